Background: an optimization exercise with open tools, aiming at small area, a short achievable clock period and few clock cycles. Do not read the settings as production practice.
RTL that was checked went through simulation tests only; none was proved equivalent to the original.
The runs stand in the order in which they began. Some may have run side by side, so a run need not build on the results above it, and the first need not be the original design.
The series may have gaps, and a smaller design here may also do less where the tests do not look.
Function not checked in runs 8 to 10, 12, 15, 16 and 18 to 21: the RTL went through the layout flow alone.

File: design/flow/design.v
module gcx_enc (
    input  wire        clk,
    input  wire        rst,         
    input  wire        in_valid,
    output wire        in_ready,
    input  wire [15:0] in_data,
    input  wire        in_key,
    input  wire        in_last,
    output wire        out_valid,
    input  wire        out_ready,
    output wire [31:0] out_data,
    output wire        out_last,
    output wire        done,
    output wire [31:0] hash,
    output wire [31:0] lcg
);
    localparam [2:0] S_KEY  = 3'd0,   
                     S_BYTE = 3'd1,   
                     S_SYM  = 3'd2,   
                     S_OUT  = 3'd3,   
                     S_FIN  = 3'd4,   
                     S_DONE = 3'd5;   
    reg  [2:0]  state;
    reg  [31:0] h;           
    reg  [31:0] s;           
    reg  [7:0]  byte_r;      
    reg  [1:0]  sym_idx;     
    reg         last_r;      
    reg  [23:0] grp;         
    reg  [1:0]  grp_cnt;     
    wire [45:0] lcg_prod = {14'd0, s} * 46'd9301 + 46'd49297;
    wire [45:0] lcg_mod  = lcg_prod % 46'd233280;
    wire [17:0] s_next   = lcg_mod[17:0];
    wire [1:0]  key_sym  = (s_next >= 18'd174960) ? 2'd3 :
                           (s_next >= 18'd116640) ? 2'd2 :
                           (s_next >= 18'd58320)  ? 2'd1 : 2'd0;
    reg [1:0] data_sym;
    always @(*) begin
        case (sym_idx)
            2'd0: data_sym = byte_r[7:6];
            2'd1: data_sym = byte_r[5:4];
            2'd2: data_sym = byte_r[3:2];
            default: data_sym = byte_r[1:0];
        endcase
    end
    wire [1:0] cipher_sym = key_sym ^ data_sym;
    function [7:0] sym_char;
        input [1:0] sym;
        case (sym)
            2'd0: sym_char = 8'h41;    
            2'd1: sym_char = 8'h47;    
            2'd2: sym_char = 8'h43;    
            default: sym_char = 8'h54;  
        endcase
    endfunction
    function [7:0] b64_char;
        input [5:0] v;
        if (v < 6'd26)      b64_char = 8'h41 + {2'b00, v};           
        else if (v < 6'd52) b64_char = 8'h61 + {2'b00, v} - 8'd26;   
        else if (v < 6'd62) b64_char = 8'h30 + {2'b00, v} - 8'd52;   
        else if (v == 6'd62) b64_char = 8'h2B;                       
        else                b64_char = 8'h2F;                        
    endfunction
    wire [7:0] q0 = b64_char(grp[23:18]);
    wire [7:0] q1 = b64_char(grp[17:12]);
    wire [7:0] q2 = (grp_cnt == 2'd1) ? 8'h3D : b64_char(grp[11:6]);
    wire [7:0] q3 = (grp_cnt != 2'd3) ? 8'h3D : b64_char(grp[5:0]);
    assign out_data  = {q3, q2, q1, q0};
    assign out_valid = (state == S_OUT) || (state == S_FIN && grp_cnt != 2'd0);
    assign out_last  = (state == S_FIN) || (last_r && sym_idx == 2'd0);
    assign in_ready  = (state == S_KEY) || (state == S_BYTE);
    assign done      = (state == S_DONE);
    assign hash      = h;
    assign lcg       = s;
    wire [31:0] h_next = h * 32'd31 + {16'd0, in_data};
    wire        in_fire = in_valid && in_ready;
    always @(posedge clk) begin
        if (rst) begin
            state   <= S_KEY;
            h       <= 32'd0;
            s       <= 32'd0;
            sym_idx <= 2'd0;
            last_r  <= 1'b0;
            grp     <= 24'd0;
            grp_cnt <= 2'd0;
        end else begin
            case (state)
                S_KEY: begin
                    if (in_fire) begin
                        if (in_key) begin
                            h <= h_next;
                            if (in_last) begin
                                s     <= h_next;
                                state <= S_FIN;
                            end
                        end else begin
                            s       <= h;
                            byte_r  <= in_data[7:0];
                            last_r  <= in_last;
                            sym_idx <= 2'd0;
                            state   <= S_SYM;
                        end
                    end
                end
                S_BYTE: begin
                    if (in_fire) begin
                        byte_r  <= in_data[7:0];
                        last_r  <= in_last;
                        sym_idx <= 2'd0;
                        state   <= S_SYM;
                    end
                end
                S_SYM: begin
                    s       <= {14'd0, s_next};
                    sym_idx <= sym_idx + 2'd1;
                    case (grp_cnt)
                        2'd0: grp[23:16] <= sym_char(cipher_sym);
                        2'd1: grp[15:8]  <= sym_char(cipher_sym);
                        default: grp[7:0] <= sym_char(cipher_sym);
                    endcase
                    if (grp_cnt == 2'd2) begin
                        grp_cnt <= 2'd3;
                        state   <= S_OUT;
                    end else begin
                        grp_cnt <= grp_cnt + 2'd1;
                        if (sym_idx == 2'd3)
                            state <= last_r ? S_FIN : S_BYTE;
                    end
                end
                S_OUT: begin
                    if (out_ready) begin
                        grp     <= 24'd0;
                        grp_cnt <= 2'd0;
                        if (sym_idx != 2'd0)
                            state <= S_SYM;
                        else
                            state <= last_r ? S_FIN : S_BYTE;
                    end
                end
                S_FIN: begin
                    if (grp_cnt == 2'd0 || out_ready) begin
                        grp     <= 24'd0;
                        grp_cnt <= 2'd0;
                        state   <= S_DONE;
                    end
                end
                default: begin  
                    h       <= 32'd0;
                    last_r  <= 1'b0;
                    state   <= S_KEY;
                end
            endcase
        end
    end
endmodule
File: design/flow/run.sh
#!/bin/bash
# synth_recipe.tcl (not shown) runs the flow's synth.tcl, then flattens the netlist and writes it again
# the make line also repeats each setting of config.mk as NAME=value (left out here)
make -C /OpenROAD-flow-scripts/flow DESIGN_CONFIG=/design/flow/config.mk WORK_HOME=/design/flow/orfs CLKGATE_MAP_FILE= SYNTH_SCRIPT=/design/flow/synth_recipe.tcl finish
File: design/flow/config.mk
export PLATFORM = sky130hd
export DESIGN_NAME = gcx_enc
export DESIGN_NICKNAME = gcx_enc
export VERILOG_FILES = /design/flow/design.v
export SDC_FILE = /design/flow/constraint.sdc
export NUM_CORES = 4
export LEC_CHECK = 0
export CAP_MARGIN = 20
export CORE_MARGIN = 2
export CORE_UTILIZATION = 40
export SLEW_MARGIN = 20
File: design/flow/constraint.sdc
create_clock -name core_clock -period 36.0 [get_ports {clk}]
set_input_delay 7.2000 -clock core_clock [delete_from_list [all_inputs] [get_ports {clk}]]
set_output_delay 7.2000 -clock core_clock [all_outputs]
set_load 0.01 [all_outputs]
==> load_flow_metrics.sql, run 1 <==
INSERT INTO impl_metrics (metric_group, metric, value, unit) VALUES
('sta', 'timing.slew.headroom', '25.7', '%'),
('place', 'hpwl', '81.6', 'mm'),
('synthesis', 'ys.warnings.count', '1', ''),
('clock_tree', 'cts_sinks', '95', ''),
('global_route', 'global_route_total_usage_across_every_layer', '22.9', '%'),
('global_route', 'global_route_wire_length_before_repair', '161', 'mm'),
('setup_path', 'crit_path_max_fanout', '12', ''),
('global_route', 'grt_overflow_total', '0', ''),
('synthesis', 'count_of_flip_flops_with_a_built_in_enable_after_synthesis', '8', ''),
('synthesis', 'synth_comb_area_leader', 'compound AO/OA/AOI/OAI gates', ''),
('detailed_routing', 'routedWlPerCell', '17.8', 'um'),
('detailed_routing', 'drt_iter0_markers', '2058', ''),
('sta', 'final_hold_viol_count', '0', ''),
('synthesis', 'synth.lib_cells_used.distinct', '157', ''),
('detailed_routing', 'antenna_left', '0', ''),
('clock_tree', 'cts-root-to-sink-buffers', '2', ''),
('synthesis', 'netlist_area', '0.0322', 'sq mm'),
('die', 'die_height', '288', 'um'),
('sta', 'period_share', '95.9', '%'),
('global_route', 'grt_antenna_before_repair', '0', ''),
('die', 'std_cell_rows', '103', ''),
('setup_path', 'critical-path-slowest-cell', 'sky130_fd_sc_hd__or4b_4', ''),
('cells_and_area', 'final_layout_size_suffix_gt1_share', '18.7', '%'),
('setup_path', 'cp_top_family', 'compound AO/OA/AOI/OAI gates', ''),
('detailed_routing', 'total_via_count_in_the_routed_design', '32600', ''),
('setup_path', 'worstSetupStartpointType', 'flop', ''),
('synthesis', 'post_synthesis_compound_gate_area_fraction', '30.5', '%'),
('cells_and_area', 'share_of_the_core_filled_with_cells', '48.5', '%'),
('min_path', 'hp-class', 'reg -> reg', ''),
('global_route', 'first_global_vias', '31100', ''),
('global_route', 'maximum_number_of_pins_on_one_net_before_global_route_repair', '88', ''),
('clock_tree', 'clk-insertion-delay-late', '0.35', 'ns'),
('place', 'portBuffers', '114', ''),
('synthesis', 'area_share_of_and_or_nand_nor_cells_after_synthesis', '21.1', '%'),
('sta', 'setup-violations-final', '0', ''),
('die', 'floorplan.initialDensity', '40.6', '%'),
('status', 'outcome', 'finished clean', ''),
('synthesis', 'synth_adder_area_share', '23.9', '%'),
('clock_tree', 'clk_pin_slew', '0.07', 'ns'),
('synthesis', 'post-synth-top-count-cell', 'sky130_fd_sc_hd__nor2_1', ''),
('clock_tree', 'cts.htree.levels', '3', ''),
('cells_and_area', 'layout_overhead_on_the_synthesized_area', '19.7', '%'),
('synthesis', 'synth.mux.area_fraction', '4.94', '%'),
('die', 'core-area', '0.0793', 'sq mm'),
('setup_path', 'setup.worst_path.class', 'reg -> reg', ''),
('synthesis', 'synth_top_flop_cell', 'sky130_fd_sc_hd__dfxtp_1', ''),
('setup_path', 'critical_path.endpoint_type', 'flop', ''),
('job', 'maxCapViolations', '0', ''),
('cells_and_area', 'n_antenna_cell', '0', ''),
('die', 'design.die.area', '0.0827', 'sq mm'),
('sta', 'worst_clock_skew', '0.0122', 'ns'),
('die', 'die_x', '288', 'um'),
('detailed_routing', 'per_cell_via_count_in_the_routed_design', '5.89', ''),
('synthesis', 'synth_top_cells_by_area', 'sky130_fd_sc_hd__fa_1 13%, sky130_fd_sc_hd__ha_1 10%, sky130_fd_sc_hd__dfxtp_1 5.4%, sky130_fd_sc_hd__xnor2_1 4.6%, sky130_fd_sc_hd__nor2_1 4.2%', ''),
('setup_path', 'worstPathRequired', '36.27', 'ns'),
('synthesis', 'synthTopCellsByCount', '359 x sky130_fd_sc_hd__nor2_1, 312 x sky130_fd_sc_hd__inv_1, 283 x sky130_fd_sc_hd__nand2_1', ''),
('synthesis', 'yosys_top_cell_by_area', 'sky130_fd_sc_hd__fa_1', ''),
('synthesis', 'yosysSeqAreaShare', '6.16', '%'),
('synthesis', 'syn_area_per_cell', '7.86', 'sq um'),
('place', 'last_weighted_congestion_value_of_the_routability_driven_placer', '0.936', ''),
('synthesis', 'yosys_register_bits', '95', ''),
('sta', 'clock.fmax', '0.0290', 'GHz'),
('detailed_routing', 'drc_errors', '0', ''),
('setup_path', 'crit_buf_inv', '12', ''),
('clock_tree', 'tritoncts', 'built', ''),
('detailed_routing', 'postRouteWirelength', '98.7', 'mm'),
('synthesis', 'synth.top_cell.area_share', '13.0', '%'),
('clock_tree', 'clock_tree_root_driver_cell', 'sky130_fd_sc_hd__clkbuf_16', ''),
('synthesis', 'async_reset_ff_share', '0', '%'),
('sta', 'post-route-min-period', '34.51', 'ns'),
('die', 'num_io_pins', '122', '');
routing by layer:
metal  up-vias  wire length [um]  track usage, %
met5         -                 0               0
met4         0              1410            3.66
met1     15700             47400            32.8
met3        96              4150            2.04
li1      16100                 -               -
met2       713             45700            38.0
cell families (layout without fill, tap and decap cells):
family / Yosys count / count (layout)
simple gates: 1321 / 1321
compound gates: 1296 / 1297
fa+ha+maj: 491 / 491
buf+inv: 476 / 876
xor+xnor: 258 / 258
mux: 151 / 151
flops: 95 / 95
other cells: 2 / 7
cell usage in the layout, fill, tap and decap left out, types with 45 or more instances in the layout:
master and instances:
sky130_fd_sc_hd__and3_1 54, sky130_fd_sc_hd__o21ai_0 142, sky130_fd_sc_hd__o211ai_1 54, sky130_fd_sc_hd__xor2_1 69, sky130_fd_sc_hd__nand3_1 104, sky130_fd_sc_hd__a21o_1 49
sky130_fd_sc_hd__a22oi_1 51, sky130_fd_sc_hd__clkdlybuf4s50_1 112, sky130_fd_sc_hd__o21a_1 52, sky130_fd_sc_hd__inv_1 312, sky130_fd_sc_hd__xnor2_1 163, sky130_fd_sc_hd__nor3_1 107
sky130_fd_sc_hd__fa_1 209, sky130_fd_sc_hd__a21oi_1 257, sky130_fd_sc_hd__a31oi_1 57, sky130_fd_sc_hd__ha_1 263, sky130_fd_sc_hd__mux2i_1 95, sky130_fd_sc_hd__nand4_1 51
sky130_fd_sc_hd__nand2_1 281, sky130_fd_sc_hd__buf_4 432, sky130_fd_sc_hd__dfxtp_1 67, sky130_fd_sc_hd__a211oi_1 49, sky130_fd_sc_hd__o21ai_1 45, sky130_fd_sc_hd__and2_1 56
sky130_fd_sc_hd__nor2_1 350
final timing paths:
check / startpoint / end / slack (ns) / cells after the start
hold / removal: grp[4] / grp[4] / 0.47 / 2
setup reg to reg: s[2] / grp[0] / 1.49 / 124
hold reg to reg: grp[4] / grp[4] / 0.47 / 2
setup / recovery: s[2] / grp[0] / 1.49 / 124
area by class of cell:
class                           count  area (sq um)  share of cell area, %
Tap cell                         1050          1310                   3.41
Clock inverter                      7          72.6                  0.189
Multi-Input combinational cell   3525         29300                   76.1
Sequential cell                    95          2010                   5.22
Timing Repair Buffer              548          4410                   11.5
Inverter                          312          1170                   3.04
Clock buffer                        9           225                  0.585
state kept, by name (all words and copies together) (netlist names):
| name | cells |
|---|---|
| h | 32 |
| s | 32 |
| grp | 15 |
| byte_r | 8 |
| state | 3 |
| grp_cnt | 2 |
| sym_idx | 2 |
| last_r | 1 |
worst min-delay path: stages (launching register included):
cell and delay [ns]:
sky130_fd_sc_hd__dfxtp_1 0.31, sky130_fd_sc_hd__nand2_1 0.05, sky130_fd_sc_hd__a21oi_1 0.06
metrics by stage:
stage	hold slack (ns)	instance area [sq um]	TNS [ns]	setup slack (ns)	cells
3_3_place_gp	0.442	36900	0	0.267	5489
2_1_floorplan	0.431	32200	0	2.68	4095
5_1_grt	0.489	38500	-0.734	-0.146	5546
3_5_place_dp	0.458	36900	0	0.00138	5489
4_1_cts	0.470	37200	0	0.0135	5505
6_report	0.467	38500	0	1.49	5546
repair_timing:
action	4_1_cts	5_1_grt
gates cloned	0	1
setup buffers	0	40
endpoints found under the setup margin	7	24
pin swaps	0	33
hold buffers	0	0
gates resized for setup	3	181
endpoints found under the hold margin	0	0
Testbench counts, summed over its fixed seeds: cycles 44,656.
Power of run 1 is not shown: default switching activity piles up to over one toggle a cycle in this logic, so the estimate is an artifact.
==> inputs of run 2 (changes only) <==
==> design/flow/design.v (replaced) <==
module gcx_enc (
    input  wire        clk,
    input  wire        rst,         
    input  wire        in_valid,
    output wire        in_ready,
    input  wire [15:0] in_data,
    input  wire        in_key,
    input  wire        in_last,
    output wire        out_valid,
    input  wire        out_ready,
    output wire [31:0] out_data,
    output wire        out_last,
    output wire        done,
    output wire [31:0] hash,
    output wire [31:0] lcg
);
    localparam [95:0] T1_0_TBL = 96'b010110000001101111100011010000001000101001101010001010001111100011110001000100010110011101111000;
    function [11:0] t1_0;
        input [2:0] d;
        t1_0 = T1_0_TBL[d * 12 +: 12];
    endfunction
    localparam [95:0] T1_1_TBL = 96'b110011000010011011011110000011111010100101010011001101101111101111001000010111100100000000000000;
    function [11:0] t1_1;
        input [2:0] d;
        t1_1 = T1_1_TBL[d * 12 +: 12];
    endfunction
    localparam [95:0] T1_2_TBL = 96'b001001100101110000111001011111010000001101100111110100111011100011010010010001101001000000000000;
    function [11:0] t1_2;
        input [2:0] d;
        t1_2 = T1_2_TBL[d * 12 +: 12];
    endfunction
    localparam [95:0] T1_3_TBL = 96'b010011101011110001011010010110001100110011111011011000101101110110011100011011001110000000000000;
    function [11:0] t1_3;
        input [2:0] d;
        t1_3 = T1_3_TBL[d * 12 +: 12];
    endfunction
    localparam [95:0] T1_4_TBL = 96'b101011011110110101100010000110101001010000101101011010110001100100110101101110111001000000000000;
    function [11:0] t1_4;
        input [2:0] d;
        t1_4 = T1_4_TBL[d * 12 +: 12];
    endfunction
    localparam [383:0] ZN1_TBL = 384'b111100100111010010111101101000010011111110101001010100111111101010010101000000101011010110000001101100010111000010101101011000000011101110011001000100101111011010000101110000011011000110110001011100000111110010011101001000110011011110001001110100011111001010110101100000001011110110100001001100110111100010001101111000100011001110111001100100001111111010100101010000111011100110010001;
    function [5:0] zn1;
        input [5:0] d;
        zn1 = ZN1_TBL[d * 6 +: 6];
    endfunction
    localparam [383:0] WN1_TBL = 384'b101100110011111010000001001000001111010110011101100100101011110010111001000000000111001110010101011100100011101010110001111000111111000110001101010100011011100010101001110000110111111110000101001100010011011010100001101000101111110110111101000100001011010010011001100000100111101110110101111100000011001010010001011000011111100110101101110100111011000010001001010000010111011110100101;
    function [5:0] wn1;
        input [5:0] d;
        wn1 = WN1_TBL[d * 6 +: 6];
    endfunction
    localparam [95:0] T2_0_TBL = 96'b110010101110010110010110110010111011010110100011110011001000010110110000110011010101010110111101;
    function [11:0] t2_0;
        input [2:0] d;
        t2_0 = T2_0_TBL[d * 12 +: 12];
    endfunction
    localparam [95:0] T2_1_TBL = 96'b110011010001110100000101110100111001110101101101110110100001110111010101111000001001000000000000;
    function [11:0] t2_1;
        input [2:0] d;
        t2_1 = T2_1_TBL[d * 12 +: 12];
    endfunction
    localparam [95:0] T2_2_TBL = 96'b001011011101010001111101011000011101011110111101100101011101101011111101110010011101000000000000;
    function [11:0] t2_2;
        input [2:0] d;
        t2_2 = T2_2_TBL[d * 12 +: 12];
    endfunction
    localparam [95:0] T2_3_TBL = 96'b100010101011011101101110011000110001010011110100001110110111001001111010000100111101000000000000;
    function [11:0] t2_3;
        input [2:0] d;
        t2_3 = T2_3_TBL[d * 12 +: 12];
    endfunction
    localparam [95:0] T2_4_TBL = 96'b110001100100001001111100011011010001101100100110000100111110010110010011100111101000000000000000;
    function [11:0] t2_4;
        input [2:0] d;
        t2_4 = T2_4_TBL[d * 12 +: 12];
    endfunction
    localparam [383:0] ZN2_TBL = 384'b111101000100001011010010011001100000100111101110110101111100000011001010010001011000011111100110101101110100111011000010001001010000010111011110100101101100110011111010000001001000001111010110011101100100101011110010111001000000000111001110010101011100100011101010110001111000111111000110001101010100011011100010101001110000110111111110000101001100010011011010100001101000101111110110;
    function [5:0] zn2;
        input [5:0] d;
        zn2 = ZN2_TBL[d * 6 +: 6];
    endfunction
    localparam [383:0] WN2_TBL = 384'b000001010100100111111010001101100000110011000110011001101100111111010010100101111000001011011110110001000100010111101010111101010000100011110110001001011100101111000010010101101000111011001110100001110100000111011010101101000000010011100110111001001100011111110010000101011000101011111110010001100100110111001010011101110000000011010110101001111100001111100010110101001000011011101110;
    function [5:0] wn2;
        input [5:0] d;
        wn2 = WN2_TBL[d * 6 +: 6];
    endfunction
    localparam [95:0] T3_0_TBL = 96'b010110001111011011001001100000000011100100111101101001110111101110110001110011101011111000100101;
    function [11:0] t3_0;
        input [2:0] d;
        t3_0 = T3_0_TBL[d * 12 +: 12];
    endfunction
    localparam [95:0] T3_1_TBL = 96'b001010000001110001010001011111100100001101110111110101000111100011011010010001101101000000000000;
    function [11:0] t3_1;
        input [2:0] d;
        t3_1 = T3_1_TBL[d * 12 +: 12];
    endfunction
    localparam [95:0] T3_2_TBL = 96'b010111001011110100011010011000101100110101111011011010001101110111011100011011101110000000000000;
    function [11:0] t3_2;
        input [2:0] d;
        t3_2 = T3_2_TBL[d * 12 +: 12];
    endfunction
    localparam [95:0] T3_3_TBL = 96'b001110100001010100100101011010101001100000101101100110110001101100110101110010111001000000000000;
    function [11:0] t3_3;
        input [2:0] d;
        t3_3 = T3_3_TBL[d * 12 +: 12];
    endfunction
    localparam [95:0] T3_4_TBL = 96'b000010001110110010101110101010010001100001110100011001010111010000111010001000011101000000000000;
    function [11:0] t3_4;
        input [2:0] d;
        t3_4 = T3_4_TBL[d * 12 +: 12];
    endfunction
    localparam [383:0] ZN3_TBL = 384'b010010100101111000001011011110110001000100010111101010111101010000100011110110001001011100101111000010010101101000111011001110100001110100000111011010101101000000010011100110111001001100011111110010000101011000101011111110010001100100110111001010011101110000000011010110101001111100001111100010110101001000011011101110000001010100100111111010001101100000110011000110011001101100111111;
    function [5:0] zn3;
        input [5:0] d;
        zn3 = ZN3_TBL[d * 6 +: 6];
    endfunction
    localparam [383:0] WN3_TBL = 384'b111010001001011000100111110110000101010100100011110010000001010000011111101110111101001100011011101010111001001000010111100110110101000100010011100010110001000000001111011110101101111100001011011010101001111000000111010110100101110100000011010010100001110000111111001110011101101100111011001010011001101000110111000110010101100100110011000010010001100000101111111110001101011100101011;
    function [5:0] wn3;
        input [5:0] d;
        wn3 = WN3_TBL[d * 6 +: 6];
    endfunction
    localparam [95:0] R4_TBL = 96'b110001010101101010010010100011001111011100001100010101001001001110000110000111000011000000000000;
    function [11:0] r4;
        input [2:0] d;
        r4 = R4_TBL[d * 12 +: 12];
    endfunction
    localparam [95:0] R5_TBL = 96'b110100111010110101011111110110000100110110101001110111001110110111110011111000011000000000000000;
    function [11:0] r5;
        input [2:0] d;
        r5 = R5_TBL[d * 12 +: 12];
    endfunction
    localparam [95:0] R6_TBL = 96'b011000100101011101001101100001110101100110011101101011000101101111101101110100010101000000000000;
    function [11:0] r6;
        input [2:0] d;
        r6 = R6_TBL[d * 12 +: 12];
    endfunction
    localparam [95:0] R7_TBL = 96'b011001110001000101110100101010110100010110110111000010111010100111111010010011111101000000000000;
    function [11:0] r7;
        input [2:0] d;
        r7 = R7_TBL[d * 12 +: 12];
    endfunction
    localparam [95:0] R8_TBL = 96'b100011010001101110100000000000110010001100000001010111010000100010011111101101101110000000000000;
    function [11:0] r8;
        input [2:0] d;
        r8 = R8_TBL[d * 12 +: 12];
    endfunction
    localparam [95:0] R9_TBL = 96'b110110010100011110010010000110010000100111001011001111001001110000000100011000000010000000000000;
    function [11:0] r9;
        input [2:0] d;
        r9 = R9_TBL[d * 12 +: 12];
    endfunction
    localparam [47:0] R10_TBL = 48'b000111001110101010110010010101011001000000000000;
    function [11:0] r10;
        input [1:0] d;
        r10 = R10_TBL[d * 12 +: 12];
    endfunction
    localparam [143:0] CA_TBL = 144'b110001110101011000101010101101110000100011100110001000011100011110100000010101010110111000001110001111010000000111000111101000000000000000000000;
    function [17:0] ca;
        input [2:0] d;
        ca = CA_TBL[d * 18 +: 18];
    endfunction
    localparam [119:0] CB_TBL = 120'b110001110101011101010101101110100011100110001011100011110100010101010110111001110001111010000111000111101000000000000000;
    function [14:0] cb;
        input [2:0] d;
        cb = CB_TBL[d * 15 +: 15];
    endfunction
    function ge15;
        input [14:0] y;
        input [14:0] k;
        integer i;
        reg bw;
        begin
            bw = 1'b0;
            for (i = 0; i < 15; i = i + 1)
                bw = (~y[i] & k[i]) | (~(y[i] ^ k[i]) & bw);
            ge15 = ~bw;
        end
    endfunction
    function [7:0] sym_char;
        input [1:0] sym;
        case (sym)
            2'd0: sym_char = 8'h41;    
            2'd1: sym_char = 8'h47;    
            2'd2: sym_char = 8'h43;    
            default: sym_char = 8'h54;  
        endcase
    endfunction
    function [7:0] b64_char;
        input [5:0] v;
        if (v < 6'd26)      b64_char = 8'h41 + {2'b00, v};           
        else if (v < 6'd52) b64_char = 8'h61 + {2'b00, v} - 8'd26;   
        else if (v < 6'd62) b64_char = 8'h30 + {2'b00, v} - 8'd52;   
        else if (v == 6'd62) b64_char = 8'h2B;                       
        else                b64_char = 8'h2F;                        
    endfunction
    reg  [31:0] h;           
    reg         hclr;        
    reg  [14:0] Y;           
    reg  [5:0]  z;           
    reg         conv;        
    reg  [13:0] sbuf;        
    reg  [2:0]  L;           
    reg         inpay;       
    reg         lastin;      
    reg         rdy;
    reg         ov;          
    reg  [5:0]  osym;        
    reg  [1:0]  ocnt;        
    reg         olast;
    reg         dn;
    wire fire  = in_valid & rdy;
    wire fkey  = fire & in_key;
    wire fbyte = fire & ~in_key;
    wire adv   = ~ov | out_ready;
    wire [11:0] a1_0 = t1_0(Y[2:0]);
    wire [11:0] a1_1 = t1_1(Y[5:3]);
    wire [11:0] a1_2 = t1_2(Y[8:6]);
    wire [11:0] a1_3 = t1_3(Y[11:9]);
    wire [11:0] a1_4 = t1_4(Y[14:12]);
    wire u1_0 = a1_0[0] ^ a1_1[0] ^ a1_2[0];
    wire u1_1 = (a1_0[0] & a1_1[0]) | (a1_0[0] & a1_2[0]) | (a1_1[0] & a1_2[0]);
    wire u1_2 = a1_0[1] ^ a1_1[1] ^ a1_2[1];
    wire u1_3 = (a1_0[1] & a1_1[1]) | (a1_0[1] & a1_2[1]) | (a1_1[1] & a1_2[1]);
    wire u1_4 = a1_0[2] ^ a1_1[2] ^ a1_2[2];
    wire u1_5 = (a1_0[2] & a1_1[2]) | (a1_0[2] & a1_2[2]) | (a1_1[2] & a1_2[2]);
    wire u1_6 = a1_0[3] ^ a1_1[3] ^ a1_2[3];
    wire u1_7 = (a1_0[3] & a1_1[3]) | (a1_0[3] & a1_2[3]) | (a1_1[3] & a1_2[3]);
    wire u1_8 = a1_0[4] ^ a1_1[4] ^ a1_2[4];
    wire u1_9 = (a1_0[4] & a1_1[4]) | (a1_0[4] & a1_2[4]) | (a1_1[4] & a1_2[4]);
    wire u1_10 = a1_0[5] ^ a1_1[5] ^ a1_2[5];
    wire u1_11 = (a1_0[5] & a1_1[5]) | (a1_0[5] & a1_2[5]) | (a1_1[5] & a1_2[5]);
    wire u1_12 = a1_0[6] ^ a1_1[6] ^ a1_2[6];
    wire u1_13 = (a1_0[6] & a1_1[6]) | (a1_0[6] & a1_2[6]) | (a1_1[6] & a1_2[6]);
    wire u1_14 = a1_0[7] ^ a1_1[7] ^ a1_2[7];
    wire u1_15 = (a1_0[7] & a1_1[7]) | (a1_0[7] & a1_2[7]) | (a1_1[7] & a1_2[7]);
    wire u1_16 = a1_0[8] ^ a1_1[8] ^ a1_2[8];
    wire u1_17 = (a1_0[8] & a1_1[8]) | (a1_0[8] & a1_2[8]) | (a1_1[8] & a1_2[8]);
    wire u1_18 = a1_0[9] ^ a1_1[9] ^ a1_2[9];
    wire u1_19 = (a1_0[9] & a1_1[9]) | (a1_0[9] & a1_2[9]) | (a1_1[9] & a1_2[9]);
    wire u1_20 = a1_0[10] ^ a1_1[10] ^ a1_2[10];
    wire u1_21 = (a1_0[10] & a1_1[10]) | (a1_0[10] & a1_2[10]) | (a1_1[10] & a1_2[10]);
    wire u1_22 = a1_0[11] ^ a1_1[11] ^ a1_2[11];
    wire u1_23 = (a1_0[11] & a1_1[11]) | (a1_0[11] & a1_2[11]) | (a1_1[11] & a1_2[11]);
    wire u1_24 = u1_0 ^ a1_3[0] ^ a1_4[0];
    wire u1_25 = (u1_0 & a1_3[0]) | (u1_0 & a1_4[0]) | (a1_3[0] & a1_4[0]);
    wire u1_26 = u1_1 ^ u1_2 ^ a1_3[1];
    wire u1_27 = (u1_1 & u1_2) | (u1_1 & a1_3[1]) | (u1_2 & a1_3[1]);
    wire u1_28 = u1_3 ^ u1_4 ^ a1_3[2];
    wire u1_29 = (u1_3 & u1_4) | (u1_3 & a1_3[2]) | (u1_4 & a1_3[2]);
    wire u1_30 = u1_5 ^ u1_6 ^ a1_3[3];
    wire u1_31 = (u1_5 & u1_6) | (u1_5 & a1_3[3]) | (u1_6 & a1_3[3]);
    wire u1_32 = u1_7 ^ u1_8 ^ a1_3[4];
    wire u1_33 = (u1_7 & u1_8) | (u1_7 & a1_3[4]) | (u1_8 & a1_3[4]);
    wire u1_34 = u1_9 ^ u1_10 ^ a1_3[5];
    wire u1_35 = (u1_9 & u1_10) | (u1_9 & a1_3[5]) | (u1_10 & a1_3[5]);
    wire u1_36 = u1_11 ^ u1_12 ^ a1_3[6];
    wire u1_37 = (u1_11 & u1_12) | (u1_11 & a1_3[6]) | (u1_12 & a1_3[6]);
    wire u1_38 = u1_13 ^ u1_14 ^ a1_3[7];
    wire u1_39 = (u1_13 & u1_14) | (u1_13 & a1_3[7]) | (u1_14 & a1_3[7]);
    wire u1_40 = u1_15 ^ u1_16 ^ a1_3[8];
    wire u1_41 = (u1_15 & u1_16) | (u1_15 & a1_3[8]) | (u1_16 & a1_3[8]);
    wire u1_42 = u1_17 ^ u1_18 ^ a1_3[9];
    wire u1_43 = (u1_17 & u1_18) | (u1_17 & a1_3[9]) | (u1_18 & a1_3[9]);
    wire u1_44 = u1_19 ^ u1_20 ^ a1_3[10];
    wire u1_45 = (u1_19 & u1_20) | (u1_19 & a1_3[10]) | (u1_20 & a1_3[10]);
    wire u1_46 = u1_21 ^ u1_22 ^ a1_3[11];
    wire u1_47 = (u1_21 & u1_22) | (u1_21 & a1_3[11]) | (u1_22 & a1_3[11]);
    wire u1_48 = u1_25 ^ u1_26 ^ a1_4[1];
    wire u1_49 = (u1_25 & u1_26) | (u1_25 & a1_4[1]) | (u1_26 & a1_4[1]);
    wire u1_50 = u1_27 ^ u1_28 ^ a1_4[2];
    wire u1_51 = (u1_27 & u1_28) | (u1_27 & a1_4[2]) | (u1_28 & a1_4[2]);
    wire u1_52 = u1_29 ^ u1_30 ^ a1_4[3];
    wire u1_53 = (u1_29 & u1_30) | (u1_29 & a1_4[3]) | (u1_30 & a1_4[3]);
    wire u1_54 = u1_31 ^ u1_32 ^ a1_4[4];
    wire u1_55 = (u1_31 & u1_32) | (u1_31 & a1_4[4]) | (u1_32 & a1_4[4]);
    wire u1_56 = u1_33 ^ u1_34 ^ a1_4[5];
    wire u1_57 = (u1_33 & u1_34) | (u1_33 & a1_4[5]) | (u1_34 & a1_4[5]);
    wire u1_58 = u1_35 ^ u1_36 ^ a1_4[6];
    wire u1_59 = (u1_35 & u1_36) | (u1_35 & a1_4[6]) | (u1_36 & a1_4[6]);
    wire u1_60 = u1_37 ^ u1_38 ^ a1_4[7];
    wire u1_61 = (u1_37 & u1_38) | (u1_37 & a1_4[7]) | (u1_38 & a1_4[7]);
    wire u1_62 = u1_39 ^ u1_40 ^ a1_4[8];
    wire u1_63 = (u1_39 & u1_40) | (u1_39 & a1_4[8]) | (u1_40 & a1_4[8]);
    wire u1_64 = u1_41 ^ u1_42 ^ a1_4[9];
    wire u1_65 = (u1_41 & u1_42) | (u1_41 & a1_4[9]) | (u1_42 & a1_4[9]);
    wire u1_66 = u1_43 ^ u1_44 ^ a1_4[10];
    wire u1_67 = (u1_43 & u1_44) | (u1_43 & a1_4[10]) | (u1_44 & a1_4[10]);
    wire u1_68 = u1_45 ^ u1_46 ^ a1_4[11];
    wire u1_69 = (u1_45 & u1_46) | (u1_45 & a1_4[11]) | (u1_46 & a1_4[11]);
    wire u1_70 = u1_69 ^ u1_47 ^ u1_23;
    wire u1_71 = (u1_69 & u1_47) | (u1_69 & u1_23) | (u1_47 & u1_23);
    wire u1_72 = u1_49 ^ u1_50;
    wire u1_73 = u1_49 & u1_50;
    wire u1_74 = u1_51 ^ u1_52 ^ u1_73;
    wire u1_75 = (u1_51 & u1_52) | (u1_51 & u1_73) | (u1_52 & u1_73);
    wire u1_76 = u1_53 ^ u1_54 ^ u1_75;
    wire u1_77 = (u1_53 & u1_54) | (u1_53 & u1_75) | (u1_54 & u1_75);
    wire u1_78 = u1_55 ^ u1_56;
    wire u1_79 = u1_55 & u1_56;
    wire u1_80 = u1_57 ^ u1_58 ^ u1_79;
    wire u1_81 = (u1_57 & u1_58) | (u1_57 & u1_79) | (u1_58 & u1_79);
    wire u1_82 = u1_59 ^ u1_60 ^ u1_81;
    wire u1_83 = (u1_59 & u1_60) | (u1_59 & u1_81) | (u1_60 & u1_81);
    wire u1_84 = u1_61 ^ u1_62 ^ u1_83;
    wire u1_85 = (u1_61 & u1_62) | (u1_61 & u1_83) | (u1_62 & u1_83);
    wire u1_86 = u1_63 ^ u1_64 ^ u1_85;
    wire u1_87 = (u1_63 & u1_64) | (u1_63 & u1_85) | (u1_64 & u1_85);
    wire u1_88 = u1_55 ^ u1_56 ^ 1'b1;
    wire u1_89 = (u1_55 & u1_56) | (u1_55 & 1'b1) | (u1_56 & 1'b1);
    wire u1_90 = u1_57 ^ u1_58 ^ u1_89;
    wire u1_91 = (u1_57 & u1_58) | (u1_57 & u1_89) | (u1_58 & u1_89);
    wire u1_92 = u1_59 ^ u1_60 ^ u1_91;
    wire u1_93 = (u1_59 & u1_60) | (u1_59 & u1_91) | (u1_60 & u1_91);
    wire u1_94 = u1_61 ^ u1_62 ^ u1_93;
    wire u1_95 = (u1_61 & u1_62) | (u1_61 & u1_93) | (u1_62 & u1_93);
    wire u1_96 = u1_63 ^ u1_64 ^ u1_95;
    wire u1_97 = (u1_63 & u1_64) | (u1_63 & u1_95) | (u1_64 & u1_95);
    wire u1_98 = u1_77 ? u1_88 : u1_78;
    wire u1_99 = u1_77 ? u1_90 : u1_80;
    wire u1_100 = u1_77 ? u1_92 : u1_82;
    wire u1_101 = u1_77 ? u1_94 : u1_84;
    wire u1_102 = u1_77 ? u1_96 : u1_86;
    wire u1_103 = u1_77 ? u1_97 : u1_87;
    wire u1_104 = u1_65 ^ u1_66;
    wire u1_105 = u1_65 & u1_66;
    wire u1_106 = u1_67 ^ u1_68 ^ u1_105;
    wire u1_107 = (u1_67 & u1_68) | (u1_67 & u1_105) | (u1_68 & u1_105);
    wire u1_108 = u1_70 ^ u1_107;
    wire u1_109 = u1_70 & u1_107;
    wire u1_110 = u1_71 ^ u1_109;
    wire u1_111 = u1_71 & u1_109;
    wire u1_112 = 1'b0 ^ u1_111;
    wire u1_113 = 1'b0 & u1_111;
    wire u1_114 = u1_65 ^ u1_66 ^ 1'b1;
    wire u1_115 = (u1_65 & u1_66) | (u1_65 & 1'b1) | (u1_66 & 1'b1);
    wire u1_116 = u1_67 ^ u1_68 ^ u1_115;
    wire u1_117 = (u1_67 & u1_68) | (u1_67 & u1_115) | (u1_68 & u1_115);
    wire u1_118 = u1_70 ^ u1_117;
    wire u1_119 = u1_70 & u1_117;
    wire u1_120 = u1_71 ^ u1_119;
    wire u1_121 = u1_71 & u1_119;
    wire u1_122 = 1'b0 ^ u1_121;
    wire u1_123 = 1'b0 & u1_121;
    wire u1_124 = u1_103 ? u1_114 : u1_104;
    wire u1_125 = u1_103 ? u1_116 : u1_106;
    wire u1_126 = u1_103 ? u1_118 : u1_108;
    wire u1_127 = u1_103 ? u1_120 : u1_110;
    wire u1_128 = u1_103 ? u1_122 : u1_112;
    wire u1_129 = u1_103 ? u1_123 : u1_113;
    wire [14:0] y1 = {u1_128, u1_127, u1_126, u1_125, u1_124, u1_102, u1_101, u1_100, u1_99, u1_98, u1_76, u1_74, u1_72, u1_48, u1_24};
    wire [2:0]  n1 = {2'd0, ge15(y1, 15'd3645)} + {2'd0, ge15(y1, 15'd7290)} +
                      {2'd0, ge15(y1, 15'd10935)} + {2'd0, ge15(y1, 15'd14580)};
    wire [5:0]  z1 = zn1(z);
    wire [5:0]  w1 = wn1(z);
    wire b1_0 = w1[0] ^ ~y1[0] ^ 1'b1;
    wire b1_1 = (w1[0] & ~y1[0]) | (w1[0] & 1'b1) | (~y1[0] & 1'b1);
    wire b1_2 = w1[2] ^ ~y1[2] ^ ~y1[0];
    wire b1_3 = (w1[2] & ~y1[2]) | (w1[2] & ~y1[0]) | (~y1[2] & ~y1[0]);
    wire b1_4 = w1[3] ^ ~y1[3] ^ ~y1[1];
    wire b1_5 = (w1[3] & ~y1[3]) | (w1[3] & ~y1[1]) | (~y1[3] & ~y1[1]);
    wire b1_6 = w1[4] ^ ~y1[4] ^ ~y1[2];
    wire b1_7 = (w1[4] & ~y1[4]) | (w1[4] & ~y1[2]) | (~y1[4] & ~y1[2]);
    wire b1_8 = w1[5] ^ ~y1[5] ^ ~y1[3];
    wire b1_9 = (w1[5] & ~y1[5]) | (w1[5] & ~y1[3]) | (~y1[5] & ~y1[3]);
    wire b1_10 = b1_1 ^ w1[1] ^ ~y1[1];
    wire b1_11 = (b1_1 & w1[1]) | (b1_1 & ~y1[1]) | (w1[1] & ~y1[1]);
    wire b1_12 = b1_5 ^ b1_6 ^ ~y1[0];
    wire b1_13 = (b1_5 & b1_6) | (b1_5 & ~y1[0]) | (b1_6 & ~y1[0]);
    wire b1_14 = b1_7 ^ b1_8 ^ ~y1[1];
    wire b1_15 = (b1_7 & b1_8) | (b1_7 & ~y1[1]) | (b1_8 & ~y1[1]);
    wire b1_16 = b1_11 ^ b1_2 ^ 1'b1;
    wire b1_17 = (b1_11 & b1_2) | (b1_11 & 1'b1) | (b1_2 & 1'b1);
    wire b1_18 = b1_17 ^ b1_3 ^ b1_4;
    wire b1_19 = (b1_17 & b1_3) | (b1_17 & b1_4) | (b1_3 & b1_4);
    wire b1_20 = b1_19 ^ b1_12 ^ 1'b1;
    wire b1_21 = (b1_19 & b1_12) | (b1_19 & 1'b1) | (b1_12 & 1'b1);
    wire b1_22 = b1_21 ^ b1_13 ^ b1_14;
    wire b1_23 = (b1_21 & b1_13) | (b1_21 & b1_14) | (b1_13 & b1_14);
    wire [5:0] bt1 = {b1_22, b1_20, b1_18, b1_16, b1_10, b1_0};
    wire [5:0]  t1 = bt1 + {3'd0, n1};           
    wire [1:0]  k1 = t1[5:4];                        
    wire [11:0] a2_0 = t2_0(Y[2:0]);
    wire [11:0] a2_1 = t2_1(Y[5:3]);
    wire [11:0] a2_2 = t2_2(Y[8:6]);
    wire [11:0] a2_3 = t2_3(Y[11:9]);
    wire [11:0] a2_4 = t2_4(Y[14:12]);
    wire u2_0 = a2_0[0] ^ a2_1[0] ^ a2_2[0];
    wire u2_1 = (a2_0[0] & a2_1[0]) | (a2_0[0] & a2_2[0]) | (a2_1[0] & a2_2[0]);
    wire u2_2 = a2_0[1] ^ a2_1[1] ^ a2_2[1];
    wire u2_3 = (a2_0[1] & a2_1[1]) | (a2_0[1] & a2_2[1]) | (a2_1[1] & a2_2[1]);
    wire u2_4 = a2_0[2] ^ a2_1[2] ^ a2_2[2];
    wire u2_5 = (a2_0[2] & a2_1[2]) | (a2_0[2] & a2_2[2]) | (a2_1[2] & a2_2[2]);
    wire u2_6 = a2_0[3] ^ a2_1[3] ^ a2_2[3];
    wire u2_7 = (a2_0[3] & a2_1[3]) | (a2_0[3] & a2_2[3]) | (a2_1[3] & a2_2[3]);
    wire u2_8 = a2_0[4] ^ a2_1[4] ^ a2_2[4];
    wire u2_9 = (a2_0[4] & a2_1[4]) | (a2_0[4] & a2_2[4]) | (a2_1[4] & a2_2[4]);
    wire u2_10 = a2_0[5] ^ a2_1[5] ^ a2_2[5];
    wire u2_11 = (a2_0[5] & a2_1[5]) | (a2_0[5] & a2_2[5]) | (a2_1[5] & a2_2[5]);
    wire u2_12 = a2_0[6] ^ a2_1[6] ^ a2_2[6];
    wire u2_13 = (a2_0[6] & a2_1[6]) | (a2_0[6] & a2_2[6]) | (a2_1[6] & a2_2[6]);
    wire u2_14 = a2_0[7] ^ a2_1[7] ^ a2_2[7];
    wire u2_15 = (a2_0[7] & a2_1[7]) | (a2_0[7] & a2_2[7]) | (a2_1[7] & a2_2[7]);
    wire u2_16 = a2_0[8] ^ a2_1[8] ^ a2_2[8];
    wire u2_17 = (a2_0[8] & a2_1[8]) | (a2_0[8] & a2_2[8]) | (a2_1[8] & a2_2[8]);
    wire u2_18 = a2_0[9] ^ a2_1[9] ^ a2_2[9];
    wire u2_19 = (a2_0[9] & a2_1[9]) | (a2_0[9] & a2_2[9]) | (a2_1[9] & a2_2[9]);
    wire u2_20 = a2_0[10] ^ a2_1[10] ^ a2_2[10];
    wire u2_21 = (a2_0[10] & a2_1[10]) | (a2_0[10] & a2_2[10]) | (a2_1[10] & a2_2[10]);
    wire u2_22 = a2_0[11] ^ a2_1[11] ^ a2_2[11];
    wire u2_23 = (a2_0[11] & a2_1[11]) | (a2_0[11] & a2_2[11]) | (a2_1[11] & a2_2[11]);
    wire u2_24 = u2_0 ^ a2_3[0] ^ a2_4[0];
    wire u2_25 = (u2_0 & a2_3[0]) | (u2_0 & a2_4[0]) | (a2_3[0] & a2_4[0]);
    wire u2_26 = u2_1 ^ u2_2 ^ a2_3[1];
    wire u2_27 = (u2_1 & u2_2) | (u2_1 & a2_3[1]) | (u2_2 & a2_3[1]);
    wire u2_28 = u2_3 ^ u2_4 ^ a2_3[2];
    wire u2_29 = (u2_3 & u2_4) | (u2_3 & a2_3[2]) | (u2_4 & a2_3[2]);
    wire u2_30 = u2_5 ^ u2_6 ^ a2_3[3];
    wire u2_31 = (u2_5 & u2_6) | (u2_5 & a2_3[3]) | (u2_6 & a2_3[3]);
    wire u2_32 = u2_7 ^ u2_8 ^ a2_3[4];
    wire u2_33 = (u2_7 & u2_8) | (u2_7 & a2_3[4]) | (u2_8 & a2_3[4]);
    wire u2_34 = u2_9 ^ u2_10 ^ a2_3[5];
    wire u2_35 = (u2_9 & u2_10) | (u2_9 & a2_3[5]) | (u2_10 & a2_3[5]);
    wire u2_36 = u2_11 ^ u2_12 ^ a2_3[6];
    wire u2_37 = (u2_11 & u2_12) | (u2_11 & a2_3[6]) | (u2_12 & a2_3[6]);
    wire u2_38 = u2_13 ^ u2_14 ^ a2_3[7];
    wire u2_39 = (u2_13 & u2_14) | (u2_13 & a2_3[7]) | (u2_14 & a2_3[7]);
    wire u2_40 = u2_15 ^ u2_16 ^ a2_3[8];
    wire u2_41 = (u2_15 & u2_16) | (u2_15 & a2_3[8]) | (u2_16 & a2_3[8]);
    wire u2_42 = u2_17 ^ u2_18 ^ a2_3[9];
    wire u2_43 = (u2_17 & u2_18) | (u2_17 & a2_3[9]) | (u2_18 & a2_3[9]);
    wire u2_44 = u2_19 ^ u2_20 ^ a2_3[10];
    wire u2_45 = (u2_19 & u2_20) | (u2_19 & a2_3[10]) | (u2_20 & a2_3[10]);
    wire u2_46 = u2_21 ^ u2_22 ^ a2_3[11];
    wire u2_47 = (u2_21 & u2_22) | (u2_21 & a2_3[11]) | (u2_22 & a2_3[11]);
    wire u2_48 = u2_25 ^ u2_26 ^ a2_4[1];
    wire u2_49 = (u2_25 & u2_26) | (u2_25 & a2_4[1]) | (u2_26 & a2_4[1]);
    wire u2_50 = u2_27 ^ u2_28 ^ a2_4[2];
    wire u2_51 = (u2_27 & u2_28) | (u2_27 & a2_4[2]) | (u2_28 & a2_4[2]);
    wire u2_52 = u2_29 ^ u2_30 ^ a2_4[3];
    wire u2_53 = (u2_29 & u2_30) | (u2_29 & a2_4[3]) | (u2_30 & a2_4[3]);
    wire u2_54 = u2_31 ^ u2_32 ^ a2_4[4];
    wire u2_55 = (u2_31 & u2_32) | (u2_31 & a2_4[4]) | (u2_32 & a2_4[4]);
    wire u2_56 = u2_33 ^ u2_34 ^ a2_4[5];
    wire u2_57 = (u2_33 & u2_34) | (u2_33 & a2_4[5]) | (u2_34 & a2_4[5]);
    wire u2_58 = u2_35 ^ u2_36 ^ a2_4[6];
    wire u2_59 = (u2_35 & u2_36) | (u2_35 & a2_4[6]) | (u2_36 & a2_4[6]);
    wire u2_60 = u2_37 ^ u2_38 ^ a2_4[7];
    wire u2_61 = (u2_37 & u2_38) | (u2_37 & a2_4[7]) | (u2_38 & a2_4[7]);
    wire u2_62 = u2_39 ^ u2_40 ^ a2_4[8];
    wire u2_63 = (u2_39 & u2_40) | (u2_39 & a2_4[8]) | (u2_40 & a2_4[8]);
    wire u2_64 = u2_41 ^ u2_42 ^ a2_4[9];
    wire u2_65 = (u2_41 & u2_42) | (u2_41 & a2_4[9]) | (u2_42 & a2_4[9]);
    wire u2_66 = u2_43 ^ u2_44 ^ a2_4[10];
    wire u2_67 = (u2_43 & u2_44) | (u2_43 & a2_4[10]) | (u2_44 & a2_4[10]);
    wire u2_68 = u2_45 ^ u2_46 ^ a2_4[11];
    wire u2_69 = (u2_45 & u2_46) | (u2_45 & a2_4[11]) | (u2_46 & a2_4[11]);
    wire u2_70 = u2_69 ^ u2_47 ^ u2_23;
    wire u2_71 = (u2_69 & u2_47) | (u2_69 & u2_23) | (u2_47 & u2_23);
    wire u2_72 = u2_49 ^ u2_50;
    wire u2_73 = u2_49 & u2_50;
    wire u2_74 = u2_51 ^ u2_52 ^ u2_73;
    wire u2_75 = (u2_51 & u2_52) | (u2_51 & u2_73) | (u2_52 & u2_73);
    wire u2_76 = u2_53 ^ u2_54 ^ u2_75;
    wire u2_77 = (u2_53 & u2_54) | (u2_53 & u2_75) | (u2_54 & u2_75);
    wire u2_78 = u2_55 ^ u2_56;
    wire u2_79 = u2_55 & u2_56;
    wire u2_80 = u2_57 ^ u2_58 ^ u2_79;
    wire u2_81 = (u2_57 & u2_58) | (u2_57 & u2_79) | (u2_58 & u2_79);
    wire u2_82 = u2_59 ^ u2_60 ^ u2_81;
    wire u2_83 = (u2_59 & u2_60) | (u2_59 & u2_81) | (u2_60 & u2_81);
    wire u2_84 = u2_61 ^ u2_62 ^ u2_83;
    wire u2_85 = (u2_61 & u2_62) | (u2_61 & u2_83) | (u2_62 & u2_83);
    wire u2_86 = u2_63 ^ u2_64 ^ u2_85;
    wire u2_87 = (u2_63 & u2_64) | (u2_63 & u2_85) | (u2_64 & u2_85);
    wire u2_88 = u2_55 ^ u2_56 ^ 1'b1;
    wire u2_89 = (u2_55 & u2_56) | (u2_55 & 1'b1) | (u2_56 & 1'b1);
    wire u2_90 = u2_57 ^ u2_58 ^ u2_89;
    wire u2_91 = (u2_57 & u2_58) | (u2_57 & u2_89) | (u2_58 & u2_89);
    wire u2_92 = u2_59 ^ u2_60 ^ u2_91;
    wire u2_93 = (u2_59 & u2_60) | (u2_59 & u2_91) | (u2_60 & u2_91);
    wire u2_94 = u2_61 ^ u2_62 ^ u2_93;
    wire u2_95 = (u2_61 & u2_62) | (u2_61 & u2_93) | (u2_62 & u2_93);
    wire u2_96 = u2_63 ^ u2_64 ^ u2_95;
    wire u2_97 = (u2_63 & u2_64) | (u2_63 & u2_95) | (u2_64 & u2_95);
    wire u2_98 = u2_77 ? u2_88 : u2_78;
    wire u2_99 = u2_77 ? u2_90 : u2_80;
    wire u2_100 = u2_77 ? u2_92 : u2_82;
    wire u2_101 = u2_77 ? u2_94 : u2_84;
    wire u2_102 = u2_77 ? u2_96 : u2_86;
    wire u2_103 = u2_77 ? u2_97 : u2_87;
    wire u2_104 = u2_65 ^ u2_66;
    wire u2_105 = u2_65 & u2_66;
    wire u2_106 = u2_67 ^ u2_68 ^ u2_105;
    wire u2_107 = (u2_67 & u2_68) | (u2_67 & u2_105) | (u2_68 & u2_105);
    wire u2_108 = u2_70 ^ u2_107;
    wire u2_109 = u2_70 & u2_107;
    wire u2_110 = u2_71 ^ u2_109;
    wire u2_111 = u2_71 & u2_109;
    wire u2_112 = 1'b0 ^ u2_111;
    wire u2_113 = 1'b0 & u2_111;
    wire u2_114 = u2_65 ^ u2_66 ^ 1'b1;
    wire u2_115 = (u2_65 & u2_66) | (u2_65 & 1'b1) | (u2_66 & 1'b1);
    wire u2_116 = u2_67 ^ u2_68 ^ u2_115;
    wire u2_117 = (u2_67 & u2_68) | (u2_67 & u2_115) | (u2_68 & u2_115);
    wire u2_118 = u2_70 ^ u2_117;
    wire u2_119 = u2_70 & u2_117;
    wire u2_120 = u2_71 ^ u2_119;
    wire u2_121 = u2_71 & u2_119;
    wire u2_122 = 1'b0 ^ u2_121;
    wire u2_123 = 1'b0 & u2_121;
    wire u2_124 = u2_103 ? u2_114 : u2_104;
    wire u2_125 = u2_103 ? u2_116 : u2_106;
    wire u2_126 = u2_103 ? u2_118 : u2_108;
    wire u2_127 = u2_103 ? u2_120 : u2_110;
    wire u2_128 = u2_103 ? u2_122 : u2_112;
    wire u2_129 = u2_103 ? u2_123 : u2_113;
    wire [14:0] y2 = {u2_128, u2_127, u2_126, u2_125, u2_124, u2_102, u2_101, u2_100, u2_99, u2_98, u2_76, u2_74, u2_72, u2_48, u2_24};
    wire [2:0]  n2 = {2'd0, ge15(y2, 15'd3645)} + {2'd0, ge15(y2, 15'd7290)} +
                      {2'd0, ge15(y2, 15'd10935)} + {2'd0, ge15(y2, 15'd14580)};
    wire [5:0]  z2 = zn2(z);
    wire [5:0]  w2 = wn2(z);
    wire b2_0 = w2[0] ^ ~y2[0] ^ 1'b1;
    wire b2_1 = (w2[0] & ~y2[0]) | (w2[0] & 1'b1) | (~y2[0] & 1'b1);
    wire b2_2 = w2[2] ^ ~y2[2] ^ ~y2[0];
    wire b2_3 = (w2[2] & ~y2[2]) | (w2[2] & ~y2[0]) | (~y2[2] & ~y2[0]);
    wire b2_4 = w2[3] ^ ~y2[3] ^ ~y2[1];
    wire b2_5 = (w2[3] & ~y2[3]) | (w2[3] & ~y2[1]) | (~y2[3] & ~y2[1]);
    wire b2_6 = w2[4] ^ ~y2[4] ^ ~y2[2];
    wire b2_7 = (w2[4] & ~y2[4]) | (w2[4] & ~y2[2]) | (~y2[4] & ~y2[2]);
    wire b2_8 = w2[5] ^ ~y2[5] ^ ~y2[3];
    wire b2_9 = (w2[5] & ~y2[5]) | (w2[5] & ~y2[3]) | (~y2[5] & ~y2[3]);
    wire b2_10 = b2_1 ^ w2[1] ^ ~y2[1];
    wire b2_11 = (b2_1 & w2[1]) | (b2_1 & ~y2[1]) | (w2[1] & ~y2[1]);
    wire b2_12 = b2_5 ^ b2_6 ^ ~y2[0];
    wire b2_13 = (b2_5 & b2_6) | (b2_5 & ~y2[0]) | (b2_6 & ~y2[0]);
    wire b2_14 = b2_7 ^ b2_8 ^ ~y2[1];
    wire b2_15 = (b2_7 & b2_8) | (b2_7 & ~y2[1]) | (b2_8 & ~y2[1]);
    wire b2_16 = b2_11 ^ b2_2 ^ 1'b1;
    wire b2_17 = (b2_11 & b2_2) | (b2_11 & 1'b1) | (b2_2 & 1'b1);
    wire b2_18 = b2_17 ^ b2_3 ^ b2_4;
    wire b2_19 = (b2_17 & b2_3) | (b2_17 & b2_4) | (b2_3 & b2_4);
    wire b2_20 = b2_19 ^ b2_12 ^ 1'b1;
    wire b2_21 = (b2_19 & b2_12) | (b2_19 & 1'b1) | (b2_12 & 1'b1);
    wire b2_22 = b2_21 ^ b2_13 ^ b2_14;
    wire b2_23 = (b2_21 & b2_13) | (b2_21 & b2_14) | (b2_13 & b2_14);
    wire [5:0] bt2 = {b2_22, b2_20, b2_18, b2_16, b2_10, b2_0};
    wire [5:0]  t2 = bt2 + {3'd0, n2};           
    wire [1:0]  k2 = t2[5:4];                        
    wire [11:0] a3_0 = t3_0(Y[2:0]);
    wire [11:0] a3_1 = t3_1(Y[5:3]);
    wire [11:0] a3_2 = t3_2(Y[8:6]);
    wire [11:0] a3_3 = t3_3(Y[11:9]);
    wire [11:0] a3_4 = t3_4(Y[14:12]);
    wire u3_0 = a3_0[0] ^ a3_1[0] ^ a3_2[0];
    wire u3_1 = (a3_0[0] & a3_1[0]) | (a3_0[0] & a3_2[0]) | (a3_1[0] & a3_2[0]);
    wire u3_2 = a3_0[1] ^ a3_1[1] ^ a3_2[1];
    wire u3_3 = (a3_0[1] & a3_1[1]) | (a3_0[1] & a3_2[1]) | (a3_1[1] & a3_2[1]);
    wire u3_4 = a3_0[2] ^ a3_1[2] ^ a3_2[2];
    wire u3_5 = (a3_0[2] & a3_1[2]) | (a3_0[2] & a3_2[2]) | (a3_1[2] & a3_2[2]);
    wire u3_6 = a3_0[3] ^ a3_1[3] ^ a3_2[3];
    wire u3_7 = (a3_0[3] & a3_1[3]) | (a3_0[3] & a3_2[3]) | (a3_1[3] & a3_2[3]);
    wire u3_8 = a3_0[4] ^ a3_1[4] ^ a3_2[4];
    wire u3_9 = (a3_0[4] & a3_1[4]) | (a3_0[4] & a3_2[4]) | (a3_1[4] & a3_2[4]);
    wire u3_10 = a3_0[5] ^ a3_1[5] ^ a3_2[5];
    wire u3_11 = (a3_0[5] & a3_1[5]) | (a3_0[5] & a3_2[5]) | (a3_1[5] & a3_2[5]);
    wire u3_12 = a3_0[6] ^ a3_1[6] ^ a3_2[6];
    wire u3_13 = (a3_0[6] & a3_1[6]) | (a3_0[6] & a3_2[6]) | (a3_1[6] & a3_2[6]);
    wire u3_14 = a3_0[7] ^ a3_1[7] ^ a3_2[7];
    wire u3_15 = (a3_0[7] & a3_1[7]) | (a3_0[7] & a3_2[7]) | (a3_1[7] & a3_2[7]);
    wire u3_16 = a3_0[8] ^ a3_1[8] ^ a3_2[8];
    wire u3_17 = (a3_0[8] & a3_1[8]) | (a3_0[8] & a3_2[8]) | (a3_1[8] & a3_2[8]);
    wire u3_18 = a3_0[9] ^ a3_1[9] ^ a3_2[9];
    wire u3_19 = (a3_0[9] & a3_1[9]) | (a3_0[9] & a3_2[9]) | (a3_1[9] & a3_2[9]);
    wire u3_20 = a3_0[10] ^ a3_1[10] ^ a3_2[10];
    wire u3_21 = (a3_0[10] & a3_1[10]) | (a3_0[10] & a3_2[10]) | (a3_1[10] & a3_2[10]);
    wire u3_22 = a3_0[11] ^ a3_1[11] ^ a3_2[11];
    wire u3_23 = (a3_0[11] & a3_1[11]) | (a3_0[11] & a3_2[11]) | (a3_1[11] & a3_2[11]);
    wire u3_24 = u3_0 ^ a3_3[0] ^ a3_4[0];
    wire u3_25 = (u3_0 & a3_3[0]) | (u3_0 & a3_4[0]) | (a3_3[0] & a3_4[0]);
    wire u3_26 = u3_1 ^ u3_2 ^ a3_3[1];
    wire u3_27 = (u3_1 & u3_2) | (u3_1 & a3_3[1]) | (u3_2 & a3_3[1]);
    wire u3_28 = u3_3 ^ u3_4 ^ a3_3[2];
    wire u3_29 = (u3_3 & u3_4) | (u3_3 & a3_3[2]) | (u3_4 & a3_3[2]);
    wire u3_30 = u3_5 ^ u3_6 ^ a3_3[3];
    wire u3_31 = (u3_5 & u3_6) | (u3_5 & a3_3[3]) | (u3_6 & a3_3[3]);
    wire u3_32 = u3_7 ^ u3_8 ^ a3_3[4];
    wire u3_33 = (u3_7 & u3_8) | (u3_7 & a3_3[4]) | (u3_8 & a3_3[4]);
    wire u3_34 = u3_9 ^ u3_10 ^ a3_3[5];
    wire u3_35 = (u3_9 & u3_10) | (u3_9 & a3_3[5]) | (u3_10 & a3_3[5]);
    wire u3_36 = u3_11 ^ u3_12 ^ a3_3[6];
    wire u3_37 = (u3_11 & u3_12) | (u3_11 & a3_3[6]) | (u3_12 & a3_3[6]);
    wire u3_38 = u3_13 ^ u3_14 ^ a3_3[7];
    wire u3_39 = (u3_13 & u3_14) | (u3_13 & a3_3[7]) | (u3_14 & a3_3[7]);
    wire u3_40 = u3_15 ^ u3_16 ^ a3_3[8];
    wire u3_41 = (u3_15 & u3_16) | (u3_15 & a3_3[8]) | (u3_16 & a3_3[8]);
    wire u3_42 = u3_17 ^ u3_18 ^ a3_3[9];
    wire u3_43 = (u3_17 & u3_18) | (u3_17 & a3_3[9]) | (u3_18 & a3_3[9]);
    wire u3_44 = u3_19 ^ u3_20 ^ a3_3[10];
    wire u3_45 = (u3_19 & u3_20) | (u3_19 & a3_3[10]) | (u3_20 & a3_3[10]);
    wire u3_46 = u3_21 ^ u3_22 ^ a3_3[11];
    wire u3_47 = (u3_21 & u3_22) | (u3_21 & a3_3[11]) | (u3_22 & a3_3[11]);
    wire u3_48 = u3_25 ^ u3_26 ^ a3_4[1];
    wire u3_49 = (u3_25 & u3_26) | (u3_25 & a3_4[1]) | (u3_26 & a3_4[1]);
    wire u3_50 = u3_27 ^ u3_28 ^ a3_4[2];
    wire u3_51 = (u3_27 & u3_28) | (u3_27 & a3_4[2]) | (u3_28 & a3_4[2]);
    wire u3_52 = u3_29 ^ u3_30 ^ a3_4[3];
    wire u3_53 = (u3_29 & u3_30) | (u3_29 & a3_4[3]) | (u3_30 & a3_4[3]);
    wire u3_54 = u3_31 ^ u3_32 ^ a3_4[4];
    wire u3_55 = (u3_31 & u3_32) | (u3_31 & a3_4[4]) | (u3_32 & a3_4[4]);
    wire u3_56 = u3_33 ^ u3_34 ^ a3_4[5];
    wire u3_57 = (u3_33 & u3_34) | (u3_33 & a3_4[5]) | (u3_34 & a3_4[5]);
    wire u3_58 = u3_35 ^ u3_36 ^ a3_4[6];
    wire u3_59 = (u3_35 & u3_36) | (u3_35 & a3_4[6]) | (u3_36 & a3_4[6]);
    wire u3_60 = u3_37 ^ u3_38 ^ a3_4[7];
    wire u3_61 = (u3_37 & u3_38) | (u3_37 & a3_4[7]) | (u3_38 & a3_4[7]);
    wire u3_62 = u3_39 ^ u3_40 ^ a3_4[8];
    wire u3_63 = (u3_39 & u3_40) | (u3_39 & a3_4[8]) | (u3_40 & a3_4[8]);
    wire u3_64 = u3_41 ^ u3_42 ^ a3_4[9];
    wire u3_65 = (u3_41 & u3_42) | (u3_41 & a3_4[9]) | (u3_42 & a3_4[9]);
    wire u3_66 = u3_43 ^ u3_44 ^ a3_4[10];
    wire u3_67 = (u3_43 & u3_44) | (u3_43 & a3_4[10]) | (u3_44 & a3_4[10]);
    wire u3_68 = u3_45 ^ u3_46 ^ a3_4[11];
    wire u3_69 = (u3_45 & u3_46) | (u3_45 & a3_4[11]) | (u3_46 & a3_4[11]);
    wire u3_70 = u3_69 ^ u3_47 ^ u3_23;
    wire u3_71 = (u3_69 & u3_47) | (u3_69 & u3_23) | (u3_47 & u3_23);
    wire u3_72 = u3_49 ^ u3_50;
    wire u3_73 = u3_49 & u3_50;
    wire u3_74 = u3_51 ^ u3_52 ^ u3_73;
    wire u3_75 = (u3_51 & u3_52) | (u3_51 & u3_73) | (u3_52 & u3_73);
    wire u3_76 = u3_53 ^ u3_54 ^ u3_75;
    wire u3_77 = (u3_53 & u3_54) | (u3_53 & u3_75) | (u3_54 & u3_75);
    wire u3_78 = u3_55 ^ u3_56;
    wire u3_79 = u3_55 & u3_56;
    wire u3_80 = u3_57 ^ u3_58 ^ u3_79;
    wire u3_81 = (u3_57 & u3_58) | (u3_57 & u3_79) | (u3_58 & u3_79);
    wire u3_82 = u3_59 ^ u3_60 ^ u3_81;
    wire u3_83 = (u3_59 & u3_60) | (u3_59 & u3_81) | (u3_60 & u3_81);
    wire u3_84 = u3_61 ^ u3_62 ^ u3_83;
    wire u3_85 = (u3_61 & u3_62) | (u3_61 & u3_83) | (u3_62 & u3_83);
    wire u3_86 = u3_63 ^ u3_64 ^ u3_85;
    wire u3_87 = (u3_63 & u3_64) | (u3_63 & u3_85) | (u3_64 & u3_85);
    wire u3_88 = u3_55 ^ u3_56 ^ 1'b1;
    wire u3_89 = (u3_55 & u3_56) | (u3_55 & 1'b1) | (u3_56 & 1'b1);
    wire u3_90 = u3_57 ^ u3_58 ^ u3_89;
    wire u3_91 = (u3_57 & u3_58) | (u3_57 & u3_89) | (u3_58 & u3_89);
    wire u3_92 = u3_59 ^ u3_60 ^ u3_91;
    wire u3_93 = (u3_59 & u3_60) | (u3_59 & u3_91) | (u3_60 & u3_91);
    wire u3_94 = u3_61 ^ u3_62 ^ u3_93;
    wire u3_95 = (u3_61 & u3_62) | (u3_61 & u3_93) | (u3_62 & u3_93);
    wire u3_96 = u3_63 ^ u3_64 ^ u3_95;
    wire u3_97 = (u3_63 & u3_64) | (u3_63 & u3_95) | (u3_64 & u3_95);
    wire u3_98 = u3_77 ? u3_88 : u3_78;
    wire u3_99 = u3_77 ? u3_90 : u3_80;
    wire u3_100 = u3_77 ? u3_92 : u3_82;
    wire u3_101 = u3_77 ? u3_94 : u3_84;
    wire u3_102 = u3_77 ? u3_96 : u3_86;
    wire u3_103 = u3_77 ? u3_97 : u3_87;
    wire u3_104 = u3_65 ^ u3_66;
    wire u3_105 = u3_65 & u3_66;
    wire u3_106 = u3_67 ^ u3_68 ^ u3_105;
    wire u3_107 = (u3_67 & u3_68) | (u3_67 & u3_105) | (u3_68 & u3_105);
    wire u3_108 = u3_70 ^ u3_107;
    wire u3_109 = u3_70 & u3_107;
    wire u3_110 = u3_71 ^ u3_109;
    wire u3_111 = u3_71 & u3_109;
    wire u3_112 = 1'b0 ^ u3_111;
    wire u3_113 = 1'b0 & u3_111;
    wire u3_114 = u3_65 ^ u3_66 ^ 1'b1;
    wire u3_115 = (u3_65 & u3_66) | (u3_65 & 1'b1) | (u3_66 & 1'b1);
    wire u3_116 = u3_67 ^ u3_68 ^ u3_115;
    wire u3_117 = (u3_67 & u3_68) | (u3_67 & u3_115) | (u3_68 & u3_115);
    wire u3_118 = u3_70 ^ u3_117;
    wire u3_119 = u3_70 & u3_117;
    wire u3_120 = u3_71 ^ u3_119;
    wire u3_121 = u3_71 & u3_119;
    wire u3_122 = 1'b0 ^ u3_121;
    wire u3_123 = 1'b0 & u3_121;
    wire u3_124 = u3_103 ? u3_114 : u3_104;
    wire u3_125 = u3_103 ? u3_116 : u3_106;
    wire u3_126 = u3_103 ? u3_118 : u3_108;
    wire u3_127 = u3_103 ? u3_120 : u3_110;
    wire u3_128 = u3_103 ? u3_122 : u3_112;
    wire u3_129 = u3_103 ? u3_123 : u3_113;
    wire [14:0] y3 = {u3_128, u3_127, u3_126, u3_125, u3_124, u3_102, u3_101, u3_100, u3_99, u3_98, u3_76, u3_74, u3_72, u3_48, u3_24};
    wire [2:0]  n3 = {2'd0, ge15(y3, 15'd3645)} + {2'd0, ge15(y3, 15'd7290)} +
                      {2'd0, ge15(y3, 15'd10935)} + {2'd0, ge15(y3, 15'd14580)};
    wire [5:0]  z3 = zn3(z);
    wire [5:0]  w3 = wn3(z);
    wire b3_0 = w3[0] ^ ~y3[0] ^ 1'b1;
    wire b3_1 = (w3[0] & ~y3[0]) | (w3[0] & 1'b1) | (~y3[0] & 1'b1);
    wire b3_2 = w3[2] ^ ~y3[2] ^ ~y3[0];
    wire b3_3 = (w3[2] & ~y3[2]) | (w3[2] & ~y3[0]) | (~y3[2] & ~y3[0]);
    wire b3_4 = w3[3] ^ ~y3[3] ^ ~y3[1];
    wire b3_5 = (w3[3] & ~y3[3]) | (w3[3] & ~y3[1]) | (~y3[3] & ~y3[1]);
    wire b3_6 = w3[4] ^ ~y3[4] ^ ~y3[2];
    wire b3_7 = (w3[4] & ~y3[4]) | (w3[4] & ~y3[2]) | (~y3[4] & ~y3[2]);
    wire b3_8 = w3[5] ^ ~y3[5] ^ ~y3[3];
    wire b3_9 = (w3[5] & ~y3[5]) | (w3[5] & ~y3[3]) | (~y3[5] & ~y3[3]);
    wire b3_10 = b3_1 ^ w3[1] ^ ~y3[1];
    wire b3_11 = (b3_1 & w3[1]) | (b3_1 & ~y3[1]) | (w3[1] & ~y3[1]);
    wire b3_12 = b3_5 ^ b3_6 ^ ~y3[0];
    wire b3_13 = (b3_5 & b3_6) | (b3_5 & ~y3[0]) | (b3_6 & ~y3[0]);
    wire b3_14 = b3_7 ^ b3_8 ^ ~y3[1];
    wire b3_15 = (b3_7 & b3_8) | (b3_7 & ~y3[1]) | (b3_8 & ~y3[1]);
    wire b3_16 = b3_11 ^ b3_2 ^ 1'b1;
    wire b3_17 = (b3_11 & b3_2) | (b3_11 & 1'b1) | (b3_2 & 1'b1);
    wire b3_18 = b3_17 ^ b3_3 ^ b3_4;
    wire b3_19 = (b3_17 & b3_3) | (b3_17 & b3_4) | (b3_3 & b3_4);
    wire b3_20 = b3_19 ^ b3_12 ^ 1'b1;
    wire b3_21 = (b3_19 & b3_12) | (b3_19 & 1'b1) | (b3_12 & 1'b1);
    wire b3_22 = b3_21 ^ b3_13 ^ b3_14;
    wire b3_23 = (b3_21 & b3_13) | (b3_21 & b3_14) | (b3_13 & b3_14);
    wire [5:0] bt3 = {b3_22, b3_20, b3_18, b3_16, b3_10, b3_0};
    wire [5:0]  t3 = bt3 + {3'd0, n3};           
    wire [1:0]  k3 = t3[5:4];                        
    wire [11:0] sd4 = r4(h[14:12]);
    wire [11:0] sd5 = r5(h[17:15]);
    wire [11:0] sd6 = r6(h[20:18]);
    wire [11:0] sd7 = r7(h[23:21]);
    wire [11:0] sd8 = r8(h[26:24]);
    wire [11:0] sd9 = r9(h[29:27]);
    wire [11:0] sd10 = r10(h[31:30]);
    wire sd_0 = h[0] ^ sd4[0] ^ sd5[0];
    wire sd_1 = (h[0] & sd4[0]) | (h[0] & sd5[0]) | (sd4[0] & sd5[0]);
    wire sd_2 = sd6[0] ^ sd7[0] ^ sd8[0];
    wire sd_3 = (sd6[0] & sd7[0]) | (sd6[0] & sd8[0]) | (sd7[0] & sd8[0]);
    wire sd_4 = h[1] ^ sd4[1] ^ sd5[1];
    wire sd_5 = (h[1] & sd4[1]) | (h[1] & sd5[1]) | (sd4[1] & sd5[1]);
    wire sd_6 = sd6[1] ^ sd7[1] ^ sd8[1];
    wire sd_7 = (sd6[1] & sd7[1]) | (sd6[1] & sd8[1]) | (sd7[1] & sd8[1]);
    wire sd_8 = h[2] ^ sd4[2] ^ sd5[2];
    wire sd_9 = (h[2] & sd4[2]) | (h[2] & sd5[2]) | (sd4[2] & sd5[2]);
    wire sd_10 = sd6[2] ^ sd7[2] ^ sd8[2];
    wire sd_11 = (sd6[2] & sd7[2]) | (sd6[2] & sd8[2]) | (sd7[2] & sd8[2]);
    wire sd_12 = h[3] ^ sd4[3] ^ sd5[3];
    wire sd_13 = (h[3] & sd4[3]) | (h[3] & sd5[3]) | (sd4[3] & sd5[3]);
    wire sd_14 = sd6[3] ^ sd7[3] ^ sd8[3];
    wire sd_15 = (sd6[3] & sd7[3]) | (sd6[3] & sd8[3]) | (sd7[3] & sd8[3]);
    wire sd_16 = h[4] ^ sd4[4] ^ sd5[4];
    wire sd_17 = (h[4] & sd4[4]) | (h[4] & sd5[4]) | (sd4[4] & sd5[4]);
    wire sd_18 = sd6[4] ^ sd7[4] ^ sd8[4];
    wire sd_19 = (sd6[4] & sd7[4]) | (sd6[4] & sd8[4]) | (sd7[4] & sd8[4]);
    wire sd_20 = h[5] ^ sd4[5] ^ sd5[5];
    wire sd_21 = (h[5] & sd4[5]) | (h[5] & sd5[5]) | (sd4[5] & sd5[5]);
    wire sd_22 = sd6[5] ^ sd7[5] ^ sd8[5];
    wire sd_23 = (sd6[5] & sd7[5]) | (sd6[5] & sd8[5]) | (sd7[5] & sd8[5]);
    wire sd_24 = h[6] ^ sd4[6] ^ sd5[6];
    wire sd_25 = (h[6] & sd4[6]) | (h[6] & sd5[6]) | (sd4[6] & sd5[6]);
    wire sd_26 = sd6[6] ^ sd7[6] ^ sd8[6];
    wire sd_27 = (sd6[6] & sd7[6]) | (sd6[6] & sd8[6]) | (sd7[6] & sd8[6]);
    wire sd_28 = h[7] ^ sd4[7] ^ sd5[7];
    wire sd_29 = (h[7] & sd4[7]) | (h[7] & sd5[7]) | (sd4[7] & sd5[7]);
    wire sd_30 = sd6[7] ^ sd7[7] ^ sd8[7];
    wire sd_31 = (sd6[7] & sd7[7]) | (sd6[7] & sd8[7]) | (sd7[7] & sd8[7]);
    wire sd_32 = h[8] ^ sd4[8] ^ sd5[8];
    wire sd_33 = (h[8] & sd4[8]) | (h[8] & sd5[8]) | (sd4[8] & sd5[8]);
    wire sd_34 = sd6[8] ^ sd7[8] ^ sd8[8];
    wire sd_35 = (sd6[8] & sd7[8]) | (sd6[8] & sd8[8]) | (sd7[8] & sd8[8]);
    wire sd_36 = h[9] ^ sd4[9] ^ sd5[9];
    wire sd_37 = (h[9] & sd4[9]) | (h[9] & sd5[9]) | (sd4[9] & sd5[9]);
    wire sd_38 = sd6[9] ^ sd7[9] ^ sd8[9];
    wire sd_39 = (sd6[9] & sd7[9]) | (sd6[9] & sd8[9]) | (sd7[9] & sd8[9]);
    wire sd_40 = h[10] ^ sd4[10] ^ sd5[10];
    wire sd_41 = (h[10] & sd4[10]) | (h[10] & sd5[10]) | (sd4[10] & sd5[10]);
    wire sd_42 = sd6[10] ^ sd7[10] ^ sd8[10];
    wire sd_43 = (sd6[10] & sd7[10]) | (sd6[10] & sd8[10]) | (sd7[10] & sd8[10]);
    wire sd_44 = h[11] ^ sd4[11] ^ sd5[11];
    wire sd_45 = (h[11] & sd4[11]) | (h[11] & sd5[11]) | (sd4[11] & sd5[11]);
    wire sd_46 = sd6[11] ^ sd7[11] ^ sd8[11];
    wire sd_47 = (sd6[11] & sd7[11]) | (sd6[11] & sd8[11]) | (sd7[11] & sd8[11]);
    wire sd_48 = sd_0 ^ sd_2 ^ sd9[0];
    wire sd_49 = (sd_0 & sd_2) | (sd_0 & sd9[0]) | (sd_2 & sd9[0]);
    wire sd_50 = sd_1 ^ sd_3 ^ sd_4;
    wire sd_51 = (sd_1 & sd_3) | (sd_1 & sd_4) | (sd_3 & sd_4);
    wire sd_52 = sd_6 ^ sd9[1] ^ sd10[1];
    wire sd_53 = (sd_6 & sd9[1]) | (sd_6 & sd10[1]) | (sd9[1] & sd10[1]);
    wire sd_54 = sd_5 ^ sd_7 ^ sd_8;
    wire sd_55 = (sd_5 & sd_7) | (sd_5 & sd_8) | (sd_7 & sd_8);
    wire sd_56 = sd_10 ^ sd9[2] ^ sd10[2];
    wire sd_57 = (sd_10 & sd9[2]) | (sd_10 & sd10[2]) | (sd9[2] & sd10[2]);
    wire sd_58 = sd_9 ^ sd_11 ^ sd_12;
    wire sd_59 = (sd_9 & sd_11) | (sd_9 & sd_12) | (sd_11 & sd_12);
    wire sd_60 = sd_14 ^ sd9[3] ^ sd10[3];
    wire sd_61 = (sd_14 & sd9[3]) | (sd_14 & sd10[3]) | (sd9[3] & sd10[3]);
    wire sd_62 = sd_13 ^ sd_15 ^ sd_16;
    wire sd_63 = (sd_13 & sd_15) | (sd_13 & sd_16) | (sd_15 & sd_16);
    wire sd_64 = sd_18 ^ sd9[4] ^ sd10[4];
    wire sd_65 = (sd_18 & sd9[4]) | (sd_18 & sd10[4]) | (sd9[4] & sd10[4]);
    wire sd_66 = sd_17 ^ sd_19 ^ sd_20;
    wire sd_67 = (sd_17 & sd_19) | (sd_17 & sd_20) | (sd_19 & sd_20);
    wire sd_68 = sd_22 ^ sd9[5] ^ sd10[5];
    wire sd_69 = (sd_22 & sd9[5]) | (sd_22 & sd10[5]) | (sd9[5] & sd10[5]);
    wire sd_70 = sd_21 ^ sd_23 ^ sd_24;
    wire sd_71 = (sd_21 & sd_23) | (sd_21 & sd_24) | (sd_23 & sd_24);
    wire sd_72 = sd_26 ^ sd9[6] ^ sd10[6];
    wire sd_73 = (sd_26 & sd9[6]) | (sd_26 & sd10[6]) | (sd9[6] & sd10[6]);
    wire sd_74 = sd_25 ^ sd_27 ^ sd_28;
    wire sd_75 = (sd_25 & sd_27) | (sd_25 & sd_28) | (sd_27 & sd_28);
    wire sd_76 = sd_30 ^ sd9[7] ^ sd10[7];
    wire sd_77 = (sd_30 & sd9[7]) | (sd_30 & sd10[7]) | (sd9[7] & sd10[7]);
    wire sd_78 = sd_29 ^ sd_31 ^ sd_32;
    wire sd_79 = (sd_29 & sd_31) | (sd_29 & sd_32) | (sd_31 & sd_32);
    wire sd_80 = sd_34 ^ sd9[8] ^ sd10[8];
    wire sd_81 = (sd_34 & sd9[8]) | (sd_34 & sd10[8]) | (sd9[8] & sd10[8]);
    wire sd_82 = sd_33 ^ sd_35 ^ sd_36;
    wire sd_83 = (sd_33 & sd_35) | (sd_33 & sd_36) | (sd_35 & sd_36);
    wire sd_84 = sd_38 ^ sd9[9] ^ sd10[9];
    wire sd_85 = (sd_38 & sd9[9]) | (sd_38 & sd10[9]) | (sd9[9] & sd10[9]);
    wire sd_86 = sd_37 ^ sd_39 ^ sd_40;
    wire sd_87 = (sd_37 & sd_39) | (sd_37 & sd_40) | (sd_39 & sd_40);
    wire sd_88 = sd_42 ^ sd9[10] ^ sd10[10];
    wire sd_89 = (sd_42 & sd9[10]) | (sd_42 & sd10[10]) | (sd9[10] & sd10[10]);
    wire sd_90 = sd_41 ^ sd_43 ^ sd_44;
    wire sd_91 = (sd_41 & sd_43) | (sd_41 & sd_44) | (sd_43 & sd_44);
    wire sd_92 = sd_46 ^ sd9[11] ^ sd10[11];
    wire sd_93 = (sd_46 & sd9[11]) | (sd_46 & sd10[11]) | (sd9[11] & sd10[11]);
    wire sd_94 = sd_49 ^ sd_50 ^ sd_52;
    wire sd_95 = (sd_49 & sd_50) | (sd_49 & sd_52) | (sd_50 & sd_52);
    wire sd_96 = sd_51 ^ sd_53 ^ sd_54;
    wire sd_97 = (sd_51 & sd_53) | (sd_51 & sd_54) | (sd_53 & sd_54);
    wire sd_98 = sd_55 ^ sd_57 ^ sd_58;
    wire sd_99 = (sd_55 & sd_57) | (sd_55 & sd_58) | (sd_57 & sd_58);
    wire sd_100 = sd_59 ^ sd_61 ^ sd_62;
    wire sd_101 = (sd_59 & sd_61) | (sd_59 & sd_62) | (sd_61 & sd_62);
    wire sd_102 = sd_63 ^ sd_65 ^ sd_66;
    wire sd_103 = (sd_63 & sd_65) | (sd_63 & sd_66) | (sd_65 & sd_66);
    wire sd_104 = sd_67 ^ sd_69 ^ sd_70;
    wire sd_105 = (sd_67 & sd_69) | (sd_67 & sd_70) | (sd_69 & sd_70);
    wire sd_106 = sd_71 ^ sd_73 ^ sd_74;
    wire sd_107 = (sd_71 & sd_73) | (sd_71 & sd_74) | (sd_73 & sd_74);
    wire sd_108 = sd_75 ^ sd_77 ^ sd_78;
    wire sd_109 = (sd_75 & sd_77) | (sd_75 & sd_78) | (sd_77 & sd_78);
    wire sd_110 = sd_79 ^ sd_81 ^ sd_82;
    wire sd_111 = (sd_79 & sd_81) | (sd_79 & sd_82) | (sd_81 & sd_82);
    wire sd_112 = sd_83 ^ sd_85 ^ sd_86;
    wire sd_113 = (sd_83 & sd_85) | (sd_83 & sd_86) | (sd_85 & sd_86);
    wire sd_114 = sd_87 ^ sd_89 ^ sd_90;
    wire sd_115 = (sd_87 & sd_89) | (sd_87 & sd_90) | (sd_89 & sd_90);
    wire sd_116 = sd_91 ^ sd_93 ^ sd_45;
    wire sd_117 = (sd_91 & sd_93) | (sd_91 & sd_45) | (sd_93 & sd_45);
    wire sd_118 = sd_95 ^ sd_96 ^ sd_56;
    wire sd_119 = (sd_95 & sd_96) | (sd_95 & sd_56) | (sd_96 & sd_56);
    wire sd_120 = sd_97 ^ sd_98 ^ sd_60;
    wire sd_121 = (sd_97 & sd_98) | (sd_97 & sd_60) | (sd_98 & sd_60);
    wire sd_122 = sd_99 ^ sd_100 ^ sd_64;
    wire sd_123 = (sd_99 & sd_100) | (sd_99 & sd_64) | (sd_100 & sd_64);
    wire sd_124 = sd_101 ^ sd_102 ^ sd_68;
    wire sd_125 = (sd_101 & sd_102) | (sd_101 & sd_68) | (sd_102 & sd_68);
    wire sd_126 = sd_103 ^ sd_104 ^ sd_72;
    wire sd_127 = (sd_103 & sd_104) | (sd_103 & sd_72) | (sd_104 & sd_72);
    wire sd_128 = sd_105 ^ sd_106 ^ sd_76;
    wire sd_129 = (sd_105 & sd_106) | (sd_105 & sd_76) | (sd_106 & sd_76);
    wire sd_130 = sd_107 ^ sd_108 ^ sd_80;
    wire sd_131 = (sd_107 & sd_108) | (sd_107 & sd_80) | (sd_108 & sd_80);
    wire sd_132 = sd_109 ^ sd_110 ^ sd_84;
    wire sd_133 = (sd_109 & sd_110) | (sd_109 & sd_84) | (sd_110 & sd_84);
    wire sd_134 = sd_111 ^ sd_112 ^ sd_88;
    wire sd_135 = (sd_111 & sd_112) | (sd_111 & sd_88) | (sd_112 & sd_88);
    wire sd_136 = sd_113 ^ sd_114 ^ sd_92;
    wire sd_137 = (sd_113 & sd_114) | (sd_113 & sd_92) | (sd_114 & sd_92);
    wire sd_138 = sd_115 ^ sd_116 ^ sd_47;
    wire sd_139 = (sd_115 & sd_116) | (sd_115 & sd_47) | (sd_116 & sd_47);
    wire sd_140 = sd_48 ^ sd10[0];
    wire sd_141 = sd_48 & sd10[0];
    wire sd_142 = sd_94 ^ sd_141;
    wire sd_143 = sd_94 & sd_141;
    wire sd_144 = sd_118 ^ sd_143;
    wire sd_145 = sd_118 & sd_143;
    wire sd_146 = sd_119 ^ sd_120 ^ sd_145;
    wire sd_147 = (sd_119 & sd_120) | (sd_119 & sd_145) | (sd_120 & sd_145);
    wire sd_148 = sd_121 ^ sd_122 ^ sd_147;
    wire sd_149 = (sd_121 & sd_122) | (sd_121 & sd_147) | (sd_122 & sd_147);
    wire sd_150 = sd_123 ^ sd_124;
    wire sd_151 = sd_123 & sd_124;
    wire sd_152 = sd_125 ^ sd_126 ^ sd_151;
    wire sd_153 = (sd_125 & sd_126) | (sd_125 & sd_151) | (sd_126 & sd_151);
    wire sd_154 = sd_127 ^ sd_128 ^ sd_153;
    wire sd_155 = (sd_127 & sd_128) | (sd_127 & sd_153) | (sd_128 & sd_153);
    wire sd_156 = sd_129 ^ sd_130 ^ sd_155;
    wire sd_157 = (sd_129 & sd_130) | (sd_129 & sd_155) | (sd_130 & sd_155);
    wire sd_158 = sd_131 ^ sd_132 ^ sd_157;
    wire sd_159 = (sd_131 & sd_132) | (sd_131 & sd_157) | (sd_132 & sd_157);
    wire sd_160 = sd_123 ^ sd_124 ^ 1'b1;
    wire sd_161 = (sd_123 & sd_124) | (sd_123 & 1'b1) | (sd_124 & 1'b1);
    wire sd_162 = sd_125 ^ sd_126 ^ sd_161;
    wire sd_163 = (sd_125 & sd_126) | (sd_125 & sd_161) | (sd_126 & sd_161);
    wire sd_164 = sd_127 ^ sd_128 ^ sd_163;
    wire sd_165 = (sd_127 & sd_128) | (sd_127 & sd_163) | (sd_128 & sd_163);
    wire sd_166 = sd_129 ^ sd_130 ^ sd_165;
    wire sd_167 = (sd_129 & sd_130) | (sd_129 & sd_165) | (sd_130 & sd_165);
    wire sd_168 = sd_131 ^ sd_132 ^ sd_167;
    wire sd_169 = (sd_131 & sd_132) | (sd_131 & sd_167) | (sd_132 & sd_167);
    wire sd_170 = sd_149 ? sd_160 : sd_150;
    wire sd_171 = sd_149 ? sd_162 : sd_152;
    wire sd_172 = sd_149 ? sd_164 : sd_154;
    wire sd_173 = sd_149 ? sd_166 : sd_156;
    wire sd_174 = sd_149 ? sd_168 : sd_158;
    wire sd_175 = sd_149 ? sd_169 : sd_159;
    wire sd_176 = sd_133 ^ sd_134;
    wire sd_177 = sd_133 & sd_134;
    wire sd_178 = sd_135 ^ sd_136 ^ sd_177;
    wire sd_179 = (sd_135 & sd_136) | (sd_135 & sd_177) | (sd_136 & sd_177);
    wire sd_180 = sd_137 ^ sd_138 ^ sd_179;
    wire sd_181 = (sd_137 & sd_138) | (sd_137 & sd_179) | (sd_138 & sd_179);
    wire sd_182 = sd_139 ^ sd_117 ^ sd_181;
    wire sd_183 = (sd_139 & sd_117) | (sd_139 & sd_181) | (sd_117 & sd_181);
    wire sd_184 = 1'b0 ^ sd_183;
    wire sd_185 = 1'b0 & sd_183;
    wire sd_186 = sd_133 ^ sd_134 ^ 1'b1;
    wire sd_187 = (sd_133 & sd_134) | (sd_133 & 1'b1) | (sd_134 & 1'b1);
    wire sd_188 = sd_135 ^ sd_136 ^ sd_187;
    wire sd_189 = (sd_135 & sd_136) | (sd_135 & sd_187) | (sd_136 & sd_187);
    wire sd_190 = sd_137 ^ sd_138 ^ sd_189;
    wire sd_191 = (sd_137 & sd_138) | (sd_137 & sd_189) | (sd_138 & sd_189);
    wire sd_192 = sd_139 ^ sd_117 ^ sd_191;
    wire sd_193 = (sd_139 & sd_117) | (sd_139 & sd_191) | (sd_117 & sd_191);
    wire sd_194 = 1'b0 ^ sd_193;
    wire sd_195 = 1'b0 & sd_193;
    wire sd_196 = sd_175 ? sd_186 : sd_176;
    wire sd_197 = sd_175 ? sd_188 : sd_178;
    wire sd_198 = sd_175 ? sd_190 : sd_180;
    wire sd_199 = sd_175 ? sd_192 : sd_182;
    wire sd_200 = sd_175 ? sd_194 : sd_184;
    wire sd_201 = sd_175 ? sd_195 : sd_185;
    wire [14:0] seedY = {sd_200, sd_199, sd_198, sd_197, sd_196, sd_174, sd_173, sd_172, sd_171, sd_170, sd_148, sd_146, sd_144, sd_142, sd_140};
    wire cv_0 = z[0] ^ ~Y[0] ^ 1'b1;
    wire cv_1 = (z[0] & ~Y[0]) | (z[0] & 1'b1) | (~Y[0] & 1'b1);
    wire cv_2 = z[2] ^ z[0] ^ ~Y[2];
    wire cv_3 = (z[2] & z[0]) | (z[2] & ~Y[2]) | (z[0] & ~Y[2]);
    wire cv_4 = z[3] ^ z[1] ^ ~Y[3];
    wire cv_5 = (z[3] & z[1]) | (z[3] & ~Y[3]) | (z[1] & ~Y[3]);
    wire cv_6 = z[4] ^ z[2] ^ z[0];
    wire cv_7 = (z[4] & z[2]) | (z[4] & z[0]) | (z[2] & z[0]);
    wire cv_8 = ~Y[4] ^ ~Y[2] ^ ~Y[0];
    wire cv_9 = (~Y[4] & ~Y[2]) | (~Y[4] & ~Y[0]) | (~Y[2] & ~Y[0]);
    wire cv_10 = z[5] ^ z[3] ^ z[1];
    wire cv_11 = (z[5] & z[3]) | (z[5] & z[1]) | (z[3] & z[1]);
    wire cv_12 = ~Y[5] ^ ~Y[3] ^ ~Y[1];
    wire cv_13 = (~Y[5] & ~Y[3]) | (~Y[5] & ~Y[1]) | (~Y[3] & ~Y[1]);
    wire cv_14 = cv_1 ^ z[1] ^ ~Y[1];
    wire cv_15 = (cv_1 & z[1]) | (cv_1 & ~Y[1]) | (z[1] & ~Y[1]);
    wire cv_16 = cv_2 ^ ~Y[0] ^ 1'b1;
    wire cv_17 = (cv_2 & ~Y[0]) | (cv_2 & 1'b1) | (~Y[0] & 1'b1);
    wire cv_18 = cv_3 ^ cv_4 ^ ~Y[1];
    wire cv_19 = (cv_3 & cv_4) | (cv_3 & ~Y[1]) | (cv_4 & ~Y[1]);
    wire cv_20 = cv_5 ^ cv_6 ^ cv_8;
    wire cv_21 = (cv_5 & cv_6) | (cv_5 & cv_8) | (cv_6 & cv_8);
    wire cv_22 = cv_7 ^ cv_9 ^ cv_10;
    wire cv_23 = (cv_7 & cv_9) | (cv_7 & cv_10) | (cv_9 & cv_10);
    wire cv_24 = cv_19 ^ cv_20 ^ 1'b1;
    wire cv_25 = (cv_19 & cv_20) | (cv_19 & 1'b1) | (cv_20 & 1'b1);
    wire cv_26 = cv_21 ^ cv_22 ^ cv_12;
    wire cv_27 = (cv_21 & cv_22) | (cv_21 & cv_12) | (cv_22 & cv_12);
    wire cv_28 = cv_15 ^ cv_16;
    wire cv_29 = cv_15 & cv_16;
    wire cv_30 = cv_17 ^ cv_18 ^ cv_29;
    wire cv_31 = (cv_17 & cv_18) | (cv_17 & cv_29) | (cv_18 & cv_29);
    wire cv_32 = cv_24 ^ cv_31;
    wire cv_33 = cv_24 & cv_31;
    wire cv_34 = cv_25 ^ cv_26 ^ cv_33;
    wire cv_35 = (cv_25 & cv_26) | (cv_25 & cv_33) | (cv_26 & cv_33);
    wire [5:0] tc = {cv_34, cv_32, cv_30, cv_28, cv_14, cv_0};
    wire [17:0] cva = ca(tc[5:3]);
    wire [14:0] cvb = cb(tc[2:0]);
    wire cx_0 = Y[0] ^ cva[0] ^ cvb[0];
    wire cx_1 = (Y[0] & cva[0]) | (Y[0] & cvb[0]) | (cva[0] & cvb[0]);
    wire cx_2 = Y[1] ^ cva[1] ^ cvb[1];
    wire cx_3 = (Y[1] & cva[1]) | (Y[1] & cvb[1]) | (cva[1] & cvb[1]);
    wire cx_4 = Y[2] ^ cva[2] ^ cvb[2];
    wire cx_5 = (Y[2] & cva[2]) | (Y[2] & cvb[2]) | (cva[2] & cvb[2]);
    wire cx_6 = Y[3] ^ cva[3] ^ cvb[3];
    wire cx_7 = (Y[3] & cva[3]) | (Y[3] & cvb[3]) | (cva[3] & cvb[3]);
    wire cx_8 = Y[4] ^ cva[4] ^ cvb[4];
    wire cx_9 = (Y[4] & cva[4]) | (Y[4] & cvb[4]) | (cva[4] & cvb[4]);
    wire cx_10 = Y[5] ^ cva[5] ^ cvb[5];
    wire cx_11 = (Y[5] & cva[5]) | (Y[5] & cvb[5]) | (cva[5] & cvb[5]);
    wire cx_12 = Y[6] ^ cva[6] ^ cvb[6];
    wire cx_13 = (Y[6] & cva[6]) | (Y[6] & cvb[6]) | (cva[6] & cvb[6]);
    wire cx_14 = Y[7] ^ cva[7] ^ cvb[7];
    wire cx_15 = (Y[7] & cva[7]) | (Y[7] & cvb[7]) | (cva[7] & cvb[7]);
    wire cx_16 = Y[8] ^ cva[8] ^ cvb[8];
    wire cx_17 = (Y[8] & cva[8]) | (Y[8] & cvb[8]) | (cva[8] & cvb[8]);
    wire cx_18 = Y[9] ^ cva[9] ^ cvb[9];
    wire cx_19 = (Y[9] & cva[9]) | (Y[9] & cvb[9]) | (cva[9] & cvb[9]);
    wire cx_20 = Y[10] ^ cva[10] ^ cvb[10];
    wire cx_21 = (Y[10] & cva[10]) | (Y[10] & cvb[10]) | (cva[10] & cvb[10]);
    wire cx_22 = Y[11] ^ cva[11] ^ cvb[11];
    wire cx_23 = (Y[11] & cva[11]) | (Y[11] & cvb[11]) | (cva[11] & cvb[11]);
    wire cx_24 = Y[12] ^ cva[12] ^ cvb[12];
    wire cx_25 = (Y[12] & cva[12]) | (Y[12] & cvb[12]) | (cva[12] & cvb[12]);
    wire cx_26 = Y[13] ^ cva[13] ^ cvb[13];
    wire cx_27 = (Y[13] & cva[13]) | (Y[13] & cvb[13]) | (cva[13] & cvb[13]);
    wire cx_28 = Y[14] ^ cva[14] ^ cvb[14];
    wire cx_29 = (Y[14] & cva[14]) | (Y[14] & cvb[14]) | (cva[14] & cvb[14]);
    wire cx_30 = cx_1 ^ cx_2;
    wire cx_31 = cx_1 & cx_2;
    wire cx_32 = cx_3 ^ cx_4 ^ cx_31;
    wire cx_33 = (cx_3 & cx_4) | (cx_3 & cx_31) | (cx_4 & cx_31);
    wire cx_34 = cx_5 ^ cx_6 ^ cx_33;
    wire cx_35 = (cx_5 & cx_6) | (cx_5 & cx_33) | (cx_6 & cx_33);
    wire cx_36 = cx_7 ^ cx_8 ^ cx_35;
    wire cx_37 = (cx_7 & cx_8) | (cx_7 & cx_35) | (cx_8 & cx_35);
    wire cx_38 = cx_9 ^ cx_10 ^ cx_37;
    wire cx_39 = (cx_9 & cx_10) | (cx_9 & cx_37) | (cx_10 & cx_37);
    wire cx_40 = cx_11 ^ cx_12;
    wire cx_41 = cx_11 & cx_12;
    wire cx_42 = cx_13 ^ cx_14 ^ cx_41;
    wire cx_43 = (cx_13 & cx_14) | (cx_13 & cx_41) | (cx_14 & cx_41);
    wire cx_44 = cx_15 ^ cx_16 ^ cx_43;
    wire cx_45 = (cx_15 & cx_16) | (cx_15 & cx_43) | (cx_16 & cx_43);
    wire cx_46 = cx_17 ^ cx_18 ^ cx_45;
    wire cx_47 = (cx_17 & cx_18) | (cx_17 & cx_45) | (cx_18 & cx_45);
    wire cx_48 = cx_19 ^ cx_20 ^ cx_47;
    wire cx_49 = (cx_19 & cx_20) | (cx_19 & cx_47) | (cx_20 & cx_47);
    wire cx_50 = cx_21 ^ cx_22 ^ cx_49;
    wire cx_51 = (cx_21 & cx_22) | (cx_21 & cx_49) | (cx_22 & cx_49);
    wire cx_52 = cx_11 ^ cx_12 ^ 1'b1;
    wire cx_53 = (cx_11 & cx_12) | (cx_11 & 1'b1) | (cx_12 & 1'b1);
    wire cx_54 = cx_13 ^ cx_14 ^ cx_53;
    wire cx_55 = (cx_13 & cx_14) | (cx_13 & cx_53) | (cx_14 & cx_53);
    wire cx_56 = cx_15 ^ cx_16 ^ cx_55;
    wire cx_57 = (cx_15 & cx_16) | (cx_15 & cx_55) | (cx_16 & cx_55);
    wire cx_58 = cx_17 ^ cx_18 ^ cx_57;
    wire cx_59 = (cx_17 & cx_18) | (cx_17 & cx_57) | (cx_18 & cx_57);
    wire cx_60 = cx_19 ^ cx_20 ^ cx_59;
    wire cx_61 = (cx_19 & cx_20) | (cx_19 & cx_59) | (cx_20 & cx_59);
    wire cx_62 = cx_21 ^ cx_22 ^ cx_61;
    wire cx_63 = (cx_21 & cx_22) | (cx_21 & cx_61) | (cx_22 & cx_61);
    wire cx_64 = cx_39 ? cx_52 : cx_40;
    wire cx_65 = cx_39 ? cx_54 : cx_42;
    wire cx_66 = cx_39 ? cx_56 : cx_44;
    wire cx_67 = cx_39 ? cx_58 : cx_46;
    wire cx_68 = cx_39 ? cx_60 : cx_48;
    wire cx_69 = cx_39 ? cx_62 : cx_50;
    wire cx_70 = cx_39 ? cx_63 : cx_51;
    wire cx_71 = cx_23 ^ cx_24;
    wire cx_72 = cx_23 & cx_24;
    wire cx_73 = cx_25 ^ cx_26 ^ cx_72;
    wire cx_74 = (cx_25 & cx_26) | (cx_25 & cx_72) | (cx_26 & cx_72);
    wire cx_75 = cx_27 ^ cx_28 ^ cx_74;
    wire cx_76 = (cx_27 & cx_28) | (cx_27 & cx_74) | (cx_28 & cx_74);
    wire cx_77 = cx_29 ^ cva[15] ^ cx_76;
    wire cx_78 = (cx_29 & cva[15]) | (cx_29 & cx_76) | (cva[15] & cx_76);
    wire cx_79 = cva[16] ^ cx_78;
    wire cx_80 = cva[16] & cx_78;
    wire cx_81 = cva[17] ^ cx_80;
    wire cx_82 = cva[17] & cx_80;
    wire cx_83 = cx_23 ^ cx_24 ^ 1'b1;
    wire cx_84 = (cx_23 & cx_24) | (cx_23 & 1'b1) | (cx_24 & 1'b1);
    wire cx_85 = cx_25 ^ cx_26 ^ cx_84;
    wire cx_86 = (cx_25 & cx_26) | (cx_25 & cx_84) | (cx_26 & cx_84);
    wire cx_87 = cx_27 ^ cx_28 ^ cx_86;
    wire cx_88 = (cx_27 & cx_28) | (cx_27 & cx_86) | (cx_28 & cx_86);
    wire cx_89 = cx_29 ^ cva[15] ^ cx_88;
    wire cx_90 = (cx_29 & cva[15]) | (cx_29 & cx_88) | (cva[15] & cx_88);
    wire cx_91 = cva[16] ^ cx_90;
    wire cx_92 = cva[16] & cx_90;
    wire cx_93 = cva[17] ^ cx_92;
    wire cx_94 = cva[17] & cx_92;
    wire cx_95 = cx_70 ? cx_83 : cx_71;
    wire cx_96 = cx_70 ? cx_85 : cx_73;
    wire cx_97 = cx_70 ? cx_87 : cx_75;
    wire cx_98 = cx_70 ? cx_89 : cx_77;
    wire cx_99 = cx_70 ? cx_91 : cx_79;
    wire cx_100 = cx_70 ? cx_93 : cx_81;
    wire cx_101 = cx_70 ? cx_94 : cx_82;
    wire [17:0] cx = {cx_100, cx_99, cx_98, cx_97, cx_96, cx_95, cx_69, cx_68, cx_67, cx_66, cx_65, cx_64, cx_38, cx_36, cx_34, cx_32, cx_30, cx_0};
    wire cy_0 = Y[0] ^ cva[0] ^ cvb[0];
    wire cy_1 = (Y[0] & cva[0]) | (Y[0] & cvb[0]) | (cva[0] & cvb[0]);
    wire cy_2 = Y[1] ^ cva[1] ^ cvb[1];
    wire cy_3 = (Y[1] & cva[1]) | (Y[1] & cvb[1]) | (cva[1] & cvb[1]);
    wire cy_4 = Y[2] ^ cva[2] ^ cvb[2];
    wire cy_5 = (Y[2] & cva[2]) | (Y[2] & cvb[2]) | (cva[2] & cvb[2]);
    wire cy_6 = Y[3] ^ cva[3] ^ cvb[3];
    wire cy_7 = (Y[3] & cva[3]) | (Y[3] & cvb[3]) | (cva[3] & cvb[3]);
    wire cy_8 = Y[4] ^ cva[4] ^ cvb[4];
    wire cy_9 = (Y[4] & cva[4]) | (Y[4] & cvb[4]) | (cva[4] & cvb[4]);
    wire cy_10 = Y[5] ^ cva[5] ^ cvb[5];
    wire cy_11 = (Y[5] & cva[5]) | (Y[5] & cvb[5]) | (cva[5] & cvb[5]);
    wire cy_12 = Y[6] ^ cva[6] ^ cvb[6];
    wire cy_13 = (Y[6] & cva[6]) | (Y[6] & cvb[6]) | (cva[6] & cvb[6]);
    wire cy_14 = Y[7] ^ cva[7] ^ cvb[7];
    wire cy_15 = (Y[7] & cva[7]) | (Y[7] & cvb[7]) | (cva[7] & cvb[7]);
    wire cy_16 = Y[8] ^ cva[8] ^ cvb[8];
    wire cy_17 = (Y[8] & cva[8]) | (Y[8] & cvb[8]) | (cva[8] & cvb[8]);
    wire cy_18 = Y[9] ^ cva[9] ^ cvb[9];
    wire cy_19 = (Y[9] & cva[9]) | (Y[9] & cvb[9]) | (cva[9] & cvb[9]);
    wire cy_20 = Y[10] ^ cva[10] ^ cvb[10];
    wire cy_21 = (Y[10] & cva[10]) | (Y[10] & cvb[10]) | (cva[10] & cvb[10]);
    wire cy_22 = Y[11] ^ cva[11] ^ cvb[11];
    wire cy_23 = (Y[11] & cva[11]) | (Y[11] & cvb[11]) | (cva[11] & cvb[11]);
    wire cy_24 = Y[12] ^ cva[12] ^ cvb[12];
    wire cy_25 = (Y[12] & cva[12]) | (Y[12] & cvb[12]) | (cva[12] & cvb[12]);
    wire cy_26 = Y[13] ^ cva[13] ^ cvb[13];
    wire cy_27 = (Y[13] & cva[13]) | (Y[13] & cvb[13]) | (cva[13] & cvb[13]);
    wire cy_28 = Y[14] ^ cva[14] ^ cvb[14];
    wire cy_29 = (Y[14] & cva[14]) | (Y[14] & cvb[14]) | (cva[14] & cvb[14]);
    wire cy_30 = cy_11 ^ cy_12 ^ 1'b1;
    wire cy_31 = (cy_11 & cy_12) | (cy_11 & 1'b1) | (cy_12 & 1'b1);
    wire cy_32 = cy_13 ^ cy_14 ^ 1'b1;
    wire cy_33 = (cy_13 & cy_14) | (cy_13 & 1'b1) | (cy_14 & 1'b1);
    wire cy_34 = cy_23 ^ cy_24 ^ 1'b1;
    wire cy_35 = (cy_23 & cy_24) | (cy_23 & 1'b1) | (cy_24 & 1'b1);
    wire cy_36 = cy_25 ^ cy_26 ^ 1'b1;
    wire cy_37 = (cy_25 & cy_26) | (cy_25 & 1'b1) | (cy_26 & 1'b1);
    wire cy_38 = cy_27 ^ cy_28 ^ 1'b1;
    wire cy_39 = (cy_27 & cy_28) | (cy_27 & 1'b1) | (cy_28 & 1'b1);
    wire cy_40 = cy_33 ^ cy_15 ^ cy_16;
    wire cy_41 = (cy_33 & cy_15) | (cy_33 & cy_16) | (cy_15 & cy_16);
    wire cy_42 = cy_39 ^ cy_29 ^ cva[15];
    wire cy_43 = (cy_39 & cy_29) | (cy_39 & cva[15]) | (cy_29 & cva[15]);
    wire cy_44 = cy_41 ^ cy_17 ^ cy_18;
    wire cy_45 = (cy_41 & cy_17) | (cy_41 & cy_18) | (cy_17 & cy_18);
    wire cy_46 = cy_45 ^ cy_19 ^ cy_20;
    wire cy_47 = (cy_45 & cy_19) | (cy_45 & cy_20) | (cy_19 & cy_20);
    wire cy_48 = cy_47 ^ cy_21 ^ cy_22;
    wire cy_49 = (cy_47 & cy_21) | (cy_47 & cy_22) | (cy_21 & cy_22);
    wire cy_50 = cy_1 ^ cy_2;
    wire cy_51 = cy_1 & cy_2;
    wire cy_52 = cy_3 ^ cy_4 ^ cy_51;
    wire cy_53 = (cy_3 & cy_4) | (cy_3 & cy_51) | (cy_4 & cy_51);
    wire cy_54 = cy_5 ^ cy_6 ^ cy_53;
    wire cy_55 = (cy_5 & cy_6) | (cy_5 & cy_53) | (cy_6 & cy_53);
    wire cy_56 = cy_7 ^ cy_8 ^ cy_55;
    wire cy_57 = (cy_7 & cy_8) | (cy_7 & cy_55) | (cy_8 & cy_55);
    wire cy_58 = cy_9 ^ cy_10 ^ cy_57;
    wire cy_59 = (cy_9 & cy_10) | (cy_9 & cy_57) | (cy_10 & cy_57);
    wire cy_60 = cy_31 ^ cy_32;
    wire cy_61 = cy_31 & cy_32;
    wire cy_62 = cy_40 ^ cy_61;
    wire cy_63 = cy_40 & cy_61;
    wire cy_64 = cy_44 ^ cy_63;
    wire cy_65 = cy_44 & cy_63;
    wire cy_66 = cy_46 ^ cy_65;
    wire cy_67 = cy_46 & cy_65;
    wire cy_68 = cy_48 ^ cy_67;
    wire cy_69 = cy_48 & cy_67;
    wire cy_70 = cy_30 ^ 1'b1;
    wire cy_71 = cy_30 & 1'b1;
    wire cy_72 = cy_31 ^ cy_32 ^ cy_71;
    wire cy_73 = (cy_31 & cy_32) | (cy_31 & cy_71) | (cy_32 & cy_71);
    wire cy_74 = cy_40 ^ cy_73;
    wire cy_75 = cy_40 & cy_73;
    wire cy_76 = cy_44 ^ cy_75;
    wire cy_77 = cy_44 & cy_75;
    wire cy_78 = cy_46 ^ cy_77;
    wire cy_79 = cy_46 & cy_77;
    wire cy_80 = cy_48 ^ cy_79;
    wire cy_81 = cy_48 & cy_79;
    wire cy_82 = cy_59 ? cy_70 : cy_30;
    wire cy_83 = cy_59 ? cy_72 : cy_60;
    wire cy_84 = cy_59 ? cy_74 : cy_62;
    wire cy_85 = cy_59 ? cy_76 : cy_64;
    wire cy_86 = cy_59 ? cy_78 : cy_66;
    wire cy_87 = cy_59 ? cy_80 : cy_68;
    wire cy_88 = cy_59 ? cy_81 : cy_69;
    wire cy_89 = cy_49 ^ cy_34;
    wire cy_90 = cy_49 & cy_34;
    wire cy_91 = cy_35 ^ cy_36 ^ cy_90;
    wire cy_92 = (cy_35 & cy_36) | (cy_35 & cy_90) | (cy_36 & cy_90);
    wire cy_93 = cy_37 ^ cy_38 ^ cy_92;
    wire cy_94 = (cy_37 & cy_38) | (cy_37 & cy_92) | (cy_38 & cy_92);
    wire cy_95 = cy_42 ^ cy_94;
    wire cy_96 = cy_42 & cy_94;
    wire cy_97 = cy_43 ^ cva[16] ^ cy_96;
    wire cy_98 = (cy_43 & cva[16]) | (cy_43 & cy_96) | (cva[16] & cy_96);
    wire cy_99 = cva[17] ^ cy_98;
    wire cy_100 = cva[17] & cy_98;
    wire cy_101 = cy_49 ^ cy_34 ^ 1'b1;
    wire cy_102 = (cy_49 & cy_34) | (cy_49 & 1'b1) | (cy_34 & 1'b1);
    wire cy_103 = cy_35 ^ cy_36 ^ cy_102;
    wire cy_104 = (cy_35 & cy_36) | (cy_35 & cy_102) | (cy_36 & cy_102);
    wire cy_105 = cy_37 ^ cy_38 ^ cy_104;
    wire cy_106 = (cy_37 & cy_38) | (cy_37 & cy_104) | (cy_38 & cy_104);
    wire cy_107 = cy_42 ^ cy_106;
    wire cy_108 = cy_42 & cy_106;
    wire cy_109 = cy_43 ^ cva[16] ^ cy_108;
    wire cy_110 = (cy_43 & cva[16]) | (cy_43 & cy_108) | (cva[16] & cy_108);
    wire cy_111 = cva[17] ^ cy_110;
    wire cy_112 = cva[17] & cy_110;
    wire cy_113 = cy_88 ? cy_101 : cy_89;
    wire cy_114 = cy_88 ? cy_103 : cy_91;
    wire cy_115 = cy_88 ? cy_105 : cy_93;
    wire cy_116 = cy_88 ? cy_107 : cy_95;
    wire cy_117 = cy_88 ? cy_109 : cy_97;
    wire cy_118 = cy_88 ? cy_111 : cy_99;
    wire cy_119 = cy_88 ? cy_112 : cy_100;
    wire cy_120 = 1'b0 ^ 1'b1;
    wire cy_121 = 1'b0 & 1'b1;
    wire cy_122 = cy_119 ? cy_120 : 1'b0;
    wire cy_123 = cy_119 ? cy_121 : 1'b0;
    wire [18:0] cy = {cy_122, cy_118, cy_117, cy_116, cy_115, cy_114, cy_113, cy_87, cy_86, cy_85, cy_84, cy_83, cy_82, cy_58, cy_56, cy_54, cy_52, cy_50, cy_0};
    wire [17:0] sc = cy[18] ? cy[17:0] : cx;
    wire [21:0] qv = {sbuf, 8'd0} | ({in_data[7:0], 14'd0} >> {L[1:0], 1'b0});
    wire [21:0] qe = fbyte ? qv : {sbuf, 8'd0};
    wire [3:0]  T  = {1'b0, L} + (fbyte ? 4'd4 : 4'd0);
    wire        lastE = lastin | (fbyte & in_last);
    wire        beat  = adv & inpay & ((T >= 4'd3) | (lastE & (T != 4'd0)));
    wire [1:0]  c     = (T >= 4'd3) ? 2'd3 : T[1:0];
    wire [3:0]  Ln    = beat ? T - {2'd0, c} : T;
    wire        lastn = ~dn & lastE;
    wire        dnn   = (ov & out_ready & olast) | (fkey & in_last);
    wire [31:0] hb = (hclr | dn) ? 32'd0 : h;
    always @(posedge clk) begin
        if (fkey)
            h <= {hb[26:0], 5'd0} - hb + {16'd0, in_data};
        if (fbyte & ~inpay) begin
            Y <= seedY;
            z <= h[5:0];
        end else if (beat) begin
            Y <= (c == 2'd3) ? y3 : (c == 2'd2) ? y2 : y1;
            z <= (c == 2'd3) ? z3 : (c == 2'd2) ? z2 : z1;
        end else if (conv) begin
            Y[11:0] <= sc[17:6];
            z <= sc[5:0];
        end
        if (beat) begin
            osym  <= qe[21:16] ^ {k1, k2, k3};
            ocnt  <= c;
            olast <= lastE & (T <= 4'd3);
        end
        if (rst) begin
            hclr   <= 1'b1;
            sbuf   <= 14'd0;
            L      <= 3'd0;
            inpay  <= 1'b0;
            lastin <= 1'b0;
            rdy    <= 1'b1;
            ov     <= 1'b0;
            dn     <= 1'b0;
            conv   <= 1'b0;
        end else begin
            hclr   <= ~fkey & (hclr | dn);
            sbuf   <= beat ? qe[15:2] : qe[21:8];
            L      <= Ln[2:0];
            inpay  <= ~dn & (inpay | fbyte);
            lastin <= lastn;
            rdy    <= dnn | (~lastn & (Ln <= 4'd3));
            ov     <= beat | (ov & ~out_ready);
            dn     <= dnn;
            conv   <= beat & lastE & (T <= 4'd3);
        end
    end
    wire [7:0] ch0 = sym_char(osym[5:4]);
    wire [7:0] ch1 = (ocnt == 2'd1) ? 8'd0 : sym_char(osym[3:2]);
    wire [7:0] ch2 = (ocnt != 2'd3) ? 8'd0 : sym_char(osym[1:0]);
    wire [7:0] q0 = b64_char(ch0[7:2]);
    wire [7:0] q1 = b64_char({ch0[1:0], ch1[7:4]});
    wire [7:0] q2 = (ocnt == 2'd1) ? 8'h3D : b64_char({ch1[3:0], ch2[7:6]});
    wire [7:0] q3 = (ocnt != 2'd3) ? 8'h3D : b64_char(ch2[5:0]);
    assign out_data  = {q3, q2, q1, q0};
    assign out_valid = ov;
    assign out_last  = olast;
    assign in_ready  = rdy;
    assign done      = dn;
    assign hash      = h;
    assign lcg       = inpay ? {14'd0, Y[11:0], z} : h;
endmodule
==> load_flow_metrics.sql, run 2 <==
INSERT INTO impl_metrics (metric_group, metric, value, unit) VALUES
('clock_tree', 'cts_sinks', '86', ''),
('global_route', 'grt_overflow_total', '0', ''),
('clock_tree', 'post_cts_resize_count', '0', ''),
('clock_tree', 'cts.htree.levels', '3', ''),
('detailed_routing', 'met3RoutedLength', '3.44', 'mm'),
('global_route', 'maximum_number_of_pins_on_one_net_before_global_route_repair', '49', ''),
('clock_tree', 'clk_pin_slew', '0.08', 'ns'),
('synthesis', 'count_of_flip_flops_with_a_built_in_enable_after_synthesis', '62', ''),
('sta', 'setup-violations-final', '0', ''),
('die', 'design.die.area', '0.0502', 'sq mm'),
('place', 'last_weighted_congestion_value_of_the_routability_driven_placer', '0.932', ''),
('cells_and_area', 'layout_overhead_on_the_synthesized_area', '10.3', '%'),
('setup_path', 'crit_path_end', 'z[5]', ''),
('die', 'floorplan.initialDensity', '40.6', '%'),
('setup_path', 'critPathArrivalTime', '10.98', 'ns'),
('cells_and_area', 'largest_register_ffs', '32', ''),
('setup_path', 'timing.reg2reg.setup_slack', '26.46', 'ns'),
('cells_and_area', 'mostFrequentLayoutCells', '445 x sky130_fd_sc_hd__inv_1, 247 x sky130_fd_sc_hd__ha_1, 239 x sky130_fd_sc_hd__fa_1, 180 x sky130_fd_sc_hd__nand2_1, 148 x sky130_fd_sc_hd__nor2_1', ''),
('sta', 'rsz0062_at_grt', 'false', ''),
('clock_tree', 'cts-buffers-inserted', '9', ''),
('setup_path', 'worstSetupStartpointType', 'input pin', ''),
('sta', 'tightest_slew', '1.10', 'ns'),
('cells_and_area', 'biggestRegsByFlops', 'h: 32 flops, Y: 15 flops, sbuf: 14 flops', ''),
('setup_path', 'reg2reg_depth', '33', ''),
('cells_and_area', 'final_layout_size_suffix_gt1_share', '3.42', '%'),
('sta', 'timing.slew.headroom', '26.1', '%'),
('synthesis', 'synth.top_cell.area_share', '24.7', '%'),
('synthesis', 'ys.warnings.count', '1', ''),
('synthesis', 'synth_top_cells_by_area', 'sky130_fd_sc_hd__fa_1 25%, sky130_fd_sc_hd__ha_1 16%, sky130_fd_sc_hd__edfxtp_1 9.6%, sky130_fd_sc_hd__inv_1 8.6%, sky130_fd_sc_hd__xnor2_1 4.0%', ''),
('cells_and_area', 'regMostFlops', 'h', ''),
('status', 'outcome', 'finished clean', ''),
('die', 'core-area', '0.0477', 'sq mm'),
('job', 'maxCapViolations', '0', ''),
('synthesis', 'async_reset_ff_share', '0', '%'),
('detailed_routing', 'drt_iter0_markers', '1036', ''),
('die', 'std_cell_rows', '80', ''),
('sta', 'worst_clock_skew', '0.0154', 'ns'),
('synthesis', 'yosysSeqAreaShare', '12.1', '%'),
('setup_path', 'crit_path_max_fanout', '19', ''),
('sta', 'drv_slew', '0', ''),
('detailed_routing', 'total_via_count_in_the_routed_design', '15800', ''),
('setup_path', 'regToRegStartpoint', 'z[2]', ''),
('clock_tree', 'clock_tree_root_driver_cell', 'sky130_fd_sc_hd__clkbuf_16', ''),
('min_path', 'hp-class', 'reg -> reg', ''),
('sta', 'final_hold_viol_count', '0', ''),
('global_route', 'grt_antenna_before_repair', '1', ''),
('cells_and_area', 'finish.net_count', '2839', ''),
('place', 'portBuffers', '114', ''),
('global_route', 'first_global_vias', '16200', ''),
('setup_path', 'cp-startpoint', 'in_valid', ''),
('detailed_routing', 'highest-signal-layer', 'met4', ''),
('setup_path', 'critical_path.endpoint_type', 'flop', ''),
('detailed_routing', 'routedWlPerCell', '19.9', 'um'),
('synthesis', 'yosys_top_cell_by_area', 'sky130_fd_sc_hd__fa_1', ''),
('detailed_routing', 'drc_errors', '0', ''),
('global_route', 'global_route_total_usage_across_every_layer', '23.9', '%'),
('synthesis', 'netlist_area', '0.0194', 'sq mm'),
('synthesis', 'synth_cells', '2267', ''),
('detailed_routing', 'route.met2.wl', '28.1', 'mm'),
('global_route', 'global_route_wire_length_before_repair', '92.2', 'mm'),
('setup_path', 'setup.worst_path.class', 'in -> reg', ''),
('synthesis', 'syn_area_per_cell', '8.55', 'sq um'),
('clock_tree', 'cts-root-to-sink-buffers', '2', ''),
('die', 'num_io_pins', '122', ''),
('detailed_routing', 'firstDrtPassIters', '6', ''),
('die', 'die_height', '224', 'um'),
('synthesis', 'synthTopCellsByCount', '445 x sky130_fd_sc_hd__inv_1, 247 x sky130_fd_sc_hd__ha_1, 239 x sky130_fd_sc_hd__fa_1', ''),
('sta', 'clock.fmax', '0.0919', 'GHz'),
('clock_tree', 'tritoncts', 'built', ''),
('synthesis', 'synth_top_flop_cell', 'sky130_fd_sc_hd__edfxtp_1', ''),
('setup_path', 'crit-reg2reg-capture', 'Y[10]', ''),
('detailed_routing', 'postRouteWirelength', '58.7', 'mm'),
('die', 'die_x', '224', 'um'),
('detailed_routing', 'per_cell_via_count_in_the_routed_design', '5.36', ''),
('clock_tree', 'cts_hold_buffers', '0', ''),
('sta', 'post-route-min-period', '10.88', 'ns'),
('cells_and_area', 'final_common_cell', 'sky130_fd_sc_hd__inv_1', ''),
('sta', 'period_share', '30.2', '%'),
('synthesis', 'post-synth-top-count-cell', 'sky130_fd_sc_hd__inv_1', ''),
('clock_tree', 'clk-insertion-delay-late', '0.38', 'ns'),
('synthesis', 'synth.lib_cells_used.distinct', '78', ''),
('detailed_routing', 'routedLengthMet1', '24.9', 'mm'),
('clock_tree', 'post-cts-setup-buffer-count', '0', ''),
('sta', 'setup_tns', '0', 'ns'),
('place', 'hpwl', '49.5', 'mm'),
('setup_path', 'worstPathRequired', '36.10', 'ns'),
('synthesis', 'yosys_register_bits', '86', ''),
('detailed_routing', 'antenna_left', '0', '');
[run 2: worst min-delay path by stage]
stage,startpoint,end,slack [ns],depth (start not counted)
after floorplan,sbuf[3],sbuf[3],0.43,2
after global placement,sbuf[5],sbuf[5],0.46,2
after detailed placement,sbuf[5],sbuf[5],0.46,2
after CTS,sbuf[5],sbuf[5],0.48,2
after global routing,sbuf[2],sbuf[2],0.51,2
final,sbuf[5],sbuf[5],0.48,2
[run 2: per-stage QoR]
stage	cells	hold WS (ns)	worst slack [ns]	area, sq um	util [%]
6_report	2952	0.480	25.12	21400	44.8
4_1_cts	2951	0.483	25.17	21400	44.8
3_5_place_dp	2935	0.461	24.77	21100	44.1
3_3_place_gp	2935	0.456	24.89	21100	44.1
5_1_grt	2951	0.506	24.79	21400	44.8
2_1_floorplan	2272	0.435	25.91	19400	-
[run 2: kinds of logic after synthesis]
family,share of synthesized area [%]
buffers and inverters,10.6
AND/OR/NAND/NOR,11.9
adder cells (fa/ha/maj),40.6
AO/OA/AOI/OAI,15.1
XOR/XNOR,6.23
flip-flops,12.1
multiplexers,3.47
other,0.0388
[run 2: final cells by class]
type,instances,area (sq um)
multi-input cells,1655,15000
clock inverters,7,88.8
repair buffers,127,1240
clock buffers,9,225
diodes,1,2.50
well taps,615,769
fillers,4647,26400
flip-flops and latches,86,2340
inverters,452,1700
[run 2: routing by layer]
metal,up-vias,GRT usage [%]
met2,547,40.7
met4,0,8.97
li1,7536,-
met1,7643,31.0
met5,-,0
met3,95,2.98
[run 2: worst max-delay path, stage by stage]
cell and delay, ns:
sky130_fd_sc_hd__clkdlybuf4s50_1 0.47, sky130_fd_sc_hd__nand2_1 0.06, sky130_fd_sc_hd__or2_2 0.36, sky130_fd_sc_hd__ha_1 0.43, sky130_fd_sc_hd__nor2b_1 0.27, sky130_fd_sc_hd__and2_1 0.33
sky130_fd_sc_hd__nor2_1 0.72, sky130_fd_sc_hd__o21ai_0 0.21, sky130_fd_sc_hd__a2111oi_0 0.45, sky130_fd_sc_hd__a221oi_1 0.15, sky130_fd_sc_hd__xor2_1 0.18, sky130_fd_sc_hd__o221ai_1 0.13
Testbench counts for the RTL of run 2, summed over its fixed seeds: cycles 13,038.
Power of run 2 is left out for the same reason.
==> inputs of run 3 (changes only) <==
--- a/design/flow/design.v
+++ b/design/flow/design.v
@@ -154,9 +154,9 @@
         input [1:0] d;
         r10 = R10_TBL[d * 12 +: 12];
     endfunction
-    localparam [143:0] CA_TBL = 144'b110001110101011000101010101101110000100011100110001000011100011110100000010101010110111000001110001111010000000111000111101000000000000000000000;
+    localparam [287:0] CA_TBL = 288'b111000111000011000110001110000110000101010101001001000100011100001100000011100011001111000010101010010010000001110001010101000000111000011000000110001110101011000101010101101110000100011100110001000011100011110100000010101010110111000001110001111010000000111000111101000000000000000000000;
     function [17:0] ca;
-        input [2:0] d;
+        input [3:0] d;
         ca = CA_TBL[d * 18 +: 18];
     endfunction
     localparam [119:0] CB_TBL = 120'b110001110101011101010101101110100011100110001011100011110100010101010110111001110001111010000111000111101000000000000000;
@@ -164,6 +164,26 @@
         input [2:0] d;
         cb = CB_TBL[d * 15 +: 15];
     endfunction
+    localparam [31:0] E0_TBL = 32'b01010110010100010101001001010001;
+    function [7:0] e0;
+        input [1:0] d;
+        e0 = E0_TBL[d * 8 +: 8];
+    endfunction
+    localparam [255:0] E1_TBL = 256'b0100000101000110010000010100010101000001010001010100000101000101011101110011000101110111001100000111011100110000011101110011000001110111001100010111011100110000011101110011000001110111001100000101000101010110010100010101010101010001010101010101000101010101;
+    function [7:0] e1;
+        input [4:0] d;
+        e1 = E1_TBL[d * 8 +: 8];
+    endfunction
+    localparam [511:0] E2_TBL = 512'b01010010010100100101001001010010010011100100111001001110010011100110010001100100011001000110010001000110010001100100011001000110010100010101000101010001010100010100110101001101010011010100110101100011011000110110001101100011010001010100010101000101010001010011110100111101001111010011110100111101001111010011110100111101001111010011110100111101001111010011110100111101001111010011110100111101001111010011110100111101001111010011110100111101001111010011110100111101001111010011110100111101001111010011110100111101;
+    function [7:0] e2;
+        input [5:0] d;
+        e2 = E2_TBL[d * 8 +: 8];
+    endfunction
+    localparam [63:0] E3_TBL = 64'b0101010101000100010010000100001000111101001111010011110100111101;
+    function [7:0] e3;
+        input [2:0] d;
+        e3 = E3_TBL[d * 8 +: 8];
+    endfunction
     function ge15;
         input [14:0] y;
         input [14:0] k;
@@ -176,36 +196,24 @@
             ge15 = ~bw;
         end
     endfunction
-    function [7:0] sym_char;
-        input [1:0] sym;
-        case (sym)
-            2'd0: sym_char = 8'h41;    
-            2'd1: sym_char = 8'h47;    
-            2'd2: sym_char = 8'h43;    
-            default: sym_char = 8'h54;  
-        endcase
-    endfunction
-    function [7:0] b64_char;
-        input [5:0] v;
-        if (v < 6'd26)      b64_char = 8'h41 + {2'b00, v};           
-        else if (v < 6'd52) b64_char = 8'h61 + {2'b00, v} - 8'd26;   
-        else if (v < 6'd62) b64_char = 8'h30 + {2'b00, v} - 8'd52;   
-        else if (v == 6'd62) b64_char = 8'h2B;                       
-        else                b64_char = 8'h2F;                        
-    endfunction
     reg  [31:0] h;           
     reg         hclr;        
+    reg  [15:0] u;           
+    reg         uv;          
+    reg         uf;          
+    reg         seedp;       
     reg  [14:0] Y;           
     reg  [5:0]  z;           
+    reg  [2:0]  qY;          
     reg         conv;        
+    reg         np1, np;     
     reg  [13:0] sbuf;        
     reg  [2:0]  L;           
     reg         inpay;       
     reg         lastin;      
     reg         rdy;
     reg         ov;          
-    reg  [5:0]  osym;        
-    reg  [1:0]  ocnt;        
+    reg  [31:0] odat;        
     reg         olast;
     reg         dn;
     wire fire  = in_valid & rdy;
@@ -348,8 +356,8 @@
     wire u1_128 = u1_103 ? u1_122 : u1_112;
     wire u1_129 = u1_103 ? u1_123 : u1_113;
     wire [14:0] y1 = {u1_128, u1_127, u1_126, u1_125, u1_124, u1_102, u1_101, u1_100, u1_99, u1_98, u1_76, u1_74, u1_72, u1_48, u1_24};
-    wire [2:0]  n1 = {2'd0, ge15(y1, 15'd3645)} + {2'd0, ge15(y1, 15'd7290)} +
-                      {2'd0, ge15(y1, 15'd10935)} + {2'd0, ge15(y1, 15'd14580)};
+    wire [4:1]  g1 = {ge15(y1, 15'd14580), ge15(y1, 15'd10935), ge15(y1, 15'd7290), ge15(y1, 15'd3645)};
+    wire [2:0]  n1 = g1[4] ? 3'd4 : g1[3] ? 3'd3 : g1[2] ? 3'd2 : {2'd0, g1[1]};
     wire [5:0]  z1 = zn1(z);
     wire [5:0]  w1 = wn1(z);
     wire b1_0 = w1[0] ^ ~y1[0] ^ 1'b1;
@@ -377,8 +385,9 @@
     wire b1_22 = b1_21 ^ b1_13 ^ b1_14;
     wire b1_23 = (b1_21 & b1_13) | (b1_21 & b1_14) | (b1_13 & b1_14);
     wire [5:0] bt1 = {b1_22, b1_20, b1_18, b1_16, b1_10, b1_0};
-    wire [5:0]  t1 = bt1 + {3'd0, n1};           
-    wire [1:0]  k1 = t1[5:4];                        
+    wire        cy1 = (g1[1] & (bt1[3:0] == 4'd15)) | (g1[2] & (bt1[3:0] >= 4'd14)) |
+                       (g1[3] & (bt1[3:0] >= 4'd13)) | (g1[4] & (bt1[3:0] >= 4'd12));
+    wire [1:0]  k1 = {bt1[5] ^ (bt1[4] & cy1), bt1[4] ^ cy1};
     wire [11:0] a2_0 = t2_0(Y[2:0]);
     wire [11:0] a2_1 = t2_1(Y[5:3]);
     wire [11:0] a2_2 = t2_2(Y[8:6]);
@@ -515,8 +524,8 @@
     wire u2_128 = u2_103 ? u2_122 : u2_112;
     wire u2_129 = u2_103 ? u2_123 : u2_113;
     wire [14:0] y2 = {u2_128, u2_127, u2_126, u2_125, u2_124, u2_102, u2_101, u2_100, u2_99, u2_98, u2_76, u2_74, u2_72, u2_48, u2_24};
-    wire [2:0]  n2 = {2'd0, ge15(y2, 15'd3645)} + {2'd0, ge15(y2, 15'd7290)} +
-                      {2'd0, ge15(y2, 15'd10935)} + {2'd0, ge15(y2, 15'd14580)};
+    wire [4:1]  g2 = {ge15(y2, 15'd14580), ge15(y2, 15'd10935), ge15(y2, 15'd7290), ge15(y2, 15'd3645)};
+    wire [2:0]  n2 = g2[4] ? 3'd4 : g2[3] ? 3'd3 : g2[2] ? 3'd2 : {2'd0, g2[1]};
     wire [5:0]  z2 = zn2(z);
     wire [5:0]  w2 = wn2(z);
     wire b2_0 = w2[0] ^ ~y2[0] ^ 1'b1;
@@ -544,8 +553,9 @@
     wire b2_22 = b2_21 ^ b2_13 ^ b2_14;
     wire b2_23 = (b2_21 & b2_13) | (b2_21 & b2_14) | (b2_13 & b2_14);
     wire [5:0] bt2 = {b2_22, b2_20, b2_18, b2_16, b2_10, b2_0};
-    wire [5:0]  t2 = bt2 + {3'd0, n2};           
-    wire [1:0]  k2 = t2[5:4];                        
+    wire        cy2 = (g2[1] & (bt2[3:0] == 4'd15)) | (g2[2] & (bt2[3:0] >= 4'd14)) |
+                       (g2[3] & (bt2[3:0] >= 4'd13)) | (g2[4] & (bt2[3:0] >= 4'd12));
+    wire [1:0]  k2 = {bt2[5] ^ (bt2[4] & cy2), bt2[4] ^ cy2};
     wire [11:0] a3_0 = t3_0(Y[2:0]);
     wire [11:0] a3_1 = t3_1(Y[5:3]);
     wire [11:0] a3_2 = t3_2(Y[8:6]);
@@ -682,8 +692,8 @@
     wire u3_128 = u3_103 ? u3_122 : u3_112;
     wire u3_129 = u3_103 ? u3_123 : u3_113;
     wire [14:0] y3 = {u3_128, u3_127, u3_126, u3_125, u3_124, u3_102, u3_101, u3_100, u3_99, u3_98, u3_76, u3_74, u3_72, u3_48, u3_24};
-    wire [2:0]  n3 = {2'd0, ge15(y3, 15'd3645)} + {2'd0, ge15(y3, 15'd7290)} +
-                      {2'd0, ge15(y3, 15'd10935)} + {2'd0, ge15(y3, 15'd14580)};
+    wire [4:1]  g3 = {ge15(y3, 15'd14580), ge15(y3, 15'd10935), ge15(y3, 15'd7290), ge15(y3, 15'd3645)};
+    wire [2:0]  n3 = g3[4] ? 3'd4 : g3[3] ? 3'd3 : g3[2] ? 3'd2 : {2'd0, g3[1]};
     wire [5:0]  z3 = zn3(z);
     wire [5:0]  w3 = wn3(z);
     wire b3_0 = w3[0] ^ ~y3[0] ^ 1'b1;
@@ -711,8 +721,9 @@
     wire b3_22 = b3_21 ^ b3_13 ^ b3_14;
     wire b3_23 = (b3_21 & b3_13) | (b3_21 & b3_14) | (b3_13 & b3_14);
     wire [5:0] bt3 = {b3_22, b3_20, b3_18, b3_16, b3_10, b3_0};
-    wire [5:0]  t3 = bt3 + {3'd0, n3};           
-    wire [1:0]  k3 = t3[5:4];                        
+    wire        cy3 = (g3[1] & (bt3[3:0] == 4'd15)) | (g3[2] & (bt3[3:0] >= 4'd14)) |
+                       (g3[3] & (bt3[3:0] >= 4'd13)) | (g3[4] & (bt3[3:0] >= 4'd12));
+    wire [1:0]  k3 = {bt3[5] ^ (bt3[4] & cy3), bt3[4] ^ cy3};
     wire [11:0] sd4 = r4(h[14:12]);
     wire [11:0] sd5 = r5(h[17:15]);
     wire [11:0] sd6 = r6(h[20:18]);
@@ -960,7 +971,8 @@
     wire cv_34 = cv_25 ^ cv_26 ^ cv_33;
     wire cv_35 = (cv_25 & cv_26) | (cv_25 & cv_33) | (cv_26 & cv_33);
     wire [5:0] tc = {cv_34, cv_32, cv_30, cv_28, cv_14, cv_0};
-    wire [17:0] cva = ca(tc[5:3]);
+    wire [6:0]  tq = {1'b0, tc} + {4'd0, qY};
+    wire [17:0] cva = ca({tq[6], tc[5:3]});
     wire [14:0] cvb = cb(tc[2:0]);
     wire cx_0 = Y[0] ^ cva[0] ^ cvb[0];
     wire cx_1 = (Y[0] & cva[0]) | (Y[0] & cvb[0]) | (cva[0] & cvb[0]);
@@ -992,232 +1004,206 @@
     wire cx_27 = (Y[13] & cva[13]) | (Y[13] & cvb[13]) | (cva[13] & cvb[13]);
     wire cx_28 = Y[14] ^ cva[14] ^ cvb[14];
     wire cx_29 = (Y[14] & cva[14]) | (Y[14] & cvb[14]) | (cva[14] & cvb[14]);
-    wire cx_30 = cx_1 ^ cx_2;
-    wire cx_31 = cx_1 & cx_2;
-    wire cx_32 = cx_3 ^ cx_4 ^ cx_31;
-    wire cx_33 = (cx_3 & cx_4) | (cx_3 & cx_31) | (cx_4 & cx_31);
-    wire cx_34 = cx_5 ^ cx_6 ^ cx_33;
-    wire cx_35 = (cx_5 & cx_6) | (cx_5 & cx_33) | (cx_6 & cx_33);
-    wire cx_36 = cx_7 ^ cx_8 ^ cx_35;
-    wire cx_37 = (cx_7 & cx_8) | (cx_7 & cx_35) | (cx_8 & cx_35);
-    wire cx_38 = cx_9 ^ cx_10 ^ cx_37;
-    wire cx_39 = (cx_9 & cx_10) | (cx_9 & cx_37) | (cx_10 & cx_37);
-    wire cx_40 = cx_11 ^ cx_12;
-    wire cx_41 = cx_11 & cx_12;
-    wire cx_42 = cx_13 ^ cx_14 ^ cx_41;
-    wire cx_43 = (cx_13 & cx_14) | (cx_13 & cx_41) | (cx_14 & cx_41);
-    wire cx_44 = cx_15 ^ cx_16 ^ cx_43;
-    wire cx_45 = (cx_15 & cx_16) | (cx_15 & cx_43) | (cx_16 & cx_43);
-    wire cx_46 = cx_17 ^ cx_18 ^ cx_45;
-    wire cx_47 = (cx_17 & cx_18) | (cx_17 & cx_45) | (cx_18 & cx_45);
-    wire cx_48 = cx_19 ^ cx_20 ^ cx_47;
-    wire cx_49 = (cx_19 & cx_20) | (cx_19 & cx_47) | (cx_20 & cx_47);
-    wire cx_50 = cx_21 ^ cx_22 ^ cx_49;
-    wire cx_51 = (cx_21 & cx_22) | (cx_21 & cx_49) | (cx_22 & cx_49);
-    wire cx_52 = cx_11 ^ cx_12 ^ 1'b1;
-    wire cx_53 = (cx_11 & cx_12) | (cx_11 & 1'b1) | (cx_12 & 1'b1);
-    wire cx_54 = cx_13 ^ cx_14 ^ cx_53;
-    wire cx_55 = (cx_13 & cx_14) | (cx_13 & cx_53) | (cx_14 & cx_53);
-    wire cx_56 = cx_15 ^ cx_16 ^ cx_55;
-    wire cx_57 = (cx_15 & cx_16) | (cx_15 & cx_55) | (cx_16 & cx_55);
-    wire cx_58 = cx_17 ^ cx_18 ^ cx_57;
-    wire cx_59 = (cx_17 & cx_18) | (cx_17 & cx_57) | (cx_18 & cx_57);
-    wire cx_60 = cx_19 ^ cx_20 ^ cx_59;
-    wire cx_61 = (cx_19 & cx_20) | (cx_19 & cx_59) | (cx_20 & cx_59);
-    wire cx_62 = cx_21 ^ cx_22 ^ cx_61;
-    wire cx_63 = (cx_21 & cx_22) | (cx_21 & cx_61) | (cx_22 & cx_61);
-    wire cx_64 = cx_39 ? cx_52 : cx_40;
-    wire cx_65 = cx_39 ? cx_54 : cx_42;
-    wire cx_66 = cx_39 ? cx_56 : cx_44;
-    wire cx_67 = cx_39 ? cx_58 : cx_46;
-    wire cx_68 = cx_39 ? cx_60 : cx_48;
-    wire cx_69 = cx_39 ? cx_62 : cx_50;
-    wire cx_70 = cx_39 ? cx_63 : cx_51;
-    wire cx_71 = cx_23 ^ cx_24;
-    wire cx_72 = cx_23 & cx_24;
-    wire cx_73 = cx_25 ^ cx_26 ^ cx_72;
-    wire cx_74 = (cx_25 & cx_26) | (cx_25 & cx_72) | (cx_26 & cx_72);
-    wire cx_75 = cx_27 ^ cx_28 ^ cx_74;
-    wire cx_76 = (cx_27 & cx_28) | (cx_27 & cx_74) | (cx_28 & cx_74);
-    wire cx_77 = cx_29 ^ cva[15] ^ cx_76;
-    wire cx_78 = (cx_29 & cva[15]) | (cx_29 & cx_76) | (cva[15] & cx_76);
-    wire cx_79 = cva[16] ^ cx_78;
-    wire cx_80 = cva[16] & cx_78;
-    wire cx_81 = cva[17] ^ cx_80;
-    wire cx_82 = cva[17] & cx_80;
-    wire cx_83 = cx_23 ^ cx_24 ^ 1'b1;
-    wire cx_84 = (cx_23 & cx_24) | (cx_23 & 1'b1) | (cx_24 & 1'b1);
-    wire cx_85 = cx_25 ^ cx_26 ^ cx_84;
-    wire cx_86 = (cx_25 & cx_26) | (cx_25 & cx_84) | (cx_26 & cx_84);
-    wire cx_87 = cx_27 ^ cx_28 ^ cx_86;
-    wire cx_88 = (cx_27 & cx_28) | (cx_27 & cx_86) | (cx_28 & cx_86);
-    wire cx_89 = cx_29 ^ cva[15] ^ cx_88;
-    wire cx_90 = (cx_29 & cva[15]) | (cx_29 & cx_88) | (cva[15] & cx_88);
-    wire cx_91 = cva[16] ^ cx_90;
-    wire cx_92 = cva[16] & cx_90;
-    wire cx_93 = cva[17] ^ cx_92;
-    wire cx_94 = cva[17] & cx_92;
-    wire cx_95 = cx_70 ? cx_83 : cx_71;
-    wire cx_96 = cx_70 ? cx_85 : cx_73;
-    wire cx_97 = cx_70 ? cx_87 : cx_75;
-    wire cx_98 = cx_70 ? cx_89 : cx_77;
-    wire cx_99 = cx_70 ? cx_91 : cx_79;
-    wire cx_100 = cx_70 ? cx_93 : cx_81;
-    wire cx_101 = cx_70 ? cx_94 : cx_82;
-    wire [17:0] cx = {cx_100, cx_99, cx_98, cx_97, cx_96, cx_95, cx_69, cx_68, cx_67, cx_66, cx_65, cx_64, cx_38, cx_36, cx_34, cx_32, cx_30, cx_0};
-    wire cy_0 = Y[0] ^ cva[0] ^ cvb[0];
-    wire cy_1 = (Y[0] & cva[0]) | (Y[0] & cvb[0]) | (cva[0] & cvb[0]);
-    wire cy_2 = Y[1] ^ cva[1] ^ cvb[1];
-    wire cy_3 = (Y[1] & cva[1]) | (Y[1] & cvb[1]) | (cva[1] & cvb[1]);
-    wire cy_4 = Y[2] ^ cva[2] ^ cvb[2];
-    wire cy_5 = (Y[2] & cva[2]) | (Y[2] & cvb[2]) | (cva[2] & cvb[2]);
-    wire cy_6 = Y[3] ^ cva[3] ^ cvb[3];
-    wire cy_7 = (Y[3] & cva[3]) | (Y[3] & cvb[3]) | (cva[3] & cvb[3]);
-    wire cy_8 = Y[4] ^ cva[4] ^ cvb[4];
-    wire cy_9 = (Y[4] & cva[4]) | (Y[4] & cvb[4]) | (cva[4] & cvb[4]);
-    wire cy_10 = Y[5] ^ cva[5] ^ cvb[5];
-    wire cy_11 = (Y[5] & cva[5]) | (Y[5] & cvb[5]) | (cva[5] & cvb[5]);
-    wire cy_12 = Y[6] ^ cva[6] ^ cvb[6];
-    wire cy_13 = (Y[6] & cva[6]) | (Y[6] & cvb[6]) | (cva[6] & cvb[6]);
-    wire cy_14 = Y[7] ^ cva[7] ^ cvb[7];
-    wire cy_15 = (Y[7] & cva[7]) | (Y[7] & cvb[7]) | (cva[7] & cvb[7]);
-    wire cy_16 = Y[8] ^ cva[8] ^ cvb[8];
-    wire cy_17 = (Y[8] & cva[8]) | (Y[8] & cvb[8]) | (cva[8] & cvb[8]);
-    wire cy_18 = Y[9] ^ cva[9] ^ cvb[9];
-    wire cy_19 = (Y[9] & cva[9]) | (Y[9] & cvb[9]) | (cva[9] & cvb[9]);
-    wire cy_20 = Y[10] ^ cva[10] ^ cvb[10];
-    wire cy_21 = (Y[10] & cva[10]) | (Y[10] & cvb[10]) | (cva[10] & cvb[10]);
-    wire cy_22 = Y[11] ^ cva[11] ^ cvb[11];
-    wire cy_23 = (Y[11] & cva[11]) | (Y[11] & cvb[11]) | (cva[11] & cvb[11]);
-    wire cy_24 = Y[12] ^ cva[12] ^ cvb[12];
-    wire cy_25 = (Y[12] & cva[12]) | (Y[12] & cvb[12]) | (cva[12] & cvb[12]);
-    wire cy_26 = Y[13] ^ cva[13] ^ cvb[13];
-    wire cy_27 = (Y[13] & cva[13]) | (Y[13] & cvb[13]) | (cva[13] & cvb[13]);
-    wire cy_28 = Y[14] ^ cva[14] ^ cvb[14];
-    wire cy_29 = (Y[14] & cva[14]) | (Y[14] & cvb[14]) | (cva[14] & cvb[14]);
-    wire cy_30 = cy_11 ^ cy_12 ^ 1'b1;
-    wire cy_31 = (cy_11 & cy_12) | (cy_11 & 1'b1) | (cy_12 & 1'b1);
-    wire cy_32 = cy_13 ^ cy_14 ^ 1'b1;
-    wire cy_33 = (cy_13 & cy_14) | (cy_13 & 1'b1) | (cy_14 & 1'b1);
-    wire cy_34 = cy_23 ^ cy_24 ^ 1'b1;
-    wire cy_35 = (cy_23 & cy_24) | (cy_23 & 1'b1) | (cy_24 & 1'b1);
-    wire cy_36 = cy_25 ^ cy_26 ^ 1'b1;
-    wire cy_37 = (cy_25 & cy_26) | (cy_25 & 1'b1) | (cy_26 & 1'b1);
-    wire cy_38 = cy_27 ^ cy_28 ^ 1'b1;
-    wire cy_39 = (cy_27 & cy_28) | (cy_27 & 1'b1) | (cy_28 & 1'b1);
-    wire cy_40 = cy_33 ^ cy_15 ^ cy_16;
-    wire cy_41 = (cy_33 & cy_15) | (cy_33 & cy_16) | (cy_15 & cy_16);
-    wire cy_42 = cy_39 ^ cy_29 ^ cva[15];
-    wire cy_43 = (cy_39 & cy_29) | (cy_39 & cva[15]) | (cy_29 & cva[15]);
-    wire cy_44 = cy_41 ^ cy_17 ^ cy_18;
-    wire cy_45 = (cy_41 & cy_17) | (cy_41 & cy_18) | (cy_17 & cy_18);
-    wire cy_46 = cy_45 ^ cy_19 ^ cy_20;
-    wire cy_47 = (cy_45 & cy_19) | (cy_45 & cy_20) | (cy_19 & cy_20);
-    wire cy_48 = cy_47 ^ cy_21 ^ cy_22;
-    wire cy_49 = (cy_47 & cy_21) | (cy_47 & cy_22) | (cy_21 & cy_22);
-    wire cy_50 = cy_1 ^ cy_2;
-    wire cy_51 = cy_1 & cy_2;
-    wire cy_52 = cy_3 ^ cy_4 ^ cy_51;
-    wire cy_53 = (cy_3 & cy_4) | (cy_3 & cy_51) | (cy_4 & cy_51);
-    wire cy_54 = cy_5 ^ cy_6 ^ cy_53;
-    wire cy_55 = (cy_5 & cy_6) | (cy_5 & cy_53) | (cy_6 & cy_53);
-    wire cy_56 = cy_7 ^ cy_8 ^ cy_55;
-    wire cy_57 = (cy_7 & cy_8) | (cy_7 & cy_55) | (cy_8 & cy_55);
-    wire cy_58 = cy_9 ^ cy_10 ^ cy_57;
-    wire cy_59 = (cy_9 & cy_10) | (cy_9 & cy_57) | (cy_10 & cy_57);
-    wire cy_60 = cy_31 ^ cy_32;
-    wire cy_61 = cy_31 & cy_32;
-    wire cy_62 = cy_40 ^ cy_61;
-    wire cy_63 = cy_40 & cy_61;
-    wire cy_64 = cy_44 ^ cy_63;
-    wire cy_65 = cy_44 & cy_63;
-    wire cy_66 = cy_46 ^ cy_65;
-    wire cy_67 = cy_46 & cy_65;
-    wire cy_68 = cy_48 ^ cy_67;
-    wire cy_69 = cy_48 & cy_67;
-    wire cy_70 = cy_30 ^ 1'b1;
-    wire cy_71 = cy_30 & 1'b1;
-    wire cy_72 = cy_31 ^ cy_32 ^ cy_71;
-    wire cy_73 = (cy_31 & cy_32) | (cy_31 & cy_71) | (cy_32 & cy_71);
-    wire cy_74 = cy_40 ^ cy_73;
-    wire cy_75 = cy_40 & cy_73;
-    wire cy_76 = cy_44 ^ cy_75;
-    wire cy_77 = cy_44 & cy_75;
-    wire cy_78 = cy_46 ^ cy_77;
-    wire cy_79 = cy_46 & cy_77;
-    wire cy_80 = cy_48 ^ cy_79;
-    wire cy_81 = cy_48 & cy_79;
-    wire cy_82 = cy_59 ? cy_70 : cy_30;
-    wire cy_83 = cy_59 ? cy_72 : cy_60;
-    wire cy_84 = cy_59 ? cy_74 : cy_62;
-    wire cy_85 = cy_59 ? cy_76 : cy_64;
-    wire cy_86 = cy_59 ? cy_78 : cy_66;
-    wire cy_87 = cy_59 ? cy_80 : cy_68;
-    wire cy_88 = cy_59 ? cy_81 : cy_69;
-    wire cy_89 = cy_49 ^ cy_34;
-    wire cy_90 = cy_49 & cy_34;
-    wire cy_91 = cy_35 ^ cy_36 ^ cy_90;
-    wire cy_92 = (cy_35 & cy_36) | (cy_35 & cy_90) | (cy_36 & cy_90);
-    wire cy_93 = cy_37 ^ cy_38 ^ cy_92;
-    wire cy_94 = (cy_37 & cy_38) | (cy_37 & cy_92) | (cy_38 & cy_92);
-    wire cy_95 = cy_42 ^ cy_94;
-    wire cy_96 = cy_42 & cy_94;
-    wire cy_97 = cy_43 ^ cva[16] ^ cy_96;
-    wire cy_98 = (cy_43 & cva[16]) | (cy_43 & cy_96) | (cva[16] & cy_96);
-    wire cy_99 = cva[17] ^ cy_98;
-    wire cy_100 = cva[17] & cy_98;
-    wire cy_101 = cy_49 ^ cy_34 ^ 1'b1;
-    wire cy_102 = (cy_49 & cy_34) | (cy_49 & 1'b1) | (cy_34 & 1'b1);
-    wire cy_103 = cy_35 ^ cy_36 ^ cy_102;
-    wire cy_104 = (cy_35 & cy_36) | (cy_35 & cy_102) | (cy_36 & cy_102);
-    wire cy_105 = cy_37 ^ cy_38 ^ cy_104;
-    wire cy_106 = (cy_37 & cy_38) | (cy_37 & cy_104) | (cy_38 & cy_104);
-    wire cy_107 = cy_42 ^ cy_106;
-    wire cy_108 = cy_42 & cy_106;
-    wire cy_109 = cy_43 ^ cva[16] ^ cy_108;
-    wire cy_110 = (cy_43 & cva[16]) | (cy_43 & cy_108) | (cva[16] & cy_108);
-    wire cy_111 = cva[17] ^ cy_110;
-    wire cy_112 = cva[17] & cy_110;
-    wire cy_113 = cy_88 ? cy_101 : cy_89;
-    wire cy_114 = cy_88 ? cy_103 : cy_91;
-    wire cy_115 = cy_88 ? cy_105 : cy_93;
-    wire cy_116 = cy_88 ? cy_107 : cy_95;
-    wire cy_117 = cy_88 ? cy_109 : cy_97;
-    wire cy_118 = cy_88 ? cy_111 : cy_99;
-    wire cy_119 = cy_88 ? cy_112 : cy_100;
-    wire cy_120 = 1'b0 ^ 1'b1;
-    wire cy_121 = 1'b0 & 1'b1;
-    wire cy_122 = cy_119 ? cy_120 : 1'b0;
-    wire cy_123 = cy_119 ? cy_121 : 1'b0;
-    wire [18:0] cy = {cy_122, cy_118, cy_117, cy_116, cy_115, cy_114, cy_113, cy_87, cy_86, cy_85, cy_84, cy_83, cy_82, cy_58, cy_56, cy_54, cy_52, cy_50, cy_0};
-    wire [17:0] sc = cy[18] ? cy[17:0] : cx;
+    wire [17:0] cx0 = {cva[17], cva[16], cx_29, cx_27, cx_25, cx_23, cx_21, cx_19, cx_17, cx_15, cx_13, cx_11, cx_9, cx_7, cx_5, cx_3, cx_1, cx_0};
+    wire [17:0] cx1 = {1'b0, 1'b0, cva[15], cx_28, cx_26, cx_24, cx_22, cx_20, cx_18, cx_16, cx_14, cx_12, cx_10, cx_8, cx_6, cx_4, cx_2, 1'b0};
+    wire [17:0] sc = cx0 + cx1;
     wire [21:0] qv = {sbuf, 8'd0} | ({in_data[7:0], 14'd0} >> {L[1:0], 1'b0});
     wire [21:0] qe = fbyte ? qv : {sbuf, 8'd0};
     wire [3:0]  T  = {1'b0, L} + (fbyte ? 4'd4 : 4'd0);
-    wire        lastE = lastin | (fbyte & in_last);
-    wire        beat  = adv & inpay & ((T >= 4'd3) | (lastE & (T != 4'd0)));
-    wire [1:0]  c     = (T >= 4'd3) ? 2'd3 : T[1:0];
-    wire [3:0]  Ln    = beat ? T - {2'd0, c} : T;
-    wire        lastn = ~dn & lastE;
-    wire        dnn   = (ov & out_ready & olast) | (fkey & in_last);
-    wire [31:0] hb = (hclr | dn) ? 32'd0 : h;
+    wire        full = L[2] | (L[1] & L[0]);
+    wire [1:0]  c    = (lastin & ~full) ? L[1:0] : 2'd3;
+    wire        beat = adv & inpay & (full | fbyte | (lastin & (L != 3'd0)));
+    wire [3:0]  Ln   = beat ? T - {2'd0, c} : T;
+    wire        lastn = (fbyte & in_last) | (lastin & ~dn);
+    wire        np1n  = fkey & in_last;
+    wire        npn   = np1 | (np & ~dn);
+    wire        dnn   = (ov & out_ready & olast) | (np & ~dn);
+    wire [31:0] hb = uf ? 32'd0 : h;
+    wire hm_0 = ~hb[0] ^ u[0] ^ 1'b1;
+    wire hm_1 = (~hb[0] & u[0]) | (~hb[0] & 1'b1) | (u[0] & 1'b1);
+    wire hm_2 = hb[0] ^ ~hb[5] ^ u[5];
+    wire hm_3 = (hb[0] & ~hb[5]) | (hb[0] & u[5]) | (~hb[5] & u[5]);
+    wire hm_4 = hb[1] ^ ~hb[6] ^ u[6];
+    wire hm_5 = (hb[1] & ~hb[6]) | (hb[1] & u[6]) | (~hb[6] & u[6]);
+    wire hm_6 = hb[2] ^ ~hb[7] ^ u[7];
+    wire hm_7 = (hb[2] & ~hb[7]) | (hb[2] & u[7]) | (~hb[7] & u[7]);
+    wire hm_8 = hb[3] ^ ~hb[8] ^ u[8];
+    wire hm_9 = (hb[3] & ~hb[8]) | (hb[3] & u[8]) | (~hb[8] & u[8]);
+    wire hm_10 = hb[4] ^ ~hb[9] ^ u[9];
+    wire hm_11 = (hb[4] & ~hb[9]) | (hb[4] & u[9]) | (~hb[9] & u[9]);
+    wire hm_12 = hb[5] ^ ~hb[10] ^ u[10];
+    wire hm_13 = (hb[5] & ~hb[10]) | (hb[5] & u[10]) | (~hb[10] & u[10]);
+    wire hm_14 = hb[6] ^ ~hb[11] ^ u[11];
+    wire hm_15 = (hb[6] & ~hb[11]) | (hb[6] & u[11]) | (~hb[11] & u[11]);
+    wire hm_16 = hb[7] ^ ~hb[12] ^ u[12];
+    wire hm_17 = (hb[7] & ~hb[12]) | (hb[7] & u[12]) | (~hb[12] & u[12]);
+    wire hm_18 = hb[8] ^ ~hb[13] ^ u[13];
+    wire hm_19 = (hb[8] & ~hb[13]) | (hb[8] & u[13]) | (~hb[13] & u[13]);
+    wire hm_20 = hb[9] ^ ~hb[14] ^ u[14];
+    wire hm_21 = (hb[9] & ~hb[14]) | (hb[9] & u[14]) | (~hb[14] & u[14]);
+    wire hm_22 = hb[10] ^ ~hb[15] ^ u[15];
+    wire hm_23 = (hb[10] & ~hb[15]) | (hb[10] & u[15]) | (~hb[15] & u[15]);
+    wire hm_24 = hm_1 ^ ~hb[1] ^ u[1];
+    wire hm_25 = (hm_1 & ~hb[1]) | (hm_1 & u[1]) | (~hb[1] & u[1]);
+    wire hm_26 = hm_23 ^ hb[11] ^ ~hb[16];
+    wire hm_27 = (hm_23 & hb[11]) | (hm_23 & ~hb[16]) | (hb[11] & ~hb[16]);
+    wire hm_28 = hm_25 ^ ~hb[2] ^ u[2];
+    wire hm_29 = (hm_25 & ~hb[2]) | (hm_25 & u[2]) | (~hb[2] & u[2]);
+    wire hm_30 = hm_27 ^ hb[12] ^ ~hb[17];
+    wire hm_31 = (hm_27 & hb[12]) | (hm_27 & ~hb[17]) | (hb[12] & ~hb[17]);
+    wire hm_32 = hm_29 ^ ~hb[3] ^ u[3];
+    wire hm_33 = (hm_29 & ~hb[3]) | (hm_29 & u[3]) | (~hb[3] & u[3]);
+    wire hm_34 = hm_31 ^ hb[13] ^ ~hb[18];
+    wire hm_35 = (hm_31 & hb[13]) | (hm_31 & ~hb[18]) | (hb[13] & ~hb[18]);
+    wire hm_36 = hm_33 ^ ~hb[4] ^ u[4];
+    wire hm_37 = (hm_33 & ~hb[4]) | (hm_33 & u[4]) | (~hb[4] & u[4]);
+    wire hm_38 = hm_35 ^ hb[14] ^ ~hb[19];
+    wire hm_39 = (hm_35 & hb[14]) | (hm_35 & ~hb[19]) | (hb[14] & ~hb[19]);
+    wire hm_40 = hm_39 ^ hb[15] ^ ~hb[20];
+    wire hm_41 = (hm_39 & hb[15]) | (hm_39 & ~hb[20]) | (hb[15] & ~hb[20]);
+    wire hm_42 = hm_41 ^ hb[16] ^ ~hb[21];
+    wire hm_43 = (hm_41 & hb[16]) | (hm_41 & ~hb[21]) | (hb[16] & ~hb[21]);
+    wire hm_44 = hm_43 ^ hb[17] ^ ~hb[22];
+    wire hm_45 = (hm_43 & hb[17]) | (hm_43 & ~hb[22]) | (hb[17] & ~hb[22]);
+    wire hm_46 = hm_45 ^ hb[18] ^ ~hb[23];
+    wire hm_47 = (hm_45 & hb[18]) | (hm_45 & ~hb[23]) | (hb[18] & ~hb[23]);
+    wire hm_48 = hm_47 ^ hb[19] ^ ~hb[24];
+    wire hm_49 = (hm_47 & hb[19]) | (hm_47 & ~hb[24]) | (hb[19] & ~hb[24]);
+    wire hm_50 = hm_49 ^ hb[20] ^ ~hb[25];
+    wire hm_51 = (hm_49 & hb[20]) | (hm_49 & ~hb[25]) | (hb[20] & ~hb[25]);
+    wire hm_52 = hm_51 ^ hb[21] ^ ~hb[26];
+    wire hm_53 = (hm_51 & hb[21]) | (hm_51 & ~hb[26]) | (hb[21] & ~hb[26]);
+    wire hm_54 = hm_53 ^ hb[22] ^ ~hb[27];
+    wire hm_55 = (hm_53 & hb[22]) | (hm_53 & ~hb[27]) | (hb[22] & ~hb[27]);
+    wire hm_56 = hm_55 ^ hb[23] ^ ~hb[28];
+    wire hm_57 = (hm_55 & hb[23]) | (hm_55 & ~hb[28]) | (hb[23] & ~hb[28]);
+    wire hm_58 = hm_57 ^ hb[24] ^ ~hb[29];
+    wire hm_59 = (hm_57 & hb[24]) | (hm_57 & ~hb[29]) | (hb[24] & ~hb[29]);
+    wire hm_60 = hm_59 ^ hb[25] ^ ~hb[30];
+    wire hm_61 = (hm_59 & hb[25]) | (hm_59 & ~hb[30]) | (hb[25] & ~hb[30]);
+    wire hm_62 = hm_61 ^ hb[26] ^ ~hb[31];
+    wire hm_63 = (hm_61 & hb[26]) | (hm_61 & ~hb[31]) | (hb[26] & ~hb[31]);
+    wire hm_64 = hm_37 ^ hm_2;
+    wire hm_65 = hm_37 & hm_2;
+    wire hm_66 = hm_3 ^ hm_4 ^ hm_65;
+    wire hm_67 = (hm_3 & hm_4) | (hm_3 & hm_65) | (hm_4 & hm_65);
+    wire hm_68 = hm_5 ^ hm_6 ^ hm_67;
+    wire hm_69 = (hm_5 & hm_6) | (hm_5 & hm_67) | (hm_6 & hm_67);
+    wire hm_70 = hm_7 ^ hm_8;
+    wire hm_71 = hm_7 & hm_8;
+    wire hm_72 = hm_9 ^ hm_10 ^ hm_71;
+    wire hm_73 = (hm_9 & hm_10) | (hm_9 & hm_71) | (hm_10 & hm_71);
+    wire hm_74 = hm_11 ^ hm_12 ^ hm_73;
+    wire hm_75 = (hm_11 & hm_12) | (hm_11 & hm_73) | (hm_12 & hm_73);
+    wire hm_76 = hm_13 ^ hm_14 ^ hm_75;
+    wire hm_77 = (hm_13 & hm_14) | (hm_13 & hm_75) | (hm_14 & hm_75);
+    wire hm_78 = hm_15 ^ hm_16 ^ hm_77;
+    wire hm_79 = (hm_15 & hm_16) | (hm_15 & hm_77) | (hm_16 & hm_77);
+    wire hm_80 = hm_17 ^ hm_18 ^ hm_79;
+    wire hm_81 = (hm_17 & hm_18) | (hm_17 & hm_79) | (hm_18 & hm_79);
+    wire hm_82 = hm_19 ^ hm_20 ^ hm_81;
+    wire hm_83 = (hm_19 & hm_20) | (hm_19 & hm_81) | (hm_20 & hm_81);
+    wire hm_84 = hm_21 ^ hm_22 ^ hm_83;
+    wire hm_85 = (hm_21 & hm_22) | (hm_21 & hm_83) | (hm_22 & hm_83);
+    wire hm_86 = hm_7 ^ hm_8 ^ 1'b1;
+    wire hm_87 = (hm_7 & hm_8) | (hm_7 & 1'b1) | (hm_8 & 1'b1);
+    wire hm_88 = hm_9 ^ hm_10 ^ hm_87;
+    wire hm_89 = (hm_9 & hm_10) | (hm_9 & hm_87) | (hm_10 & hm_87);
+    wire hm_90 = hm_11 ^ hm_12 ^ hm_89;
+    wire hm_91 = (hm_11 & hm_12) | (hm_11 & hm_89) | (hm_12 & hm_89);
+    wire hm_92 = hm_13 ^ hm_14 ^ hm_91;
+    wire hm_93 = (hm_13 & hm_14) | (hm_13 & hm_91) | (hm_14 & hm_91);
+    wire hm_94 = hm_15 ^ hm_16 ^ hm_93;
+    wire hm_95 = (hm_15 & hm_16) | (hm_15 & hm_93) | (hm_16 & hm_93);
+    wire hm_96 = hm_17 ^ hm_18 ^ hm_95;
+    wire hm_97 = (hm_17 & hm_18) | (hm_17 & hm_95) | (hm_18 & hm_95);
+    wire hm_98 = hm_19 ^ hm_20 ^ hm_97;
+    wire hm_99 = (hm_19 & hm_20) | (hm_19 & hm_97) | (hm_20 & hm_97);
+    wire hm_100 = hm_21 ^ hm_22 ^ hm_99;
+    wire hm_101 = (hm_21 & hm_22) | (hm_21 & hm_99) | (hm_22 & hm_99);
+    wire hm_102 = hm_69 ? hm_86 : hm_70;
+    wire hm_103 = hm_69 ? hm_88 : hm_72;
+    wire hm_104 = hm_69 ? hm_90 : hm_74;
+    wire hm_105 = hm_69 ? hm_92 : hm_76;
+    wire hm_106 = hm_69 ? hm_94 : hm_78;
+    wire hm_107 = hm_69 ? hm_96 : hm_80;
+    wire hm_108 = hm_69 ? hm_98 : hm_82;
+    wire hm_109 = hm_69 ? hm_100 : hm_84;
+    wire hm_110 = hm_69 ? hm_101 : hm_85;
+    wire hm_111 = hm_26 ^ 1'b1;
+    wire hm_112 = hm_26 & 1'b1;
+    wire hm_113 = hm_30 ^ hm_112;
+    wire hm_114 = hm_30 & hm_112;
+    wire hm_115 = hm_34 ^ hm_114;
+    wire hm_116 = hm_34 & hm_114;
+    wire hm_117 = hm_38 ^ hm_116;
+    wire hm_118 = hm_38 & hm_116;
+    wire hm_119 = hm_40 ^ hm_118;
+    wire hm_120 = hm_40 & hm_118;
+    wire hm_121 = hm_42 ^ hm_120;
+    wire hm_122 = hm_42 & hm_120;
+    wire hm_123 = hm_44 ^ hm_122;
+    wire hm_124 = hm_44 & hm_122;
+    wire hm_125 = hm_46 ^ hm_124;
+    wire hm_126 = hm_46 & hm_124;
+    wire hm_127 = hm_110 ? hm_111 : hm_26;
+    wire hm_128 = hm_110 ? hm_113 : hm_30;
+    wire hm_129 = hm_110 ? hm_115 : hm_34;
+    wire hm_130 = hm_110 ? hm_117 : hm_38;
+    wire hm_131 = hm_110 ? hm_119 : hm_40;
+    wire hm_132 = hm_110 ? hm_121 : hm_42;
+    wire hm_133 = hm_110 ? hm_123 : hm_44;
+    wire hm_134 = hm_110 ? hm_125 : hm_46;
+    wire hm_135 = hm_110 ? hm_126 : 1'b0;
+    wire hm_136 = hm_48 ^ 1'b1;
+    wire hm_137 = hm_48 & 1'b1;
+    wire hm_138 = hm_50 ^ hm_137;
+    wire hm_139 = hm_50 & hm_137;
+    wire hm_140 = hm_52 ^ hm_139;
+    wire hm_141 = hm_52 & hm_139;
+    wire hm_142 = hm_54 ^ hm_141;
+    wire hm_143 = hm_54 & hm_141;
+    wire hm_144 = hm_56 ^ hm_143;
+    wire hm_145 = hm_56 & hm_143;
+    wire hm_146 = hm_58 ^ hm_145;
+    wire hm_147 = hm_58 & hm_145;
+    wire hm_148 = hm_60 ^ hm_147;
+    wire hm_149 = hm_60 & hm_147;
+    wire hm_150 = hm_62 ^ hm_149;
+    wire hm_151 = hm_62 & hm_149;
+    wire hm_152 = hm_135 ? hm_136 : hm_48;
+    wire hm_153 = hm_135 ? hm_138 : hm_50;
+    wire hm_154 = hm_135 ? hm_140 : hm_52;
+    wire hm_155 = hm_135 ? hm_142 : hm_54;
+    wire hm_156 = hm_135 ? hm_144 : hm_56;
+    wire hm_157 = hm_135 ? hm_146 : hm_58;
+    wire hm_158 = hm_135 ? hm_148 : hm_60;
+    wire hm_159 = hm_135 ? hm_150 : hm_62;
+    wire hm_160 = hm_135 ? hm_151 : 1'b0;
+    wire [31:0] hn = {hm_159, hm_158, hm_157, hm_156, hm_155, hm_154, hm_153, hm_152, hm_134, hm_133, hm_132, hm_131, hm_130, hm_129, hm_128, hm_127, hm_109, hm_108, hm_107, hm_106, hm_105, hm_104, hm_103, hm_102, hm_68, hm_66, hm_64, hm_36, hm_32, hm_28, hm_24, hm_0};
+    wire [5:0] cs = qe[21:16] ^ {k1, k2, k3};
+    wire [7:0] q0 = e0(cs[5:4]);
+    wire [7:0] q1 = e1({cs[5:2], c == 2'd1});
+    wire [7:0] q2 = e2({c, cs[3:0]});
+    wire [7:0] q3 = e3({c == 2'd3, cs[1:0]});
     always @(posedge clk) begin
-        if (fkey)
-            h <= {hb[26:0], 5'd0} - hb + {16'd0, in_data};
-        if (fbyte & ~inpay) begin
+        u <= in_data;
+        if (uv)
+            h <= hn;
+        if (conv | np) begin
+            Y[11:0] <= np ? h[17:6] : sc[17:6];
+            z <= np ? h[5:0] : sc[5:0];
+        end else if (seedp) begin
             Y <= seedY;
             z <= h[5:0];
         end else if (beat) begin
-            Y <= (c == 2'd3) ? y3 : (c == 2'd2) ? y2 : y1;
-            z <= (c == 2'd3) ? z3 : (c == 2'd2) ? z2 : z1;
-        end else if (conv) begin
-            Y[11:0] <= sc[17:6];
-            z <= sc[5:0];
+            Y  <= (c == 2'd3) ? y3 : (c == 2'd2) ? y2 : y1;
+            z  <= (c == 2'd3) ? z3 : (c == 2'd2) ? z2 : z1;
+            qY <= (c == 2'd3) ? n3 : (c == 2'd2) ? n2 : n1;
         end
         if (beat) begin
-            osym  <= qe[21:16] ^ {k1, k2, k3};
-            ocnt  <= c;
-            olast <= lastE & (T <= 4'd3);
+            odat  <= {q3, q2, q1, q0};
+            olast <= lastin & ~L[2];
         end
         if (rst) begin
             hclr   <= 1'b1;
@@ -1225,34 +1211,36 @@
             L      <= 3'd0;
             inpay  <= 1'b0;
             lastin <= 1'b0;
+            np1    <= 1'b0;
+            np     <= 1'b0;
+            uv     <= 1'b0;
+            seedp  <= 1'b0;
             rdy    <= 1'b1;
             ov     <= 1'b0;
             dn     <= 1'b0;
             conv   <= 1'b0;
         end else begin
             hclr   <= ~fkey & (hclr | dn);
+            uv     <= fkey;
+            uf     <= fkey & (hclr | dn);
+            seedp  <= fbyte & ~inpay & ~seedp;
             sbuf   <= beat ? qe[15:2] : qe[21:8];
             L      <= Ln[2:0];
-            inpay  <= ~dn & (inpay | fbyte);
+            inpay  <= seedp | (inpay & ~dn);
             lastin <= lastn;
-            rdy    <= dnn | (~lastn & (Ln <= 4'd3));
+            np1    <= np1n;
+            np     <= npn;
+            rdy    <= dnn | (~lastn & ~np1n & ~npn & (Ln <= 4'd3));
             ov     <= beat | (ov & ~out_ready);
             dn     <= dnn;
-            conv   <= beat & lastE & (T <= 4'd3);
+            conv   <= beat & lastin & ~L[2];
         end
     end
-    wire [7:0] ch0 = sym_char(osym[5:4]);
-    wire [7:0] ch1 = (ocnt == 2'd1) ? 8'd0 : sym_char(osym[3:2]);
-    wire [7:0] ch2 = (ocnt != 2'd3) ? 8'd0 : sym_char(osym[1:0]);
-    wire [7:0] q0 = b64_char(ch0[7:2]);
-    wire [7:0] q1 = b64_char({ch0[1:0], ch1[7:4]});
-    wire [7:0] q2 = (ocnt == 2'd1) ? 8'h3D : b64_char({ch1[3:0], ch2[7:6]});
-    wire [7:0] q3 = (ocnt != 2'd3) ? 8'h3D : b64_char(ch2[5:0]);
-    assign out_data  = {q3, q2, q1, q0};
+    assign out_data  = odat;
     assign out_valid = ov;
     assign out_last  = olast;
     assign in_ready  = rdy;
     assign done      = dn;
     assign hash      = h;
-    assign lcg       = inpay ? {14'd0, Y[11:0], z} : h;
+    assign lcg       = {h[31:18] & {14{np}}, Y[11:0], z};
 endmodule
==> load_flow_metrics.sql, run 3 <==
INSERT INTO impl_metrics (metric_group, metric, value, unit) VALUES
('status', 'outcome', 'finished clean', ''),
('cells_and_area', 'n_antenna_cell', '0', ''),
('setup_path', 'cp_top_family', 'simple AND/OR/NAND/NOR gates', ''),
('synthesis', 'yosys_top_cell_by_area', 'sky130_fd_sc_hd__fa_1', ''),
('global_route', 'maximum_number_of_pins_on_one_net_before_global_route_repair', '35', ''),
('detailed_routing', 'antenna_left', '0', ''),
('setup_path', 'crit_path_max_fanout', '19', ''),
('sta', 'timing.slew.headroom', '25.9', '%'),
('place', 'portBuffers', '112', ''),
('clock_tree', 'cts_sinks', '124', ''),
('sta', 'rsz0062_at_grt', 'false', ''),
('setup_path', 'cpPeakStageDelay', '0.78', 'ns'),
('place', 'numPlacedInstances', '2796', ''),
('synthesis', 'synth_cells', '2134', ''),
('detailed_routing', 'drc_errors', '0', ''),
('clock_tree', 'cts-buffers-inserted', '17', ''),
('detailed_routing', 'firstDrtPassIters', '6', ''),
('die', 'std_cell_rows', '80', ''),
('sta', 'setup-violations-final', '0', ''),
('clock_tree', 'cts_hold_buffers', '0', ''),
('die', 'die_height', '224', 'um'),
('setup_path', 'critical-path-slowest-cell', 'sky130_fd_sc_hd__nand3_1', ''),
('die', 'num_io_pins', '122', ''),
('synthesis', 'async_reset_ff_share', '0', '%'),
('synthesis', 'yosys_register_bits', '124', ''),
('clock_tree', 'post_cts_resize_count', '0', ''),
('detailed_routing', 'per_cell_via_count_in_the_routed_design', '5.44', ''),
('cells_and_area', 'share_of_the_core_filled_with_cells', '45.3', '%'),
('die', 'core-area', '0.0478', 'sq mm'),
('clock_tree', 'post-cts-setup-buffer-count', '0', ''),
('clock_tree', 'cts.htree.levels', '4', ''),
('setup_path', 'critPathArrivalTime', '9.92', 'ns'),
('sta', 'layout_setup_ws', '26.13', 'ns'),
('cells_and_area', 'largest_register_ffs', '32', ''),
('sta', 'period_share', '27.4', '%'),
('die', 'die_x', '224', 'um'),
('die', 'floorplan.initialDensity', '40.6', '%'),
('cells_and_area', 'biggestRegsByFlops', 'h: 32 flops, odat: 22 flops, u: 16 flops', ''),
('synthesis', 'netlist_area', '0.0194', 'sq mm'),
('global_route', 'grt_antenna_before_repair', '1', ''),
('cells_and_area', 'layout.cells.non_filler', '2828', ''),
('detailed_routing', 'drt_iter0_markers', '1379', ''),
('sta', 'tightest_slew', '1.10', 'ns'),
('synthesis', 'synth_top_cells_by_area', 'sky130_fd_sc_hd__fa_1 25%, sky130_fd_sc_hd__edfxtp_1 12%, sky130_fd_sc_hd__ha_1 12%, sky130_fd_sc_hd__inv_1 7.7%, sky130_fd_sc_hd__dfxtp_1 4.5%', ''),
('sta', 'post-route-min-period', '9.87', 'ns'),
('place', 'last_weighted_congestion_value_of_the_routability_driven_placer', '0.932', ''),
('detailed_routing', 'postRouteWirelength', '57.2', 'mm'),
('sta', 'worst_clock_skew', '0.0113', 'ns'),
('global_route', 'first_global_vias', '15400', ''),
('synthesis', 'synth.top_cell.area_share', '25.3', '%'),
('sta', 'setup_tns', '0', 'ns'),
('clock_tree', 'cts-root-to-sink-buffers', '2', ''),
('clock_tree', 'clk-insertion-delay-late', '0.44', 'ns'),
('place', 'hpwl', '46.8', 'mm'),
('synthesis', 'syn_area_per_cell', '9.10', 'sq um'),
('detailed_routing', 'total_via_count_in_the_routed_design', '15400', ''),
('setup_path', 'path_cells', 'clkdlybuf4s50_1 -> nand2_1 -> nor2_1 -> o31ai_1 -> nand2b_1 -> buf_4 -> nand3_1', ''),
('place', 'place_ws', '25.71', 'ns'),
('setup_path', 'setup.worst_path.class', 'in -> reg', ''),
('cells_and_area', 'mostFrequentLayoutCells', '400 x sky130_fd_sc_hd__inv_1, 245 x sky130_fd_sc_hd__fa_1, 190 x sky130_fd_sc_hd__ha_1, 138 x sky130_fd_sc_hd__nand2_1, 132 x sky130_fd_sc_hd__nor2_1', ''),
('global_route', 'global_route_total_usage_across_every_layer', '23.1', '%'),
('clock_tree', 'clock_tree_root_driver_cell', 'sky130_fd_sc_hd__clkbuf_16', ''),
('setup_path', 'crit_buf_inv', '2', ''),
('cells_and_area', 'regMostFlops', 'h', ''),
('clock_tree', 'clk_pin_slew', '0.06', 'ns'),
('sta', 'final_hold_viol_count', '0', ''),
('sta', 'drv_slew', '0', ''),
('cells_and_area', 'layout_overhead_on_the_synthesized_area', '11.6', '%'),
('cells_and_area', 'finish.net_count', '2657', ''),
('clock_tree', 'tritoncts', 'built', ''),
('synthesis', 'synthTopCellsByCount', '400 x sky130_fd_sc_hd__inv_1, 245 x sky130_fd_sc_hd__fa_1, 190 x sky130_fd_sc_hd__ha_1', ''),
('min_path', 'hp-class', 'reg -> reg', ''),
('setup_path', 'critical_path.endpoint_type', 'flop', ''),
('global_route', 'global_route_wire_length_before_repair', '89.2', 'mm'),
('synthesis', 'synth.lib_cells_used.distinct', '94', ''),
('synthesis', 'count_of_flip_flops_with_a_built_in_enable_after_synthesis', '80', ''),
('cells_and_area', 'final_layout_size_suffix_gt1_share', '5.69', '%'),
('synthesis', 'synth_top_flop_cell', 'sky130_fd_sc_hd__edfxtp_1', ''),
('synthesis', 'yosysSeqAreaShare', '16.9', '%'),
('job', 'maxCapViolations', '0', ''),
('detailed_routing', 'routedWlPerCell', '20.2', 'um'),
('die', 'design.die.area', '0.0503', 'sq mm'),
('synthesis', 'ys.warnings.count', '1', ''),
('synthesis', 'post-synth-top-count-cell', 'sky130_fd_sc_hd__inv_1', ''),
('sta', 'clock.fmax', '0.101', 'GHz'),
('setup_path', 'worstSetupStartpointType', 'input pin', ''),
('global_route', 'grt_overflow_total', '0', ''),
('cells_and_area', 'final_common_cell', 'sky130_fd_sc_hd__inv_1', ''),
('setup_path', 'worstPathRequired', '36.05', 'ns');
[run 3: changes by cell type after synthesis, moves of 10 or more]
| cell | before | now |
|---|---|---|
| sky130_fd_sc_hd__dfxtp_1 | 24 | 44 |
| sky130_fd_sc_hd__mux2_2 | 22 | 32 |
| sky130_fd_sc_hd__nand2b_1 | 33 | 61 |
| sky130_fd_sc_hd__buf_4 | 8 | 22 |
| sky130_fd_sc_hd__nor2_1 | 149 | 132 |
| sky130_fd_sc_hd__edfxtp_1 | 62 | 80 |
| sky130_fd_sc_hd__inv_1 | 445 | 400 |
| sky130_fd_sc_hd__nand2_1 | 180 | 138 |
| sky130_fd_sc_hd__a21o_1 | 34 | 24 |
| sky130_fd_sc_hd__o21ai_0 | 125 | 78 |
| sky130_fd_sc_hd__ha_1 | 247 | 190 |
[run 3: tightest hold or removal path: cells and delay by family, from the launching register on]
family | cells | cell delay [ns]
compound gates | 1 | 0.05
flops | 1 | 0.31
simple gates | 1 | 0.09
[run 3: cell families (layout without fill, tap and decap cells)]
family                     count (synthesis)  in the layout  share of synthesized area, %
buffers and inverters                    497            569                          10.1
and+or+nand+nor                          480            480                          12.0
adders and majority gates                436            436                          37.5
AOI/OAI and AO/OA                        408            408                          14.0
DFF                                      124            124                          16.9
xor gates and xnor gates                 121            121                          5.46
muxes                                     66             66                          3.93
other                                      2              9                        0.0387
[run 3: cell type report]
class	count	area (sq um)
Fill cell	4668	26200
Multi-Input combinational cell	1520	14200
Sequential cell	124	3280
Inverter	407	1530
Timing Repair Buffer	130	1260
Tap cell	615	769
Clock buffer	17	425
Clock inverter	15	210
[run 3: worst paths after layout]
kind	startpoint	to	slack [ns]	depth (start not counted)
min	sbuf[1]	sbuf[1]	0.48	2
max	in_valid	z[1]	26.13	7
max reg2reg	Y[1]	odat[8]	26.77	34
min reg2reg	sbuf[1]	sbuf[1]	0.48	2
[run 3: metal layers]
metal  routed length, um  global-route usage, %  up-vias
met5                   0                      0        -
met4                1320                   6.28        0
li1                    -                      -     7117
met1               25800                   32.7     7692
met2               27100                   37.8      510
met3                2970                   2.18       76
[run 3: per-stage QoR]
step / instance area [sq um] / hold WS [ns]
detailed placement: 21000 / 0.469
global route: 21700 / 0.512
finish: 21700 / 0.477
floorplan: 19400 / 0.426
CTS: 21700 / 0.483
global placement: 21000 / 0.457
Testbench counts for the RTL of run 3, summed over its fixed seeds: cycles 13,294.
Power of run 3 is left out for the same reason.
==> inputs of run 4 (changes only) <==
--- a/design/flow/config.mk
+++ b/design/flow/config.mk
@@ -5,7 +5,7 @@
 export SDC_FILE = /design/flow/constraint.sdc
 export NUM_CORES = 4
 export LEC_CHECK = 0
-export CAP_MARGIN = 20
+export CAP_MARGIN = 50
 export CORE_MARGIN = 2
 export CORE_UTILIZATION = 40
-export SLEW_MARGIN = 20
+export SLEW_MARGIN = 85
==> load_flow_metrics.sql, run 4 <==
INSERT INTO impl_metrics (metric_group, metric, value, unit) VALUES
('status', 'outcome', 'finished clean', ''),
('clock_tree', 'cts_sinks', '124', ''),
('clock_tree', 'clk_pin_slew', '0.07', 'ns'),
('detailed_routing', 'drc_errors', '0', ''),
('detailed_routing', 'per_cell_via_count_in_the_routed_design', '5.31', ''),
('synthesis', 'synth.top_cell.area_share', '25.3', '%'),
('synthesis', 'post-synth-top-count-cell', 'sky130_fd_sc_hd__inv_1', ''),
('global_route', 'grt_overflow_total', '0', ''),
('cells_and_area', 'share_of_the_core_filled_with_cells', '55.2', '%'),
('setup_path', 'worstSetupStartpointType', 'flop', ''),
('sta', 'final_hold_viol_count', '0', ''),
('synthesis', 'synth_cells', '2134', ''),
('sta', 'worst_clock_skew', '0.0133', 'ns'),
('setup_path', 'critPathArrivalTime', '11.48', 'ns'),
('setup_path', 'cp-startpoint', 'z[1]', ''),
('detailed_routing', 'drt_iter0_markers', '1051', ''),
('synthesis', 'yosysSeqAreaShare', '16.9', '%'),
('global_route', 'grt_antenna_before_repair', '0', ''),
('sta', 'clock.fmax', '0.0885', 'GHz'),
('cells_and_area', 'n_antenna_cell', '0', ''),
('setup_path', 'critical_path.endpoint_type', 'flop', ''),
('cells_and_area', 'finish.net_count', '2958', ''),
('min_path', 'hp-class', 'reg -> reg', ''),
('synthesis', 'synth_top_cells_by_area', 'sky130_fd_sc_hd__fa_1 25%, sky130_fd_sc_hd__edfxtp_1 12%, sky130_fd_sc_hd__ha_1 12%, sky130_fd_sc_hd__inv_1 7.7%, sky130_fd_sc_hd__dfxtp_1 4.5%', ''),
('place', 'numPlacedInstances', '3074', ''),
('detailed_routing', 'total_via_count_in_the_routed_design', '16600', ''),
('synthesis', 'syn_area_per_cell', '9.10', 'sq um'),
('detailed_routing', 'postRouteWirelength', '61.6', 'mm'),
('place', 'last_weighted_congestion_value_of_the_routability_driven_placer', '0.932', ''),
('synthesis', 'synthTopCellsByCount', '400 x sky130_fd_sc_hd__inv_1, 245 x sky130_fd_sc_hd__fa_1, 190 x sky130_fd_sc_hd__ha_1', ''),
('die', 'floorplan.initialDensity', '40.6', '%'),
('clock_tree', 'cts-buffers-inserted', '17', ''),
('sta', 'post-route-min-period', '11.30', 'ns'),
('sta', 'period_share', '31.4', '%'),
('clock_tree', 'cts-root-to-sink-buffers', '2', ''),
('cells_and_area', 'final_common_cell', 'sky130_fd_sc_hd__inv_1', ''),
('clock_tree', 'tritoncts', 'built', ''),
('min_path', 'hp-start', 'sbuf[2]', ''),
('cells_and_area', 'biggestRegsByFlops', 'h: 32 flops, odat: 22 flops, u: 16 flops', ''),
('setup_path', 'crit_path_max_fanout', '20', ''),
('clock_tree', 'cts_hold_buffers', '0', ''),
('die', 'core-area', '0.0478', 'sq mm'),
('die', 'std_cell_rows', '80', ''),
('job', 'maxCapViolations', '0', ''),
('synthesis', 'ys.warnings.count', '1', ''),
('die', 'num_io_pins', '122', ''),
('cells_and_area', 'mostFrequentLayoutCells', '370 x sky130_fd_sc_hd__inv_1, 229 x sky130_fd_sc_hd__fa_1, 155 x sky130_fd_sc_hd__clkdlybuf4s50_1, 146 x sky130_fd_sc_hd__ha_1, 127 x sky130_fd_sc_hd__buf_1', ''),
('cells_and_area', 'final_layout_size_suffix_gt1_share', '27.0', '%'),
('cells_and_area', 'layout.cells.non_filler', '3129', ''),
('place', 'portBuffers', '112', ''),
('place', 'hpwl', '51.4', 'mm'),
('cells_and_area', 'layout_overhead_on_the_synthesized_area', '36.0', '%'),
('detailed_routing', 'routedWlPerCell', '19.7', 'um'),
('synthesis', 'netlist_area', '0.0194', 'sq mm'),
('die', 'design.die.area', '0.0503', 'sq mm'),
('setup_path', 'cpPeakStageDelay', '0.53', 'ns'),
('sta', 'setup_tns', '0', 'ns'),
('setup_path', 'worstPathRequired', '36.18', 'ns'),
('synthesis', 'count_of_flip_flops_with_a_built_in_enable_after_synthesis', '80', ''),
('die', 'die_height', '224', 'um'),
('clock_tree', 'cts.htree.levels', '4', ''),
('sta', 'drv_slew', '0', ''),
('global_route', 'global_route_total_usage_across_every_layer', '24.6', '%'),
('synthesis', 'yosys_top_cell_by_area', 'sky130_fd_sc_hd__fa_1', ''),
('cells_and_area', 'largest_register_ffs', '32', ''),
('global_route', 'global_route_wire_length_before_repair', '96.1', 'mm'),
('synthesis', 'yosys_register_bits', '124', ''),
('sta', 'setup-violations-final', '0', ''),
('global_route', 'maximum_number_of_pins_on_one_net_before_global_route_repair', '33', ''),
('synthesis', 'synth_top_flop_cell', 'sky130_fd_sc_hd__edfxtp_1', ''),
('synthesis', 'synth.lib_cells_used.distinct', '94', ''),
('setup_path', 'setup.worst_path.class', 'reg -> reg', ''),
('detailed_routing', 'firstDrtPassIters', '5', ''),
('synthesis', 'async_reset_ff_share', '0', '%'),
('clock_tree', 'clk-insertion-delay-late', '0.43', 'ns'),
('clock_tree', 'clock_tree_root_driver_cell', 'sky130_fd_sc_hd__clkbuf_16', ''),
('sta', 'rsz0062_at_grt', 'false', ''),
('detailed_routing', 'antenna_left', '0', ''),
('clock_tree', 'post_cts_resize_count', '0', ''),
('global_route', 'first_global_vias', '17400', ''),
('die', 'die_x', '224', 'um'),
('cells_and_area', 'regMostFlops', 'h', ''),
('setup_path', 'timing.critical_path.mode_cell', 'sky130_fd_sc_hd__clkdlybuf4s50_1', ''),
('setup_path', 'regToRegStartpoint', 'z[1]', ''),
('clock_tree', 'post-cts-setup-buffer-count', '0', ''),
('setup_path', 'critical-path-slowest-cell', 'sky130_fd_sc_hd__fa_1', '');
run 4: worst max-delay path: cells and delay by family, from the launching register on:
| family | cells | cell delay [ns] |
|---|---|---|
| AO/OA/AOI/OAI | 6 | 1.03 |
| XOR/XNOR | 4 | 0.66 |
| adder cells (fa/ha/maj) | 6 | 2.29 |
| buffers and inverters | 18 | 6.46 |
| flip-flops | 1 | 0.36 |
| AND/OR/NAND/NOR | 2 | 0.27 |
run 4: final timing paths:
kind                                end  slack, ns  cells past startpoint
worst max register to register     Y[8]      24.70                     36
worst min register to register  sbuf[2]       0.49                      2
worst max-delay path               Y[8]      24.70                     36
worst min-delay path            sbuf[2]       0.49                      2
run 4: cells by family (layout without fill, tap and decap cells):
family	after synthesis	after routing	synth area share (%)
AOI/OAI and AO/OA	408	408	14.0
xor gates and xnor gates	121	121	5.46
muxes	66	66	3.93
other	2	9	0.0387
and+or+nand+nor	480	480	12.0
adders and majority gates	436	436	37.5
DFF	124	124	16.9
buffers and inverters	497	870	10.1
run 4: layer usage:
layer,global-route usage [%],part of all wire (%),vias to the layer above
met2,41.2,49,479
met4,7.54,2.8,0
met3,3.23,4.6,90
met5,0,0,-
met1,33.2,44,8315
li1,-,-,7738
run 4: stage by stage:
| step | cell area (sq um) | hold slack, ns | setup slack [ns] |
|---|---|---|---|
| 6_report | 26400 | 0.494 | 24.70 |
| 4_1_cts | 25500 | 0.484 | 25.47 |
| 5_1_grt | 26400 | 0.515 | 24.27 |
| 2_1_floorplan | 19400 | 0.426 | 26.80 |
| 3_5_place_dp | 24900 | 0.466 | 25.54 |
| 3_3_place_gp | 21000 | 0.457 | 25.87 |
run 4: final cells by class:
cell class	count	area [sq um]
fillers	4158	21400
clock buffers	17	425
repair buffers	431	3240
clock inverters	15	149
inverters	407	1600
flip-flops and latches	124	3290
well taps	615	769
multi-input cells	1520	16900
Power of run 4 is left out for the same reason.
==> inputs of run 5 (changes only) <==
--- a/design/flow/config.mk
+++ b/design/flow/config.mk
@@ -8,4 +8,4 @@
 export CAP_MARGIN = 50
 export CORE_MARGIN = 2
 export CORE_UTILIZATION = 40
-export SLEW_MARGIN = 85
+export SLEW_MARGIN = 60
==> load_flow_metrics.sql, run 5 <==
INSERT INTO impl_metrics (metric_group, metric, value, unit) VALUES
('place', 'place_ws', '26.25', 'ns'),
('clock_tree', 'clock_tree_root_driver_cell', 'sky130_fd_sc_hd__clkbuf_16', ''),
('global_route', 'first_global_vias', '15400', ''),
('setup_path', 'crit_path_max_fanout', '4', ''),
('sta', 'worst_clock_skew', '0.00942', 'ns'),
('clock_tree', 'clk-insertion-delay-late', '0.43', 'ns'),
('setup_path', 'worstSetupStartpointType', 'input pin', ''),
('synthesis', 'ys.warnings.count', '1', ''),
('status', 'outcome', 'finished clean', ''),
('die', 'design.die.area', '0.0503', 'sq mm'),
('min_path', 'hp-class', 'reg -> reg', ''),
('detailed_routing', 'total_via_count_in_the_routed_design', '15300', ''),
('sta', 'clock.fmax', '0.108', 'GHz'),
('detailed_routing', 'drt_iter0_markers', '1207', ''),
('clock_tree', 'post-cts-setup-buffer-count', '0', ''),
('detailed_routing', 'antenna_left', '0', ''),
('place', 'last_weighted_congestion_value_of_the_routability_driven_placer', '0.932', ''),
('setup_path', 'timing.reg2reg.setup_slack', '26.76', 'ns'),
('die', 'std_cell_rows', '80', ''),
('synthesis', 'yosysSeqAreaShare', '16.9', '%'),
('die', 'die_height', '224', 'um'),
('sta', 'drv_slew', '0', ''),
('synthesis', 'syn_area_per_cell', '9.10', 'sq um'),
('synthesis', 'post-synth-top-count-cell', 'sky130_fd_sc_hd__inv_1', ''),
('synthesis', 'synth.lib_cells_used.distinct', '94', ''),
('sta', 'post-route-min-period', '9.29', 'ns'),
('sta', 'setup_tns', '0', 'ns'),
('global_route', 'global_route_total_usage_across_every_layer', '23.1', '%'),
('cells_and_area', 'regMostFlops', 'h', ''),
('clock_tree', 'cts-buffers-inserted', '17', ''),
('clock_tree', 'cts_hold_buffers', '0', ''),
('synthesis', 'synth_top_flop_cell', 'sky130_fd_sc_hd__edfxtp_1', ''),
('synthesis', 'count_of_flip_flops_with_a_built_in_enable_after_synthesis', '80', ''),
('sta', 'tightest_slew', '0.580', 'ns'),
('clock_tree', 'clk_pin_slew', '0.07', 'ns'),
('global_route', 'global_route_wire_length_before_repair', '89.1', 'mm'),
('detailed_routing', 'drc_errors', '0', ''),
('sta', 'rsz0062_at_grt', 'false', ''),
('synthesis', 'async_reset_ff_share', '0', '%'),
('die', 'die_x', '224', 'um'),
('cells_and_area', 'final_common_cell', 'sky130_fd_sc_hd__inv_1', ''),
('detailed_routing', 'per_cell_via_count_in_the_routed_design', '5.39', ''),
('synthesis', 'synth.top_cell.area_share', '25.3', '%'),
('clock_tree', 'cts-root-to-sink-buffers', '2', ''),
('synthesis', 'synthTopCellsByCount', '400 x sky130_fd_sc_hd__inv_1, 245 x sky130_fd_sc_hd__fa_1, 190 x sky130_fd_sc_hd__ha_1', ''),
('global_route', 'grt_overflow_total', '0', ''),
('sta', 'layout_setup_ws', '26.71', 'ns'),
('die', 'floorplan.initialDensity', '40.6', '%'),
('clock_tree', 'post_cts_resize_count', '0', ''),
('synthesis', 'netlist_area', '0.0194', 'sq mm'),
('synthesis', 'yosys_register_bits', '124', ''),
('setup_path', 'setup.worst_path.class', 'in -> reg', ''),
('setup_path', 'critical_path.endpoint_type', 'flop', ''),
('cells_and_area', 'largest_register_ffs', '32', ''),
('clock_tree', 'cts.htree.levels', '4', ''),
('setup_path', 'worstPathRequired', '36.18', 'ns'),
('global_route', 'maximum_number_of_pins_on_one_net_before_global_route_repair', '35', ''),
('cells_and_area', 'n_antenna_cell', '0', ''),
('clock_tree', 'tritoncts', 'built', ''),
('detailed_routing', 'firstDrtPassIters', '5', ''),
('sta', 'timing.slew.headroom', '61.3', '%'),
('clock_tree', 'cts_sinks', '124', ''),
('setup_path', 'critPathArrivalTime', '9.48', 'ns'),
('cells_and_area', 'layout_overhead_on_the_synthesized_area', '12.4', '%'),
('detailed_routing', 'routedWlPerCell', '20.2', 'um'),
('cells_and_area', 'biggestRegsByFlops', 'h: 32 flops, odat: 22 flops, u: 16 flops', ''),
('die', 'num_io_pins', '122', ''),
('synthesis', 'yosys_top_cell_by_area', 'sky130_fd_sc_hd__fa_1', ''),
('synthesis', 'synth_cells', '2134', ''),
('sta', 'setup-violations-final', '0', ''),
('job', 'maxCapViolations', '0', ''),
('cells_and_area', 'num-fill-cells', '4703', ''),
('sta', 'final_hold_viol_count', '0', ''),
('detailed_routing', 'postRouteWirelength', '57.2', 'mm'),
('die', 'core-area', '0.0478', 'sq mm'),
('cells_and_area', 'finish.net_count', '2668', ''),
('sta', 'period_share', '25.8', '%'),
('place', 'hpwl', '47.2', 'mm'),
('global_route', 'grt_antenna_before_repair', '0', ''),
('cells_and_area', 'final_layout_size_suffix_gt1_share', '7.10', '%'),
('synthesis', 'synth_top_cells_by_area', 'sky130_fd_sc_hd__fa_1 25%, sky130_fd_sc_hd__edfxtp_1 12%, sky130_fd_sc_hd__ha_1 12%, sky130_fd_sc_hd__inv_1 7.7%, sky130_fd_sc_hd__dfxtp_1 4.5%', ''),
('place', 'portBuffers', '112', ''),
('cells_and_area', 'mostFrequentLayoutCells', '397 x sky130_fd_sc_hd__inv_1, 245 x sky130_fd_sc_hd__fa_1, 190 x sky130_fd_sc_hd__ha_1, 138 x sky130_fd_sc_hd__nand2_1, 130 x sky130_fd_sc_hd__nor2_1', '');
==> run 5: cell counts after synthesis <==
No cell type changed its count.
==> run 5: cell families after synthesis <==
logic type                 share of synthesized area, %
AOI/OAI and AO/OA                                  14.0
xor gates and xnor gates                           5.46
adders and majority gates                          37.5
buffers and inverters                              10.1
DFF                                                16.9
muxes                                              3.93
other                                            0.0387
and+or+nand+nor                                    12.0
==> run 5: worst max-delay path, stage by stage <==
cell	delay (ns)
sky130_fd_sc_hd__clkdlybuf4s50_1	0.54
sky130_fd_sc_hd__nand2_1	0.13
sky130_fd_sc_hd__nor3_1	0.38
sky130_fd_sc_hd__a21oi_1	0.18
sky130_fd_sc_hd__xnor2_1	0.18
sky130_fd_sc_hd__xnor2_1	0.39
sky130_fd_sc_hd__xnor2_1	0.24
sky130_fd_sc_hd__xor2_1	0.17
sky130_fd_sc_hd__nand2_1	0.06
==> run 5: layout make-up <==
| type | count | area (sq um) | area share [%] |
|---|---|---|---|
| Clock buffer | 17 | 425 | 1.95 |
| Clock inverter | 15 | 154 | 0.705 |
| Inverter | 407 | 1530 | 7.01 |
| Multi-Input combinational cell | 1520 | 14300 | 65.6 |
| Sequential cell | 124 | 3280 | 15.0 |
| Tap cell | 615 | 769 | 3.52 |
| Timing Repair Buffer | 141 | 1340 | 6.13 |
==> run 5: layer usage <==
metal  global-route usage [%]  wire, um
met4                     6.49      1390
met1                     32.1     25700
met3                     3.08      3140
met2                     37.7     27000
met5                        0         0
==> run 5: path summary, 6_finish.rpt <==
path / from / to / cells after the start
max: in_valid / odat[8] / 9
min: sbuf[1] / sbuf[1] / 2
max reg2reg: Y[1] / odat[8] / 34
min reg2reg: sbuf[1] / sbuf[1] / 2
==> run 5: through the flow <==
stage / utilization, % / hold slack [ns] / cell area (sq um) / std cells
6_report: 45.6 / 0.474 / 21800 / 2839
5_1_grt: 45.6 / 0.504 / 21800 / 2839
4_1_cts: 45.6 / 0.481 / 21800 / 2838
3_5_place_dp: 44.3 / 0.466 / 21200 / 2806
3_3_place_gp: 44.0 / 0.457 / 21000 / 2796
2_1_floorplan: - / 0.426 / 19400 / 2141
Power of run 5 is left out for the same reason.
==> inputs of run 6 (changes only) <==
--- a/design/flow/config.mk
+++ b/design/flow/config.mk
@@ -8,4 +8,4 @@
 export CAP_MARGIN = 50
 export CORE_MARGIN = 2
 export CORE_UTILIZATION = 40
-export SLEW_MARGIN = 60
+export SLEW_MARGIN = 45
==> load_flow_metrics.sql, run 6 <==
INSERT INTO impl_metrics (metric_group, metric, value, unit) VALUES
('status', 'outcome', 'finished clean', ''),
('detailed_routing', 'per_cell_via_count_in_the_routed_design', '5.44', ''),
('die', 'std_cell_rows', '80', ''),
('synthesis', 'yosys_register_bits', '124', ''),
('global_route', 'global_route_wire_length_before_repair', '89.8', 'mm'),
('cells_and_area', 'mostFrequentLayoutCells', '400 x sky130_fd_sc_hd__inv_1, 245 x sky130_fd_sc_hd__fa_1, 190 x sky130_fd_sc_hd__ha_1, 138 x sky130_fd_sc_hd__nand2_1, 132 x sky130_fd_sc_hd__nor2_1', ''),
('detailed_routing', 'drt_iter0_markers', '1347', ''),
('global_route', 'first_global_vias', '15500', ''),
('sta', 'clock.fmax', '0.108', 'GHz'),
('sta', 'worst_clock_skew', '0.0105', 'ns'),
('cells_and_area', 'num-fill-cells', '4649', ''),
('detailed_routing', 'drc_errors', '0', ''),
('detailed_routing', 'postRouteWirelength', '57.2', 'mm'),
('cells_and_area', 'final_common_cell', 'sky130_fd_sc_hd__inv_1', ''),
('synthesis', 'synth_cells', '2134', ''),
('clock_tree', 'post-cts-setup-buffer-count', '0', ''),
('die', 'num_io_pins', '122', ''),
('sta', 'timing.hold.ws', '0.476', 'ns'),
('global_route', 'global_route_total_usage_across_every_layer', '23.2', '%'),
('synthesis', 'synth.top_cell.area_share', '25.3', '%'),
('sta', 'final_hold_viol_count', '0', ''),
('setup_path', 'critical_path.endpoint_type', 'flop', ''),
('clock_tree', 'clk-insertion-delay-late', '0.44', 'ns'),
('sta', 'post-route-min-period', '9.30', 'ns'),
('clock_tree', 'post_cts_resize_count', '0', ''),
('clock_tree', 'cts-root-to-sink-buffers', '2', ''),
('synthesis', 'async_reset_ff_share', '0', '%'),
('clock_tree', 'cts_sinks', '124', ''),
('cells_and_area', 'layout_overhead_on_the_synthesized_area', '12.1', '%'),
('synthesis', 'post-synth-top-count-cell', 'sky130_fd_sc_hd__inv_1', ''),
('place', 'numPlacedInstances', '2802', ''),
('detailed_routing', 'routedWlPerCell', '20.1', 'um'),
('cells_and_area', 'biggestRegsByFlops', 'h: 32 flops, odat: 22 flops, u: 16 flops', ''),
('sta', 'timing.slew.headroom', '49.3', '%'),
('synthesis', 'yosysSeqAreaShare', '16.9', '%'),
('detailed_routing', 'met3RoutedLength', '3.01', 'mm'),
('setup_path', 'worstSetupStartpointType', 'input pin', ''),
('die', 'core-area', '0.0478', 'sq mm'),
('clock_tree', 'cts.htree.levels', '4', ''),
('place', 'hpwl', '47.0', 'mm'),
('synthesis', 'synth.lib_cells_used.distinct', '94', ''),
('synthesis', 'yosys_top_cell_by_area', 'sky130_fd_sc_hd__fa_1', ''),
('detailed_routing', 'routedLengthMet1', '25.8', 'mm'),
('setup_path', 'crit_path_max_fanout', '4', ''),
('clock_tree', 'cts_hold_buffers', '0', ''),
('setup_path', 'critPathArrivalTime', '9.48', 'ns'),
('detailed_routing', 'route.met2.wl', '26.8', 'mm'),
('sta', 'setup_tns', '0', 'ns'),
('sta', 'tightest_slew', '0.741', 'ns'),
('synthesis', 'syn_area_per_cell', '9.10', 'sq um'),
('cells_and_area', 'regMostFlops', 'h', ''),
('clock_tree', 'tritoncts', 'built', ''),
('place', 'portBuffers', '112', ''),
('synthesis', 'count_of_flip_flops_with_a_built_in_enable_after_synthesis', '80', ''),
('global_route', 'grt_overflow_total', '0', ''),
('cells_and_area', 'share_of_the_core_filled_with_cells', '45.5', '%'),
('detailed_routing', 'total_via_count_in_the_routed_design', '15400', ''),
('die', 'die_x', '224', 'um'),
('synthesis', 'ys.warnings.count', '1', ''),
('clock_tree', 'cts-buffers-inserted', '17', ''),
('global_route', 'grt_antenna_before_repair', '0', ''),
('setup_path', 'setup.worst_path.class', 'in -> reg', ''),
('place', 'last_weighted_congestion_value_of_the_routability_driven_placer', '0.932', ''),
('die', 'floorplan.initialDensity', '40.6', '%'),
('die', 'design.die.area', '0.0503', 'sq mm'),
('sta', 'setup-violations-final', '0', ''),
('sta', 'period_share', '25.8', '%'),
('cells_and_area', 'n_antenna_cell', '0', ''),
('detailed_routing', 'antenna_left', '0', ''),
('detailed_routing', 'highest-signal-layer', 'met4', ''),
('setup_path', 'worstPathRequired', '36.18', 'ns'),
('synthesis', 'synth_top_flop_cell', 'sky130_fd_sc_hd__edfxtp_1', ''),
('synthesis', 'netlist_area', '0.0194', 'sq mm'),
('sta', 'drv_slew', '0', ''),
('sta', 'rsz0062_at_grt', 'false', ''),
('cells_and_area', 'final_layout_size_suffix_gt1_share', '6.29', '%'),
('cells_and_area', 'largest_register_ffs', '32', ''),
('cells_and_area', 'finish.net_count', '2668', ''),
('min_path', 'hp-class', 'reg -> reg', ''),
('clock_tree', 'clock_tree_root_driver_cell', 'sky130_fd_sc_hd__clkbuf_16', ''),
('clock_tree', 'clk_pin_slew', '0.06', 'ns'),
('cells_and_area', 'layout.cells.non_filler', '2839', ''),
('synthesis', 'synthTopCellsByCount', '400 x sky130_fd_sc_hd__inv_1, 245 x sky130_fd_sc_hd__fa_1, 190 x sky130_fd_sc_hd__ha_1', ''),
('detailed_routing', 'firstDrtPassIters', '5', ''),
('synthesis', 'synth_top_cells_by_area', 'sky130_fd_sc_hd__fa_1 25%, sky130_fd_sc_hd__edfxtp_1 12%, sky130_fd_sc_hd__ha_1 12%, sky130_fd_sc_hd__inv_1 7.7%, sky130_fd_sc_hd__dfxtp_1 4.5%', ''),
('job', 'maxCapViolations', '0', ''),
('die', 'die_height', '224', 'um'),
('global_route', 'maximum_number_of_pins_on_one_net_before_global_route_repair', '35', '');
run 6: cell count changes in the layout (fill, tap and decap cells not counted), moves of 3 or more:
cell	previous run	this run
sky130_fd_sc_hd__buf_4	28	21
sky130_fd_sc_hd__clkinvlp_4	5	2
sky130_fd_sc_hd__inv_1	397	400
sky130_fd_sc_hd__o21ai_0	74	78
sky130_fd_sc_hd__o21ai_1	5	2
run 6: logic make-up after synthesis:
logic type      Yosys count  share of synthesized area (%)
fa+ha+maj               436                           37.5
simple gates            480                           12.0
buf+inv                 497                           10.1
compound gates          408                           14.0
other cells               2                         0.0387
mux                      66                           3.93
xor+xnor                121                           5.46
flops                   124                           16.9
run 6: final cells by class:
cell class | instances | area, sq um | share of cell area [%]
timing repair buffer | 141 | 1350 | 6.20
clock buffer | 17 | 425 | 1.95
tap | 615 | 769 | 3.53
inverter | 407 | 1530 | 7.01
clock inverter | 15 | 186 | 0.856
multi-input combinational | 1520 | 14200 | 65.4
sequential | 124 | 3280 | 15.1
run 6: path summary, 6_finish.rpt:
| kind | from | to | slack, ns | cells past startpoint |
|---|---|---|---|---|
| worst max-delay path | in_valid | odat[8] | 26.70 | 9 |
| worst min-delay path | sbuf[1] | sbuf[1] | 0.48 | 2 |
| worst max register to register | Y[1] | odat[8] | 26.81 | 34 |
| worst min register to register | sbuf[1] | sbuf[1] | 0.48 | 2 |
run 6: stage by stage:
step	area (sq um)	setup slack (ns)
2_1_floorplan	19400	26.80
3_3_place_gp	21000	25.87
3_5_place_dp	21100	26.22
4_1_cts	21700	26.70
5_1_grt	21800	26.19
6_report	21800	26.70
run 6: critical path, cell delays in order:
cell and delay, ns:
sky130_fd_sc_hd__clkdlybuf4s50_1 0.53, sky130_fd_sc_hd__nand2_1 0.12, sky130_fd_sc_hd__nor3_1 0.39, sky130_fd_sc_hd__a21oi_1 0.18, sky130_fd_sc_hd__xnor2_1 0.19, sky130_fd_sc_hd__xnor2_1 0.39, sky130_fd_sc_hd__xnor2_1 0.25, sky130_fd_sc_hd__xor2_1 0.17
sky130_fd_sc_hd__nand2_1 0.06
run 6: layer usage:
metal  track usage [%]  up-vias
met5                 0        -
met4              6.81        0
met3              2.31       75
met2              37.7      490
met1              32.7     7735
li1                  -     7144
Power of run 6 is left out for the same reason.
==> inputs of run 7 (changes only) <==
--- a/design/flow/config.mk
+++ b/design/flow/config.mk
@@ -7,5 +7,5 @@
 export LEC_CHECK = 0
 export CAP_MARGIN = 50
 export CORE_MARGIN = 2
-export CORE_UTILIZATION = 40
-export SLEW_MARGIN = 45
+export CORE_UTILIZATION = 60
+export SLEW_MARGIN = 60
==> load_flow_metrics.sql, run 7 <==
INSERT INTO impl_metrics (metric_group, metric, value, unit) VALUES
('place', 'portBuffers', '112', ''),
('clock_tree', 'post-cts-setup-buffer-count', '0', ''),
('clock_tree', 'cts.htree.levels', '4', ''),
('setup_path', 'cpPeakStageDelay', '0.52', 'ns'),
('sta', 'period_share', '26.0', '%'),
('sta', 'rsz0062_at_grt', 'false', ''),
('synthesis', 'synth.lib_cells_used.distinct', '94', ''),
('detailed_routing', 'per_cell_via_count_in_the_routed_design', '5.93', ''),
('sta', 'worst_clock_skew', '0.00896', 'ns'),
('setup_path', 'cp_top_family', 'XOR/XNOR gates', ''),
('synthesis', 'yosysSeqAreaShare', '16.9', '%'),
('global_route', 'maximum_number_of_pins_on_one_net_before_global_route_repair', '35', ''),
('cells_and_area', 'final_layout_size_suffix_gt1_share', '7.20', '%'),
('clock_tree', 'tritoncts', 'built', ''),
('min_path', 'hp-class', 'reg -> reg', ''),
('cells_and_area', 'regMostFlops', 'h', ''),
('synthesis', 'synth.top_cell.area_share', '25.3', '%'),
('sta', 'clock.fmax', '0.107', 'GHz'),
('clock_tree', 'clk-insertion-delay-late', '0.43', 'ns'),
('sta', 'final_hold_viol_count', '0', ''),
('cells_and_area', 'layout_overhead_on_the_synthesized_area', '11.0', '%'),
('die', 'floorplan.initialDensity', '61.2', '%'),
('detailed_routing', 'firstDrtPassIters', '6', ''),
('detailed_routing', 'drc_errors', '0', ''),
('sta', 'tightest_slew', '0.593', 'ns'),
('synthesis', 'synth_cells', '2134', ''),
('clock_tree', 'cts_hold_buffers', '0', ''),
('synthesis', 'count_of_flip_flops_with_a_built_in_enable_after_synthesis', '80', ''),
('setup_path', 'crit_buf_inv', '1', ''),
('synthesis', 'synth_top_flop_cell', 'sky130_fd_sc_hd__edfxtp_1', ''),
('setup_path', 'critical-path-slowest-cell', 'sky130_fd_sc_hd__clkdlybuf4s50_1', ''),
('cells_and_area', 'mostFrequentLayoutCells', '395 x sky130_fd_sc_hd__inv_1, 245 x sky130_fd_sc_hd__fa_1, 190 x sky130_fd_sc_hd__ha_1, 138 x sky130_fd_sc_hd__nand2_1, 130 x sky130_fd_sc_hd__nor2_1', ''),
('synthesis', 'yosys_register_bits', '124', ''),
('clock_tree', 'post_cts_resize_count', '0', ''),
('clock_tree', 'clk_pin_slew', '0.06', 'ns'),
('synthesis', 'synth_top_cells_by_area', 'sky130_fd_sc_hd__fa_1 25%, sky130_fd_sc_hd__edfxtp_1 12%, sky130_fd_sc_hd__ha_1 12%, sky130_fd_sc_hd__inv_1 7.7%, sky130_fd_sc_hd__dfxtp_1 4.5%', ''),
('detailed_routing', 'antenna_left', '0', ''),
('cells_and_area', 'layout.cells.non_filler', '2625', ''),
('clock_tree', 'clock_tree_root_driver_cell', 'sky130_fd_sc_hd__clkbuf_16', ''),
('synthesis', 'async_reset_ff_share', '0', '%'),
('sta', 'post-route-min-period', '9.37', 'ns'),
('setup_path', 'crit_path_max_fanout', '4', ''),
('global_route', 'global_route_total_usage_across_every_layer', '34.5', '%'),
('detailed_routing', 'postRouteWirelength', '55.9', 'mm'),
('setup_path', 'setup.worst_path.class', 'in -> reg', ''),
('synthesis', 'netlist_area', '0.0194', 'sq mm'),
('job', 'maxCapViolations', '0', ''),
('cells_and_area', 'biggestRegsByFlops', 'h: 32 flops, odat: 22 flops, u: 16 flops', ''),
('status', 'outcome', 'finished clean', ''),
('setup_path', 'timing.critical_path.mode_cell', 'sky130_fd_sc_hd__xnor2_1', ''),
('clock_tree', 'cts-buffers-inserted', '17', ''),
('setup_path', 'worstPathRequired', '36.17', 'ns'),
('die', 'num_io_pins', '122', ''),
('die', 'std_cell_rows', '65', ''),
('cells_and_area', 'largest_register_ffs', '32', ''),
('sta', 'drv_slew', '0', ''),
('sta', 'setup_tns', '0', 'ns'),
('cells_and_area', 'final_common_cell', 'sky130_fd_sc_hd__inv_1', ''),
('global_route', 'grt_antenna_before_repair', '1', ''),
('place', 'last_weighted_congestion_value_of_the_routability_driven_placer', '0.969', ''),
('global_route', 'first_global_vias', '15600', ''),
('synthesis', 'ys.warnings.count', '1', ''),
('synthesis', 'post-synth-top-count-cell', 'sky130_fd_sc_hd__inv_1', ''),
('die', 'design.die.area', '0.0338', 'sq mm'),
('detailed_routing', 'drt_iter0_markers', '1296', ''),
('setup_path', 'critPathArrivalTime', '9.55', 'ns'),
('global_route', 'global_route_wire_length_before_repair', '87.7', 'mm'),
('synthesis', 'synthTopCellsByCount', '400 x sky130_fd_sc_hd__inv_1, 245 x sky130_fd_sc_hd__fa_1, 190 x sky130_fd_sc_hd__ha_1', ''),
('setup_path', 'critical_path.endpoint_type', 'flop', ''),
('detailed_routing', 'routedWlPerCell', '21.3', 'um'),
('setup_path', 'path_cells', 'clkdlybuf4s50_1 -> nand2_1 -> nor3_1 -> a21oi_1 -> xnor2_1 -> xnor2_1 -> xnor2_1 -> xor2_1 -> nand2_1', ''),
('cells_and_area', 'finish.net_count', '2666', ''),
('setup_path', 'timing.reg2reg.setup_slack', '26.80', 'ns'),
('die', 'die_height', '184', 'um'),
('global_route', 'grt_overflow_total', '0', ''),
('clock_tree', 'cts_sinks', '124', ''),
('die', 'die_x', '184', 'um'),
('place', 'placed_area', '0.0209', 'sq mm'),
('die', 'core-area', '0.0317', 'sq mm'),
('place', 'hpwl', '46.4', 'mm'),
('sta', 'timing.slew.headroom', '60.2', '%'),
('sta', 'setup-violations-final', '0', ''),
('place', 'numPlacedInstances', '2591', ''),
('synthesis', 'syn_area_per_cell', '9.10', 'sq um'),
('cells_and_area', 'total_non_filler_cell_area_in_the_finished_layout', '0.0216', 'sq mm'),
('synthesis', 'yosys_top_cell_by_area', 'sky130_fd_sc_hd__fa_1', ''),
('clock_tree', 'cts-root-to-sink-buffers', '2', ''),
('detailed_routing', 'total_via_count_in_the_routed_design', '15600', ''),
('setup_path', 'worstSetupStartpointType', 'input pin', '');
[run 7: changes by cell type in the layout (fill, tap and decap cells not counted), moves of 3 or more]
cell | previous run | this run
sky130_fd_sc_hd__inv_4 | 0 | 3
sky130_fd_sc_hd__o21ai_0 | 78 | 75
sky130_fd_sc_hd__a211oi_1 | 26 | 23
sky130_fd_sc_hd__inv_1 | 400 | 395
sky130_fd_sc_hd__a211oi_2 | 1 | 4
sky130_fd_sc_hd__inv_6 | 4 | 1
sky130_fd_sc_hd__clkinv_2 | 1 | 4
[run 7: per-stage QoR]
stage          hold WS (ns)  worst slack [ns]  util, %
6_report              0.474             26.63     68.0
5_1_grt               0.504             26.27     68.0
4_1_cts               0.482             26.67     67.9
3_5_place_dp          0.462             26.22     66.0
3_3_place_gp          0.453             25.65     65.3
2_1_floorplan         0.426             26.80        -
[run 7: path summary, 6_finish.rpt]
| path | startpoint | endpoint | depth (start not counted) |
|---|---|---|---|
| worst max-delay path | in_valid | odat[8] | 9 |
| worst min-delay path | sbuf[1] | sbuf[1] | 2 |
| worst max register to register | Y[0] | odat[8] | 35 |
| worst min register to register | sbuf[1] | sbuf[1] | 2 |
[run 7: final cells by class]
| cell class | count | area, sq um |
|---|---|---|
| inverter | 407 | 1530 |
| sequential | 124 | 3280 |
| antenna | 1 | 2.50 |
| multi-input combinational | 1520 | 14300 |
| clock inverter | 12 | 110 |
| fill | 2568 | 10200 |
| tap | 402 | 503 |
| clock buffer | 20 | 478 |
| timing repair buffer | 139 | 1330 |
[run 7: logic make-up (layout without fill, tap and decap cells)]
group	after synthesis	after routing	synth area share, %
buf+inv	497	578	10.1
fa+ha+maj	436	436	37.5
compound gates	408	408	14.0
xor+xnor	121	121	5.46
simple gates	480	480	12.0
mux	66	66	3.93
flops	124	124	16.9
other cells	2	10	0.0387
[run 7: metal layers]
| metal | global-route usage [%] | share of wire, % |
|---|---|---|
| met5 | 0 | 0 |
| met4 | 13.9 | 3.8 |
| met3 | 8.28 | 8.5 |
| met2 | 54.8 | 46 |
| met1 | 45.8 | 41 |
[run 7: worst register-to-register path: cells and delay by family, from the launching register on]
family | cells | cell delay, ns
fa+ha+maj | 8 | 3.23
compound gates | 7 | 1.62
xor+xnor | 7 | 1.56
simple gates | 6 | 0.99
buf+inv | 6 | 0.86
flops | 1 | 0.43
mux | 1 | 0.29
Power of run 7 is left out for the same reason.
==> inputs of run 8 (changes only) <==
--- a/design/flow/design.v
+++ b/design/flow/design.v
@@ -197,18 +197,19 @@
         end
     endfunction
     reg  [31:0] h;           
-    reg         hclr;        
+    reg         hfirst;      
     reg  [15:0] u;           
     reg         uv;          
     reg         uf;          
+    reg         ul;          
     reg         seedp;       
     reg  [14:0] Y;           
     reg  [5:0]  z;           
     reg  [2:0]  qY;          
     reg         conv;        
-    reg         np1, np;     
-    reg  [13:0] sbuf;        
-    reg  [2:0]  L;           
+    reg         np;          
+    reg  [19:0] sbuf;        
+    reg  [3:0]  L;           
     reg         inpay;       
     reg         lastin;      
     reg         rdy;
@@ -1007,16 +1008,19 @@
     wire [17:0] cx0 = {cva[17], cva[16], cx_29, cx_27, cx_25, cx_23, cx_21, cx_19, cx_17, cx_15, cx_13, cx_11, cx_9, cx_7, cx_5, cx_3, cx_1, cx_0};
     wire [17:0] cx1 = {1'b0, 1'b0, cva[15], cx_28, cx_26, cx_24, cx_22, cx_20, cx_18, cx_16, cx_14, cx_12, cx_10, cx_8, cx_6, cx_4, cx_2, 1'b0};
     wire [17:0] sc = cx0 + cx1;
-    wire [21:0] qv = {sbuf, 8'd0} | ({in_data[7:0], 14'd0} >> {L[1:0], 1'b0});
-    wire [21:0] qe = fbyte ? qv : {sbuf, 8'd0};
-    wire [3:0]  T  = {1'b0, L} + (fbyte ? 4'd4 : 4'd0);
-    wire        full = L[2] | (L[1] & L[0]);
+    wire        full = (L >= 4'd3);
     wire [1:0]  c    = (lastin & ~full) ? L[1:0] : 2'd3;
-    wire        beat = adv & inpay & (full | fbyte | (lastin & (L != 3'd0)));
-    wire [3:0]  Ln   = beat ? T - {2'd0, c} : T;
+    wire        beat = adv & inpay & (full | (lastin & (L != 4'd0)));
+    wire [19:0] qv = sbuf | (fbyte ? ({in_data[7:0], 12'd0} >> {L[2:0], 1'b0}) : 20'd0);
+    wire [3:0]  Lb = L - {2'd0, c}, Lf = L + 4'd4, Lbf = L + 4'd1;
+    wire [3:0]  Ln = beat ? (fbyte ? Lbf : Lb) : (fbyte ? Lf : L);
+    wire        room0 = (L <= 4'd6), room1 = (L <= 4'd2), room2 = (L <= 4'd9), room3 = (L <= 4'd5);
+    wire        roomn = beat ? (fbyte ? room3 : room2) : (fbyte ? room1 : room0);
     wire        lastn = (fbyte & in_last) | (lastin & ~dn);
-    wire        np1n  = fkey & in_last;
-    wire        npn   = np1 | (np & ~dn);
+    wire        upd   = uv & (~lastin | dn);
+    wire        uvn   = fkey | (uv & ~upd);
+    wire        uln   = fkey ? in_last : ul;
+    wire        npn   = (upd & ul) | (np & ~dn);
     wire        dnn   = (ov & out_ready & olast) | (np & ~dn);
     wire [31:0] hb = uf ? 32'd0 : h;
     wire hm_0 = ~hb[0] ^ u[0] ^ 1'b1;
@@ -1181,14 +1185,18 @@
     wire hm_159 = hm_135 ? hm_150 : hm_62;
     wire hm_160 = hm_135 ? hm_151 : 1'b0;
     wire [31:0] hn = {hm_159, hm_158, hm_157, hm_156, hm_155, hm_154, hm_153, hm_152, hm_134, hm_133, hm_132, hm_131, hm_130, hm_129, hm_128, hm_127, hm_109, hm_108, hm_107, hm_106, hm_105, hm_104, hm_103, hm_102, hm_68, hm_66, hm_64, hm_36, hm_32, hm_28, hm_24, hm_0};
-    wire [5:0] cs = qe[21:16] ^ {k1, k2, k3};
+    wire [5:0] cs = sbuf[19:14] ^ {k1, k2, k3};
     wire [7:0] q0 = e0(cs[5:4]);
     wire [7:0] q1 = e1({cs[5:2], c == 2'd1});
     wire [7:0] q2 = e2({c, cs[3:0]});
     wire [7:0] q3 = e3({c == 2'd3, cs[1:0]});
     always @(posedge clk) begin
-        u <= in_data;
-        if (uv)
+        if (fkey) begin
+            u  <= in_data;
+            uf <= hfirst;
+        end
+        ul <= uln;
+        if (upd)
             h <= hn;
         if (conv | np) begin
             Y[11:0] <= np ? h[17:6] : sc[17:6];
@@ -1201,17 +1209,16 @@
             z  <= (c == 2'd3) ? z3 : (c == 2'd2) ? z2 : z1;
             qY <= (c == 2'd3) ? n3 : (c == 2'd2) ? n2 : n1;
         end
-        if (beat) begin
+        if (adv) begin
             odat  <= {q3, q2, q1, q0};
-            olast <= lastin & ~L[2];
+            olast <= lastin & (L <= 4'd3);
         end
         if (rst) begin
-            hclr   <= 1'b1;
-            sbuf   <= 14'd0;
+            hfirst <= 1'b1;
+            sbuf   <= 20'd0;
             L      <= 3'd0;
             inpay  <= 1'b0;
             lastin <= 1'b0;
-            np1    <= 1'b0;
             np     <= 1'b0;
             uv     <= 1'b0;
             seedp  <= 1'b0;
@@ -1220,20 +1227,18 @@
             dn     <= 1'b0;
             conv   <= 1'b0;
         end else begin
-            hclr   <= ~fkey & (hclr | dn);
-            uv     <= fkey;
-            uf     <= fkey & (hclr | dn);
+            hfirst <= (fire & in_last) | (hfirst & ~fkey);
+            uv     <= uvn;
             seedp  <= fbyte & ~inpay & ~seedp;
-            sbuf   <= beat ? qe[15:2] : qe[21:8];
-            L      <= Ln[2:0];
-            inpay  <= seedp | (inpay & ~dn);
+            sbuf   <= beat ? {qv[13:0], 6'd0} : qv;
+            L      <= Ln;
+            inpay  <= seedp | (inpay & ~conv);
             lastin <= lastn;
-            np1    <= np1n;
             np     <= npn;
-            rdy    <= dnn | (~lastn & ~np1n & ~npn & (Ln <= 4'd3));
+            rdy    <= ~((uvn & uln) | npn) & (dnn | (lastn ? ~uvn : roomn));
             ov     <= beat | (ov & ~out_ready);
             dn     <= dnn;
-            conv   <= beat & lastin & ~L[2];
+            conv   <= beat & lastin & (L <= 4'd3);
         end
     end
     assign out_data  = odat;
--- a/design/flow/config.mk
+++ b/design/flow/config.mk
@@ -7,5 +7,5 @@
 export LEC_CHECK = 0
 export CAP_MARGIN = 50
 export CORE_MARGIN = 2
-export CORE_UTILIZATION = 60
+export CORE_UTILIZATION = 40
 export SLEW_MARGIN = 60
==> load_flow_metrics.sql, run 8 <==
INSERT INTO impl_metrics (metric_group, metric, value, unit) VALUES
('sta', 'setup_tns', '0', 'ns'),
('clock_tree', 'clk-insertion-delay-late', '0.44', 'ns'),
('sta', 'timing.slew.headroom', '59.7', '%'),
('setup_path', 'worstSetupStartpointType', 'input pin', ''),
('sta', 'worst_clock_skew', '0.00805', 'ns'),
('synthesis', 'count_of_flip_flops_with_a_built_in_enable_after_synthesis', '96', ''),
('cells_and_area', 'biggestRegsByFlops', 'h: 32 flops, odat: 22 flops, sbuf: 20 flops', ''),
('synthesis', 'synth_top_cells_by_area', 'sky130_fd_sc_hd__fa_1 24%, sky130_fd_sc_hd__edfxtp_1 14%, sky130_fd_sc_hd__ha_1 12%, sky130_fd_sc_hd__inv_1 7.4%, sky130_fd_sc_hd__dfxtp_1 3.4%', ''),
('cells_and_area', 'share_of_the_core_filled_with_cells', '45.4', '%'),
('place', 'portBuffers', '112', ''),
('clock_tree', 'cts-buffers-inserted', '17', ''),
('clock_tree', 'clock_tree_root_driver_cell', 'sky130_fd_sc_hd__clkbuf_16', ''),
('detailed_routing', 'firstDrtPassIters', '5', ''),
('die', 'die_height', '230', 'um'),
('detailed_routing', 'antenna_left', '0', ''),
('cells_and_area', 'seq_area', '0.00358', 'sq mm'),
('cells_and_area', 'multi_input_area', '0.0150', 'sq mm'),
('clock_tree', 'post_cts_resize_count', '0', ''),
('clock_tree', 'tritoncts', 'built', ''),
('die', 'floorplan.initialDensity', '40.7', '%'),
('detailed_routing', 'total_via_count_in_the_routed_design', '16200', ''),
('sta', 'post-route-min-period', '9.43', 'ns'),
('clock_tree', 'cts.htree.levels', '4', ''),
('detailed_routing', 'routedWlPerCell', '19.5', 'um'),
('global_route', 'grt_antenna_before_repair', '1', ''),
('cells_and_area', 'final_layout_size_suffix_gt1_share', '5.57', '%'),
('die', 'die_x', '230', 'um'),
('place', 'hpwl', '48.9', 'mm'),
('global_route', 'global_route_total_usage_across_every_layer', '22.7', '%'),
('synthesis', 'post-synth-top-count-cell', 'sky130_fd_sc_hd__inv_1', ''),
('synthesis', 'yosysSeqAreaShare', '17.5', '%'),
('synthesis', 'synth.lib_cells_used.distinct', '89', ''),
('die', 'core-area', '0.0503', 'sq mm'),
('cells_and_area', 'n_antenna_cell', '0', ''),
('cells_and_area', 'layout_overhead_on_the_synthesized_area', '11.7', '%'),
('detailed_routing', 'postRouteWirelength', '59.4', 'mm'),
('synthesis', 'syn_area_per_cell', '8.94', 'sq um'),
('cells_and_area', 'largest_register_ffs', '32', ''),
('sta', 'rsz0062_at_grt', 'false', ''),
('sta', 'final_hold_viol_count', '0', ''),
('synthesis', 'synth_cells', '2287', ''),
('sta', 'period_share', '26.2', '%'),
('clock_tree', 'cts_hold_buffers', '0', ''),
('cells_and_area', 'num-fill-cells', '4969', ''),
('cells_and_area', 'final_common_cell', 'sky130_fd_sc_hd__inv_1', ''),
('sta', 'clock.fmax', '0.106', 'GHz'),
('synthesis', 'synth.top_cell.area_share', '24.1', '%'),
('min_path', 'hp-class', 'reg -> reg', ''),
('setup_path', 'critPathArrivalTime', '9.80', 'ns'),
('sta', 'tightest_slew', '0.603', 'ns'),
('setup_path', 'worstPathRequired', '36.37', 'ns'),
('setup_path', 'setup.worst_path.class', 'in -> reg', ''),
('setup_path', 'crit_path_max_fanout', '9', ''),
('place', 'last_weighted_congestion_value_of_the_routability_driven_placer', '0.943', ''),
('synthesis', 'netlist_area', '0.0204', 'sq mm'),
('clock_tree', 'post-cts-setup-buffer-count', '0', ''),
('sta', 'drv_slew', '0', ''),
('global_route', 'global_route_wire_length_before_repair', '93.2', 'mm'),
('synthesis', 'async_reset_ff_share', '0', '%'),
('sta', 'setup-violations-final', '0', ''),
('setup_path', 'timing.reg2reg.setup_slack', '27.04', 'ns'),
('setup_path', 'critical_path.endpoint_type', 'flop', ''),
('sta', 'timing.hold.ws', '0.451', 'ns'),
('die', 'design.die.area', '0.0529', 'sq mm'),
('synthesis', 'synth_top_flop_cell', 'sky130_fd_sc_hd__edfxtp_1', ''),
('die', 'std_cell_rows', '82', ''),
('detailed_routing', 'drc_errors', '0', ''),
('synthesis', 'ys.warnings.count', '1', ''),
('status', 'outcome', 'finished clean', ''),
('synthesis', 'yosys_top_cell_by_area', 'sky130_fd_sc_hd__fa_1', ''),
('die', 'num_io_pins', '122', ''),
('detailed_routing', 'drt_iter0_markers', '1289', ''),
('synthesis', 'yosys_register_bits', '131', ''),
('global_route', 'grt_overflow_total', '0', ''),
('cells_and_area', 'finish.net_count', '2827', ''),
('clock_tree', 'cts-root-to-sink-buffers', '2', ''),
('global_route', 'first_global_vias', '16400', ''),
('cells_and_area', 'regMostFlops', 'h', ''),
('clock_tree', 'clk_pin_slew', '0.06', 'ns'),
('clock_tree', 'cts_sinks', '131', ''),
('global_route', 'maximum_number_of_pins_on_one_net_before_global_route_repair', '40', ''),
('cells_and_area', 'mostFrequentLayoutCells', '401 x sky130_fd_sc_hd__inv_1, 246 x sky130_fd_sc_hd__fa_1, 202 x sky130_fd_sc_hd__ha_1, 165 x sky130_fd_sc_hd__nand2_1, 147 x sky130_fd_sc_hd__nor2_1', ''),
('detailed_routing', 'per_cell_via_count_in_the_routed_design', '5.34', ''),
('job', 'maxCapViolations', '0', ''),
('synthesis', 'synthTopCellsByCount', '405 x sky130_fd_sc_hd__inv_1, 246 x sky130_fd_sc_hd__fa_1, 202 x sky130_fd_sc_hd__ha_1', '');
## run 8: worst max-delay path, cell delays in order
cell and delay (ns):
sky130_fd_sc_hd__clkdlybuf4s50_1 0.50, sky130_fd_sc_hd__nand2_1 0.07, sky130_fd_sc_hd__or2_2 0.40, sky130_fd_sc_hd__and2_1 0.23, sky130_fd_sc_hd__ha_1 0.28, sky130_fd_sc_hd__a21o_1 0.15
sky130_fd_sc_hd__a21oi_1 0.36, sky130_fd_sc_hd__o21ai_0 0.13, sky130_fd_sc_hd__a211oi_1 0.23, sky130_fd_sc_hd__o21ai_0 0.11, sky130_fd_sc_hd__a21oi_1 0.13
## run 8: metal layers
layer	track usage (%)	vias up	share of wire (%)
li1	-	7650	-
met4	6.83	2	2.6
met5	0	-	0.024
met2	38.3	489	48
met1	30.3	8022	44
met3	3.26	84	5.0
## run 8: area by class of cell
class | count | area share (%)
multi-input cells | 1654 | 65.5
clock inverters | 13 | 0.510
inverters | 409 | 6.72
repair buffers | 144 | 5.98
clock buffers | 19 | 1.90
well taps | 672 | 3.68
flip-flops and latches | 131 | 15.7
## run 8: per-stage QoR
step,instances,instance area [sq um],worst slack [ns]
after floorplan,2294,20500,26.82
after global placement,2997,22100,26.03
after detailed placement,3009,22300,26.16
after CTS,3041,22800,26.64
after global routing,3042,22800,26.44
final,3042,22800,26.57
## run 8: logic make-up (layout without fill, tap and decap cells)
| family | Yosys count | after routing | synth area share [%] |
|---|---|---|---|
| and+or+nand+nor | 542 | 542 | 12.7 |
| buffers and inverters | 509 | 585 | 9.78 |
| AOI/OAI and AO/OA | 464 | 464 | 14.7 |
| adders and majority gates | 449 | 449 | 36.5 |
| DFF | 131 | 131 | 17.5 |
| xor gates and xnor gates | 116 | 116 | 5.01 |
| muxes | 74 | 74 | 3.79 |
| other | 2 | 9 | 0.0367 |
## run 8: final timing paths
kind | endpoint | depth (start not counted) | from
worst min-delay path | sbuf[0] | 2 | sbuf[0]
worst min register to register | sbuf[0] | 2 | sbuf[0]
worst max-delay path | L[3] | 11 | in_valid
worst max register to register | odat[8] | 34 | Y[1]
Power of run 8 is left out for the same reason.
==> inputs of run 9 (changes only) <==
--- a/design/flow/design.v
+++ b/design/flow/design.v
@@ -208,8 +208,8 @@
     reg  [2:0]  qY;          
     reg         conv;        
     reg         np;          
-    reg  [19:0] sbuf;        
-    reg  [3:0]  L;           
+    reg  [13:0] sbuf;        
+    reg  [2:0]  L;           
     reg         inpay;       
     reg         lastin;      
     reg         rdy;
@@ -1008,14 +1008,13 @@
     wire [17:0] cx0 = {cva[17], cva[16], cx_29, cx_27, cx_25, cx_23, cx_21, cx_19, cx_17, cx_15, cx_13, cx_11, cx_9, cx_7, cx_5, cx_3, cx_1, cx_0};
     wire [17:0] cx1 = {1'b0, 1'b0, cva[15], cx_28, cx_26, cx_24, cx_22, cx_20, cx_18, cx_16, cx_14, cx_12, cx_10, cx_8, cx_6, cx_4, cx_2, 1'b0};
     wire [17:0] sc = cx0 + cx1;
-    wire        full = (L >= 4'd3);
+    wire [21:0] qv = {sbuf, 8'd0} | ({in_data[7:0], 14'd0} >> {L[1:0], 1'b0});
+    wire [21:0] qe = fbyte ? qv : {sbuf, 8'd0};
+    wire [3:0]  T  = {1'b0, L} + (fbyte ? 4'd4 : 4'd0);
+    wire        full = L[2] | (L[1] & L[0]);
     wire [1:0]  c    = (lastin & ~full) ? L[1:0] : 2'd3;
-    wire        beat = adv & inpay & (full | (lastin & (L != 4'd0)));
-    wire [19:0] qv = sbuf | (fbyte ? ({in_data[7:0], 12'd0} >> {L[2:0], 1'b0}) : 20'd0);
-    wire [3:0]  Lb = L - {2'd0, c}, Lf = L + 4'd4, Lbf = L + 4'd1;
-    wire [3:0]  Ln = beat ? (fbyte ? Lbf : Lb) : (fbyte ? Lf : L);
-    wire        room0 = (L <= 4'd6), room1 = (L <= 4'd2), room2 = (L <= 4'd9), room3 = (L <= 4'd5);
-    wire        roomn = beat ? (fbyte ? room3 : room2) : (fbyte ? room1 : room0);
+    wire        beat = adv & inpay & (full | fbyte | (lastin & (L != 3'd0)));
+    wire [3:0]  Ln   = beat ? T - {2'd0, c} : T;
     wire        lastn = (fbyte & in_last) | (lastin & ~dn);
     wire        upd   = uv & (~lastin | dn);
     wire        uvn   = fkey | (uv & ~upd);
@@ -1185,7 +1184,7 @@
     wire hm_159 = hm_135 ? hm_150 : hm_62;
     wire hm_160 = hm_135 ? hm_151 : 1'b0;
     wire [31:0] hn = {hm_159, hm_158, hm_157, hm_156, hm_155, hm_154, hm_153, hm_152, hm_134, hm_133, hm_132, hm_131, hm_130, hm_129, hm_128, hm_127, hm_109, hm_108, hm_107, hm_106, hm_105, hm_104, hm_103, hm_102, hm_68, hm_66, hm_64, hm_36, hm_32, hm_28, hm_24, hm_0};
-    wire [5:0] cs = sbuf[19:14] ^ {k1, k2, k3};
+    wire [5:0] cs = qe[21:16] ^ {k1, k2, k3};
     wire [7:0] q0 = e0(cs[5:4]);
     wire [7:0] q1 = e1({cs[5:2], c == 2'd1});
     wire [7:0] q2 = e2({c, cs[3:0]});
@@ -1211,11 +1210,11 @@
         end
         if (adv) begin
             odat  <= {q3, q2, q1, q0};
-            olast <= lastin & (L <= 4'd3);
+            olast <= lastin & ~L[2];
         end
         if (rst) begin
             hfirst <= 1'b1;
-            sbuf   <= 20'd0;
+            sbuf   <= 14'd0;
             L      <= 3'd0;
             inpay  <= 1'b0;
             lastin <= 1'b0;
@@ -1230,15 +1229,15 @@
             hfirst <= (fire & in_last) | (hfirst & ~fkey);
             uv     <= uvn;
             seedp  <= fbyte & ~inpay & ~seedp;
-            sbuf   <= beat ? {qv[13:0], 6'd0} : qv;
-            L      <= Ln;
+            sbuf   <= beat ? qe[15:2] : qe[21:8];
+            L      <= Ln[2:0];
             inpay  <= seedp | (inpay & ~conv);
             lastin <= lastn;
             np     <= npn;
-            rdy    <= ~((uvn & uln) | npn) & (dnn | (lastn ? ~uvn : roomn));
+            rdy    <= ~((uvn & uln) | npn) & (dnn | (lastn ? ~uvn : (Ln <= 4'd3)));
             ov     <= beat | (ov & ~out_ready);
             dn     <= dnn;
-            conv   <= beat & lastin & (L <= 4'd3);
+            conv   <= beat & lastin & ~L[2];
         end
     end
     assign out_data  = odat;
==> load_flow_metrics.sql, run 9 <==
INSERT INTO impl_metrics (metric_group, metric, value, unit) VALUES
('place', 'place_ws', '26.18', 'ns'),
('detailed_routing', 'per_cell_via_count_in_the_routed_design', '5.34', ''),
('die', 'floorplan.initialDensity', '40.6', '%'),
('sta', 'final_hold_viol_count', '0', ''),
('cells_and_area', 'mostFrequentLayoutCells', '392 x sky130_fd_sc_hd__inv_1, 245 x sky130_fd_sc_hd__fa_1, 190 x sky130_fd_sc_hd__ha_1, 145 x sky130_fd_sc_hd__nand2_1, 134 x sky130_fd_sc_hd__nor2_1', ''),
('sta', 'timing.slew.headroom', '58.0', '%'),
('synthesis', 'synth.top_cell.area_share', '25.3', '%'),
('synthesis', 'yosys_top_cell_by_area', 'sky130_fd_sc_hd__fa_1', ''),
('job', 'maxCapViolations', '0', ''),
('synthesis', 'synth_cells', '2124', ''),
('synthesis', 'ys.warnings.count', '1', ''),
('synthesis', 'synth_top_cells_by_area', 'sky130_fd_sc_hd__fa_1 25%, sky130_fd_sc_hd__edfxtp_1 15%, sky130_fd_sc_hd__ha_1 12%, sky130_fd_sc_hd__inv_1 7.6%, sky130_fd_sc_hd__xnor2_1 3.8%', ''),
('detailed_routing', 'routedWlPerCell', '19.9', 'um'),
('global_route', 'first_global_vias', '15400', ''),
('detailed_routing', 'total_via_count_in_the_routed_design', '15100', ''),
('clock_tree', 'post_cts_resize_count', '0', ''),
('detailed_routing', 'antenna_left', '0', ''),
('clock_tree', 'cts-root-to-sink-buffers', '2', ''),
('sta', 'tightest_slew', '0.621', 'ns'),
('die', 'core-area', '0.0477', 'sq mm'),
('clock_tree', 'cts-buffers-inserted', '17', ''),
('setup_path', 'timing.reg2reg.setup_slack', '27.00', 'ns'),
('synthesis', 'count_of_flip_flops_with_a_built_in_enable_after_synthesis', '96', ''),
('setup_path', 'crit-reg2reg-capture', 'odat[17]', ''),
('sta', 'rsz0062_at_grt', 'false', ''),
('global_route', 'grt_overflow_total', '0', ''),
('setup_path', 'worstPathRequired', '28.80', 'ns'),
('synthesis', 'async_reset_ff_share', '0', '%'),
('sta', 'setup-violations-final', '0', ''),
('cells_and_area', 'largest_register_ffs', '32', ''),
('synthesis', 'yosysSeqAreaShare', '17.8', '%'),
('synthesis', 'netlist_area', '0.0194', 'sq mm'),
('sta', 'layout_setup_ws', '26.57', 'ns'),
('cells_and_area', 'layout_overhead_on_the_synthesized_area', '12.0', '%'),
('sta', 'timing.hold.ws', '0.431', 'ns'),
('clock_tree', 'post-cts-setup-buffer-count', '0', ''),
('clock_tree', 'clock_tree_root_driver_cell', 'sky130_fd_sc_hd__clkbuf_16', ''),
('sta', 'setup_tns', '0', 'ns'),
('detailed_routing', 'firstDrtPassIters', '5', ''),
('synthesis', 'syn_area_per_cell', '9.12', 'sq um'),
('synthesis', 'yosys_register_bits', '124', ''),
('min_path', 'worst_hold_path_depth', '0', ''),
('cells_and_area', 'biggestRegsByFlops', 'h: 32 flops, odat: 22 flops, u: 16 flops', ''),
('setup_path', 'regToRegStartpoint', 'Y[1]', ''),
('clock_tree', 'cts.htree.levels', '4', ''),
('die', 'num_io_pins', '122', ''),
('clock_tree', 'cts_hold_buffers', '0', ''),
('sta', 'period_share', '26.2', '%'),
('cells_and_area', 'final_layout_size_suffix_gt1_share', '7.16', '%'),
('clock_tree', 'tritoncts', 'built', ''),
('die', 'die_x', '224', 'um'),
('cells_and_area', 'num-fill-cells', '4594', ''),
('setup_path', 'crit_path_max_fanout', '25', ''),
('cells_and_area', 'finish.net_count', '2651', ''),
('setup_path', 'critical_path.endpoint_type', 'output pin', ''),
('detailed_routing', 'drt_iter0_markers', '1152', ''),
('setup_path', 'setup.worst_path.class', 'reg -> out', ''),
('global_route', 'global_route_total_usage_across_every_layer', '22.9', '%'),
('detailed_routing', 'drc_errors', '0', ''),
('place', 'last_weighted_congestion_value_of_the_routability_driven_placer', '0.915', ''),
('synthesis', 'synth_top_flop_cell', 'sky130_fd_sc_hd__edfxtp_1', ''),
('global_route', 'grt_antenna_before_repair', '0', ''),
('sta', 'post-route-min-period', '9.43', 'ns'),
('die', 'design.die.area', '0.0502', 'sq mm'),
('min_path', 'hp-class', 'reg -> reg', ''),
('min_path', 'worst_hold_path.endpoint', 'uf', ''),
('setup_path', 'critPathArrivalTime', '2.23', 'ns'),
('cells_and_area', 'final_common_cell', 'sky130_fd_sc_hd__inv_1', ''),
('min_path', 'hp-start', 'hfirst', ''),
('sta', 'clock.fmax', '0.106', 'GHz'),
('global_route', 'maximum_number_of_pins_on_one_net_before_global_route_repair', '38', ''),
('die', 'die_height', '224', 'um'),
('status', 'outcome', 'finished clean', ''),
('sta', 'drv_slew', '0', ''),
('setup_path', 'reg2reg_depth', '33', ''),
('place', 'portBuffers', '112', ''),
('cells_and_area', 'n_antenna_cell', '0', ''),
('setup_path', 'worstSetupStartpointType', 'flop', ''),
('synthesis', 'synthTopCellsByCount', '393 x sky130_fd_sc_hd__inv_1, 245 x sky130_fd_sc_hd__fa_1, 190 x sky130_fd_sc_hd__ha_1', ''),
('clock_tree', 'cts_sinks', '124', ''),
('global_route', 'global_route_wire_length_before_repair', '88.2', 'mm'),
('die', 'std_cell_rows', '80', ''),
('cells_and_area', 'regMostFlops', 'h', ''),
('place', 'hpwl', '46.3', 'mm'),
('clock_tree', 'clk-insertion-delay-late', '0.43', 'ns'),
('sta', 'worst_clock_skew', '0.0105', 'ns'),
('clock_tree', 'clk_pin_slew', '0.06', 'ns'),
('synthesis', 'synth.lib_cells_used.distinct', '88', ''),
('synthesis', 'post-synth-top-count-cell', 'sky130_fd_sc_hd__inv_1', ''),
('detailed_routing', 'postRouteWirelength', '56.1', 'mm');
-- run 9: cell count changes after synthesis, moves of 8 or more --
cell,previous run,this run
sky130_fd_sc_hd__nand2_1,166,146
sky130_fd_sc_hd__o22ai_1,13,3
sky130_fd_sc_hd__a21oi_1,138,118
sky130_fd_sc_hd__ha_1,202,190
sky130_fd_sc_hd__mux2i_1,46,30
sky130_fd_sc_hd__nor3_1,40,29
sky130_fd_sc_hd__xnor2_1,76,84
sky130_fd_sc_hd__inv_1,405,393
sky130_fd_sc_hd__or3_1,12,3
sky130_fd_sc_hd__a211oi_1,38,28
sky130_fd_sc_hd__o21ai_1,12,3
sky130_fd_sc_hd__nor2_1,147,134
sky130_fd_sc_hd__nand2b_1,59,51
-- run 9: kinds of logic after synthesis --
logic type	synth area share (%)
DFF	17.8
and+or+nand+nor	11.7
xor gates and xnor gates	5.74
muxes	3.53
other	0.0388
buffers and inverters	10.1
adders and majority gates	37.6
AOI/OAI and AO/OA	13.5
-- run 9: worst max-delay path: stages, from the launching register on --
cell                              delay, ns
sky130_fd_sc_hd__dfxtp_1               0.30
sky130_fd_sc_hd__buf_4                 0.26
sky130_fd_sc_hd__clkinv_2              0.41
sky130_fd_sc_hd__nor2_1                0.24
sky130_fd_sc_hd__clkdlybuf4s50_1       0.56
-- run 9: routing by layer --
metal  global-route usage (%)  routed length (um)  up-vias
li1                         -                   -     7057
met1                     31.9               24900     7409
met2                     36.4               25800      522
met3                     3.11                3360       91
met4                     8.52                2040        0
met5                        0                   0        -
-- run 9: layout make-up --
cell class / instances / area [sq um] / area share (%)
multi-input cells: 1513 / 14100 / 65.0
well taps: 615 / 769 / 3.54
flip-flops and latches: 124 / 3450 / 15.9
clock buffers: 21 / 482 / 2.22
inverters: 398 / 1500 / 6.89
clock inverters: 11 / 77.6 / 0.357
repair buffers: 140 / 1320 / 6.10
-- run 9: through the flow --
step                      cells  area [sq um]  utilization, %
after global placement     2780         21000            43.9
final                      2822         21700            45.5
after detailed placement   2789         21100            44.2
after CTS                  2821         21700            45.4
after floorplan            2131         19400               -
after global routing       2822         21700            45.5
-- run 9: worst max-delay path by stage --
stage | slack (ns) | depth (start not counted) | endpoint | startpoint
6_report | 26.57 | 4 | lcg[20] | np
5_1_grt | 26.36 | 33 | odat[8] | Y[1]
4_1_cts | 26.57 | 4 | lcg[19] | np
3_5_place_dp | 26.18 | 9 | odat[8] | in_key
3_3_place_gp | 26.01 | 9 | odat[8] | in_valid
2_1_floorplan | 26.81 | 4 | Y[0] | out_ready
Power of run 9 is left out for the same reason.
--- run 10: outline of the changes from run 9 ---
design/flow/design.v: 1250 -> 1142 lines; modules unchanged: 0
  gcx_enc: edited, 1250 -> 1142 lines, shown in part
==> module gcx_enc, changes in run 10, first 26 of 977 lines <==
@@ -14,107 +14,77 @@
     output wire [31:0] hash,
     output wire [31:0] lcg
 );
-    localparam [95:0] T1_0_TBL = 96'b010110000001101111100011010000001000101001101010001010001111100011110001000100010110011101111000;
+    localparam [191:0] T1_0_TBL = 192'b101101100101001110001010100111101100001000010001100001110011000010011000011011111010110101011100010110000001101111100011010000001000101001101010001010001111100011110001000100010110011101111000;
     function [11:0] t1_0;
-        input [2:0] d;
+        input [3:0] d;
         t1_0 = T1_0_TBL[d * 12 +: 12];
     endfunction
-    localparam [95:0] T1_1_TBL = 96'b110011000010011011011110000011111010100101010011001101101111101111001000010111100100000000000000;
+    localparam [191:0] T1_1_TBL = 192'b010111011100100001010001101011000110110100111011000101110011001111101000011001011101100011010010101101000111110110111100000111110100010001101001011011011110100101010011101111001000000000000000;
     function [11:0] t1_1;
-        input [2:0] d;
+        input [3:0] d;
         t1_1 = T1_1_TBL[d * 12 +: 12];
     endfunction
-    localparam [95:0] T1_2_TBL = 96'b001001100101110000111001011111010000001101100111110100111011100011010010010001101001000000000000;
+    localparam [191:0] T1_2_TBL = 192'b100001010010010011101011000110000100110001011010100011110011010110001100001000100101110011111011100110010100011000101101001011000110110110011100101000110101011011001110001101100111000000000000;
     function [11:0] t1_2;
-        input [2:0] d;
+        input [3:0] d;
         t1_2 = T1_2_TBL[d * 12 +: 12];
     endfunction
-    localparam [95:0] T1_3_TBL = 96'b010011101011110001011010010110001100110011111011011000101101110110011100011011001110000000000000;
==> load_flow_metrics.sql, run 10 <==
INSERT INTO impl_metrics (metric_group, metric, value, unit) VALUES
('sta', 'setup-violations-final', '0', ''),
('sta', 'drv_slew', '0', ''),
('clock_tree', 'cts-root-to-sink-buffers', '2', ''),
('setup_path', 'worstSetupStartpointType', 'input pin', ''),
('die', 'num_io_pins', '122', ''),
('die', 'design.die.area', '0.0509', 'sq mm'),
('synthesis', 'synth_cells', '2213', ''),
('cells_and_area', 'n_antenna_cell', '0', ''),
('min_path', 'worst_hold_path_depth', '0', ''),
('detailed_routing', 'drt_iter0_markers', '1110', ''),
('setup_path', 'worstPathRequired', '36.37', 'ns'),
('synthesis', 'netlist_area', '0.0196', 'sq mm'),
('synthesis', 'count_of_flip_flops_with_a_built_in_enable_after_synthesis', '95', ''),
('synthesis', 'ys.warnings.count', '1', ''),
('setup_path', 'critPathArrivalTime', '9.92', 'ns'),
('place', 'numPlacedInstances', '2911', ''),
('cells_and_area', 'layout.cells.non_filler', '2947', ''),
('status', 'outcome', 'finished clean', ''),
('synthesis', 'synth_top_cells_by_area', 'sky130_fd_sc_hd__fa_1 22%, sky130_fd_sc_hd__edfxtp_1 15%, sky130_fd_sc_hd__ha_1 12%, sky130_fd_sc_hd__inv_1 6.7%, sky130_fd_sc_hd__a21oi_1 3.6%', ''),
('setup_path', 'critical-path-slowest-cell', 'sky130_fd_sc_hd__clkdlybuf4s50_1', ''),
('sta', 'timing.slew.headroom', '58.7', '%'),
('setup_path', 'cpPeakStageDelay', '0.50', 'ns'),
('synthesis', 'yosys_register_bits', '130', ''),
('cells_and_area', 'layout_overhead_on_the_synthesized_area', '12.1', '%'),
('global_route', 'grt_antenna_before_repair', '0', ''),
('sta', 'timing.hold.ws', '0.437', 'ns'),
('sta', 'tightest_slew', '0.613', 'ns'),
('clock_tree', 'cts.htree.levels', '4', ''),
('sta', 'rsz0062_at_grt', 'false', ''),
('sta', 'clock.fmax', '0.105', 'GHz'),
('detailed_routing', 'routedWlPerCell', '19.5', 'um'),
('global_route', 'global_route_total_usage_across_every_layer', '23.3', '%'),
('die', 'die_x', '226', 'um'),
('place', 'hpwl', '47.5', 'mm'),
('clock_tree', 'cts-buffers-inserted', '17', ''),
('sta', 'layout_setup_ws', '26.45', 'ns'),
('cells_and_area', 'largest_register_ffs', '32', ''),
('cells_and_area', 'final_layout_size_suffix_gt1_share', '6.57', '%'),
('global_route', 'grt_overflow_total', '0', ''),
('die', 'floorplan.initialDensity', '40.3', '%'),
('die', 'die_height', '226', 'um'),
('synthesis', 'synth_top_flop_cell', 'sky130_fd_sc_hd__edfxtp_1', ''),
('setup_path', 'critical_path.endpoint_type', 'flop', ''),
('clock_tree', 'tritoncts', 'built', ''),
('synthesis', 'post-synth-top-count-cell', 'sky130_fd_sc_hd__inv_1', ''),
('die', 'std_cell_rows', '81', ''),
('setup_path', 'reg2reg_depth', '29', ''),
('setup_path', 'crit_path_max_fanout', '7', ''),
('cells_and_area', 'biggestRegsByFlops', 'h: 32 flops, odat: 22 flops, sbuf: 20 flops', ''),
('synthesis', 'yosys_top_cell_by_area', 'sky130_fd_sc_hd__fa_1', ''),
('die', 'core-area', '0.0487', 'sq mm'),
('sta', 'final_hold_viol_count', '0', ''),
('synthesis', 'synth.lib_cells_used.distinct', '79', ''),
('clock_tree', 'clk-insertion-delay-late', '0.44', 'ns'),
('global_route', 'first_global_vias', '15800', ''),
('detailed_routing', 'drc_errors', '0', ''),
('clock_tree', 'post-cts-setup-buffer-count', '0', ''),
('clock_tree', 'cts_hold_buffers', '0', ''),
('place', 'place_ws', '26.06', 'ns'),
('place', 'portBuffers', '112', ''),
('sta', 'setup_tns', '0', 'ns'),
('synthesis', 'synthTopCellsByCount', '349 x sky130_fd_sc_hd__inv_1, 213 x sky130_fd_sc_hd__fa_1, 196 x sky130_fd_sc_hd__ha_1', ''),
('clock_tree', 'cts_sinks', '130', ''),
('cells_and_area', 'regMostFlops', 'h', ''),
('clock_tree', 'clk_pin_slew', '0.06', 'ns'),
('synthesis', 'synth.top_cell.area_share', '21.7', '%'),
('synthesis', 'yosysSeqAreaShare', '18.1', '%'),
('place', 'last_weighted_congestion_value_of_the_routability_driven_placer', '0.973', ''),
('setup_path', 'timing.critical_path.mode_cell', 'sky130_fd_sc_hd__a21oi_1', ''),
('setup_path', 'path_cells', 'clkdlybuf4s50_1 -> nand2_1 -> or2_2 -> and2_1 -> ha_1 -> a21o_1 -> a21oi_1 -> xnor2_1 -> nor2_1 -> a21oi_1 -> a221o_1 -> a21oi_1', ''),
('detailed_routing', 'firstDrtPassIters', '6', ''),
('sta', 'post-route-min-period', '9.55', 'ns'),
('synthesis', 'syn_area_per_cell', '8.87', 'sq um'),
('global_route', 'global_route_wire_length_before_repair', '90.4', 'mm'),
('sta', 'worst_clock_skew', '0.00814', 'ns'),
('sta', 'period_share', '26.5', '%'),
('cells_and_area', 'finish.net_count', '2701', ''),
('cells_and_area', 'mostFrequentLayoutCells', '347 x sky130_fd_sc_hd__inv_1, 213 x sky130_fd_sc_hd__fa_1, 196 x sky130_fd_sc_hd__ha_1, 166 x sky130_fd_sc_hd__nand2_1, 153 x sky130_fd_sc_hd__nor2_1', ''),
('clock_tree', 'clock_tree_root_driver_cell', 'sky130_fd_sc_hd__clkbuf_16', ''),
('global_route', 'maximum_number_of_pins_on_one_net_before_global_route_repair', '43', ''),
('setup_path', 'setup.worst_path.class', 'in -> reg', ''),
('detailed_routing', 'postRouteWirelength', '57.6', 'mm'),
('min_path', 'hp-class', 'reg -> reg', ''),
('detailed_routing', 'antenna_left', '0', ''),
('detailed_routing', 'total_via_count_in_the_routed_design', '15600', ''),
('detailed_routing', 'per_cell_via_count_in_the_routed_design', '5.31', ''),
('job', 'maxCapViolations', '0', ''),
('clock_tree', 'post_cts_resize_count', '0', ''),
('synthesis', 'async_reset_ff_share', '0', '%'),
('cells_and_area', 'final_common_cell', 'sky130_fd_sc_hd__inv_1', ''),
('cells_and_area', 'num-fill-cells', '4696', '');
## run 10: changes by cell type in the layout (fill, tap and decap cells not counted), moves of 9 or more
cell / change
sky130_fd_sc_hd__xor2_1: +9
sky130_fd_sc_hd__a21oi_1: +25
sky130_fd_sc_hd__nor2_1: +19
sky130_fd_sc_hd__xnor2_1: -9
sky130_fd_sc_hd__a31oi_1: -10
sky130_fd_sc_hd__mux2i_1: +18
sky130_fd_sc_hd__nand2_1: +21
sky130_fd_sc_hd__and2_1: +16
sky130_fd_sc_hd__fa_1: -32
sky130_fd_sc_hd__inv_1: -45
sky130_fd_sc_hd__a211oi_1: +29
## run 10: path summary, 6_finish.rpt
path	startpoint	endpoint	slack [ns]
setup reg to reg	Y[8]	odat[21]	27.59
setup / recovery	in_valid	L[3]	26.45
hold reg to reg	hfirst	uf	0.44
hold / removal	hfirst	uf	0.44
## run 10: cells by family (layout without fill, tap and decap cells)
kind of cell | Yosys count | in the layout | synth area share (%)
simple gates | 526 | 526 | 12.5
compound gates | 470 | 470 | 15.4
buf+inv | 466 | 529 | 9.33
fa+ha+maj | 410 | 410 | 34.3
flops | 130 | 130 | 18.1
xor+xnor | 126 | 126 | 5.80
mux | 83 | 83 | 4.58
other cells | 2 | 9 | 0.0382
## run 10: metrics by stage
stage,area [sq um],util (%)
2_1_floorplan,19700,-
3_3_place_gp,21300,43.6
3_5_place_dp,21400,43.9
4_1_cts,22000,45.1
5_1_grt,22000,45.2
6_report,22000,45.2
## run 10: worst max-delay path: cells and delay by family
kind | cells | cell delay, ns
buffers and inverters | 1 | 0.50
adder cells (fa/ha/maj) | 1 | 0.27
AO/OA/AOI/OAI | 5 | 1.05
XOR/XNOR | 1 | 0.13
AND/OR/NAND/NOR | 4 | 0.77
## run 10: per-layer routing
metal  part of all wire, %  vias up  wire, um  track usage (%)
li1                      -     7425         -                -
met1                    45     7702     25700             31.1
met2                    47      436     26900             38.4
met3                   5.6       82      3240             4.31
met4                   2.9        0      1660             7.39
met5                     0        -         0                0
## run 10: layout make-up
class,count,area (sq um),area share [%]
Multi-Input combinational cell,1624,14300,65.1
Sequential cell,130,3560,16.2
Timing Repair Buffer,145,1380,6.26
Inverter,352,1320,6.00
Tap cell,664,831,3.77
Clock buffer,18,429,1.95
Clock inverter,14,163,0.739
Power of run 10 is left out for the same reason.
==> inputs of run 11 (changes only) <==
--- a/design/flow/design.v
+++ b/design/flow/design.v
@@ -89,40 +89,35 @@
         input [5:0] d;
         wn3 = WN3_TBL[d * 6 +: 6];
     endfunction
-    localparam [95:0] R4_TBL = 96'b110001010101101010010010100011001111011100001100010101001001001110000110000111000011000000000000;
-    function [11:0] r4;
-        input [2:0] d;
-        r4 = R4_TBL[d * 12 +: 12];
-    endfunction
-    localparam [95:0] R5_TBL = 96'b110100111010110101011111110110000100110110101001110111001110110111110011111000011000000000000000;
-    function [11:0] r5;
+    localparam [95:0] R0_TBL = 96'b101001101101011011100111001101100001111000011000101010010010011100001100001110000110000000000000;
+    function [11:0] r0;
         input [2:0] d;
-        r5 = R5_TBL[d * 12 +: 12];
+        r0 = R0_TBL[d * 12 +: 12];
     endfunction
-    localparam [95:0] R6_TBL = 96'b011000100101011101001101100001110101100110011101101011000101101111101101110100010101000000000000;
-    function [11:0] r6;
+    localparam [95:0] R1_TBL = 96'b110000110111110010000001110011001011110100010101110101011111110110101001110111110011000000000000;
+    function [11:0] r1;
         input [2:0] d;
-        r6 = R6_TBL[d * 12 +: 12];
+        r1 = R1_TBL[d * 12 +: 12];
     endfunction
-    localparam [95:0] R7_TBL = 96'b011001110001000101110100101010110100010110110111000010111010100111111010010011111101000000000000;
-    function [11:0] r7;
+    localparam [95:0] R2_TBL = 96'b110001001010000001011101001010101101010011111101011101001101100110011101101111101101000000000000;
+    function [11:0] r2;
         input [2:0] d;
-        r7 = R7_TBL[d * 12 +: 12];
+        r2 = R2_TBL[d * 12 +: 12];
     endfunction
-    localparam [95:0] R8_TBL = 96'b100011010001101110100000000000110010001100000001010111010000100010011111101101101110000000000000;
-    function [11:0] r8;
+    localparam [95:0] R3_TBL = 96'b110011100010001011101000011100101011101101101110000101110100010110110111100111111010000000000000;
+    function [11:0] r3;
         input [2:0] d;
-        r8 = R8_TBL[d * 12 +: 12];
+        r3 = R3_TBL[d * 12 +: 12];
     endfunction
-    localparam [95:0] R9_TBL = 96'b110110010100011110010010000110010000100111001011001111001001110000000100011000000010000000000000;
-    function [11:0] r9;
+    localparam [95:0] R4_TBL = 96'b001101100101100100000011000001100100011000000010101110100000001100000001100010011111000000000000;
+    function [11:0] r4;
         input [2:0] d;
-        r9 = R9_TBL[d * 12 +: 12];
+        r4 = R4_TBL[d * 12 +: 12];
     endfunction
-    localparam [47:0] R10_TBL = 48'b000111001110101010110010010101011001000000000000;
-    function [11:0] r10;
-        input [1:0] d;
-        r10 = R10_TBL[d * 12 +: 12];
+    localparam [191:0] R5_TBL = 192'b100101100000101110011001110111010010000111001110010000000111011001000000100001111001101010110010110011101011000011100111001100100000010101011001011110010010100111001011110000000100000000000000;
+    function [11:0] r5;
+        input [3:0] d;
+        r5 = R5_TBL[d * 12 +: 12];
     endfunction
     localparam [287:0] CA_TBL = 288'b111000111000011000110001110000110000101010101001001000100011100001100000011100011001111000010101010010010000001110001010101000000111000011000000110001110101011000101010101101110000100011100110001000011100011110100000010101010110111000001110001111010000000111000111101000000000000000000000;
     function [17:0] ca;
@@ -183,8 +178,8 @@
     reg  [2:0]  qY;          
     reg         conv;        
     reg         np;          
-    reg  [19:0] sbuf;        
-    reg  [3:0]  L;           
+    reg  [13:0] sbuf;        
+    reg  [2:0]  L;           
     reg         inpay;       
     reg         lastin;      
     reg         rdy;
@@ -628,216 +623,181 @@
     wire        cy3 = (g3[1] & (bt3[3:0] == 4'd15)) | (g3[2] & (bt3[3:0] >= 4'd14)) |
                        (g3[3] & (bt3[3:0] >= 4'd13)) | (g3[4] & (bt3[3:0] >= 4'd12));
     wire [1:0]  k3 = {bt3[5] ^ (bt3[4] & cy3), bt3[4] ^ cy3};
-    wire [11:0] sd4 = r4(h[14:12]);
-    wire [11:0] sd5 = r5(h[17:15]);
-    wire [11:0] sd6 = r6(h[20:18]);
-    wire [11:0] sd7 = r7(h[23:21]);
-    wire [11:0] sd8 = r8(h[26:24]);
-    wire [11:0] sd9 = r9(h[29:27]);
-    wire [11:0] sd10 = r10(h[31:30]);
-    wire sd_0 = h[0] ^ sd4[0] ^ sd5[0];
-    wire sd_1 = (h[0] & sd4[0]) | (h[0] & sd5[0]) | (sd4[0] & sd5[0]);
-    wire sd_2 = sd6[0] ^ sd7[0] ^ sd8[0];
-    wire sd_3 = (sd6[0] & sd7[0]) | (sd6[0] & sd8[0]) | (sd7[0] & sd8[0]);
-    wire sd_4 = h[1] ^ sd4[1] ^ sd5[1];
-    wire sd_5 = (h[1] & sd4[1]) | (h[1] & sd5[1]) | (sd4[1] & sd5[1]);
-    wire sd_6 = sd6[1] ^ sd7[1] ^ sd8[1];
-    wire sd_7 = (sd6[1] & sd7[1]) | (sd6[1] & sd8[1]) | (sd7[1] & sd8[1]);
-    wire sd_8 = h[2] ^ sd4[2] ^ sd5[2];
-    wire sd_9 = (h[2] & sd4[2]) | (h[2] & sd5[2]) | (sd4[2] & sd5[2]);
-    wire sd_10 = sd6[2] ^ sd7[2] ^ sd8[2];
-    wire sd_11 = (sd6[2] & sd7[2]) | (sd6[2] & sd8[2]) | (sd7[2] & sd8[2]);
-    wire sd_12 = h[3] ^ sd4[3] ^ sd5[3];
-    wire sd_13 = (h[3] & sd4[3]) | (h[3] & sd5[3]) | (sd4[3] & sd5[3]);
-    wire sd_14 = sd6[3] ^ sd7[3] ^ sd8[3];
-    wire sd_15 = (sd6[3] & sd7[3]) | (sd6[3] & sd8[3]) | (sd7[3] & sd8[3]);
-    wire sd_16 = h[4] ^ sd4[4] ^ sd5[4];
-    wire sd_17 = (h[4] & sd4[4]) | (h[4] & sd5[4]) | (sd4[4] & sd5[4]);
-    wire sd_18 = sd6[4] ^ sd7[4] ^ sd8[4];
-    wire sd_19 = (sd6[4] & sd7[4]) | (sd6[4] & sd8[4]) | (sd7[4] & sd8[4]);
-    wire sd_20 = h[5] ^ sd4[5] ^ sd5[5];
-    wire sd_21 = (h[5] & sd4[5]) | (h[5] & sd5[5]) | (sd4[5] & sd5[5]);
-    wire sd_22 = sd6[5] ^ sd7[5] ^ sd8[5];
-    wire sd_23 = (sd6[5] & sd7[5]) | (sd6[5] & sd8[5]) | (sd7[5] & sd8[5]);
-    wire sd_24 = h[6] ^ sd4[6] ^ sd5[6];
-    wire sd_25 = (h[6] & sd4[6]) | (h[6] & sd5[6]) | (sd4[6] & sd5[6]);
-    wire sd_26 = sd6[6] ^ sd7[6] ^ sd8[6];
-    wire sd_27 = (sd6[6] & sd7[6]) | (sd6[6] & sd8[6]) | (sd7[6] & sd8[6]);
-    wire sd_28 = h[7] ^ sd4[7] ^ sd5[7];
-    wire sd_29 = (h[7] & sd4[7]) | (h[7] & sd5[7]) | (sd4[7] & sd5[7]);
-    wire sd_30 = sd6[7] ^ sd7[7] ^ sd8[7];
-    wire sd_31 = (sd6[7] & sd7[7]) | (sd6[7] & sd8[7]) | (sd7[7] & sd8[7]);
-    wire sd_32 = h[8] ^ sd4[8] ^ sd5[8];
-    wire sd_33 = (h[8] & sd4[8]) | (h[8] & sd5[8]) | (sd4[8] & sd5[8]);
-    wire sd_34 = sd6[8] ^ sd7[8] ^ sd8[8];
-    wire sd_35 = (sd6[8] & sd7[8]) | (sd6[8] & sd8[8]) | (sd7[8] & sd8[8]);
-    wire sd_36 = h[9] ^ sd4[9] ^ sd5[9];
-    wire sd_37 = (h[9] & sd4[9]) | (h[9] & sd5[9]) | (sd4[9] & sd5[9]);
-    wire sd_38 = sd6[9] ^ sd7[9] ^ sd8[9];
-    wire sd_39 = (sd6[9] & sd7[9]) | (sd6[9] & sd8[9]) | (sd7[9] & sd8[9]);
-    wire sd_40 = h[10] ^ sd4[10] ^ sd5[10];
-    wire sd_41 = (h[10] & sd4[10]) | (h[10] & sd5[10]) | (sd4[10] & sd5[10]);
-    wire sd_42 = sd6[10] ^ sd7[10] ^ sd8[10];
-    wire sd_43 = (sd6[10] & sd7[10]) | (sd6[10] & sd8[10]) | (sd7[10] & sd8[10]);
-    wire sd_44 = h[11] ^ sd4[11] ^ sd5[11];
-    wire sd_45 = (h[11] & sd4[11]) | (h[11] & sd5[11]) | (sd4[11] & sd5[11]);
-    wire sd_46 = sd6[11] ^ sd7[11] ^ sd8[11];
-    wire sd_47 = (sd6[11] & sd7[11]) | (sd6[11] & sd8[11]) | (sd7[11] & sd8[11]);
-    wire sd_48 = sd_0 ^ sd_2 ^ sd9[0];
-    wire sd_49 = (sd_0 & sd_2) | (sd_0 & sd9[0]) | (sd_2 & sd9[0]);
+    wire [11:0] sd0 = r0(h[15:13]);
+    wire [11:0] sd1 = r1(h[18:16]);
+    wire [11:0] sd2 = r2(h[21:19]);
+    wire [11:0] sd3 = r3(h[24:22]);
+    wire [11:0] sd4 = r4(h[27:25]);
+    wire [11:0] sd5 = r5(h[31:28]);
+    wire sd_0 = h[0] ^ sd0[0] ^ sd1[0];
+    wire sd_1 = (h[0] & sd0[0]) | (h[0] & sd1[0]) | (sd0[0] & sd1[0]);
+    wire sd_2 = sd2[0] ^ sd3[0] ^ sd4[0];
+    wire sd_3 = (sd2[0] & sd3[0]) | (sd2[0] & sd4[0]) | (sd3[0] & sd4[0]);
+    wire sd_4 = h[1] ^ sd0[1] ^ sd1[1];
+    wire sd_5 = (h[1] & sd0[1]) | (h[1] & sd1[1]) | (sd0[1] & sd1[1]);
+    wire sd_6 = sd2[1] ^ sd3[1] ^ sd4[1];
+    wire sd_7 = (sd2[1] & sd3[1]) | (sd2[1] & sd4[1]) | (sd3[1] & sd4[1]);
+    wire sd_8 = h[2] ^ sd0[2] ^ sd1[2];
+    wire sd_9 = (h[2] & sd0[2]) | (h[2] & sd1[2]) | (sd0[2] & sd1[2]);
+    wire sd_10 = sd2[2] ^ sd3[2] ^ sd4[2];
+    wire sd_11 = (sd2[2] & sd3[2]) | (sd2[2] & sd4[2]) | (sd3[2] & sd4[2]);
+    wire sd_12 = h[3] ^ sd0[3] ^ sd1[3];
+    wire sd_13 = (h[3] & sd0[3]) | (h[3] & sd1[3]) | (sd0[3] & sd1[3]);
+    wire sd_14 = sd2[3] ^ sd3[3] ^ sd4[3];
+    wire sd_15 = (sd2[3] & sd3[3]) | (sd2[3] & sd4[3]) | (sd3[3] & sd4[3]);
+    wire sd_16 = h[4] ^ sd0[4] ^ sd1[4];
+    wire sd_17 = (h[4] & sd0[4]) | (h[4] & sd1[4]) | (sd0[4] & sd1[4]);
+    wire sd_18 = sd2[4] ^ sd3[4] ^ sd4[4];
+    wire sd_19 = (sd2[4] & sd3[4]) | (sd2[4] & sd4[4]) | (sd3[4] & sd4[4]);
+    wire sd_20 = h[5] ^ sd0[5] ^ sd1[5];
+    wire sd_21 = (h[5] & sd0[5]) | (h[5] & sd1[5]) | (sd0[5] & sd1[5]);
+    wire sd_22 = sd2[5] ^ sd3[5] ^ sd4[5];
+    wire sd_23 = (sd2[5] & sd3[5]) | (sd2[5] & sd4[5]) | (sd3[5] & sd4[5]);
+    wire sd_24 = h[6] ^ sd0[6] ^ sd1[6];
+    wire sd_25 = (h[6] & sd0[6]) | (h[6] & sd1[6]) | (sd0[6] & sd1[6]);
+    wire sd_26 = sd2[6] ^ sd3[6] ^ sd4[6];
+    wire sd_27 = (sd2[6] & sd3[6]) | (sd2[6] & sd4[6]) | (sd3[6] & sd4[6]);
+    wire sd_28 = h[7] ^ sd0[7] ^ sd1[7];
+    wire sd_29 = (h[7] & sd0[7]) | (h[7] & sd1[7]) | (sd0[7] & sd1[7]);
+    wire sd_30 = sd2[7] ^ sd3[7] ^ sd4[7];
+    wire sd_31 = (sd2[7] & sd3[7]) | (sd2[7] & sd4[7]) | (sd3[7] & sd4[7]);
+    wire sd_32 = h[8] ^ sd0[8] ^ sd1[8];
+    wire sd_33 = (h[8] & sd0[8]) | (h[8] & sd1[8]) | (sd0[8] & sd1[8]);
+    wire sd_34 = sd2[8] ^ sd3[8] ^ sd4[8];
+    wire sd_35 = (sd2[8] & sd3[8]) | (sd2[8] & sd4[8]) | (sd3[8] & sd4[8]);
+    wire sd_36 = h[9] ^ sd0[9] ^ sd1[9];
+    wire sd_37 = (h[9] & sd0[9]) | (h[9] & sd1[9]) | (sd0[9] & sd1[9]);
+    wire sd_38 = sd2[9] ^ sd3[9] ^ sd4[9];
+    wire sd_39 = (sd2[9] & sd3[9]) | (sd2[9] & sd4[9]) | (sd3[9] & sd4[9]);
+    wire sd_40 = h[10] ^ sd0[10] ^ sd1[10];
+    wire sd_41 = (h[10] & sd0[10]) | (h[10] & sd1[10]) | (sd0[10] & sd1[10]);
+    wire sd_42 = sd2[10] ^ sd3[10] ^ sd4[10];
+    wire sd_43 = (sd2[10] & sd3[10]) | (sd2[10] & sd4[10]) | (sd3[10] & sd4[10]);
+    wire sd_44 = h[11] ^ sd0[11] ^ sd1[11];
+    wire sd_45 = (h[11] & sd0[11]) | (h[11] & sd1[11]) | (sd0[11] & sd1[11]);
+    wire sd_46 = sd2[11] ^ sd3[11] ^ sd4[11];
+    wire sd_47 = (sd2[11] & sd3[11]) | (sd2[11] & sd4[11]) | (sd3[11] & sd4[11]);
+    wire sd_48 = sd_0 ^ sd_2 ^ sd5[0];
+    wire sd_49 = (sd_0 & sd_2) | (sd_0 & sd5[0]) | (sd_2 & sd5[0]);
     wire sd_50 = sd_1 ^ sd_3 ^ sd_4;
     wire sd_51 = (sd_1 & sd_3) | (sd_1 & sd_4) | (sd_3 & sd_4);
-    wire sd_52 = sd_6 ^ sd9[1] ^ sd10[1];
-    wire sd_53 = (sd_6 & sd9[1]) | (sd_6 & sd10[1]) | (sd9[1] & sd10[1]);
-    wire sd_54 = sd_5 ^ sd_7 ^ sd_8;
-    wire sd_55 = (sd_5 & sd_7) | (sd_5 & sd_8) | (sd_7 & sd_8);
-    wire sd_56 = sd_10 ^ sd9[2] ^ sd10[2];
-    wire sd_57 = (sd_10 & sd9[2]) | (sd_10 & sd10[2]) | (sd9[2] & sd10[2]);
-    wire sd_58 = sd_9 ^ sd_11 ^ sd_12;
-    wire sd_59 = (sd_9 & sd_11) | (sd_9 & sd_12) | (sd_11 & sd_12);
-    wire sd_60 = sd_14 ^ sd9[3] ^ sd10[3];
-    wire sd_61 = (sd_14 & sd9[3]) | (sd_14 & sd10[3]) | (sd9[3] & sd10[3]);
-    wire sd_62 = sd_13 ^ sd_15 ^ sd_16;
-    wire sd_63 = (sd_13 & sd_15) | (sd_13 & sd_16) | (sd_15 & sd_16);
-    wire sd_64 = sd_18 ^ sd9[4] ^ sd10[4];
-    wire sd_65 = (sd_18 & sd9[4]) | (sd_18 & sd10[4]) | (sd9[4] & sd10[4]);
-    wire sd_66 = sd_17 ^ sd_19 ^ sd_20;
-    wire sd_67 = (sd_17 & sd_19) | (sd_17 & sd_20) | (sd_19 & sd_20);
-    wire sd_68 = sd_22 ^ sd9[5] ^ sd10[5];
-    wire sd_69 = (sd_22 & sd9[5]) | (sd_22 & sd10[5]) | (sd9[5] & sd10[5]);
-    wire sd_70 = sd_21 ^ sd_23 ^ sd_24;
-    wire sd_71 = (sd_21 & sd_23) | (sd_21 & sd_24) | (sd_23 & sd_24);
-    wire sd_72 = sd_26 ^ sd9[6] ^ sd10[6];
-    wire sd_73 = (sd_26 & sd9[6]) | (sd_26 & sd10[6]) | (sd9[6] & sd10[6]);
-    wire sd_74 = sd_25 ^ sd_27 ^ sd_28;
-    wire sd_75 = (sd_25 & sd_27) | (sd_25 & sd_28) | (sd_27 & sd_28);
-    wire sd_76 = sd_30 ^ sd9[7] ^ sd10[7];
-    wire sd_77 = (sd_30 & sd9[7]) | (sd_30 & sd10[7]) | (sd9[7] & sd10[7]);
-    wire sd_78 = sd_29 ^ sd_31 ^ sd_32;
-    wire sd_79 = (sd_29 & sd_31) | (sd_29 & sd_32) | (sd_31 & sd_32);
-    wire sd_80 = sd_34 ^ sd9[8] ^ sd10[8];
-    wire sd_81 = (sd_34 & sd9[8]) | (sd_34 & sd10[8]) | (sd9[8] & sd10[8]);
-    wire sd_82 = sd_33 ^ sd_35 ^ sd_36;
-    wire sd_83 = (sd_33 & sd_35) | (sd_33 & sd_36) | (sd_35 & sd_36);
-    wire sd_84 = sd_38 ^ sd9[9] ^ sd10[9];
-    wire sd_85 = (sd_38 & sd9[9]) | (sd_38 & sd10[9]) | (sd9[9] & sd10[9]);
-    wire sd_86 = sd_37 ^ sd_39 ^ sd_40;
-    wire sd_87 = (sd_37 & sd_39) | (sd_37 & sd_40) | (sd_39 & sd_40);
-    wire sd_88 = sd_42 ^ sd9[10] ^ sd10[10];
-    wire sd_89 = (sd_42 & sd9[10]) | (sd_42 & sd10[10]) | (sd9[10] & sd10[10]);
-    wire sd_90 = sd_41 ^ sd_43 ^ sd_44;
-    wire sd_91 = (sd_41 & sd_43) | (sd_41 & sd_44) | (sd_43 & sd_44);
-    wire sd_92 = sd_46 ^ sd9[11] ^ sd10[11];
-    wire sd_93 = (sd_46 & sd9[11]) | (sd_46 & sd10[11]) | (sd9[11] & sd10[11]);
-    wire sd_94 = sd_49 ^ sd_50 ^ sd_52;
-    wire sd_95 = (sd_49 & sd_50) | (sd_49 & sd_52) | (sd_50 & sd_52);
-    wire sd_96 = sd_51 ^ sd_53 ^ sd_54;
-    wire sd_97 = (sd_51 & sd_53) | (sd_51 & sd_54) | (sd_53 & sd_54);
-    wire sd_98 = sd_55 ^ sd_57 ^ sd_58;
-    wire sd_99 = (sd_55 & sd_57) | (sd_55 & sd_58) | (sd_57 & sd_58);
-    wire sd_100 = sd_59 ^ sd_61 ^ sd_62;
-    wire sd_101 = (sd_59 & sd_61) | (sd_59 & sd_62) | (sd_61 & sd_62);
-    wire sd_102 = sd_63 ^ sd_65 ^ sd_66;
-    wire sd_103 = (sd_63 & sd_65) | (sd_63 & sd_66) | (sd_65 & sd_66);
-    wire sd_104 = sd_67 ^ sd_69 ^ sd_70;
-    wire sd_105 = (sd_67 & sd_69) | (sd_67 & sd_70) | (sd_69 & sd_70);
-    wire sd_106 = sd_71 ^ sd_73 ^ sd_74;
-    wire sd_107 = (sd_71 & sd_73) | (sd_71 & sd_74) | (sd_73 & sd_74);
-    wire sd_108 = sd_75 ^ sd_77 ^ sd_78;
-    wire sd_109 = (sd_75 & sd_77) | (sd_75 & sd_78) | (sd_77 & sd_78);
-    wire sd_110 = sd_79 ^ sd_81 ^ sd_82;
-    wire sd_111 = (sd_79 & sd_81) | (sd_79 & sd_82) | (sd_81 & sd_82);
-    wire sd_112 = sd_83 ^ sd_85 ^ sd_86;
-    wire sd_113 = (sd_83 & sd_85) | (sd_83 & sd_86) | (sd_85 & sd_86);
-    wire sd_114 = sd_87 ^ sd_89 ^ sd_90;
-    wire sd_115 = (sd_87 & sd_89) | (sd_87 & sd_90) | (sd_89 & sd_90);
-    wire sd_116 = sd_91 ^ sd_93 ^ sd_45;
-    wire sd_117 = (sd_91 & sd_93) | (sd_91 & sd_45) | (sd_93 & sd_45);
-    wire sd_118 = sd_95 ^ sd_96 ^ sd_56;
-    wire sd_119 = (sd_95 & sd_96) | (sd_95 & sd_56) | (sd_96 & sd_56);
-    wire sd_120 = sd_97 ^ sd_98 ^ sd_60;
-    wire sd_121 = (sd_97 & sd_98) | (sd_97 & sd_60) | (sd_98 & sd_60);
-    wire sd_122 = sd_99 ^ sd_100 ^ sd_64;
-    wire sd_123 = (sd_99 & sd_100) | (sd_99 & sd_64) | (sd_100 & sd_64);
-    wire sd_124 = sd_101 ^ sd_102 ^ sd_68;
-    wire sd_125 = (sd_101 & sd_102) | (sd_101 & sd_68) | (sd_102 & sd_68);
-    wire sd_126 = sd_103 ^ sd_104 ^ sd_72;
-    wire sd_127 = (sd_103 & sd_104) | (sd_103 & sd_72) | (sd_104 & sd_72);
-    wire sd_128 = sd_105 ^ sd_106 ^ sd_76;
-    wire sd_129 = (sd_105 & sd_106) | (sd_105 & sd_76) | (sd_106 & sd_76);
-    wire sd_130 = sd_107 ^ sd_108 ^ sd_80;
-    wire sd_131 = (sd_107 & sd_108) | (sd_107 & sd_80) | (sd_108 & sd_80);
-    wire sd_132 = sd_109 ^ sd_110 ^ sd_84;
-    wire sd_133 = (sd_109 & sd_110) | (sd_109 & sd_84) | (sd_110 & sd_84);
-    wire sd_134 = sd_111 ^ sd_112 ^ sd_88;
-    wire sd_135 = (sd_111 & sd_112) | (sd_111 & sd_88) | (sd_112 & sd_88);
-    wire sd_136 = sd_113 ^ sd_114 ^ sd_92;
-    wire sd_137 = (sd_113 & sd_114) | (sd_113 & sd_92) | (sd_114 & sd_92);
-    wire sd_138 = sd_115 ^ sd_116 ^ sd_47;
-    wire sd_139 = (sd_115 & sd_116) | (sd_115 & sd_47) | (sd_116 & sd_47);
-    wire sd_140 = sd_48 ^ sd10[0];
-    wire sd_141 = sd_48 & sd10[0];
-    wire sd_142 = sd_94 ^ sd_141;
-    wire sd_143 = sd_94 & sd_141;
-    wire sd_144 = sd_118 ^ sd_143;
-    wire sd_145 = sd_118 & sd_143;
-    wire sd_146 = sd_119 ^ sd_120 ^ sd_145;
-    wire sd_147 = (sd_119 & sd_120) | (sd_119 & sd_145) | (sd_120 & sd_145);
-    wire sd_148 = sd_121 ^ sd_122 ^ sd_147;
-    wire sd_149 = (sd_121 & sd_122) | (sd_121 & sd_147) | (sd_122 & sd_147);
-    wire sd_150 = sd_123 ^ sd_124;
-    wire sd_151 = sd_123 & sd_124;
-    wire sd_152 = sd_125 ^ sd_126 ^ sd_151;
-    wire sd_153 = (sd_125 & sd_126) | (sd_125 & sd_151) | (sd_126 & sd_151);
-    wire sd_154 = sd_127 ^ sd_128 ^ sd_153;
-    wire sd_155 = (sd_127 & sd_128) | (sd_127 & sd_153) | (sd_128 & sd_153);
-    wire sd_156 = sd_129 ^ sd_130 ^ sd_155;
-    wire sd_157 = (sd_129 & sd_130) | (sd_129 & sd_155) | (sd_130 & sd_155);
-    wire sd_158 = sd_131 ^ sd_132 ^ sd_157;
-    wire sd_159 = (sd_131 & sd_132) | (sd_131 & sd_157) | (sd_132 & sd_157);
-    wire sd_160 = sd_123 ^ sd_124 ^ 1'b1;
-    wire sd_161 = (sd_123 & sd_124) | (sd_123 & 1'b1) | (sd_124 & 1'b1);
-    wire sd_162 = sd_125 ^ sd_126 ^ sd_161;
-    wire sd_163 = (sd_125 & sd_126) | (sd_125 & sd_161) | (sd_126 & sd_161);
-    wire sd_164 = sd_127 ^ sd_128 ^ sd_163;
-    wire sd_165 = (sd_127 & sd_128) | (sd_127 & sd_163) | (sd_128 & sd_163);
-    wire sd_166 = sd_129 ^ sd_130 ^ sd_165;
-    wire sd_167 = (sd_129 & sd_130) | (sd_129 & sd_165) | (sd_130 & sd_165);
-    wire sd_168 = sd_131 ^ sd_132 ^ sd_167;
-    wire sd_169 = (sd_131 & sd_132) | (sd_131 & sd_167) | (sd_132 & sd_167);
-    wire sd_170 = sd_149 ? sd_160 : sd_150;
-    wire sd_171 = sd_149 ? sd_162 : sd_152;
-    wire sd_172 = sd_149 ? sd_164 : sd_154;
-    wire sd_173 = sd_149 ? sd_166 : sd_156;
-    wire sd_174 = sd_149 ? sd_168 : sd_158;
-    wire sd_175 = sd_149 ? sd_169 : sd_159;
-    wire sd_176 = sd_133 ^ sd_134;
-    wire sd_177 = sd_133 & sd_134;
-    wire sd_178 = sd_135 ^ sd_136 ^ sd_177;
-    wire sd_179 = (sd_135 & sd_136) | (sd_135 & sd_177) | (sd_136 & sd_177);
-    wire sd_180 = sd_137 ^ sd_138 ^ sd_179;
-    wire sd_181 = (sd_137 & sd_138) | (sd_137 & sd_179) | (sd_138 & sd_179);
-    wire sd_182 = sd_139 ^ sd_117 ^ sd_181;
-    wire sd_183 = (sd_139 & sd_117) | (sd_139 & sd_181) | (sd_117 & sd_181);
-    wire sd_184 = 1'b0 ^ sd_183;
-    wire sd_185 = 1'b0 & sd_183;
-    wire sd_186 = sd_133 ^ sd_134 ^ 1'b1;
-    wire sd_187 = (sd_133 & sd_134) | (sd_133 & 1'b1) | (sd_134 & 1'b1);
-    wire sd_188 = sd_135 ^ sd_136 ^ sd_187;
-    wire sd_189 = (sd_135 & sd_136) | (sd_135 & sd_187) | (sd_136 & sd_187);
-    wire sd_190 = sd_137 ^ sd_138 ^ sd_189;
-    wire sd_191 = (sd_137 & sd_138) | (sd_137 & sd_189) | (sd_138 & sd_189);
-    wire sd_192 = sd_139 ^ sd_117 ^ sd_191;
-    wire sd_193 = (sd_139 & sd_117) | (sd_139 & sd_191) | (sd_117 & sd_191);
-    wire sd_194 = 1'b0 ^ sd_193;
-    wire sd_195 = 1'b0 & sd_193;
-    wire sd_196 = sd_175 ? sd_186 : sd_176;
-    wire sd_197 = sd_175 ? sd_188 : sd_178;
-    wire sd_198 = sd_175 ? sd_190 : sd_180;
-    wire sd_199 = sd_175 ? sd_192 : sd_182;
-    wire sd_200 = sd_175 ? sd_194 : sd_184;
-    wire sd_201 = sd_175 ? sd_195 : sd_185;
-    wire [14:0] seedY = {sd_200, sd_199, sd_198, sd_197, sd_196, sd_174, sd_173, sd_172, sd_171, sd_170, sd_148, sd_146, sd_144, sd_142, sd_140};
+    wire sd_52 = sd_5 ^ sd_7 ^ sd_8;
+    wire sd_53 = (sd_5 & sd_7) | (sd_5 & sd_8) | (sd_7 & sd_8);
+    wire sd_54 = sd_9 ^ sd_11 ^ sd_12;
+    wire sd_55 = (sd_9 & sd_11) | (sd_9 & sd_12) | (sd_11 & sd_12);
+    wire sd_56 = sd_13 ^ sd_15 ^ sd_16;
+    wire sd_57 = (sd_13 & sd_15) | (sd_13 & sd_16) | (sd_15 & sd_16);
+    wire sd_58 = sd_17 ^ sd_19 ^ sd_20;
+    wire sd_59 = (sd_17 & sd_19) | (sd_17 & sd_20) | (sd_19 & sd_20);
+    wire sd_60 = sd_21 ^ sd_23 ^ sd_24;
+    wire sd_61 = (sd_21 & sd_23) | (sd_21 & sd_24) | (sd_23 & sd_24);
+    wire sd_62 = sd_25 ^ sd_27 ^ sd_28;
+    wire sd_63 = (sd_25 & sd_27) | (sd_25 & sd_28) | (sd_27 & sd_28);
+    wire sd_64 = sd_29 ^ sd_31 ^ sd_32;
+    wire sd_65 = (sd_29 & sd_31) | (sd_29 & sd_32) | (sd_31 & sd_32);
+    wire sd_66 = sd_33 ^ sd_35 ^ sd_36;
+    wire sd_67 = (sd_33 & sd_35) | (sd_33 & sd_36) | (sd_35 & sd_36);
+    wire sd_68 = sd_37 ^ sd_39 ^ sd_40;
+    wire sd_69 = (sd_37 & sd_39) | (sd_37 & sd_40) | (sd_39 & sd_40);
+    wire sd_70 = sd_41 ^ sd_43 ^ sd_44;
+    wire sd_71 = (sd_41 & sd_43) | (sd_41 & sd_44) | (sd_43 & sd_44);
+    wire sd_72 = sd_45 ^ sd_47 ^ h[12];
+    wire sd_73 = (sd_45 & sd_47) | (sd_45 & h[12]) | (sd_47 & h[12]);
+    wire sd_74 = sd_49 ^ sd_50 ^ sd_6;
+    wire sd_75 = (sd_49 & sd_50) | (sd_49 & sd_6) | (sd_50 & sd_6);
+    wire sd_76 = sd_51 ^ sd_52 ^ sd_10;
+    wire sd_77 = (sd_51 & sd_52) | (sd_51 & sd_10) | (sd_52 & sd_10);
+    wire sd_78 = sd_53 ^ sd_54 ^ sd_14;
+    wire sd_79 = (sd_53 & sd_54) | (sd_53 & sd_14) | (sd_54 & sd_14);
+    wire sd_80 = sd_55 ^ sd_56 ^ sd_18;
+    wire sd_81 = (sd_55 & sd_56) | (sd_55 & sd_18) | (sd_56 & sd_18);
+    wire sd_82 = sd_57 ^ sd_58 ^ sd_22;
+    wire sd_83 = (sd_57 & sd_58) | (sd_57 & sd_22) | (sd_58 & sd_22);
+    wire sd_84 = sd_59 ^ sd_60 ^ sd_26;
+    wire sd_85 = (sd_59 & sd_60) | (sd_59 & sd_26) | (sd_60 & sd_26);
+    wire sd_86 = sd_61 ^ sd_62 ^ sd_30;
+    wire sd_87 = (sd_61 & sd_62) | (sd_61 & sd_30) | (sd_62 & sd_30);
+    wire sd_88 = sd_63 ^ sd_64 ^ sd_34;
+    wire sd_89 = (sd_63 & sd_64) | (sd_63 & sd_34) | (sd_64 & sd_34);
+    wire sd_90 = sd_65 ^ sd_66 ^ sd_38;
+    wire sd_91 = (sd_65 & sd_66) | (sd_65 & sd_38) | (sd_66 & sd_38);
+    wire sd_92 = sd_67 ^ sd_68 ^ sd_42;
+    wire sd_93 = (sd_67 & sd_68) | (sd_67 & sd_42) | (sd_68 & sd_42);
+    wire sd_94 = sd_69 ^ sd_70 ^ sd_46;
+    wire sd_95 = (sd_69 & sd_70) | (sd_69 & sd_46) | (sd_70 & sd_46);
+    wire sd_96 = sd_75 ^ sd_76 ^ sd5[2];
+    wire sd_97 = (sd_75 & sd_76) | (sd_75 & sd5[2]) | (sd_76 & sd5[2]);
+    wire sd_98 = sd_77 ^ sd_78 ^ sd5[3];
+    wire sd_99 = (sd_77 & sd_78) | (sd_77 & sd5[3]) | (sd_78 & sd5[3]);
+    wire sd_100 = sd_79 ^ sd_80 ^ sd5[4];
+    wire sd_101 = (sd_79 & sd_80) | (sd_79 & sd5[4]) | (sd_80 & sd5[4]);
+    wire sd_102 = sd_81 ^ sd_82 ^ sd5[5];
+    wire sd_103 = (sd_81 & sd_82) | (sd_81 & sd5[5]) | (sd_82 & sd5[5]);
+    wire sd_104 = sd_83 ^ sd_84 ^ sd5[6];
+    wire sd_105 = (sd_83 & sd_84) | (sd_83 & sd5[6]) | (sd_84 & sd5[6]);
+    wire sd_106 = sd_85 ^ sd_86 ^ sd5[7];
+    wire sd_107 = (sd_85 & sd_86) | (sd_85 & sd5[7]) | (sd_86 & sd5[7]);
+    wire sd_108 = sd_87 ^ sd_88 ^ sd5[8];
+    wire sd_109 = (sd_87 & sd_88) | (sd_87 & sd5[8]) | (sd_88 & sd5[8]);
+    wire sd_110 = sd_89 ^ sd_90 ^ sd5[9];
+    wire sd_111 = (sd_89 & sd_90) | (sd_89 & sd5[9]) | (sd_90 & sd5[9]);
+    wire sd_112 = sd_91 ^ sd_92 ^ sd5[10];
+    wire sd_113 = (sd_91 & sd_92) | (sd_91 & sd5[10]) | (sd_92 & sd5[10]);
+    wire sd_114 = sd_93 ^ sd_94 ^ sd5[11];
+    wire sd_115 = (sd_93 & sd_94) | (sd_93 & sd5[11]) | (sd_94 & sd5[11]);
+    wire sd_116 = sd_95 ^ sd_71 ^ sd_72;
+    wire sd_117 = (sd_95 & sd_71) | (sd_95 & sd_72) | (sd_71 & sd_72);
+    wire sd_118 = sd_74 ^ sd5[1];
+    wire sd_119 = sd_74 & sd5[1];
+    wire sd_120 = sd_96 ^ sd_119;
+    wire sd_121 = sd_96 & sd_119;
+    wire sd_122 = sd_97 ^ sd_98 ^ sd_121;
+    wire sd_123 = (sd_97 & sd_98) | (sd_97 & sd_121) | (sd_98 & sd_121);
+    wire sd_124 = sd_99 ^ sd_100 ^ sd_123;
+    wire sd_125 = (sd_99 & sd_100) | (sd_99 & sd_123) | (sd_100 & sd_123);
+    wire sd_126 = sd_101 ^ sd_102 ^ sd_125;
+    wire sd_127 = (sd_101 & sd_102) | (sd_101 & sd_125) | (sd_102 & sd_125);
+    wire sd_128 = sd_103 ^ sd_104 ^ sd_127;
+    wire sd_129 = (sd_103 & sd_104) | (sd_103 & sd_127) | (sd_104 & sd_127);
+    wire sd_130 = sd_105 ^ sd_106 ^ sd_129;
+    wire sd_131 = (sd_105 & sd_106) | (sd_105 & sd_129) | (sd_106 & sd_129);
+    wire sd_132 = sd_107 ^ sd_108;
+    wire sd_133 = sd_107 & sd_108;
+    wire sd_134 = sd_109 ^ sd_110 ^ sd_133;
+    wire sd_135 = (sd_109 & sd_110) | (sd_109 & sd_133) | (sd_110 & sd_133);
+    wire sd_136 = sd_111 ^ sd_112 ^ sd_135;
+    wire sd_137 = (sd_111 & sd_112) | (sd_111 & sd_135) | (sd_112 & sd_135);
+    wire sd_138 = sd_113 ^ sd_114 ^ sd_137;
+    wire sd_139 = (sd_113 & sd_114) | (sd_113 & sd_137) | (sd_114 & sd_137);
+    wire sd_140 = sd_115 ^ sd_116 ^ sd_139;
+    wire sd_141 = (sd_115 & sd_116) | (sd_115 & sd_139) | (sd_116 & sd_139);
+    wire sd_142 = sd_117 ^ sd_73 ^ sd_141;
+    wire sd_143 = (sd_117 & sd_73) | (sd_117 & sd_141) | (sd_73 & sd_141);
+    wire sd_144 = 1'b0 ^ sd_143;
+    wire sd_145 = 1'b0 & sd_143;
+    wire sd_146 = sd_107 ^ sd_108 ^ 1'b1;
+    wire sd_147 = (sd_107 & sd_108) | (sd_107 & 1'b1) | (sd_108 & 1'b1);
+    wire sd_148 = sd_109 ^ sd_110 ^ sd_147;
+    wire sd_149 = (sd_109 & sd_110) | (sd_109 & sd_147) | (sd_110 & sd_147);
+    wire sd_150 = sd_111 ^ sd_112 ^ sd_149;
+    wire sd_151 = (sd_111 & sd_112) | (sd_111 & sd_149) | (sd_112 & sd_149);
+    wire sd_152 = sd_113 ^ sd_114 ^ sd_151;
+    wire sd_153 = (sd_113 & sd_114) | (sd_113 & sd_151) | (sd_114 & sd_151);
+    wire sd_154 = sd_115 ^ sd_116 ^ sd_153;
+    wire sd_155 = (sd_115 & sd_116) | (sd_115 & sd_153) | (sd_116 & sd_153);
+    wire sd_156 = sd_117 ^ sd_73 ^ sd_155;
+    wire sd_157 = (sd_117 & sd_73) | (sd_117 & sd_155) | (sd_73 & sd_155);
+    wire sd_158 = 1'b0 ^ sd_157;
+    wire sd_159 = 1'b0 & sd_157;
+    wire sd_160 = sd_131 ? sd_146 : sd_132;
+    wire sd_161 = sd_131 ? sd_148 : sd_134;
+    wire sd_162 = sd_131 ? sd_150 : sd_136;
+    wire sd_163 = sd_131 ? sd_152 : sd_138;
+    wire sd_164 = sd_131 ? sd_154 : sd_140;
+    wire sd_165 = sd_131 ? sd_156 : sd_142;
+    wire sd_166 = sd_131 ? sd_158 : sd_144;
+    wire sd_167 = sd_131 ? sd_159 : sd_145;
+    wire [14:0] seedY = {sd_166, sd_165, sd_164, sd_163, sd_162, sd_161, sd_160, sd_130, sd_128, sd_126, sd_124, sd_122, sd_120, sd_118, sd_48};
     wire cv_0 = zw[0] ^ ~Y[0] ^ 1'b1;
     wire cv_1 = (zw[0] & ~Y[0]) | (zw[0] & 1'b1) | (~Y[0] & 1'b1);
     wire cv_2 = zw[2] ^ ~Y[2] ^ ~Y[0];
@@ -899,21 +859,20 @@
     wire [17:0] cx0 = {cva[17], cva[16], cx_29, cx_27, cx_25, cx_23, cx_21, cx_19, cx_17, cx_15, cx_13, cx_11, cx_9, cx_7, cx_5, cx_3, cx_1, cx_0};
     wire [17:0] cx1 = {1'b0, 1'b0, cva[15], cx_28, cx_26, cx_24, cx_22, cx_20, cx_18, cx_16, cx_14, cx_12, cx_10, cx_8, cx_6, cx_4, cx_2, 1'b0};
     wire [17:0] sc = cx0 + cx1;
-    wire        full = (L >= 4'd3);
+    wire [21:0] qv = {sbuf, 8'd0} | ({in_data[7:0], 14'd0} >> {L[1:0], 1'b0});
+    wire [21:0] qe = fbyte ? qv : {sbuf, 8'd0};
+    wire [3:0]  T  = {1'b0, L} + (fbyte ? 4'd4 : 4'd0);
+    wire        full = L[2] | (L[1] & L[0]);
     wire [1:0]  c    = (lastin & ~full) ? L[1:0] : 2'd3;
-    wire        beat = adv & inpay & (full | (lastin & (L != 4'd0)));
-    wire [19:0] qv = sbuf | (fbyte ? ({in_data[7:0], 12'd0} >> {L[2:0], 1'b0}) : 20'd0);
-    wire [3:0]  Lb = L - {2'd0, c}, Lf = L + 4'd4, Lbf = L + 4'd1;
-    wire [3:0]  Ln = beat ? (fbyte ? Lbf : Lb) : (fbyte ? Lf : L);
-    wire        room0 = (L <= 4'd6), room1 = (L <= 4'd2), room2 = (L <= 4'd9), room3 = (L <= 4'd5);
-    wire        roomn = beat ? (fbyte ? room3 : room2) : (fbyte ? room1 : room0);
+    wire        beat = adv & inpay & (full | fbyte | (lastin & (L != 3'd0)));
+    wire [3:0]  Ln   = beat ? T - {2'd0, c} : T;
     wire        lastn = (fbyte & in_last) | (lastin & ~dn);
     wire        upd   = uv & (~lastin | dn);
     wire        uvn   = fkey | (uv & ~upd);
     wire        uln   = fkey ? in_last : ul;
     wire        npn   = (upd & ul) | (np & ~dn);
     wire        dnn   = (ov & out_ready & olast) | (np & ~dn);
-    wire [31:0] hb = uf ? 32'd0 : h;
+    wire [31:0] hb = h;
     wire hm_0 = ~hb[0] ^ u[0] ^ 1'b1;
     wire hm_1 = (~hb[0] & u[0]) | (~hb[0] & 1'b1) | (u[0] & 1'b1);
     wire hm_2 = hb[0] ^ ~hb[5] ^ u[5];
@@ -1076,7 +1035,7 @@
     wire hm_159 = hm_135 ? hm_150 : hm_62;
     wire hm_160 = hm_135 ? hm_151 : 1'b0;
     wire [31:0] hn = {hm_159, hm_158, hm_157, hm_156, hm_155, hm_154, hm_153, hm_152, hm_134, hm_133, hm_132, hm_131, hm_130, hm_129, hm_128, hm_127, hm_109, hm_108, hm_107, hm_106, hm_105, hm_104, hm_103, hm_102, hm_68, hm_66, hm_64, hm_36, hm_32, hm_28, hm_24, hm_0};
-    wire [5:0] cs = sbuf[19:14] ^ {k1, k2, k3};
+    wire [5:0] cs = qe[21:16] ^ {k1, k2, k3};
     wire [7:0] q0 = e0(cs[5:4]);
     wire [7:0] q1 = e1({cs[5:2], c == 2'd1});
     wire [7:0] q2 = e2({c, cs[3:0]});
@@ -1088,7 +1047,7 @@
         end
         ul <= uln;
         if (upd)
-            h <= hn;
+            h <= uf ? {16'd0, u} : hn;    
         if (conv | np) begin
             Y[11:0] <= np ? h[17:6] : sc[17:6];
             zw <= np ? h[5:0] : sc[5:0];
@@ -1102,11 +1061,11 @@
         end
         if (adv) begin
             odat  <= {q3, q2, q1, q0};
-            olast <= lastin & (L <= 4'd3);
+            olast <= lastin & ~L[2];
         end
         if (rst) begin
             hfirst <= 1'b1;
-            sbuf   <= 20'd0;
+            sbuf   <= 14'd0;
             L      <= 3'd0;
             inpay  <= 1'b0;
             lastin <= 1'b0;
@@ -1121,15 +1080,15 @@
             hfirst <= (fire & in_last) | (hfirst & ~fkey);
             uv     <= uvn;
             seedp  <= fbyte & ~inpay & ~seedp;
-            sbuf   <= beat ? {qv[13:0], 6'd0} : qv;
-            L      <= Ln;
+            sbuf   <= beat ? qe[15:2] : qe[21:8];
+            L      <= Ln[2:0];
             inpay  <= seedp | (inpay & ~conv);
             lastin <= lastn;
             np     <= npn;
-            rdy    <= ~((uvn & uln) | npn) & (dnn | (lastn ? ~uvn : roomn));
+            rdy    <= ~((uvn & uln) | npn) & (dnn | (lastn ? ~uvn : (Ln <= 4'd3)));
             ov     <= beat | (ov & ~out_ready);
             dn     <= dnn;
-            conv   <= beat & lastin & (L <= 4'd3);
+            conv   <= beat & lastin & ~L[2];
         end
     end
     assign out_data  = odat;
==> load_flow_metrics.sql, run 11 <==
INSERT INTO impl_metrics (metric_group, metric, value, unit) VALUES
('cells_and_area', 'largest_register_ffs', '32', ''),
('clock_tree', 'clk_pin_slew', '0.06', 'ns'),
('global_route', 'grt_overflow_total', '0', ''),
('sta', 'tightest_slew', '0.617', 'ns'),
('cells_and_area', 'num-fill-cells', '4568', ''),
('synthesis', 'yosys_register_bits', '123', ''),
('place', 'portBuffers', '112', ''),
('sta', 'timing.hold.ws', '0.434', 'ns'),
('detailed_routing', 'routedLengthMet1', '24.8', 'mm'),
('detailed_routing', 'firstDrtPassIters', '7', ''),
('sta', 'timing.slew.headroom', '58.6', '%'),
('global_route', 'global_route_wire_length_before_repair', '86.9', 'mm'),
('clock_tree', 'cts_hold_buffers', '0', ''),
('sta', 'worst_clock_skew', '0.0123', 'ns'),
('detailed_routing', 'total_via_count_in_the_routed_design', '15400', ''),
('detailed_routing', 'highest-signal-layer', 'met4', ''),
('clock_tree', 'cts-root-to-sink-buffers', '2', ''),
('status', 'outcome', 'finished clean', ''),
('sta', 'drv_slew', '0', ''),
('setup_path', 'worstPathRequired', '36.19', 'ns'),
('die', 'design.die.area', '0.0486', 'sq mm'),
('synthesis', 'ys.warnings.count', '1', ''),
('clock_tree', 'clk-insertion-delay-late', '0.45', 'ns'),
('synthesis', 'synth.lib_cells_used.distinct', '87', ''),
('detailed_routing', 'drc_errors', '0', ''),
('sta', 'final_hold_viol_count', '0', ''),
('synthesis', 'synth_cells', '2130', ''),
('synthesis', 'count_of_flip_flops_with_a_built_in_enable_after_synthesis', '95', ''),
('synthesis', 'synth_top_flop_cell', 'sky130_fd_sc_hd__edfxtp_1', ''),
('die', 'die_height', '221', 'um'),
('cells_and_area', 'layout_overhead_on_the_synthesized_area', '12.7', '%'),
('clock_tree', 'cts-buffers-inserted', '17', ''),
('clock_tree', 'post_cts_resize_count', '0', ''),
('setup_path', 'cpPeakStageDelay', '0.49', 'ns'),
('cells_and_area', 'final_layout_size_suffix_gt1_share', '5.79', '%'),
('detailed_routing', 'met3RoutedLength', '3.09', 'mm'),
('setup_path', 'crit_path_max_fanout', '15', ''),
('synthesis', 'synthTopCellsByCount', '318 x sky130_fd_sc_hd__inv_1, 206 x sky130_fd_sc_hd__fa_1, 187 x sky130_fd_sc_hd__nand2_1', ''),
('setup_path', 'path_cells', 'clkdlybuf4s50_1 -> and3b_2 -> and2_1 -> a21oi_1 -> xnor2_1 -> xnor2_1 -> xnor2_1 -> xnor2_1 -> nand2_1', ''),
('synthesis', 'synth_top_cells_by_area', 'sky130_fd_sc_hd__fa_1 22%, sky130_fd_sc_hd__edfxtp_1 15%, sky130_fd_sc_hd__ha_1 12%, sky130_fd_sc_hd__inv_1 6.4%, sky130_fd_sc_hd__xnor2_1 4.2%', ''),
('global_route', 'global_route_total_usage_across_every_layer', '23.6', '%'),
('synthesis', 'netlist_area', '0.0188', 'sq mm'),
('clock_tree', 'cts_sinks', '123', ''),
('detailed_routing', 'postRouteWirelength', '56.4', 'mm'),
('setup_path', 'cp_top_family', 'XOR/XNOR gates', ''),
('sta', 'post-route-min-period', '9.31', 'ns'),
('global_route', 'grt_antenna_before_repair', '0', ''),
('die', 'die_x', '221', 'um'),
('synthesis', 'post-synth-top-count-cell', 'sky130_fd_sc_hd__inv_1', ''),
('min_path', 'hp-class', 'reg -> reg', ''),
('setup_path', 'critical-path-slowest-cell', 'sky130_fd_sc_hd__clkdlybuf4s50_1', ''),
('global_route', 'first_global_vias', '15300', ''),
('clock_tree', 'cts.htree.levels', '4', ''),
('setup_path', 'worstSetupStartpointType', 'input pin', ''),
('place', 'hpwl', '46.6', 'mm'),
('detailed_routing', 'drt_iter0_markers', '1197', ''),
('clock_tree', 'post-cts-setup-buffer-count', '0', ''),
('clock_tree', 'tritoncts', 'built', ''),
('synthesis', 'async_reset_ff_share', '0', '%'),
('cells_and_area', 'biggestRegsByFlops', 'h: 32 flops, odat: 22 flops, u: 16 flops', ''),
('setup_path', 'timing.critical_path.mode_cell', 'sky130_fd_sc_hd__xnor2_1', ''),
('sta', 'clock.fmax', '0.107', 'GHz'),
('cells_and_area', 'mostFrequentLayoutCells', '314 x sky130_fd_sc_hd__inv_1, 206 x sky130_fd_sc_hd__fa_1, 186 x sky130_fd_sc_hd__nand2_1, 181 x sky130_fd_sc_hd__ha_1, 141 x sky130_fd_sc_hd__nor2_1', ''),
('synthesis', 'yosys_top_cell_by_area', 'sky130_fd_sc_hd__fa_1', ''),
('synthesis', 'yosysSeqAreaShare', '18.2', '%'),
('die', 'core-area', '0.0465', 'sq mm'),
('cells_and_area', 'n_antenna_cell', '0', ''),
('detailed_routing', 'routedWlPerCell', '20.0', 'um'),
('die', 'floorplan.initialDensity', '40.4', '%'),
('setup_path', 'critPathArrivalTime', '9.51', 'ns'),
('setup_path', 'crit_buf_inv', '1', ''),
('cells_and_area', 'share_of_the_core_filled_with_cells', '45.5', '%'),
('sta', 'setup-violations-final', '0', ''),
('place', 'numPlacedInstances', '2786', ''),
('die', 'std_cell_rows', '79', ''),
('cells_and_area', 'finish.net_count', '2608', ''),
('detailed_routing', 'route.met2.wl', '26.5', 'mm'),
('job', 'maxCapViolations', '0', ''),
('sta', 'setup_tns', '0', 'ns'),
('cells_and_area', 'regMostFlops', 'h', ''),
('sta', 'period_share', '25.9', '%'),
('detailed_routing', 'per_cell_via_count_in_the_routed_design', '5.45', ''),
('setup_path', 'setup.worst_path.class', 'in -> reg', ''),
('global_route', 'maximum_number_of_pins_on_one_net_before_global_route_repair', '44', ''),
('cells_and_area', 'layout.cells.non_filler', '2819', ''),
('detailed_routing', 'antenna_left', '0', ''),
('setup_path', 'critical_path.endpoint_type', 'flop', ''),
('clock_tree', 'clock_tree_root_driver_cell', 'sky130_fd_sc_hd__clkbuf_16', ''),
('sta', 'rsz0062_at_grt', 'false', ''),
('die', 'num_io_pins', '122', ''),
('cells_and_area', 'final_common_cell', 'sky130_fd_sc_hd__inv_1', ''),
('place', 'last_weighted_congestion_value_of_the_routability_driven_placer', '0.949', ''),
('synthesis', 'synth.top_cell.area_share', '22.0', '%'),
('synthesis', 'syn_area_per_cell', '8.81', 'sq um');
[run 11: cell count changes after synthesis, moves of 13 or more]
cell,previous run,this run
sky130_fd_sc_hd__o21ai_0,108,142
sky130_fd_sc_hd__mux2_2,32,14
sky130_fd_sc_hd__xnor2_1,73,89
sky130_fd_sc_hd__nor2_1,154,141
sky130_fd_sc_hd__nand2_1,167,187
sky130_fd_sc_hd__ha_1,196,181
sky130_fd_sc_hd__o211ai_1,14,29
sky130_fd_sc_hd__xor2_1,50,33
sky130_fd_sc_hd__a21o_1,24,10
sky130_fd_sc_hd__inv_1,349,318
sky130_fd_sc_hd__nand3_1,13,29
sky130_fd_sc_hd__a211oi_1,58,32
[run 11: final cells by class]
class	count	area (sq um)	area share [%]
Clock inverter	10	95.1	0.450
Inverter	325	1220	5.77
Sequential cell	123	3420	16.2
Multi-Input combinational cell	1588	13800	65.0
Timing Repair Buffer	144	1380	6.50
Tap cell	607	759	3.59
Clock buffer	22	528	2.50
[run 11: metal layers]
layer / up-vias / track usage (%)
li1: 7229 / -
met1: 7534 / 32.1
met2: 504 / 38.2
met3: 97 / 2.91
met4: 0 / 9.38
met5: - / 0
[run 11: path summary, 6_finish.rpt]
kind	start	to	slack [ns]	cells after the start
max	in_valid	odat[8]	26.69	9
min	hfirst	uf	0.43	0
max reg2reg	Y[1]	odat[8]	26.96	34
min reg2reg	hfirst	uf	0.43	0
[run 11: stage by stage]
stage,area (sq um),setup slack (ns)
after floorplan,18800,26.88
after global placement,20300,25.70
after detailed placement,20500,26.09
after CTS,21100,26.50
after global routing,21200,26.48
final,21200,26.69
[run 11: cell families (layout without fill, tap and decap cells)]
kind of cell               Yosys count  count (layout)  synth area share, %
muxes                               71              71                 4.16
and+or+nand+nor                    526             526                 13.1
AOI/OAI and AO/OA                  472             472                 15.7
other                                2               9               0.0400
xor gates and xnor gates           122             122                 5.70
DFF                                123             123                 18.2
buffers and inverters              426             501                 8.98
adders and majority gates          388             388                 34.1
Testbench counts for the RTL of run 11, summed over its fixed seeds: cycles 13,046.
Power of run 11 is left out for the same reason.
==> inputs of run 12 (changes only) <==
--- a/design/flow/design.v
+++ b/design/flow/design.v
@@ -859,7 +859,7 @@
     wire [17:0] cx0 = {cva[17], cva[16], cx_29, cx_27, cx_25, cx_23, cx_21, cx_19, cx_17, cx_15, cx_13, cx_11, cx_9, cx_7, cx_5, cx_3, cx_1, cx_0};
     wire [17:0] cx1 = {1'b0, 1'b0, cva[15], cx_28, cx_26, cx_24, cx_22, cx_20, cx_18, cx_16, cx_14, cx_12, cx_10, cx_8, cx_6, cx_4, cx_2, 1'b0};
     wire [17:0] sc = cx0 + cx1;
-    wire [21:0] qv = {sbuf, 8'd0} | ({in_data[7:0], 14'd0} >> {L[1:0], 1'b0});
+    wire [21:0] qv = {sbuf, 8'd0} | ({in_data[7:0], 14'd0} >> {L, 1'b0});
     wire [21:0] qe = fbyte ? qv : {sbuf, 8'd0};
     wire [3:0]  T  = {1'b0, L} + (fbyte ? 4'd4 : 4'd0);
     wire        full = L[2] | (L[1] & L[0]);
@@ -872,6 +872,18 @@
     wire        uln   = fkey ? in_last : ul;
     wire        npn   = (upd & ul) | (np & ~dn);
     wire        dnn   = (ov & out_ready & olast) | (np & ~dn);
+    wire        w_last = lastin & ~dn;
+    wire        w_uv   = uv & ~upd;
+    wire        w_np   = (upd & ul) | (np & ~dn);
+    wire        w_beat = adv & inpay & (full | (lastin & (L != 3'd0)));
+    wire [2:0]  w_L0   = w_beat ? L - {1'b0, c} : L;           
+    wire        w_room0 = (w_L0 <= 3'd3);
+    wire        w_room1 = adv & inpay & (L <= 3'd2);      
+    wire        r_none = ~((w_uv & ul) | w_np) & (dnn | (w_last ? ~w_uv : w_room0));
+    wire        r_key  = ~w_np & (dnn | (~w_last & w_room0));
+    wire        r_byte = ~((w_uv & ul) | w_np) & (dnn | (w_last ? ~w_uv : w_room1));
+    wire        r_lbyte = ~((w_uv & ul) | w_np) & (dnn | ~w_uv);
+    wire        rdyn = ~fire ? r_none : in_key ? (~in_last & r_key) : (in_last ? r_lbyte : r_byte);
     wire [31:0] hb = h;
     wire hm_0 = ~hb[0] ^ u[0] ^ 1'b1;
     wire hm_1 = (~hb[0] & u[0]) | (~hb[0] & 1'b1) | (u[0] & 1'b1);
@@ -1035,7 +1047,7 @@
     wire hm_159 = hm_135 ? hm_150 : hm_62;
     wire hm_160 = hm_135 ? hm_151 : 1'b0;
     wire [31:0] hn = {hm_159, hm_158, hm_157, hm_156, hm_155, hm_154, hm_153, hm_152, hm_134, hm_133, hm_132, hm_131, hm_130, hm_129, hm_128, hm_127, hm_109, hm_108, hm_107, hm_106, hm_105, hm_104, hm_103, hm_102, hm_68, hm_66, hm_64, hm_36, hm_32, hm_28, hm_24, hm_0};
-    wire [5:0] cs = qe[21:16] ^ {k1, k2, k3};
+    wire [5:0] cs = qv[21:16] ^ {k1, k2, k3};
     wire [7:0] q0 = e0(cs[5:4]);
     wire [7:0] q1 = e1({cs[5:2], c == 2'd1});
     wire [7:0] q2 = e2({c, cs[3:0]});
@@ -1085,7 +1097,7 @@
             inpay  <= seedp | (inpay & ~conv);
             lastin <= lastn;
             np     <= npn;
-            rdy    <= ~((uvn & uln) | npn) & (dnn | (lastn ? ~uvn : (Ln <= 4'd3)));
+            rdy    <= rdyn;
             ov     <= beat | (ov & ~out_ready);
             dn     <= dnn;
             conv   <= beat & lastin & ~L[2];
==> load_flow_metrics.sql, run 12 <==
INSERT INTO impl_metrics (metric_group, metric, value, unit) VALUES
('synthesis', 'netlist_area', '0.0191', 'sq mm'),
('global_route', 'grt_overflow_total', '0', ''),
('cells_and_area', 'final_common_cell', 'sky130_fd_sc_hd__inv_1', ''),
('setup_path', 'worstSetupStartpointType', 'input pin', ''),
('synthesis', 'yosysSeqAreaShare', '17.9', '%'),
('synthesis', 'synth_top_cells_by_area', 'sky130_fd_sc_hd__fa_1 22%, sky130_fd_sc_hd__edfxtp_1 15%, sky130_fd_sc_hd__ha_1 12%, sky130_fd_sc_hd__inv_1 6.0%, sky130_fd_sc_hd__nand2_1 4.3%', ''),
('place', 'placed_area', '0.0208', 'sq mm'),
('sta', 'rsz0062_at_grt', 'false', ''),
('cells_and_area', 'share_of_the_core_filled_with_cells', '45.2', '%'),
('cells_and_area', 'layout_overhead_on_the_synthesized_area', '12.4', '%'),
('die', 'floorplan.initialDensity', '40.2', '%'),
('setup_path', 'reg2reg_depth', '32', ''),
('synthesis', 'syn_area_per_cell', '8.81', 'sq um'),
('setup_path', 'crit_path_max_fanout', '25', ''),
('setup_path', 'regToRegStartpoint', 'Y[8]', ''),
('global_route', 'maximum_number_of_pins_on_one_net_before_global_route_repair', '43', ''),
('die', 'die_x', '222', 'um'),
('sta', 'drv_slew', '0', ''),
('setup_path', 'critical_path.endpoint_type', 'flop', ''),
('die', 'std_cell_rows', '80', ''),
('detailed_routing', 'postRouteWirelength', '56.6', 'mm'),
('cells_and_area', 'largest_register_ffs', '32', ''),
('sta', 'final_hold_viol_count', '0', ''),
('clock_tree', 'post-cts-setup-buffer-count', '0', ''),
('synthesis', 'synthTopCellsByCount', '303 x sky130_fd_sc_hd__inv_1, 217 x sky130_fd_sc_hd__nand2_1, 206 x sky130_fd_sc_hd__fa_1', ''),
('sta', 'worst_clock_skew', '0.00873', 'ns'),
('status', 'outcome', 'finished clean', ''),
('cells_and_area', 'final_layout_size_suffix_gt1_share', '6.69', '%'),
('cells_and_area', 'biggestRegsByFlops', 'h: 32 flops, odat: 22 flops, u: 16 flops', ''),
('synthesis', 'synth_cells', '2168', ''),
('global_route', 'grt_antenna_before_repair', '0', ''),
('min_path', 'worst_hold_path.endpoint', 'uf', ''),
('synthesis', 'synth_top_flop_cell', 'sky130_fd_sc_hd__edfxtp_1', ''),
('clock_tree', 'tritoncts', 'built', ''),
('clock_tree', 'cts_hold_buffers', '0', ''),
('synthesis', 'ys.warnings.count', '1', ''),
('sta', 'setup_tns', '0', 'ns'),
('clock_tree', 'cts_sinks', '123', ''),
('die', 'core-area', '0.0474', 'sq mm'),
('detailed_routing', 'per_cell_via_count_in_the_routed_design', '5.42', ''),
('die', 'design.die.area', '0.0495', 'sq mm'),
('synthesis', 'yosys_register_bits', '123', ''),
('clock_tree', 'cts-buffers-inserted', '17', ''),
('die', 'num_io_pins', '122', ''),
('sta', 'period_share', '25.7', '%'),
('place', 'last_weighted_congestion_value_of_the_routability_driven_placer', '0.957', ''),
('die', 'die_height', '222', 'um'),
('sta', 'timing.slew.headroom', '61.9', '%'),
('sta', 'clock.fmax', '0.108', 'GHz'),
('detailed_routing', 'antenna_left', '0', ''),
('cells_and_area', 'total_non_filler_cell_area_in_the_finished_layout', '0.0215', 'sq mm'),
('place', 'hpwl', '46.1', 'mm'),
('min_path', 'hp-start', 'hfirst', ''),
('clock_tree', 'clock_tree_root_driver_cell', 'sky130_fd_sc_hd__clkbuf_16', ''),
('clock_tree', 'cts-root-to-sink-buffers', '2', ''),
('sta', 'tightest_slew', '0.570', 'ns'),
('setup_path', 'timing.reg2reg.setup_slack', '27.43', 'ns'),
('synthesis', 'synth.lib_cells_used.distinct', '92', ''),
('detailed_routing', 'routedWlPerCell', '19.8', 'um'),
('setup_path', 'worstPathRequired', '36.09', 'ns'),
('synthesis', 'synth.top_cell.area_share', '21.6', '%'),
('setup_path', 'critPathArrivalTime', '9.34', 'ns'),
('cells_and_area', 'finish.net_count', '2638', ''),
('detailed_routing', 'firstDrtPassIters', '5', ''),
('detailed_routing', 'drc_errors', '0', ''),
('cells_and_area', 'mostFrequentLayoutCells', '299 x sky130_fd_sc_hd__inv_1, 215 x sky130_fd_sc_hd__nand2_1, 206 x sky130_fd_sc_hd__fa_1, 180 x sky130_fd_sc_hd__ha_1, 150 x sky130_fd_sc_hd__nor2_1', ''),
('job', 'maxCapViolations', '0', ''),
('global_route', 'global_route_total_usage_across_every_layer', '23.1', '%'),
('clock_tree', 'cts.htree.levels', '4', ''),
('cells_and_area', 'n_antenna_cell', '0', ''),
('global_route', 'first_global_vias', '15200', ''),
('sta', 'setup-violations-final', '0', ''),
('global_route', 'global_route_wire_length_before_repair', '88.0', 'mm'),
('setup_path', 'crit-reg2reg-capture', 'odat[17]', ''),
('synthesis', 'yosys_top_cell_by_area', 'sky130_fd_sc_hd__fa_1', ''),
('setup_path', 'setup.worst_path.class', 'in -> reg', ''),
('synthesis', 'count_of_flip_flops_with_a_built_in_enable_after_synthesis', '96', ''),
('min_path', 'worst_hold_path_depth', '0', ''),
('synthesis', 'post-synth-top-count-cell', 'sky130_fd_sc_hd__inv_1', ''),
('detailed_routing', 'total_via_count_in_the_routed_design', '15500', ''),
('clock_tree', 'clk_pin_slew', '0.06', 'ns'),
('cells_and_area', 'regMostFlops', 'h', ''),
('place', 'portBuffers', '112', ''),
('sta', 'post-route-min-period', '9.25', 'ns'),
('synthesis', 'async_reset_ff_share', '0', '%'),
('min_path', 'hp-class', 'reg -> reg', ''),
('clock_tree', 'clk-insertion-delay-late', '0.44', 'ns'),
('detailed_routing', 'drt_iter0_markers', '1085', ''),
('clock_tree', 'post_cts_resize_count', '0', '');
[run 12: final cells by class]
type                       instances  area, sq um
fill                            4686        26000
multi-input combinational       1640        14200
sequential                       123         3430
timing repair buffer             143         1350
inverter                         305         1140
tap                              615          769
clock buffer                      19          443
clock inverter                    13          166
[run 12: layer usage]
layer | wire, um | part of all wire [%] | GRT usage [%]
met3 | 2540 | 4.5 | 3.24
met1 | 26200 | 46 | 32.1
met5 | 0 | 0 | 0
met2 | 25800 | 46 | 36.3
met4 | 2060 | 3.6 | 9.33
[run 12: kinds of logic after synthesis]
family | count (synthesis) | synth area share [%]
fa+ha+maj | 387 | 33.4
simple gates | 572 | 14.0
xor+xnor | 117 | 5.58
compound gates | 479 | 16.0
other cells | 2 | 0.0393
buf+inv | 412 | 8.60
mux | 76 | 4.44
flops | 123 | 17.9
[run 12: critical path: stages]
cell and delay [ns]:
sky130_fd_sc_hd__clkdlybuf4s50_1 0.48, sky130_fd_sc_hd__nand2b_1 0.10, sky130_fd_sc_hd__buf_4 0.32, sky130_fd_sc_hd__nand2_1 0.38, sky130_fd_sc_hd__a21o_1 0.43, sky130_fd_sc_hd__nand2_2 0.41
[run 12: per-stage QoR]
stage / cells / hold slack (ns) / setup WS (ns)
after detailed placement: 2823 / 0.417 / 26.31
after global placement: 2812 / 0.419 / 26.13
after CTS: 2855 / 0.430 / 26.78
after floorplan: 2175 / 0.408 / 26.79
after global routing: 2858 / 0.434 / 26.59
final: 2858 / 0.429 / 26.75
[run 12: worst max path at each step]
stage,from,slack [ns],to
after floorplan,out_ready,26.79,Y[0]
after global placement,out_ready,26.13,Y[4]
after detailed placement,out_ready,26.31,Y[4]
after CTS,out_ready,26.78,Y[5]
after global routing,in_data[7],26.59,odat[17]
final,out_ready,26.75,Y[4]
Power of run 12 is left out for the same reason.
==> inputs of run 13 (changes only) <==
==> design/flow/design.v: back to that of run 11 <==
--- a/design/flow/config.mk
+++ b/design/flow/config.mk
@@ -5,7 +5,7 @@
 export SDC_FILE = /design/flow/constraint.sdc
 export NUM_CORES = 4
 export LEC_CHECK = 0
-export CAP_MARGIN = 50
+export CAP_MARGIN = 75
 export CORE_MARGIN = 2
 export CORE_UTILIZATION = 40
-export SLEW_MARGIN = 60
+export SLEW_MARGIN = 70
==> load_flow_metrics.sql, run 13 <==
INSERT INTO impl_metrics (metric_group, metric, value, unit) VALUES
('status', 'outcome', 'finished clean', ''),
('clock_tree', 'clk_pin_slew', '0.06', 'ns'),
('setup_path', 'cp-startpoint', 'in_valid', ''),
('cells_and_area', 'n_antenna_cell', '0', ''),
('global_route', 'maximum_number_of_pins_on_one_net_before_global_route_repair', '38', ''),
('synthesis', 'synthTopCellsByCount', '318 x sky130_fd_sc_hd__inv_1, 206 x sky130_fd_sc_hd__fa_1, 187 x sky130_fd_sc_hd__nand2_1', ''),
('setup_path', 'worstPathRequired', '36.19', 'ns'),
('clock_tree', 'tritoncts', 'built', ''),
('synthesis', 'synth_top_cells_by_area', 'sky130_fd_sc_hd__fa_1 22%, sky130_fd_sc_hd__edfxtp_1 15%, sky130_fd_sc_hd__ha_1 12%, sky130_fd_sc_hd__inv_1 6.4%, sky130_fd_sc_hd__xnor2_1 4.2%', ''),
('cells_and_area', 'final_common_cell', 'sky130_fd_sc_hd__inv_1', ''),
('cells_and_area', 'total_non_filler_cell_area_in_the_finished_layout', '0.0218', 'sq mm'),
('synthesis', 'yosys_register_bits', '123', ''),
('cells_and_area', 'mostFrequentLayoutCells', '311 x sky130_fd_sc_hd__inv_1, 206 x sky130_fd_sc_hd__fa_1, 186 x sky130_fd_sc_hd__nand2_1, 181 x sky130_fd_sc_hd__ha_1, 138 x sky130_fd_sc_hd__nor2_1', ''),
('setup_path', 'timing.critical_path.mode_cell', 'sky130_fd_sc_hd__xnor2_1', ''),
('global_route', 'first_global_vias', '15300', ''),
('global_route', 'grt_overflow_total', '0', ''),
('sta', 'post-route-min-period', '9.27', 'ns'),
('cells_and_area', 'num-fill-cells', '4494', ''),
('cells_and_area', 'largest_register_ffs', '32', ''),
('synthesis', 'yosys_top_cell_by_area', 'sky130_fd_sc_hd__fa_1', ''),
('detailed_routing', 'postRouteWirelength', '56.6', 'mm'),
('sta', 'final_hold_viol_count', '0', ''),
('clock_tree', 'post-cts-setup-buffer-count', '0', ''),
('synthesis', 'synth.top_cell.area_share', '22.0', '%'),
('die', 'std_cell_rows', '79', ''),
('place', 'placed_area', '0.0210', 'sq mm'),
('job', 'maxCapViolations', '0', ''),
('place', 'hpwl', '47.3', 'mm'),
('synthesis', 'async_reset_ff_share', '0', '%'),
('synthesis', 'synth_top_flop_cell', 'sky130_fd_sc_hd__edfxtp_1', ''),
('cells_and_area', 'finish.net_count', '2704', ''),
('clock_tree', 'post_cts_resize_count', '0', ''),
('die', 'floorplan.initialDensity', '40.4', '%'),
('setup_path', 'regToRegStartpoint', 'Y[0]', ''),
('die', 'die_x', '221', 'um'),
('min_path', 'hp-start', 'hfirst', ''),
('clock_tree', 'clk-insertion-delay-late', '0.44', 'ns'),
('sta', 'setup-violations-final', '0', ''),
('die', 'die_height', '221', 'um'),
('global_route', 'global_route_total_usage_across_every_layer', '23.5', '%'),
('sta', 'worst_clock_skew', '0.00972', 'ns'),
('setup_path', 'crit_path_max_fanout', '15', ''),
('setup_path', 'worstSetupStartpointType', 'input pin', ''),
('detailed_routing', 'drt_iter0_markers', '1212', ''),
('setup_path', 'critical-path-slowest-cell', 'sky130_fd_sc_hd__clkdlybuf4s50_1', ''),
('synthesis', 'ys.warnings.count', '1', ''),
('setup_path', 'path_cells', 'clkdlybuf4s50_1 -> and3b_2 -> and2_1 -> a21oi_1 -> xnor2_1 -> xnor2_1 -> buf_1 -> xnor2_1 -> xnor2_1 -> nand2_1', ''),
('detailed_routing', 'per_cell_via_count_in_the_routed_design', '5.38', ''),
('cells_and_area', 'seq_area', '0.00342', 'sq mm'),
('detailed_routing', 'total_via_count_in_the_routed_design', '15700', ''),
('cells_and_area', 'multi_input_area', '0.0139', 'sq mm'),
('synthesis', 'syn_area_per_cell', '8.81', 'sq um'),
('clock_tree', 'clock_tree_root_driver_cell', 'sky130_fd_sc_hd__clkbuf_16', ''),
('die', 'core-area', '0.0465', 'sq mm'),
('clock_tree', 'cts_sinks', '123', ''),
('sta', 'clock.fmax', '0.108', 'GHz'),
('die', 'design.die.area', '0.0486', 'sq mm'),
('global_route', 'grt_antenna_before_repair', '0', ''),
('detailed_routing', 'drc_errors', '0', ''),
('place', 'last_weighted_congestion_value_of_the_routability_driven_placer', '0.949', ''),
('cells_and_area', 'biggestRegsByFlops', 'h: 32 flops, odat: 22 flops, u: 16 flops', ''),
('setup_path', 'critical_path.endpoint_type', 'flop', ''),
('synthesis', 'netlist_area', '0.0188', 'sq mm'),
('synthesis', 'yosysSeqAreaShare', '18.2', '%'),
('setup_path', 'cp_top_family', 'XOR/XNOR gates', ''),
('sta', 'period_share', '25.7', '%'),
('cells_and_area', 'regMostFlops', 'h', ''),
('clock_tree', 'cts-root-to-sink-buffers', '2', ''),
('detailed_routing', 'firstDrtPassIters', '7', ''),
('place', 'portBuffers', '112', ''),
('synthesis', 'count_of_flip_flops_with_a_built_in_enable_after_synthesis', '95', ''),
('synthesis', 'post-synth-top-count-cell', 'sky130_fd_sc_hd__inv_1', ''),
('cells_and_area', 'layout_overhead_on_the_synthesized_area', '16.2', '%'),
('sta', 'rsz0062_at_grt', 'false', ''),
('cells_and_area', 'final_layout_size_suffix_gt1_share', '9.10', '%'),
('sta', 'setup_tns', '0', 'ns'),
('setup_path', 'critPathArrivalTime', '9.46', 'ns'),
('clock_tree', 'cts_hold_buffers', '0', ''),
('detailed_routing', 'antenna_left', '0', ''),
('setup_path', 'crit_buf_inv', '2', ''),
('clock_tree', 'cts.htree.levels', '4', ''),
('synthesis', 'synth.lib_cells_used.distinct', '87', ''),
('synthesis', 'synth_cells', '2130', ''),
('die', 'num_io_pins', '122', ''),
('min_path', 'hp-class', 'reg -> reg', ''),
('setup_path', 'cpPeakStageDelay', '0.49', 'ns'),
('clock_tree', 'cts-buffers-inserted', '17', ''),
('detailed_routing', 'routedWlPerCell', '19.4', 'um'),
('global_route', 'global_route_wire_length_before_repair', '86.8', 'mm'),
('sta', 'drv_slew', '0', ''),
('setup_path', 'setup.worst_path.class', 'in -> reg', '');
==> run 13: cell count changes after synthesis, sizes merged, moves of 8 or more <==
cell	change
buf	-8
a21o	-10
o21ai	+11
o211ai	+9
nor2	-10
inv	+18
xnor2	+8
nand2	-30
==> run 13: path summary, 6_finish.rpt <==
path         endpoint  cells after the start  slack, ns
max           odat[8]                     10      26.73
min                uf                      0       0.44
max reg2reg   odat[8]                     38      27.22
min reg2reg        uf                      0       0.44
==> run 13: worst reg2reg max path: cells and delay by family (launching register included) <==
family | cells | cell delay, ns
simple gates | 4 | 0.88
compound gates | 7 | 1.29
fa+ha+maj | 8 | 2.76
buf+inv | 10 | 1.72
flops | 1 | 0.33
mux | 1 | 0.20
xor+xnor | 8 | 1.33
==> run 13: cell families after synthesis <==
kind of cell | Yosys count | share of synthesized area [%]
DFF | 123 | 18.2
adders and majority gates | 388 | 34.1
xor gates and xnor gates | 122 | 5.70
muxes | 71 | 4.16
buffers and inverters | 426 | 8.98
AOI/OAI and AO/OA | 472 | 15.7
other | 2 | 0.0400
and+or+nand+nor | 526 | 13.1
==> run 13: cell type report <==
cell class	instances	share of cell area (%)
Inverter	325	5.59
Timing Repair Buffer	240	9.20
Clock buffer	24	2.26
Tap cell	607	3.48
Clock inverter	8	0.264
Sequential cell	123	15.7
Multi-Input combinational cell	1588	63.5
==> run 13: stage by stage <==
step | setup slack (ns) | util, % | hold WS, ns | instances
floorplan | 26.88 | - | 0.408 | 2137
global placement | 25.70 | 43.8 | 0.423 | 2773
detailed placement | 26.29 | 45.1 | 0.423 | 2846
CTS | 26.69 | 46.3 | 0.437 | 2878
global route | 26.57 | 46.9 | 0.457 | 2915
finish | 26.73 | 46.9 | 0.436 | 2915
==> run 13: metal layers <==
layer | global-route usage [%] | vias to the layer above | wire [um]
met5 | 0 | - | 0
met1 | 32.0 | 7644 | 24800
met4 | 8.64 | 0 | 1880
met2 | 38.5 | 517 | 26700
met3 | 3.01 | 86 | 3250
li1 | - | 7432 | -
Testbench counts for the RTL of run 13, summed over its fixed seeds: cycles 13,046.
Power of run 13 is left out for the same reason.
==> inputs of run 14 (changes only) <==
--- a/design/flow/config.mk
+++ b/design/flow/config.mk
@@ -5,7 +5,8 @@
 export SDC_FILE = /design/flow/constraint.sdc
 export NUM_CORES = 4
 export LEC_CHECK = 0
-export CAP_MARGIN = 75
+export ABC_AREA = 1
+export CAP_MARGIN = 35
 export CORE_MARGIN = 2
 export CORE_UTILIZATION = 40
-export SLEW_MARGIN = 70
+export SLEW_MARGIN = 45
==> load_flow_metrics.sql, run 14 <==
INSERT INTO impl_metrics (metric_group, metric, value, unit) VALUES
('clock_tree', 'clk-insertion-delay-late', '0.44', 'ns'),
('setup_path', 'timing.reg2reg.setup_slack', '27.77', 'ns'),
('min_path', 'worst_hold_path_depth', '0', ''),
('global_route', 'global_route_wire_length_before_repair', '84.9', 'mm'),
('synthesis', 'synth_top_flop_cell', 'sky130_fd_sc_hd__edfxtp_1', ''),
('sta', 'timing.slew.headroom', '48.3', '%'),
('sta', 'timing.hold.ws', '0.450', 'ns'),
('status', 'outcome', 'finished clean', ''),
('synthesis', 'synth_cells', '2342', ''),
('synthesis', 'synth_top_cells_by_area', 'sky130_fd_sc_hd__fa_1 22%, sky130_fd_sc_hd__edfxtp_1 16%, sky130_fd_sc_hd__ha_1 12%, sky130_fd_sc_hd__inv_1 9.8%, sky130_fd_sc_hd__nand2_1 8.4%', ''),
('die', 'die_x', '218', 'um'),
('detailed_routing', 'firstDrtPassIters', '8', ''),
('min_path', 'hp-class', 'reg -> reg', ''),
('clock_tree', 'cts_hold_buffers', '0', ''),
('cells_and_area', 'num-fill-cells', '4530', ''),
('detailed_routing', 'per_cell_via_count_in_the_routed_design', '5.13', ''),
('synthesis', 'synth.lib_cells_used.distinct', '64', ''),
('global_route', 'global_route_total_usage_across_every_layer', '23.3', '%'),
('cells_and_area', 'mostFrequentLayoutCells', '476 x sky130_fd_sc_hd__inv_1, 409 x sky130_fd_sc_hd__nand2_1, 206 x sky130_fd_sc_hd__fa_1, 204 x sky130_fd_sc_hd__o21ai_0, 181 x sky130_fd_sc_hd__ha_1', ''),
('synthesis', 'yosys_register_bits', '123', ''),
('sta', 'drv_slew', '0', ''),
('synthesis', 'netlist_area', '0.0184', 'sq mm'),
('clock_tree', 'tritoncts', 'built', ''),
('cells_and_area', 'finish.net_count', '2821', ''),
('cells_and_area', 'final_layout_size_suffix_gt1_share', '4.00', '%'),
('global_route', 'grt_overflow_total', '0', ''),
('synthesis', 'yosysSeqAreaShare', '18.6', '%'),
('clock_tree', 'clock_tree_root_driver_cell', 'sky130_fd_sc_hd__clkbuf_16', ''),
('detailed_routing', 'drt_iter0_markers', '1318', ''),
('synthesis', 'count_of_flip_flops_with_a_built_in_enable_after_synthesis', '95', ''),
('die', 'design.die.area', '0.0476', 'sq mm'),
('global_route', 'maximum_number_of_pins_on_one_net_before_global_route_repair', '34', ''),
('clock_tree', 'cts-root-to-sink-buffers', '2', ''),
('sta', 'period_share', '25.7', '%'),
('die', 'die_height', '218', 'um'),
('sta', 'setup-violations-final', '0', ''),
('sta', 'rsz0062_at_grt', 'false', ''),
('place', 'portBuffers', '112', ''),
('cells_and_area', 'n_antenna_cell', '0', ''),
('die', 'std_cell_rows', '78', ''),
('sta', 'worst_clock_skew', '0.00870', 'ns'),
('synthesis', 'synthTopCellsByCount', '477 x sky130_fd_sc_hd__inv_1, 410 x sky130_fd_sc_hd__nand2_1, 206 x sky130_fd_sc_hd__fa_1', ''),
('cells_and_area', 'layout_overhead_on_the_synthesized_area', '11.8', '%'),
('die', 'floorplan.initialDensity', '40.4', '%'),
('place', 'hpwl', '45.6', 'mm'),
('cells_and_area', 'regMostFlops', 'h', ''),
('detailed_routing', 'routedWlPerCell', '18.0', 'um'),
('setup_path', 'setup.worst_path.class', 'in -> reg', ''),
('setup_path', 'worstSetupStartpointType', 'input pin', ''),
('clock_tree', 'post_cts_resize_count', '0', ''),
('global_route', 'first_global_vias', '15100', ''),
('cells_and_area', 'final_common_cell', 'sky130_fd_sc_hd__inv_1', ''),
('job', 'maxCapViolations', '0', ''),
('global_route', 'grt_antenna_before_repair', '0', ''),
('detailed_routing', 'postRouteWirelength', '54.3', 'mm'),
('clock_tree', 'post-cts-setup-buffer-count', '0', ''),
('synthesis', 'ys.warnings.count', '1', ''),
('die', 'num_io_pins', '122', ''),
('min_path', 'hp-start', 'hfirst', ''),
('place', 'last_weighted_congestion_value_of_the_routability_driven_placer', '0.955', ''),
('setup_path', 'critPathArrivalTime', '9.58', 'ns'),
('clock_tree', 'cts_sinks', '123', ''),
('clock_tree', 'clk_pin_slew', '0.06', 'ns'),
('sta', 'clock.fmax', '0.108', 'GHz'),
('setup_path', 'crit-reg2reg-capture', 'odat[9]', ''),
('clock_tree', 'cts-buffers-inserted', '17', ''),
('cells_and_area', 'layout.cells.non_filler', '3025', ''),
('synthesis', 'async_reset_ff_share', '0', '%'),
('synthesis', 'synth.top_cell.area_share', '22.5', '%'),
('synthesis', 'syn_area_per_cell', '7.84', 'sq um'),
('min_path', 'worst_hold_path.endpoint', 'uf', ''),
('detailed_routing', 'total_via_count_in_the_routed_design', '15500', ''),
('cells_and_area', 'biggestRegsByFlops', 'h: 32 flops, odat: 22 flops, u: 16 flops', ''),
('detailed_routing', 'drc_errors', '0', ''),
('synthesis', 'post-synth-top-count-cell', 'sky130_fd_sc_hd__inv_1', ''),
('synthesis', 'yosys_top_cell_by_area', 'sky130_fd_sc_hd__fa_1', ''),
('sta', 'setup_tns', '0', 'ns'),
('setup_path', 'critical_path.endpoint_type', 'flop', ''),
('setup_path', 'worstPathRequired', '36.33', 'ns'),
('clock_tree', 'cts.htree.levels', '4', ''),
('cells_and_area', 'largest_register_ffs', '32', ''),
('place', 'numPlacedInstances', '2993', ''),
('setup_path', 'crit_path_max_fanout', '26', ''),
('setup_path', 'reg2reg_depth', '31', ''),
('detailed_routing', 'antenna_left', '0', ''),
('setup_path', 'regToRegStartpoint', 'Y[8]', ''),
('sta', 'final_hold_viol_count', '0', ''),
('sta', 'tightest_slew', '0.767', 'ns'),
('die', 'core-area', '0.0454', 'sq mm'),
('sta', 'post-route-min-period', '9.26', 'ns');
## run 14: through the flow
stage | worst slack, ns | cell area (sq um) | util, %
3_3_place_gp | 25.81 | 19900 | 43.9
2_1_floorplan | 27.06 | 18400 | -
3_5_place_dp | 26.14 | 19900 | 43.9
6_report | 26.74 | 20500 | 45.2
5_1_grt | 26.60 | 20500 | 45.2
4_1_cts | 26.61 | 20500 | 45.2
## run 14: cell families (layout without fill, tap and decap cells)
| family | Yosys count | count (layout) | share of synthesized area [%] |
|---|---|---|---|
| adders and majority gates | 387 | 387 | 34.8 |
| AOI/OAI and AO/OA | 433 | 433 | 13.5 |
| DFF | 123 | 123 | 18.6 |
| muxes | 5 | 5 | 0.273 |
| and+or+nand+nor | 749 | 749 | 16.9 |
| xor gates and xnor gates | 72 | 72 | 3.56 |
| other | 2 | 9 | 0.0409 |
| buffers and inverters | 571 | 647 | 12.3 |
## run 14: worst max-delay path, stage by stage
cell	delay, ns
sky130_fd_sc_hd__clkdlybuf4s50_1	0.48
sky130_fd_sc_hd__nor2_1	0.06
sky130_fd_sc_hd__inv_2	0.39
sky130_fd_sc_hd__nand3_1	0.57
sky130_fd_sc_hd__nor4_1	0.43
sky130_fd_sc_hd__xor2_1	0.18
sky130_fd_sc_hd__nor3b_1	0.06
sky130_fd_sc_hd__o21ai_0	0.14
sky130_fd_sc_hd__nand2_1	0.06
## run 14: metal layers
metal / wire [um] / vias to the layer above / track usage [%]
met4: 1690 / 0 / 7.71
met2: 26400 / 522 / 39.7
met1: 23500 / 7357 / 30.6
met5: 0 / - / 0
li1: - / 7552 / -
met3: 2790 / 84 / 2.91
## run 14: cell type report
class / count / area (sq um) / area share (%)
multi-input cells: 1655 / 12700 / 62.0
well taps: 600 / 751 / 3.66
inverters: 492 / 1850 / 9.03
clock buffers: 18 / 439 / 2.14
clock inverters: 14 / 136 / 0.665
flip-flops and latches: 123 / 3410 / 16.6
repair buffers: 123 / 1200 / 5.87
## run 14: worst max path at each step
stage	to	cells after the start	start	slack, ns
after detailed placement	Y[11]	5	out_ready	26.14
final	rdy	9	out_ready	26.74
after global routing	rdy	9	out_ready	26.60
after global placement	Y[11]	5	out_ready	25.81
after floorplan	Y[0]	5	out_ready	27.06
after CTS	Y[11]	5	out_ready	26.61
Power of run 14 is left out for the same reason.
==> inputs of run 15 (changes only) <==
--- a/design/flow/design.v
+++ b/design/flow/design.v
@@ -859,7 +859,7 @@
     wire [17:0] cx0 = {cva[17], cva[16], cx_29, cx_27, cx_25, cx_23, cx_21, cx_19, cx_17, cx_15, cx_13, cx_11, cx_9, cx_7, cx_5, cx_3, cx_1, cx_0};
     wire [17:0] cx1 = {1'b0, 1'b0, cva[15], cx_28, cx_26, cx_24, cx_22, cx_20, cx_18, cx_16, cx_14, cx_12, cx_10, cx_8, cx_6, cx_4, cx_2, 1'b0};
     wire [17:0] sc = cx0 + cx1;
-    wire [21:0] qv = {sbuf, 8'd0} | ({in_data[7:0], 14'd0} >> {L[1:0], 1'b0});
+    wire [21:0] qv = {sbuf, 8'd0} | ({in_data[7:0] & {8{~L[2]}}, 14'd0} >> {L[1:0], 1'b0});
     wire [21:0] qe = fbyte ? qv : {sbuf, 8'd0};
     wire [3:0]  T  = {1'b0, L} + (fbyte ? 4'd4 : 4'd0);
     wire        full = L[2] | (L[1] & L[0]);
@@ -1035,7 +1035,7 @@
     wire hm_159 = hm_135 ? hm_150 : hm_62;
     wire hm_160 = hm_135 ? hm_151 : 1'b0;
     wire [31:0] hn = {hm_159, hm_158, hm_157, hm_156, hm_155, hm_154, hm_153, hm_152, hm_134, hm_133, hm_132, hm_131, hm_130, hm_129, hm_128, hm_127, hm_109, hm_108, hm_107, hm_106, hm_105, hm_104, hm_103, hm_102, hm_68, hm_66, hm_64, hm_36, hm_32, hm_28, hm_24, hm_0};
-    wire [5:0] cs = qe[21:16] ^ {k1, k2, k3};
+    wire [5:0] cs = qv[21:16] ^ {k1, k2, k3};
     wire [7:0] q0 = e0(cs[5:4]);
     wire [7:0] q1 = e1({cs[5:2], c == 2'd1});
     wire [7:0] q2 = e2({c, cs[3:0]});
--- a/design/flow/config.mk
+++ b/design/flow/config.mk
@@ -6,7 +6,7 @@
 export NUM_CORES = 4
 export LEC_CHECK = 0
 export ABC_AREA = 1
-export CAP_MARGIN = 35
+export CAP_MARGIN = 50
 export CORE_MARGIN = 2
 export CORE_UTILIZATION = 40
-export SLEW_MARGIN = 45
+export SLEW_MARGIN = 60
==> load_flow_metrics.sql, run 15 <==
INSERT INTO impl_metrics (metric_group, metric, value, unit) VALUES
('status', 'outcome', 'finished clean', ''),
('global_route', 'grt_overflow_total', '0', ''),
('sta', 'post-route-min-period', '9.24', 'ns'),
('place', 'last_weighted_congestion_value_of_the_routability_driven_placer', '0.959', ''),
('cells_and_area', 'finish.net_count', '2880', ''),
('die', 'core-area', '0.0456', 'sq mm'),
('sta', 'drv_slew', '0', ''),
('setup_path', 'setup.worst_path.class', 'in -> reg', ''),
('synthesis', 'synth_top_flop_cell', 'sky130_fd_sc_hd__edfxtp_1', ''),
('setup_path', 'worstPathRequired', '36.31', 'ns'),
('place', 'hpwl', '49.6', 'mm'),
('detailed_routing', 'routedWlPerCell', '19.3', 'um'),
('detailed_routing', 'drt_iter0_markers', '1647', ''),
('sta', 'setup-violations-final', '0', ''),
('die', 'design.die.area', '0.0481', 'sq mm'),
('global_route', 'grt_antenna_before_repair', '0', ''),
('global_route', 'global_route_total_usage_across_every_layer', '25.2', '%'),
('setup_path', 'timing.reg2reg.setup_slack', '28.04', 'ns'),
('global_route', 'maximum_number_of_pins_on_one_net_before_global_route_repair', '34', ''),
('cells_and_area', 'biggestRegsByFlops', 'h: 32 flops, odat: 22 flops, u: 16 flops', ''),
('clock_tree', 'post-cts-setup-buffer-count', '0', ''),
('sta', 'final_hold_viol_count', '0', ''),
('global_route', 'first_global_vias', '16100', ''),
('synthesis', 'count_of_flip_flops_with_a_built_in_enable_after_synthesis', '95', ''),
('synthesis', 'syn_area_per_cell', '7.76', 'sq um'),
('synthesis', 'yosys_top_cell_by_area', 'sky130_fd_sc_hd__fa_1', ''),
('place', 'portBuffers', '112', ''),
('die', 'die_x', '219', 'um'),
('die', 'die_height', '219', 'um'),
('setup_path', 'worstSetupStartpointType', 'input pin', ''),
('detailed_routing', 'drc_errors', '0', ''),
('synthesis', 'yosys_register_bits', '123', ''),
('synthesis', 'synth_top_cells_by_area', 'sky130_fd_sc_hd__fa_1 22%, sky130_fd_sc_hd__edfxtp_1 15%, sky130_fd_sc_hd__ha_1 12%, sky130_fd_sc_hd__inv_1 10%, sky130_fd_sc_hd__nand2_1 8.9%', ''),
('cells_and_area', 'regMostFlops', 'h', ''),
('detailed_routing', 'total_via_count_in_the_routed_design', '16300', ''),
('sta', 'period_share', '25.7', '%'),
('sta', 'rsz0062_at_grt', 'false', ''),
('sta', 'clock.fmax', '0.108', 'GHz'),
('place', 'placed_area', '0.0202', 'sq mm'),
('global_route', 'global_route_wire_length_before_repair', '91.5', 'mm'),
('synthesis', 'netlist_area', '0.0186', 'sq mm'),
('cells_and_area', 'largest_register_ffs', '32', ''),
('synthesis', 'synth.top_cell.area_share', '22.2', '%'),
('sta', 'setup_tns', '0', 'ns'),
('cells_and_area', 'mostFrequentLayoutCells', '492 x sky130_fd_sc_hd__inv_1, 438 x sky130_fd_sc_hd__nand2_1, 206 x sky130_fd_sc_hd__fa_1, 191 x sky130_fd_sc_hd__o21ai_0, 182 x sky130_fd_sc_hd__ha_1', ''),
('sta', 'worst_clock_skew', '0.0151', 'ns'),
('sta', 'timing.slew.headroom', '58.4', '%'),
('clock_tree', 'cts_sinks', '123', ''),
('synthesis', 'yosysSeqAreaShare', '18.4', '%'),
('synthesis', 'synthTopCellsByCount', '498 x sky130_fd_sc_hd__inv_1, 440 x sky130_fd_sc_hd__nand2_1, 206 x sky130_fd_sc_hd__fa_1', ''),
('synthesis', 'ys.warnings.count', '1', ''),
('cells_and_area', 'total_non_filler_cell_area_in_the_finished_layout', '0.0208', 'sq mm'),
('synthesis', 'synth_cells', '2392', ''),
('clock_tree', 'clock_tree_root_driver_cell', 'sky130_fd_sc_hd__clkbuf_16', ''),
('synthesis', 'synth.lib_cells_used.distinct', '62', ''),
('clock_tree', 'clk_pin_slew', '0.07', 'ns'),
('detailed_routing', 'per_cell_via_count_in_the_routed_design', '5.29', ''),
('synthesis', 'async_reset_ff_share', '0', '%'),
('detailed_routing', 'postRouteWirelength', '59.6', 'mm'),
('clock_tree', 'cts-buffers-inserted', '17', ''),
('clock_tree', 'tritoncts', 'built', ''),
('clock_tree', 'clk-insertion-delay-late', '0.43', 'ns'),
('clock_tree', 'cts-root-to-sink-buffers', '2', ''),
('die', 'std_cell_rows', '78', ''),
('cells_and_area', 'final_common_cell', 'sky130_fd_sc_hd__inv_1', ''),
('setup_path', 'critPathArrivalTime', '9.55', 'ns'),
('cells_and_area', 'final_layout_size_suffix_gt1_share', '5.16', '%'),
('setup_path', 'crit_path_max_fanout', '14', ''),
('die', 'floorplan.initialDensity', '40.7', '%'),
('cells_and_area', 'n_antenna_cell', '0', ''),
('setup_path', 'critical_path.endpoint_type', 'flop', ''),
('clock_tree', 'post_cts_resize_count', '0', ''),
('clock_tree', 'cts.htree.levels', '4', ''),
('sta', 'tightest_slew', '0.617', 'ns'),
('synthesis', 'post-synth-top-count-cell', 'sky130_fd_sc_hd__inv_1', ''),
('cells_and_area', 'share_of_the_core_filled_with_cells', '45.7', '%'),
('clock_tree', 'cts_hold_buffers', '0', ''),
('detailed_routing', 'antenna_left', '0', ''),
('die', 'num_io_pins', '122', ''),
('job', 'maxCapViolations', '0', ''),
('detailed_routing', 'firstDrtPassIters', '6', ''),
('cells_and_area', 'layout_overhead_on_the_synthesized_area', '12.3', '%'),
('min_path', 'hp-class', 'reg -> reg', '');
==> run 15: changes by cell type after synthesis, sizes merged, moves of 4 or more <==
cell	before	now
nand2	416	451
inv	484	507
a21oi	114	100
nand3	102	108
xnor2	28	34
xor2	44	38
a21boi	1	5
mux2i	5	1
o211ai	19	15
==> run 15: final cells by class <==
class,count,area [sq um]
sequential,123,3410
inverter,513,1930
clock buffer,17,425
clock inverter,15,168
tap,600,751
fill,4502,24700
multi-input combinational,1683,12900
timing repair buffer,132,1270
==> run 15: worst paths after layout <==
path | start | to | cells past startpoint
worst min-delay path | hfirst | uf | 0
worst max register to register | h[10] | h[31] | 24
worst max-delay path | in_valid | rdy | 12
worst min register to register | hfirst | uf | 0
==> run 15: worst max-delay path: stages <==
cell                              delay [ns]
sky130_fd_sc_hd__clkdlybuf4s50_1        0.47
sky130_fd_sc_hd__nand2_1                0.07
sky130_fd_sc_hd__nor2_1                 0.34
sky130_fd_sc_hd__inv_1                  0.23
sky130_fd_sc_hd__nand4_1                0.16
sky130_fd_sc_hd__nand3_2                0.29
sky130_fd_sc_hd__nor4_1                 0.34
sky130_fd_sc_hd__xnor2_1                0.12
sky130_fd_sc_hd__nand3_1                0.08
sky130_fd_sc_hd__o21ai_0                0.08
sky130_fd_sc_hd__o21ai_1                0.13
sky130_fd_sc_hd__nand2_1                0.06
==> run 15: metrics by stage <==
stage          cells  hold WS [ns]  setup slack [ns]
2_1_floorplan   2399         0.409             27.01
3_3_place_gp    3041         0.418             25.72
3_5_place_dp    3048         0.418             26.35
4_1_cts         3080         0.436             26.80
5_1_grt         3083         0.470             26.56
6_report        3083         0.436             26.76
==> run 15: per-layer routing <==
metal  share of wire [%]  track usage (%)
met1                  44             34.6
met2                  45             40.0
met3                 7.2             4.73
met4                 3.2             8.11
met5                   0                0
==> run 15: kinds of logic (layout without fill, tap and decap cells) <==
family | count (synthesis) | in the layout | synth area share (%)
compound gates | 425 | 425 | 13.2
simple gates | 788 | 788 | 17.5
xor+xnor | 72 | 72 | 3.62
other cells | 2 | 9 | 0.0405
mux | 1 | 1 | 0.0539
flops | 123 | 123 | 18.4
buf+inv | 593 | 677 | 12.7
fa+ha+maj | 388 | 388 | 34.5
Power of run 15 is left out for the same reason.
==> inputs of run 16 (changes only) <==
--- a/design/flow/design.v
+++ b/design/flow/design.v
@@ -184,7 +184,8 @@
     reg         lastin;      
     reg         rdy;
     reg         ov;          
-    reg  [31:0] odat;        
+    reg  [5:0]  ocs;         
+    reg  [1:0]  oc;          
     reg         olast;
     reg         dn;
     wire fire  = in_valid & rdy;
@@ -1036,10 +1037,6 @@
     wire hm_160 = hm_135 ? hm_151 : 1'b0;
     wire [31:0] hn = {hm_159, hm_158, hm_157, hm_156, hm_155, hm_154, hm_153, hm_152, hm_134, hm_133, hm_132, hm_131, hm_130, hm_129, hm_128, hm_127, hm_109, hm_108, hm_107, hm_106, hm_105, hm_104, hm_103, hm_102, hm_68, hm_66, hm_64, hm_36, hm_32, hm_28, hm_24, hm_0};
     wire [5:0] cs = qv[21:16] ^ {k1, k2, k3};
-    wire [7:0] q0 = e0(cs[5:4]);
-    wire [7:0] q1 = e1({cs[5:2], c == 2'd1});
-    wire [7:0] q2 = e2({c, cs[3:0]});
-    wire [7:0] q3 = e3({c == 2'd3, cs[1:0]});
     always @(posedge clk) begin
         if (fkey) begin
             u  <= in_data;
@@ -1060,7 +1057,8 @@
             qY <= (c == 2'd3) ? n3 : (c == 2'd2) ? n2 : n1;
         end
         if (adv) begin
-            odat  <= {q3, q2, q1, q0};
+            ocs   <= cs;
+            oc    <= c;
             olast <= lastin & ~L[2];
         end
         if (rst) begin
@@ -1091,7 +1089,8 @@
             conv   <= beat & lastin & ~L[2];
         end
     end
-    assign out_data  = odat;
+    assign out_data  = {e3({oc == 2'd3, ocs[1:0]}), e2({oc, ocs[3:0]}),
+                        e1({ocs[5:2], oc == 2'd1}), e0(ocs[5:4])};
     assign out_valid = ov;
     assign out_last  = olast;
     assign in_ready  = rdy;
==> load_flow_metrics.sql, run 16 <==
INSERT INTO impl_metrics (metric_group, metric, value, unit) VALUES
('synthesis', 'synthTopCellsByCount', '508 x sky130_fd_sc_hd__inv_1, 424 x sky130_fd_sc_hd__nand2_1, 206 x sky130_fd_sc_hd__fa_1', ''),
('clock_tree', 'clock_tree_root_driver_cell', 'sky130_fd_sc_hd__clkbuf_16', ''),
('cells_and_area', 'final_common_cell', 'sky130_fd_sc_hd__inv_1', ''),
('synthesis', 'async_reset_ff_share', '0', '%'),
('setup_path', 'crit_path_end', 'out_data[10]', ''),
('setup_path', 'worstPathRequired', '28.80', 'ns'),
('cells_and_area', 'mostFrequentLayoutCells', '500 x sky130_fd_sc_hd__inv_1, 421 x sky130_fd_sc_hd__nand2_1, 206 x sky130_fd_sc_hd__fa_1, 190 x sky130_fd_sc_hd__o21ai_0, 187 x sky130_fd_sc_hd__ha_1', ''),
('setup_path', 'critPathArrivalTime', '2.19', 'ns'),
('setup_path', 'path_cells', 'nor2_1 -> inv_1 -> ha_1 -> mux2_2 -> clkdlybuf4s50_1', ''),
('global_route', 'global_route_total_usage_across_every_layer', '24.1', '%'),
('cells_and_area', 'multi_input_area', '0.0130', 'sq mm'),
('clock_tree', 'clk_pin_slew', '0.07', 'ns'),
('synthesis', 'synth_adder_area_share', '35.3', '%'),
('setup_path', 'reg2reg_depth', '23', ''),
('detailed_routing', 'drc_errors', '0', ''),
('cells_and_area', 'final_layout_size_suffix_gt1_share', '3.91', '%'),
('synthesis', 'yosysSeqAreaShare', '16.3', '%'),
('die', 'design.die.area', '0.0476', 'sq mm'),
('die', 'core-area', '0.0453', 'sq mm'),
('synthesis', 'synth_comb_area_leader', 'adder cells', ''),
('synthesis', 'synth.mux.area_fraction', '0.171', '%'),
('detailed_routing', 'antenna_left', '0', ''),
('setup_path', 'regToRegStartpoint', 'h[15]', ''),
('clock_tree', 'post_cts_resize_count', '0', ''),
('synthesis', 'area_share_of_and_or_nand_nor_cells_after_synthesis', '17.6', '%'),
('setup_path', 'cp-startpoint', 'oc[1]', ''),
('sta', 'timing.hold.ws', '0.449', 'ns'),
('min_path', 'hp-class', 'reg -> reg', ''),
('synthesis', 'netlist_area', '0.0183', 'sq mm'),
('setup_path', 'crit-reg2reg-capture', 'h[31]', ''),
('status', 'outcome', 'finished clean', ''),
('cells_and_area', 'largest_register_ffs', '32', ''),
('global_route', 'first_global_vias', '15800', ''),
('cells_and_area', 'num-fill-cells', '4621', ''),
('sta', 'timing.slew.headroom', '57.8', '%'),
('synthesis', 'synth_top_cells_by_area', 'sky130_fd_sc_hd__fa_1 22%, sky130_fd_sc_hd__edfxtp_1 13%, sky130_fd_sc_hd__ha_1 13%, sky130_fd_sc_hd__inv_1 10%, sky130_fd_sc_hd__nand2_1 8.7%', ''),
('die', 'die_height', '218', 'um'),
('detailed_routing', 'firstDrtPassIters', '6', ''),
('clock_tree', 'cts_sinks', '109', ''),
('sta', 'drv_slew', '0', ''),
('sta', 'setup-violations-final', '0', ''),
('clock_tree', 'cts-buffers-inserted', '9', ''),
('cells_and_area', 'biggestRegsByFlops', 'h: 32 flops, u: 16 flops, Y: 15 flops', ''),
('sta', 'post-route-min-period', '9.39', 'ns'),
('sta', 'tightest_slew', '0.627', 'ns'),
('job', 'maxCapViolations', '0', ''),
('synthesis', 'yosys_top_cell_by_area', 'sky130_fd_sc_hd__fa_1', ''),
('detailed_routing', 'total_via_count_in_the_routed_design', '16100', ''),
('sta', 'period_share', '26.1', '%'),
('synthesis', 'yosys_register_bits', '109', ''),
('synthesis', 'synth_cells', '2413', ''),
('synthesis', 'syn_area_per_cell', '7.60', 'sq um'),
('synthesis', 'synth.lib_cells_used.distinct', '59', ''),
('detailed_routing', 'drt_iter0_markers', '1266', ''),
('setup_path', 'cp_top_family', 'buffers and inverters', ''),
('sta', 'clock.fmax', '0.107', 'GHz'),
('synthesis', 'synth_top_flop_cell', 'sky130_fd_sc_hd__edfxtp_1', ''),
('cells_and_area', 'seq_area', '0.00299', 'sq mm'),
('clock_tree', 'cts_hold_buffers', '0', ''),
('synthesis', 'post_synthesis_compound_gate_area_fraction', '13.8', '%'),
('clock_tree', 'cts.htree.levels', '3', ''),
('setup_path', 'crit_buf_inv', '2', ''),
('setup_path', 'critical-path-slowest-cell', 'sky130_fd_sc_hd__edfxtp_1', ''),
('die', 'num_io_pins', '122', ''),
('setup_path', 'critical_path.endpoint_type', 'output pin', ''),
('setup_path', 'setup.worst_path.class', 'reg -> out', ''),
('sta', 'final_hold_viol_count', '0', ''),
('clock_tree', 'tritoncts', 'built', ''),
('place', 'last_weighted_congestion_value_of_the_routability_driven_placer', '0.954', ''),
('place', 'portBuffers', '112', ''),
('detailed_routing', 'postRouteWirelength', '56.5', 'mm'),
('sta', 'rsz0062_at_grt', 'false', ''),
('detailed_routing', 'per_cell_via_count_in_the_routed_design', '5.22', ''),
('setup_path', 'path_depth', '5', ''),
('die', 'floorplan.initialDensity', '40.5', '%'),
('cells_and_area', 'finish.net_count', '2893', ''),
('setup_path', 'crit_path_max_fanout', '9', ''),
('die', 'die_x', '218', 'um'),
('sta', 'worst_clock_skew', '0.00718', 'ns'),
('global_route', 'global_route_wire_length_before_repair', '88.6', 'mm'),
('die', 'std_cell_rows', '78', ''),
('clock_tree', 'clk-insertion-delay-late', '0.37', 'ns'),
('synthesis', 'post_synthesis_share_of_cell_area_spent_on_xor_and_xnor_gates', '3.82', '%'),
('cells_and_area', 'n_antenna_cell', '0', ''),
('synthesis', 'synth.top_cell.area_share', '22.5', '%'),
('global_route', 'grt_antenna_before_repair', '0', ''),
('clock_tree', 'post-cts-setup-buffer-count', '0', ''),
('sta', 'setup_tns', '0', 'ns'),
('detailed_routing', 'routedWlPerCell', '18.3', 'um'),
('cells_and_area', 'layout_overhead_on_the_synthesized_area', '10.7', '%'),
('setup_path', 'timing.reg2reg.setup_slack', '28.17', 'ns'),
('global_route', 'grt_overflow_total', '0', ''),
('cells_and_area', 'regMostFlops', 'h', ''),
('setup_path', 'cpPeakStageDelay', '0.50', 'ns'),
('global_route', 'maximum_number_of_pins_on_one_net_before_global_route_repair', '34', ''),
('setup_path', 'worstSetupStartpointType', 'flop', ''),
('clock_tree', 'cts-root-to-sink-buffers', '2', ''),
('synthesis', 'ys.warnings.count', '1', ''),
('synthesis', 'count_of_flip_flops_with_a_built_in_enable_after_synthesis', '81', ''),
('place', 'hpwl', '47.8', 'mm'),
('synthesis', 'post-synth-top-count-cell', 'sky130_fd_sc_hd__inv_1', '');
==> run 16: cell types whose count changed after synthesis, moves of 6 or more <==
cell / previous run / this run
sky130_fd_sc_hd__edfxtp_1: 95 / 81
sky130_fd_sc_hd__o2111ai_1: 7 / 1
sky130_fd_sc_hd__nand2_1: 440 / 424
sky130_fd_sc_hd__clkbuf_1: 46 / 53
sky130_fd_sc_hd__xor2_1: 37 / 48
sky130_fd_sc_hd__nand3_1: 107 / 123
sky130_fd_sc_hd__a21oi_1: 99 / 112
sky130_fd_sc_hd__nor2_1: 180 / 170
sky130_fd_sc_hd__inv_1: 498 / 508
sky130_fd_sc_hd__a31oi_1: 10 / 20
sky130_fd_sc_hd__o211ai_1: 15 / 26
==> run 16: cell type report <==
class                           instances  share of cell area (%)
Timing Repair Buffer                  133                    6.29
Inverter                              522                    9.65
Sequential cell                       109                    14.8
Tap cell                              600                    3.70
Clock inverter                          6                   0.234
Clock buffer                           10                    1.13
Multi-Input combinational cell       1703                    64.2
==> run 16: worst min-delay path by stage <==
stage	start	endpoint	slack (ns)	cells past startpoint
floorplan	hfirst	uf	0.41	0
CTS	hfirst	uf	0.45	0
global route	hfirst	uf	0.47	0
finish	hfirst	uf	0.45	0
detailed placement	hfirst	uf	0.43	0
global placement	hfirst	uf	0.42	0
==> run 16: kinds of logic (layout without fill, tap and decap cells) <==
| group | count (synthesis) | after routing |
|---|---|---|
| and+or+nand+nor | 775 | 775 |
| buffers and inverters | 608 | 671 |
| AOI/OAI and AO/OA | 444 | 444 |
| adders and majority gates | 393 | 393 |
| DFF | 109 | 109 |
| xor gates and xnor gates | 79 | 79 |
| muxes | 3 | 3 |
| other | 2 | 9 |
==> run 16: layer usage <==
layer	up-vias	wire length, um	global-route usage [%]
li1	7758	-	-
met1	7762	24500	31.5
met2	476	27300	41.1
met3	92	2540	2.09
met4	0	2100	9.37
met5	-	0	0
==> run 16: metrics by stage <==
stage / instances / cell area (sq um) / setup slack, ns / utilization, %
floorplan: 2420 / 18400 / 27.26 / -
global placement: 3057 / 19900 / 26.02 / 43.9
detailed placement: 3063 / 20000 / 26.38 / 44.1
CTS: 3079 / 20200 / 26.59 / 44.7
global route: 3083 / 20300 / 26.49 / 44.8
finish: 3083 / 20300 / 26.61 / 44.8
Power of run 16 is left out for the same reason.
==> inputs of run 17 (changes only) <==
--- a/design/flow/design.v
+++ b/design/flow/design.v
@@ -184,8 +184,7 @@
     reg         lastin;      
     reg         rdy;
     reg         ov;          
-    reg  [5:0]  ocs;         
-    reg  [1:0]  oc;          
+    reg  [31:0] odat;        
     reg         olast;
     reg         dn;
     wire fire  = in_valid & rdy;
@@ -860,7 +859,7 @@
     wire [17:0] cx0 = {cva[17], cva[16], cx_29, cx_27, cx_25, cx_23, cx_21, cx_19, cx_17, cx_15, cx_13, cx_11, cx_9, cx_7, cx_5, cx_3, cx_1, cx_0};
     wire [17:0] cx1 = {1'b0, 1'b0, cva[15], cx_28, cx_26, cx_24, cx_22, cx_20, cx_18, cx_16, cx_14, cx_12, cx_10, cx_8, cx_6, cx_4, cx_2, 1'b0};
     wire [17:0] sc = cx0 + cx1;
-    wire [21:0] qv = {sbuf, 8'd0} | ({in_data[7:0] & {8{~L[2]}}, 14'd0} >> {L[1:0], 1'b0});
+    wire [21:0] qv = {sbuf, 8'd0} | ({in_data[7:0], 14'd0} >> {L[1:0], 1'b0});
     wire [21:0] qe = fbyte ? qv : {sbuf, 8'd0};
     wire [3:0]  T  = {1'b0, L} + (fbyte ? 4'd4 : 4'd0);
     wire        full = L[2] | (L[1] & L[0]);
@@ -1036,7 +1035,11 @@
     wire hm_159 = hm_135 ? hm_150 : hm_62;
     wire hm_160 = hm_135 ? hm_151 : 1'b0;
     wire [31:0] hn = {hm_159, hm_158, hm_157, hm_156, hm_155, hm_154, hm_153, hm_152, hm_134, hm_133, hm_132, hm_131, hm_130, hm_129, hm_128, hm_127, hm_109, hm_108, hm_107, hm_106, hm_105, hm_104, hm_103, hm_102, hm_68, hm_66, hm_64, hm_36, hm_32, hm_28, hm_24, hm_0};
-    wire [5:0] cs = qv[21:16] ^ {k1, k2, k3};
+    wire [5:0] cs = qe[21:16] ^ {k1, k2, k3};
+    wire [7:0] q0 = e0(cs[5:4]);
+    wire [7:0] q1 = e1({cs[5:2], c == 2'd1});
+    wire [7:0] q2 = e2({c, cs[3:0]});
+    wire [7:0] q3 = e3({c == 2'd3, cs[1:0]});
     always @(posedge clk) begin
         if (fkey) begin
             u  <= in_data;
@@ -1057,8 +1060,7 @@
             qY <= (c == 2'd3) ? n3 : (c == 2'd2) ? n2 : n1;
         end
         if (adv) begin
-            ocs   <= cs;
-            oc    <= c;
+            odat  <= {q3, q2, q1, q0};
             olast <= lastin & ~L[2];
         end
         if (rst) begin
@@ -1089,8 +1091,7 @@
             conv   <= beat & lastin & ~L[2];
         end
     end
-    assign out_data  = {e3({oc == 2'd3, ocs[1:0]}), e2({oc, ocs[3:0]}),
-                        e1({ocs[5:2], oc == 2'd1}), e0(ocs[5:4])};
+    assign out_data  = odat;
     assign out_valid = ov;
     assign out_last  = olast;
     assign in_ready  = rdy;
==> load_flow_metrics.sql, run 17 <==
INSERT INTO impl_metrics (metric_group, metric, value, unit) VALUES
('cells_and_area', 'mostFrequentLayoutCells', '472 x sky130_fd_sc_hd__inv_1, 408 x sky130_fd_sc_hd__nand2_1, 206 x sky130_fd_sc_hd__fa_1, 201 x sky130_fd_sc_hd__o21ai_0, 181 x sky130_fd_sc_hd__ha_1', ''),
('detailed_routing', 'routedWlPerCell', '17.9', 'um'),
('die', 'die_height', '218', 'um'),
('detailed_routing', 'drc_errors', '0', ''),
('clock_tree', 'clk_pin_slew', '0.06', 'ns'),
('detailed_routing', 'postRouteWirelength', '54.2', 'mm'),
('clock_tree', 'cts-buffers-inserted', '17', ''),
('global_route', 'grt_antenna_before_repair', '0', ''),
('setup_path', 'worstSetupStartpointType', 'input pin', ''),
('synthesis', 'synthTopCellsByCount', '477 x sky130_fd_sc_hd__inv_1, 410 x sky130_fd_sc_hd__nand2_1, 206 x sky130_fd_sc_hd__fa_1', ''),
('synthesis', 'synth_comb_area_leader', 'adder cells', ''),
('die', 'core-area', '0.0454', 'sq mm'),
('setup_path', 'critPathArrivalTime', '9.36', 'ns'),
('status', 'outcome', 'finished clean', ''),
('clock_tree', 'tritoncts', 'built', ''),
('sta', 'tightest_slew', '0.600', 'ns'),
('cells_and_area', 'finish.net_count', '2833', ''),
('sta', 'worst_clock_skew', '0.00843', 'ns'),
('clock_tree', 'cts-root-to-sink-buffers', '2', ''),
('synthesis', 'count_of_flip_flops_with_a_built_in_enable_after_synthesis', '95', ''),
('synthesis', 'area_share_of_and_or_nand_nor_cells_after_synthesis', '16.9', '%'),
('cells_and_area', 'num-fill-cells', '4545', ''),
('setup_path', 'crit-reg2reg-capture', 'odat[9]', ''),
('place', 'portBuffers', '112', ''),
('sta', 'layout_setup_ws', '26.84', 'ns'),
('place', 'hpwl', '45.8', 'mm'),
('job', 'maxCapViolations', '0', ''),
('setup_path', 'path_depth', '13', ''),
('detailed_routing', 'firstDrtPassIters', '9', ''),
('clock_tree', 'post-cts-setup-buffer-count', '0', ''),
('clock_tree', 'post_cts_resize_count', '0', ''),
('synthesis', 'yosysSeqAreaShare', '18.6', '%'),
('synthesis', 'syn_area_per_cell', '7.84', 'sq um'),
('cells_and_area', 'final_common_cell', 'sky130_fd_sc_hd__inv_1', ''),
('setup_path', 'crit_path_end', 'odat[9]', ''),
('setup_path', 'regToRegStartpoint', 'Y[8]', ''),
('die', 'num_io_pins', '122', ''),
('synthesis', 'ys.warnings.count', '1', ''),
('detailed_routing', 'antenna_left', '0', ''),
('clock_tree', 'clock_tree_root_driver_cell', 'sky130_fd_sc_hd__clkbuf_16', ''),
('cells_and_area', 'largest_register_ffs', '32', ''),
('synthesis', 'synth.mux.area_fraction', '0.273', '%'),
('sta', 'drv_slew', '0', ''),
('die', 'std_cell_rows', '78', ''),
('clock_tree', 'clk-insertion-delay-late', '0.43', 'ns'),
('sta', 'setup_tns', '0', 'ns'),
('global_route', 'maximum_number_of_pins_on_one_net_before_global_route_repair', '34', ''),
('place', 'last_weighted_congestion_value_of_the_routability_driven_placer', '0.955', ''),
('sta', 'final_hold_viol_count', '0', ''),
('setup_path', 'cp_top_family', 'XOR/XNOR gates', ''),
('setup_path', 'crit_buf_inv', '3', ''),
('global_route', 'grt_overflow_total', '0', ''),
('synthesis', 'synth.top_cell.area_share', '22.5', '%'),
('sta', 'timing.slew.headroom', '59.6', '%'),
('setup_path', 'cp-startpoint', 'in_valid', ''),
('synthesis', 'post-synth-top-count-cell', 'sky130_fd_sc_hd__inv_1', ''),
('synthesis', 'synth.lib_cells_used.distinct', '64', ''),
('cells_and_area', 'biggestRegsByFlops', 'h: 32 flops, odat: 22 flops, u: 16 flops', ''),
('cells_and_area', 'layout_overhead_on_the_synthesized_area', '12.4', '%'),
('global_route', 'first_global_vias', '15500', ''),
('setup_path', 'timing.reg2reg.setup_slack', '27.94', 'ns'),
('sta', 'rsz0062_at_grt', 'false', ''),
('synthesis', 'async_reset_ff_share', '0', '%'),
('place', 'place_ws', '26.31', 'ns'),
('setup_path', 'path_cells', 'clkdlybuf4s50_1 -> nand2_2 -> nor2_4 -> nand2_4 -> o21bai_4 -> xor2_2 -> xor2_1 -> xor2_2 -> nand2_1 -> clkinv_2 -> o21ai_0 -> nand2_1 -> inv_1', ''),
('sta', 'setup-violations-final', '0', ''),
('detailed_routing', 'drt_iter0_markers', '1068', ''),
('setup_path', 'critical-path-slowest-cell', 'sky130_fd_sc_hd__clkdlybuf4s50_1', ''),
('clock_tree', 'cts.htree.levels', '4', ''),
('sta', 'period_share', '25.4', '%'),
('min_path', 'hp-class', 'reg -> reg', ''),
('setup_path', 'cpPeakStageDelay', '0.50', 'ns'),
('cells_and_area', 'n_antenna_cell', '0', ''),
('synthesis', 'post_synthesis_share_of_cell_area_spent_on_xor_and_xnor_gates', '3.56', '%'),
('global_route', 'global_route_wire_length_before_repair', '86.0', 'mm'),
('clock_tree', 'cts_sinks', '123', ''),
('setup_path', 'crit_path_max_fanout', '5', ''),
('synthesis', 'netlist_area', '0.0184', 'sq mm'),
('cells_and_area', 'final_layout_size_suffix_gt1_share', '4.88', '%'),
('synthesis', 'synth_adder_area_share', '34.8', '%'),
('setup_path', 'setup.worst_path.class', 'in -> reg', ''),
('sta', 'clock.fmax', '0.109', 'GHz'),
('die', 'die_x', '218', 'um'),
('die', 'floorplan.initialDensity', '40.4', '%'),
('setup_path', 'critical_path.endpoint_type', 'flop', ''),
('detailed_routing', 'total_via_count_in_the_routed_design', '15600', ''),
('setup_path', 'reg2reg_depth', '31', ''),
('setup_path', 'worstPathRequired', '36.20', 'ns'),
('global_route', 'global_route_total_usage_across_every_layer', '23.4', '%'),
('synthesis', 'synth_top_cells_by_area', 'sky130_fd_sc_hd__fa_1 22%, sky130_fd_sc_hd__edfxtp_1 16%, sky130_fd_sc_hd__ha_1 12%, sky130_fd_sc_hd__inv_1 9.8%, sky130_fd_sc_hd__nand2_1 8.4%', ''),
('sta', 'post-route-min-period', '9.16', 'ns'),
('synthesis', 'post_synthesis_compound_gate_area_fraction', '13.5', '%'),
('synthesis', 'synth_top_flop_cell', 'sky130_fd_sc_hd__edfxtp_1', ''),
('detailed_routing', 'per_cell_via_count_in_the_routed_design', '5.14', ''),
('cells_and_area', 'regMostFlops', 'h', ''),
('clock_tree', 'cts_hold_buffers', '0', ''),
('synthesis', 'yosys_top_cell_by_area', 'sky130_fd_sc_hd__fa_1', ''),
('die', 'design.die.area', '0.0476', 'sq mm'),
('synthesis', 'synth_cells', '2342', ''),
('synthesis', 'yosys_register_bits', '123', '');
run 17: worst reg2reg max path, delay by kind of cell (launching register included):
family                   cells  cell delay, ns
AO/OA/AOI/OAI                1            0.13
adder cells (fa/ha/maj)     10            4.15
buffers and inverters       10            0.86
XOR/XNOR                     6            1.55
flip-flops                   1            0.58
AND/OR/NAND/NOR              4            0.53
run 17: stage by stage:
| stage | cell area, sq um | utilization [%] | hold slack (ns) | std cells |
|---|---|---|---|---|
| floorplan | 18400 | - | 0.409 | 2349 |
| global placement | 19900 | 43.9 | 0.435 | 2993 |
| detailed placement | 20000 | 44.1 | 0.434 | 2998 |
| CTS | 20600 | 45.3 | 0.453 | 3030 |
| global route | 20600 | 45.5 | 0.470 | 3037 |
| finish | 20600 | 45.5 | 0.457 | 3037 |
run 17: how the worst min path moves through the flow:
stage | from | endpoint | slack, ns | cells past startpoint
after floorplan | hfirst | uf | 0.41 | 0
after global placement | hfirst | uf | 0.44 | 0
after global routing | hfirst | uf | 0.47 | 0
final | hfirst | uf | 0.46 | 0
after CTS | hfirst | uf | 0.45 | 0
after detailed placement | hfirst | uf | 0.43 | 0
run 17: cell families (layout without fill, tap and decap cells):
kind of cell,Yosys count,count (layout)
and+or+nand+nor,749,749
buffers and inverters,571,659
AOI/OAI and AO/OA,433,433
adders and majority gates,387,387
DFF,123,123
xor gates and xnor gates,72,72
muxes,5,5
other,2,9
run 17: layout make-up:
type	instances	area, sq um	share of cell area (%)
multi-input combinational	1655	12700	61.8
clock inverter	14	138	0.667
clock buffer	18	429	2.08
tap	600	751	3.64
sequential	123	3410	16.6
timing repair buffer	135	1300	6.29
inverter	492	1850	8.98
run 17: metal layers:
layer | track usage (%) | share of wire, % | wire length (um)
met5 | 0 | 0 | 0
met4 | 7.46 | 2.9 | 1570
met3 | 3.02 | 4.4 | 2380
met2 | 40.0 | 49 | 26700
met1 | 30.7 | 44 | 23600
Testbench counts for the RTL of run 17, summed over its fixed seeds: cycles 13,046.
Power of run 17 is left out for the same reason.
==> inputs of run 18 (changes only) <==
--- a/design/flow/design.v
+++ b/design/flow/design.v
@@ -761,8 +761,8 @@
     wire sd_129 = (sd_103 & sd_104) | (sd_103 & sd_127) | (sd_104 & sd_127);
     wire sd_130 = sd_105 ^ sd_106 ^ sd_129;
     wire sd_131 = (sd_105 & sd_106) | (sd_105 & sd_129) | (sd_106 & sd_129);
-    wire sd_132 = sd_107 ^ sd_108;
-    wire sd_133 = sd_107 & sd_108;
+    wire sd_132 = sd_107 ^ sd_108 ^ sd_131;
+    wire sd_133 = (sd_107 & sd_108) | (sd_107 & sd_131) | (sd_108 & sd_131);
     wire sd_134 = sd_109 ^ sd_110 ^ sd_133;
     wire sd_135 = (sd_109 & sd_110) | (sd_109 & sd_133) | (sd_110 & sd_133);
     wire sd_136 = sd_111 ^ sd_112 ^ sd_135;
@@ -775,29 +775,7 @@
     wire sd_143 = (sd_117 & sd_73) | (sd_117 & sd_141) | (sd_73 & sd_141);
     wire sd_144 = 1'b0 ^ sd_143;
     wire sd_145 = 1'b0 & sd_143;
-    wire sd_146 = sd_107 ^ sd_108 ^ 1'b1;
-    wire sd_147 = (sd_107 & sd_108) | (sd_107 & 1'b1) | (sd_108 & 1'b1);
-    wire sd_148 = sd_109 ^ sd_110 ^ sd_147;
-    wire sd_149 = (sd_109 & sd_110) | (sd_109 & sd_147) | (sd_110 & sd_147);
-    wire sd_150 = sd_111 ^ sd_112 ^ sd_149;
-    wire sd_151 = (sd_111 & sd_112) | (sd_111 & sd_149) | (sd_112 & sd_149);
-    wire sd_152 = sd_113 ^ sd_114 ^ sd_151;
-    wire sd_153 = (sd_113 & sd_114) | (sd_113 & sd_151) | (sd_114 & sd_151);
-    wire sd_154 = sd_115 ^ sd_116 ^ sd_153;
-    wire sd_155 = (sd_115 & sd_116) | (sd_115 & sd_153) | (sd_116 & sd_153);
-    wire sd_156 = sd_117 ^ sd_73 ^ sd_155;
-    wire sd_157 = (sd_117 & sd_73) | (sd_117 & sd_155) | (sd_73 & sd_155);
-    wire sd_158 = 1'b0 ^ sd_157;
-    wire sd_159 = 1'b0 & sd_157;
-    wire sd_160 = sd_131 ? sd_146 : sd_132;
-    wire sd_161 = sd_131 ? sd_148 : sd_134;
-    wire sd_162 = sd_131 ? sd_150 : sd_136;
-    wire sd_163 = sd_131 ? sd_152 : sd_138;
-    wire sd_164 = sd_131 ? sd_154 : sd_140;
-    wire sd_165 = sd_131 ? sd_156 : sd_142;
-    wire sd_166 = sd_131 ? sd_158 : sd_144;
-    wire sd_167 = sd_131 ? sd_159 : sd_145;
-    wire [14:0] seedY = {sd_166, sd_165, sd_164, sd_163, sd_162, sd_161, sd_160, sd_130, sd_128, sd_126, sd_124, sd_122, sd_120, sd_118, sd_48};
+    wire [14:0] seedY = {sd_144, sd_142, sd_140, sd_138, sd_136, sd_134, sd_132, sd_130, sd_128, sd_126, sd_124, sd_122, sd_120, sd_118, sd_48};
     wire cv_0 = zw[0] ^ ~Y[0] ^ 1'b1;
     wire cv_1 = (zw[0] & ~Y[0]) | (zw[0] & 1'b1) | (~Y[0] & 1'b1);
     wire cv_2 = zw[2] ^ ~Y[2] ^ ~Y[0];
@@ -856,9 +834,79 @@
     wire cx_27 = (Y[13] & cva[13]) | (Y[13] & cvb[13]) | (cva[13] & cvb[13]);
     wire cx_28 = Y[14] ^ cva[14] ^ cvb[14];
     wire cx_29 = (Y[14] & cva[14]) | (Y[14] & cvb[14]) | (cva[14] & cvb[14]);
-    wire [17:0] cx0 = {cva[17], cva[16], cx_29, cx_27, cx_25, cx_23, cx_21, cx_19, cx_17, cx_15, cx_13, cx_11, cx_9, cx_7, cx_5, cx_3, cx_1, cx_0};
-    wire [17:0] cx1 = {1'b0, 1'b0, cva[15], cx_28, cx_26, cx_24, cx_22, cx_20, cx_18, cx_16, cx_14, cx_12, cx_10, cx_8, cx_6, cx_4, cx_2, 1'b0};
-    wire [17:0] sc = cx0 + cx1;
+    wire cx_30 = cx_1 ^ cx_2;
+    wire cx_31 = cx_1 & cx_2;
+    wire cx_32 = cx_3 ^ cx_4 ^ cx_31;
+    wire cx_33 = (cx_3 & cx_4) | (cx_3 & cx_31) | (cx_4 & cx_31);
+    wire cx_34 = cx_5 ^ cx_6 ^ cx_33;
+    wire cx_35 = (cx_5 & cx_6) | (cx_5 & cx_33) | (cx_6 & cx_33);
+    wire cx_36 = cx_7 ^ cx_8 ^ cx_35;
+    wire cx_37 = (cx_7 & cx_8) | (cx_7 & cx_35) | (cx_8 & cx_35);
+    wire cx_38 = cx_9 ^ cx_10 ^ cx_37;
+    wire cx_39 = (cx_9 & cx_10) | (cx_9 & cx_37) | (cx_10 & cx_37);
+    wire cx_40 = cx_11 ^ cx_12;
+    wire cx_41 = cx_11 & cx_12;
+    wire cx_42 = cx_13 ^ cx_14 ^ cx_41;
+    wire cx_43 = (cx_13 & cx_14) | (cx_13 & cx_41) | (cx_14 & cx_41);
+    wire cx_44 = cx_15 ^ cx_16 ^ cx_43;
+    wire cx_45 = (cx_15 & cx_16) | (cx_15 & cx_43) | (cx_16 & cx_43);
+    wire cx_46 = cx_17 ^ cx_18 ^ cx_45;
+    wire cx_47 = (cx_17 & cx_18) | (cx_17 & cx_45) | (cx_18 & cx_45);
+    wire cx_48 = cx_19 ^ cx_20 ^ cx_47;
+    wire cx_49 = (cx_19 & cx_20) | (cx_19 & cx_47) | (cx_20 & cx_47);
+    wire cx_50 = cx_21 ^ cx_22 ^ cx_49;
+    wire cx_51 = (cx_21 & cx_22) | (cx_21 & cx_49) | (cx_22 & cx_49);
+    wire cx_52 = cx_11 ^ cx_12 ^ 1'b1;
+    wire cx_53 = (cx_11 & cx_12) | (cx_11 & 1'b1) | (cx_12 & 1'b1);
+    wire cx_54 = cx_13 ^ cx_14 ^ cx_53;
+    wire cx_55 = (cx_13 & cx_14) | (cx_13 & cx_53) | (cx_14 & cx_53);
+    wire cx_56 = cx_15 ^ cx_16 ^ cx_55;
+    wire cx_57 = (cx_15 & cx_16) | (cx_15 & cx_55) | (cx_16 & cx_55);
+    wire cx_58 = cx_17 ^ cx_18 ^ cx_57;
+    wire cx_59 = (cx_17 & cx_18) | (cx_17 & cx_57) | (cx_18 & cx_57);
+    wire cx_60 = cx_19 ^ cx_20 ^ cx_59;
+    wire cx_61 = (cx_19 & cx_20) | (cx_19 & cx_59) | (cx_20 & cx_59);
+    wire cx_62 = cx_21 ^ cx_22 ^ cx_61;
+    wire cx_63 = (cx_21 & cx_22) | (cx_21 & cx_61) | (cx_22 & cx_61);
+    wire cx_64 = cx_39 ? cx_52 : cx_40;
+    wire cx_65 = cx_39 ? cx_54 : cx_42;
+    wire cx_66 = cx_39 ? cx_56 : cx_44;
+    wire cx_67 = cx_39 ? cx_58 : cx_46;
+    wire cx_68 = cx_39 ? cx_60 : cx_48;
+    wire cx_69 = cx_39 ? cx_62 : cx_50;
+    wire cx_70 = cx_39 ? cx_63 : cx_51;
+    wire cx_71 = cx_23 ^ cx_24;
+    wire cx_72 = cx_23 & cx_24;
+    wire cx_73 = cx_25 ^ cx_26 ^ cx_72;
+    wire cx_74 = (cx_25 & cx_26) | (cx_25 & cx_72) | (cx_26 & cx_72);
+    wire cx_75 = cx_27 ^ cx_28 ^ cx_74;
+    wire cx_76 = (cx_27 & cx_28) | (cx_27 & cx_74) | (cx_28 & cx_74);
+    wire cx_77 = cx_29 ^ cva[15] ^ cx_76;
+    wire cx_78 = (cx_29 & cva[15]) | (cx_29 & cx_76) | (cva[15] & cx_76);
+    wire cx_79 = cva[16] ^ cx_78;
+    wire cx_80 = cva[16] & cx_78;
+    wire cx_81 = cva[17] ^ cx_80;
+    wire cx_82 = cva[17] & cx_80;
+    wire cx_83 = cx_23 ^ cx_24 ^ 1'b1;
+    wire cx_84 = (cx_23 & cx_24) | (cx_23 & 1'b1) | (cx_24 & 1'b1);
+    wire cx_85 = cx_25 ^ cx_26 ^ cx_84;
+    wire cx_86 = (cx_25 & cx_26) | (cx_25 & cx_84) | (cx_26 & cx_84);
+    wire cx_87 = cx_27 ^ cx_28 ^ cx_86;
+    wire cx_88 = (cx_27 & cx_28) | (cx_27 & cx_86) | (cx_28 & cx_86);
+    wire cx_89 = cx_29 ^ cva[15] ^ cx_88;
+    wire cx_90 = (cx_29 & cva[15]) | (cx_29 & cx_88) | (cva[15] & cx_88);
+    wire cx_91 = cva[16] ^ cx_90;
+    wire cx_92 = cva[16] & cx_90;
+    wire cx_93 = cva[17] ^ cx_92;
+    wire cx_94 = cva[17] & cx_92;
+    wire cx_95 = cx_70 ? cx_83 : cx_71;
+    wire cx_96 = cx_70 ? cx_85 : cx_73;
+    wire cx_97 = cx_70 ? cx_87 : cx_75;
+    wire cx_98 = cx_70 ? cx_89 : cx_77;
+    wire cx_99 = cx_70 ? cx_91 : cx_79;
+    wire cx_100 = cx_70 ? cx_93 : cx_81;
+    wire cx_101 = cx_70 ? cx_94 : cx_82;
+    wire [17:0] sc = {cx_100, cx_99, cx_98, cx_97, cx_96, cx_95, cx_69, cx_68, cx_67, cx_66, cx_65, cx_64, cx_38, cx_36, cx_34, cx_32, cx_30, cx_0};
     wire [21:0] qv = {sbuf, 8'd0} | ({in_data[7:0], 14'd0} >> {L[1:0], 1'b0});
     wire [21:0] qe = fbyte ? qv : {sbuf, 8'd0};
     wire [3:0]  T  = {1'b0, L} + (fbyte ? 4'd4 : 4'd0);
==> load_flow_metrics.sql, run 18 <==
INSERT INTO impl_metrics (metric_group, metric, value, unit) VALUES
('synthesis', 'synth_top_flop_cell', 'sky130_fd_sc_hd__edfxtp_1', ''),
('sta', 'tightest_slew', '0.613', 'ns'),
('setup_path', 'worstPathRequired', '36.20', 'ns'),
('clock_tree', 'cts_sinks', '123', ''),
('place', 'numPlacedInstances', '2966', ''),
('clock_tree', 'cts-buffers-inserted', '17', ''),
('cells_and_area', 'mostFrequentLayoutCells', '486 x sky130_fd_sc_hd__inv_1, 401 x sky130_fd_sc_hd__nand2_1, 215 x sky130_fd_sc_hd__fa_1, 195 x sky130_fd_sc_hd__o21ai_0, 177 x sky130_fd_sc_hd__nor2_1', ''),
('detailed_routing', 'total_via_count_in_the_routed_design', '15400', ''),
('status', 'outcome', 'finished clean', ''),
('place', 'portBuffers', '112', ''),
('clock_tree', 'tritoncts', 'built', ''),
('synthesis', 'synth_cells', '2311', ''),
('synthesis', 'ys.warnings.count', '1', ''),
('sta', 'setup_tns', '0', 'ns'),
('setup_path', 'critical-path-slowest-cell', 'sky130_fd_sc_hd__clkdlybuf4s50_1', ''),
('detailed_routing', 'drc_errors', '0', ''),
('global_route', 'first_global_vias', '15100', ''),
('clock_tree', 'cts-root-to-sink-buffers', '2', ''),
('global_route', 'maximum_number_of_pins_on_one_net_before_global_route_repair', '34', ''),
('cells_and_area', 'layout.cells.non_filler', '3006', ''),
('cells_and_area', 'multi_input_area', '0.0126', 'sq mm'),
('die', 'std_cell_rows', '78', ''),
('synthesis', 'yosys_top_cell_by_area', 'sky130_fd_sc_hd__fa_1', ''),
('global_route', 'grt_antenna_before_repair', '0', ''),
('die', 'design.die.area', '0.0474', 'sq mm'),
('synthesis', 'synthTopCellsByCount', '494 x sky130_fd_sc_hd__inv_1, 403 x sky130_fd_sc_hd__nand2_1, 215 x sky130_fd_sc_hd__fa_1', ''),
('global_route', 'global_route_total_usage_across_every_layer', '23.7', '%'),
('setup_path', 'critical_path.endpoint_type', 'flop', ''),
('die', 'floorplan.initialDensity', '40.4', '%'),
('detailed_routing', 'postRouteWirelength', '54.9', 'mm'),
('cells_and_area', 'regMostFlops', 'h', ''),
('sta', 'timing.slew.headroom', '59.2', '%'),
('detailed_routing', 'drt_iter0_markers', '1108', ''),
('die', 'num_io_pins', '122', ''),
('detailed_routing', 'routedWlPerCell', '18.3', 'um'),
('synthesis', 'async_reset_ff_share', '0', '%'),
('clock_tree', 'post_cts_resize_count', '0', ''),
('place', 'last_weighted_congestion_value_of_the_routability_driven_placer', '0.975', ''),
('sta', 'clock.fmax', '0.109', 'GHz'),
('job', 'maxCapViolations', '0', ''),
('cells_and_area', 'n_antenna_cell', '0', ''),
('clock_tree', 'cts_hold_buffers', '0', ''),
('cells_and_area', 'num-fill-cells', '4495', ''),
('setup_path', 'cpPeakStageDelay', '0.51', 'ns'),
('setup_path', 'crit-reg2reg-capture', 'Y[13]', ''),
('global_route', 'global_route_wire_length_before_repair', '85.0', 'mm'),
('synthesis', 'yosysSeqAreaShare', '18.7', '%'),
('synthesis', 'post-synth-top-count-cell', 'sky130_fd_sc_hd__inv_1', ''),
('clock_tree', 'post-cts-setup-buffer-count', '0', ''),
('sta', 'drv_slew', '0', ''),
('cells_and_area', 'biggestRegsByFlops', 'h: 32 flops, odat: 22 flops, u: 16 flops', ''),
('synthesis', 'synth_top_cells_by_area', 'sky130_fd_sc_hd__fa_1 24%, sky130_fd_sc_hd__edfxtp_1 16%, sky130_fd_sc_hd__ha_1 12%, sky130_fd_sc_hd__inv_1 10%, sky130_fd_sc_hd__nand2_1 8.3%', ''),
('clock_tree', 'clock_tree_root_driver_cell', 'sky130_fd_sc_hd__clkbuf_16', ''),
('synthesis', 'yosys_register_bits', '123', ''),
('min_path', 'worst_hold_path_depth', '0', ''),
('die', 'die_height', '218', 'um'),
('sta', 'period_share', '25.6', '%'),
('place', 'place_ws', '26.34', 'ns'),
('clock_tree', 'clk-insertion-delay-late', '0.45', 'ns'),
('min_path', 'hp-class', 'reg -> reg', ''),
('clock_tree', 'clk_pin_slew', '0.06', 'ns'),
('sta', 'setup-violations-final', '0', ''),
('setup_path', 'reg2reg_depth', '23', ''),
('setup_path', 'worstSetupStartpointType', 'input pin', ''),
('sta', 'worst_clock_skew', '0.0109', 'ns'),
('sta', 'layout_setup_ws', '26.80', 'ns'),
('setup_path', 'path_cells', 'clkdlybuf4s50_1 -> nand2_2 -> nor2_4 -> inv_2 -> nor2_1 -> inv_1 -> nor2_1 -> nor3_2 -> xor2_1 -> inv_1 -> xor2_1 -> inv_1 -> nand2_1 -> nor2_1', ''),
('setup_path', 'critPathArrivalTime', '9.41', 'ns'),
('cells_and_area', 'final_layout_size_suffix_gt1_share', '5.28', '%'),
('setup_path', 'crit_path_end', 'odat[25]', ''),
('cells_and_area', 'finish.net_count', '2805', ''),
('sta', 'post-route-min-period', '9.20', 'ns'),
('detailed_routing', 'antenna_left', '0', ''),
('sta', 'timing.hold.ws', '0.435', 'ns'),
('sta', 'final_hold_viol_count', '0', ''),
('synthesis', 'count_of_flip_flops_with_a_built_in_enable_after_synthesis', '95', ''),
('die', 'core-area', '0.0452', 'sq mm'),
('place', 'hpwl', '45.8', 'mm'),
('die', 'die_x', '218', 'um'),
('clock_tree', 'cts.htree.levels', '4', ''),
('setup_path', 'crit_path_max_fanout', '6', ''),
('cells_and_area', 'seq_area', '0.00341', 'sq mm'),
('synthesis', 'synth.lib_cells_used.distinct', '59', ''),
('setup_path', 'setup.worst_path.class', 'in -> reg', ''),
('synthesis', 'syn_area_per_cell', '7.90', 'sq um'),
('global_route', 'grt_overflow_total', '0', ''),
('cells_and_area', 'layout_overhead_on_the_synthesized_area', '12.5', '%'),
('setup_path', 'cp-startpoint', 'in_valid', ''),
('synthesis', 'synth.top_cell.area_share', '23.6', '%'),
('setup_path', 'regToRegStartpoint', 'h[13]', ''),
('setup_path', 'timing.reg2reg.setup_slack', '27.28', 'ns'),
('detailed_routing', 'per_cell_via_count_in_the_routed_design', '5.11', ''),
('cells_and_area', 'final_common_cell', 'sky130_fd_sc_hd__inv_1', ''),
('sta', 'rsz0062_at_grt', 'false', ''),
('cells_and_area', 'largest_register_ffs', '32', ''),
('detailed_routing', 'firstDrtPassIters', '5', ''),
('synthesis', 'netlist_area', '0.0183', 'sq mm');
[run 18: changes by cell type after synthesis, sizes merged, moves of 5 or more]
cell / change
a31oi: -5
or2: +7
fa: +9
ha: -6
a21oi: -25
xor2: -6
inv: +14
[run 18: metrics by stage]
step	utilization [%]	instance area, sq um
finish	45.4	20500
global route	45.4	20500
CTS	45.3	20500
detailed placement	44.0	19900
global placement	43.9	19800
floorplan	-	18300
[run 18: layout make-up]
type | instances | area share [%]
repair buffers | 133 | 6.23
inverters | 503 | 9.20
flip-flops and latches | 123 | 16.6
clock buffers | 18 | 2.09
well taps | 600 | 3.66
clock inverters | 14 | 0.664
multi-input cells | 1615 | 61.5
[run 18: worst min-delay path by stage]
stage                     startpoint  end  slack (ns)
after floorplan               hfirst   uf        0.41
after global placement        hfirst   uf        0.42
after detailed placement      hfirst   uf        0.43
after CTS                     hfirst   uf        0.44
after global routing          hfirst   uf        0.45
final                         hfirst   uf        0.44
[run 18: cell families (layout without fill, tap and decap cells)]
group                      count (synthesis)  in the layout  synth area share, %
xor gates and xnor gates                  70             70                 3.52
AOI/OAI and AO/OA                        399            399                 12.5
DFF                                      123            123                 18.7
adders and majority gates                390            390                 35.6
buffers and inverters                    580            668                 12.5
and+or+nand+nor                          744            744                 17.0
other                                      2              9               0.0411
muxes                                      3              3                0.165
[run 18: per-layer routing]
metal / share of wire [%] / up-vias / track usage (%) / wire length [um]
met3: 4.2 / 77 / 2.58 / 2280
met5: 0 / - / 0 / 0
met4: 2.8 / 0 / 7.56 / 1560
met2: 51 / 407 / 42.1 / 28000
li1: - / 7412 / - / -
met1: 42 / 7455 / 30.2 / 23100
[run 18: worst max-delay path: cells and delay by family]
kind / cells / cell delay (ns)
AND/OR/NAND/NOR: 7 / 0.95
XOR/XNOR: 2 / 0.31
buffers and inverters: 5 / 0.93
Power of run 18 is left out for the same reason.
==> inputs of run 19 (changes only) <==
--- a/design/flow/design.v
+++ b/design/flow/design.v
@@ -184,7 +184,8 @@
     reg         lastin;      
     reg         rdy;
     reg         ov;          
-    reg  [31:0] odat;        
+    reg  [5:0]  ocs;         
+    reg  [1:0]  oc;          
     reg         olast;
     reg         dn;
     wire fire  = in_valid & rdy;
@@ -907,7 +908,7 @@
     wire cx_100 = cx_70 ? cx_93 : cx_81;
     wire cx_101 = cx_70 ? cx_94 : cx_82;
     wire [17:0] sc = {cx_100, cx_99, cx_98, cx_97, cx_96, cx_95, cx_69, cx_68, cx_67, cx_66, cx_65, cx_64, cx_38, cx_36, cx_34, cx_32, cx_30, cx_0};
-    wire [21:0] qv = {sbuf, 8'd0} | ({in_data[7:0], 14'd0} >> {L[1:0], 1'b0});
+    wire [21:0] qv = {sbuf, 8'd0} | ({in_data[7:0] & {8{~L[2]}}, 14'd0} >> {L[1:0], 1'b0});
     wire [21:0] qe = fbyte ? qv : {sbuf, 8'd0};
     wire [3:0]  T  = {1'b0, L} + (fbyte ? 4'd4 : 4'd0);
     wire        full = L[2] | (L[1] & L[0]);
@@ -920,6 +921,18 @@
     wire        uln   = fkey ? in_last : ul;
     wire        npn   = (upd & ul) | (np & ~dn);
     wire        dnn   = (ov & out_ready & olast) | (np & ~dn);
+    wire        w_last = lastin & ~dn;
+    wire        w_uv   = uv & ~upd;
+    wire        w_np   = (upd & ul) | (np & ~dn);
+    wire        w_beat = adv & inpay & (full | (lastin & (L != 3'd0)));
+    wire [2:0]  w_L0   = w_beat ? L - {1'b0, c} : L;           
+    wire        w_room0 = (w_L0 <= 3'd3);
+    wire        w_room1 = adv & inpay & (L <= 3'd2);           
+    wire        r_none = ~((w_uv & ul) | w_np) & (dnn | (w_last ? ~w_uv : w_room0));
+    wire        r_key  = ~w_np & (dnn | (~w_last & w_room0));
+    wire        r_byte = ~((w_uv & ul) | w_np) & (dnn | (w_last ? ~w_uv : w_room1));
+    wire        r_lbyte = ~((w_uv & ul) | w_np) & (dnn | ~w_uv);
+    wire        rdyn = ~fire ? r_none : in_key ? (~in_last & r_key) : (in_last ? r_lbyte : r_byte);
     wire [31:0] hb = h;
     wire hm_0 = ~hb[0] ^ u[0] ^ 1'b1;
     wire hm_1 = (~hb[0] & u[0]) | (~hb[0] & 1'b1) | (u[0] & 1'b1);
@@ -1083,11 +1096,7 @@
     wire hm_159 = hm_135 ? hm_150 : hm_62;
     wire hm_160 = hm_135 ? hm_151 : 1'b0;
     wire [31:0] hn = {hm_159, hm_158, hm_157, hm_156, hm_155, hm_154, hm_153, hm_152, hm_134, hm_133, hm_132, hm_131, hm_130, hm_129, hm_128, hm_127, hm_109, hm_108, hm_107, hm_106, hm_105, hm_104, hm_103, hm_102, hm_68, hm_66, hm_64, hm_36, hm_32, hm_28, hm_24, hm_0};
-    wire [5:0] cs = qe[21:16] ^ {k1, k2, k3};
-    wire [7:0] q0 = e0(cs[5:4]);
-    wire [7:0] q1 = e1({cs[5:2], c == 2'd1});
-    wire [7:0] q2 = e2({c, cs[3:0]});
-    wire [7:0] q3 = e3({c == 2'd3, cs[1:0]});
+    wire [5:0] cs = qv[21:16] ^ {k1, k2, k3};
     always @(posedge clk) begin
         if (fkey) begin
             u  <= in_data;
@@ -1108,7 +1117,8 @@
             qY <= (c == 2'd3) ? n3 : (c == 2'd2) ? n2 : n1;
         end
         if (adv) begin
-            odat  <= {q3, q2, q1, q0};
+            ocs   <= cs;
+            oc    <= c;
             olast <= lastin & ~L[2];
         end
         if (rst) begin
@@ -1133,13 +1143,14 @@
             inpay  <= seedp | (inpay & ~conv);
             lastin <= lastn;
             np     <= npn;
-            rdy    <= ~((uvn & uln) | npn) & (dnn | (lastn ? ~uvn : (Ln <= 4'd3)));
+            rdy    <= rdyn;
             ov     <= beat | (ov & ~out_ready);
             dn     <= dnn;
             conv   <= beat & lastin & ~L[2];
         end
     end
-    assign out_data  = odat;
+    assign out_data  = {e3({oc == 2'd3, ocs[1:0]}), e2({oc, ocs[3:0]}),
+                        e1({ocs[5:2], oc == 2'd1}), e0(ocs[5:4])};
     assign out_valid = ov;
     assign out_last  = olast;
     assign in_ready  = rdy;
==> load_flow_metrics.sql, run 19 <==
INSERT INTO impl_metrics (metric_group, metric, value, unit) VALUES
('clock_tree', 'cts_hold_buffers', '0', ''),
('status', 'outcome', 'finished clean', ''),
('global_route', 'first_global_vias', '15200', ''),
('cells_and_area', 'finish.net_count', '2806', ''),
('synthesis', 'syn_area_per_cell', '7.83', 'sq um'),
('global_route', 'global_route_wire_length_before_repair', '85.9', 'mm'),
('synthesis', 'yosysSeqAreaShare', '16.5', '%'),
('synthesis', 'synth_top_cells_by_area', 'sky130_fd_sc_hd__fa_1 24%, sky130_fd_sc_hd__edfxtp_1 14%, sky130_fd_sc_hd__ha_1 12%, sky130_fd_sc_hd__inv_1 9.9%, sky130_fd_sc_hd__nand2_1 7.7%', ''),
('cells_and_area', 'n_antenna_cell', '0', ''),
('synthesis', 'async_reset_ff_share', '0', '%'),
('cells_and_area', 'share_of_the_core_filled_with_cells', '44.7', '%'),
('sta', 'setup-violations-final', '0', ''),
('place', 'hpwl', '45.8', 'mm'),
('cells_and_area', 'biggestRegsByFlops', 'h: 32 flops, u: 16 flops, Y: 15 flops', ''),
('sta', 'worst_clock_skew', '0.00622', 'ns'),
('synthesis', 'synth_cells', '2317', ''),
('cells_and_area', 'regMostFlops', 'h', ''),
('place', 'last_weighted_congestion_value_of_the_routability_driven_placer', '0.987', ''),
('setup_path', 'worstSetupStartpointType', 'flop', ''),
('detailed_routing', 'total_via_count_in_the_routed_design', '15500', ''),
('setup_path', 'critical_path.endpoint_type', 'output pin', ''),
('die', 'std_cell_rows', '78', ''),
('setup_path', 'path_cells', 'nor2_1 -> inv_1 -> ha_1 -> mux2_2 -> clkdlybuf4s50_1', ''),
('clock_tree', 'clk-insertion-delay-late', '0.38', 'ns'),
('die', 'num_io_pins', '122', ''),
('die', 'die_x', '217', 'um'),
('cells_and_area', 'final_common_cell', 'sky130_fd_sc_hd__inv_1', ''),
('min_path', 'hp-class', 'reg -> reg', ''),
('clock_tree', 'post-cts-setup-buffer-count', '0', ''),
('global_route', 'grt_overflow_total', '0', ''),
('sta', 'clock.fmax', '0.106', 'GHz'),
('die', 'die_height', '217', 'um'),
('setup_path', 'cp_top_family', 'buffers and inverters', ''),
('clock_tree', 'post_cts_resize_count', '0', ''),
('setup_path', 'critPathArrivalTime', '2.22', 'ns'),
('sta', 'final_hold_viol_count', '0', ''),
('global_route', 'maximum_number_of_pins_on_one_net_before_global_route_repair', '31', ''),
('cells_and_area', 'layout_overhead_on_the_synthesized_area', '11.1', '%'),
('die', 'design.die.area', '0.0471', 'sq mm'),
('detailed_routing', 'postRouteWirelength', '54.3', 'mm'),
('synthesis', 'synth_top_flop_cell', 'sky130_fd_sc_hd__edfxtp_1', ''),
('cells_and_area', 'seq_area', '0.00300', 'sq mm'),
('detailed_routing', 'drt_iter0_markers', '1203', ''),
('clock_tree', 'cts-buffers-inserted', '9', ''),
('setup_path', 'crit_buf_inv', '2', ''),
('setup_path', 'cpPeakStageDelay', '0.50', 'ns'),
('setup_path', 'crit_path_max_fanout', '9', ''),
('synthesis', 'count_of_flip_flops_with_a_built_in_enable_after_synthesis', '82', ''),
('synthesis', 'synth.top_cell.area_share', '23.7', '%'),
('setup_path', 'critical-path-slowest-cell', 'sky130_fd_sc_hd__edfxtp_1', ''),
('cells_and_area', 'total_non_filler_cell_area_in_the_finished_layout', '0.0202', 'sq mm'),
('sta', 'setup_tns', '0', 'ns'),
('place', 'placed_area', '0.0198', 'sq mm'),
('setup_path', 'worstPathRequired', '28.80', 'ns'),
('clock_tree', 'clock_tree_root_driver_cell', 'sky130_fd_sc_hd__clkbuf_16', ''),
('synthesis', 'synth.lib_cells_used.distinct', '58', ''),
('clock_tree', 'cts.htree.levels', '3', ''),
('global_route', 'global_route_total_usage_across_every_layer', '23.6', '%'),
('place', 'portBuffers', '112', ''),
('synthesis', 'yosys_register_bits', '109', ''),
('sta', 'drv_slew', '0', ''),
('sta', 'timing.slew.headroom', '60.3', '%'),
('synthesis', 'netlist_area', '0.0182', 'sq mm'),
('clock_tree', 'clk_pin_slew', '0.08', 'ns'),
('setup_path', 'setup.worst_path.class', 'reg -> out', ''),
('detailed_routing', 'drc_errors', '0', ''),
('sta', 'post-route-min-period', '9.42', 'ns'),
('sta', 'rsz0062_at_grt', 'false', ''),
('synthesis', 'post-synth-top-count-cell', 'sky130_fd_sc_hd__inv_1', ''),
('clock_tree', 'cts-root-to-sink-buffers', '2', ''),
('detailed_routing', 'per_cell_via_count_in_the_routed_design', '5.17', ''),
('cells_and_area', 'final_layout_size_suffix_gt1_share', '6.10', '%'),
('detailed_routing', 'antenna_left', '0', ''),
('cells_and_area', 'mostFrequentLayoutCells', '473 x sky130_fd_sc_hd__inv_1, 370 x sky130_fd_sc_hd__nand2_1, 215 x sky130_fd_sc_hd__fa_1, 179 x sky130_fd_sc_hd__ha_1, 166 x sky130_fd_sc_hd__nor2_1', ''),
('cells_and_area', 'largest_register_ffs', '32', ''),
('job', 'maxCapViolations', '0', ''),
('die', 'floorplan.initialDensity', '40.3', '%'),
('cells_and_area', 'multi_input_area', '0.0129', 'sq mm'),
('clock_tree', 'tritoncts', 'built', ''),
('die', 'core-area', '0.0451', 'sq mm'),
('cells_and_area', 'num-fill-cells', '4561', ''),
('detailed_routing', 'routedWlPerCell', '18.1', 'um'),
('detailed_routing', 'firstDrtPassIters', '5', ''),
('global_route', 'grt_antenna_before_repair', '0', ''),
('synthesis', 'ys.warnings.count', '1', ''),
('clock_tree', 'cts_sinks', '109', ''),
('sta', 'period_share', '26.2', '%'),
('sta', 'tightest_slew', '0.594', 'ns'),
('synthesis', 'synthTopCellsByCount', '479 x sky130_fd_sc_hd__inv_1, 371 x sky130_fd_sc_hd__nand2_1, 215 x sky130_fd_sc_hd__fa_1', ''),
('synthesis', 'yosys_top_cell_by_area', 'sky130_fd_sc_hd__fa_1', '');
[run 19: through the flow]
stage               worst slack, ns  hold WS (ns)  instances
floorplan                     27.13         0.409       2324
finish                        26.58         0.442       2995
CTS                           26.56         0.446       2989
global placement              26.21         0.425       2966
global route                  26.44         0.465       2995
detailed placement            26.40         0.427       2973
[run 19: final cells by class]
cell class | count | area share [%]
Multi-Input combinational cell | 1636 | 64.0
Sequential cell | 109 | 14.9
Inverter | 497 | 9.27
Timing Repair Buffer | 137 | 6.57
Tap cell | 600 | 3.72
Clock buffer | 10 | 1.14
Clock inverter | 6 | 0.366
[run 19: worst register-to-register path, stage by stage, from the launching register on]
cell and delay (ns):
sky130_fd_sc_hd__edfxtp_1 0.65, sky130_fd_sc_hd__inv_1 0.15, sky130_fd_sc_hd__ha_1 0.36, sky130_fd_sc_hd__or2_2 0.29
sky130_fd_sc_hd__o21ai_0 0.12, sky130_fd_sc_hd__fa_1 0.49, sky130_fd_sc_hd__fa_1 0.48, sky130_fd_sc_hd__fa_1 0.55
sky130_fd_sc_hd__inv_1 0.06, sky130_fd_sc_hd__fa_1 0.45, sky130_fd_sc_hd__ha_1 0.22, sky130_fd_sc_hd__fa_1 0.37
sky130_fd_sc_hd__fa_1 0.38, sky130_fd_sc_hd__fa_1 0.38, sky130_fd_sc_hd__fa_1 0.39, sky130_fd_sc_hd__fa_1 0.39
sky130_fd_sc_hd__fa_1 0.39, sky130_fd_sc_hd__fa_1 0.39, sky130_fd_sc_hd__fa_1 0.38, sky130_fd_sc_hd__fa_1 0.39
sky130_fd_sc_hd__fa_1 0.39, sky130_fd_sc_hd__fa_1 0.44, sky130_fd_sc_hd__nor2_1 0.26, sky130_fd_sc_hd__a21oi_1 0.09
[run 19: metal layers]
layer,wire [um],track usage (%),vias to the layer above
li1,-,-,7454
met1,23900,32.2,7451
met2,25800,39.0,494
met3,2820,2.49,79
met4,1820,8.31,0
met5,0,0,-
[run 19: cell families after synthesis]
| logic type | count (synthesis) | share of synthesized area (%) |
|---|---|---|
| simple gates | 735 | 17.3 |
| buf+inv | 579 | 12.7 |
| flops | 109 | 16.5 |
| mux | 2 | 0.117 |
| xor+xnor | 71 | 3.47 |
| compound gates | 425 | 13.8 |
| fa+ha+maj | 394 | 36.0 |
| other cells | 2 | 0.0414 |
[run 19: final timing paths]
| path | from | end | slack (ns) | cells past startpoint |
|---|---|---|---|---|
| hold / removal | hfirst | uf | 0.44 | 0 |
| setup reg to reg | h[13] | Y[13] | 27.29 | 23 |
| hold reg to reg | hfirst | uf | 0.44 | 0 |
| setup / recovery | oc[1] | out_data[10] | 26.58 | 5 |
Power of run 19 is left out for the same reason.
==> inputs of run 20 (changes only) <==
--- a/design/flow/design.v
+++ b/design/flow/design.v
@@ -185,7 +185,8 @@
     reg         rdy;
     reg         ov;          
     reg  [5:0]  ocs;         
-    reg  [1:0]  oc;          
+    reg         oc1, oc3;    
+    reg  [3:0]  ob;          
     reg         olast;
     reg         dn;
     wire fire  = in_valid & rdy;
@@ -1097,6 +1098,8 @@
     wire hm_160 = hm_135 ? hm_151 : 1'b0;
     wire [31:0] hn = {hm_159, hm_158, hm_157, hm_156, hm_155, hm_154, hm_153, hm_152, hm_134, hm_133, hm_132, hm_131, hm_130, hm_129, hm_128, hm_127, hm_109, hm_108, hm_107, hm_106, hm_105, hm_104, hm_103, hm_102, hm_68, hm_66, hm_64, hm_36, hm_32, hm_28, hm_24, hm_0};
     wire [5:0] cs = qv[21:16] ^ {k1, k2, k3};
+    wire [7:0] q1b = e1({cs[5:2], c == 2'd1});
+    wire [7:0] q2b = e2({c, cs[3:0]});
     always @(posedge clk) begin
         if (fkey) begin
             u  <= in_data;
@@ -1118,7 +1121,9 @@
         end
         if (adv) begin
             ocs   <= cs;
-            oc    <= c;
+            oc1   <= (c == 2'd1);
+            oc3   <= (c == 2'd3);
+            ob    <= {q2b[2:1], q1b[1:0]};
             olast <= lastin & ~L[2];
         end
         if (rst) begin
@@ -1149,8 +1154,10 @@
             conv   <= beat & lastin & ~L[2];
         end
     end
-    assign out_data  = {e3({oc == 2'd3, ocs[1:0]}), e2({oc, ocs[3:0]}),
-                        e1({ocs[5:2], oc == 2'd1}), e0(ocs[5:4])};
+    wire [7:0] oq2 = e2({~oc1, oc1 | oc3, ocs[3:0]});
+    wire [7:0] oq1 = e1({ocs[5:2], oc1});
+    assign out_data  = {e3({oc3, ocs[1:0]}), oq2[7:3], ob[3:2], oq2[0],
+                        oq1[7:2], ob[1:0], e0(ocs[5:4])};
     assign out_valid = ov;
     assign out_last  = olast;
     assign in_ready  = rdy;
==> load_flow_metrics.sql, run 20 <==
INSERT INTO impl_metrics (metric_group, metric, value, unit) VALUES
('status', 'outcome', 'finished clean', ''),
('sta', 'timing.slew.headroom', '60.3', '%'),
('cells_and_area', 'num-fill-cells', '4359', ''),
('synthesis', 'synth_top_flop_cell', 'sky130_fd_sc_hd__edfxtp_1', ''),
('detailed_routing', 'antenna_left', '0', ''),
('synthesis', 'yosys_register_bits', '113', ''),
('die', 'core-area', '0.0444', 'sq mm'),
('die', 'num_io_pins', '122', ''),
('clock_tree', 'post-cts-setup-buffer-count', '0', ''),
('detailed_routing', 'firstDrtPassIters', '5', ''),
('global_route', 'grt_antenna_before_repair', '0', ''),
('synthesis', 'synth.top_cell.area_share', '23.9', '%'),
('sta', 'period_share', '26.3', '%'),
('sta', 'drv_slew', '0', ''),
('global_route', 'global_route_total_usage_across_every_layer', '23.7', '%'),
('die', 'die_x', '216', 'um'),
('job', 'maxCapViolations', '0', ''),
('place', 'portBuffers', '112', ''),
('setup_path', 'crit_buf_inv', '5', ''),
('global_route', 'grt_overflow_total', '0', ''),
('clock_tree', 'cts_sinks', '113', ''),
('place', 'last_weighted_congestion_value_of_the_routability_driven_placer', '0.963', ''),
('cells_and_area', 'final_layout_size_suffix_gt1_share', '5.23', '%'),
('synthesis', 'post-synth-top-count-cell', 'sky130_fd_sc_hd__inv_1', ''),
('global_route', 'global_route_wire_length_before_repair', '85.9', 'mm'),
('setup_path', 'worstPathRequired', '36.09', 'ns'),
('synthesis', 'synth_adder_area_share', '36.1', '%'),
('clock_tree', 'clock_tree_root_driver_cell', 'sky130_fd_sc_hd__clkbuf_16', ''),
('synthesis', 'syn_area_per_cell', '7.82', 'sq um'),
('cells_and_area', 'final_common_cell', 'sky130_fd_sc_hd__inv_1', ''),
('detailed_routing', 'drt_iter0_markers', '1211', ''),
('sta', 'timing.hold.ws', '0.436', 'ns'),
('global_route', 'maximum_number_of_pins_on_one_net_before_global_route_repair', '28', ''),
('synthesis', 'synth.lib_cells_used.distinct', '58', ''),
('cells_and_area', 'layout_overhead_on_the_synthesized_area', '12.9', '%'),
('sta', 'setup_tns', '0', 'ns'),
('setup_path', 'crit_path_max_fanout', '17', ''),
('synthesis', 'synth_top_cells_by_area', 'sky130_fd_sc_hd__fa_1 24%, sky130_fd_sc_hd__edfxtp_1 14%, sky130_fd_sc_hd__ha_1 12%, sky130_fd_sc_hd__inv_1 10%, sky130_fd_sc_hd__nand2_1 7.9%', ''),
('setup_path', 'cpPeakStageDelay', '0.48', 'ns'),
('synthesis', 'post_synthesis_compound_gate_area_fraction', '13.6', '%'),
('setup_path', 'worstSetupStartpointType', 'input pin', ''),
('cells_and_area', 'n_antenna_cell', '0', ''),
('global_route', 'first_global_vias', '15200', ''),
('synthesis', 'synth_comb_area_leader', 'adder cells', ''),
('die', 'std_cell_rows', '77', ''),
('synthesis', 'synthTopCellsByCount', '491 x sky130_fd_sc_hd__inv_1, 379 x sky130_fd_sc_hd__nand2_1, 215 x sky130_fd_sc_hd__fa_1', ''),
('sta', 'worst_clock_skew', '0.00879', 'ns'),
('setup_path', 'critical-path-slowest-cell', 'sky130_fd_sc_hd__clkdlybuf4s50_1', ''),
('synthesis', 'netlist_area', '0.0180', 'sq mm'),
('clock_tree', 'clk_pin_slew', '0.06', 'ns'),
('cells_and_area', 'largest_register_ffs', '32', ''),
('synthesis', 'yosysSeqAreaShare', '17.3', '%'),
('clock_tree', 'cts_hold_buffers', '0', ''),
('min_path', 'hp-start', 'hfirst', ''),
('clock_tree', 'clk-insertion-delay-late', '0.44', 'ns'),
('detailed_routing', 'postRouteWirelength', '54.6', 'mm'),
('setup_path', 'critical_path.endpoint_type', 'flop', ''),
('cells_and_area', 'multi_input_area', '0.0127', 'sq mm'),
('synthesis', 'synth.mux.area_fraction', '0.111', '%'),
('setup_path', 'path_cells', 'clkdlybuf4s50_1 -> inv_1 -> nand2_2 -> nand2_1 -> inv_1 -> o211ai_1 -> nand2_1 -> inv_2 -> nor2_2 -> inv_2 -> nand2_2', ''),
('sta', 'setup-violations-final', '0', ''),
('place', 'place_ws', '25.84', 'ns'),
('setup_path', 'setup.worst_path.class', 'in -> reg', ''),
('detailed_routing', 'routedWlPerCell', '18.2', 'um'),
('place', 'hpwl', '46.2', 'mm'),
('die', 'design.die.area', '0.0468', 'sq mm'),
('setup_path', 'regToRegStartpoint', 'h[13]', ''),
('setup_path', 'critPathArrivalTime', '9.57', 'ns'),
('detailed_routing', 'drc_errors', '0', ''),
('cells_and_area', 'biggestRegsByFlops', 'h: 32 flops, u: 16 flops, Y: 15 flops', ''),
('clock_tree', 'tritoncts', 'built', ''),
('setup_path', 'cp-startpoint', 'out_ready', ''),
('min_path', 'hp-class', 'reg -> reg', ''),
('sta', 'clock.fmax', '0.105', 'GHz'),
('synthesis', 'ys.warnings.count', '1', ''),
('synthesis', 'yosys_top_cell_by_area', 'sky130_fd_sc_hd__fa_1', ''),
('sta', 'layout_setup_ws', '26.51', 'ns'),
('die', 'die_height', '216', 'um'),
('detailed_routing', 'total_via_count_in_the_routed_design', '15500', ''),
('sta', 'tightest_slew', '0.596', 'ns'),
('clock_tree', 'cts-buffers-inserted', '17', ''),
('clock_tree', 'cts.htree.levels', '4', ''),
('cells_and_area', 'mostFrequentLayoutCells', '487 x sky130_fd_sc_hd__inv_1, 376 x sky130_fd_sc_hd__nand2_1, 215 x sky130_fd_sc_hd__fa_1, 177 x sky130_fd_sc_hd__ha_1, 176 x sky130_fd_sc_hd__o21ai_0', ''),
('clock_tree', 'cts-root-to-sink-buffers', '2', ''),
('sta', 'post-route-min-period', '9.49', 'ns'),
('cells_and_area', 'seq_area', '0.00312', 'sq mm'),
('cells_and_area', 'layout.cells.non_filler', '2999', ''),
('synthesis', 'synth_cells', '2308', ''),
('clock_tree', 'post_cts_resize_count', '0', ''),
('setup_path', 'cp_top_family', 'simple AND/OR/NAND/NOR gates', ''),
('sta', 'final_hold_viol_count', '0', ''),
('synthesis', 'count_of_flip_flops_with_a_built_in_enable_after_synthesis', '86', ''),
('synthesis', 'area_share_of_and_or_nand_nor_cells_after_synthesis', '16.7', '%'),
('synthesis', 'async_reset_ff_share', '0', '%'),
('cells_and_area', 'finish.net_count', '2808', ''),
('cells_and_area', 'regMostFlops', 'h', ''),
('sta', 'rsz0062_at_grt', 'false', ''),
('detailed_routing', 'per_cell_via_count_in_the_routed_design', '5.17', ''),
('place', 'numPlacedInstances', '2964', ''),
('die', 'floorplan.initialDensity', '40.6', '%'),
('synthesis', 'post_synthesis_share_of_cell_area_spent_on_xor_and_xnor_gates', '3.24', '%');
run 20: area by class of cell:
type | count | share of cell area (%)
well taps | 592 | 3.63
clock inverters | 12 | 1.00
multi-input cells | 1621 | 62.2
clock buffers | 20 | 2.19
flip-flops and latches | 113 | 15.3
repair buffers | 133 | 6.29
inverters | 508 | 9.37
run 20: metrics by stage:
stage	util, %	area (sq um)
final	45.9	20400
after global routing	45.9	20400
after CTS	45.8	20400
after detailed placement	44.4	19700
after global placement	44.1	19600
after floorplan	-	18100
run 20: layer usage:
layer,wire length (um),vias up,global-route usage (%)
met1,23800,7497,31.4
li1,-,7452,-
met4,1630,0,8.04
met5,0,-,0
met3,2410,85,2.55
met2,26800,475,40.4
run 20: cells by family (layout without fill, tap and decap cells):
family | Yosys count | count (layout)
AOI/OAI and AO/OA | 431 | 431
xor gates and xnor gates | 66 | 66
adders and majority gates | 392 | 392
buffers and inverters | 581 | 673
DFF | 113 | 113
muxes | 2 | 2
other | 2 | 9
and+or+nand+nor | 721 | 721
run 20: worst reg2reg max path: cells and delay by family (launching register included):
kind	cells	cell delay [ns]
simple gates	2	0.51
compound gates	2	0.21
fa+ha+maj	17	6.86
buf+inv	2	0.21
flops	1	0.65
run 20: path summary, 6_finish.rpt:
kind         slack [ns]    end  cells past startpoint
max reg2reg       27.31  Y[13]                     23
max               26.51   Y[7]                     11
min                0.44     uf                      0
min reg2reg        0.44     uf                      0
Power of run 20 is left out for the same reason.
==> inputs of run 21 (changes only) <==
--- a/design/flow/design.v
+++ b/design/flow/design.v
@@ -922,18 +922,6 @@
     wire        uln   = fkey ? in_last : ul;
     wire        npn   = (upd & ul) | (np & ~dn);
     wire        dnn   = (ov & out_ready & olast) | (np & ~dn);
-    wire        w_last = lastin & ~dn;
-    wire        w_uv   = uv & ~upd;
-    wire        w_np   = (upd & ul) | (np & ~dn);
-    wire        w_beat = adv & inpay & (full | (lastin & (L != 3'd0)));
-    wire [2:0]  w_L0   = w_beat ? L - {1'b0, c} : L;           
-    wire        w_room0 = (w_L0 <= 3'd3);
-    wire        w_room1 = adv & inpay & (L <= 3'd2);           
-    wire        r_none = ~((w_uv & ul) | w_np) & (dnn | (w_last ? ~w_uv : w_room0));
-    wire        r_key  = ~w_np & (dnn | (~w_last & w_room0));
-    wire        r_byte = ~((w_uv & ul) | w_np) & (dnn | (w_last ? ~w_uv : w_room1));
-    wire        r_lbyte = ~((w_uv & ul) | w_np) & (dnn | ~w_uv);
-    wire        rdyn = ~fire ? r_none : in_key ? (~in_last & r_key) : (in_last ? r_lbyte : r_byte);
     wire [31:0] hb = h;
     wire hm_0 = ~hb[0] ^ u[0] ^ 1'b1;
     wire hm_1 = (~hb[0] & u[0]) | (~hb[0] & 1'b1) | (u[0] & 1'b1);
@@ -1148,7 +1136,7 @@
             inpay  <= seedp | (inpay & ~conv);
             lastin <= lastn;
             np     <= npn;
-            rdy    <= rdyn;
+            rdy    <= ~((uvn & uln) | npn) & (dnn | (lastn ? ~uvn : (Ln <= 4'd3)));
             ov     <= beat | (ov & ~out_ready);
             dn     <= dnn;
             conv   <= beat & lastin & ~L[2];
==> load_flow_metrics.sql, run 21 <==
INSERT INTO impl_metrics (metric_group, metric, value, unit) VALUES
('detailed_routing', 'drt_iter0_markers', '1172', ''),
('detailed_routing', 'routedWlPerCell', '18.0', 'um'),
('place', 'portBuffers', '112', ''),
('synthesis', 'yosysSeqAreaShare', '17.1', '%'),
('cells_and_area', 'mostFrequentLayoutCells', '480 x sky130_fd_sc_hd__inv_1, 407 x sky130_fd_sc_hd__nand2_1, 215 x sky130_fd_sc_hd__fa_1, 186 x sky130_fd_sc_hd__nor2_1, 182 x sky130_fd_sc_hd__o21ai_0', ''),
('sta', 'rsz0062_at_grt', 'false', ''),
('die', 'floorplan.initialDensity', '40.3', '%'),
('die', 'die_x', '217', 'um'),
('detailed_routing', 'firstDrtPassIters', '7', ''),
('synthesis', 'synth_top_flop_cell', 'sky130_fd_sc_hd__edfxtp_1', ''),
('setup_path', 'critical_path.endpoint_type', 'output pin', ''),
('die', 'std_cell_rows', '78', ''),
('place', 'placed_area', '0.0198', 'sq mm'),
('sta', 'setup_tns', '0', 'ns'),
('clock_tree', 'cts-root-to-sink-buffers', '2', ''),
('cells_and_area', 'largest_register_ffs', '32', ''),
('synthesis', 'synth.top_cell.area_share', '23.7', '%'),
('global_route', 'maximum_number_of_pins_on_one_net_before_global_route_repair', '34', ''),
('clock_tree', 'tritoncts', 'built', ''),
('clock_tree', 'clk_pin_slew', '0.06', 'ns'),
('sta', 'setup-violations-final', '0', ''),
('detailed_routing', 'postRouteWirelength', '54.8', 'mm'),
('setup_path', 'critical-path-slowest-cell', 'sky130_fd_sc_hd__clkdlybuf4s50_1', ''),
('synthesis', 'syn_area_per_cell', '7.75', 'sq um'),
('die', 'num_io_pins', '122', ''),
('clock_tree', 'clk-insertion-delay-late', '0.44', 'ns'),
('detailed_routing', 'routedLengthMet1', '23.2', 'mm'),
('sta', 'worst_clock_skew', '0.00996', 'ns'),
('cells_and_area', 'total_non_filler_cell_area_in_the_finished_layout', '0.0204', 'sq mm'),
('die', 'design.die.area', '0.0472', 'sq mm'),
('synthesis', 'netlist_area', '0.0182', 'sq mm'),
('setup_path', 'cp-startpoint', 'ocs[4]', ''),
('sta', 'clock.fmax', '0.109', 'GHz'),
('die', 'core-area', '0.0451', 'sq mm'),
('die', 'die_height', '217', 'um'),
('setup_path', 'worstPathRequired', '28.80', 'ns'),
('cells_and_area', 'finish.net_count', '2837', ''),
('detailed_routing', 'per_cell_via_count_in_the_routed_design', '5.13', ''),
('synthesis', 'yosys_top_cell_by_area', 'sky130_fd_sc_hd__fa_1', ''),
('setup_path', 'regToRegStartpoint', 'h[13]', ''),
('setup_path', 'crit_path_max_fanout', '5', ''),
('synthesis', 'count_of_flip_flops_with_a_built_in_enable_after_synthesis', '85', ''),
('cells_and_area', 'n_antenna_cell', '0', ''),
('place', 'numPlacedInstances', '3000', ''),
('detailed_routing', 'antenna_left', '0', ''),
('synthesis', 'async_reset_ff_share', '0', '%'),
('detailed_routing', 'highest-signal-layer', 'met4', ''),
('setup_path', 'setup.worst_path.class', 'reg -> out', ''),
('status', 'outcome', 'finished clean', ''),
('cells_and_area', 'layout_overhead_on_the_synthesized_area', '12.3', '%'),
('setup_path', 'cpPeakStageDelay', '0.58', 'ns'),
('global_route', 'global_route_total_usage_across_every_layer', '23.5', '%'),
('global_route', 'grt_antenna_before_repair', '0', ''),
('cells_and_area', 'layout.cells.non_filler', '3035', ''),
('detailed_routing', 'drc_errors', '0', ''),
('clock_tree', 'post-cts-setup-buffer-count', '0', ''),
('cells_and_area', 'final_common_cell', 'sky130_fd_sc_hd__inv_1', ''),
('global_route', 'first_global_vias', '15300', ''),
('clock_tree', 'post_cts_resize_count', '0', ''),
('setup_path', 'path_cells', 'inv_1 -> ha_1 -> xnor2_1 -> clkdlybuf4s50_1', ''),
('synthesis', 'synth_top_cells_by_area', 'sky130_fd_sc_hd__fa_1 24%, sky130_fd_sc_hd__edfxtp_1 14%, sky130_fd_sc_hd__ha_1 12%, sky130_fd_sc_hd__inv_1 10%, sky130_fd_sc_hd__nand2_1 8.4%', ''),
('setup_path', 'worstSetupStartpointType', 'flop', ''),
('synthesis', 'synthTopCellsByCount', '490 x sky130_fd_sc_hd__inv_1, 409 x sky130_fd_sc_hd__nand2_1, 215 x sky130_fd_sc_hd__fa_1', ''),
('clock_tree', 'cts_hold_buffers', '0', ''),
('cells_and_area', 'regMostFlops', 'h', ''),
('sta', 'period_share', '25.6', '%'),
('detailed_routing', 'route.met2.wl', '26.6', 'mm'),
('job', 'maxCapViolations', '0', ''),
('global_route', 'global_route_wire_length_before_repair', '85.3', 'mm'),
('synthesis', 'synth.lib_cells_used.distinct', '59', ''),
('detailed_routing', 'total_via_count_in_the_routed_design', '15600', '');
run 21: changes by cell type after synthesis, sizes merged, moves of 7 or more:
cell / previous run / this run
o221ai: 14 / 7
nand3: 104 / 97
o21ai: 196 / 206
a31oi: 6 / 13
nand2: 390 / 422
nor2: 174 / 192
o22ai: 21 / 13
a21oi: 126 / 110
run 21: worst max-delay path, delay by kind of cell (launching register included):
family     cells  cell delay (ns)
fa+ha+maj      1             0.30
xor+xnor       1             0.17
buf+inv        2             0.67
flops          1             0.42
run 21: path summary, 6_finish.rpt:
| check | endpoint | depth (start not counted) |
|---|---|---|
| worst max register to register | Y[13] | 23 |
| worst min-delay path | uf | 0 |
| worst max-delay path | out_data[10] | 4 |
| worst min register to register | uf | 0 |
run 21: metal layers:
layer  vias to the layer above  track usage, %
met5                         -               0
met4                         0            9.06
met3                        91            3.13
met2                       503            39.9
met1                      7469            30.4
li1                       7517               -
run 21: logic make-up after synthesis:
| family | count (synthesis) | synth area share, % |
|---|---|---|
| buf+inv | 583 | 12.7 |
| flops | 113 | 17.1 |
| fa+ha+maj | 393 | 35.9 |
| compound gates | 419 | 13.1 |
| simple gates | 766 | 17.6 |
| mux | 2 | 0.110 |
| other cells | 2 | 0.0413 |
| xor+xnor | 69 | 3.41 |
run 21: per-stage QoR:
stage	setup WS [ns]	hold WS, ns
after detailed placement	26.38	0.414
after floorplan	27.25	0.409
after CTS	26.73	0.428
after global placement	26.09	0.431
after global routing	26.51	0.451
final	26.80	0.429
run 21: final cells by class:
| cell class | instances | area (sq um) |
|---|---|---|
| Clock buffer | 21 | 460 |
| Clock inverter | 11 | 115 |
| Fill cell | 4580 | 24700 |
| Inverter | 502 | 1890 |
| Multi-Input combinational cell | 1658 | 12800 |
| Sequential cell | 113 | 3110 |
| Tap cell | 600 | 751 |
| Timing Repair Buffer | 130 | 1260 |
Power of run 21 is left out for the same reason.

==> re-timing with driven ports <==
Ports are ideal in the flow. The routed layouts listed here were re-timed in OpenROAD. Step 1 assumes that a clkbuf_16 drives the clock port and a buf_2 every other input. Step 2 moves the port delays by t, midway between the first and last clock arrival at a register: inputs arrive t later, outputs are due t later. That takes back most of the time a late clock gives input paths. a / b / c = no drivers / after step 1 / after step 2; a / b = the first two.
run | shift t [ns] | slack for setup (ns) | slew at the worst register clock pin (ns) | worst data-port slew with drivers (ns)
run 1 | 0.386 | 1.489 / 1.489 / 1.489 | 0.08 / 0.08 | 0.07
run 2 | 0.424 | 25.119 / 25.144 / 24.719 | 0.08 / 0.08 | 0.05
run 3 | 0.484 | 26.127 / 26.156 / 25.672 | 0.06 / 0.06 | 0.04
run 4 | 0.474 | 24.698 / 24.698 / 24.698 | 0.07 / 0.07 | 0.04
run 5 | 0.478 | 26.708 / 26.735 / 26.257 | 0.07 / 0.07 | 0.03
run 6 | 0.482 | 26.701 / 26.686 / 26.249 | 0.07 / 0.07 | 0.03
run 7 | 0.477 | 26.625 / 26.656 / 26.179 | 0.06 / 0.06 | 0.03
run 8 | 0.489 | 26.573 / 26.576 / 26.114 | 0.06 / 0.06 | 0.05
run 9 | 0.477 | 26.573 / 26.524 / 26.171 | 0.06 / 0.06 | 0.03
run 10 | 0.481 | 26.451 / 26.470 / 25.989 | 0.06 / 0.06 | 0.04
run 11 | 0.487 | 26.689 / 26.666 / 26.224 | 0.06 / 0.06 | 0.04
run 12 | 0.487 | 26.754 / 26.781 / 26.294 | 0.06 / 0.06 | 0.03
run 13 | 0.483 | 26.733 / 26.691 / 26.275 | 0.06 / 0.06 | 0.04
run 14 | 0.491 | 26.744 / 26.772 / 26.281 | 0.06 / 0.06 | 0.05
run 15 | 0.474 | 26.762 / 26.787 / 26.313 | 0.08 / 0.08 | 0.03
run 16 | 0.416 | 26.614 / 26.563 / 26.354 | 0.08 / 0.08 | 0.05
run 17 | 0.483 | 26.841 / 26.868 / 26.385 | 0.06 / 0.06 | 0.05
run 18 | 0.491 | 26.798 / 26.826 / 26.334 | 0.06 / 0.06 | 0.04
run 19 | 0.426 | 26.585 / 26.534 / 26.372 | 0.08 / 0.08 | 0.04
run 20 | 0.485 | 26.515 / 26.530 / 26.045 | 0.06 / 0.06 | 0.04
run 21 | 0.487 | 26.797 / 26.746 / 26.370 | 0.06 / 0.06 | 0.04
After both steps every run listed still meets setup and hold. For run 20, which loses most, drivers alone change the setup slack by +0.015 ns; drivers and shift together by -0.470 ns.
